From an optimization exercise on the open Yosys and OpenROAD flow, aimed at small area, a short achievable clock period and few clock cycles per item; shortcuts taken in it are not production practice.
RTL that was checked went through simulation tests only; none was proved equivalent to the original.
The runs stand in the order in which they began. Some may have run side by side, so a run need not build on the results above it, and the first need not be the original design.
The series may have gaps, and a smaller design here may also do less where the tests do not look.
Function not checked in runs 2 to 16, 18 to 20, 22, 24, 26, 27, 30 and 40: the RTL went through the layout flow alone.
Power is estimated from default activity; no workload was simulated.

==> flow/design.v <==
module ble_tx (
    input  wire       clk,
    input  wire       rst,
    input  wire       start_valid,
    output wire       start_ready,
    input  wire [5:0] start_channel,
    input  wire [1:0] start_phy,
    input  wire [4:0] start_plen,
    input  wire       in_valid,
    output wire       in_ready,
    input  wire [7:0] in_data,
    output reg        out_valid,
    input  wire       out_ready,
    output reg  [7:0] out_data,
    output reg        out_last
);
    localparam [3:0] SEG_IDLE  = 4'd0,
                     SEG_PRE   = 4'd1,
                     SEG_AA    = 4'd2,
                     SEG_CI    = 4'd3,
                     SEG_TERM1 = 4'd4,
                     SEG_PDU   = 4'd5,
                     SEG_CRC   = 4'd6,
                     SEG_TERM2 = 4'd7,
                     SEG_LOAD  = 4'd8;
    localparam [7:0]  PRE_UNCODED = 8'h55;
    localparam [7:0]  PRE_CODED   = 8'h3C;
    localparam [31:0] AA_BITS   = 32'h6B7D9171;   
    localparam [23:0] CRC_POLY  = 24'h00065B;
    localparam [23:0] CRC_INIT  = 24'h555555;
    reg [3:0]  seg;
    reg [6:0]  cnt;         
    reg [1:0]  phy;
    reg [4:0]  plen;        
    reg [5:0]  idx;         
    reg [7:0]  buf_mem [0:36];  
    reg [7:0]  sh;          
    reg [3:0]  sh_cnt;      
    reg [23:0] crc;
    reg [6:0]  lfsr;
    reg [2:0]  fec;         
    reg [7:0]  pk;          
    reg [2:0]  pk_cnt;
    wire coded = phy[1];
    assign start_ready = (seg == SEG_IDLE);
    assign in_ready    = (seg == SEG_LOAD);
    wire start_fire = start_valid && start_ready;
    wire in_fire    = in_valid && in_ready;
    wire [5:0] n_in  = 6'd6 + {1'b0, plen};    
    wire [5:0] n_pdu = 6'd8 + {1'b0, plen};    
    function [7:0] rev8(input [7:0] x);
        integer b;
        begin
            for (b = 0; b < 8; b = b + 1)
                rev8[b] = x[7-b];
        end
    endfunction
    reg [7:0] pdu_byte;
    always @(*) begin
        if (idx == 6'd0)
            pdu_byte = 8'h40;                         
        else if (idx == 6'd1)
            pdu_byte = rev8({2'b00, n_in});           
        else if (idx < 6'd8)
            pdu_byte = rev8(buf_mem[6'd7 - idx]);
        else
            pdu_byte = rev8(buf_mem[6'd13 + {1'b0, plen} - idx]);
    end
    wire pdu_load = (seg == SEG_PDU) && (sh_cnt == 4'd0) && (idx != n_pdu);
    reg       bit_avail;
    reg       raw_bit;      
    reg       last_in_seg;
    always @(*) begin
        bit_avail   = 1'b1;
        raw_bit     = 1'b0;
        last_in_seg = (cnt == 7'd0);
        case (seg)
            SEG_IDLE:  bit_avail = 1'b0;
            SEG_LOAD:  bit_avail = 1'b0;
            SEG_PRE:   raw_bit = coded ? PRE_CODED[cnt[2:0]] : PRE_UNCODED[cnt[2:0]];
            SEG_AA:    raw_bit = AA_BITS[cnt[4:0]];
            SEG_CI:    raw_bit = (phy == 2'd2) && (cnt == 7'd1);
            SEG_TERM1: raw_bit = 1'b0;
            SEG_PDU: begin
                bit_avail   = (sh_cnt != 4'd0);
                raw_bit     = sh[7];
                last_in_seg = (idx == n_pdu) && (sh_cnt == 4'd1);
            end
            SEG_CRC:   raw_bit = crc[23];
            SEG_TERM2: raw_bit = 1'b0;
            default:   bit_avail = 1'b0;
        endcase
    end
    wire adv = bit_avail && (!out_valid || out_ready);
    wire whiten   = (seg == SEG_PDU) || (seg == SEG_CRC);
    wire wbit     = lfsr[6];
    wire frame_bit = raw_bit ^ (whiten & wbit);
    reg [1:0] mode;
    always @(*) begin
        if (!coded || seg == SEG_PRE)
            mode = 2'd0;
        else if (seg == SEG_AA || seg == SEG_CI || seg == SEG_TERM1 || phy == 2'd3)
            mode = 2'd1;
        else
            mode = 2'd2;
    end
    wire a1 = frame_bit ^ fec[1] ^ fec[2];
    wire a0 = a1 ^ fec[0];
    wire [7:0] s8_byte = a0 ? (a1 ? 8'hCC : 8'hC3) : (a1 ? 8'h3C : 8'h33);
    reg [7:0] pk_next;
    reg       byte_done;
    always @(*) begin
        case (mode)
            2'd1: begin
                pk_next   = s8_byte;
                byte_done = 1'b1;
            end
            2'd2: begin
                pk_next   = {pk[5:0], a0, a1};
                byte_done = (pk_cnt == 3'd3);
            end
            default: begin
                pk_next   = {pk[6:0], frame_bit};
                byte_done = (pk_cnt == 3'd7);
            end
        endcase
    end
    wire pkt_end = last_in_seg && (seg == SEG_TERM2 || (seg == SEG_CRC && !coded));
    always @(posedge clk) begin
        if (rst) begin
            seg        <= SEG_IDLE;
            cnt        <= 7'd0;
            phy        <= 2'd0;
            plen       <= 5'd0;
            idx        <= 6'd0;
            sh         <= 8'd0;
            sh_cnt     <= 4'd0;
            crc        <= CRC_INIT;
            lfsr       <= 7'd0;
            fec        <= 3'd0;
            pk         <= 8'd0;
            pk_cnt     <= 3'd0;
            out_valid  <= 1'b0;
            out_data   <= 8'd0;
            out_last   <= 1'b0;
        end else begin
            if (out_valid && out_ready)
                out_valid <= 1'b0;
            if (start_fire) begin
                seg        <= SEG_LOAD;
                phy        <= start_phy;
                plen       <= start_plen;
                idx        <= 6'd0;
                sh_cnt     <= 4'd0;
                crc        <= CRC_INIT;
                lfsr       <= {start_channel[0], start_channel[1], start_channel[2],
                               start_channel[3], start_channel[4], start_channel[5], 1'b1};
                fec        <= 3'd0;
                pk_cnt     <= 3'd0;
            end
            if (in_fire) begin
                buf_mem[idx] <= in_data;
                if (idx == n_in - 6'd1) begin
                    seg <= SEG_PRE;
                    idx <= 6'd0;
                    cnt <= phy[1] ? 7'd79 : (phy[0] ? 7'd15 : 7'd7);
                end else begin
                    idx <= idx + 6'd1;
                end
            end
            if (pdu_load) begin
                sh     <= pdu_byte;
                sh_cnt <= 4'd8;
                idx    <= idx + 6'd1;
            end
            if (adv) begin
                if (seg == SEG_PDU) begin
                    sh     <= {sh[6:0], 1'b0};
                    sh_cnt <= sh_cnt - 4'd1;
                    crc    <= {crc[22:0], 1'b0} ^ ((crc[23] ^ raw_bit) ? CRC_POLY : 24'd0);
                end else if (seg == SEG_CRC) begin
                    crc    <= {crc[22:0], 1'b0};
                end
                if (whiten)
                    lfsr <= {lfsr[5:0], wbit} ^ (wbit ? 7'h10 : 7'h00);
                if (mode != 2'd0)
                    fec <= {fec[1:0], frame_bit};
                if (byte_done) begin
                    pk_cnt    <= 3'd0;
                    out_valid <= 1'b1;
                    out_data  <= pk_next;
                    out_last  <= pkt_end;
                end else begin
                    pk_cnt    <= pk_cnt + 3'd1;
                    pk        <= pk_next;
                end
                if (seg != SEG_PDU)
                    cnt <= cnt - 7'd1;
                if (last_in_seg) begin
                    case (seg)
                        SEG_PRE: begin
                            seg <= SEG_AA;
                            cnt <= 7'd31;
                        end
                        SEG_AA: begin
                            if (coded) begin
                                seg <= SEG_CI;
                                cnt <= 7'd1;
                            end else begin
                                seg <= SEG_PDU;
                            end
                        end
                        SEG_CI: begin
                            seg <= SEG_TERM1;
                            cnt <= 7'd2;
                        end
                        SEG_TERM1: seg <= SEG_PDU;
                        SEG_PDU: begin
                            seg <= SEG_CRC;
                            cnt <= 7'd23;
                        end
                        SEG_CRC: begin
                            if (coded) begin
                                seg <= SEG_TERM2;
                                cnt <= (phy == 2'd3) ? 7'd2 : 7'd3;
                            end else begin
                                seg <= SEG_IDLE;
                            end
                        end
                        default: seg <= SEG_IDLE;
                    endcase
                end
            end
        end
    end
endmodule
==> flow/run.sh <==
#!/bin/bash
# synth_recipe.tcl (not shown) runs the flow's synth.tcl, then flattens the netlist and writes it again
# the make line also repeats each setting of config.mk as NAME=value (left out here)
make -C /OpenROAD-flow-scripts/flow DESIGN_CONFIG=/design/flow/config.mk WORK_HOME=/design/flow/orfs CLKGATE_MAP_FILE= SYNTH_SCRIPT=/design/flow/synth_recipe.tcl finish
==> flow/config.mk <==
export PLATFORM = sky130hd
export DESIGN_NAME = ble_tx
export DESIGN_NICKNAME = ble_tx
export VERILOG_FILES = /design/flow/design.v
export SDC_FILE = /design/flow/constraint.sdc
export NUM_CORES = 4
export LEC_CHECK = 0
export CAP_MARGIN = 20
export CORE_MARGIN = 2
export CORE_UTILIZATION = 40
export PLACE_DENSITY = 0.6
export SLEW_MARGIN = 20
==> flow/constraint.sdc <==
create_clock -name core_clock -period 5.0 [get_ports {clk}]
set_input_delay 1.0000 -clock core_clock [delete_from_list [all_inputs] [get_ports {clk}]]
set_output_delay 1.0000 -clock core_clock [all_outputs]
set_load 0.01 [all_outputs]
==> qor.yml, run 1 <==
worst_setup_path:
  cp_data_required_time_ns: 5.50
  rr_worst_depth: 13
  r2r_end: "sh[2]$_SDFF_PP0_"
  path_max_fanout: 12
  worstPathArrival_ns: 4.45
  slowest_delay_ns: 0.99
  crit_top_cell: "inv_1"
  crit_path_cell_trace: "inv_1 > ha_1 > inv_1 > ha_4 > inv_1 > fa_1 > inv_1 > nor2_1 > a22oi_1 > a21o_1 > a2111oi_0 > a2111oi_0 > a211oi_1"
  slowest_stage: "fa_1"
  crit_type: "reg -> reg"
  cp-end-kind: "register"
  critPathLaunchType: "register"
  r2r_slack_ns: 1.04
  r2r_start: "plen[1]$_SDFFE_PP0P_"
placed_design:
  dpl.hpwl_mm: 33.25
  routabilityCongestion: 0.9375
  placed_cells: 1982
  io_buffers: 37
finish:
  syn2layout_area_growth_pct: 12.77
  layout_commonest_cell: "edfxtp_1"
  antenna_cells: 0
  drive_gt1_frac: 0.1574
  final_nets: 1480
  fin_cells: 2055
  mostFrequentLayoutCells: "296 x edfxtp_1, 124 x nor2_1, 96 x nand2_1"
min_path:
  whs_endpoint: "crc[5]$_SDFF_PP0_"
  worstHoldStart: "crc[4]$_SDFF_PP1_"
  hold_depth: 2
  min_path_type: "reg -> reg"
synthesis:
  synthTopCellsByArea: "edfxtp_1 48%, mux4_2 11%, dfxtp_1 9.8%, nor2_1 2.5%, mux2i_1 2.2%"
  synth.avg_cell_area_um2: 13.11
  ys_ff_latch: 386
  synthCells: 1407
  yosysUniqueCellTypes: 86
  syn_nets: 1461
  ys_seq_area_frac: 0.5795
  yosys.area.top_type_share: 0.4819
  synthArstFlopShare: 0
  synth_flop_cell: "edfxtp_1"
  synth_warnings: 1
  synth_edf_count: 296
  yosysTopAreaCell: "edfxtp_1"
  syn_area_um2: 18450
status:
  status: "complete, no violations"
clock_network:
  cts.repair.resized: 0
  cts_tree: "done"
  path_clk_slew_ns: 0.06
  root_buffer: "clkbuf_16"
  numCtsBuffers: 42
  clkLatencyLatePin_ns: 0.59
  cts_sinks: 386
  cts_max_level: 2
  post_cts_buffers: 0
  clk_path_buf_depth: 3
  holdBufCountCts: 0
die:
  design.core.area_um2: 45480
  ios: 38
  die_area_um2: 47850
  dieWidth_um: 218.7
  initial_core_util: 0.4056
  die_h_um: 218.7
  fp-row-count: 78
route:
  viasPerCell: 5.984
  drt_iter0_drc: 1167
  drtAntennaViolNets: 0
  vias: 12298
  wl_per_cell_um: 24.41
  firstDrtPassIters: 5
  remaining_drc_errors: 0
  routed_wl_mm: 50.17
power_and_ir_drop:
  powerDensity_nw_per_um2: 351.2
  p_leak_nw: 6.598
  irDropWorstVdd_mv: 0.2841
sta:
  period_needed_ns: 3.956
  drv_slew: 0
  rsz0062_at_grt: "false"
  relSlewSlack: 0.2337
  finClkSkew_ns: 0.02110
  setup_violations: 0
  worst_pin_slew_ns: 1.120
  final_hold_viol_count: 0
  clock.fmax_ghz: 0.2528
  finalCritPeriodShare: 0.7913
  tns_ns: 0
global_route:
  grt_util_met2: 0.3310
  grt_max_degree: 68
  grt_pass1_wl_mm: 76.11
  grt_pass1_vias: 12042
  gr-total-overflow: 0
  globalRouteMet3Util: 0.04843
  met1_usage: 0.2852
  grt.total_usage: 0.2121
  antenna_found_initial: 0
  top_usage_layer: "met2"
job:
  max_cap_violations: 0
## report_power, final
group | total, mW | switching [mW] | leakage [nW] | internal [mW]
Sequential | 3.49 | 0.0284 | 3.39 | 3.47
Clock | 3.04 | 1.29 | 0.646 | 1.75
Combinational | 0.771 | 0.449 | 2.56 | 0.321
Total | 7.30 | 1.77 | 6.60 | 5.54
## synthesized netlist by cell type, drive strengths merged, types with 5 or more instances
| cell type | instances |
|---|---|
| edfxtp | 296 |
| nor2 | 124 |
| nand2 | 97 |
| dfxtp | 90 |
| mux4 | 88 |
| a21oi | 78 |
| o21ai | 60 |
| clkbuf | 54 |
| buf | 41 |
| mux2i | 41 |
| inv | 35 |
| nand3 | 34 |
| nor3 | 30 |
| xnor2 | 28 |
| ha | 27 |
| o22ai | 22 |
| a211oi | 21 |
| a311oi | 16 |
| mux2 | 16 |
| a31oi | 12 |
| nand2b | 12 |
| or3 | 11 |
| o221ai | 10 |
| nand4 | 9 |
| xor2 | 9 |
| a2111oi | 8 |
| and3 | 8 |
| nor2b | 8 |
| nor3b | 6 |
| o211ai | 6 |
| a221oi | 5 |
| a22oi | 5 |
| and2 | 5 |
| nor4 | 5 |
| o311a | 5 |
| o31ai | 5 |
| or3b | 5 |
| or4 | 5 |
## layout make-up
| class | instances | area (um2) |
|---|---|---|
| fillers | 4125 | 24680 |
| repair buffers | 70 | 628.1 |
| well taps | 600 | 750.7 |
| multi-input cells | 890 | 7241 |
| clock inverters | 23 | 241.5 |
| clock buffers | 50 | 1112 |
| flip-flops and latches | 386 | 10690 |
| inverters | 36 | 135.1 |
## cell families after synthesis
family,count (synthesis),synth area share
DFF,386,0.5795
and+or+nand+nor,378,0.09849
AOI/OAI and AO/OA,298,0.1091
muxes,145,0.1397
buffers and inverters,131,0.03045
xor gates and xnor gates,41,0.02333
adders and majority gates,28,0.01940
## worst max-delay path: cells and delay by family (launching register included)
kind	cells	cell delay [ns]
AOI/OAI and AO/OA	5	1.27
adders and majority gates	3	1.41
buffers and inverters	4	0.47
DFF	1	0.43
and+or+nand+nor	1	0.28
## stage by stage
step	utilization	area (um2)	power [mW]	setup WS [ns]	hold WS, ns
2_1_floorplan	-	18450	4.056	1.064	0.4287
3_3_place_gp	0.4270	19420	4.324	1.244	0.4384
3_5_place_dp	0.4275	19440	4.327	1.156	0.4446
4_1_cts	0.4573	20800	7.364	1.134	0.4480
5_1_grt	0.4574	20800	7.537	0.7210	0.4727
6_report	0.4574	20800	7.305	1.044	0.4502
## flip-flops by register name (all words and copies together), names as in the netlist, 6 cells and up, named ones only
register  flops
buf_mem     296
crc          24
out_data      8
cnt           7
lfsr          7
pk            7
sh            7
idx           6
## how the worst max path moves through the flow
stage                    startpoint          endpoint  slack, ns  cells past startpoint
2_1_floorplan   idx[0]$_SDFFE_PP0P_          register       1.06                     15
3_3_place_gp   plen[1]$_SDFFE_PP0P_  sh[2]$_SDFF_PP0_       1.24                     13
3_5_place_dp   plen[1]$_SDFFE_PP0P_  sh[2]$_SDFF_PP0_       1.16                     13
4_1_cts        plen[1]$_SDFFE_PP0P_  sh[2]$_SDFF_PP0_       1.13                     13
5_1_grt        plen[1]$_SDFFE_PP0P_  sh[2]$_SDFF_PP0_       0.72                     13
6_report       plen[1]$_SDFFE_PP0P_  sh[2]$_SDFF_PP0_       1.04                     13
## routing by layer
metal | vias up | wire length, um
met5 | - | 0
met4 | 0 | 1949
met3 | 112 | 4075
met2 | 522 | 23310
met1 | 6145 | 20840
li1 | 5519 | -
Testbench counts, summed over its fixed seeds: cycles 130,837, packets 384.
==> run 2: changes to the inputs <==
==> flow/design.v (replaced) <==
module ble_tx (
    input  wire       clk,
    input  wire       rst,
    input  wire       start_valid,
    output wire       start_ready,
    input  wire [5:0] start_channel,
    input  wire [1:0] start_phy,
    input  wire [4:0] start_plen,
    input  wire       in_valid,
    output wire       in_ready,
    input  wire [7:0] in_data,
    output reg        out_valid,
    input  wire       out_ready,
    output reg  [7:0] out_data,
    output reg        out_last
);
    localparam [23:0] CRC_POLY = 24'h00065B;
    localparam [23:0] CRC_INIT = 24'h555555;
    function [7:0] rev8(input [7:0] x);
        integer b;
        begin
            for (b = 0; b < 8; b = b + 1)
                rev8[b] = x[7-b];
        end
    endfunction
    function [23:0] crc8(input [23:0] c, input [7:0] d);
        integer b;
        reg [23:0] r;
        begin
            r = c;
            for (b = 7; b >= 0; b = b - 1)
                r = {r[22:0], 1'b0} ^ ((r[23] ^ d[b]) ? CRC_POLY : 24'd0);
            crc8 = r;
        end
    endfunction
    function [7:0] wbyte(input [6:0] l);
        integer b;
        reg [6:0] s;
        begin
            s = l;
            for (b = 7; b >= 0; b = b - 1) begin
                wbyte[b] = s[6];
                s = {s[5:0], s[6]} ^ (s[6] ? 7'h10 : 7'h00);
            end
        end
    endfunction
    function [6:0] lfsr8(input [6:0] l);
        integer b;
        reg [6:0] s;
        begin
            s = l;
            for (b = 0; b < 8; b = b + 1)
                s = {s[5:0], s[6]} ^ (s[6] ? 7'h10 : 7'h00);
            lfsr8 = s;
        end
    endfunction
    function [7:0] s8map(input a0, input a1);
        s8map = {a0, a0, ~a0, ~a0, a1, a1, ~a1, ~a1};
    endfunction
    reg       busy;         
    reg       pend;         
    reg [5:0] s_ch;
    reg [1:0] s_phy;
    reg [4:0] s_pl;
    assign start_ready = !busy;
    wire start_fire = start_valid && !busy;
    wire [4:0] ps      = (s_pl > 5'd25) ? s_pl - 5'd26 : s_pl + 5'd5;
    wire       ps_wrap = (s_pl > 5'd25);
    reg [7:0] mem [0:30];
    reg       ld_act;       
    reg [4:0] wslot;
    reg       wrapped;
    reg       a_in;         
    reg       all_in;       
    reg       a_rd;         
    assign in_ready = ld_act && (!wrapped || a_rd);
    wire in_fire = in_valid && in_ready;
    always @(posedge clk) begin
        if (in_fire)
            mem[wslot] <= in_data;
    end
    localparam [2:0] A_IDLE = 3'd0,
                     A_H0   = 3'd1,
                     A_H1   = 3'd2,
                     A_ADDR = 3'd3,
                     A_PAY  = 3'd4,
                     A_CRC  = 3'd5;
    reg [2:0] aph;
    reg [4:0] rslot;
    reg [1:0] ccnt;
    reg       rb_v;
    reg [7:0] rb;
    reg       rb_crc;
    reg       rb_last;
    reg       fb_v;
    reg [7:0] fb;
    reg       fb_last;
    reg [23:0] crc;
    reg [6:0]  lfsr;
    wire fb_take;           
    wire a_avail = (aph == A_H0) || (aph == A_H1) || (aph == A_CRC) ||
                   (aph == A_ADDR && a_in) || (aph == A_PAY && all_in);
    wire fb_load = rb_v && (!fb_v || fb_take);
    wire rb_load = a_avail && (!rb_v || fb_load);
    wire [7:0] pb   = rev8(rb);
    wire [7:0] bsrc = rb_crc ? crc[23:16] : pb;
    localparam [2:0] O_IDLE = 3'd0,
                     O_PRE  = 3'd1,
                     O_AA   = 3'd2,    
                     O_HDR  = 3'd3,    
                     O_FRM  = 3'd4,
                     O_TERM = 3'd5;
    reg [2:0] oph;
    reg [5:0] ocnt;         
    reg [1:0] o_phy;
    reg [2:0] fec;          
    reg [2:0] bc;           
    reg       sk_v;
    reg [7:0] sk_d;
    reg       sk_l;
    wire adv   = !sk_v;
    wire coded = o_phy[1];
    wire s8    = o_phy[0];
    wire       e_b  = (oph == O_HDR) ? (ocnt == 6'd4 ? (o_phy == 2'd2) :
                                        ocnt >= 6'd5 ? hdr_bit(ocnt) : 1'b0)
                                     : (oph == O_FRM ? fb[7] : 1'b0);
    wire       e_a1 = e_b ^ fec[1] ^ fec[2];
    wire       e_a0 = e_a1 ^ fec[0];
    function hdr_bit(input [5:0] n);
        reg [31:0] aa;
        begin
            aa = 32'h6B7D9171;
            hdr_bit = aa[n - 6'd5];
        end
    endfunction
    reg [7:0] s2_byte;
    reg [2:0] s2_fec;
    always @(*) begin : s2calc
        integer k;
        reg b, x1, x0;
        s2_fec = fec;
        s2_byte = 8'd0;
        for (k = 0; k < 4; k = k + 1) begin
            b  = (oph == O_FRM) ? fb[7-k] : 1'b0;
            x1 = b ^ s2_fec[1] ^ s2_fec[2];
            x0 = x1 ^ s2_fec[0];
            s2_byte[7-2*k]   = x0;
            s2_byte[6-2*k]   = x1;
            s2_fec = {s2_fec[1:0], b};
        end
    end
    wire use_s2 = coded && !s8 && (oph == O_FRM || oph == O_TERM);
    reg       nv;
    reg [7:0] nb;
    reg       nl;
    reg       fb_done;      
    always @(*) begin
        nv = 1'b0;
        nb = 8'h00;
        nl = 1'b0;
        fb_done = 1'b0;
        case (oph)
            O_PRE: begin
                nv = 1'b1;
                nb = coded ? 8'h3C : 8'h55;
            end
            O_AA: begin
                nv = 1'b1;
                case (ocnt[1:0])
                    2'd3: nb = 8'h6B;
                    2'd2: nb = 8'h7D;
                    2'd1: nb = 8'h91;
                    default: nb = 8'h71;
                endcase
            end
            O_HDR: begin
                nv = 1'b1;
                nb = s8map(e_a0, e_a1);
            end
            O_FRM: begin
                nv = fb_v;
                if (!coded) begin
                    nb = fb;
                    fb_done = 1'b1;
                    nl = fb_last;
                end else if (s8) begin
                    nb = s8map(e_a0, e_a1);
                    fb_done = (bc == 3'd7);
                end else begin
                    nb = s2_byte;
                    fb_done = (bc == 3'd4);
                end
            end
            O_TERM: begin
                nv = 1'b1;
                nb = s8 ? s8map(e_a0, e_a1) : s2_byte;
                nl = (ocnt == 6'd0);
            end
            default: ;
        endcase
    end
    wire emit = adv && nv;
    assign fb_take = emit && (oph == O_FRM) && fb_done;
    wire pkt_end = emit && nl;
    wire pstart = pend && ((oph == O_IDLE) || pkt_end);
    always @(posedge clk) begin
        if (rst) begin
            busy    <= 1'b0;
            pend    <= 1'b0;
            s_ch    <= 6'd0;
            s_phy   <= 2'd0;
            s_pl    <= 5'd0;
            ld_act  <= 1'b0;
            wslot   <= 5'd0;
            wrapped <= 1'b0;
            a_in    <= 1'b0;
            all_in  <= 1'b0;
            a_rd    <= 1'b0;
            aph     <= A_IDLE;
            rslot   <= 5'd0;
            ccnt    <= 2'd0;
            rb_v    <= 1'b0;
            rb      <= 8'd0;
            rb_crc  <= 1'b0;
            rb_last <= 1'b0;
            fb_v    <= 1'b0;
            fb      <= 8'd0;
            fb_last <= 1'b0;
            crc     <= CRC_INIT;
            lfsr    <= 7'd0;
            oph     <= O_IDLE;
            ocnt    <= 6'd0;
            o_phy   <= 2'd0;
            fec     <= 3'd0;
            bc      <= 3'd0;
            sk_v    <= 1'b0;
            sk_d    <= 8'd0;
            sk_l    <= 1'b0;
            out_valid <= 1'b0;
            out_data  <= 8'd0;
            out_last  <= 1'b0;
        end else begin
            if (start_fire) begin
                busy    <= 1'b1;
                pend    <= 1'b1;
                s_ch    <= start_channel;
                s_phy   <= start_phy;
                s_pl    <= start_plen;
                ld_act  <= 1'b1;
                wslot   <= 5'd0;
                wrapped <= 1'b0;
                a_in    <= 1'b0;
                all_in  <= 1'b0;
                a_rd    <= 1'b0;
            end
            if (in_fire) begin
                wslot <= (wslot == 5'd30) ? 5'd0 : wslot + 5'd1;
                if (wslot == 5'd30)
                    wrapped <= 1'b1;
                if (!wrapped && wslot == 5'd5)
                    a_in <= 1'b1;
                if (wslot == ps && wrapped == ps_wrap) begin
                    all_in <= 1'b1;
                    ld_act <= 1'b0;
                end
            end
            if (rb_load) begin
                rb_v    <= 1'b1;
                rb_crc  <= (aph == A_CRC);
                rb_last <= (aph == A_CRC) && (ccnt == 2'd2);
                case (aph)
                    A_H0:    rb <= 8'h02;                        
                    A_H1:    rb <= {3'b000, s_pl} + 8'd6;        
                    default: rb <= mem[rslot];
                endcase
                case (aph)
                    A_H0: aph <= A_H1;
                    A_H1: begin
                        aph   <= A_ADDR;
                        rslot <= 5'd5;
                    end
                    A_ADDR: begin
                        rslot <= rslot - 5'd1;
                        if (rslot == 5'd0) begin
                            a_rd <= 1'b1;
                            if (s_pl == 5'd0) begin
                                aph  <= A_CRC;
                                ccnt <= 2'd0;
                                busy <= 1'b0;
                            end else begin
                                aph   <= A_PAY;
                                rslot <= ps;
                            end
                        end
                    end
                    A_PAY: begin
                        rslot <= (rslot == 5'd0) ? 5'd30 : rslot - 5'd1;
                        if (rslot == 5'd6) begin
                            aph  <= A_CRC;
                            ccnt <= 2'd0;
                            busy <= 1'b0;
                        end
                    end
                    A_CRC: begin
                        ccnt <= ccnt + 2'd1;
                        if (ccnt == 2'd2)
                            aph <= A_IDLE;
                    end
                    default: ;
                endcase
            end else if (fb_load) begin
                rb_v <= 1'b0;
            end
            if (fb_load) begin
                fb_v    <= 1'b1;
                fb      <= bsrc ^ wbyte(lfsr);
                fb_last <= rb_last;
                crc     <= rb_crc ? {crc[15:0], 8'h00} : crc8(crc, pb);
                lfsr    <= lfsr8(lfsr);
            end else if (fb_take) begin
                fb_v <= 1'b0;
            end else if (emit && oph == O_FRM) begin
                fb <= s8 ? {fb[6:0], 1'b0} : {fb[3:0], 4'h0};
            end
            if (emit) begin
                if (coded && oph != O_PRE) begin
                    if (use_s2)
                        fec <= s2_fec;
                    else
                        fec <= {fec[1:0], e_b};
                end
                if (oph == O_FRM)
                    bc <= fb_done ? 3'd0 : bc + (s8 ? 3'd1 : 3'd4);
                ocnt <= ocnt - 6'd1;
                case (oph)
                    O_PRE: if (ocnt == 6'd0) begin
                        oph  <= coded ? O_HDR : O_AA;
                        ocnt <= coded ? 6'd36 : 6'd3;
                    end
                    O_AA: if (ocnt == 6'd0) oph <= O_FRM;
                    O_HDR: if (ocnt == 6'd0) oph <= O_FRM;
                    O_FRM: if (fb_done && fb_last) begin
                        if (coded) begin
                            oph  <= O_TERM;
                            ocnt <= s8 ? 6'd2 : 6'd0;
                        end else begin
                            oph  <= O_IDLE;
                        end
                    end
                    O_TERM: if (ocnt == 6'd0) oph <= O_IDLE;
                    default: ;
                endcase
            end
            if (pstart) begin
                pend  <= 1'b0;
                o_phy <= s_phy;
                oph   <= O_PRE;
                ocnt  <= s_phy[1] ? 6'd9 : (s_phy[0] ? 6'd1 : 6'd0);
                fec   <= 3'd0;
                bc    <= 3'd0;
                aph   <= A_H0;
                crc   <= CRC_INIT;
                lfsr  <= {s_ch[0], s_ch[1], s_ch[2], s_ch[3], s_ch[4], s_ch[5], 1'b1};
            end
            if (!out_valid || out_ready) begin
                if (sk_v) begin
                    out_valid <= 1'b1;
                    out_data  <= sk_d;
                    out_last  <= sk_l;
                    sk_v      <= 1'b0;
                end else if (emit) begin
                    out_valid <= 1'b1;
                    out_data  <= nb;
                    out_last  <= nl;
                end else begin
                    out_valid <= 1'b0;
                end
            end else if (emit) begin
                sk_v <= 1'b1;
                sk_d <= nb;
                sk_l <= nl;
            end
        end
    end
endmodule
==> qor.yml, run 2 <==
status:
  status: "complete, no violations"
clock_network:
  path_clk_slew_ns: 0.05  # about the same
  post_cts_buffers: 0  # unchanged
  cts_max_level: 2  # unchanged
  holdBufCountCts: 0  # unchanged
  cts_tree: "done"
  cts_sinks: 377  # -2.3%
  numCtsBuffers: 42  # unchanged
  root_buffer: "clkbuf_16"
  clk_path_buf_depth: 3  # unchanged
  cts.repair.resized: 0  # unchanged
  clkLatencyLatePin_ns: 0.58  # about the same
finish:
  drive_gt1_frac: 0.1213  # -0.03613
  layout_commonest_cell: "edfxtp_1"
  largest_reg_flops: 248  # -16%
  fill_cells: 3779  # -8.4%
  final_util: 0.4607  # +0.003243
  antenna_cells: 0  # unchanged
  reg_top3: "mem: 248 flops, crc: 24 flops"
  mostFrequentLayoutCells: "248 x edfxtp_1, 157 x nor2_1, 129 x nand2_1"
  register_area_um2: 10040  # -6.1%
  top_register: "mem"
  final_nets: 1455  # -1.7%
  syn2layout_area_growth_pct: 13.22
  multi_input_comb_area_um2: 6653  # -8.1%
synthesis:
  yosys.area.top_type_share: 0.4354  # -0.04648
  synth_common_cells: "248 x edfxtp_1, 157 x nor2_1, 129 x dfxtp_1, 129 x nand2_1, 93 x a21oi_1"
  synth_warnings: 1  # unchanged
  synthArstFlopShare: 0  # unchanged
  synth.avg_cell_area_um2: 12.35  # -5.8%
  synthTopCellsByArea: "edfxtp_1 44%, dfxtp_1 15%, mux4_2 9.5%, xnor2_1 3.7%, nor2_1 3.4%"
  synth_flop_cell: "edfxtp_1"
  synthCells: 1385  # -1.6%
  yosysTopAreaCell: "edfxtp_1"
  ys_seq_area_frac: 0.5864  # +0.006821
  syn_area_um2: 17110  # -7.3%
  synth_edf_count: 248  # -16%
  yosysUniqueCellTypes: 70  # -19%
  syn_nets: 1437  # -1.6%
  yosys.cell_count.top_type: "edfxtp_1"
  ys_ff_latch: 377  # -2.3%
die:
  ios: 38  # unchanged
  dieWidth_um: 210.8  # -3.6%
  initial_core_util: 0.4069  # +0.001268
  die_h_um: 210.8  # -3.6%
  die_area_um2: 44430  # -7.1%
  design.core.area_um2: 42040  # -7.6%
  fp-row-count: 75  # -3.8%
global_route:
  gr-total-overflow: 0  # unchanged
  grt_max_degree: 61  # -10%
  antenna_found_initial: 0  # unchanged
  grt_pass1_vias: 10940  # -9.2%
  grt_pass1_wl_mm: 63.90  # -16%
  grt.total_usage: 0.1868  # -0.02531
sta:
  rsz0062_at_grt: "false"
  finalCritPeriodShare: 0.7188  # -0.07247
  worst_pin_slew_ns: 1.084  # -0.03650 ns
  period_needed_ns: 3.594  # -0.3624 ns
  setup_violations: 0  # unchanged
  finClkSkew_ns: 0.03905  # +0.01795 ns
  tns_ns: 0  # unchanged
  hold_slack_ns: 0.4519  # +0.001769 ns
  drv_slew: 0  # unchanged
  relSlewSlack: 0.2774  # +0.04364
  clock.fmax_ghz: 0.2782  # +10%
  final_hold_viol_count: 0  # unchanged
placed_design:
  routabilityCongestion: 0.8563  # -8.7%
  dpl.hpwl_mm: 27.20  # -18%
  io_buffers: 37  # unchanged
route:
  drt_iter0_drc: 1082  # -7.3%
  routed_wl_mm: 40.93  # -18%
  firstDrtPassIters: 7  # +2
  viasPerCell: 5.582  # -6.7%
  vias: 11019  # -10%
  remaining_drc_errors: 0  # unchanged
  drtAntennaViolNets: 0  # unchanged
  wl_per_cell_um: 20.73  # -15%
job:
  max_cap_violations: 0  # unchanged
power_and_ir_drop:
  p_leak_nw: 6.117  # -7.3%
  irDropWorstVdd_mv: 0.3215  # +13%
  switching_share: 0.2413  # -0.0004151
  powerDensity_nw_per_um2: 374.4  # +6.6%
  p_sw_mw: 1.750  # -0.91%
  p_seq_frac: 0.476  # -0.002
  p_comb_frac: 0.098  # -0.007
  power.internal_mw: 5.501  # -0.69%
  clockPowerShare: 0.426  # +0.010
worst_setup_path:
  cp-end-kind: "register"
  slowest_delay_ns: 0.73  # -0.26 ns
  slowest_stage: "o31ai_1"
  rr_worst_depth: 11  # -2
  crit_family: "compound AO/OA/AOI/OAI gates"
  worstPathArrival_ns: 3.99  # -0.46 ns
  crit_type: "reg -> reg"
  cp_num_buf_inv: 1  # -3
  critPathLaunchType: "register"
  cp_data_required_time_ns: 5.40  # -0.10 ns
  r2r_slack_ns: 1.41  # +0.36 ns
  cp_num_cells: 11  # -2
  crit_path_cell_trace: "inv_1 > ha_1 > nor2b_1 > o31ai_1 > o31ai_1 > o31ai_1 > o31ai_2 > xor2_1 > o221ai_1 > a221oi_1 > nor3_1"
  path_max_fanout: 12  # unchanged
  crit_top_cell: "o31ai_1"
min_path:
  min_path_type: "reg -> reg"
  hold_depth: 2  # unchanged
[run 2: power groups by stage]
stage / logic (mW) / registers [mW] / clock network, mW
6_report: 0.713 / 3.45 / 3.09
5_1_grt: 0.791 / 3.46 / 3.28
4_1_cts: 0.715 / 3.45 / 3.16
3_5_place_dp: 0.711 / 3.51 / 0
3_3_place_gp: 0.705 / 3.51 / 0
2_1_floorplan: 0.532 / 3.48 / 0
[run 2: per-layer routing]
metal / GRT usage / routed length, um / vias up
met4: 0.05877 / 980 / 0
met2: 0.2941 / 18880 / 292
li1: - / - / 5184
met1: 0.2676 / 18860 / 5478
met3: 0.02825 / 2204 / 65
met5: 0 / 0 / -
[run 2: cell type report]
class / instances / area share
Clock buffer: 58 / 0.05950
Clock inverter: 18 / 0.01215
Inverter: 23 / 0.004458
Multi-Input combinational cell: 902 / 0.3435
Sequential cell: 377 / 0.5183
Tap cell: 539 / 0.03482
Timing Repair Buffer: 57 / 0.02726
[run 2: path summary, 6_finish.rpt]
| kind | endpoint | from |
|---|---|---|
| setup / recovery | out_data[1]$_SDFFE_PP0P_ | ocnt[0]$_SDFFE_PP0N_ |
| hold / removal | out_data[4]$_SDFFE_PP0P_ | out_data[4]$_SDFFE_PP0P_ |
| setup reg to reg | out_data[1]$_SDFFE_PP0P_ | ocnt[0]$_SDFFE_PP0N_ |
| hold reg to reg | out_data[4]$_SDFFE_PP0P_ | out_data[4]$_SDFFE_PP0P_ |
[run 2: tightest hold or removal path, cell delays in order, from the launching register on]
cell and delay (ns):
dfxtp_1 0.31, nand2_1 0.05, a21oi_1 0.05
[run 2: kinds of logic (layout without fill, tap and decap cells)]
kind of cell	after synthesis	count (layout)	synth area share
AND/OR/NAND/NOR	415	415	0.1077
flip-flops	377	377	0.5864
AO/OA/AOI/OAI	257	257	0.09612
multiplexers	111	111	0.1181
buffers and inverters	106	156	0.02509
XOR/XNOR	93	93	0.04762
adder cells (fa/ha/maj)	26	26	0.01902
[run 2: through the flow]
stage	setup slack, ns	power (mW)	instance area [um2]	cells
3_5_place_dp	1.421	4.224	17970	1898
2_1_floorplan	2.156	4.008	17110	1385
4_1_cts	1.445	7.325	19360	1974
3_3_place_gp	1.481	4.216	17970	1898
6_report	1.406	7.251	19370	1974
5_1_grt	1.099	7.527	19370	1974
==> run 3: changes to the inputs <==
==> flow/design.v (replaced) <==
module ble_tx (
    input  wire       clk,
    input  wire       rst,
    input  wire       start_valid,
    output wire       start_ready,
    input  wire [5:0] start_channel,
    input  wire [1:0] start_phy,
    input  wire [4:0] start_plen,
    input  wire       in_valid,
    output wire       in_ready,
    input  wire [7:0] in_data,
    output reg        out_valid,
    input  wire       out_ready,
    output reg  [7:0] out_data,
    output reg        out_last
);
    localparam [23:0] CRC_POLY = 24'h00065B;
    localparam [23:0] CRC_INIT = 24'h555555;
    function [7:0] rev8(input [7:0] x);
        integer b;
        begin
            for (b = 0; b < 8; b = b + 1)
                rev8[b] = x[7-b];
        end
    endfunction
    function [23:0] crc8(input [23:0] c, input [7:0] d);
        integer b;
        reg [23:0] r;
        begin
            r = c;
            for (b = 7; b >= 0; b = b - 1)
                r = {r[22:0], 1'b0} ^ ((r[23] ^ d[b]) ? CRC_POLY : 24'd0);
            crc8 = r;
        end
    endfunction
    function [7:0] wbyte(input [6:0] l);
        integer b;
        reg [6:0] s;
        begin
            s = l;
            for (b = 7; b >= 0; b = b - 1) begin
                wbyte[b] = s[6];
                s = {s[5:0], s[6]} ^ (s[6] ? 7'h10 : 7'h00);
            end
        end
    endfunction
    function [6:0] lfsr8(input [6:0] l);
        integer b;
        reg [6:0] s;
        begin
            s = l;
            for (b = 0; b < 8; b = b + 1)
                s = {s[5:0], s[6]} ^ (s[6] ? 7'h10 : 7'h00);
            lfsr8 = s;
        end
    endfunction
    function [7:0] s8map(input a0, input a1);
        s8map = {a0, a0, ~a0, ~a0, a1, a1, ~a1, ~a1};
    endfunction
    reg       busy;         
    reg       pend;         
    reg [5:0] s_ch;
    reg [1:0] s_phy;
    reg [4:0] s_pl;
    assign start_ready = !busy;
    wire start_fire = start_valid && !busy;
    wire [4:0] ps      = (s_pl > 5'd25) ? s_pl - 5'd26 : s_pl + 5'd5;
    wire       ps_wrap = (s_pl > 5'd25);
    reg [7:0] mem [0:30];
    reg       ld_act;       
    reg [4:0] wslot;
    reg       wrapped;
    reg       a_in;         
    reg       all_in;       
    reg       a_rd;         
    assign in_ready = ld_act && (!wrapped || a_rd);
    wire in_fire = in_valid && in_ready;
    always @(posedge clk) begin
        if (in_fire)
            mem[wslot] <= in_data;
    end
    localparam [2:0] A_IDLE = 3'd0,
                     A_H0   = 3'd1,
                     A_H1   = 3'd2,
                     A_ADDR = 3'd3,
                     A_PAY  = 3'd4,
                     A_CRC  = 3'd5;
    reg [2:0] aph;
    reg [4:0] rslot;
    reg [1:0] ccnt;
    reg       rb_v;
    reg [7:0] rb;
    reg       rb_crc;
    reg       rb_last;
    reg       fb_v;
    reg [7:0] fb;
    reg       fb_last;
    reg [23:0] crc;
    reg [6:0]  lfsr;
    wire fb_take;           
    wire a_avail = (aph == A_H0) || (aph == A_H1) || (aph == A_CRC) ||
                   (aph == A_ADDR && a_in) || (aph == A_PAY && all_in);
    wire fb_load = rb_v && (!fb_v || fb_take);
    wire rb_load = a_avail && (!rb_v || fb_load);
    wire [7:0] pb   = rev8(rb);
    wire [7:0] bsrc = rb_crc ? crc[23:16] : pb;
    localparam [1:0] O_IDLE = 2'd0,
                     O_HDR  = 2'd1,    
                     O_FRM  = 2'd2,    
                     O_TERM = 2'd3;    
    localparam [46:0] HDR_A0_S2 = {10'h000, 37'h092e71f762};
    localparam [46:0] HDR_A1_S2 = {10'h3ff, 37'h0f99a8e07a};
    localparam [46:0] HDR_A0_S8 = {10'h000, 37'h092e71f77c};
    localparam [46:0] HDR_A1_S8 = {10'h3ff, 37'h0f99a8e06c};
    reg [1:0] oph;
    reg [5:0] ocnt;         
    reg [1:0] o_phy;
    reg [2:0] fec;          
    reg [2:0] bc;           
    reg       sk_v;
    reg [7:0] sk_d;
    reg       sk_l;
    wire adv   = !sk_v;
    wire coded = o_phy[1];
    wire s8    = o_phy[0];
    wire e_b  = (oph == O_FRM) && fb[7];
    wire e_a1 = e_b ^ fec[1] ^ fec[2];
    wire e_a0 = e_a1 ^ fec[0];
    reg [7:0] s2_byte;
    reg [2:0] s2_fec;
    always @(*) begin : s2calc
        integer k;
        reg b, x1, x0;
        s2_fec = fec;
        s2_byte = 8'd0;
        for (k = 0; k < 4; k = k + 1) begin
            b  = (oph == O_FRM) && fb[7-k];
            x1 = b ^ s2_fec[1] ^ s2_fec[2];
            x0 = x1 ^ s2_fec[0];
            s2_byte[7-2*k] = x0;
            s2_byte[6-2*k] = x1;
            s2_fec = {s2_fec[1:0], b};
        end
    end
    reg [7:0] uhdr;
    always @(*) begin
        case (ocnt[2:0])
            3'd3:    uhdr = 8'h6B;
            3'd2:    uhdr = 8'h7D;
            3'd1:    uhdr = 8'h91;
            3'd0:    uhdr = 8'h71;
            default: uhdr = 8'h55;
        endcase
    end
    wire h_a0 = s8 ? HDR_A0_S8[ocnt] : HDR_A0_S2[ocnt];
    wire h_a1 = s8 ? HDR_A1_S8[ocnt] : HDR_A1_S2[ocnt];
    reg       nv;
    reg [7:0] nb;
    reg       nl;
    reg       fb_done;      
    always @(*) begin
        nv = 1'b0;
        nb = 8'h00;
        nl = 1'b0;
        fb_done = 1'b0;
        case (oph)
            O_HDR: begin
                nv = 1'b1;
                nb = coded ? s8map(h_a0, h_a1) : uhdr;
            end
            O_FRM: begin
                nv = fb_v;
                if (!coded) begin
                    nb = fb;
                    fb_done = 1'b1;
                    nl = fb_last;
                end else if (s8) begin
                    nb = s8map(e_a0, e_a1);
                    fb_done = (bc == 3'd7);
                end else begin
                    nb = s2_byte;
                    fb_done = (bc == 3'd4);
                end
            end
            O_TERM: begin
                nv = 1'b1;
                nb = s8 ? s8map(e_a0, e_a1) : s2_byte;
                nl = (ocnt == 6'd0);
            end
            default: ;
        endcase
    end
    wire emit = adv && nv;
    assign fb_take = emit && (oph == O_FRM) && fb_done;
    wire pkt_end = emit && nl;
    wire pstart = pend && ((oph == O_IDLE) || pkt_end);
    always @(posedge clk) begin
        if (rst) begin
            busy      <= 1'b0;
            pend      <= 1'b0;
            ld_act    <= 1'b0;
            aph       <= A_IDLE;
            rb_v      <= 1'b0;
            fb_v      <= 1'b0;
            oph       <= O_IDLE;
            sk_v      <= 1'b0;
            out_valid <= 1'b0;
        end else begin
            if (start_fire) begin
                busy   <= 1'b1;
                pend   <= 1'b1;
                ld_act <= 1'b1;
            end
            if (in_fire && wslot == ps && wrapped == ps_wrap)
                ld_act <= 1'b0;
            if (rb_load) begin
                rb_v <= 1'b1;
                case (aph)
                    A_H0: aph <= A_H1;
                    A_H1: aph <= A_ADDR;
                    A_ADDR: if (rslot == 5'd0) begin
                        if (s_pl == 5'd0) begin
                            aph  <= A_CRC;
                            busy <= 1'b0;
                        end else begin
                            aph  <= A_PAY;
                        end
                    end
                    A_PAY: if (rslot == 5'd6) begin
                        aph  <= A_CRC;
                        busy <= 1'b0;
                    end
                    A_CRC: if (ccnt == 2'd2) aph <= A_IDLE;
                    default: ;
                endcase
            end else if (fb_load) begin
                rb_v <= 1'b0;
            end
            if (fb_load)
                fb_v <= 1'b1;
            else if (fb_take)
                fb_v <= 1'b0;
            if (emit) begin
                case (oph)
                    O_HDR: if (ocnt == 6'd0) oph <= O_FRM;
                    O_FRM: if (fb_done && fb_last) oph <= coded ? O_TERM : O_IDLE;
                    O_TERM: if (ocnt == 6'd0) oph <= O_IDLE;
                    default: ;
                endcase
            end
            if (pstart) begin
                pend <= 1'b0;
                oph  <= O_HDR;
                aph  <= A_H0;
            end
            if (!out_valid || out_ready) begin
                if (sk_v) begin
                    out_valid <= 1'b1;
                    sk_v      <= 1'b0;
                end else begin
                    out_valid <= emit;
                end
            end else if (emit) begin
                sk_v <= 1'b1;
            end
        end
    end
    always @(posedge clk) begin
        if (start_fire) begin
            s_ch    <= start_channel;
            s_phy   <= start_phy;
            s_pl    <= start_plen;
            wslot   <= 5'd0;
            wrapped <= 1'b0;
            a_in    <= 1'b0;
            all_in  <= 1'b0;
            a_rd    <= 1'b0;
        end
        if (in_fire) begin
            wslot <= (wslot == 5'd30) ? 5'd0 : wslot + 5'd1;
            if (wslot == 5'd30)
                wrapped <= 1'b1;
            if (!wrapped && wslot == 5'd5)
                a_in <= 1'b1;
            if (wslot == ps && wrapped == ps_wrap)
                all_in <= 1'b1;
        end
        if (rb_load) begin
            rb_crc  <= (aph == A_CRC);
            rb_last <= (aph == A_CRC) && (ccnt == 2'd2);
            case (aph)
                A_H0:    rb <= 8'h02;                        
                A_H1:    rb <= {3'b000, s_pl} + 8'd6;        
                default: rb <= mem[rslot];
            endcase
            case (aph)
                A_H1: rslot <= 5'd5;
                A_ADDR: begin
                    rslot <= (rslot == 5'd0) ? ps : rslot - 5'd1;
                    if (rslot == 5'd0) begin
                        a_rd <= 1'b1;
                        ccnt <= 2'd0;
                    end
                end
                A_PAY: begin
                    rslot <= (rslot == 5'd0) ? 5'd30 : rslot - 5'd1;
                    ccnt  <= 2'd0;
                end
                A_CRC: ccnt <= ccnt + 2'd1;
                default: ;
            endcase
        end
        if (fb_load) begin
            fb      <= bsrc ^ wbyte(lfsr);
            fb_last <= rb_last;
            crc     <= rb_crc ? {crc[15:0], 8'h00} : crc8(crc, pb);
            lfsr    <= lfsr8(lfsr);
        end else if (emit && oph == O_FRM) begin
            fb <= s8 ? {fb[6:0], 1'b0} : {fb[3:0], 4'h0};
        end
        if (emit) begin
            if (oph == O_FRM || oph == O_TERM)
                fec <= s8 ? {fec[1:0], e_b} : s2_fec;
            if (oph == O_FRM)
                bc <= fb_done ? 3'd0 : bc + (s8 ? 3'd1 : 3'd4);
            ocnt <= ocnt - 6'd1;
            if (oph == O_FRM)
                ocnt <= s8 ? 6'd2 : 6'd0;
        end
        if (pstart) begin
            o_phy <= s_phy;
            ocnt  <= s_phy[1] ? 6'd46 : (s_phy[0] ? 6'd5 : 6'd4);
            fec   <= 3'd0;
            bc    <= 3'd0;
            crc   <= CRC_INIT;
            lfsr  <= {s_ch[0], s_ch[1], s_ch[2], s_ch[3], s_ch[4], s_ch[5], 1'b1};
        end
        if (!out_valid || out_ready) begin
            out_data <= sk_v ? sk_d : nb;
            out_last <= sk_v ? sk_l : nl;
        end else if (emit) begin
            sk_d <= nb;
            sk_l <= nl;
        end
    end
endmodule
--- a/flow/config.mk
+++ b/flow/config.mk
@@ -10,3 +10,5 @@
 export CORE_UTILIZATION = 40
+export CTS_BUF_LIST = sky130_fd_sc_hd__clkbuf_4 sky130_fd_sc_hd__clkbuf_8
 export PLACE_DENSITY = 0.6
+export SETUP_SLACK_MARGIN = 2.5
 export SLEW_MARGIN = 20
==> qor.yml, run 3 <==
route:
  vias: 10054  # -8.8%
  viasPerCell: 5.479  # -1.8%
  drtAntennaViolNets: 0  # unchanged
  drt_iter0_drc: 1072  # -0.92%
  firstDrtPassIters: 5  # -2
  remaining_drc_errors: 0  # unchanged
  wl_per_cell_um: 21.23  # +2.4%
  routed_wl_mm: 38.95  # -4.8%
die:
  design.core.area_um2: 41850  # -0.45%
  fp-row-count: 75  # unchanged
  die_h_um: 209.7  # -0.51%
  ios: 38  # unchanged
  dieWidth_um: 209.7  # -0.51%
  initial_core_util: 0.4045  # -0.002421
  die_area_um2: 43980  # -1.0%
synthesis:
  syn_nets: 1227  # -15%
  ys_ff_latch: 376  # -0.27%
  synth_flop_cell: "edfxtp_1"
  yosysUniqueCellTypes: 82  # +17%
  synthCells: 1177  # -15%
  synthArstFlopShare: 0  # unchanged
  syn_area_um2: 16930  # -1.0%
  synth_common_cells: "324 x edfxtp_1, 108 x nor2_1, 90 x nand2_1"
  synth_warnings: 1  # unchanged
  ys_seq_area_frac: 0.6363  # +0.04991
  synth_edf_count: 324  # +31%
  synth.avg_cell_area_um2: 14.38  # +16%
  yosys.cell_count.top_type: "edfxtp_1"
  synthTopCellsByArea: "edfxtp_1 57%, mux4_2 8.9%, dfxtp_1 6.1%, xnor2_1 3.1%, nor2_1 2.4%"
  yosys.area.top_type_share: 0.5748  # +0.1394
  yosysTopAreaCell: "edfxtp_1"
finish:
  syn2layout_area_growth_pct: 15.17
  fill_cells: 3648  # -3.5%
  drive_gt1_frac: 0.2245  # +0.1033
  fin_cells: 1835  # -7.0%
  largest_reg_flops: 248  # unchanged
  antenna_cells: 0  # unchanged
  final_util: 0.4658  # +0.005175
  layout_commonest_cell: "edfxtp_1"
  top_register: "mem"
  stdcell_area_um2: 19500  # +0.67%
  mostFrequentLayoutCells: "324 x edfxtp_1, 86 x nand2_1, 76 x nor2_1"
  final_nets: 1293  # -11%
  reg_top3: "mem: 248 flops, crc: 24 flops"
placed_design:
  placed_cells: 1701  # -10%
  routabilityCongestion: 0.8351  # -2.5%
  dpl_cell_area_um2: 17760  # -1.2%
  dpl.hpwl_mm: 24.68  # -9.3%
  io_buffers: 37  # unchanged
global_route:
  grt_pass1_vias: 9975  # -8.8%
  grt_max_degree: 47  # -23%
  antenna_found_initial: 0  # unchanged
  gr-total-overflow: 0  # unchanged
  grt.total_usage: 0.1792  # -0.007562
  grt_pass1_wl_mm: 60.29  # -5.6%
power_and_ir_drop:
  clockPowerShare: 0.378  # -0.048
  powerDensity_nw_per_um2: 375.4  # +0.27%
  p_seq_frac: 0.498  # +0.022
  p_leak_nw: 6.534  # +6.8%
  power.internal_mw: 5.434  # -1.2%
  p_sw_mw: 1.885  # +7.7%
  irDropWorstVdd_mv: 0.1832  # -43%
  p_comb_frac: 0.124  # +0.026
  switching_share: 0.2575  # +0.01624
status:
  status: "complete, no violations"
worst_setup_path:
  slowest_delay_ns: 0.57  # -0.16 ns
  worstPathArrival_ns: 2.97  # -1.02 ns
  critPathLaunchType: "primary input"
  cp_data_required_time_ns: 5.31  # -0.09 ns
  slowest_stage: "nor2_2"
  crit_path_cell_trace: "clkdlybuf4s50_1 > and2_1 > nand2_1 > nor2_2"
  cp-end-kind: "register"
  path_max_fanout: 8  # -4
  crit_type: "in -> reg"
sta:
  period_needed_ns: 2.659  # -0.9349 ns
  clock.fmax_ghz: 0.3761  # +35%
  drv_slew: 0  # unchanged
  tns_ns: 0  # unchanged
  final_hold_viol_count: 0  # unchanged
  setup_violations: 0  # unchanged
  relSlewSlack: 0.4407  # +0.1633
  hold_slack_ns: 0.4578  # +0.005823 ns
  finalCritPeriodShare: 0.5318  # -0.1870
  rsz0062_at_grt: "true"
  finClkSkew_ns: 0.01990  # -0.01915 ns
  worst_pin_slew_ns: 0.8378  # -0.2461 ns
clock_network:
  cts_max_level: 2  # unchanged
  root_buffer: "clkbuf_8"
  numCtsBuffers: 61  # +45%
  path_clk_slew_ns: 0.06  # about the same
  clk_path_buf_depth: 3  # unchanged
  clkLatencyLatePin_ns: 0.68  # +0.10 ns
  cts_tree: "done"
  cts_sinks: 376  # -0.27%
job:
  max_cap_violations: 0  # unchanged
min_path:
  min_path_type: "reg -> reg"
-- run 3: cell count changes after synthesis, sizes merged, moves of 12 or more --
cell and change:
nor3 -23, xnor2 -12, a21oi -58, clkbuf -33
edfxtp +76, a211oi -19, dfxtp -77, nor2 -49
nand2 -38, buf +14
-- run 3: cell families (layout without fill, tap and decap cells) --
family / Yosys count / in the layout / share of synthesized area
and+or+nand+nor: 309 / 309 / 0.08456
adders and majority gates: 24 / 24 / 0.01774
AOI/OAI and AO/OA: 179 / 179 / 0.07406
xor gates and xnor gates: 87 / 87 / 0.04834
DFF: 376 / 376 / 0.6363
muxes: 110 / 110 / 0.1152
buffers and inverters: 92 / 211 / 0.02380
-- run 3: worst paths after layout --
path | start | cells past startpoint | endpoint | slack, ns
worst max register to register | wrapped$_DFF_P_ | 4 | mem[15][2]$_DFFE_PP_ | 2.51
worst max-delay path | in_valid | 4 | mem[15][2]$_DFFE_PP_ | 2.34
worst min-delay path | crc[15]$_SDFFE_PP0P_ | 2 | crc[23]$_SDFFE_PP0P_ | 0.46
worst min register to register | crc[15]$_SDFFE_PP0P_ | 2 | crc[23]$_SDFFE_PP0P_ | 0.46
-- run 3: stage by stage --
stage | setup WS, ns | total power, mW
global placement | 1.636 | 4.577
detailed placement | 1.619 | 4.580
floorplan | 2.580 | 4.340
CTS | 2.372 | 7.368
global route | 2.298 | 7.638
finish | 2.341 | 7.319
-- run 3: power by group through the flow --
stage,Clock (mW),Sequential (mW),Combinational [mW]
after floorplan,0,3.67,0.666
after global placement,0,3.73,0.849
after detailed placement,0,3.73,0.851
after CTS,2.84,3.65,0.882
after global routing,2.98,3.66,1.00
final,2.77,3.65,0.908
-- run 3: per-layer routing --
| layer | global-route usage | wire length (um) |
|---|---|---|
| met1 | 0.2586 | 17660 |
| met2 | 0.2721 | 17980 |
| met3 | 0.03516 | 2561 |
| met4 | 0.06138 | 748 |
| met5 | 0 | 0 |
-- run 3: worst max-delay path: cells and delay by family --
family	cells	cell delay (ns)
simple gates	3	1.50
buf+inv	1	0.45
-- run 3: timing repair --
item	CTS	global route
hold buffers	0	0
setup buffers	11	7
gates resized for setup	53	50
endpoints found under the setup margin	324	288
gates cloned	0	0
pin swaps	1	6
-- run 3: cell type report --
cell class / count / area, um2 / share of cell area
well taps: 539 / 674.4 / 0.03459
flip-flops and latches: 376 / 10790 / 0.5532
clock buffers: 90 / 1107 / 0.05680
multi-input cells: 709 / 5995 / 0.3075
repair buffers: 67 / 626.9 / 0.03215
inverters: 28 / 127.6 / 0.006546
clock inverters: 26 / 180.2 / 0.009241
==> run 4: changes to the inputs <==
--- a/flow/config.mk
+++ b/flow/config.mk
@@ -10,5 +10,3 @@
 export CORE_UTILIZATION = 40
-export CTS_BUF_LIST = sky130_fd_sc_hd__clkbuf_4 sky130_fd_sc_hd__clkbuf_8
 export PLACE_DENSITY = 0.6
-export SETUP_SLACK_MARGIN = 2.5
 export SLEW_MARGIN = 20
==> qor.yml, run 4 <==
placed_design:
  preCtsSetupSlack_ns: 1.619  # unchanged
  routabilityCongestion: 0.8351  # unchanged
  dpl.hpwl_mm: 24.68  # unchanged
  io_buffers: 37  # unchanged
clock_network:
  cts_tree: "done"
  cts_max_level: 2  # unchanged
  post_cts_buffers: 0  # -11
  numCtsBuffers: 40  # -34%
  cts.repair.resized: 0  # -100%
  root_buffer: "clkbuf_16"
  clk_path_buf_depth: 3  # unchanged
  holdBufCountCts: 0  # unchanged
  clkLatencyLatePin_ns: 0.57  # -0.11 ns
  cts_sinks: 376  # unchanged
  path_clk_slew_ns: 0.06  # about the same
min_path:
  worstHoldStart: "crc[15]$_SDFFE_PP0P_"
  min_path_type: "reg -> reg"
  whs_endpoint: "crc[23]$_SDFFE_PP0P_"
  hold_depth: 2  # unchanged
synthesis:
  yosys.area.top_type_share: 0.5748  # unchanged
  syn_area_um2: 16930  # unchanged
  ys_seq_area_frac: 0.6363  # unchanged
  synthArstFlopShare: 0  # unchanged
  yosys.cell_count.top_type: "edfxtp_1"
  yosysTopAreaCell: "edfxtp_1"
  synthTopCellsByArea: "edfxtp_1 57%, mux4_2 8.9%, dfxtp_1 6.1%, xnor2_1 3.1%, nor2_1 2.4%"
  syn_nets: 1227  # unchanged
  yosysUniqueCellTypes: 82  # unchanged
  ys_ff_latch: 376  # unchanged
  synth.avg_cell_area_um2: 14.38  # unchanged
  synthCells: 1177  # unchanged
  synth_flop_cell: "edfxtp_1"
  synth_warnings: 1  # unchanged
  synth_common_cells: "324 x edfxtp_1, 108 x nor2_1, 90 x nand2_1"
  synth_edf_count: 324  # unchanged
route:
  drt_iter0_drc: 1124  # +4.9%
  wl_per_cell_um: 21.20  # -0.12%
  remaining_drc_errors: 0  # unchanged
  vias: 9815  # -2.4%
  routed_wl_mm: 37.63  # -3.4%
  viasPerCell: 5.530  # +0.92%
  drtAntennaViolNets: 0  # unchanged
  firstDrtPassIters: 5  # unchanged
die:
  die_area_um2: 43980  # unchanged
  dieWidth_um: 209.7  # unchanged
  design.core.area_um2: 41850  # unchanged
  fp-row-count: 75  # unchanged
  die_h_um: 209.7  # unchanged
  initial_core_util: 0.4045  # unchanged
  ios: 38  # unchanged
finish:
  mostFrequentLayoutCells: "324 x edfxtp_1, 108 x nor2_1, 90 x nand2_1"
  layout_commonest_cell: "edfxtp_1"
  drive_gt1_frac: 0.1400  # -0.08457
  syn2layout_area_growth_pct: 12.96
  final_nets: 1254  # -3.0%
  largest_reg_flops: 248  # unchanged
  top_register: "mem"
  antenna_cells: 0  # unchanged
  reg_top3: "mem: 248 flops, crc: 24 flops"
power_and_ir_drop:
  irDropWorstVdd_mv: 0.2007  # +9.6%
  p_leak_nw: 6.342  # -2.9%
  powerDensity_nw_per_um2: 396.3  # +5.6%
worst_setup_path:
  worstPathArrival_ns: 3.53  # +0.56 ns
  r2r_end: "crc[10]$_SDFFE_PP1P_"
  cp_data_required_time_ns: 5.44  # +0.13 ns
  r2r_slack_ns: 1.91  # -0.60 ns
  critPathLaunchType: "register"
  path_max_fanout: 38  # +30
  cp-end-kind: "register"
  r2r_start: "ocnt[1]$_DFFE_PP_"
  rr_worst_depth: 9  # +5
  crit_type: "reg -> reg"
sta:
  setup_violations: 0  # unchanged
  finalCritPeriodShare: 0.6181  # +0.08624
  drv_slew: 0  # unchanged
  worst_pin_slew_ns: 0.8881  # +0.05027 ns
  clock.fmax_ghz: 0.3236  # -14%
  period_needed_ns: 3.090  # +0.4312 ns
  rsz0062_at_grt: "false"
  final_hold_viol_count: 0  # unchanged
  finClkSkew_ns: 0.02185  # +0.001950 ns
  tns_ns: 0  # unchanged
  relSlewSlack: 0.3926  # -0.04806
  fin_ws_ns: 1.910  # -0.4312 ns
global_route:
  grt_max_degree: 47  # unchanged
  gr-total-overflow: 0  # unchanged
  globalRouteMet3Util: 0.03576  # +0.0005985
  top_usage_layer: "met2"
  grt_util_met2: 0.2666  # -0.005499
  grt_pass1_wl_mm: 58.72  # -2.6%
  met1_usage: 0.2521  # -0.006488
  antenna_found_initial: 0  # unchanged
  grt.total_usage: 0.1737  # -0.005513
  grt_pass1_vias: 9736  # -2.4%
job:
  max_cap_violations: 0  # unchanged
status:
  status: "complete, no violations"
==> run 4: cell counts after synthesis <==
Identical to the previous run, type by type.
==> run 4: worst max-delay path by stage <==
stage / to / cells past startpoint / from
detailed placement: mem[1][2]$_DFFE_PP_ / 4 / in_valid
finish: crc[10]$_SDFFE_PP1P_ / 9 / ocnt[1]$_DFFE_PP_
global placement: mem[30][3]$_DFFE_PP_ / 4 / in_valid
CTS: crc[10]$_SDFFE_PP1P_ / 9 / ocnt[1]$_DFFE_PP_
global route: crc[10]$_SDFFE_PP1P_ / 6 / oph[1]$_SDFFE_PP0P_
floorplan: out_data[5]$_DFFE_PP_ / 9 / ocnt[1]$_DFFE_PP_
==> run 4: critical path, stage by stage (launching register included) <==
cell and delay (ns):
edfxtp_1 0.62, inv_1 0.15, ha_1 0.28, a31o_2 0.24
and2_1 0.17, o21ai_4 0.13, buf_4 0.30, inv_2 0.36
or4_1 0.56, o311a_1 0.13
==> run 4: cells by family (layout without fill, tap and decap cells) <==
family | count (synthesis) | count (layout) | share of synthesized area
DFF | 376 | 376 | 0.6363
and+or+nand+nor | 309 | 309 | 0.08456
AOI/OAI and AO/OA | 179 | 179 | 0.07406
muxes | 110 | 110 | 0.1152
buffers and inverters | 92 | 151 | 0.02380
xor gates and xnor gates | 87 | 87 | 0.04834
adders and majority gates | 24 | 24 | 0.01774
==> run 4: final cells by class <==
cell class | instances | area [um2]
Clock buffer | 52 | 1099
Clock inverter | 22 | 257.7
Fill cell | 3655 | 22730
Inverter | 28 | 105.1
Multi-Input combinational cell | 709 | 5769
Sequential cell | 376 | 10780
Tap cell | 539 | 674.4
Timing Repair Buffer | 49 | 440.4
==> run 4: layer usage <==
layer / wire, um / vias to the layer above
met1: 17030 / 4903
li1: - / 4535
met5: 0 / -
met4: 776 / 0
met2: 17120 / 328
met3: 2701 / 49
==> run 4: power breakdown <==
group          internal, mW  switching, mW
logic                 0.385          0.465
clock network          1.82           1.24
registers              3.54          0.123
total                  5.75           1.83
==> run 4: stage by stage <==
stage	cell area (um2)	utilization	std cells	hold WS, ns	total power [mW]
6_report	19120	0.4569	1775	0.4521	7.577
3_5_place_dp	17760	0.4245	1701	0.4537	4.580
3_3_place_gp	17780	0.4249	1701	0.4404	4.577
4_1_cts	19120	0.4569	1775	0.4524	7.633
2_1_floorplan	16930	-	1177	0.4003	4.340
5_1_grt	19120	0.4569	1775	0.4708	7.862
==> run 5: changes to the inputs <==
--- a/flow/design.v
+++ b/flow/design.v
@@ -72,4 +72,4 @@
     reg       wrapped;
-    reg       a_in;         
-    reg       all_in;       
+    reg       wr_en;        
+    reg [7:0] wr_data;
     reg       a_rd;         
@@ -77,6 +77,9 @@
     wire in_fire = in_valid && in_ready;
+    wire [4:0] wr_slot = (wslot == 5'd0) ? 5'd30 : wslot - 5'd1;
     always @(posedge clk) begin
-        if (in_fire)
-            mem[wslot] <= in_data;
+        if (wr_en)
+            mem[wr_slot] <= wr_data;
     end
+    wire all_in = !ld_act && !wr_en;
+    wire a_in   = wrapped || (wslot > 5'd6) || (wslot == 5'd6 && !wr_en);
     localparam [2:0] A_IDLE = 3'd0,
@@ -205,2 +208,3 @@
             oph       <= O_IDLE;
+            wr_en     <= 1'b0;
             sk_v      <= 1'b0;
@@ -215,2 +219,3 @@
                 ld_act <= 1'b0;
+            wr_en <= in_fire;
             if (rb_load) begin
@@ -274,4 +279,2 @@
             wrapped <= 1'b0;
-            a_in    <= 1'b0;
-            all_in  <= 1'b0;
             a_rd    <= 1'b0;
@@ -282,7 +285,4 @@
                 wrapped <= 1'b1;
-            if (!wrapped && wslot == 5'd5)
-                a_in <= 1'b1;
-            if (wslot == ps && wrapped == ps_wrap)
-                all_in <= 1'b1;
         end
+        wr_data <= in_data;
         if (rb_load) begin
--- a/flow/config.mk
+++ b/flow/config.mk
@@ -10,3 +10,5 @@
 export CORE_UTILIZATION = 40
+export CTS_BUF_LIST = sky130_fd_sc_hd__clkbuf_4 sky130_fd_sc_hd__clkbuf_8
 export PLACE_DENSITY = 0.6
+export SETUP_SLACK_MARGIN = 3.0
 export SLEW_MARGIN = 20
==> qor.yml, run 5 <==
sta:
  clock.fmax_ghz: 0.4216  # +30%
  relSlewSlack: 0.2521  # -0.1405
  worst_pin_slew_ns: 1.122  # +0.2338 ns
  drv_slew: 0  # unchanged
  setup_violations: 0  # unchanged
  period_needed_ns: 2.372  # -0.7183 ns
  tns_ns: 0  # unchanged
  finalCritPeriodShare: 0.4744  # -0.1437
  rsz0062_at_grt: "true"
  finClkSkew_ns: 0.04132  # +0.01948 ns
  final_hold_viol_count: 0  # unchanged
  hold_slack_ns: 0.4415  # -0.01064 ns
finish:
  fin_cells: 2019  # +14%
  syn2layout_area_growth_pct: 35.58
  layout_commonest_cell: "edfxtp_1"
  mostFrequentLayoutCells: "324 x edfxtp_1, 85 x buf_4, 72 x clkbuf_8"
  largest_reg_flops: 248  # unchanged
  final_nets: 1477  # +18%
  antenna_cells: 0  # unchanged
  top_register: "mem"
  fill_cells: 3274  # -10%
  reg_top3: "mem: 248 flops, crc: 24 flops"
  drive_gt1_frac: 0.4372  # +0.2972
die:
  dieWidth_um: 210.0  # +0.14%
  design.core.area_um2: 41950  # +0.22%
  die_area_um2: 44100  # +0.28%
  fp-row-count: 75  # unchanged
  ios: 38  # unchanged
  die_h_um: 210.0  # +0.14%
  initial_core_util: 0.4047  # about the same
synthesis:
  synth.avg_cell_area_um2: 14.16  # -1.6%
  synthCells: 1199  # +1.9%
  syn_nets: 1248  # +1.7%
  synthTopCellsByArea: "edfxtp_1 57%, mux4_2 8.4%, dfxtp_1 7.0%, xnor2_1 3.1%, nand2_1 2.2%"
  yosys.cell_count.top_type: "edfxtp_1"
  syn_area_um2: 16980  # +0.29%
  synth_flop_cell: "edfxtp_1"
  synth_edf_count: 324  # unchanged
  yosysTopAreaCell: "edfxtp_1"
  ys_ff_latch: 383  # +1.9%
  yosys.area.top_type_share: 0.5731  # -0.001652
  synth_common_cells: "324 x edfxtp_1, 101 x nand2_1, 99 x nor2_1"
  synthArstFlopShare: 0  # unchanged
  ys_seq_area_frac: 0.6427  # +0.006426
  yosysUniqueCellTypes: 76  # -7.3%
  synth_warnings: 1  # unchanged
placed_design:
  io_buffers: 37  # unchanged
  routabilityCongestion: 0.8746  # +4.7%
  placed_cells: 1722  # +1.2%
  dpl.hpwl_mm: 24.50  # -0.72%
status:
  status: "complete, no violations"
clock_network:
  clkLatencyLatePin_ns: 0.62  # +0.05 ns
  holdBufCountCts: 0  # unchanged
  clk_path_buf_depth: 3  # unchanged
  cts_tree: "done"
  path_clk_slew_ns: 0.06  # about the same
  root_buffer: "clkbuf_8"
  cts_max_level: 3  # +1
  cts_sinks: 383  # +1.9%
  numCtsBuffers: 66  # +65%
power_and_ir_drop:
  powerDensity_nw_per_um2: 342.2  # -14%
  finalPower_mw: 7.876  # +3.9%
  irDropWorstVdd_mv: 0.2148  # +7.0%
  p_leak_nw: 7.781  # +23%
job:
  max_cap_violations: 0  # unchanged
route:
  drtAntennaViolNets: 0  # unchanged
  routed_wl_mm: 44.70  # +19%
  drt_iter0_drc: 871  # -23%
  viasPerCell: 5.520  # -0.17%
  wl_per_cell_um: 22.14  # +4.4%
  remaining_drc_errors: 0  # unchanged
  firstDrtPassIters: 7  # +2
  vias: 11145  # +14%
global_route:
  grt.total_usage: 0.1989  # +0.02524
  gr-total-overflow: 0  # unchanged
  grt_max_degree: 32  # -32%
  grt_pass1_vias: 11127  # +14%
  grt_pass1_wl_mm: 66.25  # +13%
  antenna_found_initial: 0  # unchanged
worst_setup_path:
  rr_worst_depth: 9  # unchanged
  cp-end-kind: "register"
  critPathLaunchType: "register"
  crit_type: "reg -> reg"
  path_max_fanout: 6  # -84%
  cp_data_required_time_ns: 5.35  # -0.09 ns
  worstPathArrival_ns: 2.72  # -0.81 ns
  r2r_slack_ns: 2.63  # +0.72 ns
min_path:
  min_path_type: "reg -> reg"
  hold_depth: 0  # -2
==> run 5: changes by cell type after synthesis, moves of 6 or more <==
| cell | before | now |
|---|---|---|
| a21oi_1 | 35 | 48 |
| dfxtp_1 | 52 | 59 |
| inv_1 | 21 | 27 |
| a211oi_1 | 6 | 12 |
| nor2_1 | 108 | 99 |
| o21ai_1 | 12 | 26 |
| o211ai_1 | 5 | 13 |
| and2_1 | 9 | 3 |
| nand2_1 | 90 | 101 |
==> run 5: logic make-up after synthesis <==
logic type	share of synthesized area
buffers and inverters	0.02270
muxes	0.1080
AOI/OAI and AO/OA	0.08240
and+or+nand+nor	0.08056
xor gates and xnor gates	0.04673
adders and majority gates	0.01695
DFF	0.6427
==> run 5: worst paths after layout <==
| kind | from | end |
|---|---|---|
| max | register | rb[1]$_DFFE_PP_ |
| min | rb_last$_DFFE_PP_ | fb_last$_DFFE_PP_ |
| max reg2reg | register | rb[1]$_DFFE_PP_ |
| min reg2reg | rb_last$_DFFE_PP_ | fb_last$_DFFE_PP_ |
==> run 5: area by class of cell <==
type / instances / area [um2] / area share
Sequential cell: 383 / 10950 / 0.4756
Multi-Input combinational cell: 725 / 7241 / 0.3146
Timing Repair Buffer: 215 / 2534 / 0.1101
Clock buffer: 105 / 1239 / 0.05382
Tap cell: 539 / 674.4 / 0.02930
Inverter: 30 / 171.4 / 0.007447
Timing Repair inverter: 7 / 110.1 / 0.004784
Clock inverter: 15 / 101.3 / 0.004403
==> run 5: per-layer routing <==
layer | global-route usage | wire length (um)
met4 | 0.06701 | 1251
met5 | 0 | 0
met1 | 0.2597 | 18440
met2 | 0.3355 | 22800
met3 | 0.03784 | 2209
==> run 5: power by group <==
group	leakage (nW)	total (mW)	internal (mW)	switching, mW
clock	0.725	2.87	1.59	1.28
combinational	3.61	1.24	0.597	0.647
sequential	3.45	3.76	3.60	0.166
total	7.78	7.88	5.78	2.09
==> run 5: timing repair <==
| item | 4_1_cts | 5_1_grt |
|---|---|---|
| gates cloned | 14 | 2 |
| resized for setup | 338 | 107 |
| setup endpoints to repair | 399 | 392 |
| setup buffers | 127 | 34 |
| pin swaps | 95 | 70 |
| endpoints found under the hold margin | 0 | 0 |
==> run 5: worst max-delay path: stages, from the launching register on <==
cell and delay [ns]:
dfxtp_4 0.39, buf_12 0.12, buf_12 0.13, buf_4 0.13, mux4_2 0.48, nor2b_1 0.16, a211oi_2 0.22, a211oi_2 0.09
a211oi_2 0.30, a21oi_1 0.08
==> run 5: through the flow <==
step	utilization	instance area [um2]	worst slack, ns
4_1_cts	0.5289	22190	2.651
6_report	0.5487	23020	2.628
3_3_place_gp	0.4310	18080	1.700
5_1_grt	0.5487	23020	2.564
2_1_floorplan	-	17380	2.796
3_5_place_dp	0.4310	18080	1.652
==> run 6: changes to the inputs <==
--- a/flow/design.v
+++ b/flow/design.v
@@ -96,2 +96,4 @@
     reg       rb_crc;
+    reg       rb_h0;        
+    reg       rb_h1;        
     reg       rb_last;
@@ -108,3 +110,13 @@
     wire [7:0] pb   = rev8(rb);
-    wire [7:0] bsrc = rb_crc ? crc[23:16] : pb;
+    reg  [7:0] bsrc;
+    always @(*) begin
+        if (rb_crc)
+            bsrc = crc[23:16];
+        else if (rb_h0)
+            bsrc = 8'h40;                             
+        else if (rb_h1)
+            bsrc = rev8({3'b000, s_pl} + 8'd6);       
+        else
+            bsrc = pb;
+    end
     localparam [1:0] O_IDLE = 2'd0,
@@ -290,7 +302,5 @@
             rb_last <= (aph == A_CRC) && (ccnt == 2'd2);
-            case (aph)
-                A_H0:    rb <= 8'h02;                        
-                A_H1:    rb <= {3'b000, s_pl} + 8'd6;        
-                default: rb <= mem[rslot];
-            endcase
+            rb_h0   <= (aph == A_H0);
+            rb_h1   <= (aph == A_H1);
+            rb      <= mem[rslot];
             case (aph)
@@ -315,3 +325,3 @@
             fb_last <= rb_last;
-            crc     <= rb_crc ? {crc[15:0], 8'h00} : crc8(crc, pb);
+            crc     <= rb_crc ? {crc[15:0], 8'h00} : crc8(crc, bsrc);
             lfsr    <= lfsr8(lfsr);
--- a/flow/config.mk
+++ b/flow/config.mk
@@ -10,5 +10,7 @@
 export CORE_UTILIZATION = 40
-export CTS_BUF_LIST = sky130_fd_sc_hd__clkbuf_4 sky130_fd_sc_hd__clkbuf_8
+export CTS_BUF_LIST = sky130_fd_sc_hd__clkbuf_16
+export CTS_CLUSTER_DIAMETER = 100
+export CTS_CLUSTER_SIZE = 30
 export PLACE_DENSITY = 0.6
-export SETUP_SLACK_MARGIN = 3.0
+export SETUP_SLACK_MARGIN = 2.5
 export SLEW_MARGIN = 20
==> qor.yml, run 6 <==
status:
  status: "complete, no violations"
die:
  ios: 38  # unchanged
  die_h_um: 210.0  # about the same
  dieWidth_um: 210.0  # about the same
  initial_core_util: 0.4046  # about the same
  fp-row-count: 75  # unchanged
  design.core.area_um2: 41950  # unchanged
  die_area_um2: 44090  # about the same
worst_setup_path:
  r2r_start: "s_pl[1]$_DFFE_PP_"
  path_max_fanout: 2  # -4
  crit_type: "reg -> reg"
  cp_data_required_time_ns: 5.47  # +0.12 ns
  cp-end-kind: "register"
  rr_worst_depth: 9  # unchanged
  critPathLaunchType: "register"
  r2r_slack_ns: 2.44  # -0.18 ns
  r2r_end: "crc[9]$_SDFFE_PP0P_"
  worstPathArrival_ns: 3.03  # +0.31 ns
sta:
  period_needed_ns: 2.556  # +0.1837 ns
  clock.fmax_ghz: 0.3913  # -7.2%
  relSlewSlack: 0.2908  # +0.03872
  setup_violations: 0  # unchanged
  tns_ns: 0  # unchanged
  worst_pin_slew_ns: 1.062  # -0.05953 ns
  finClkSkew_ns: 0.02595  # -0.01537 ns
  fin_ws_ns: 2.444  # -0.1837 ns
  drv_slew: 0  # unchanged
  rsz0062_at_grt: "true"
  finalCritPeriodShare: 0.5112  # +0.03674
  final_hold_viol_count: 0  # unchanged
finish:
  syn2layout_area_growth_pct: 15.82
  reg_top3: "mem: 248 flops, crc: 24 flops"
  final_nets: 1307  # -12%
  fill_cells: 3600  # +10%
  antenna_cells: 0  # unchanged
  top_register: "mem"
  drive_gt1_frac: 0.2370  # -0.2002
  mostFrequentLayoutCells: "326 x edfxtp_1, 91 x nand2_1, 72 x mux4_2"
  largest_reg_flops: 248  # unchanged
  layout_commonest_cell: "edfxtp_1"
clock_network:
  numCtsBuffers: 17  # -74%
  clkLatencyLatePin_ns: 0.55  # -0.07 ns
  cts_sinks: 380  # -0.78%
  holdBufCountCts: 0  # unchanged
  root_buffer: "clkbuf_16"
  clk_path_buf_depth: 3  # unchanged
  cts_max_level: 1  # -2
  cts_tree: "done"
  path_clk_slew_ns: 0.12  # +0.06 ns
global_route:
  grt_max_degree: 51  # +59%
  antenna_found_initial: 0  # unchanged
  grt_pass1_wl_mm: 58.21  # -12%
  gr-total-overflow: 0  # unchanged
  grt.total_usage: 0.1732  # -0.02570
  grt_pass1_vias: 9773  # -12%
synthesis:
  synth_common_cells: "326 x edfxtp_1, 93 x nand2_1, 90 x nor2_1"
  synth_flop_cell: "edfxtp_1"
  yosysUniqueCellTypes: 72  # -5.3%
  yosysTopAreaCell: "edfxtp_1"
  ys_ff_latch: 380  # -0.78%
  synthCells: 1174  # -2.1%
  synthArstFlopShare: 0  # unchanged
  yosys.area.top_type_share: 0.5768  # +0.003708
  synth_warnings: 1  # unchanged
  synthTopCellsByArea: "edfxtp_1 58%, mux4_2 9.6%, dfxtp_1 6.4%, xnor2_1 3.3%, nand2_1 2.1%"
  synth_edf_count: 326  # +0.62%
  syn_nets: 1224  # -1.9%
  synth.avg_cell_area_um2: 14.46  # +2.1%
  ys_seq_area_frac: 0.6405  # -0.002170
  syn_area_um2: 16970  # about the same
  yosys.cell_count.top_type: "edfxtp_1"
power_and_ir_drop:
  p_comb_frac: 0.184  # +0.026
  switching_share: 0.2714  # +0.005581
  p_sw_mw: 1.804  # -14%
  clockPowerShare: 0.248  # -0.116
  power.internal_mw: 4.842  # -16%
  p_seq_frac: 0.568  # +0.090
  p_leak_nw: 6.449  # -17%
  irDropWorstVdd_mv: 0.3762  # +75%
  finalPower_mw: 6.647  # -16%
  powerDensity_nw_per_um2: 338.1  # -1.2%
route:
  drt_iter0_drc: 792  # -9.1%
  vias: 9971  # -11%
  viasPerCell: 5.524  # about the same
  remaining_drc_errors: 0  # unchanged
  wl_per_cell_um: 21.57  # -2.6%
  firstDrtPassIters: 7  # unchanged
  routed_wl_mm: 38.93  # -13%
  drtAntennaViolNets: 0  # unchanged
placed_design:
  preCtsSetupSlack_ns: 1.598  # -0.05432 ns
  dpl.hpwl_mm: 23.67  # -3.4%
  io_buffers: 37  # unchanged
  routabilityCongestion: 0.8379  # -4.2%
min_path:
  hold_depth: 0  # unchanged
  worstHoldStart: "rb_last$_DFFE_PP_"
  whs_endpoint: "fb_last$_DFFE_PP_"
  min_path_type: "reg -> reg"
job:
  max_cap_violations: 0  # unchanged
## run 6: changes by cell type after synthesis, moves of 8 or more
| cell | previous run | this run |
|---|---|---|
| nor2_1 | 99 | 90 |
| clkbuf_1 | 34 | 47 |
| mux4_2 | 63 | 72 |
| o21ai_0 | 31 | 59 |
| o21ai_1 | 26 | 1 |
| nand2_1 | 101 | 93 |
| buf_2 | 20 | 7 |
| o211ai_1 | 13 | 4 |
## run 6: worst max-delay path, cell delays in order (launching register included)
cell      delay [ns]
edfxtp_1        0.41
inv_2           0.05
ha_1            0.32
nand2b_4        0.16
a21oi_4         0.22
mux2i_4         0.30
xor3_2          0.33
xor2_1          0.18
or3_1           0.32
a31oi_1         0.17
## run 6: how the worst max path moves through the flow
stage | startpoint | to | slack, ns | cells past startpoint
floorplan | rslot[0]$_DFFE_PP_ | aph[2]$_SDFFE_PP0P_ | 2.48 | 12
global placement | o_phy[0]$_DFFE_PP_ | lfsr[5]$_DFFE_PP_ | 1.69 | 9
detailed placement | o_phy[0]$_DFFE_PP_ | lfsr[3]$_DFFE_PP_ | 1.60 | 9
CTS | wslot[2]$_SDFFCE_PP0P_ | mem[6][0]$_DFFE_PP_ | 2.27 | 4
global route | s_pl[1]$_DFFE_PP_ | crc[9]$_SDFFE_PP0P_ | 2.39 | 9
finish | s_pl[1]$_DFFE_PP_ | crc[9]$_SDFFE_PP0P_ | 2.44 | 9
## run 6: layout make-up
class	count	area, um2	area share
clock buffers	17	425.4	0.02164
clock inverters	11	75.07	0.003819
inverters	31	123.9	0.006302
multi-input cells	700	6197	0.3153
flip-flops and latches	380	10880	0.5536
well taps	539	674.4	0.03431
repair buffers	126	1271	0.06467
repair inverters	1	7.507	0.0003819
## run 6: cells by family after synthesis
group	after synthesis	synth area share
flip-flops	380	0.6405
AND/OR/NAND/NOR	294	0.08169
AO/OA/AOI/OAI	183	0.07011
multiplexers	115	0.1222
buffers and inverters	94	0.02271
XOR/XNOR	84	0.04505
adder cells (fa/ha/maj)	24	0.01769
## run 6: repair_timing
item	4_1_cts	5_1_grt
setup endpoints to repair	356	313
gates cloned	3	2
setup buffers	43	30
hold endpoints to repair	0	0
gates resized for setup	88	55
pin swaps	10	13
## run 6: stage by stage
step	area, um2	hold slack [ns]	cells	util
2_1_floorplan	17010	0.4003	1174	-
3_3_place_gp	17860	0.4193	1699	0.4259
3_5_place_dp	17870	0.4125	1699	0.4260
4_1_cts	19070	0.4417	1773	0.4547
5_1_grt	19660	0.4546	1805	0.4686
6_report	19660	0.4437	1805	0.4686
## run 6: layer usage
metal,vias up,routed length [um],GRT usage
li1,4613,-,-
met1,5084,16970,0.2335
met2,220,19570,0.3031
met3,54,1546,0.02086
met4,0,835,0.03717
met5,-,0,0
## run 6: power by group through the flow
stage,Clock (mW),Sequential [mW],Combinational (mW)
floorplan,0,3.79,0.821
CTS,1.69,3.78,1.16
global route,1.78,3.80,1.33
detailed placement,0,3.87,1.02
global placement,0,3.87,1.01
finish,1.65,3.78,1.22
==> run 7: changes to the inputs <==
--- a/flow/design.v
+++ b/flow/design.v
@@ -63,7 +63,7 @@
     reg [1:0] s_phy;
-    reg [4:0] s_pl;
+    reg [5:0] s_len;        
     assign start_ready = !busy;
     wire start_fire = start_valid && !busy;
-    wire [4:0] ps      = (s_pl > 5'd25) ? s_pl - 5'd26 : s_pl + 5'd5;
-    wire       ps_wrap = (s_pl > 5'd25);
+    wire       ps_wrap = s_len[5];
+    wire [4:0] ps      = ps_wrap ? s_len[4:0] : s_len[4:0] - 5'd1;
     reg [7:0] mem [0:30];
@@ -117,3 +117,3 @@
         else if (rb_h1)
-            bsrc = rev8({3'b000, s_pl} + 8'd6);       
+            bsrc = rev8({2'b00, s_len});       
         else
@@ -238,3 +238,3 @@
                     A_ADDR: if (rslot == 5'd0) begin
-                        if (s_pl == 5'd0) begin
+                        if (s_len == 6'd6) begin
                             aph  <= A_CRC;
@@ -288,3 +288,3 @@
             s_phy   <= start_phy;
-            s_pl    <= start_plen;
+            s_len   <= {1'b0, start_plen} + 6'd6;
             wslot   <= 5'd0;
@@ -350,3 +350,4 @@
             out_last <= sk_v ? sk_l : nl;
-        end else if (emit) begin
+        end
+        if (!sk_v) begin
             sk_d <= nb;
==> qor.yml, run 7 <==
sta:
  setup_violations: 0  # unchanged
  worst_pin_slew_ns: 1.123  # +0.06071 ns
  tns_ns: 0  # unchanged
  finalCritPeriodShare: 0.4916  # -0.01954
  relSlewSlack: 0.2513  # -0.03951
  finClkSkew_ns: 0.03580  # +0.009846 ns
  drv_slew: 0  # unchanged
  clock.fmax_ghz: 0.4068  # +4.0%
  final_hold_viol_count: 0  # unchanged
  period_needed_ns: 2.458  # -0.09770 ns
  rsz0062_at_grt: "true"
clock_network:
  clkLatencyLatePin_ns: 0.53  # -0.02 ns
  cts_sinks: 381  # +0.26%
  root_buffer: "clkbuf_16"
  numCtsBuffers: 17  # unchanged
  path_clk_slew_ns: 0.11  # about the same
  cts_tree: "done"
  clk_path_buf_depth: 3  # unchanged
  cts_max_level: 1  # unchanged
synthesis:
  yosysUniqueCellTypes: 70  # -2.8%
  syn_area_um2: 16720  # -1.5%
  yosysTopAreaCell: "edfxtp_1"
  syn_nets: 1196  # -2.3%
  yosys.area.top_type_share: 0.5710  # -0.005863
  synth.avg_cell_area_um2: 14.54  # +0.60%
  synth_common_cells: "318 x edfxtp_1, 98 x nor2_1, 84 x nand2_1"
  synth_warnings: 1  # unchanged
  synthTopCellsByArea: "edfxtp_1 57%, mux4_2 9.7%, dfxtp_1 7.5%, xnor2_1 2.7%, nor2_1 2.2%"
  synthCells: 1150  # -2.0%
  ys_ff_latch: 381  # +0.26%
  synthArstFlopShare: 0  # unchanged
  ys_seq_area_frac: 0.6464  # +0.005849
  yosys.cell_count.top_type: "edfxtp_1"
  synth_edf_count: 318  # -2.5%
  synth_flop_cell: "edfxtp_1"
placed_design:
  dpl.hpwl_mm: 22.95  # -3.1%
  routabilityCongestion: 0.8302  # -0.92%
  io_buffers: 37  # unchanged
  dpl_cell_area_um2: 17580  # -1.6%
power_and_ir_drop:
  irDropWorstVdd_mv: 0.2230  # -41%
  powerDensity_nw_per_um2: 335.2  # -0.88%
  p_leak_nw: 6.071  # -5.8%
die:
  ios: 38  # unchanged
  die_area_um2: 43460  # -1.4%
  initial_core_util: 0.4078  # +0.003161
  design.core.area_um2: 41020  # -2.2%
  dieWidth_um: 208.5  # -0.71%
  die_h_um: 208.5  # -0.71%
  fp-row-count: 74  # -1.3%
route:
  vias: 9356  # -6.2%
  viasPerCell: 5.436  # -1.6%
  remaining_drc_errors: 0  # unchanged
  wl_per_cell_um: 21.08  # -2.2%
  routed_wl_mm: 36.29  # -6.8%
  drtAntennaViolNets: 0  # unchanged
  firstDrtPassIters: 5  # -2
  drt_iter0_drc: 897  # +13%
global_route:
  gr-total-overflow: 0  # unchanged
  antenna_found_initial: 0  # unchanged
  grt_pass1_wl_mm: 55.52  # -4.6%
  grt_pass1_vias: 9034  # -7.6%
  grt_max_degree: 76  # +49%
  grt.total_usage: 0.1663  # -0.006921
worst_setup_path:
  rr_worst_depth: 6  # -3
  cp_num_cells: 6  # -3
  r2r_slack_ns: 2.54  # +0.10 ns
  path_max_fanout: 8  # +6
  crit_type: "reg -> reg"
  critPathLaunchType: "register"
  r2r_start: "rslot[0]$_DFFE_PP_"
  crit_family: "multiplexers"
  cp_data_required_time_ns: 5.29  # -0.18 ns
  crit_path_cell_trace: "buf_6 > buf_12 > buf_16 > mux4_2 > mux4_2 > mux2_4"
  slowest_stage: "mux4_2"
  slowest_delay_ns: 0.54  # +0.13 ns
  worstPathArrival_ns: 2.74  # -0.29 ns
  crit_start: "rslot[0]$_DFFE_PP_"
  crit_top_cell: "mux4_2"
  cp-end-kind: "register"
  r2r_end: "rb[2]$_DFFE_PP_"
  cp_num_buf_inv: 3  # +2
finish:
  antenna_cells: 0  # unchanged
  reg_top3: "mem: 248 flops, crc: 24 flops"
  mostFrequentLayoutCells: "318 x edfxtp_1, 83 x nand2_1, 72 x mux4_2"
  stdcell_area_um2: 18740  # -4.7%
  drive_gt1_frac: 0.1876  # -0.04941
  top_register: "mem"
  final_nets: 1224  # -6.4%
  largest_reg_flops: 248  # unchanged
  syn2layout_area_growth_pct: 12.03
  layout_commonest_cell: "edfxtp_1"
min_path:
  hold_depth: 2  # +2
  min_path_type: "reg -> reg"
  whs_endpoint: "crc[19]$_SDFFE_PP0P_"
  worstHoldStart: "crc[11]$_SDFFE_PP0P_"
status:
  status: "complete, no violations"
job:
  max_cap_violations: 0  # unchanged
run 7: cell count changes in the layout (fill, tap and decap cells not counted), sizes merged, moves of 6 or more:
cell    before  now
buf         87   37
xor2        19   32
xnor2       63   52
dfxtp       54   63
nand2       93   84
edfxtp     326  318
nor2        90   98
mux2        18   11
a221o        0    6
inv         39   33
run 7: final cells by class:
cell class / count / area, um2
clock buffer: 17 / 425.4
clock inverter: 13 / 111.4
fill: 3586 / 22280
inverter: 27 / 128.9
multi-input combinational: 676 / 5772
sequential: 381 / 10820
tap: 532 / 665.6
timing repair buffer: 75 / 809.5
run 7: layer usage:
metal	vias up	GRT usage	wire [um]
li1	4375	-	-
met1	4736	0.2504	17270
met2	211	0.2574	16780
met3	34	0.02189	1567
met4	0	0.03771	665
met5	-	0	0
run 7: through the flow:
stage / power (mW) / utilization / worst slack (ns) / hold slack [ns] / std cells
4_1_cts: 6.314 / 0.4500 / 2.496 / 0.4641 / 1705
6_report: 6.280 / 0.4568 / 2.542 / 0.4639 / 1721
3_3_place_gp: 4.614 / 0.4287 / 1.927 / 0.4393 / 1659
2_1_floorplan: 4.400 / - / 2.509 / 0.4003 / 1150
3_5_place_dp: 4.622 / 0.4287 / 1.830 / 0.4450 / 1659
5_1_grt: 6.550 / 0.4568 / 2.411 / 0.4846 / 1721
run 7: worst max path at each step:
| stage | end | slack [ns] |
|---|---|---|
| after CTS | mem[2][4]$_DFFE_PP_ | 2.50 |
| after global placement | fb[5]$_DFFE_PP_ | 1.93 |
| after global routing | mem[9][2]$_DFFE_PP_ | 2.41 |
| after detailed placement | fb[5]$_DFFE_PP_ | 1.83 |
| after floorplan | mem[22][0]$_DFFE_PP_ | 2.51 |
| final | rb[2]$_DFFE_PP_ | 2.54 |
run 7: cells by family (layout without fill, tap and decap cells):
kind of cell    Yosys count  after routing  share of synthesized area
fa+ha+maj                20             20                    0.01496
xor+xnor                 85             85                    0.04668
buf+inv                  93            132                    0.02401
flops                   381            381                     0.6464
compound gates          168            168                    0.06262
simple gates            292            292                    0.08252
mux                     111            111                     0.1228
run 7: power by group:
group	switching [mW]	internal (mW)	leakage (nW)
Combinational	0.458	0.398	2.36
Clock	0.975	0.700	0.284
Sequential	0.155	3.59	3.43
run 7: worst min-delay path, delay by kind of cell, from the launching register on:
| family | cells | cell delay [ns] |
|---|---|---|
| flip-flops | 1 | 0.33 |
| AND/OR/NAND/NOR | 1 | 0.05 |
| AO/OA/AOI/OAI | 1 | 0.05 |
run 7: what timing repair did:
action,in CTS,in global routing
hold buffers,0,0
hold endpoints to repair,0,0
setup endpoints to repair,345,262
gates cloned,3,1
pin swaps,0,13
resized for setup,52,34
setup buffers,13,15
==> run 8: changes to the inputs <==
--- a/flow/config.mk
+++ b/flow/config.mk
@@ -14,3 +14,3 @@
 export PLACE_DENSITY = 0.6
-export SETUP_SLACK_MARGIN = 2.5
+export SETUP_SLACK_MARGIN = 2.75
 export SLEW_MARGIN = 20
==> qor.yml, run 8 <==
min_path:
  min_path_type: "reg -> reg"
  whs_endpoint: "fb_last$_DFFE_PP_"
  hold_depth: 0  # -2
  worstHoldStart: "rb_last$_DFFE_PP_"
worst_setup_path:
  cp_data_required_time_ns: 5.31  # +0.02 ns
  slowest_delay_ns: 0.52  # -0.02 ns
  slowest_stage: "mux4_2"
  r2r_slack_ns: 2.55  # about the same
  path_max_fanout: 7  # -1
  critPathLaunchType: "register"
  r2r_start: "rslot[0]$_DFFE_PP_"
  rr_worst_depth: 6  # unchanged
  crit_type: "reg -> reg"
  r2r_end: "rb[3]$_DFFE_PP_"
  cp-end-kind: "register"
  worstPathArrival_ns: 2.76  # +0.02 ns
  crit_path_cell_trace: "buf_6 > buf_12 > buf_16 > mux4_2 > mux4_2 > mux2_4"
  crit_top_cell: "mux4_2"
  crit_family: "multiplexers"
  cp_num_buf_inv: 3  # unchanged
global_route:
  met1_usage: 0.2420  # -0.008399
  grt.total_usage: 0.1739  # +0.007536
  grt_max_degree: 76  # unchanged
  grt_pass1_wl_mm: 58.30  # +5.0%
  antenna_found_initial: 0  # unchanged
  globalRouteMet3Util: 0.02113  # -0.0007547
  gr-total-overflow: 0  # unchanged
  grt_pass1_vias: 9572  # +6.0%
  grt_util_met2: 0.2910  # +0.03356
  top_usage_layer: "met2"
power_and_ir_drop:
  finalPower_mw: 6.464  # +2.9%
  irDropWorstVdd_mv: 0.2816  # +26%
  powerDensity_nw_per_um2: 325.4  # -2.9%
  p_leak_nw: 6.590  # +8.5%
die:
  ios: 38  # unchanged
  fp-row-count: 74  # unchanged
  initial_core_util: 0.4078  # unchanged
  die_h_um: 208.5  # unchanged
  die_area_um2: 43460  # unchanged
  dieWidth_um: 208.5  # unchanged
  design.core.area_um2: 41020  # unchanged
route:
  drt_iter0_drc: 826  # -7.9%
  vias: 9783  # +4.6%
  viasPerCell: 5.450  # +0.25%
  firstDrtPassIters: 5  # unchanged
  remaining_drc_errors: 0  # unchanged
  drtAntennaViolNets: 0  # unchanged
  routed_wl_mm: 38.54  # +6.2%
  wl_per_cell_um: 21.47  # +1.8%
job:
  max_cap_violations: 0  # unchanged
clock_network:
  cts_tree: "done"
  cts_sinks: 381  # unchanged
  numCtsBuffers: 17  # unchanged
  root_buffer: "clkbuf_16"
  clkLatencyLatePin_ns: 0.56  # +0.03 ns
  cts_max_level: 1  # unchanged
  clk_path_buf_depth: 3  # unchanged
  holdBufCountCts: 0  # unchanged
  path_clk_slew_ns: 0.12  # about the same
sta:
  tns_ns: 0  # unchanged
  worst_pin_slew_ns: 1.034  # -0.08895 ns
  period_needed_ns: 2.449  # -0.009320 ns
  setup_violations: 0  # unchanged
  relSlewSlack: 0.3089  # +0.05763
  clock.fmax_ghz: 0.4084  # +0.38%
  final_hold_viol_count: 0  # unchanged
  rsz0062_at_grt: "true"
  finClkSkew_ns: 0.02889  # -0.006907 ns
  finalCritPeriodShare: 0.4898  # -0.001864
  fin_ws_ns: 2.551  # +0.009320 ns
  drv_slew: 0  # unchanged
placed_design:
  routabilityCongestion: 0.8016  # -3.4%
  dpl_cell_area_um2: 17600  # about the same
  dpl.hpwl_mm: 22.87  # -0.32%
  preCtsSetupSlack_ns: 1.652  # -0.1778 ns
  io_buffers: 37  # unchanged
finish:
  reg_top3: "mem: 248 flops, crc: 24 flops"
  stdcell_area_um2: 19860  # +6.0%
  syn2layout_area_growth_pct: 18.77
  layout_commonest_cell: "edfxtp_1"
  largest_reg_flops: 248  # unchanged
  mostFrequentLayoutCells: "318 x edfxtp_1, 78 x buf_4, 77 x nand2_1"
  drive_gt1_frac: 0.2779  # +0.09036
  final_nets: 1298  # +6.0%
  top_register: "mem"
  antenna_cells: 0  # unchanged
status:
  status: "complete, no violations"
synthesis:
  yosys.cell_count.top_type: "edfxtp_1"
  synth_flop_cell: "edfxtp_1"
  synth_xor_xnor_area_share: 0.04668  # unchanged
  yosysUniqueCellTypes: 70  # unchanged
  synth_warnings: 1  # unchanged
  ys_seq_area_frac: 0.6464  # unchanged
  synth_edf_count: 318  # unchanged
  synth.avg_cell_area_um2: 14.54  # unchanged
  synthTopCellsByArea: "edfxtp_1 57%, mux4_2 9.7%, dfxtp_1 7.5%, xnor2_1 2.7%, nor2_1 2.2%"
  synth_comb_area_leader: "multiplexers"
  syn_area_um2: 16720  # unchanged
  synth_common_cells: "318 x edfxtp_1, 98 x nor2_1, 84 x nand2_1"
  synthCells: 1150  # unchanged
  synth_mux_area_frac: 0.1228  # unchanged
  synthArstFlopShare: 0  # unchanged
  yosysTopAreaCell: "edfxtp_1"
  synthSimpleGateAreaFrac: 0.08252  # unchanged
  ys_ff_latch: 381  # unchanged
  yosys.area.top_type_share: 0.5710  # unchanged
  syn_nets: 1196  # unchanged
  synth_compound_area_frac: 0.06262  # unchanged
  synth_fa_ha_area_frac: 0.01496  # unchanged
==> run 8: cell counts after synthesis <==
No cell type changed its count.
==> run 8: cell type report <==
class                   count  area [um2]
inverters                  27       131.4
repair buffers            148        1574
fillers                  3452       21150
well taps                 532       665.6
clock buffers              17       425.4
flip-flops and latches    381       10830
clock inverters            13       107.6
multi-input cells         677        6126
==> run 8: timing repair <==
action / in CTS / in global routing
setup buffers: 67 / 32
endpoints found under the hold margin: 0 / 0
pin swaps: 24 / 28
endpoints found under the setup margin: 383 / 239
cloned: 4 / 2
gates resized for setup: 134 / 63
==> run 8: routing by layer <==
layer,routed length [um],share of wire
met1,16950,0.44
met2,19040,0.49
met3,1675,0.043
met4,882,0.023
met5,0,0
==> run 8: metrics by stage <==
stage / util / std cells / hold WS, ns
after detailed placement: 0.4290 / 1660 / 0.4114
after CTS: 0.4700 / 1761 / 0.4385
after global routing: 0.4843 / 1795 / 0.4492
after floorplan: - / 1150 / 0.4003
after global placement: 0.4290 / 1660 / 0.4032
final: 0.4843 / 1795 / 0.4386
==> run 8: where the power goes <==
group	switching, mW	total, mW	internal, mW	leakage (nW)
sequential	0.145	3.74	3.59	3.43
clock	1.01	1.71	0.703	0.283
combinational	0.532	1.01	0.479	2.88
total	1.69	6.46	4.78	6.59
==> run 8: worst reg2reg max path, cell delays in order, from the launching register on <==
cell      delay, ns
edfxtp_1       0.40
buf_6          0.15
buf_12         0.14
buf_16         0.16
mux4_2         0.52
mux4_2         0.51
mux2_4         0.31
==> run 8: logic make-up (layout without fill, tap and decap cells) <==
logic type	Yosys count	after routing
xor+xnor	85	85
compound gates	168	168
simple gates	292	293
fa+ha+maj	20	20
mux	111	111
flops	381	381
buf+inv	93	205
==> run 8: worst max path at each step <==
stage                            from                   end  cells after the start
6_report           rslot[0]$_DFFE_PP_       rb[3]$_DFFE_PP_                      6
5_1_grt            rslot[0]$_DFFE_PP_       rb[2]$_DFFE_PP_                      6
4_1_cts            rslot[0]$_DFFE_PP_       rb[3]$_DFFE_PP_                      6
3_5_place_dp       o_phy[0]$_DFFE_PP_       fb[7]$_DFFE_PP_                      6
3_3_place_gp       o_phy[0]$_DFFE_PP_       fb[7]$_DFFE_PP_                      6
2_1_floorplan  wslot[1]$_SDFFCE_PP0P_  mem[19][0]$_DFFE_PP_                      8
==> run 9: changes to the inputs <==
--- a/flow/config.mk
+++ b/flow/config.mk
@@ -9,3 +9,3 @@
 export CORE_MARGIN = 2
-export CORE_UTILIZATION = 40
+export CORE_UTILIZATION = 60
 export CTS_BUF_LIST = sky130_fd_sc_hd__clkbuf_16
@@ -13,4 +13,4 @@
 export CTS_CLUSTER_SIZE = 30
-export PLACE_DENSITY = 0.6
-export SETUP_SLACK_MARGIN = 2.75
+export PLACE_DENSITY = 0.75
+export SETUP_SLACK_MARGIN = 2.5
 export SLEW_MARGIN = 20
==> qor.yml, run 9 <==
die:
  die_h_um: 171.0  # -18%
  fp-row-count: 61  # -18%
  design.core.area_um2: 27630  # -33%
  initial_core_util: 0.6053  # +0.1976
  dieWidth_um: 171.0  # -18%
  ios: 38  # unchanged
  die_area_um2: 29230  # -33%
power_and_ir_drop:
  power.internal_mw: 4.643  # -2.8%
  powerDensity_nw_per_um2: 334.6  # +2.8%
  p_comb_frac: 0.136  # -0.020
  p_seq_frac: 0.608  # +0.030
  p_sw_mw: 1.535  # -9.0%
  finalPower_mw: 6.178  # -4.4%
  clockPowerShare: 0.256  # -0.009
  switching_share: 0.2485  # -0.01260
  irDropWorstVdd_mv: 0.4538  # +61%
  p_leak_nw: 6.023  # -8.6%
finish:
  reg_top3: "mem: 248 flops, crc: 24 flops"
  layout_commonest_cell: "edfxtp_1"
  mostFrequentLayoutCells: "318 x edfxtp_1, 82 x nand2_1, 72 x mux4_2"
  fill_cells: 1926  # -44%
  largest_reg_flops: 248  # unchanged
  register_area_um2: 10820  # -0.13%
  antenna_cells: 0  # unchanged
  drive_gt1_frac: 0.1843  # -0.09357
  multi_input_comb_area_um2: 5757  # -6.0%
  top_register: "mem"
  syn2layout_area_growth_pct: 10.41
  final_nets: 1224  # -5.7%
synthesis:
  synthTopCellsByArea: "edfxtp_1 57%, mux4_2 9.7%, dfxtp_1 7.5%, xnor2_1 2.7%, nor2_1 2.2%"
  yosysTopAreaCell: "edfxtp_1"
  synthCells: 1150  # unchanged
  ys_ff_latch: 381  # unchanged
  syn_area_um2: 16720  # unchanged
  yosys.cell_count.top_type: "edfxtp_1"
  yosysUniqueCellTypes: 70  # unchanged
  synth_flop_cell: "edfxtp_1"
  synth_edf_count: 318  # unchanged
  synth.avg_cell_area_um2: 14.54  # unchanged
  synthArstFlopShare: 0  # unchanged
  yosys.area.top_type_share: 0.5710  # unchanged
  synth_warnings: 1  # unchanged
  synth_common_cells: "318 x edfxtp_1, 98 x nor2_1, 84 x nand2_1"
  syn_nets: 1196  # unchanged
  ys_seq_area_frac: 0.6464  # unchanged
placed_design:
  io_buffers: 37  # unchanged
  dpl.hpwl_mm: 21.41  # -6.4%
  routabilityCongestion: 0.8497  # +6.0%
sta:
  finClkSkew_ns: 0.02830  # -0.0005914 ns
  tns_ns: 0  # unchanged
  worst_pin_slew_ns: 1.107  # +0.07331 ns
  rsz0062_at_grt: "true"
  setup_violations: 0  # unchanged
  period_needed_ns: 2.495  # +0.04622 ns
  finalCritPeriodShare: 0.4990  # +0.009244
  clock.fmax_ghz: 0.4008  # -1.9%
  drv_slew: 0  # unchanged
  final_hold_viol_count: 0  # unchanged
  relSlewSlack: 0.2617  # -0.04720
worst_setup_path:
  slowest_delay_ns: 0.64  # +0.12 ns
  r2r_start: "wslot[0]$_SDFFCE_PP0P_"
  crit_path_cell_trace: "inv_1 > ha_2 > nand2_1 > o2bb2ai_1 > nand2_1 > nor2_1"
  r2r_end: "mem[16][6]$_DFFE_PP_"
  r2r_slack_ns: 2.51  # -0.05 ns
  crit_type: "reg -> reg"
  cp_data_required_time_ns: 5.17  # -0.14 ns
  critPathLaunchType: "register"
  path_max_fanout: 9  # +2
  worstPathArrival_ns: 2.66  # -0.10 ns
  slowest_stage: "nor2_1"
  cp-end-kind: "register"
  rr_worst_depth: 6  # unchanged
  crit_top_cell: "nand2_1"
clock_network:
  holdBufCountCts: 0  # unchanged
  root_buffer: "clkbuf_16"
  clkLatencyLatePin_ns: 0.54  # -0.02 ns
  cts_max_level: 1  # unchanged
  cts_sinks: 381  # unchanged
  cts_tree: "done"
  path_clk_slew_ns: 0.11  # about the same
  clk_path_buf_depth: 3  # unchanged
  numCtsBuffers: 16  # -1
route:
  remaining_drc_errors: 0  # unchanged
  routed_wl_mm: 33.87  # -12%
  wl_per_cell_um: 21.63  # +0.71%
  vias: 9480  # -3.1%
  drtAntennaViolNets: 0  # unchanged
  drt_iter0_drc: 869  # +5.2%
  viasPerCell: 6.054  # +11%
  firstDrtPassIters: 5  # unchanged
global_route:
  grt.total_usage: 0.2353  # +0.06145
  grt_pass1_wl_mm: 51.92  # -11%
  gr-total-overflow: 0  # unchanged
  grt_max_degree: 76  # unchanged
  antenna_found_initial: 0  # unchanged
  grt_pass1_vias: 9146  # -4.5%
min_path:
  worstHoldStart: "rb_last$_DFFE_PP_"
  whs_endpoint: "fb_last$_DFFE_PP_"
  min_path_type: "reg -> reg"
  hold_depth: 0  # unchanged
status:
  status: "complete, no violations"
job:
  max_cap_violations: 0  # unchanged
run 9: worst max-delay path by stage:
stage                                start                    to  slack (ns)  cells after the start
floorplan           wslot[0]$_SDFFCE_PP0P_  mem[22][0]$_DFFE_PP_        2.51                      9
global placement        o_phy[0]$_DFFE_PP_       fb[4]$_DFFE_PP_        1.75                      6
detailed placement      o_phy[0]$_DFFE_PP_       fb[6]$_DFFE_PP_        1.63                      6
CTS                 wslot[0]$_SDFFCE_PP0P_   mem[0][6]$_DFFE_PP_        2.50                      6
global route        wslot[0]$_SDFFCE_PP0P_  mem[16][6]$_DFFE_PP_        2.33                      6
finish              wslot[0]$_SDFFCE_PP0P_  mem[16][6]$_DFFE_PP_        2.51                      6
run 9: worst max-delay path: cells and delay by family, from the launching register on:
family                     cells  cell delay (ns)
buffers and inverters          1             0.15
AOI/OAI and AO/OA              1             0.25
adders and majority gates      1             0.29
and+or+nand+nor                3             0.94
DFF                            1             0.51
run 9: layout make-up:
class	instances	share of cell area
clock buffer	16	0.02168
clock inverter	12	0.004743
inverter	27	0.006708
multi-input combinational	676	0.3118
sequential	381	0.5860
tap	378	0.02561
timing repair buffer	76	0.04350
run 9: power by group through the flow:
stage               registers (mW)  clock network [mW]  logic [mW]
finish                        3.75                1.58       0.842
global route                  3.78                1.71       0.937
CTS                           3.76                1.61       0.817
detailed placement            3.84                   0       0.778
global placement              3.83                   0       0.763
floorplan                     3.76                   0       0.643
run 9: cell families (layout without fill, tap and decap cells):
family | after synthesis | after routing | synth area share
compound gates | 168 | 168 | 0.06262
fa+ha+maj | 20 | 20 | 0.01496
flops | 381 | 381 | 0.6464
xor+xnor | 85 | 85 | 0.04668
buf+inv | 93 | 131 | 0.02401
simple gates | 292 | 292 | 0.08252
mux | 111 | 111 | 0.1228
run 9: repair_timing:
action                                 in CTS  in global routing
cloned                                      0                  1
gates resized for setup                    51                 30
pin swaps                                   7                  3
endpoints found under the hold margin       0                  0
setup endpoints to repair                 350                288
setup buffers                              18                 12
run 9: metrics by stage:
step                cells  hold slack, ns  setup slack [ns]  utilization  cell area (um2)
global placement     1506          0.4042             1.755       0.6292            17380
floorplan            1150          0.4003             2.509            -            16790
global route         1566          0.4471             2.334       0.6683            18470
CTS                  1552          0.4360             2.500       0.6603            18240
detailed placement   1506          0.4072             1.632       0.6292            17380
finish               1566          0.4355             2.505       0.6683            18470
run 9: per-layer routing:
layer  vias to the layer above  global-route usage  wire [um]
met4                         0             0.05564        619
met1                      4754              0.3271      14170
li1                       4383                   -          -
met5                         -                   0          0
met3                        36             0.02591       1867
met2                       307              0.4049      17220
==> run 10: changes to the inputs <==
--- a/flow/design.v
+++ b/flow/design.v
@@ -91,4 +91,3 @@
     reg [2:0] aph;
-    reg [4:0] rslot;
-    reg [1:0] ccnt;
+    reg [4:0] rslot;        
     reg       rb_v;
@@ -133,3 +132,2 @@
     reg [2:0] fec;          
-    reg [2:0] bc;           
     reg       sk_v;
@@ -193,6 +191,6 @@
                     nb = s8map(e_a0, e_a1);
-                    fb_done = (bc == 3'd7);
+                    fb_done = (ocnt[2:0] == 3'd0);
                 end else begin
                     nb = s2_byte;
-                    fb_done = (bc == 3'd4);
+                    fb_done = !ocnt[2];
                 end
@@ -249,3 +247,3 @@
                     end
-                    A_CRC: if (ccnt == 2'd2) aph <= A_IDLE;
+                    A_CRC: if (rslot == 5'd0) aph <= A_IDLE;
                     default: ;
@@ -301,3 +299,3 @@
             rb_crc  <= (aph == A_CRC);
-            rb_last <= (aph == A_CRC) && (ccnt == 2'd2);
+            rb_last <= (aph == A_CRC) && (rslot == 5'd0);
             rb_h0   <= (aph == A_H0);
@@ -308,13 +306,10 @@
                 A_ADDR: begin
-                    rslot <= (rslot == 5'd0) ? ps : rslot - 5'd1;
-                    if (rslot == 5'd0) begin
+                    rslot <= (rslot != 5'd0) ? rslot - 5'd1 : (s_len == 6'd6) ? 5'd2 : ps;
+                    if (rslot == 5'd0)
                         a_rd <= 1'b1;
-                        ccnt <= 2'd0;
-                    end
                 end
                 A_PAY: begin
-                    rslot <= (rslot == 5'd0) ? 5'd30 : rslot - 5'd1;
-                    ccnt  <= 2'd0;
+                    rslot <= (rslot == 5'd6) ? 5'd2 : (rslot == 5'd0) ? 5'd30 : rslot - 5'd1;
                 end
-                A_CRC: ccnt <= ccnt + 2'd1;
+                A_CRC: rslot <= rslot - 5'd1;
                 default: ;
@@ -333,6 +328,4 @@
                 fec <= s8 ? {fec[1:0], e_b} : s2_fec;
-            if (oph == O_FRM)
-                bc <= fb_done ? 3'd0 : bc + (s8 ? 3'd1 : 3'd4);
-            ocnt <= ocnt - 6'd1;
-            if (oph == O_FRM)
+            ocnt <= ocnt - ((oph == O_FRM && !s8) ? 6'd4 : 6'd1);
+            if (oph == O_FRM && fb_done && fb_last)
                 ocnt <= s8 ? 6'd2 : 6'd0;
@@ -343,3 +336,2 @@
             fec   <= 3'd0;
-            bc    <= 3'd0;
             crc   <= CRC_INIT;
==> flow/flow/run.sh (new file) <==
#!/bin/bash
# The standard layout, with real buffers (not delay cells) on the ports.
set -euo pipefail
export BUFFER_PORTS_ARGS="-buffer_cell sky130_fd_sc_hd__buf_4"
bash standard.sh finish > layout.log 2>&1
==> flow/standard.sh (new file) <==
#!/bin/bash
# synth_recipe.tcl (not shown) runs the flow's synth.tcl, then flattens the netlist and writes it again
# the make line also repeats each setting of config.mk as NAME=value (left out here)
make -C /OpenROAD-flow-scripts/flow DESIGN_CONFIG=/design/flow/config.mk WORK_HOME=/design/flow/orfs CLKGATE_MAP_FILE= SYNTH_SCRIPT=/design/flow/synth_recipe.tcl "${@:-finish}"
--- a/flow/config.mk
+++ b/flow/config.mk
@@ -9,3 +9,3 @@
 export CORE_MARGIN = 2
-export CORE_UTILIZATION = 60
+export CORE_UTILIZATION = 40
 export CTS_BUF_LIST = sky130_fd_sc_hd__clkbuf_16
@@ -13,3 +13,3 @@
 export CTS_CLUSTER_SIZE = 30
-export PLACE_DENSITY = 0.75
+export PLACE_DENSITY = 0.6
 export SETUP_SLACK_MARGIN = 2.5
removed: flow/run.sh
==> qor.yml, run 10 <==
power_and_ir_drop:
  power.internal_mw: 4.868  # +4.9%
  switching_share: 0.2712  # +0.02270
  p_seq_frac: 0.562  # -0.046
  irDropWorstVdd_mv: 0.2583  # -43%
  p_sw_mw: 1.812  # +18%
  powerDensity_nw_per_um2: 350.6  # +4.8%
  clockPowerShare: 0.247  # -0.009
  p_comb_frac: 0.191  # +0.055
  finalPower_mw: 6.680  # +8.1%
  p_leak_nw: 6.355  # +5.5%
sta:
  finalCritPeriodShare: 0.4971  # -0.001860
  tns_ns: 0  # unchanged
  rsz0062_at_grt: "true"
  relSlewSlack: 0.3598  # +0.09808
  clock.fmax_ghz: 0.4023  # +0.37%
  finClkSkew_ns: 0.02025  # -0.008046 ns
  worst_pin_slew_ns: 0.9502  # -0.1572 ns
  drv_slew: 0  # unchanged
  setup_violations: 0  # unchanged
  final_hold_viol_count: 0  # unchanged
  period_needed_ns: 2.486  # -0.009300 ns
status:
  status: "complete, no violations"
synthesis:
  synthArstFlopShare: 0  # unchanged
  yosysTopAreaCell: "edfxtp_1"
  syn_area_um2: 16660  # -0.40%
  synth.avg_cell_area_um2: 14.57  # +0.21%
  synthCells: 1143  # -0.61%
  synth_warnings: 1  # unchanged
  ys_ff_latch: 376  # -1.3%
  synth_flop_cell: "edfxtp_1"
  ys_seq_area_frac: 0.6417  # -0.004637
  yosys.cell_count.top_type: "edfxtp_1"
  syn_nets: 1186  # -0.84%
  synth_common_cells: "316 x edfxtp_1, 102 x nor2_1, 82 x nand2_1"
  synth_edf_count: 316  # -0.63%
  yosysUniqueCellTypes: 73  # +4.3%
  yosys.area.top_type_share: 0.5696  # -0.001332
  synthTopCellsByArea: "edfxtp_1 57%, mux4_2 9.7%, dfxtp_1 7.2%, xnor2_1 2.5%, nor2_1 2.3%"
worst_setup_path:
  r2r_end: "mem[24][6]$_DFFE_PP_"
  r2r_slack_ns: 2.51  # about the same
  rr_worst_depth: 5  # -1
  path_max_fanout: 8  # -1
  cp-end-kind: "register"
  critPathLaunchType: "register"
  r2r_start: "wslot[0]$_SDFFCE_PP0P_"
  worstPathArrival_ns: 2.66  # about the same
  crit_type: "reg -> reg"
  cp_data_required_time_ns: 5.18  # about the same
route:
  drt_iter0_drc: 759  # -13%
  vias: 9505  # +0.26%
  routed_wl_mm: 36.56  # +7.9%
  viasPerCell: 5.435  # -10%
  met1_length_mm: 16.93  # +20%
  wl_met2_mm: 17.59  # +2.2%
  top_layer: "met4"
  drtAntennaViolNets: 0  # unchanged
  wl_met3_mm: 1.320  # -29%
  wl_per_cell_um: 20.90  # -3.3%
  firstDrtPassIters: 5  # unchanged
  remaining_drc_errors: 0  # unchanged
global_route:
  antenna_found_initial: 0  # unchanged
  gr-total-overflow: 0  # unchanged
  grt_max_degree: 54  # -29%
  grt.total_usage: 0.1633  # -0.07198
  grt_pass1_vias: 9136  # -0.11%
  grt_pass1_wl_mm: 55.11  # +6.2%
clock_network:
  clkLatencyLatePin_ns: 0.54  # about the same
  cts_max_level: 1  # unchanged
  cts_tree: "done"
  holdBufCountCts: 0  # unchanged
  path_clk_slew_ns: 0.12  # about the same
  cts_sinks: 376  # -1.3%
  root_buffer: "clkbuf_16"
  clk_path_buf_depth: 3  # unchanged
  numCtsBuffers: 17  # +1
finish:
  fill_cells: 3536  # +84%
  syn2layout_area_growth_pct: 14.38
  drive_gt1_frac: 0.2490  # +0.06463
  mostFrequentLayoutCells: "316 x edfxtp_1, 82 x buf_4, 79 x nand2_1"
  reg_top3: "mem: 248 flops, crc: 24 flops"
  largest_reg_flops: 248  # unchanged
  top_register: "mem"
  layout_commonest_cell: "edfxtp_1"
  antenna_cells: 0  # unchanged
  final_nets: 1249  # +2.0%
job:
  max_cap_violations: 0  # unchanged
die:
  fp-row-count: 74  # +21%
  dieWidth_um: 208.1  # +22%
  design.core.area_um2: 40920  # +48%
  die_h_um: 208.1  # +22%
  initial_core_util: 0.4071  # -0.1983
  die_area_um2: 43300  # +48%
  ios: 38  # unchanged
min_path:
  whs_endpoint: "fb_last$_DFFE_PP_"
  min_path_type: "reg -> reg"
  worstHoldStart: "rb_last$_DFFE_PP_"
  hold_depth: 0  # unchanged
placed_design:
  io_buffers: 37  # unchanged
  dpl.hpwl_mm: 22.87  # +6.8%
  routabilityCongestion: 0.8265  # -2.7%
==> run 10: logic make-up after synthesis <==
logic type	share of synthesized area
adders and majority gates	0.01277
AOI/OAI and AO/OA	0.06339
muxes	0.1232
and+or+nand+nor	0.08758
xor gates and xnor gates	0.04875
DFF	0.6417
buffers and inverters	0.02261
==> run 10: routing by layer <==
layer  track usage  up-vias
li1              -     4445
met1        0.2365     4841
met2        0.2674      180
met3       0.01932       39
met4       0.03277        0
met5             0        -
==> run 10: power by group through the flow <==
stage                     logic (mW)  clock network, mW  registers, mW
after detailed placement        1.12                  0           3.86
final                           1.28               1.65           3.76
after floorplan                0.944                  0           3.75
after CTS                       1.20               1.69           3.77
after global routing            1.40               1.79           3.78
after global placement          1.12                  0           3.86
==> run 10: worst max-delay path by stage <==
| stage | start | endpoint |
|---|---|---|
| floorplan | rslot[0]$_DFFE_PP_ | aph[2]$_SDFFE_PP0P_ |
| global placement | ocnt[1]$_DFFE_PP_ | lfsr[4]$_DFFE_PP_ |
| detailed placement | ocnt[1]$_DFFE_PP_ | lfsr[6]$_DFFE_PP_ |
| CTS | wslot[0]$_SDFFCE_PP0P_ | mem[6][1]$_DFFE_PP_ |
| global route | wslot[0]$_SDFFCE_PP0P_ | mem[25][6]$_DFFE_PP_ |
| finish | wslot[0]$_SDFFCE_PP0P_ | mem[24][6]$_DFFE_PP_ |
==> run 10: metrics by stage <==
| stage | std cells | hold slack [ns] | instance area [um2] | worst slack, ns | utilization |
|---|---|---|---|---|---|
| 2_1_floorplan | 1143 | 0.4003 | 16730 | 2.405 | - |
| 3_3_place_gp | 1660 | 0.4097 | 17480 | 1.759 | 0.4270 |
| 3_5_place_dp | 1660 | 0.4174 | 17480 | 1.714 | 0.4270 |
| 4_1_cts | 1716 | 0.4479 | 18410 | 2.325 | 0.4498 |
| 5_1_grt | 1749 | 0.4556 | 19050 | 2.313 | 0.4656 |
| 6_report | 1749 | 0.4407 | 19050 | 2.514 | 0.4656 |
==> run 10: cell type report <==
type,count,area [um2],share of cell area
well taps,532,665.6,0.03494
repair buffers,106,1036,0.05437
flip-flops and latches,376,10710,0.5619
inverters,29,115.1,0.006041
clock buffers,17,425.4,0.02233
multi-input cells,676,6013,0.3156
clock inverters,13,92.59,0.004859
==> run 10: what timing repair did <==
item	4_1_cts	5_1_grt
setup buffers	26	31
resized for setup	64	54
hold endpoints to repair	0	0
endpoints found under the setup margin	326	292
pin swaps	5	13
gates cloned	0	2
==> run 10: worst max-delay path: stages (launching register included) <==
cell and delay [ns]:
edfxtp_1 0.54, nor2_1 0.37, xnor2_1 0.14, o31ai_1 0.29
nand2_1 0.29, nor2_2 0.48
==> run 11: changes to the inputs <==
==> flow/run.sh (new file) <==
#!/bin/bash
# synth_recipe.tcl (not shown) runs the flow's synth.tcl, then flattens the netlist and writes it again
# the make line also repeats each setting of config.mk as NAME=value (left out here)
make -C /OpenROAD-flow-scripts/flow DESIGN_CONFIG=/design/flow/config.mk WORK_HOME=/design/flow/orfs CLKGATE_MAP_FILE= SYNTH_SCRIPT=/design/flow/synth_recipe.tcl finish
removed: flow/flow/run.sh
removed: flow/standard.sh
==> qor.yml, run 11 <==
synthesis:
  ys_seq_area_frac: 0.6417  # unchanged
  synthTopCellsByArea: "edfxtp_1 57%, mux4_2 9.7%, dfxtp_1 7.2%, xnor2_1 2.5%, nor2_1 2.3%"
  synth_edf_count: 316  # unchanged
  yosysTopAreaCell: "edfxtp_1"
  yosys.cell_count.top_type: "edfxtp_1"
  synthCells: 1143  # unchanged
  ys_ff_latch: 376  # unchanged
  yosys.area.top_type_share: 0.5696  # unchanged
  synthArstFlopShare: 0  # unchanged
  synth_flop_cell: "edfxtp_1"
  syn_nets: 1186  # unchanged
  yosysUniqueCellTypes: 73  # unchanged
  syn_area_um2: 16660  # unchanged
  synth.avg_cell_area_um2: 14.57  # unchanged
  synth_common_cells: "316 x edfxtp_1, 102 x nor2_1, 82 x nand2_1"
  synth_warnings: 1  # unchanged
route:
  firstDrtPassIters: 5  # unchanged
  routed_wl_mm: 36.65  # +0.25%
  drt_iter0_drc: 774  # +2.0%
  viasPerCell: 5.478  # +0.79%
  remaining_drc_errors: 0  # unchanged
  wl_per_cell_um: 21.09  # +0.88%
  vias: 9520  # +0.16%
  drtAntennaViolNets: 0  # unchanged
status:
  status: "complete, no violations"
worst_setup_path:
  r2r_end: "crc[9]$_SDFFE_PP0P_"
  worstSetupEndpoint: "crc[9]$_SDFFE_PP0P_"
  rr_worst_depth: 9  # +4
  slowest_delay_ns: 0.55  # about the same
  r2r_slack_ns: 2.58  # +0.06 ns
  worstPathArrival_ns: 2.91  # +0.25 ns
  slowest_stage: "or4_1"
  critPathLaunchType: "register"
  cp_data_required_time_ns: 5.48  # +0.30 ns
  crit_type: "reg -> reg"
  path_max_fanout: 41  # +33
  cp-end-kind: "register"
  r2r_start: "ocnt[0]$_DFFE_PP_"
  crit_top_cell: "nand2b_1"
  crit_start: "ocnt[0]$_DFFE_PP_"
  crit_path_cell_trace: "inv_2 > ha_4 > nand2b_1 > a21oi_2 > o31a_1 > nand2b_1 > buf_8 > or4_1 > nand3_1"
sta:
  tns_ns: 0  # unchanged
  period_needed_ns: 2.424  # -0.06146 ns
  drv_slew: 0  # unchanged
  fin_ws_ns: 2.576  # +0.06146 ns
  finalCritPeriodShare: 0.4848  # -0.01229
  worst_pin_slew_ns: 0.9020  # -0.04827 ns
  relSlewSlack: 0.3972  # +0.03742
  setup_violations: 0  # unchanged
  finClkSkew_ns: 0.02653  # +0.006272 ns
  rsz0062_at_grt: "true"
  clock.fmax_ghz: 0.4125  # +2.5%
  final_hold_viol_count: 0  # unchanged
power_and_ir_drop:
  p_leak_nw: 6.243  # -1.8%
  powerDensity_nw_per_um2: 353.4  # +0.81%
  irDropWorstVdd_mv: 0.2522  # -2.4%
clock_network:
  cts_sinks: 376  # unchanged
  cts_tree: "done"
  numCtsBuffers: 17  # unchanged
  path_clk_slew_ns: 0.12  # about the same
  cts_max_level: 1  # unchanged
  root_buffer: "clkbuf_16"
  holdBufCountCts: 0  # unchanged
  clk_path_buf_depth: 3  # unchanged
  clkLatencyLatePin_ns: 0.55  # about the same
finish:
  stdcell_area_um2: 19080  # +0.12%
  multi_input_comb_area_um2: 6010  # about the same
  final_nets: 1238  # -0.88%
  mostFrequentLayoutCells: "316 x edfxtp_1, 79 x nand2_1, 72 x mux4_2"
  largest_reg_flops: 248  # unchanged
  register_area_um2: 10700  # about the same
  reg_top3: "mem: 248 flops, crc: 24 flops"
  drive_gt1_frac: 0.2148  # -0.03421
  top_register: "mem"
  layout_commonest_cell: "edfxtp_1"
  antenna_cells: 0  # unchanged
  syn2layout_area_growth_pct: 14.51
  fill_cells: 3588  # +1.5%
global_route:
  grt_pass1_wl_mm: 56.10  # +1.8%
  grt_max_degree: 42  # -22%
  gr-total-overflow: 0  # unchanged
  antenna_found_initial: 0  # unchanged
  grt_pass1_vias: 9433  # +3.3%
  grt.total_usage: 0.1653  # +0.001982
die:
  design.core.area_um2: 40920  # unchanged
  die_h_um: 208.1  # unchanged
  initial_core_util: 0.4071  # unchanged
  fp-row-count: 74  # unchanged
  dieWidth_um: 208.1  # unchanged
  ios: 38  # unchanged
  die_area_um2: 43300  # unchanged
job:
  max_cap_violations: 0  # unchanged
placed_design:
  io_buffers: 37  # unchanged
  preCtsSetupSlack_ns: 1.789  # +0.07468 ns
  dpl_cell_area_um2: 17580  # +0.58%
  dpl.hpwl_mm: 23.03  # +0.67%
  routabilityCongestion: 0.8052  # -2.6%
min_path:
  min_path_type: "reg -> reg"
-- run 11: cell counts after synthesis --
No cell type changed its count.
-- run 11: cells by family after synthesis --
logic type,share of synthesized area
multiplexers,0.1232
AND/OR/NAND/NOR,0.08758
XOR/XNOR,0.04875
AO/OA/AOI/OAI,0.06339
buffers and inverters,0.02261
adder cells (fa/ha/maj),0.01277
flip-flops,0.6417
-- run 11: layer usage --
layer / routed length (um) / vias to the layer above / global-route usage
met5: 0 / - / 0
met3: 1434 / 35 / 0.02158
met1: 16660 / 4864 / 0.2370
li1: - / 4435 / -
met2: 17860 / 186 / 0.2711
met4: 697 / 0 / 0.03473
-- run 11: power by group --
group	internal [mW]	switching, mW
Sequential	3.58	0.172
Combinational	0.635	0.661
Clock	0.701	0.992
-- run 11: cell type report --
| class | instances | share of cell area |
|---|---|---|
| clock buffers | 17 | 0.02230 |
| multi-input cells | 676 | 0.3150 |
| inverters | 29 | 0.005903 |
| flip-flops and latches | 376 | 0.5611 |
| well taps | 532 | 0.03489 |
| repair buffers | 95 | 0.05497 |
| clock inverters | 13 | 0.005772 |
-- run 11: worst min path at each step --
stage,from,end,slack [ns],cells after the start
2_1_floorplan,rb_last$_DFFE_PP_,fb_last$_DFFE_PP_,0.40,0
3_3_place_gp,rb_last$_DFFE_PP_,fb_last$_DFFE_PP_,0.41,0
3_5_place_dp,rb_last$_DFFE_PP_,fb_last$_DFFE_PP_,0.42,0
4_1_cts,rb_last$_DFFE_PP_,fb_last$_DFFE_PP_,0.45,0
5_1_grt,rb_last$_DFFE_PP_,fb_last$_DFFE_PP_,0.46,0
6_report,rb_last$_DFFE_PP_,fb_last$_DFFE_PP_,0.44,0
-- run 11: timing repair --
item,CTS,global route
gates cloned,1,2
endpoints found under the hold margin,0,0
pin swaps,3,8
endpoints found under the setup margin,301,271
setup buffers,23,21
gates resized for setup,68,53
-- run 11: per-stage QoR --
stage / utilization / hold slack [ns] / power (mW) / std cells
final: 0.4661 / 0.4428 / 6.742 / 1738
after CTS: 0.4533 / 0.4451 / 6.720 / 1715
after global placement: 0.4295 / 0.4149 / 4.994 / 1661
after detailed placement: 0.4295 / 0.4170 / 5.004 / 1661
after floorplan: - / 0.4003 / 4.695 / 1143
after global routing: 0.4661 / 0.4644 / 7.023 / 1738
-- run 11: worst max-delay path: cells and delay by family, from the launching register on --
kind / cells / cell delay [ns]
and+or+nand+nor: 4 / 0.98
buffers and inverters: 2 / 0.33
AOI/OAI and AO/OA: 2 / 0.44
DFF: 1 / 0.43
adders and majority gates: 1 / 0.17
==> run 12: changes to the inputs <==
--- a/flow/design.v
+++ b/flow/design.v
@@ -68,3 +68,3 @@
     wire [4:0] ps      = ps_wrap ? s_len[4:0] : s_len[4:0] - 5'd1;
-    reg [7:0] mem [0:30];
+    reg [247:0] mem;        
     reg       ld_act;       
@@ -75,9 +75,16 @@
     reg       a_rd;         
-    assign in_ready = ld_act && (!wrapped || a_rd);
-    wire in_fire = in_valid && in_ready;
-    wire [4:0] wr_slot = (wslot == 5'd0) ? 5'd30 : wslot - 5'd1;
-    always @(posedge clk) begin
-        if (wr_en)
-            mem[wr_slot] <= wr_data;
+    reg       in_rdy;       
+    assign in_ready = in_rdy;
+    wire in_fire = in_valid && in_rdy;
+    reg [7:0] wp_hi;
+    reg [3:0] wp_lo;
+    always @(posedge clk) begin : wr
+        integer i;
+        wp_hi <= 8'd1 << wslot[4:2];
+        wp_lo <= in_fire ? 4'd1 << wslot[1:0] : 4'd0;
+        for (i = 0; i < 31; i = i + 1)
+            if (wp_hi[i/4] && wp_lo[i%4])
+                mem[8*i +: 8] <= wr_data;
     end
+    wire in_last = (wslot == ps) && (wrapped == ps_wrap);
     wire all_in = !ld_act && !wr_en;
@@ -91,3 +98,4 @@
     reg [2:0] aph;
-    reg [4:0] rslot;        
+    reg [4:0] rslot;
+    reg [3:0] rs_lo;        
     reg       rb_v;
@@ -109,2 +117,27 @@
     wire [7:0] pb   = rev8(rb);
+    reg [7:0] rd;
+    always @(*) begin : rdmux
+        integer g, j;
+        reg [7:0] grp [0:7];
+        for (g = 0; g < 8; g = g + 1) begin
+            grp[g] = 8'd0;
+            for (j = 0; j < 4; j = j + 1)
+                if (4*g + j < 31)
+                    grp[g] = grp[g] | (rs_lo[j] ? mem[8*(4*g+j) +: 8] : 8'd0);
+        end
+        rd = grp[rslot[4:2]];
+    end
+    reg [4:0] rslot_n;
+    always @(*) begin
+        rslot_n = rslot;
+        if (rb_load) begin
+            case (aph)
+                A_H1:   rslot_n = 5'd5;
+                A_ADDR: rslot_n = (rslot != 5'd0) ? rslot - 5'd1 : (s_len == 6'd6) ? 5'd2 : ps;
+                A_PAY:  rslot_n = (rslot == 5'd6) ? 5'd2 : (rslot == 5'd0) ? 5'd30 : rslot - 5'd1;
+                A_CRC:  rslot_n = rslot - 5'd1;
+                default: ;
+            endcase
+        end
+    end
     reg  [7:0] bsrc;
@@ -214,2 +247,3 @@
             ld_act    <= 1'b0;
+            in_rdy    <= 1'b0;
             aph       <= A_IDLE;
@@ -227,4 +261,7 @@
             end
-            if (in_fire && wslot == ps && wrapped == ps_wrap)
+            if (in_fire && in_last)
                 ld_act <= 1'b0;
+            in_rdy <= (start_fire || (ld_act && !(in_fire && in_last))) &&
+                      (start_fire || !(wrapped || (in_fire && wslot == 5'd30)) ||
+                       a_rd || (rb_load && aph == A_ADDR && rslot == 5'd0));
             wr_en <= in_fire;
@@ -302,17 +339,8 @@
             rb_h1   <= (aph == A_H1);
-            rb      <= mem[rslot];
-            case (aph)
-                A_H1: rslot <= 5'd5;
-                A_ADDR: begin
-                    rslot <= (rslot != 5'd0) ? rslot - 5'd1 : (s_len == 6'd6) ? 5'd2 : ps;
-                    if (rslot == 5'd0)
-                        a_rd <= 1'b1;
-                end
-                A_PAY: begin
-                    rslot <= (rslot == 5'd6) ? 5'd2 : (rslot == 5'd0) ? 5'd30 : rslot - 5'd1;
-                end
-                A_CRC: rslot <= rslot - 5'd1;
-                default: ;
-            endcase
+            rb      <= rd;
+            if (aph == A_ADDR && rslot == 5'd0)
+                a_rd <= 1'b1;
         end
+        rslot <= rslot_n;
+        rs_lo <= 4'd1 << rslot_n[1:0];
         if (fb_load) begin
--- a/flow/config.mk
+++ b/flow/config.mk
@@ -12,3 +12,3 @@
 export CTS_CLUSTER_DIAMETER = 100
-export CTS_CLUSTER_SIZE = 30
+export CTS_CLUSTER_SIZE = 24
 export PLACE_DENSITY = 0.6
==> qor.yml, run 12 <==
route:
  drtAntennaViolNets: 0  # unchanged
  viasPerCell: 5.725  # +4.5%
  vias: 10861  # +14%
  wl_per_cell_um: 21.55  # +2.2%
  firstDrtPassIters: 5  # unchanged
  routed_wl_mm: 40.89  # +12%
  drt_iter0_drc: 899  # +16%
  remaining_drc_errors: 0  # unchanged
sta:
  worst_pin_slew_ns: 1.105  # +0.2030 ns
  finClkSkew_ns: 0.01638  # -0.01015 ns
  setup_violations: 0  # unchanged
  tns_ns: 0  # unchanged
  final_hold_viol_count: 0  # unchanged
  finalCritPeriodShare: 0.4941  # +0.009206
  drv_slew: 0  # unchanged
  period_needed_ns: 2.470  # +0.04603 ns
  fin_ws_ns: 2.530  # -0.04603 ns
  relSlewSlack: 0.2623  # -0.1349
  rsz0062_at_grt: "true"
  clock.fmax_ghz: 0.4048  # -1.9%
  hold_slack_ns: 0.4370  # -0.005827 ns
worst_setup_path:
  cp_num_buf_inv: 2  # unchanged
  crit_start: "rb_h1$_DFFE_PN_"
  r2r_end: "crc[10]$_SDFFE_PP1P_"
  crit_type: "reg -> reg"
  slowest_delay_ns: 0.53  # -0.02 ns
  path_max_fanout: 7  # -83%
  cp_num_cells: 8  # -1
  cp-end-kind: "register"
  crit_path_cell_trace: "buf_4 > buf_4 > nor3b_2 > xnor2_1 > nor2_2 > xor2_2 > xnor3_1 > a211o_1"
  crit_family: "XOR/XNOR gates"
  crit_top_cell: "buf_4"
  rr_worst_depth: 8  # -1
  slowest_stage: "edfxtp_1"
  r2r_slack_ns: 2.53  # -0.05 ns
  worstSetupEndpoint: "crc[10]$_SDFFE_PP1P_"
  worstPathArrival_ns: 2.92  # about the same
  r2r_start: "rb_h1$_DFFE_PN_"
  cp_data_required_time_ns: 5.45  # -0.03 ns
  critPathLaunchType: "register"
finish:
  syn2layout_area_growth_pct: 14.07
  top_register: "mem"
  final_nets: 1391  # +12%
  largest_reg_flops: 248  # unchanged
  layout_commonest_cell: "edfxtp_1"
  fill_cells: 3671  # +2.3%
  antenna_cells: 0  # unchanged
  mostFrequentLayoutCells: "314 x edfxtp_1, 101 x nand2_1, 72 x buf_4"
  drive_gt1_frac: 0.1311  # -0.08362
  stdcell_area_um2: 19050  # -0.12%
  fin_cells: 1897  # +9.1%
  reg_top3: "mem: 248 flops, crc: 24 flops"
clock_network:
  clkLatencyLatePin_ns: 0.56  # about the same
  root_buffer: "clkbuf_16"
  cts_tree: "done"
  numCtsBuffers: 20  # +3
  path_clk_slew_ns: 0.10  # -0.02 ns
  cts_max_level: 1  # unchanged
  holdBufCountCts: 0  # unchanged
  cts_sinks: 393  # +4.5%
  clk_path_buf_depth: 3  # unchanged
synthesis:
  synth_common_cells: "314 x edfxtp_1, 101 x nand2_1, 79 x dfxtp_1"
  yosysUniqueCellTypes: 74  # +1.4%
  synthArstFlopShare: 0  # unchanged
  synth_flop_cell: "edfxtp_1"
  yosysTopAreaCell: "edfxtp_1"
  yosys.cell_count.top_type: "edfxtp_1"
  ys_seq_area_frac: 0.6592  # +0.01749
  syn_area_um2: 16700  # +0.26%
  syn_nets: 1323  # +12%
  synthCells: 1283  # +12%
  yosys.area.top_type_share: 0.5645  # -0.005089
  synth.avg_cell_area_um2: 13.02  # -11%
  ys_ff_latch: 393  # +4.5%
  synth_edf_count: 314  # -0.63%
  synth_warnings: 2  # +1
  synthTopCellsByArea: "edfxtp_1 56%, dfxtp_1 9.5%, nand2_1 2.3%, xnor2_1 2.2%, a22o_1 1.8%"
global_route:
  gr-total-overflow: 0  # unchanged
  grt_pass1_wl_mm: 62.31  # +11%
  antenna_found_initial: 0  # unchanged
  grt.total_usage: 0.1837  # +0.01836
  grt_pass1_vias: 10626  # +13%
  grt_max_degree: 54  # +29%
placed_design:
  preCtsSetupSlack_ns: 1.678  # -0.1110 ns
  dpl.hpwl_mm: 24.19  # +5.0%
  dpl_cell_area_um2: 17520  # -0.33%
  io_buffers: 37  # unchanged
  routabilityCongestion: 0.8809  # +9.4%
  placed_cells: 1784  # +7.4%
power_and_ir_drop:
  irDropWorstVdd_mv: 0.3555  # +41%
  p_seq_frac: 0.464  # -0.093
  powerDensity_nw_per_um2: 474.9  # +34%
  switching_share: 0.3289  # +0.05818
  p_sw_mw: 2.975  # +63%
  p_leak_nw: 6.440  # +3.2%
  power.internal_mw: 6.072  # +23%
  p_comb_frac: 0.334  # +0.142
  clockPowerShare: 0.202  # -0.049
die:
  fp-row-count: 74  # unchanged
  die_h_um: 208.3  # +0.13%
  design.core.area_um2: 41020  # +0.23%
  initial_core_util: 0.4072  # about the same
  dieWidth_um: 208.3  # +0.13%
  ios: 38  # unchanged
  die_area_um2: 43410  # +0.25%
job:
  max_cap_violations: 0  # unchanged
status:
  status: "complete, no violations"
min_path:
  min_path_type: "reg -> reg"
==> run 12: cell count changes after synthesis, sizes merged, moves of 12 or more <==
cell	previous run	this run
nand3	19	31
a221oi	1	30
mux4	72	0
nor2	103	63
a22oi	1	38
and2	3	36
dfxtp	60	79
a22o	0	35
nand2	82	101
clkbuf	42	66
o22ai	2	21
a222oi	0	17
==> run 12: what timing repair did <==
item,in CTS,in global routing
gates cloned,4,0
setup buffers,40,33
endpoints found under the setup margin,99,56
resized for setup,36,37
pin swaps,2,10
==> run 12: layer usage <==
| metal | GRT usage | up-vias | part of all wire | routed length (um) |
|---|---|---|---|---|
| met5 | 0 | - | 0 | 0 |
| met4 | 0.05358 | 0 | 0.028 | 1160 |
| met3 | 0.02777 | 73 | 0.055 | 2244 |
| met2 | 0.3043 | 301 | 0.49 | 19860 |
| met1 | 0.2508 | 5435 | 0.43 | 17620 |
| li1 | - | 5052 | - | - |
==> run 12: logic make-up (layout without fill, tap and decap cells) <==
kind of cell	Yosys count	in the layout	share of synthesized area
AO/OA/AOI/OAI	334	334	0.1453
XOR/XNOR	78	78	0.04719
buffers and inverters	108	190	0.02495
adder cells (fa/ha/maj)	14	14	0.01049
AND/OR/NAND/NOR	335	335	0.09978
flip-flops	393	393	0.6592
multiplexers	21	21	0.01311
==> run 12: power groups by stage <==
stage	Combinational, mW	Sequential (mW)	Clock [mW]
after floorplan	1.98	4.07	0
after global placement	2.33	4.34	0
after detailed placement	2.36	4.34	0
after CTS	2.69	4.21	1.87
after global routing	3.28	4.24	1.97
final	3.02	4.20	1.83
==> run 12: stage by stage <==
stage                     utilization  power (mW)
after detailed placement       0.4271       6.700
final                          0.4645       9.048
after global placement         0.4271       6.668
after CTS                      0.4536       8.766
after global routing           0.4645       9.491
after floorplan                     -       6.043
==> run 12: final cells by class <==
| type | count | area [um2] | share of cell area |
|---|---|---|---|
| flip-flops and latches | 393 | 11040 | 0.5792 |
| clock inverters | 15 | 75.07 | 0.003940 |
| multi-input cells | 782 | 5492 | 0.2882 |
| repair buffers | 122 | 1114 | 0.05845 |
| repair inverters | 3 | 22.52 | 0.001182 |
| well taps | 532 | 665.6 | 0.03494 |
| inverters | 29 | 122.6 | 0.006436 |
| clock buffers | 21 | 525.5 | 0.02758 |
==> run 12: worst min path at each step <==
stage / from / end / slack [ns] / cells past startpoint
after floorplan: rb_last$_DFFE_PN_ / fb_last$_DFFE_PP_ / 0.40 / 0
after global placement: rb_last$_DFFE_PN_ / fb_last$_DFFE_PP_ / 0.41 / 0
after detailed placement: rb_last$_DFFE_PN_ / fb_last$_DFFE_PP_ / 0.42 / 0
after CTS: rb_last$_DFFE_PN_ / fb_last$_DFFE_PP_ / 0.44 / 0
after global routing: rb_last$_DFFE_PN_ / fb_last$_DFFE_PP_ / 0.45 / 0
final: rb_last$_DFFE_PN_ / fb_last$_DFFE_PP_ / 0.44 / 0
==> run 13: changes to the inputs <==
==> flow/flow/run.sh (new file) <==
#!/bin/bash
# The standard layout, with real buffers (not delay cells) on the ports.
set -euo pipefail
export BUFFER_PORTS_ARGS="-buffer_cell sky130_fd_sc_hd__buf_4"
bash standard.sh finish > layout.log 2>&1
==> flow/standard.sh (new file) <==
#!/bin/bash
# synth_recipe.tcl (not shown) runs the flow's synth.tcl, then flattens the netlist and writes it again
# the make line also repeats each setting of config.mk as NAME=value (left out here)
make -C /OpenROAD-flow-scripts/flow DESIGN_CONFIG=/design/flow/config.mk WORK_HOME=/design/flow/orfs CLKGATE_MAP_FILE= SYNTH_SCRIPT=/design/flow/synth_recipe.tcl "${@:-finish}"
removed: flow/run.sh
==> qor.yml, run 13 <==
sta:
  finClkSkew_ns: 0.02868  # +0.01230 ns
  clock.fmax_ghz: 0.4088  # +0.98%
  period_needed_ns: 2.446  # -0.02405 ns
  final_hold_viol_count: 0  # unchanged
  finalCritPeriodShare: 0.4892  # -0.004810
  setup_violations: 0  # unchanged
  worst_pin_slew_ns: 1.056  # -0.04951 ns
  relSlewSlack: 0.2889  # +0.02658
  drv_slew: 0  # unchanged
  tns_ns: 0  # unchanged
  rsz0062_at_grt: "true"
power_and_ir_drop:
  clockPowerShare: 0.205  # +0.003
  power.internal_mw: 5.870  # -3.3%
  irDropWorstVdd_mv: 0.3013  # -15%
  powerDensity_nw_per_um2: 465.9  # -1.9%
  p_leak_nw: 6.364  # -1.2%
  p_seq_frac: 0.479  # +0.015
  switching_share: 0.3276  # -0.001255
  p_comb_frac: 0.315  # -0.019
  finalPower_mw: 8.730  # -3.5%
  p_sw_mw: 2.860  # -3.9%
die:
  initial_core_util: 0.4072  # unchanged
  dieWidth_um: 208.3  # unchanged
  die_area_um2: 43410  # unchanged
  fp-row-count: 74  # unchanged
  ios: 38  # unchanged
  design.core.area_um2: 41020  # unchanged
  die_h_um: 208.3  # unchanged
finish:
  drive_gt1_frac: 0.1390  # +0.007878
  register_area_um2: 11040  # about the same
  antenna_cells: 0  # unchanged
  largest_reg_flops: 248  # unchanged
  syn2layout_area_growth_pct: 12.17
  mostFrequentLayoutCells: "314 x edfxtp_1, 101 x nand2_1, 86 x buf_4"
  top_register: "mem"
  multi_input_comb_area_um2: 5444  # -0.87%
  reg_top3: "mem: 248 flops, crc: 24 flops"
  layout_commonest_cell: "edfxtp_1"
  final_util: 0.4568  # -0.007718
  fill_cells: 3702  # +0.84%
  stdcell_area_um2: 18740  # -1.7%
  final_nets: 1365  # -1.9%
placed_design:
  routabilityCongestion: 0.8601  # -2.4%
  dpl.hpwl_mm: 24.35  # +0.66%
  dpl_cell_area_um2: 17430  # -0.49%
  io_buffers: 37  # unchanged
clock_network:
  cts_tree: "done"
  cts_max_level: 1  # unchanged
  numCtsBuffers: 20  # unchanged
  cts_sinks: 393  # unchanged
  clkLatencyLatePin_ns: 0.57  # about the same
  holdBufCountCts: 0  # unchanged
  clk_path_buf_depth: 3  # unchanged
  path_clk_slew_ns: 0.10  # about the same
  root_buffer: "clkbuf_16"
synthesis:
  yosys.area.top_type_share: 0.5645  # unchanged
  synth_common_cells: "314 x edfxtp_1, 101 x nand2_1, 79 x dfxtp_1"
  syn_nets: 1323  # unchanged
  synthArstFlopShare: 0  # unchanged
  synth_warnings: 2  # unchanged
  ys_seq_area_frac: 0.6592  # unchanged
  synth.avg_cell_area_um2: 13.02  # unchanged
  synth_flop_cell: "edfxtp_1"
  yosysTopAreaCell: "edfxtp_1"
  synth_edf_count: 314  # unchanged
  ys_ff_latch: 393  # unchanged
  syn_area_um2: 16700  # unchanged
  yosysUniqueCellTypes: 74  # unchanged
  yosys.cell_count.top_type: "edfxtp_1"
  synthCells: 1283  # unchanged
  synthTopCellsByArea: "edfxtp_1 56%, dfxtp_1 9.5%, nand2_1 2.3%, xnor2_1 2.2%, a22o_1 1.8%"
worst_setup_path:
  cp_data_required_time_ns: 5.27  # -0.18 ns
  worstPathArrival_ns: 2.72  # -0.20 ns
  r2r_end: "rb[5]$_DFFE_PN_"
  path_max_fanout: 29  # +22
  rr_worst_depth: 7  # -1
  crit_type: "reg -> reg"
  r2r_start: "rs_lo[1]$_SDFF_PP0_"
  critPathLaunchType: "register"
  cp-end-kind: "register"
  r2r_slack_ns: 2.55  # +0.02 ns
min_path:
  worstHoldStart: "rb_last$_DFFE_PN_"
  min_path_type: "reg -> reg"
  hold_depth: 0  # unchanged
  whs_endpoint: "fb_last$_DFFE_PP_"
status:
  status: "complete, no violations"
route:
  drt_iter0_drc: 949  # +5.6%
  remaining_drc_errors: 0  # unchanged
  firstDrtPassIters: 5  # unchanged
  vias: 10658  # -1.9%
  viasPerCell: 5.699  # -0.45%
  wl_per_cell_um: 21.59  # +0.19%
  drtAntennaViolNets: 0  # unchanged
  routed_wl_mm: 40.38  # -1.2%
global_route:
  grt_max_degree: 38  # -30%
  grt_pass1_vias: 10530  # -0.90%
  grt_pass1_wl_mm: 61.55  # -1.2%
  antenna_found_initial: 0  # unchanged
  grt.total_usage: 0.1807  # -0.002980
  gr-total-overflow: 0  # unchanged
job:
  max_cap_violations: 0  # unchanged
[run 13: critical path, cell delays in order (launching register included)]
cell      delay (ns)
dfxtp_4         0.46
buf_6           0.23
a22o_1          0.24
a221oi_2        0.23
o22ai_1         0.19
a221o_1         0.44
a21oi_1         0.24
a31oi_1         0.07
[run 13: layout make-up]
| class | instances | area share |
|---|---|---|
| Timing Repair Buffer | 99 | 0.04668 |
| Sequential cell | 393 | 0.5892 |
| Clock buffer | 20 | 0.02671 |
| Inverter | 29 | 0.006411 |
| Multi-Input combinational cell | 782 | 0.2906 |
| Tap cell | 532 | 0.03553 |
| Clock inverter | 15 | 0.004942 |
[run 13: cell families after synthesis]
| logic type | Yosys count | share of synthesized area |
|---|---|---|
| mux | 21 | 0.01311 |
| fa+ha+maj | 14 | 0.01049 |
| buf+inv | 108 | 0.02495 |
| compound gates | 334 | 0.1453 |
| simple gates | 335 | 0.09978 |
| flops | 393 | 0.6592 |
| xor+xnor | 78 | 0.04719 |
[run 13: power by group through the flow]
| stage | Sequential [mW] | Clock (mW) | Combinational (mW) |
|---|---|---|---|
| 2_1_floorplan | 4.07 | 0 | 1.98 |
| 3_5_place_dp | 4.33 | 0 | 2.37 |
| 5_1_grt | 4.23 | 1.95 | 3.00 |
| 4_1_cts | 4.19 | 1.85 | 2.63 |
| 3_3_place_gp | 4.33 | 0 | 2.35 |
| 6_report | 4.18 | 1.79 | 2.75 |
[run 13: worst max-delay path by stage]
stage / slack [ns] / endpoint / cells past startpoint / from
floorplan: 2.53 / ocnt[0]$_DFFE_PP_ / 7 / ocnt[0]$_DFFE_PP_
global placement: 1.99 / crc[11]$_SDFFE_PP0P_ / 9 / ocnt[0]$_DFFE_PP_
detailed placement: 1.90 / aph[0]$_SDFFE_PP0P_ / 7 / o_phy[0]$_DFFE_PP_
CTS: 2.50 / rb[0]$_DFFE_PN_ / 7 / rs_lo[0]$_SDFF_PP0_
global route: 2.41 / rslot[2]$_DFFE_PP_ / 5 / rslot[4]$_DFFE_PP_
finish: 2.55 / rb[5]$_DFFE_PN_ / 7 / rs_lo[1]$_SDFF_PP0_
[run 13: metrics by stage]
step                      instances  worst slack, ns  hold slack, ns
after floorplan                1283            2.528          0.4003
after global placement         1785            1.988          0.4076
after detailed placement       1785            1.903          0.4220
after CTS                      1849            2.503          0.4469
after global routing           1870            2.406          0.4504
final                          1870            2.554          0.4443
[run 13: metal layers]
| metal | up-vias | share of wire | GRT usage |
|---|---|---|---|
| li1 | 4995 | - | - |
| met1 | 5342 | 0.43 | 0.2461 |
| met2 | 269 | 0.49 | 0.3103 |
| met3 | 52 | 0.048 | 0.02098 |
| met4 | 0 | 0.022 | 0.04118 |
| met5 | - | 0 | 0 |
[run 13: timing repair]
action,4_1_cts,5_1_grt
pin swaps,1,2
hold endpoints to repair,0,0
setup buffers,29,19
cloned,0,2
setup endpoints to repair,97,61
resized for setup,29,30
==> run 14: changes to the inputs <==
--- a/flow/config.mk
+++ b/flow/config.mk
@@ -14,3 +14,3 @@
 export PLACE_DENSITY = 0.6
-export SETUP_SLACK_MARGIN = 2.5
+export SETUP_SLACK_MARGIN = 2.9
 export SLEW_MARGIN = 20
==> qor.yml, run 14 <==
status:
  status: "complete, no violations"
global_route:
  grt_util_met2: 0.3279  # +0.01753
  globalRouteMet3Util: 0.02883  # +0.007849
  grt_max_degree: 37  # -2.6%
  grt_pass1_vias: 10804  # +2.6%
  gr-total-overflow: 0  # unchanged
  grt.total_usage: 0.1904  # +0.009706
  antenna_found_initial: 0  # unchanged
  top_usage_layer: "met2"
  grt_pass1_wl_mm: 64.16  # +4.2%
  met1_usage: 0.2529  # +0.006825
sta:
  clock.fmax_ghz: 0.4195  # +2.6%
  setup_violations: 0  # unchanged
  worst_pin_slew_ns: 0.7249  # -0.3307 ns
  relSlewSlack: 0.5162  # +0.2273
  finalCritPeriodShare: 0.4767  # -0.01253
  finClkSkew_ns: 0.02176  # -0.006917 ns
  final_hold_viol_count: 0  # unchanged
  drv_slew: 0  # unchanged
  fin_ws_ns: 2.616  # +0.06265 ns
  period_needed_ns: 2.384  # -0.06265 ns
  tns_ns: 0  # unchanged
  rsz0062_at_grt: "true"
clock_network:
  path_clk_slew_ns: 0.10  # about the same
  clk_path_buf_depth: 3  # unchanged
  clkLatencyLatePin_ns: 0.56  # about the same
  cts_sinks: 393  # unchanged
  numCtsBuffers: 20  # unchanged
  cts_max_level: 1  # unchanged
  root_buffer: "clkbuf_16"
  holdBufCountCts: 0  # unchanged
  cts_tree: "done"
placed_design:
  io_buffers: 37  # unchanged
  preCtsSetupSlack_ns: 1.781  # -0.1222 ns
  placed_cells: 1786  # +0.056%
  routabilityCongestion: 0.8447  # -1.8%
  dpl.hpwl_mm: 24.17  # -0.72%
min_path:
  min_path_type: "reg -> reg"
synthesis:
  synthArstFlopShare: 0  # unchanged
  synth_xor_xnor_area_share: 0.04719  # unchanged
  synth.avg_cell_area_um2: 13.02  # unchanged
  synth_common_cells: "314 x edfxtp_1, 101 x nand2_1, 79 x dfxtp_1"
  synth_compound_area_frac: 0.1453  # unchanged
  yosysUniqueCellTypes: 74  # unchanged
  synthSimpleGateAreaFrac: 0.09978  # unchanged
  yosys.cell_count.top_type: "edfxtp_1"
  ys_ff_latch: 393  # unchanged
  syn_area_um2: 16700  # unchanged
  synth_edf_count: 314  # unchanged
  synth_comb_area_leader: "compound AO/OA/AOI/OAI gates"
  syn_nets: 1323  # unchanged
  synth_fa_ha_area_frac: 0.01049  # unchanged
  synth_warnings: 2  # unchanged
  yosysTopAreaCell: "edfxtp_1"
  synthCells: 1283  # unchanged
  ys_seq_area_frac: 0.6592  # unchanged
  synth_flop_cell: "edfxtp_1"
  yosys.area.top_type_share: 0.5645  # unchanged
  synth_mux_area_frac: 0.01311  # unchanged
  synthTopCellsByArea: "edfxtp_1 56%, dfxtp_1 9.5%, nand2_1 2.3%, xnor2_1 2.2%, a22o_1 1.8%"
finish:
  layout_commonest_cell: "edfxtp_1"
  fin_cells: 1974  # +5.6%
  antenna_cells: 0  # unchanged
  drive_gt1_frac: 0.2920  # +0.1529
  final_nets: 1468  # +7.5%
  mostFrequentLayoutCells: "314 x edfxtp_1, 122 x buf_4, 83 x nand2_1"
  top_register: "mem"
  largest_reg_flops: 248  # unchanged
  syn2layout_area_growth_pct: 24.69
  reg_top3: "mem: 248 flops, crc: 24 flops"
  final_util: 0.5077  # +0.05097
worst_setup_path:
  worstPathArrival_ns: 2.77  # +0.05 ns
  r2r_start: "ocnt[0]$_DFFE_PP_"
  critPathLaunchType: "register"
  path_max_fanout: 4  # -86%
  r2r_slack_ns: 2.62  # +0.06 ns
  cp_data_required_time_ns: 5.39  # +0.12 ns
  cp-end-kind: "register"
  r2r_end: "out_data[0]$_DFFE_PP_"
  cp_num_cells: 9  # +2
  slowest_delay_ns: 0.48  # +0.02 ns
  worstSetupEndpoint: "out_data[0]$_DFFE_PP_"
  cp_num_buf_inv: 2  # +1
  rr_worst_depth: 9  # +2
  crit_type: "reg -> reg"
  crit_family: "compound AO/OA/AOI/OAI gates"
  slowest_stage: "edfxtp_1"
  crit_path_cell_trace: "buf_6 > ha_4 > mux2_4 > o2111a_2 > a211oi_4 > buf_4 > nor3_2 > o32a_1 > o21ai_2"
  crit_start: "ocnt[0]$_DFFE_PP_"
power_and_ir_drop:
  powerDensity_nw_per_um2: 487.6  # +4.7%
  irDropWorstVdd_mv: 0.2607  # -13%
  finalPower_mw: 10.16  # +16%
  p_leak_nw: 7.251  # +14%
die:
  design.core.area_um2: 41020  # unchanged
  initial_core_util: 0.4072  # unchanged
  die_h_um: 208.3  # unchanged
  ios: 38  # unchanged
  dieWidth_um: 208.3  # unchanged
  fp-row-count: 74  # unchanged
  die_area_um2: 43410  # unchanged
route:
  viasPerCell: 5.751  # +0.91%
  routed_wl_mm: 44.27  # +9.6%
  firstDrtPassIters: 5  # unchanged
  drt_iter0_drc: 990  # +4.3%
  wl_per_cell_um: 22.42  # +3.8%
  remaining_drc_errors: 0  # unchanged
  drtAntennaViolNets: 0  # unchanged
  vias: 11353  # +6.5%
job:
  max_cap_violations: 0  # unchanged
run 14: what timing repair did:
item,in CTS,in global routing
gates resized for setup,169,150
pin swaps,62,71
hold endpoints to repair,0,0
setup buffers,94,43
cloned,9,5
endpoints found under the setup margin,122,115
run 14: worst min-delay path by stage:
stage                       from           endpoint  slack [ns]  cells past startpoint
4_1_cts        rb_last$_DFFE_PN_  fb_last$_DFFE_PP_        0.45                      0
3_3_place_gp   rb_last$_DFFE_PN_  fb_last$_DFFE_PP_        0.41                      0
5_1_grt        rb_last$_DFFE_PN_  fb_last$_DFFE_PP_        0.48                      0
2_1_floorplan  rb_last$_DFFE_PN_  fb_last$_DFFE_PP_        0.40                      0
3_5_place_dp   rb_last$_DFFE_PN_  fb_last$_DFFE_PP_        0.43                      0
6_report       rb_last$_DFFE_PN_  fb_last$_DFFE_PP_        0.45                      0
run 14: power breakdown:
| group | internal [mW] | leakage, nW | switching, mW |
|---|---|---|---|
| sequential | 3.86 | 3.54 | 0.302 |
| clock | 0.746 | 0.327 | 1.04 |
| combinational | 2.11 | 3.38 | 2.10 |
| total | 6.71 | 7.25 | 3.44 |
run 14: logic make-up after synthesis:
logic type / after synthesis
flops: 393
simple gates: 335
fa+ha+maj: 14
mux: 21
xor+xnor: 78
buf+inv: 108
compound gates: 334
run 14: cell type report:
cell class / instances / area (um2)
Timing Repair Buffer: 196 / 2021
Multi-Input combinational cell: 782 / 6316
Tap cell: 532 / 665.6
Inverter: 29 / 143.9
Timing Repair inverter: 6 / 48.80
Fill cell: 3449 / 20190
Sequential cell: 393 / 11050
Clock buffer: 20 / 500.5
Clock inverter: 16 / 85.08
run 14: per-layer routing:
layer / share of wire / wire length [um]
met1: 0.42 / 18720
met4: 0.023 / 1025
met5: 0 / 0
met2: 0.50 / 21990
met3: 0.057 / 2537
run 14: per-stage QoR:
stage,hold WS (ns),instance area [um2]
finish,0.4505,20830
global route,0.4776,20830
CTS,0.4539,19760
detailed placement,0.4299,17550
global placement,0.4126,17540
floorplan,0.4003,16860
==> run 15: changes to the inputs <==
--- a/flow/config.mk
+++ b/flow/config.mk
@@ -14,3 +14,3 @@
 export PLACE_DENSITY = 0.6
-export SETUP_SLACK_MARGIN = 2.9
+export SETUP_SLACK_MARGIN = 2.7
 export SLEW_MARGIN = 20
==> qor.yml, run 15 <==
status:
  status: "complete, no violations"
worst_setup_path:
  critPathLaunchType: "register"
  rr_worst_depth: 8  # -1
  path_max_fanout: 5  # +1
  r2r_slack_ns: 2.66  # +0.04 ns
  cp-end-kind: "register"
  cp_data_required_time_ns: 5.50  # +0.11 ns
  r2r_end: "crc[11]$_SDFFE_PP0P_"
  worstPathArrival_ns: 2.84  # +0.07 ns
  r2r_start: "rb_h1$_DFFE_PN_"
  crit_type: "reg -> reg"
placed_design:
  routabilityCongestion: 0.8384  # -0.75%
  io_buffers: 37  # unchanged
  dpl.hpwl_mm: 24.07  # -0.43%
synthesis:
  synthCells: 1283  # unchanged
  synthArstFlopShare: 0  # unchanged
  ys_ff_latch: 393  # unchanged
  yosysUniqueCellTypes: 74  # unchanged
  syn_area_um2: 16700  # unchanged
  yosysTopAreaCell: "edfxtp_1"
  synth_warnings: 2  # unchanged
  synth_edf_count: 314  # unchanged
  synth_common_cells: "314 x edfxtp_1, 101 x nand2_1, 79 x dfxtp_1"
  synthTopCellsByArea: "edfxtp_1 56%, dfxtp_1 9.5%, nand2_1 2.3%, xnor2_1 2.2%, a22o_1 1.8%"
  yosys.cell_count.top_type: "edfxtp_1"
  syn_nets: 1323  # unchanged
  synth_flop_cell: "edfxtp_1"
  yosys.area.top_type_share: 0.5645  # unchanged
  ys_seq_area_frac: 0.6592  # unchanged
  synth.avg_cell_area_um2: 13.02  # unchanged
sta:
  setup_violations: 0  # unchanged
  finClkSkew_ns: 0.01833  # -0.003431 ns
  relSlewSlack: 0.4898  # -0.02644
  worst_pin_slew_ns: 0.7602  # +0.03536 ns
  drv_slew: 0  # unchanged
  final_hold_viol_count: 0  # unchanged
  tns_ns: 0  # unchanged
  period_needed_ns: 2.341  # -0.04256 ns
  finalCritPeriodShare: 0.4682  # -0.008512
  rsz0062_at_grt: "true"
  clock.fmax_ghz: 0.4272  # +1.8%
clock_network:
  clkLatencyLatePin_ns: 0.57  # about the same
  holdBufCountCts: 0  # unchanged
  clk_path_buf_depth: 3  # unchanged
  path_clk_slew_ns: 0.11  # about the same
  numCtsBuffers: 20  # unchanged
  root_buffer: "clkbuf_16"
  cts_max_level: 1  # unchanged
  cts_tree: "done"
  cts_sinks: 393  # unchanged
global_route:
  grt_pass1_vias: 10721  # -0.77%
  met1_usage: 0.2614  # +0.008434
  antenna_found_initial: 0  # unchanged
  gr-total-overflow: 0  # unchanged
  top_usage_layer: "met2"
  grt_util_met2: 0.3123  # -0.01557
  grt.total_usage: 0.1900  # -0.0003586
  globalRouteMet3Util: 0.02883  # unchanged
  grt_pass1_wl_mm: 64.43  # +0.41%
  grt_max_degree: 41  # +11%
finish:
  layout_commonest_cell: "edfxtp_1"
  fill_cells: 3644  # +5.7%
  mostFrequentLayoutCells: "314 x edfxtp_1, 119 x buf_4, 101 x nand2_1"
  antenna_cells: 0  # unchanged
  final_util: 0.4720  # -0.03575
  reg_top3: "mem: 248 flops, crc: 24 flops"
  syn2layout_area_growth_pct: 15.91
  multi_input_comb_area_um2: 5707  # -9.6%
  top_register: "mem"
  final_nets: 1407  # -4.2%
  largest_reg_flops: 248  # unchanged
  drive_gt1_frac: 0.1904  # -0.1015
  register_area_um2: 11040  # about the same
die:
  fp-row-count: 74  # unchanged
  ios: 38  # unchanged
  initial_core_util: 0.4072  # unchanged
  design.core.area_um2: 41020  # unchanged
  die_h_um: 208.3  # unchanged
  dieWidth_um: 208.3  # unchanged
  die_area_um2: 43410  # unchanged
power_and_ir_drop:
  clockPowerShare: 0.194  # +0.018
  p_sw_mw: 3.080  # -11%
  powerDensity_nw_per_um2: 477.5  # -2.1%
  switching_share: 0.3332  # -0.005960
  p_leak_nw: 6.631  # -8.6%
  p_seq_frac: 0.448  # +0.038
  irDropWorstVdd_mv: 0.3800  # +46%
  p_comb_frac: 0.358  # -0.056
  power.internal_mw: 6.163  # -8.2%
route:
  remaining_drc_errors: 0  # unchanged
  wl_per_cell_um: 22.02  # -1.8%
  routed_wl_mm: 42.13  # -4.8%
  viasPerCell: 5.733  # -0.32%
  drt_iter0_drc: 984  # -0.61%
  firstDrtPassIters: 5  # unchanged
  drtAntennaViolNets: 0  # unchanged
  vias: 10967  # -3.4%
min_path:
  min_path_type: "reg -> reg"
  worstHoldStart: "rb_last$_DFFE_PN_"
  whs_endpoint: "fb_last$_DFFE_PP_"
  hold_depth: 0  # unchanged
job:
  max_cap_violations: 0  # unchanged
[run 15: cells by family (layout without fill, tap and decap cells)]
logic type	after synthesis	after routing	share of synthesized area
and+or+nand+nor	335	335	0.09978
xor gates and xnor gates	78	78	0.04719
DFF	393	393	0.6592
buffers and inverters	108	206	0.02495
AOI/OAI and AO/OA	334	334	0.1453
muxes	21	21	0.01311
adders and majority gates	14	14	0.01049
[run 15: repair_timing]
action / in CTS / in global routing
pin swaps: 15 / 9
setup buffers: 72 / 17
cloned: 4 / 1
endpoints found under the setup margin: 112 / 69
resized for setup: 71 / 48
[run 15: cell type report]
type,count,area share
Clock buffer,20,0.02585
Clock inverter,16,0.004912
Inverter,29,0.006980
Multi-Input combinational cell,782,0.2948
Sequential cell,393,0.5702
Tap cell,532,0.03438
Timing Repair Buffer,137,0.06133
Timing Repair inverter,4,0.001616
[run 15: power by group through the flow]
stage	logic, mW	clock network, mW	registers, mW
2_1_floorplan	1.98	0	4.07
6_report	3.31	1.79	4.14
3_3_place_gp	2.33	0	4.35
3_5_place_dp	2.35	0	4.35
4_1_cts	3.05	1.84	4.14
5_1_grt	3.58	1.94	4.17
[run 15: stage by stage]
stage          hold slack (ns)  setup slack [ns]  instances  cell area [um2]  power [mW]
3_5_place_dp            0.4071             1.807       1783            17430       6.701
3_3_place_gp            0.4073             1.847       1783            17430       6.682
4_1_cts                 0.4327             2.680       1895            18960       9.023
2_1_floorplan           0.4003             2.717       1283            16710       6.049
6_report                0.4379             2.659       1913            19360       9.243
5_1_grt                 0.4368             2.562       1913            19360       9.696
[run 15: critical path, stage by stage, from the launching register on]
cell      delay, ns
edfxtp_1       0.47
buf_4          0.17
mux2i_1        0.15
or3_4          0.36
a21oi_4        0.16
buf_6          0.14
xnor3_1        0.34
or4_1          0.41
nand3_1        0.09
[run 15: worst max path at each step]
stage                             startpoint                   end  cells after the start
after global placement    o_phy[0]$_DFFE_PP_       fb[5]$_DFFE_PP_                      7
after CTS                    rb_h1$_DFFE_PN_  crc[11]$_SDFFE_PP0P_                      8
after global routing         rb_h1$_DFFE_PN_  crc[11]$_SDFFE_PP0P_                      8
after floorplan              rb_h1$_DFFE_PN_   crc[9]$_SDFFE_PP0P_                      6
final                        rb_h1$_DFFE_PN_  crc[11]$_SDFFE_PP0P_                      8
after detailed placement  o_phy[0]$_DFFE_PP_       fb[3]$_DFFE_PP_                      7
[run 15: layer usage]
metal	part of all wire	wire length, um	vias up
li1	-	-	5077
met1	0.44	18360	5521
met2	0.48	20350	312
met3	0.056	2356	57
met4	0.025	1062	0
met5	0	0	-
==> run 16: changes to the inputs <==
--- a/flow/design.v
+++ b/flow/design.v
@@ -66,10 +66,5 @@
     wire start_fire = start_valid && !busy;
-    wire       ps_wrap = s_len[5];
-    wire [4:0] ps      = ps_wrap ? s_len[4:0] : s_len[4:0] - 5'd1;
     reg [247:0] mem;        
     reg       ld_act;       
-    reg [4:0] wslot;
-    reg       wrapped;
-    reg       wr_en;        
-    reg [7:0] wr_data;
+    reg [5:0] wcnt;         
     reg       a_rd;         
@@ -78,15 +73,10 @@
     wire in_fire = in_valid && in_rdy;
-    reg [7:0] wp_hi;
-    reg [3:0] wp_lo;
-    always @(posedge clk) begin : wr
-        integer i;
-        wp_hi <= 8'd1 << wslot[4:2];
-        wp_lo <= in_fire ? 4'd1 << wslot[1:0] : 4'd0;
-        for (i = 0; i < 31; i = i + 1)
-            if (wp_hi[i/4] && wp_lo[i%4])
-                mem[8*i +: 8] <= wr_data;
+    always @(posedge clk) begin
+        if (in_fire)
+            mem <= {mem[239:0], in_data};
     end
-    wire in_last = (wslot == ps) && (wrapped == ps_wrap);
-    wire all_in = !ld_act && !wr_en;
-    wire a_in   = wrapped || (wslot > 5'd6) || (wslot == 5'd6 && !wr_en);
+    wire [5:0] wcnt_inc = wcnt + 6'd1;
+    wire in_last = (wcnt_inc == s_len);
+    wire all_in  = !ld_act;
+    wire a_in    = (wcnt >= 6'd6);
     localparam [2:0] A_IDLE = 3'd0,
@@ -98,4 +88,5 @@
     reg [2:0] aph;
-    reg [4:0] rslot;
-    reg [3:0] rs_lo;        
+    reg [5:0] pos;          
+    reg [3:0] pos_lo;       
+    reg [2:0] acnt;         
     reg       rb_v;
@@ -109,3 +100,3 @@
     reg       fb_last;
-    reg [23:0] crc;
+    reg [23:0] crc;         
     reg [6:0]  lfsr;
@@ -116,3 +107,4 @@
     wire rb_load = a_avail && (!rb_v || fb_load);
-    wire [7:0] pb   = rev8(rb);
+    wire addr_end = (acnt == 3'd0);
+    wire pay_end  = (pos[4:0] == s_len[4:0] - 5'd7);
     reg [7:0] rd;
@@ -125,18 +117,14 @@
                 if (4*g + j < 31)
-                    grp[g] = grp[g] | (rs_lo[j] ? mem[8*(4*g+j) +: 8] : 8'd0);
+                    grp[g] = grp[g] | (pos_lo[j] ? mem[8*(4*g+j) +: 8] : 8'd0);
         end
-        rd = grp[rslot[4:2]];
+        rd = grp[pos[4:2]];
     end
-    reg [4:0] rslot_n;
+    reg [5:0] pos_n;
     always @(*) begin
-        rslot_n = rslot;
-        if (rb_load) begin
-            case (aph)
-                A_H1:   rslot_n = 5'd5;
-                A_ADDR: rslot_n = (rslot != 5'd0) ? rslot - 5'd1 : (s_len == 6'd6) ? 5'd2 : ps;
-                A_PAY:  rslot_n = (rslot == 5'd6) ? 5'd2 : (rslot == 5'd0) ? 5'd30 : rslot - 5'd1;
-                A_CRC:  rslot_n = rslot - 5'd1;
-                default: ;
-            endcase
-        end
+        pos_n = pos + {5'd0, in_fire && aph != A_PAY} +
+                {5'd0, rb_load && (aph == A_ADDR || aph == A_PAY)};
+        if (start_fire)
+            pos_n = 6'd58;                            
+        else if (rb_load && aph == A_ADDR && addr_end)
+            pos_n = 6'd0;
     end
@@ -149,5 +137,5 @@
         else if (rb_h1)
-            bsrc = rev8({2'b00, s_len});       
+            bsrc = rev8({2'b00, s_len});              
         else
-            bsrc = pb;
+            bsrc = rev8(rb);
     end
@@ -242,2 +230,4 @@
     wire pstart = pend && ((oph == O_IDLE) || pkt_end);
+    wire last_rd = rb_load && ((aph == A_PAY && pay_end) ||
+                               (aph == A_ADDR && addr_end && s_len == 6'd6));
     always @(posedge clk) begin
@@ -252,3 +242,2 @@
             oph       <= O_IDLE;
-            wr_en     <= 1'b0;
             sk_v      <= 1'b0;
@@ -264,5 +253,6 @@
             in_rdy <= (start_fire || (ld_act && !(in_fire && in_last))) &&
-                      (start_fire || !(wrapped || (in_fire && wslot == 5'd30)) ||
-                       a_rd || (rb_load && aph == A_ADDR && rslot == 5'd0));
-            wr_en <= in_fire;
+                      (start_fire || (in_fire ? wcnt_inc : wcnt) < 6'd31 ||
+                       a_rd || (rb_load && aph == A_ADDR && addr_end));
+            if (last_rd)
+                busy <= 1'b0;
             if (rb_load) begin
@@ -272,15 +262,5 @@
                     A_H1: aph <= A_ADDR;
-                    A_ADDR: if (rslot == 5'd0) begin
-                        if (s_len == 6'd6) begin
-                            aph  <= A_CRC;
-                            busy <= 1'b0;
-                        end else begin
-                            aph  <= A_PAY;
-                        end
-                    end
-                    A_PAY: if (rslot == 5'd6) begin
-                        aph  <= A_CRC;
-                        busy <= 1'b0;
-                    end
-                    A_CRC: if (rslot == 5'd0) aph <= A_IDLE;
+                    A_ADDR: if (addr_end) aph <= (s_len == 6'd6) ? A_CRC : A_PAY;
+                    A_PAY: if (pay_end) aph <= A_CRC;
+                    A_CRC: if (addr_end) aph <= A_IDLE;
                     default: ;
@@ -321,18 +301,15 @@
         if (start_fire) begin
-            s_ch    <= start_channel;
-            s_phy   <= start_phy;
-            s_len   <= {1'b0, start_plen} + 6'd6;
-            wslot   <= 5'd0;
-            wrapped <= 1'b0;
-            a_rd    <= 1'b0;
+            s_ch  <= start_channel;
+            s_phy <= start_phy;
+            s_len <= {1'b0, start_plen} + 6'd6;
+            wcnt  <= 6'd0;
+            a_rd  <= 1'b0;
         end
-        if (in_fire) begin
-            wslot <= (wslot == 5'd30) ? 5'd0 : wslot + 5'd1;
-            if (wslot == 5'd30)
-                wrapped <= 1'b1;
-        end
-        wr_data <= in_data;
+        if (in_fire)
+            wcnt <= wcnt_inc;
+        pos    <= pos_n;
+        pos_lo <= 4'd1 << pos_n[1:0];
         if (rb_load) begin
             rb_crc  <= (aph == A_CRC);
-            rb_last <= (aph == A_CRC) && (rslot == 5'd0);
+            rb_last <= (aph == A_CRC) && addr_end;
             rb_h0   <= (aph == A_H0);
@@ -340,7 +317,13 @@
             rb      <= rd;
-            if (aph == A_ADDR && rslot == 5'd0)
-                a_rd <= 1'b1;
+            acnt    <= acnt - 3'd1;
+            case (aph)
+                A_H1:   acnt <= 3'd5;
+                A_ADDR: if (addr_end) begin
+                    acnt <= 3'd2;
+                    a_rd <= 1'b1;
+                end
+                A_PAY:  acnt <= 3'd2;
+                default: ;
+            endcase
         end
-        rslot <= rslot_n;
-        rs_lo <= 4'd1 << rslot_n[1:0];
         if (fb_load) begin
==> qor.yml, run 16 <==
sta:
  finClkSkew_ns: 0.01503  # -0.003297 ns
  fin_ws_ns: 2.597  # -0.06243 ns
  setup_violations: 0  # unchanged
  period_needed_ns: 2.403  # +0.06243 ns
  worst_pin_slew_ns: 0.8677  # +0.1075 ns
  finalCritPeriodShare: 0.4807  # +0.01249
  rsz0062_at_grt: "true"
  drv_slew: 0  # unchanged
  final_hold_viol_count: 0  # unchanged
  clock.fmax_ghz: 0.4161  # -2.6%
  tns_ns: 0  # unchanged
  relSlewSlack: 0.4209  # -0.06890
power_and_ir_drop:
  p_sw_mw: 2.108  # -32%
  switching_share: 0.2843  # -0.04893
  p_leak_nw: 6.496  # -2.0%
  powerDensity_nw_per_um2: 390.1  # -18%
  irDropWorstVdd_mv: 0.2588  # -32%
  clockPowerShare: 0.230  # +0.036
  power.internal_mw: 5.307  # -14%
  p_comb_frac: 0.236  # -0.122
  p_seq_frac: 0.533  # +0.085
synthesis:
  synth_xor_xnor_area_share: 0.05020  # +0.003008
  synthCells: 1210  # -5.7%
  yosysUniqueCellTypes: 70  # -5.4%
  synth_comb_area_leader: "compound AO/OA/AOI/OAI gates"
  yosys.area.top_type_share: 0.5893  # +0.02480
  yosys.cell_count.top_type: "edfxtp_1"
  syn_nets: 1254  # -5.2%
  synth.avg_cell_area_um2: 13.26  # +1.9%
  synth_mux_area_frac: 0.01411  # +0.001000
  yosysTopAreaCell: "edfxtp_1"
  synth_compound_area_frac: 0.1409  # -0.004391
  synthArstFlopShare: 0  # unchanged
  ys_seq_area_frac: 0.6642  # +0.004947
  synth_edf_count: 315  # +0.32%
  synthSimpleGateAreaFrac: 0.09160  # -0.008186
  synthTopCellsByArea: "edfxtp_1 59%, dfxtp_1 7.5%, xnor2_1 2.5%, a22oi_1 2.1%, a221oi_1 2.0%"
  syn_area_um2: 16050  # -3.9%
  ys_ff_latch: 375  # -4.6%
  synth_flop_cell: "edfxtp_1"
  synth_warnings: 2  # unchanged
  synth_common_cells: "315 x edfxtp_1, 82 x nand2_1, 67 x nor2_1"
  synth_fa_ha_area_frac: 0.01450  # +0.004012
worst_setup_path:
  crit_family: "compound AO/OA/AOI/OAI gates"
  crit_type: "reg -> reg"
  path_max_fanout: 3  # -2
  crit_path_cell_trace: "buf_6 > and3_4 > a2111o_1 > a221oi_4 > nor4_2 > a2111oi_2 > nor2_1"
  slowest_delay_ns: 0.48  # about the same
  critPathLaunchType: "register"
  worstPathArrival_ns: 2.68  # -0.16 ns
  cp_data_required_time_ns: 5.27  # -0.23 ns
  r2r_slack_ns: 2.60  # -0.06 ns
  cp-end-kind: "register"
  cp_num_buf_inv: 1  # -1
  slowest_stage: "edfxtp_1"
global_route:
  gr-total-overflow: 0  # unchanged
  grt_pass1_vias: 9964  # -7.1%
  grt_max_degree: 91  # +120%
  grt.total_usage: 0.1727  # -0.01737
  grt_pass1_wl_mm: 57.10  # -11%
  antenna_found_initial: 0  # unchanged
finish:
  drive_gt1_frac: 0.2189  # +0.02843
  syn2layout_area_growth_pct: 18.42
  largest_reg_flops: 248  # unchanged
  mostFrequentLayoutCells: "315 x edfxtp_1, 124 x buf_4, 76 x nand2_1"
  antenna_cells: 0  # unchanged
  final_nets: 1356  # -3.6%
  layout_commonest_cell: "edfxtp_1"
  top_register: "mem"
  reg_top3: "mem: 248 flops, crc: 24 flops"
clock_network:
  cts_max_level: 1  # unchanged
  clkLatencyLatePin_ns: 0.54  # -0.03 ns
  numCtsBuffers: 19  # -5.0%
  cts_sinks: 375  # -4.6%
  cts_tree: "done"
  holdBufCountCts: 0  # unchanged
  clk_path_buf_depth: 3  # unchanged
  path_clk_slew_ns: 0.11  # about the same
  root_buffer: "clkbuf_16"
placed_design:
  routabilityCongestion: 0.8832  # +5.3%
  io_buffers: 37  # unchanged
  dpl.hpwl_mm: 21.33  # -11%
  preCtsSetupSlack_ns: 1.525  # -0.2822 ns
route:
  vias: 10535  # -3.9%
  wl_per_cell_um: 20.24  # -8.1%
  routed_wl_mm: 37.45  # -11%
  remaining_drc_errors: 0  # unchanged
  drtAntennaViolNets: 0  # unchanged
  viasPerCell: 5.695  # -0.67%
  firstDrtPassIters: 7  # +2
  drt_iter0_drc: 1019  # +3.6%
min_path:
  min_path_type: "reg -> reg"
die:
  die_area_um2: 41740  # -3.8%
  dieWidth_um: 204.3  # -1.9%
  initial_core_util: 0.4049  # -0.002306
  design.core.area_um2: 39640  # -3.4%
  fp-row-count: 73  # -1.4%
  die_h_um: 204.3  # -1.9%
  ios: 38  # unchanged
status:
  status: "complete, no violations"
job:
  max_cap_violations: 0  # unchanged
[run 16: layout make-up]
cell class | instances | area, um2
clock inverter | 14 | 60.06
inverter | 24 | 123.9
multi-input combinational | 733 | 5534
fill | 3450 | 20630
sequential | 375 | 10690
timing repair inverter | 5 | 37.54
timing repair buffer | 154 | 1401
tap | 525 | 656.9
clock buffer | 20 | 500.5
[run 16: repair_timing]
action,4_1_cts,5_1_grt
gates resized for setup,69,75
setup endpoints to repair,95,67
setup buffers,61,36
pin swaps,28,30
cloned,6,2
[run 16: cell families (layout without fill, tap and decap cells)]
kind of cell,Yosys count,in the layout
flops,375,375
simple gates,292,292
mux,22,22
buf+inv,102,217
fa+ha+maj,18,18
xor+xnor,80,80
compound gates,321,321
[run 16: per-stage QoR]
stage	utilization	total power, mW	hold WS [ns]	instances	cell area (um2)
3_5_place_dp	0.4274	5.350	0.4345	1710	16940
5_1_grt	0.4795	7.754	0.4595	1850	19010
2_1_floorplan	-	4.980	0.4003	1210	16160
3_3_place_gp	0.4269	5.335	0.4160	1709	16920
4_1_cts	0.4634	7.284	0.4478	1811	18370
6_report	0.4795	7.414	0.4441	1850	19010
[run 16: power groups by stage]
stage / registers (mW) / logic [mW] / clock network, mW
finish: 3.95 / 1.75 / 1.71
global placement: 4.06 / 1.28 / 0
CTS: 3.98 / 1.54 / 1.77
detailed placement: 4.06 / 1.29 / 0
floorplan: 3.90 / 1.08 / 0
global route: 3.99 / 1.90 / 1.86
[run 16: worst reg2reg max path, stage by stage (launching register included)]
cell       delay [ns]
edfxtp_1         0.48
buf_6            0.17
and3_4           0.16
a2111o_1         0.40
a221oi_4         0.35
nor4_2           0.08
a2111oi_2        0.39
nor2_1           0.11
[run 16: per-layer routing]
| metal | up-vias | track usage | share of wire |
|---|---|---|---|
| li1 | 4841 | - | - |
| met1 | 5307 | 0.2445 | 0.44 |
| met2 | 330 | 0.2781 | 0.47 |
| met3 | 57 | 0.02599 | 0.059 |
| met4 | 0 | 0.04607 | 0.026 |
| met5 | - | 0 | 0 |
[run 16: path summary, 6_finish.rpt]
kind,depth (start not counted),from,end
worst max-delay path,7,ocnt[1]$_DFFE_PP_,out_data[1]$_DFFE_PP_
worst min-delay path,0,mem[8]$_DFFE_PP_,mem[16]$_DFFE_PP_
worst max register to register,7,ocnt[1]$_DFFE_PP_,out_data[1]$_DFFE_PP_
worst min register to register,0,mem[8]$_DFFE_PP_,mem[16]$_DFFE_PP_
==> run 17: changes to the inputs <==
--- a/flow/design.v
+++ b/flow/design.v
@@ -331,3 +331,6 @@
             fb_last <= rb_last;
-            crc     <= rb_crc ? {crc[15:0], 8'h00} : crc8(crc, bsrc);
+            if (rb_crc)
+                crc <= {crc[15:0], 8'h00};
+            else if (!rb_h0 && !rb_h1)
+                crc <= crc8(crc, rev8(rb));
             lfsr    <= lfsr8(lfsr);
@@ -347,3 +350,3 @@
             fec   <= 3'd0;
-            crc   <= CRC_INIT;
+            crc   <= crc8(crc8(CRC_INIT, 8'h40), rev8({2'b00, s_len}));
             lfsr  <= {s_ch[0], s_ch[1], s_ch[2], s_ch[3], s_ch[4], s_ch[5], 1'b1};
==> qor.yml, run 17 <==
worst_setup_path:
  cp-end-kind: "register"
  slowest_stage: "edfxtp_1"
  cp_data_required_time_ns: 5.28  # about the same
  worstPathArrival_ns: 2.67  # about the same
  critPathLaunchType: "register"
  crit_path_cell_trace: "buf_4 > buf_6 > or3_1 > a211o_1 > a32oi_2 > o31a_2 > a2111oi_4 > a221o_1"
  slowest_delay_ns: 0.45  # -0.03 ns
  path_max_fanout: 5  # +2
  crit_type: "reg -> reg"
clock_network:
  cts_tree: "done"
  root_buffer: "clkbuf_16"
  cts_max_level: 1  # unchanged
  numCtsBuffers: 20  # +1
  holdBufCountCts: 0  # unchanged
  path_clk_slew_ns: 0.10  # about the same
  cts_sinks: 375  # unchanged
  clkLatencyLatePin_ns: 0.54  # about the same
  clk_path_buf_depth: 3  # unchanged
global_route:
  grt_pass1_vias: 9452  # -5.1%
  grt_max_degree: 143  # +57%
  antenna_found_initial: 0  # unchanged
  grt.total_usage: 0.1678  # -0.004897
  grt_pass1_wl_mm: 55.68  # -2.5%
  gr-total-overflow: 0  # unchanged
synthesis:
  synth.avg_cell_area_um2: 13.83  # +4.2%
  syn_area_um2: 16300  # +1.6%
  ys_ff_latch: 375  # unchanged
  syn_nets: 1226  # -2.2%
  yosysUniqueCellTypes: 77  # +10%
  synth_common_cells: "339 x edfxtp_1, 74 x nor2_1, 73 x xnor2_1"
  yosysTopAreaCell: "edfxtp_1"
  synth_edf_count: 339  # +7.6%
  synth_flop_cell: "edfxtp_1"
  ys_seq_area_frac: 0.6687  # +0.004490
  yosys.cell_count.top_type: "edfxtp_1"
  synthCells: 1179  # -2.6%
  synthTopCellsByArea: "edfxtp_1 62%, dfxtp_1 4.4%, xnor2_1 3.9%, a22oi_1 2.2%, a22o_1 2.0%"
  synth_warnings: 2  # unchanged
  synthArstFlopShare: 0  # unchanged
  yosys.area.top_type_share: 0.6245  # +0.03512
sta:
  drv_slew: 0  # unchanged
  clock.fmax_ghz: 0.4189  # +0.67%
  period_needed_ns: 2.387  # -0.01605 ns
  setup_violations: 0  # unchanged
  relSlewSlack: 0.2813  # -0.1396
  worst_pin_slew_ns: 1.067  # +0.1991 ns
  finalCritPeriodShare: 0.4775  # -0.003210
  finClkSkew_ns: 0.01820  # +0.003167 ns
  rsz0062_at_grt: "true"
  fin_ws_ns: 2.613  # +0.01605 ns
  final_hold_viol_count: 0  # unchanged
die:
  dieWidth_um: 205.9  # +0.76%
  die_area_um2: 42380  # +1.5%
  initial_core_util: 0.4075  # +0.002589
  fp-row-count: 73  # unchanged
  ios: 38  # unchanged
  design.core.area_um2: 40010  # +0.92%
  die_h_um: 205.9  # +0.76%
finish:
  fin_cells: 1762  # -4.8%
  top_register: "mem"
  fill_cells: 3598  # +4.3%
  mostFrequentLayoutCells: "339 x edfxtp_1, 78 x buf_4, 73 x xnor2_1"
  largest_reg_flops: 248  # unchanged
  reg_top3: "mem: 248 flops, crc: 24 flops"
  register_area_um2: 10930  # +2.2%
  drive_gt1_frac: 0.1722  # -0.04668
  layout_commonest_cell: "edfxtp_1"
  antenna_cells: 0  # unchanged
  multi_input_comb_area_um2: 5150  # -6.9%
  final_nets: 1270  # -6.3%
  syn2layout_area_growth_pct: 12.23
  final_util: 0.4573  # -0.02214
power_and_ir_drop:
  p_leak_nw: 6.018  # -7.4%
  irDropWorstVdd_mv: 0.2127  # -18%
  powerDensity_nw_per_um2: 371.0  # -4.9%
  finalPower_mw: 6.787  # -8.5%
placed_design:
  dpl.hpwl_mm: 21.26  # -0.32%
  io_buffers: 37  # unchanged
  preCtsSetupSlack_ns: 1.949  # +0.4238 ns
  routabilityCongestion: 0.8735  # -1.1%
  placed_cells: 1674  # -2.1%
route:
  drtAntennaViolNets: 0  # unchanged
  viasPerCell: 5.645  # -0.87%
  routed_wl_mm: 35.83  # -4.3%
  firstDrtPassIters: 5  # -2
  wl_per_cell_um: 20.33  # +0.45%
  vias: 9947  # -5.6%
  remaining_drc_errors: 0  # unchanged
  drt_iter0_drc: 945  # -7.3%
min_path:
  min_path_type: "reg -> reg"
job:
  max_cap_violations: 0  # unchanged
status:
  status: "complete, no violations"
[run 17: worst paths after layout]
kind | start | endpoint | slack, ns | cells past startpoint
worst max-delay path | ocnt[1]$_DFFE_PP_ | out_data[6]$_DFFE_PP_ | 2.61 | 8
worst min-delay path | rb_last$_DFFE_PN_ | fb_last$_DFFE_PP_ | 0.43 | 0
worst max register to register | ocnt[1]$_DFFE_PP_ | out_data[6]$_DFFE_PP_ | 2.61 | 8
worst min register to register | rb_last$_DFFE_PN_ | fb_last$_DFFE_PP_ | 0.43 | 0
[run 17: metal layers]
metal	part of all wire	GRT usage
met1	0.48	0.2620
met2	0.44	0.2478
met3	0.061	0.02428
met4	0.015	0.03546
met5	0	0
[run 17: area by class of cell]
cell class / instances / share of cell area
repair inverters: 1 / 0.0002735
clock buffers: 21 / 0.02872
well taps: 525 / 0.03590
clock inverters: 15 / 0.004308
flip-flops and latches: 375 / 0.5976
inverters: 34 / 0.008343
repair buffers: 94 / 0.04342
multi-input cells: 697 / 0.2815
[run 17: critical path: cells and delay by family (launching register included)]
family | cells | cell delay, ns
flops | 1 | 0.45
compound gates | 5 | 1.10
simple gates | 1 | 0.32
buf+inv | 2 | 0.29
[run 17: stage by stage]
step           instance area [um2]  hold WS [ns]  TNS (ns)
2_1_floorplan                16400        0.4003    -80.57
3_3_place_gp                 17010        0.4056         0
3_5_place_dp                 17010        0.4052         0
4_1_cts                      17960        0.4303         0
5_1_grt                      18300        0.4367         0
6_report                     18300        0.4278         0
[run 17: cells by family after synthesis]
| logic type | after synthesis | share of synthesized area |
|---|---|---|
| mux | 17 | 0.01098 |
| fa+ha+maj | 21 | 0.01658 |
| flops | 375 | 0.6687 |
| buf+inv | 109 | 0.03162 |
| xor+xnor | 111 | 0.06401 |
| compound gates | 319 | 0.1405 |
| simple gates | 227 | 0.06762 |
[run 17: where the power goes]
part           total, mW  internal [mW]  leakage, nW  switching (mW)
logic               1.18          0.537         2.22           0.647
clock network       1.78          0.782        0.337           0.995
registers           3.83           3.65         3.46           0.174
[run 17: repair_timing]
action | 4_1_cts | 5_1_grt
setup buffers | 30 | 19
setup endpoints to repair | 169 | 158
pin swaps | 14 | 20
cloned | 3 | 0
gates resized for setup | 29 | 42
Testbench counts for the RTL of run 17, summed over its fixed seeds: cycles 41,279, packets 384.
==> run 18: changes to the inputs <==
--- a/flow/design.v
+++ b/flow/design.v
@@ -153,6 +153,3 @@
     reg [2:0] fec;          
-    reg       sk_v;
-    reg [7:0] sk_d;
-    reg       sk_l;
-    wire adv   = !sk_v;
+    wire adv   = !out_valid || out_ready;
     wire coded = o_phy[1];
@@ -242,3 +239,2 @@
             oph       <= O_IDLE;
-            sk_v      <= 1'b0;
             out_valid <= 1'b0;
@@ -287,12 +283,4 @@
             end
-            if (!out_valid || out_ready) begin
-                if (sk_v) begin
-                    out_valid <= 1'b1;
-                    sk_v      <= 1'b0;
-                end else begin
-                    out_valid <= emit;
-                end
-            end else if (emit) begin
-                sk_v <= 1'b1;
-            end
+            if (adv)
+                out_valid <= emit;
         end
@@ -353,9 +341,5 @@
         end
-        if (!out_valid || out_ready) begin
-            out_data <= sk_v ? sk_d : nb;
-            out_last <= sk_v ? sk_l : nl;
-        end
-        if (!sk_v) begin
-            sk_d <= nb;
-            sk_l <= nl;
+        if (adv) begin
+            out_data <= nb;
+            out_last <= nl;
         end
==> qor.yml, run 18 <==
clock_network:
  numCtsBuffers: 19  # -5.0%
  cts_sinks: 365  # -2.7%
  path_clk_slew_ns: 0.11  # about the same
  clk_path_buf_depth: 3  # unchanged
  clkLatencyLatePin_ns: 0.53  # about the same
  cts_max_level: 1  # unchanged
  root_buffer: "clkbuf_16"
  cts_tree: "done"
finish:
  drive_gt1_frac: 0.1521  # -0.02005
  final_nets: 1257  # -1.0%
  antenna_cells: 0  # unchanged
  final_util: 0.4517  # -0.005632
  mostFrequentLayoutCells: "339 x edfxtp_1, 78 x buf_4, 75 x xnor2_1"
  fin_cells: 1741  # -1.2%
  syn2layout_area_growth_pct: 11.23
  layout_commonest_cell: "edfxtp_1"
  largest_reg_flops: 248  # unchanged
  reg_top3: "mem: 248 flops, crc: 24 flops"
  fill_cells: 3505  # -2.6%
  top_register: "mem"
synthesis:
  synth_warnings: 2  # unchanged
  yosysUniqueCellTypes: 76  # -1.3%
  yosys.area.top_type_share: 0.6309  # +0.006440
  ys_ff_latch: 365  # -2.7%
  synth_edf_count: 339  # unchanged
  synth_common_cells: "339 x edfxtp_1, 76 x xnor2_1, 73 x nor2_1"
  synth_flop_cell: "edfxtp_1"
  ys_seq_area_frac: 0.6632  # -0.005511
  yosysTopAreaCell: "edfxtp_1"
  syn_nets: 1225  # -0.082%
  synthTopCellsByArea: "edfxtp_1 63%, xnor2_1 4.1%, dfxtp_1 3.2%, a22o_1 2.4%, a22oi_1 2.1%"
  synth.avg_cell_area_um2: 13.70  # -0.94%
  synthArstFlopShare: 0  # unchanged
  yosys.cell_count.top_type: "edfxtp_1"
  syn_area_um2: 16140  # -1.0%
  synthCells: 1178  # -0.085%
power_and_ir_drop:
  finalPower_mw: 6.456  # -4.9%
  irDropWorstVdd_mv: 0.2447  # +15%
  powerDensity_nw_per_um2: 359.7  # -3.0%
  p_leak_nw: 5.885  # -2.2%
route:
  drtAntennaViolNets: 0  # unchanged
  vias: 9807  # -1.4%
  drt_iter0_drc: 1028  # +8.8%
  routed_wl_mm: 34.82  # -2.8%
  viasPerCell: 5.633  # -0.22%
  wl_per_cell_um: 20.00  # -1.6%
  remaining_drc_errors: 0  # unchanged
  firstDrtPassIters: 5  # unchanged
min_path:
  hold_depth: 0  # unchanged
  min_path_type: "reg -> reg"
worst_setup_path:
  path_max_fanout: 5  # unchanged
  cp-end-kind: "register"
  cp_data_required_time_ns: 5.39  # +0.11 ns
  critPathLaunchType: "register"
  rr_worst_depth: 12  # +4
  worstPathArrival_ns: 2.76  # +0.09 ns
  crit_type: "reg -> reg"
sta:
  finClkSkew_ns: 0.01756  # -0.0006401 ns
  relSlewSlack: 0.3783  # +0.09705
  finalCritPeriodShare: 0.4749  # -0.002580
  setup_violations: 0  # unchanged
  drv_slew: 0  # unchanged
  hold_slack_ns: 0.4540  # +0.02614 ns
  clock.fmax_ghz: 0.4211  # +0.54%
  worst_pin_slew_ns: 0.9268  # -0.1400 ns
  period_needed_ns: 2.374  # -0.01290 ns
  rsz0062_at_grt: "true"
  final_hold_viol_count: 0  # unchanged
job:
  max_cap_violations: 0  # unchanged
global_route:
  grt_pass1_vias: 9600  # +1.6%
  grt.total_usage: 0.1652  # -0.002543
  grt_pass1_wl_mm: 55.27  # -0.74%
  grt_max_degree: 133  # -7.0%
  gr-total-overflow: 0  # unchanged
  antenna_found_initial: 0  # unchanged
die:
  design.core.area_um2: 39730  # -0.68%
  die_h_um: 204.8  # -0.50%
  initial_core_util: 0.4061  # -0.001378
  dieWidth_um: 204.8  # -0.50%
  ios: 38  # unchanged
  fp-row-count: 73  # unchanged
  die_area_um2: 41960  # -1.0%
placed_design:
  routabilityCongestion: 0.8400  # -3.8%
  io_buffers: 37  # unchanged
  placed_cells: 1678  # +0.24%
  dpl.hpwl_mm: 20.94  # -1.5%
status:
  status: "complete, no violations"
[run 18: cell count changes after synthesis, moves of 6 or more]
cell and change:
a31oi_1 -6, o22ai_1 -10, clkbuf_1 -9, nand2_1 +8
o21ai_0 +20, nor4_1 -7, nand3_1 +6, a22o_1 +7
dfxtp_1 -10, o211ai_1 +9, buf_2 +21, a221oi_1 -6
[run 18: path summary, 6_finish.rpt]
kind	startpoint	endpoint	slack, ns
worst max-delay path	ocnt[0]$_DFFE_PP_	pos_lo[0]$_SDFF_PP0_	2.63
worst min-delay path	mem[56]$_DFFE_PP_	mem[64]$_DFFE_PP_	0.45
worst max register to register	ocnt[0]$_DFFE_PP_	pos_lo[0]$_SDFF_PP0_	2.63
worst min register to register	mem[56]$_DFFE_PP_	mem[64]$_DFFE_PP_	0.45
[run 18: cell type report]
cell class / count / area [um2] / area share
well taps: 525 / 656.9 / 0.03660
clock buffers: 19 / 475.5 / 0.02649
flip-flops and latches: 365 / 10730 / 0.5978
inverters: 28 / 116.4 / 0.006484
clock inverters: 8 / 48.80 / 0.002719
repair buffers: 89 / 755.7 / 0.04211
multi-input cells: 707 / 5165 / 0.2878
[run 18: logic make-up after synthesis]
group / after synthesis / synth area share
simple gates: 230 / 0.06777
compound gates: 322 / 0.1424
buf+inv: 107 / 0.02978
xor+xnor: 112 / 0.06351
mux: 21 / 0.01667
fa+ha+maj: 21 / 0.01675
flops: 365 / 0.6632
[run 18: routing by layer]
| metal | wire, um | vias up | track usage |
|---|---|---|---|
| li1 | - | 4576 | - |
| met1 | 16660 | 4938 | 0.2512 |
| met2 | 15970 | 255 | 0.2570 |
| met3 | 1683 | 38 | 0.01686 |
| met4 | 501 | 0 | 0.03339 |
| met5 | 0 | - | 0 |
[run 18: report_power, final]
group          switching, mW  total (mW)  internal, mW
clock network          0.970        1.67         0.704
logic                  0.599        1.09         0.489
registers              0.145        3.69          3.55
[run 18: what timing repair did]
item / CTS / global route
cloned: 1 / 0
setup buffers: 25 / 10
resized for setup: 26 / 12
pin swaps: 11 / 5
setup endpoints to repair: 126 / 50
hold buffers: 0 / 0
[run 18: worst max-delay path, stage by stage, from the launching register on]
cell,delay [ns]
edfxtp_1,0.39
inv_2,0.07
ha_4,0.16
nand2b_4,0.14
a21oi_4,0.19
o211a_4,0.21
nor2_4,0.04
and2_4,0.15
fa_2,0.36
ha_4,0.31
nor2_2,0.04
nor2_1,0.10
nor2_1,0.06
[run 18: per-stage QoR]
stage | setup TNS [ns] | setup slack (ns) | area (um2)
final | 0 | 2.626 | 17950
after global routing | 0 | 2.543 | 17950
after CTS | 0 | 2.662 | 17810
after detailed placement | 0 | 1.767 | 16970
after global placement | 0 | 1.829 | 16970
after floorplan | -43.49 | -0.2945 | 16270
==> run 19: changes to the inputs <==
--- a/flow/design.v
+++ b/flow/design.v
@@ -17,3 +17,2 @@
     localparam [23:0] CRC_POLY = 24'h00065B;
-    localparam [23:0] CRC_INIT = 24'h555555;
     function [7:0] rev8(input [7:0] x);
@@ -304,3 +303,3 @@
             rb_h1   <= (aph == A_H1);
-            rb      <= rd;
+            rb      <= (aph == A_H0 || aph == A_H1) ? 8'h00 : rd;
             acnt    <= acnt - 3'd1;
@@ -319,6 +318,3 @@
             fb_last <= rb_last;
-            if (rb_crc)
-                crc <= {crc[15:0], 8'h00};
-            else if (!rb_h0 && !rb_h1)
-                crc <= crc8(crc, rev8(rb));
+            crc     <= rb_crc ? {crc[15:0], 8'h00} : crc8(crc, rev8(rb));
             lfsr    <= lfsr8(lfsr);
@@ -338,3 +334,3 @@
             fec   <= 3'd0;
-            crc   <= crc8(crc8(CRC_INIT, 8'h40), rev8({2'b00, s_len}));
+            crc   <= 24'h155555 ^ {8'h00, s_len[0], s_len[1], s_len[2], s_len[3], s_len[4], s_len[5], 10'h000};
             lfsr  <= {s_ch[0], s_ch[1], s_ch[2], s_ch[3], s_ch[4], s_ch[5], 1'b1};
==> qor.yml, run 19 <==
synthesis:
  synth.avg_cell_area_um2: 13.41  # -2.1%
  syn_nets: 1236  # +0.90%
  yosys.cell_count.top_type: "edfxtp_1"
  ys_ff_latch: 365  # unchanged
  synth_flop_cell: "edfxtp_1"
  ys_seq_area_frac: 0.6629  # about the same
  synth_edf_count: 329  # -2.9%
  synthCells: 1192  # +1.2%
  synth_common_cells: "329 x edfxtp_1, 84 x nand2_1, 82 x a22oi_1"
  yosysUniqueCellTypes: 82  # +7.9%
  synthTopCellsByArea: "edfxtp_1 62%, dfxtp_1 4.5%, a22oi_1 3.8%, xnor2_1 3.5%, nand2_1 2.0%"
  syn_area_um2: 15990  # -0.90%
  synthArstFlopShare: 0  # unchanged
  yosys.area.top_type_share: 0.6178  # -0.01305
  synth_warnings: 2  # unchanged
  yosysTopAreaCell: "edfxtp_1"
power_and_ir_drop:
  p_leak_nw: 6.098  # +3.6%
  powerDensity_nw_per_um2: 369.5  # +2.7%
  finalPower_mw: 6.764  # +4.8%
  irDropWorstVdd_mv: 0.2796  # +14%
placed_design:
  dpl.hpwl_mm: 21.56  # +3.0%
  dpl_cell_area_um2: 16870  # -0.59%
  preCtsSetupSlack_ns: 1.431  # -0.3364 ns
  io_buffers: 37  # unchanged
  placed_cells: 1694  # +0.95%
  routabilityCongestion: 0.8498  # +1.2%
global_route:
  grt_pass1_vias: 9670  # +0.73%
  grt_pass1_wl_mm: 55.19  # -0.15%
  gr-total-overflow: 0  # unchanged
  antenna_found_initial: 0  # unchanged
  grt.total_usage: 0.1673  # +0.002073
  grt_max_degree: 98  # -26%
worst_setup_path:
  critPathLaunchType: "register"
  r2r_end: "pos_lo[2]$_SDFF_PN0_"
  r2r_start: "ocnt[1]$_DFFE_PP_"
  path_max_fanout: 4  # -1
  rr_worst_depth: 11  # -1
  slowest_stage: "fa_2"
  slowest_delay_ns: 0.42  # +0.03 ns
  crit_path_cell_trace: "inv_2 > ha_4 > and3b_1 > a211o_1 > o211ai_4 > and2b_4 > nor2b_4 > fa_2 > ha_4 > inv_2 > o31ai_1"
  r2r_slack_ns: 2.48  # -0.15 ns
  worstPathArrival_ns: 2.96  # +0.20 ns
  crit_type: "reg -> reg"
  cp_data_required_time_ns: 5.44  # +0.05 ns
  cp-end-kind: "register"
route:
  drt_iter0_drc: 966  # -6.0%
  drtAntennaViolNets: 0  # unchanged
  viasPerCell: 5.565  # -1.2%
  remaining_drc_errors: 0  # unchanged
  routed_wl_mm: 35.54  # +2.1%
  wl_per_cell_um: 19.95  # -0.23%
  firstDrtPassIters: 6  # +1
  vias: 9911  # +1.1%
sta:
  rsz0062_at_grt: "true"
  drv_slew: 0  # unchanged
  setup_violations: 0  # unchanged
  fin_ws_ns: 2.479  # -0.1462 ns
  relSlewSlack: 0.3909  # +0.01260
  finClkSkew_ns: 0.02703  # +0.009468 ns
  final_hold_viol_count: 0  # unchanged
  worst_pin_slew_ns: 0.9126  # -0.01417 ns
  clock.fmax_ghz: 0.3967  # -5.8%
  period_needed_ns: 2.521  # +0.1462 ns
  finalCritPeriodShare: 0.5041  # +0.02924
die:
  ios: 38  # unchanged
  design.core.area_um2: 39640  # -0.23%
  die_area_um2: 41590  # -0.88%
  dieWidth_um: 203.9  # -0.44%
  fp-row-count: 73  # unchanged
  die_h_um: 203.9  # -0.44%
  initial_core_util: 0.4034  # -0.002726
clock_network:
  cts_sinks: 365  # unchanged
  cts_max_level: 1  # unchanged
  clkLatencyLatePin_ns: 0.52  # about the same
  clk_path_buf_depth: 3  # unchanged
  numCtsBuffers: 19  # unchanged
  root_buffer: "clkbuf_16"
  cts_tree: "done"
  path_clk_slew_ns: 0.10  # about the same
job:
  max_cap_violations: 0  # unchanged
finish:
  fill_cells: 3542  # +1.1%
  stdcell_area_um2: 18310  # +2.0%
  top_register: "mem"
  antenna_cells: 0  # unchanged
  syn2layout_area_growth_pct: 14.49
  drive_gt1_frac: 0.1919  # +0.03974
  mostFrequentLayoutCells: "329 x edfxtp_1, 93 x buf_4, 82 x a22oi_1"
  layout_commonest_cell: "edfxtp_1"
  fin_cells: 1781  # +2.3%
  largest_reg_flops: 248  # unchanged
  reg_top3: "mem: 248 flops, crc: 24 flops"
  final_nets: 1295  # +3.0%
status:
  status: "complete, no violations"
min_path:
  hold_depth: 0  # unchanged
  worstHoldStart: "mem[18]$_DFFE_PP_"
  min_path_type: "reg -> reg"
  whs_endpoint: "mem[26]$_DFFE_PP_"
## run 19: worst max-delay path: cells and delay by family, from the launching register on
kind / cells / cell delay (ns)
and+or+nand+nor: 3 / 0.55
buffers and inverters: 2 / 0.10
adders and majority gates: 3 / 0.89
DFF: 1 / 0.38
AOI/OAI and AO/OA: 3 / 0.51
## run 19: power by group
group          internal, mW  leakage [nW]  switching, mW  total (mW)
Clock                 0.698         0.264          0.931        1.63
Combinational         0.647          2.48          0.757        1.40
Sequential             3.55          3.36          0.185        3.73
Total                  4.89          6.10           1.87        6.76
## run 19: stage by stage
stage | setup TNS [ns] | util | hold WS, ns
6_report | 0 | 0.4618 | 0.4452
3_5_place_dp | 0 | 0.4256 | 0.4329
3_3_place_gp | 0 | 0.4256 | 0.4287
5_1_grt | 0 | 0.4618 | 0.4506
4_1_cts | 0 | 0.4498 | 0.4474
2_1_floorplan | -40.40 | - | 0.4003
## run 19: area by class of cell
class,instances,area (um2),area share
Timing Repair Buffer,110,964.7,0.05269
Multi-Input combinational cell,725,5380,0.2939
Timing Repair inverter,4,32.53,0.001777
Tap cell,525,656.9,0.03588
Sequential cell,365,10630,0.5806
Clock inverter,7,42.54,0.002324
Clock buffer,19,475.5,0.02597
Inverter,26,125.1,0.006834
## run 19: cells by family (layout without fill, tap and decap cells)
logic type               count (synthesis)  count (layout)  synth area share
AO/OA/AOI/OAI                          322             322            0.1413
XOR/XNOR                                97              97           0.06048
adder cells (fa/ha/maj)                 19              19           0.01518
buffers and inverters                  104             166           0.02801
flip-flops                             365             365            0.6629
multiplexers                            18              18           0.01260
AND/OR/NAND/NOR                        267             269           0.07950
## run 19: what timing repair did
action | in CTS | in global routing
endpoints found under the hold margin | 0 | 0
gates resized for setup | 48 | 59
cloned | 2 | 6
hold buffers | 0 | 0
setup endpoints to repair | 333 | 73
pin swaps | 11 | 25
setup buffers | 33 | 20
## run 19: how the worst max path moves through the flow
stage                      startpoint              endpoint  slack, ns  cells past startpoint
global placement            out_ready   aph[0]$_SDFFE_PP0P_       1.48                      8
CTS                 ocnt[1]$_DFFE_PP_  pos_lo[1]$_SDFF_PP0_       2.48                      9
floorplan                    in_valid     in_rdy$_SDFF_PP0_      -0.28                      7
global route        ocnt[1]$_DFFE_PP_  pos_lo[2]$_SDFF_PN0_       2.38                     11
finish              ocnt[1]$_DFFE_PP_  pos_lo[2]$_SDFF_PN0_       2.48                     11
detailed placement          out_ready   aph[0]$_SDFFE_PP0P_       1.43                      8
## run 19: routing by layer
| layer | part of all wire | GRT usage | vias to the layer above |
|---|---|---|---|
| met3 | 0.047 | 0.01977 | 37 |
| met2 | 0.45 | 0.2597 | 236 |
| met1 | 0.48 | 0.2497 | 4945 |
| met4 | 0.020 | 0.04374 | 0 |
| met5 | 0 | 0 | - |
| li1 | - | - | 4693 |
==> run 20: changes to the inputs <==
--- a/flow/design.v
+++ b/flow/design.v
@@ -17,2 +17,3 @@
     localparam [23:0] CRC_POLY = 24'h00065B;
+    localparam [23:0] CRC_INIT = 24'h555555;
     function [7:0] rev8(input [7:0] x);
@@ -120,11 +121,12 @@
     end
-    reg [5:0] pos_n;
-    always @(*) begin
-        pos_n = pos + {5'd0, in_fire && aph != A_PAY} +
-                {5'd0, rb_load && (aph == A_ADDR || aph == A_PAY)};
-        if (start_fire)
-            pos_n = 6'd58;                            
-        else if (rb_load && aph == A_ADDR && addr_end)
-            pos_n = 6'd0;
-    end
+    wire [5:0] pos_r  = pos + {5'd0, rb_load && (aph == A_ADDR || aph == A_PAY)};
+    wire [5:0] pos_rw = pos_r + 6'd1;
+    wire       pos_z  = rb_load && aph == A_ADDR && addr_end;
+    wire [5:0] pos_n  = start_fire ? 6'd58 :                  
+                        pos_z ? 6'd0 :
+                        (in_fire && aph != A_PAY) ? pos_rw : pos_r;
+    wire [3:0] lo_r   = 4'd1 << pos_r[1:0];
+    wire [3:0] lo_n   = start_fire ? 4'b0100 :
+                        pos_z ? 4'b0001 :
+                        (in_fire && aph != A_PAY) ? {lo_r[2:0], lo_r[3]} : lo_r;
     reg  [7:0] bsrc;
@@ -297,3 +299,3 @@
         pos    <= pos_n;
-        pos_lo <= 4'd1 << pos_n[1:0];
+        pos_lo <= lo_n;
         if (rb_load) begin
@@ -303,3 +305,3 @@
             rb_h1   <= (aph == A_H1);
-            rb      <= (aph == A_H0 || aph == A_H1) ? 8'h00 : rd;
+            rb      <= rd;
             acnt    <= acnt - 3'd1;
@@ -318,3 +320,3 @@
             fb_last <= rb_last;
-            crc     <= rb_crc ? {crc[15:0], 8'h00} : crc8(crc, rev8(rb));
+            crc     <= rb_crc ? {crc[15:0], 8'h00} : crc8(crc, bsrc);
             lfsr    <= lfsr8(lfsr);
@@ -334,3 +336,3 @@
             fec   <= 3'd0;
-            crc   <= 24'h155555 ^ {8'h00, s_len[0], s_len[1], s_len[2], s_len[3], s_len[4], s_len[5], 10'h000};
+            crc   <= CRC_INIT;
             lfsr  <= {s_ch[0], s_ch[1], s_ch[2], s_ch[3], s_ch[4], s_ch[5], 1'b1};
==> qor.yml, run 20 <==
status:
  status: "complete, no violations"
synthesis:
  synth_edf_count: 315  # -4.3%
  yosysUniqueCellTypes: 68  # -17%
  synth_warnings: 2  # unchanged
  ys_ff_latch: 365  # unchanged
  ys_seq_area_frac: 0.6649  # +0.002006
  yosysTopAreaCell: "edfxtp_1"
  yosys.area.top_type_share: 0.6013  # -0.01655
  synth_flop_cell: "edfxtp_1"
  synthArstFlopShare: 0  # unchanged
  syn_nets: 1239  # +0.24%
  syn_area_um2: 15730  # -1.6%
  synth_common_cells: "315 x edfxtp_1, 77 x nand2_1, 70 x nor2_1"
  synthCells: 1191  # -0.084%
  synthTopCellsByArea: "edfxtp_1 60%, dfxtp_1 6.4%, xnor2_1 3.3%, a22oi_1 2.4%, a221oi_1 1.9%"
  yosys.cell_count.top_type: "edfxtp_1"
  synth.avg_cell_area_um2: 13.21  # -1.5%
worst_setup_path:
  rr_worst_depth: 14  # +3
  r2r_slack_ns: 2.56  # +0.08 ns
  r2r_start: "ocnt[1]$_DFFE_PP_"
  r2r_end: "pos[4]$_SDFF_PP1_"
  critPathLaunchType: "register"
  cp_data_required_time_ns: 5.41  # -0.03 ns
  worstPathArrival_ns: 2.85  # -0.11 ns
  cp-end-kind: "register"
  path_max_fanout: 4  # unchanged
  crit_type: "reg -> reg"
finish:
  reg_top3: "mem: 248 flops, crc: 24 flops"
  fill_cells: 3393  # -4.2%
  layout_commonest_cell: "edfxtp_1"
  syn2layout_area_growth_pct: 16.57
  final_nets: 1311  # +1.2%
  largest_reg_flops: 248  # unchanged
  fin_cells: 1788  # +0.39%
  mostFrequentLayoutCells: "315 x edfxtp_1, 97 x buf_4, 71 x nand2_1"
  drive_gt1_frac: 0.1953  # +0.003397
  antenna_cells: 0  # unchanged
  top_register: "mem"
  final_util: 0.4734  # +0.01155
die:
  fp-row-count: 72  # -1.4%
  die_h_um: 202.3  # -0.80%
  die_area_um2: 40930  # -1.6%
  initial_core_util: 0.4061  # +0.002721
  design.core.area_um2: 38740  # -2.3%
  dieWidth_um: 202.3  # -0.80%
  ios: 38  # unchanged
clock_network:
  path_clk_slew_ns: 0.10  # about the same
  cts_tree: "done"
  clkLatencyLatePin_ns: 0.52  # about the same
  clk_path_buf_depth: 3  # unchanged
  root_buffer: "clkbuf_16"
  cts_max_level: 1  # unchanged
  numCtsBuffers: 19  # unchanged
  cts_sinks: 365  # unchanged
min_path:
  hold_depth: 0  # unchanged
  min_path_type: "reg -> reg"
  whs_endpoint: "fb_last$_DFFE_PP_"
  worstHoldStart: "rb_last$_DFFE_PP_"
route:
  remaining_drc_errors: 0  # unchanged
  vias: 10082  # +1.7%
  routed_wl_mm: 35.31  # -0.63%
  drtAntennaViolNets: 0  # unchanged
  wl_per_cell_um: 19.75  # -1.0%
  viasPerCell: 5.639  # +1.3%
  firstDrtPassIters: 6  # unchanged
  drt_iter0_drc: 922  # -4.6%
placed_design:
  routabilityCongestion: 0.8246  # -3.0%
  preCtsSetupSlack_ns: 1.863  # +0.4322 ns
  dpl.hpwl_mm: 20.11  # -6.7%
  placed_cells: 1682  # -0.71%
  io_buffers: 37  # unchanged
sta:
  setup_violations: 0  # unchanged
  finalCritPeriodShare: 0.4888  # -0.01530
  relSlewSlack: 0.4154  # +0.02452
  finClkSkew_ns: 0.01424  # -0.01279 ns
  tns_ns: 0  # unchanged
  drv_slew: 0  # unchanged
  final_hold_viol_count: 0  # unchanged
  period_needed_ns: 2.444  # -0.07649 ns
  clock.fmax_ghz: 0.4091  # +3.1%
  rsz0062_at_grt: "true"
  worst_pin_slew_ns: 0.8768  # -0.03578 ns
  fin_ws_ns: 2.556  # +0.07649 ns
global_route:
  grt_pass1_wl_mm: 54.84  # -0.63%
  grt_pass1_vias: 9770  # +1.0%
  grt.total_usage: 0.1654  # -0.001886
  grt_max_degree: 88  # -10%
  antenna_found_initial: 0  # unchanged
  gr-total-overflow: 0  # unchanged
job:
  max_cap_violations: 0  # unchanged
power_and_ir_drop:
  finalPower_mw: 7.614  # +13%
  p_leak_nw: 6.142  # +0.72%
  powerDensity_nw_per_um2: 415.2  # +12%
  irDropWorstVdd_mv: 0.2749  # -1.7%
==> run 20: changes by cell type after synthesis, moves of 11 or more <==
cell,previous run,this run
clkbuf_1,38,51
o22ai_1,7,18
dfxtp_1,36,50
buf_2,22,7
a22o_1,12,32
edfxtp_1,329,315
a22oi_1,82,50
a221oi_1,12,35
==> run 20: area by class of cell <==
type / instances / area [um2] / area share
flip-flops and latches: 365 / 10490 / 0.5718
multi-input cells: 720 / 5368 / 0.2927
repair buffers: 118 / 1087 / 0.05929
well taps: 518 / 648.1 / 0.03534
clock buffers: 19 / 475.5 / 0.02593
inverters: 34 / 172.7 / 0.009416
clock inverters: 9 / 56.30 / 0.003070
repair inverters: 5 / 45.04 / 0.002456
==> run 20: cell families (layout without fill, tap and decap cells) <==
family / after synthesis / after routing / synth area share
simple gates: 253 / 253 / 0.07620
buf+inv: 106 / 185 / 0.02680
mux: 24 / 24 / 0.01646
xor+xnor: 93 / 93 / 0.05361
fa+ha+maj: 22 / 22 / 0.01750
flops: 365 / 365 / 0.6649
compound gates: 328 / 328 / 0.1445
==> run 20: repair_timing <==
item / CTS / global route
setup buffers: 41 / 29
cloned: 3 / 5
hold buffers: 0 / 0
pin swaps: 13 / 24
setup endpoints to repair: 140 / 78
gates resized for setup: 44 / 59
==> run 20: routing by layer <==
layer | share of wire | vias up | wire length [um] | global-route usage
met5 | 0 | - | 0 | 0
met4 | 0.013 | 0 | 468 | 0.03180
met3 | 0.060 | 33 | 2102 | 0.02628
met2 | 0.46 | 308 | 16210 | 0.2589
met1 | 0.47 | 5041 | 16530 | 0.2452
li1 | - | 4700 | - | -
==> run 20: how the worst max path moves through the flow <==
stage	start	endpoint	slack, ns	cells after the start
after floorplan	in_valid	mem[0]$_DFFE_PP_	-0.18	2
after global routing	aph[1]$_SDFFE_PP0P_	pos[4]$_SDFF_PP1_	2.40	12
after detailed placement	out_ready	pos[4]$_SDFF_PP1_	1.86	13
final	ocnt[1]$_DFFE_PP_	pos[4]$_SDFF_PP1_	2.56	14
after global placement	out_ready	pos[4]$_SDFF_PP1_	1.85	13
after CTS	ocnt[1]$_DFFE_PP_	pos[4]$_SDFF_PP1_	2.54	14
==> run 20: power by group <==
part           internal [mW]  switching (mW)  leakage [nW]  total [mW]
Sequential              3.65           0.265          3.36        3.92
Clock                  0.705           0.949         0.282        1.65
Combinational          0.965            1.08          2.50        2.04
Total                   5.32            2.29          6.14        7.61
==> run 20: through the flow <==
step,hold WS (ns),cell area (um2)
after CTS,0.4358,17740
after detailed placement,0.4118,16660
after global routing,0.4546,18340
final,0.4349,18340
after global placement,0.4085,16660
after floorplan,0.4003,15930
==> run 20: worst max-delay path, stage by stage, from the launching register on <==
cell      delay (ns)
edfxtp_1        0.43
inv_2           0.11
ha_4            0.14
nor2b_2         0.04
o21ai_2         0.15
a31oi_2         0.14
or2_4           0.27
a21oi_4         0.13
ha_4            0.16
ha_4            0.17
ha_4            0.16
nand2_4         0.06
nor3_4          0.14
xnor2_1         0.13
o21ai_1         0.08
==> run 21: changes to the inputs <==
--- a/flow/design.v
+++ b/flow/design.v
@@ -121,12 +121,11 @@
     end
-    wire [5:0] pos_r  = pos + {5'd0, rb_load && (aph == A_ADDR || aph == A_PAY)};
-    wire [5:0] pos_rw = pos_r + 6'd1;
-    wire       pos_z  = rb_load && aph == A_ADDR && addr_end;
-    wire [5:0] pos_n  = start_fire ? 6'd58 :                  
-                        pos_z ? 6'd0 :
-                        (in_fire && aph != A_PAY) ? pos_rw : pos_r;
-    wire [3:0] lo_r   = 4'd1 << pos_r[1:0];
-    wire [3:0] lo_n   = start_fire ? 4'b0100 :
-                        pos_z ? 4'b0001 :
-                        (in_fire && aph != A_PAY) ? {lo_r[2:0], lo_r[3]} : lo_r;
+    reg [5:0] pos_n;
+    always @(*) begin
+        pos_n = pos + {5'd0, in_fire && aph != A_PAY} +
+                {5'd0, rb_load && (aph == A_ADDR || aph == A_PAY)};
+        if (start_fire)
+            pos_n = 6'd58;                            
+        else if (rb_load && aph == A_ADDR && addr_end)
+            pos_n = 6'd0;
+    end
     reg  [7:0] bsrc;
@@ -299,3 +298,3 @@
         pos    <= pos_n;
-        pos_lo <= lo_n;
+        pos_lo <= 4'd1 << pos_n[1:0];
         if (rb_load) begin
==> qor.yml, run 21 <==
status:
  status: "complete, no violations"
placed_design:
  placed_cells: 1651  # -1.8%
  routabilityCongestion: 0.8358  # +1.4%
  io_buffers: 37  # unchanged
  dpl_cell_area_um2: 16390  # -1.6%
  dpl.hpwl_mm: 19.89  # -1.1%
global_route:
  globalRouteMet3Util: 0.01571  # -0.01057
  antenna_found_initial: 0  # unchanged
  gr-total-overflow: 0  # unchanged
  grt_max_degree: 174  # +98%
  grt_pass1_wl_mm: 53.68  # -2.1%
  top_usage_layer: "met2"
  grt_util_met2: 0.2560  # -0.002894
  grt_pass1_vias: 9326  # -4.5%
  grt.total_usage: 0.1647  # -0.0007070
  met1_usage: 0.2531  # +0.007908
finish:
  fill_cells: 3409  # +0.47%
  drive_gt1_frac: 0.1864  # -0.008890
  final_nets: 1271  # -3.1%
  layout_commonest_cell: "edfxtp_1"
  syn2layout_area_growth_pct: 14.72
  largest_reg_flops: 248  # unchanged
  antenna_cells: 0  # unchanged
  reg_top3: "mem: 248 flops, crc: 24 flops"
  top_register: "mem"
  stdcell_area_um2: 17930  # -2.2%
  fin_cells: 1752  # -2.0%
  mostFrequentLayoutCells: "315 x edfxtp_1, 98 x buf_4, 72 x nand2_1"
worst_setup_path:
  critPathLaunchType: "register"
  slowest_delay_ns: 0.47  # +0.04 ns
  crit_path_cell_trace: "ha_2 > o21ai_2 > a21oi_1 > mux2i_1 > a21o_1 > nor2_2 > fa_2 > ha_4 > buf_4 > xnor2_1 > nor3_1"
  path_max_fanout: 3  # -1
  crit_type: "reg -> reg"
  cp-end-kind: "register"
  cp_data_required_time_ns: 5.45  # +0.04 ns
  worstPathArrival_ns: 2.79  # -0.06 ns
  slowest_stage: "edfxtp_1"
sta:
  final_hold_viol_count: 0  # unchanged
  drv_slew: 0  # unchanged
  finClkSkew_ns: 0.02519  # +0.01095 ns
  setup_violations: 0  # unchanged
  relSlewSlack: 0.4254  # +0.009934
  finalCritPeriodShare: 0.4686  # -0.02023
  rsz0062_at_grt: "true"
  worst_pin_slew_ns: 0.8610  # -0.01585 ns
  clock.fmax_ghz: 0.4268  # +4.3%
  period_needed_ns: 2.343  # -0.1012 ns
synthesis:
  yosysUniqueCellTypes: 71  # +4.4%
  syn_nets: 1205  # -2.7%
  synth.avg_cell_area_um2: 13.46  # +1.9%
  synthCells: 1161  # -2.5%
  syn_area_um2: 15630  # -0.67%
  synth_edf_count: 315  # unchanged
  synth_warnings: 2  # unchanged
  synthTopCellsByArea: "edfxtp_1 61%, dfxtp_1 6.4%, xnor2_1 2.7%, xor2_1 2.2%, a22oi_1 2.1%"
  yosys.area.top_type_share: 0.6053  # +0.004044
  yosysTopAreaCell: "edfxtp_1"
  synth_flop_cell: "edfxtp_1"
  synthArstFlopShare: 0  # unchanged
  ys_ff_latch: 365  # unchanged
  ys_seq_area_frac: 0.6694  # +0.004472
  yosys.cell_count.top_type: "edfxtp_1"
  synth_common_cells: "315 x edfxtp_1, 78 x nand2_1, 69 x nor2_1"
die:
  design.core.area_um2: 38650  # -0.23%
  die_area_um2: 40660  # -0.66%
  dieWidth_um: 201.7  # -0.33%
  initial_core_util: 0.4043  # -0.001773
  fp-row-count: 72  # unchanged
  die_h_um: 201.7  # -0.33%
  ios: 38  # unchanged
power_and_ir_drop:
  powerDensity_nw_per_um2: 378.3  # -8.9%
  p_leak_nw: 6.066  # -1.2%
  irDropWorstVdd_mv: 0.2606  # -5.2%
clock_network:
  clkLatencyLatePin_ns: 0.53  # about the same
  clk_path_buf_depth: 3  # unchanged
  cts_sinks: 365  # unchanged
  cts_tree: "done"
  numCtsBuffers: 19  # unchanged
  root_buffer: "clkbuf_16"
  path_clk_slew_ns: 0.10  # about the same
  cts_max_level: 1  # unchanged
route:
  vias: 9898  # -1.8%
  drt_iter0_drc: 871  # -5.5%
  viasPerCell: 5.650  # +0.19%
  firstDrtPassIters: 5  # -1
  routed_wl_mm: 35.24  # -0.21%
  wl_per_cell_um: 20.11  # +1.8%
  drtAntennaViolNets: 0  # unchanged
  remaining_drc_errors: 0  # unchanged
min_path:
  min_path_type: "reg -> reg"
job:
  max_cap_violations: 0  # unchanged
==> run 21: cell count changes in the layout (fill, tap and decap cells not counted), sizes merged, moves of 4 or more <==
cell	change
inv	-7
nor3	-4
a21oi	-7
xor2	+8
xnor2	-11
a22oi	-6
ha	-5
o21ai	-10
==> run 21: metal layers <==
layer | part of all wire | wire [um]
met1 | 0.48 | 16790
met2 | 0.46 | 16300
met3 | 0.049 | 1721
met4 | 0.012 | 427
met5 | 0 | 0
==> run 21: per-stage QoR <==
step	utilization	setup slack [ns]	power [mW]	hold slack (ns)	TNS, ns
floorplan	-	-0.1931	4.673	0.4003	-39.40
global placement	0.4241	1.788	4.958	0.4168	0
detailed placement	0.4241	1.743	4.972	0.4247	0
CTS	0.4493	2.703	6.687	0.4400	0
global route	0.4638	2.589	7.088	0.4514	0
finish	0.4638	2.657	6.781	0.4313	0
==> run 21: what timing repair did <==
action | 4_1_cts | 5_1_grt
pin swaps | 5 | 16
resized for setup | 36 | 45
endpoints found under the setup margin | 117 | 52
cloned | 3 | 1
hold buffers | 0 | 0
setup buffers | 39 | 30
==> run 21: cell families (layout without fill, tap and decap cells) <==
logic type / Yosys count / count (layout) / share of synthesized area
AO/OA/AOI/OAI: 311 / 311 / 0.1411
XOR/XNOR: 90 / 90 / 0.05181
adder cells (fa/ha/maj): 19 / 19 / 0.01553
buffers and inverters: 99 / 170 / 0.02682
flip-flops: 365 / 365 / 0.6694
multiplexers: 24 / 24 / 0.01818
AND/OR/NAND/NOR: 253 / 255 / 0.07719
==> run 21: worst max-delay path: cells and delay by family, from the launching register on <==
family	cells	cell delay, ns
flops	1	0.47
mux	1	0.21
buf+inv	1	0.13
compound gates	3	0.37
xor+xnor	1	0.11
simple gates	2	0.19
fa+ha+maj	3	0.78
==> run 21: path summary, 6_finish.rpt <==
kind	startpoint	end	slack [ns]	cells past startpoint
worst max-delay path	wcnt[1]$_SDFFCE_PN0P_	pos[2]$_SDFF_PP0_	2.66	11
worst min-delay path	rb_last$_DFFE_PN_	fb_last$_DFFE_PP_	0.43	0
worst max register to register	wcnt[1]$_SDFFCE_PN0P_	pos[2]$_SDFF_PP0_	2.66	11
worst min register to register	rb_last$_DFFE_PN_	fb_last$_DFFE_PP_	0.43	0
==> run 21: power by group <==
part	total (mW)	internal, mW	switching, mW
sequential	3.75	3.57	0.181
clock	1.65	0.704	0.941
combinational	1.38	0.625	0.758
total	6.78	4.90	1.88
==> run 21: layout make-up <==
class                      count  area (um2)  share of cell area
timing repair buffer         113        1002             0.05591
clock inverter                 9       51.30            0.002862
inverter                      27       127.6            0.007119
tap                          518       648.1             0.03616
multi-input combinational    699        5124              0.2858
sequential                   365       10480              0.5847
clock buffer                  19       475.5             0.02652
timing repair inverter         2       16.27           0.0009074
Testbench counts for the RTL of run 21, summed over its fixed seeds: cycles 41,279, packets 384.
==> run 22: changes to the inputs <==
--- a/flow/design.v
+++ b/flow/design.v
@@ -121,11 +121,12 @@
     end
-    reg [5:0] pos_n;
-    always @(*) begin
-        pos_n = pos + {5'd0, in_fire && aph != A_PAY} +
-                {5'd0, rb_load && (aph == A_ADDR || aph == A_PAY)};
-        if (start_fire)
-            pos_n = 6'd58;                            
-        else if (rb_load && aph == A_ADDR && addr_end)
-            pos_n = 6'd0;
-    end
+    wire [5:0] pos_r  = pos + {5'd0, rb_load && (aph == A_ADDR || aph == A_PAY)};
+    wire [5:0] pos_rw = pos_r + 6'd1;
+    wire       pos_z  = rb_load && aph == A_ADDR && addr_end;
+    wire [5:0] pos_n  = start_fire ? 6'd58 :                  
+                        pos_z ? 6'd0 :
+                        (in_fire && aph != A_PAY) ? pos_rw : pos_r;
+    wire [3:0] lo_r   = 4'd1 << pos_r[1:0];
+    wire [3:0] lo_n   = start_fire ? 4'b0100 :
+                        pos_z ? 4'b0001 :
+                        (in_fire && aph != A_PAY) ? {lo_r[2:0], lo_r[3]} : lo_r;
     reg  [7:0] bsrc;
@@ -185,4 +186,7 @@
     end
-    wire h_a0 = s8 ? HDR_A0_S8[ocnt] : HDR_A0_S2[ocnt];
-    wire h_a1 = s8 ? HDR_A1_S8[ocnt] : HDR_A1_S2[ocnt];
+    reg  h_a0, h_a1;
+    wire [47:0] HDR_A0_S2_N = {HDR_A0_S2, 1'b0};    
+    wire [47:0] HDR_A1_S2_N = {HDR_A1_S2, 1'b0};
+    wire [47:0] HDR_A0_S8_N = {HDR_A0_S8, 1'b0};
+    wire [47:0] HDR_A1_S8_N = {HDR_A1_S8, 1'b0};
     reg       nv;
@@ -298,3 +302,3 @@
         pos    <= pos_n;
-        pos_lo <= 4'd1 << pos_n[1:0];
+        pos_lo <= lo_n;
         if (rb_load) begin
@@ -331,3 +335,9 @@
         end
+        if (emit && oph == O_HDR) begin
+            h_a0 <= s8 ? HDR_A0_S8_N[ocnt] : HDR_A0_S2_N[ocnt];
+            h_a1 <= s8 ? HDR_A1_S8_N[ocnt] : HDR_A1_S2_N[ocnt];
+        end
         if (pstart) begin
+            h_a0  <= 1'b0;                            
+            h_a1  <= 1'b1;
             o_phy <= s_phy;
==> qor.yml, run 22 <==
status:
  status: "complete, no violations"
sta:
  finalCritPeriodShare: 0.4866  # +0.01800
  period_needed_ns: 2.433  # +0.09000 ns
  fin_ws_ns: 2.567  # -0.09000 ns
  rsz0062_at_grt: "true"
  worst_pin_slew_ns: 0.9231  # +0.06216 ns
  clock.fmax_ghz: 0.4110  # -3.7%
  finClkSkew_ns: 0.03325  # +0.008056 ns
  final_hold_viol_count: 0  # unchanged
  setup_violations: 0  # unchanged
  relSlewSlack: 0.3839  # -0.04148
  drv_slew: 0  # unchanged
  tns_ns: 0  # unchanged
clock_network:
  holdBufCountCts: 0  # unchanged
  path_clk_slew_ns: 0.10  # about the same
  clk_path_buf_depth: 3  # unchanged
  cts_tree: "done"
  cts_max_level: 1  # unchanged
  root_buffer: "clkbuf_16"
  clkLatencyLatePin_ns: 0.53  # about the same
  numCtsBuffers: 19  # unchanged
  cts_sinks: 367  # +0.55%
finish:
  reg_top3: "mem: 248 flops, crc: 24 flops"
  fin_cells: 1814  # +3.5%
  antenna_cells: 0  # unchanged
  mostFrequentLayoutCells: "315 x edfxtp_1, 102 x buf_4, 97 x nand2_1"
  layout_commonest_cell: "edfxtp_1"
  syn2layout_area_growth_pct: 14.18
  final_nets: 1319  # +3.8%
  largest_reg_flops: 248  # unchanged
  fill_cells: 3559  # +4.4%
  drive_gt1_frac: 0.1808  # -0.005625
  top_register: "mem"
synthesis:
  yosysUniqueCellTypes: 77  # +8.5%
  synth_common_cells: "315 x edfxtp_1, 104 x nand2_1, 73 x o21ai_0"
  synthSimpleGateAreaFrac: 0.08098  # +0.003794
  synth_edf_count: 315  # unchanged
  synth_xor_xnor_area_share: 0.05566  # +0.003850
  synth_flop_cell: "edfxtp_1"
  synthCells: 1212  # +4.4%
  synth_mux_area_frac: 0.02298  # +0.004805
  synth.avg_cell_area_um2: 13.21  # -1.9%
  syn_area_um2: 16010  # +2.4%
  synthTopCellsByArea: "edfxtp_1 59%, dfxtp_1 6.5%, xnor2_1 2.8%, nand2_1 2.4%, o21ai_0 2.3%"
  synth_fa_ha_area_frac: 0.01329  # -0.002245
  ys_ff_latch: 367  # +0.55%
  yosys.area.top_type_share: 0.5909  # -0.01438
  yosysTopAreaCell: "edfxtp_1"
  yosys.cell_count.top_type: "edfxtp_1"
  syn_nets: 1255  # +4.1%
  synthArstFlopShare: 0  # unchanged
  ys_seq_area_frac: 0.6560  # -0.01341
  synth_comb_area_leader: "compound AO/OA/AOI/OAI gates"
  synth_compound_area_frac: 0.1435  # +0.002432
  synth_warnings: 2  # unchanged
placed_design:
  io_buffers: 37  # unchanged
  placed_cells: 1717  # +4.0%
  routabilityCongestion: 0.8042  # -3.8%
  dpl.hpwl_mm: 20.51  # +3.1%
  preCtsSetupSlack_ns: 1.929  # +0.1867 ns
worst_setup_path:
  worstPathArrival_ns: 2.82  # +0.03 ns
  crit_start: "ocnt[1]$_DFFE_PP_"
  path_max_fanout: 5  # +2
  cp-end-kind: "register"
  cp_data_required_time_ns: 5.39  # -0.06 ns
  r2r_start: "ocnt[1]$_DFFE_PP_"
  crit_type: "reg -> reg"
  critPathLaunchType: "register"
power_and_ir_drop:
  p_leak_nw: 6.247  # +3.0%
  switching_share: 0.2822  # +0.004963
  power.internal_mw: 5.124  # +4.6%
  p_sw_mw: 2.015  # +7.2%
  p_seq_frac: 0.541  # -0.012
  irDropWorstVdd_mv: 0.2251  # -14%
  clockPowerShare: 0.234  # -0.009
  p_comb_frac: 0.225  # +0.021
  powerDensity_nw_per_um2: 390.6  # +3.3%
global_route:
  antenna_found_initial: 0  # unchanged
  gr-total-overflow: 0  # unchanged
  grt_pass1_wl_mm: 54.34  # +1.2%
  grt_max_degree: 107  # -39%
  grt_pass1_vias: 9668  # +3.7%
  grt.total_usage: 0.1628  # -0.001953
die:
  initial_core_util: 0.4038  # -0.0005378
  die_area_um2: 41630  # +2.4%
  fp-row-count: 73  # +1.4%
  design.core.area_um2: 39640  # +2.6%
  die_h_um: 204.0  # +1.2%
  dieWidth_um: 204.0  # +1.2%
  ios: 38  # unchanged
route:
  drt_iter0_drc: 791  # -9.2%
  routed_wl_mm: 34.56  # -1.9%
  drtAntennaViolNets: 0  # unchanged
  wl_per_cell_um: 19.05  # -5.3%
  vias: 10097  # +2.0%
  firstDrtPassIters: 5  # unchanged
  remaining_drc_errors: 0  # unchanged
  viasPerCell: 5.566  # -1.5%
job:
  max_cap_violations: 0  # unchanged
min_path:
  min_path_type: "reg -> reg"
  worstHoldStart: "mem[105]$_DFFE_PP_"
==> run 22: changes by cell type in the layout (fill, tap and decap cells not counted), sizes merged, moves of 8 or more <==
cell / delta
a221oi: -9
o211ai: +9
xor2: -11
o21ai: +26
nor3: +16
nor2: -21
nand2: +26
o22ai: -17
inv: +8
nand3: +10
==> run 22: worst max-delay path, cell delays in order (launching register included) <==
cell,delay [ns]
edfxtp_1,0.48
o21a_1,0.23
o21a_1,0.21
o21a_4,0.23
a211oi_2,0.16
ha_2,0.24
ha_4,0.20
ha_4,0.15
nand2_4,0.07
nor3_4,0.14
xnor2_1,0.12
o21ai_0,0.08
==> run 22: cell type report <==
class	count	area (um2)	share of cell area
Clock buffer	19	475.5	0.02601
Clock inverter	15	75.07	0.004108
Inverter	31	128.9	0.007051
Multi-Input combinational cell	735	5408	0.2959
Sequential cell	367	10530	0.5760
Tap cell	525	656.9	0.03594
Timing Repair Buffer	121	1001	0.05477
Timing Repair inverter	1	5.005	0.0002738
==> run 22: routing by layer <==
metal	share of wire	global-route usage
met3	0.044	0.01403
met5	0	0
met4	0.018	0.03183
met1	0.48	0.2503
met2	0.46	0.2532
==> run 22: final timing paths <==
kind | depth (start not counted) | slack, ns | to
setup reg to reg | 11 | 2.57 | pos[4]$_SDFF_PP1_
hold reg to reg | 0 | 0.45 | mem[113]$_DFFE_PP_
setup / recovery | 11 | 2.57 | pos[4]$_SDFF_PP1_
hold / removal | 0 | 0.45 | mem[113]$_DFFE_PP_
==> run 22: stage by stage <==
step	area, um2	hold slack, ns	util	total power [mW]
floorplan	16260	0.4003	-	4.976
global placement	17000	0.4281	0.4289	5.307
detailed placement	17000	0.4346	0.4289	5.331
CTS	18040	0.4496	0.4551	7.122
global route	18280	0.4600	0.4611	7.484
finish	18280	0.4517	0.4611	7.139
==> run 22: repair_timing <==
item | CTS | global route
cloned | 1 | 0
setup buffers | 48 | 14
gates resized for setup | 33 | 29
pin swaps | 8 | 20
setup endpoints to repair | 141 | 68
==> run 22: cell families after synthesis <==
group | after synthesis
mux | 27
simple gates | 273
compound gates | 329
buf+inv | 110
fa+ha+maj | 17
flops | 367
xor+xnor | 89
==> run 22: power by group through the flow <==
stage / clock network (mW) / registers (mW) / logic, mW
after floorplan: 0 / 3.85 / 1.13
after global placement: 0 / 3.98 / 1.33
after detailed placement: 0 / 3.98 / 1.35
after CTS: 1.72 / 3.86 / 1.54
after global routing: 1.81 / 3.90 / 1.78
final: 1.67 / 3.86 / 1.61
==> run 23: changes to the inputs <==
--- a/flow/design.v
+++ b/flow/design.v
@@ -121,4 +121,6 @@
     end
-    wire [5:0] pos_r  = pos + {5'd0, rb_load && (aph == A_ADDR || aph == A_PAY)};
-    wire [5:0] pos_rw = pos_r + 6'd1;
+    wire [5:0] pos_1  = pos + 6'd1;
+    wire [5:0] pos_2  = pos + 6'd2;
+    wire       inc_r  = rb_load && (aph == A_ADDR || aph == A_PAY);
+    wire       inc_w  = in_fire && aph != A_PAY;
     wire       pos_z  = rb_load && aph == A_ADDR && addr_end;
@@ -126,7 +128,8 @@
                         pos_z ? 6'd0 :
-                        (in_fire && aph != A_PAY) ? pos_rw : pos_r;
-    wire [3:0] lo_r   = 4'd1 << pos_r[1:0];
+                        (inc_r && inc_w) ? pos_2 :
+                        (inc_r || inc_w) ? pos_1 : pos;
     wire [3:0] lo_n   = start_fire ? 4'b0100 :
                         pos_z ? 4'b0001 :
-                        (in_fire && aph != A_PAY) ? {lo_r[2:0], lo_r[3]} : lo_r;
+                        (inc_r && inc_w) ? {pos_lo[1:0], pos_lo[3:2]} :
+                        (inc_r || inc_w) ? {pos_lo[2:0], pos_lo[3]} : pos_lo;
     reg  [7:0] bsrc;
--- a/flow/config.mk
+++ b/flow/config.mk
@@ -14,3 +14,3 @@
 export PLACE_DENSITY = 0.6
-export SETUP_SLACK_MARGIN = 2.7
+export SETUP_SLACK_MARGIN = 2.85
 export SLEW_MARGIN = 20
==> qor.yml, run 23 <==
placed_design:
  dpl.hpwl_mm: 21.09  # +2.8%
  placed_cells: 1690  # -1.6%
  preCtsSetupSlack_ns: 1.458  # -0.4709 ns
  routabilityCongestion: 0.8586  # +6.8%
  dpl_cell_area_um2: 16800  # -1.2%
  io_buffers: 37  # unchanged
die:
  ios: 38  # unchanged
  die_h_um: 203.4  # -0.31%
  design.core.area_um2: 39460  # -0.46%
  initial_core_util: 0.4031  # -0.0006674
  dieWidth_um: 203.4  # -0.31%
  die_area_um2: 41380  # -0.61%
  fp-row-count: 73  # unchanged
worst_setup_path:
  crit_start: "s_len[1]$_DFFE_PP_"
  cp_num_buf_inv: 0  # unchanged
  slowest_stage: "edfxtp_1"
  cp-end-kind: "register"
  r2r_start: "s_len[1]$_DFFE_PP_"
  critPathLaunchType: "register"
  r2r_slack_ns: 2.73  # +0.16 ns
  worstPathArrival_ns: 2.76  # -0.06 ns
  crit_path_cell_trace: "and2_1 > o31a_1 > nor3_4 > xor2_2 > or4_1 > nand3_1"
  slowest_delay_ns: 0.57  # +0.09 ns
  cp_data_required_time_ns: 5.49  # +0.10 ns
  path_max_fanout: 5  # unchanged
  crit_family: "simple AND/OR/NAND/NOR gates"
  crit_type: "reg -> reg"
route:
  drt_iter0_drc: 893  # +13%
  vias: 10431  # +3.3%
  routed_wl_mm: 38.16  # +10%
  firstDrtPassIters: 5  # unchanged
  drtAntennaViolNets: 0  # unchanged
  remaining_drc_errors: 0  # unchanged
  viasPerCell: 5.681  # +2.1%
  wl_per_cell_um: 20.79  # +9.1%
synthesis:
  yosysUniqueCellTypes: 77  # unchanged
  synth_warnings: 2  # unchanged
  yosysTopAreaCell: "edfxtp_1"
  synth_flop_cell: "edfxtp_1"
  yosys.cell_count.top_type: "edfxtp_1"
  yosys.area.top_type_share: 0.5947  # +0.003719
  synth_edf_count: 315  # unchanged
  ys_seq_area_frac: 0.6601  # +0.004128
  synth.avg_cell_area_um2: 13.38  # +1.3%
  syn_area_um2: 15910  # -0.63%
  synthArstFlopShare: 0  # unchanged
  synthTopCellsByArea: "edfxtp_1 59%, dfxtp_1 6.5%, xnor2_1 2.5%, a22o_1 2.1%, a22oi_1 2.0%"
  synthCells: 1189  # -1.9%
  synth_common_cells: "315 x edfxtp_1, 84 x nand2_1, 60 x nor2_1"
  syn_nets: 1228  # -2.2%
  ys_ff_latch: 367  # unchanged
clock_network:
  root_buffer: "clkbuf_16"
  clk_path_buf_depth: 3  # unchanged
  cts_max_level: 1  # unchanged
  path_clk_slew_ns: 0.10  # about the same
  cts_sinks: 367  # unchanged
  cts_tree: "done"
  numCtsBuffers: 19  # unchanged
  clkLatencyLatePin_ns: 0.55  # +0.02 ns
  holdBufCountCts: 0  # unchanged
global_route:
  antenna_found_initial: 0  # unchanged
  gr-total-overflow: 0  # unchanged
  grt_pass1_vias: 10091  # +4.4%
  grt.total_usage: 0.1809  # +0.01812
  grt_pass1_wl_mm: 58.83  # +8.3%
  grt_max_degree: 95  # -11%
finish:
  fill_cells: 3377  # -5.1%
  final_nets: 1337  # +1.4%
  antenna_cells: 0  # unchanged
  layout_commonest_cell: "edfxtp_1"
  final_util: 0.4880  # +0.02696
  drive_gt1_frac: 0.2601  # +0.07935
  reg_top3: "mem: 248 flops, crc: 24 flops"
  syn2layout_area_growth_pct: 21.06
  stdcell_area_um2: 19260  # +5.4%
  fin_cells: 1836  # +1.2%
  top_register: "mem"
  largest_reg_flops: 248  # unchanged
  mostFrequentLayoutCells: "315 x edfxtp_1, 121 x buf_4, 77 x nand2_1"
sta:
  rsz0062_at_grt: "true"
  finClkSkew_ns: 0.02549  # -0.007759 ns
  drv_slew: 0  # unchanged
  clock.fmax_ghz: 0.4398  # +7.0%
  hold_slack_ns: 0.4317  # -0.02005 ns
  worst_pin_slew_ns: 0.6543  # -0.2689 ns
  relSlewSlack: 0.5638  # +0.1799
  setup_violations: 0  # unchanged
  period_needed_ns: 2.274  # -0.1594 ns
  final_hold_viol_count: 0  # unchanged
  fin_ws_ns: 2.726  # +0.1594 ns
  finalCritPeriodShare: 0.4547  # -0.03188
  tns_ns: 0  # unchanged
power_and_ir_drop:
  powerDensity_nw_per_um2: 457.5  # +17%
  p_leak_nw: 6.628  # +6.1%
  finalPower_mw: 8.811  # +23%
  irDropWorstVdd_mv: 0.2545  # +13%
min_path:
  min_path_type: "reg -> reg"
  worstHoldStart: "rb_last$_DFFE_PP_"
status:
  status: "complete, no violations"
job:
  max_cap_violations: 0  # unchanged
run 23: worst register-to-register path, cell delays in order, from the launching register on:
cell	delay (ns)
edfxtp_1	0.57
and2_1	0.24
o31a_1	0.27
nor3_4	0.35
xor2_2	0.18
or4_1	0.51
nand3_1	0.11
run 23: cells by family after synthesis:
family,share of synthesized area
AO/OA/AOI/OAI,0.1538
XOR/XNOR,0.05262
adder cells (fa/ha/maj),0.01023
buffers and inverters,0.02580
flip-flops,0.6601
multiplexers,0.01715
AND/OR/NAND/NOR,0.08031
run 23: repair_timing:
| item | in CTS | in global routing |
|---|---|---|
| pin swaps | 39 | 41 |
| gates resized for setup | 99 | 69 |
| setup buffers | 77 | 25 |
| gates cloned | 8 | 2 |
| setup endpoints to repair | 313 | 133 |
run 23: power breakdown:
group	total [mW]	switching [mW]	internal, mW
Clock	1.67	0.966	0.709
Combinational	3.07	1.58	1.50
Sequential	4.06	0.302	3.76
Total	8.81	2.84	5.97
run 23: area by class of cell:
type	instances	area, um2	area share
tap	525	656.9	0.03411
timing repair buffer	155	1554	0.08070
multi-input combinational	723	5808	0.3016
inverter	30	141.4	0.007342
sequential	367	10540	0.5472
clock buffer	19	475.5	0.02469
timing repair inverter	2	12.51	0.0006498
clock inverter	15	71.32	0.003704
run 23: routing by layer:
| layer | global-route usage | share of wire | vias to the layer above |
|---|---|---|---|
| li1 | - | - | 4858 |
| met1 | 0.2651 | 0.46 | 5257 |
| met2 | 0.2903 | 0.48 | 272 |
| met3 | 0.02125 | 0.044 | 44 |
| met4 | 0.03910 | 0.016 | 0 |
| met5 | 0 | 0 | - |
run 23: path summary, 6_finish.rpt:
check                   endpoint  depth (start not counted)
min            fb_last$_DFFE_PP_                          0
min reg2reg    fb_last$_DFFE_PP_                          0
max          crc[9]$_SDFFE_PP0P_                          6
max reg2reg  crc[9]$_SDFFE_PP0P_                          6
Testbench counts for the RTL of run 23, summed over its fixed seeds: cycles 41,279, packets 384.
==> run 24: changes to the inputs <==
--- a/flow/design.v
+++ b/flow/design.v
@@ -17,3 +17,2 @@
     localparam [23:0] CRC_POLY = 24'h00065B;
-    localparam [23:0] CRC_INIT = 24'h555555;
     function [7:0] rev8(input [7:0] x);
@@ -90,3 +89,3 @@
     reg [3:0] pos_lo;       
-    reg [2:0] acnt;         
+    reg [4:0] acnt;         
     reg       rb_v;
@@ -107,4 +106,4 @@
     wire rb_load = a_avail && (!rb_v || fb_load);
-    wire addr_end = (acnt == 3'd0);
-    wire pay_end  = (pos[4:0] == s_len[4:0] - 5'd7);
+    wire addr_end = (acnt == 5'd0);
+    wire pay_end  = addr_end;
     reg [7:0] rd;
@@ -311,11 +310,11 @@
             rb_h1   <= (aph == A_H1);
-            rb      <= rd;
-            acnt    <= acnt - 3'd1;
+            rb      <= (aph == A_H0 || aph == A_H1) ? 8'h00 : rd;
+            acnt    <= acnt - 5'd1;
             case (aph)
-                A_H1:   acnt <= 3'd5;
+                A_H1:   acnt <= 5'd5;
                 A_ADDR: if (addr_end) begin
-                    acnt <= 3'd2;
+                    acnt <= (s_len == 6'd6) ? 5'd2 : s_len[4:0] - 5'd7;    
                     a_rd <= 1'b1;
                 end
-                A_PAY:  acnt <= 3'd2;
+                A_PAY:  if (pay_end) acnt <= 5'd2;
                 default: ;
@@ -326,3 +325,3 @@
             fb_last <= rb_last;
-            crc     <= rb_crc ? {crc[15:0], 8'h00} : crc8(crc, bsrc);
+            crc     <= rb_crc ? {crc[15:0], 8'h00} : crc8(crc, rev8(rb));
             lfsr    <= lfsr8(lfsr);
@@ -348,3 +347,3 @@
             fec   <= 3'd0;
-            crc   <= CRC_INIT;
+            crc   <= 24'h155555 ^ {8'h00, s_len[0], s_len[1], s_len[2], s_len[3], s_len[4], s_len[5], 10'h000};
             lfsr  <= {s_ch[0], s_ch[1], s_ch[2], s_ch[3], s_ch[4], s_ch[5], 1'b1};
--- a/flow/config.mk
+++ b/flow/config.mk
@@ -14,3 +14,3 @@
 export PLACE_DENSITY = 0.6
-export SETUP_SLACK_MARGIN = 2.85
+export SETUP_SLACK_MARGIN = 2.7
 export SLEW_MARGIN = 20
==> qor.yml, run 24 <==
synthesis:
  synth_flop_cell: "edfxtp_1"
  synth_compound_area_frac: 0.1481  # -0.005669
  synth.avg_cell_area_um2: 13.43  # +0.41%
  yosys.area.top_type_share: 0.6176  # +0.02297
  yosysUniqueCellTypes: 73  # -5.2%
  yosys.cell_count.top_type: "edfxtp_1"
  synthTopCellsByArea: "edfxtp_1 62%, dfxtp_1 4.7%, xnor2_1 3.6%, a22oi_1 2.9%, nand2_1 2.6%"
  yosysTopAreaCell: "edfxtp_1"
  ys_ff_latch: 369  # +0.54%
  synth_xor_xnor_area_share: 0.05777  # +0.005144
  synthSimpleGateAreaFrac: 0.07720  # -0.003107
  synthArstFlopShare: 0  # unchanged
  ys_seq_area_frac: 0.6649  # +0.004793
  synth_mux_area_frac: 0.01524  # -0.001909
  syn_area_um2: 16090  # +1.2%
  synth_fa_ha_area_frac: 0.009330  # -0.0008959
  synth_comb_area_leader: "compound AO/OA/AOI/OAI gates"
  synth_common_cells: "331 x edfxtp_1, 112 x nand2_1, 67 x xnor2_1"
  synthCells: 1198  # +0.76%
  synth_warnings: 2  # unchanged
  syn_nets: 1236  # +0.65%
  synth_edf_count: 331  # +5.1%
die:
  fp-row-count: 73  # unchanged
  ios: 38  # unchanged
  dieWidth_um: 204.6  # +0.57%
  initial_core_util: 0.4050  # +0.001912
  die_area_um2: 41850  # +1.1%
  die_h_um: 204.6  # +0.57%
  design.core.area_um2: 39730  # +0.69%
sta:
  period_needed_ns: 2.210  # -0.06354 ns
  rsz0062_at_grt: "true"
  final_hold_viol_count: 0  # unchanged
  clock.fmax_ghz: 0.4525  # +2.9%
  tns_ns: 0  # unchanged
  finalCritPeriodShare: 0.4420  # -0.01271
  relSlewSlack: 0.4108  # -0.1530
  drv_slew: 0  # unchanged
  fin_ws_ns: 2.790  # +0.06354 ns
  worst_pin_slew_ns: 0.8779  # +0.2236 ns
  setup_violations: 0  # unchanged
  finClkSkew_ns: 0.02114  # -0.004345 ns
clock_network:
  cts_sinks: 369  # +0.54%
  clkLatencyLatePin_ns: 0.53  # -0.02 ns
  clk_path_buf_depth: 3  # unchanged
  cts_tree: "done"
  path_clk_slew_ns: 0.09  # about the same
  root_buffer: "clkbuf_16"
  cts_max_level: 1  # unchanged
  numCtsBuffers: 19  # unchanged
finish:
  layout_commonest_cell: "edfxtp_1"
  fill_cells: 3572  # +5.8%
  reg_top3: "mem: 248 flops, crc: 24 flops"
  mostFrequentLayoutCells: "331 x edfxtp_1, 107 x nand2_1, 66 x xnor2_1"
  syn2layout_area_growth_pct: 10.76
  top_register: "mem"
  stdcell_area_um2: 17820  # -7.4%
  final_nets: 1255  # -6.1%
  antenna_cells: 0  # unchanged
  largest_reg_flops: 248  # unchanged
  drive_gt1_frac: 0.1349  # -0.1252
placed_design:
  dpl_cell_area_um2: 16910  # +0.63%
  dpl.hpwl_mm: 21.22  # +0.65%
  routabilityCongestion: 0.8112  # -5.5%
  preCtsSetupSlack_ns: 1.942  # +0.4834 ns
  io_buffers: 37  # unchanged
min_path:
  min_path_type: "reg -> reg"
job:
  max_cap_violations: 0  # unchanged
route:
  drtAntennaViolNets: 0  # unchanged
  remaining_drc_errors: 0  # unchanged
  routed_wl_mm: 34.83  # -8.7%
  firstDrtPassIters: 5  # unchanged
  drt_iter0_drc: 1012  # +13%
  wl_per_cell_um: 19.93  # -4.1%
  viasPerCell: 5.720  # +0.67%
  vias: 9998  # -4.2%
worst_setup_path:
  crit_path_cell_trace: "buf_4 > nand2_8 > clkinvlp_4 > buf_12"
  slowest_stage: "buf_12"
  crit_type: "in -> reg"
  slowest_delay_ns: 0.64  # +0.07 ns
  path_max_fanout: 164  # +159
  worstPathArrival_ns: 2.36  # -0.40 ns
  cp_data_required_time_ns: 5.15  # -0.34 ns
  r2r_slack_ns: 2.81  # +0.08 ns
  critPathLaunchType: "primary input"
  cp-end-kind: "register"
power_and_ir_drop:
  irDropWorstVdd_mv: 0.3730  # +47%
  finalPower_mw: 6.399  # -27%
  p_leak_nw: 5.823  # -12%
  powerDensity_nw_per_um2: 359.0  # -22%
global_route:
  grt_max_degree: 165  # +74%
  grt_pass1_vias: 9454  # -6.3%
  grt_pass1_wl_mm: 54.49  # -7.4%
  gr-total-overflow: 0  # unchanged
  antenna_found_initial: 0  # unchanged
  grt.total_usage: 0.1630  # -0.01788
status:
  status: "complete, no violations"
[run 24: worst paths after layout]
path                               from                   to  cells past startpoint
setup / recovery               in_valid   mem[110]$_DFFE_PP_                      4
hold / removal       mem[118]$_DFFE_PP_   mem[126]$_DFFE_PP_                      0
setup reg to reg  wcnt[0]$_SDFFCE_PN0P_  pos[3]$_SDFFE_PP1P_                      8
hold reg to reg      mem[118]$_DFFE_PP_   mem[126]$_DFFE_PP_                      0
[run 24: area by class of cell]
cell class	instances	area, um2	share of cell area
Tap cell	525	656.9	0.03685
Multi-Input combinational cell	727	5162	0.2896
Clock inverter	8	47.55	0.002667
Timing Repair Buffer	73	633.1	0.03552
Clock buffer	19	475.5	0.02667
Sequential cell	369	10730	0.6020
Inverter	27	118.9	0.006669
[run 24: cell families after synthesis]
logic type | Yosys count
fa+ha+maj | 12
xor+xnor | 97
flops | 369
buf+inv | 103
mux | 20
simple gates | 270
compound gates | 327
[run 24: routing by layer]
layer / up-vias / track usage / wire length (um)
met5: - / 0 / 0
met1: 5024 / 0.2503 / 16880
met3: 29 / 0.02195 / 1903
met4: 0 / 0.02692 / 374
met2: 274 / 0.2495 / 15670
li1: 4671 / - / -
[run 24: repair_timing]
action	CTS	global route
gates cloned	1	0
gates resized for setup	28	23
hold endpoints to repair	0	0
setup buffers	10	14
endpoints found under the setup margin	123	114
hold buffers	0	0
pin swaps	1	3
[run 24: metrics by stage]
| step | hold WS (ns) | utilization | instances |
|---|---|---|---|
| after floorplan | 0.4003 | - | 1198 |
| after detailed placement | 0.4190 | 0.4256 | 1696 |
| after global routing | 0.4555 | 0.4486 | 1748 |
| final | 0.4517 | 0.4486 | 1748 |
| after CTS | 0.4551 | 0.4436 | 1734 |
| after global placement | 0.4113 | 0.4256 | 1696 |
[run 24: critical path, delay by kind of cell]
kind	cells	cell delay (ns)
buffers and inverters	3	1.10
AND/OR/NAND/NOR	1	0.10
[run 24: report_power, final]
part | internal, mW | switching (mW) | leakage (nW) | total, mW
Clock | 0.702 | 0.953 | 0.275 | 1.66
Combinational | 0.455 | 0.590 | 2.15 | 1.05
Sequential | 3.54 | 0.157 | 3.39 | 3.70
==> run 25: changes to the inputs <==
--- a/flow/design.v
+++ b/flow/design.v
@@ -17,2 +17,3 @@
     localparam [23:0] CRC_POLY = 24'h00065B;
+    localparam [23:0] CRC_INIT = 24'h555555;
     function [7:0] rev8(input [7:0] x);
@@ -89,3 +90,3 @@
     reg [3:0] pos_lo;       
-    reg [4:0] acnt;         
+    reg [2:0] acnt;         
     reg       rb_v;
@@ -106,4 +107,4 @@
     wire rb_load = a_avail && (!rb_v || fb_load);
-    wire addr_end = (acnt == 5'd0);
-    wire pay_end  = addr_end;
+    wire addr_end = (acnt == 3'd0);
+    wire pay_end  = (pos[4:0] == s_len[4:0] - 5'd7);
     reg [7:0] rd;
@@ -310,11 +311,11 @@
             rb_h1   <= (aph == A_H1);
-            rb      <= (aph == A_H0 || aph == A_H1) ? 8'h00 : rd;
-            acnt    <= acnt - 5'd1;
+            rb      <= rd;
+            acnt    <= acnt - 3'd1;
             case (aph)
-                A_H1:   acnt <= 5'd5;
+                A_H1:   acnt <= 3'd5;
                 A_ADDR: if (addr_end) begin
-                    acnt <= (s_len == 6'd6) ? 5'd2 : s_len[4:0] - 5'd7;    
+                    acnt <= 3'd2;
                     a_rd <= 1'b1;
                 end
-                A_PAY:  if (pay_end) acnt <= 5'd2;
+                A_PAY:  acnt <= 3'd2;
                 default: ;
@@ -325,3 +326,3 @@
             fb_last <= rb_last;
-            crc     <= rb_crc ? {crc[15:0], 8'h00} : crc8(crc, rev8(rb));
+            crc     <= rb_crc ? {crc[15:0], 8'h00} : crc8(crc, bsrc);
             lfsr    <= lfsr8(lfsr);
@@ -347,3 +348,3 @@
             fec   <= 3'd0;
-            crc   <= 24'h155555 ^ {8'h00, s_len[0], s_len[1], s_len[2], s_len[3], s_len[4], s_len[5], 10'h000};
+            crc   <= CRC_INIT;
             lfsr  <= {s_ch[0], s_ch[1], s_ch[2], s_ch[3], s_ch[4], s_ch[5], 1'b1};
==> qor.yml, run 25 <==
power_and_ir_drop:
  irDropWorstVdd_mv: 0.2862  # -23%
  p_leak_nw: 6.212  # +6.7%
  powerDensity_nw_per_um2: 456.0  # +27%
clock_network:
  path_clk_slew_ns: 0.11  # +0.02 ns
  cts_sinks: 367  # -0.54%
  numCtsBuffers: 19  # unchanged
  cts_max_level: 1  # unchanged
  clk_path_buf_depth: 3  # unchanged
  clkLatencyLatePin_ns: 0.54  # about the same
  root_buffer: "clkbuf_16"
  cts_tree: "done"
  holdBufCountCts: 0  # unchanged
synthesis:
  synth.avg_cell_area_um2: 13.38  # -0.41%
  syn_nets: 1228  # -0.65%
  yosys.cell_count.top_type: "edfxtp_1"
  syn_area_um2: 15910  # -1.2%
  yosysUniqueCellTypes: 77  # +5.5%
  synth_flop_cell: "edfxtp_1"
  ys_ff_latch: 367  # -0.54%
  synth_edf_count: 315  # -4.8%
  yosys.area.top_type_share: 0.5947  # -0.02297
  yosysTopAreaCell: "edfxtp_1"
  ys_seq_area_frac: 0.6601  # -0.004793
  synthCells: 1189  # -0.75%
  synthArstFlopShare: 0  # unchanged
  synth_common_cells: "315 x edfxtp_1, 84 x nand2_1, 60 x nor2_1"
  synthTopCellsByArea: "edfxtp_1 59%, dfxtp_1 6.5%, xnor2_1 2.5%, a22o_1 2.1%, a22oi_1 2.0%"
  synth_warnings: 2  # unchanged
route:
  wl_per_cell_um: 20.28  # +1.8%
  vias: 10193  # +2.0%
  viasPerCell: 5.707  # -0.22%
  drtAntennaViolNets: 0  # unchanged
  drt_iter0_drc: 772  # -24%
  remaining_drc_errors: 0  # unchanged
  firstDrtPassIters: 6  # +1
  routed_wl_mm: 36.22  # +4.0%
sta:
  finalCritPeriodShare: 0.4509  # +0.008910
  tns_ns: 0  # unchanged
  period_needed_ns: 2.255  # +0.04455 ns
  worst_pin_slew_ns: 0.9179  # +0.03999 ns
  setup_violations: 0  # unchanged
  fin_ws_ns: 2.745  # -0.04455 ns
  relSlewSlack: 0.3881  # -0.02273
  clock.fmax_ghz: 0.4435  # -2.0%
  final_hold_viol_count: 0  # unchanged
  finClkSkew_ns: 0.02681  # +0.005668 ns
  drv_slew: 0  # unchanged
  rsz0062_at_grt: "true"
finish:
  top_register: "mem"
  antenna_cells: 0  # unchanged
  final_nets: 1293  # +3.0%
  mostFrequentLayoutCells: "315 x edfxtp_1, 93 x buf_4, 81 x nand2_1"
  fill_cells: 3534  # -1.1%
  register_area_um2: 10530  # -1.8%
  syn2layout_area_growth_pct: 14.72
  layout_commonest_cell: "edfxtp_1"
  stdcell_area_um2: 18250  # +2.4%
  drive_gt1_frac: 0.1800  # +0.04510
  largest_reg_flops: 248  # unchanged
  multi_input_comb_area_um2: 5314  # +2.9%
  reg_top3: "mem: 248 flops, crc: 24 flops"
placed_design:
  dpl.hpwl_mm: 20.63  # -2.8%
  routabilityCongestion: 0.8357  # +3.0%
  dpl_cell_area_um2: 16710  # -1.2%
  io_buffers: 37  # unchanged
  preCtsSetupSlack_ns: 1.762  # -0.1800 ns
global_route:
  grt_max_degree: 148  # -10%
  gr-total-overflow: 0  # unchanged
  grt.total_usage: 0.1715  # +0.008541
  grt_pass1_vias: 9893  # +4.6%
  grt_pass1_wl_mm: 56.55  # +3.8%
  antenna_found_initial: 0  # unchanged
worst_setup_path:
  rr_worst_depth: 7  # -1
  path_max_fanout: 4  # -98%
  cp-end-kind: "register"
  r2r_start: "rb_h1$_DFFE_PP_"
  critPathLaunchType: "register"
  slowest_stage: "or4_1"
  worstPathArrival_ns: 2.73  # +0.37 ns
  crit_path_cell_trace: "buf_4 > mux2i_1 > nor2_2 > mux2i_4 > xnor3_1 > or4_1 > nand3_1"
  slowest_delay_ns: 0.50  # -0.14 ns
  r2r_end: "crc[7]$_SDFFE_PP0P_"
  r2r_slack_ns: 2.75  # -0.06 ns
  crit_type: "reg -> reg"
  cp_data_required_time_ns: 5.48  # +0.33 ns
die:
  dieWidth_um: 203.4  # -0.57%
  die_area_um2: 41380  # -1.1%
  ios: 38  # unchanged
  die_h_um: 203.4  # -0.57%
  initial_core_util: 0.4031  # -0.001912
  fp-row-count: 73  # unchanged
  design.core.area_um2: 39460  # -0.69%
min_path:
  min_path_type: "reg -> reg"
  hold_depth: 0  # unchanged
  whs_endpoint: "mem[242]$_DFFE_PP_"
  worstHoldStart: "mem[234]$_DFFE_PP_"
job:
  max_cap_violations: 0  # unchanged
status:
  status: "complete, no violations"
==> run 25: cell count changes after synthesis, sizes merged, moves of 14 or more <==
cell,before,now
a22oi,63,43
dfxtp,38,52
edfxtp,331,315
nand2,112,84
o22ai,9,24
xnor2,74,46
==> run 25: per-stage QoR <==
stage,hold slack [ns],instances,power (mW),utilization
floorplan,0.4003,1189,5.801,-
global placement,0.4308,1690,6.278,0.4236
detailed placement,0.4341,1690,6.308,0.4236
CTS,0.4521,1758,8.228,0.4527
global route,0.4583,1786,8.777,0.4625
finish,0.4494,1786,8.320,0.4625
==> run 25: kinds of logic (layout without fill, tap and decap cells) <==
logic type                 count (synthesis)  in the layout  synth area share
DFF                                      367            367            0.6601
AOI/OAI and AO/OA                        341            341            0.1538
and+or+nand+nor                          262            264           0.08031
buffers and inverters                    101            171           0.02580
xor gates and xnor gates                  81             81           0.05262
muxes                                     24             24           0.01715
adders and majority gates                 13             13           0.01023
==> run 25: worst max-delay path by stage <==
stage	startpoint	to	slack, ns	cells past startpoint
2_1_floorplan	in_valid	mem[0]$_DFFE_PP_	-0.31	3
3_3_place_gp	out_ready	crc[9]$_SDFFE_PP0P_	1.85	9
3_5_place_dp	oph[1]$_SDFFE_PP0P_	crc[6]$_SDFFE_PP1P_	1.76	8
4_1_cts	pos_lo[3]$_SDFFE_PP0P_	rb[5]$_DFFE_PP_	2.70	7
5_1_grt	rb_h1$_DFFE_PP_	crc[7]$_SDFFE_PP0P_	2.64	7
6_report	rb_h1$_DFFE_PP_	crc[7]$_SDFFE_PP0P_	2.75	7
==> run 25: power by group <==
group | leakage, nW | switching, mW | internal (mW)
Combinational | 2.55 | 1.39 | 1.22
Clock | 0.278 | 0.956 | 0.703
Sequential | 3.38 | 0.292 | 3.76
==> run 25: worst max-delay path: cells and delay by family (launching register included) <==
| kind | cells | cell delay (ns) |
|---|---|---|
| mux | 2 | 0.44 |
| flops | 1 | 0.40 |
| xor+xnor | 1 | 0.43 |
| buf+inv | 1 | 0.17 |
| simple gates | 3 | 0.76 |
==> run 25: layout make-up <==
cell class,instances,area share
Timing Repair Buffer,113,0.05945
Tap cell,525,0.03600
Clock inverter,9,0.002674
Multi-Input combinational cell,723,0.2912
Clock buffer,19,0.02606
Inverter,30,0.007405
Sequential cell,367,0.5772
==> run 25: per-layer routing <==
layer,up-vias,global-route usage,share of wire
li1,4752,-,-
met1,5124,0.2525,0.47
met2,268,0.2722,0.47
met3,49,0.01806,0.046
met4,0,0.04484,0.021
met5,-,0,0
==> run 25: timing repair <==
item	in CTS	in global routing
resized for setup	57	32
pin swaps	12	12
cloned	4	2
setup buffers	36	26
setup endpoints to repair	120	33
Testbench counts for the RTL of run 25, summed over its fixed seeds: cycles 41,279, packets 384.
==> run 26: changes to the inputs <==
--- a/flow/design.v
+++ b/flow/design.v
@@ -17,3 +17,2 @@
     localparam [23:0] CRC_POLY = 24'h00065B;
-    localparam [23:0] CRC_INIT = 24'h555555;
     function [7:0] rev8(input [7:0] x);
@@ -90,3 +89,3 @@
     reg [3:0] pos_lo;       
-    reg [2:0] acnt;         
+    reg [4:0] acnt;         
     reg       rb_v;
@@ -107,4 +106,4 @@
     wire rb_load = a_avail && (!rb_v || fb_load);
-    wire addr_end = (acnt == 3'd0);
-    wire pay_end  = (pos[4:0] == s_len[4:0] - 5'd7);
+    wire addr_end = (acnt == 5'd0);
+    wire pay_end  = addr_end;
     reg [7:0] rd;
@@ -311,11 +310,11 @@
             rb_h1   <= (aph == A_H1);
-            rb      <= rd;
-            acnt    <= acnt - 3'd1;
+            rb      <= (aph == A_H0 || aph == A_H1) ? 8'h00 : rd;
+            acnt    <= acnt - 5'd1;
             case (aph)
-                A_H1:   acnt <= 3'd5;
+                A_H1:   acnt <= 5'd5;
                 A_ADDR: if (addr_end) begin
-                    acnt <= 3'd2;
+                    acnt <= (s_len == 6'd6) ? 5'd2 : s_len[4:0] - 5'd7;    
                     a_rd <= 1'b1;
                 end
-                A_PAY:  acnt <= 3'd2;
+                A_PAY:  if (pay_end) acnt <= 5'd2;
                 default: ;
@@ -326,3 +325,3 @@
             fb_last <= rb_last;
-            crc     <= rb_crc ? {crc[15:0], 8'h00} : crc8(crc, bsrc);
+            crc     <= rb_crc ? {crc[15:0], 8'h00} : crc8(crc, rev8(rb));
             lfsr    <= lfsr8(lfsr);
@@ -348,3 +347,3 @@
             fec   <= 3'd0;
-            crc   <= CRC_INIT;
+            crc   <= 24'h155555 ^ {8'h00, s_len[0], s_len[1], s_len[2], s_len[3], s_len[4], s_len[5], 10'h000};
             lfsr  <= {s_ch[0], s_ch[1], s_ch[2], s_ch[3], s_ch[4], s_ch[5], 1'b1};
==> flow/flow/run.sh (replaced) <==
#!/bin/bash
# The standard layout, with real buffers (not delay cells) on the ports.
set -euo pipefail
export BUFFER_PORTS_ARGS="-buffer_cell sky130_fd_sc_hd__buf_2"
bash standard.sh finish > layout.log 2>&1
==> qor.yml, run 26 <==
synthesis:
  synth_edf_count: 331  # +5.1%
  yosys.area.top_type_share: 0.6176  # +0.02297
  synthArstFlopShare: 0  # unchanged
  synthCells: 1198  # +0.76%
  yosys.cell_count.top_type: "edfxtp_1"
  synth_common_cells: "331 x edfxtp_1, 112 x nand2_1, 67 x xnor2_1"
  yosysUniqueCellTypes: 73  # -5.2%
  synth_warnings: 2  # unchanged
  synthTopCellsByArea: "edfxtp_1 62%, dfxtp_1 4.7%, xnor2_1 3.6%, a22oi_1 2.9%, nand2_1 2.6%"
  synth_flop_cell: "edfxtp_1"
  yosysTopAreaCell: "edfxtp_1"
  ys_seq_area_frac: 0.6649  # +0.004793
  ys_ff_latch: 369  # +0.54%
  syn_area_um2: 16090  # +1.2%
  syn_nets: 1236  # +0.65%
  synth.avg_cell_area_um2: 13.43  # +0.41%
placed_design:
  dpl.hpwl_mm: 21.16  # +2.6%
  routabilityCongestion: 0.8222  # -1.6%
  io_buffers: 37  # unchanged
die:
  ios: 38  # unchanged
  dieWidth_um: 204.6  # +0.57%
  die_area_um2: 41850  # +1.1%
  fp-row-count: 73  # unchanged
  initial_core_util: 0.4050  # +0.001912
  die_h_um: 204.6  # +0.57%
  design.core.area_um2: 39730  # +0.69%
power_and_ir_drop:
  p_seq_frac: 0.578  # +0.091
  p_comb_frac: 0.160  # -0.153
  irDropWorstVdd_mv: 0.2231  # -22%
  powerDensity_nw_per_um2: 360.1  # -21%
  finalPower_mw: 6.404  # -23%
  p_sw_mw: 1.710  # -35%
  clockPowerShare: 0.262  # +0.063
  power.internal_mw: 4.694  # -17%
  switching_share: 0.2670  # -0.05011
  p_leak_nw: 5.851  # -5.8%
route:
  firstDrtPassIters: 5  # -1
  drtAntennaViolNets: 0  # unchanged
  viasPerCell: 5.675  # -0.57%
  wl_per_cell_um: 19.73  # -2.7%
  vias: 9982  # -2.1%
  remaining_drc_errors: 0  # unchanged
  routed_wl_mm: 34.70  # -4.2%
  drt_iter0_drc: 1043  # +35%
sta:
  worst_pin_slew_ns: 0.8367  # -0.08121 ns
  clock.fmax_ghz: 0.4390  # -1.0%
  period_needed_ns: 2.278  # +0.02329 ns
  drv_slew: 0  # unchanged
  final_hold_viol_count: 0  # unchanged
  setup_violations: 0  # unchanged
  finClkSkew_ns: 0.03045  # +0.003636 ns
  hold_slack_ns: 0.4312  # -0.01819 ns
  rsz0062_at_grt: "true"
  relSlewSlack: 0.4388  # +0.05069
  finalCritPeriodShare: 0.4556  # +0.004658
worst_setup_path:
  r2r_start: "pos_lo[2]$_SDFFE_PP1P_"
  critPathLaunchType: "register"
  cp_data_required_time_ns: 5.24  # -0.24 ns
  path_max_fanout: 22  # +18
  cp-end-kind: "register"
  crit_start: "pos_lo[2]$_SDFFE_PP1P_"
  crit_type: "reg -> reg"
  worstPathArrival_ns: 2.52  # -0.21 ns
finish:
  antenna_cells: 0  # unchanged
  layout_commonest_cell: "edfxtp_1"
  largest_reg_flops: 248  # unchanged
  reg_top3: "mem: 248 flops, crc: 24 flops"
  drive_gt1_frac: 0.1402  # -0.03982
  top_register: "mem"
  mostFrequentLayoutCells: "331 x edfxtp_1, 107 x nand2_1, 66 x xnor2_1"
  final_util: 0.4476  # -0.01490
  final_nets: 1259  # -2.6%
  fill_cells: 3587  # +1.5%
  syn2layout_area_growth_pct: 10.50
clock_network:
  cts_tree: "done"
  numCtsBuffers: 19  # unchanged
  path_clk_slew_ns: 0.12  # about the same
  clkLatencyLatePin_ns: 0.54  # about the same
  root_buffer: "clkbuf_16"
  clk_path_buf_depth: 3  # unchanged
  cts_max_level: 1  # unchanged
  cts_sinks: 369  # +0.54%
min_path:
  min_path_type: "reg -> reg"
  worstHoldStart: "rb_last$_DFFE_PP_"
global_route:
  grt_pass1_wl_mm: 54.43  # -3.7%
  grt_max_degree: 145  # -2.0%
  gr-total-overflow: 0  # unchanged
  grt_pass1_vias: 9477  # -4.2%
  antenna_found_initial: 0  # unchanged
  grt.total_usage: 0.1625  # -0.009008
status:
  status: "complete, no violations"
job:
  max_cap_violations: 0  # unchanged
==> run 26: power by group through the flow <==
stage,registers (mW),logic [mW],clock network [mW]
5_1_grt,3.72,1.13,1.83
3_5_place_dp,3.78,0.963,0
2_1_floorplan,3.70,0.792,0
4_1_cts,3.71,0.991,1.74
3_3_place_gp,3.77,0.956,0
6_report,3.70,1.03,1.68
==> run 26: final timing paths <==
check	end	slack, ns	cells past startpoint
worst max-delay path	rb[7]$_SDFFCE_PP0P_	2.72	8
worst min-delay path	fb_last$_DFFE_PP_	0.43	0
worst max register to register	rb[7]$_SDFFCE_PP0P_	2.72	8
worst min register to register	fb_last$_DFFE_PP_	0.43	0
==> run 26: final cells by class <==
type                            instances  area [um2]  share of cell area
Clock buffer                           19       475.5             0.02674
Clock inverter                         15       75.07            0.004222
Inverter                               27       112.6            0.006333
Multi-Input combinational cell        727        5196              0.2922
Sequential cell                       369       10730              0.6034
Tap cell                              525       656.9             0.03694
Timing Repair Buffer                   77       536.8             0.03019
==> run 26: what timing repair did <==
item / 4_1_cts / 5_1_grt
hold buffers: 0 / 0
pin swaps: 1 / 3
setup endpoints to repair: 124 / 84
resized for setup: 27 / 21
cloned: 1 / 0
setup buffers: 1 / 24
==> run 26: through the flow <==
step           instances  cell area, um2  setup TNS [ns]  worst slack [ns]
3_3_place_gp        1699           16850               0             2.038
2_1_floorplan       1198           16280          -45.79           -0.5639
3_5_place_dp        1699           16850               0             1.992
6_report            1759           17780               0             2.722
5_1_grt             1759           17780               0             2.604
4_1_cts             1735           17520               0             2.620
==> run 26: kinds of logic (layout without fill, tap and decap cells) <==
logic type,after synthesis,in the layout,synth area share
and+or+nand+nor,270,271,0.07720
xor gates and xnor gates,97,97,0.05777
muxes,20,20,0.01524
AOI/OAI and AO/OA,327,327,0.1481
buffers and inverters,103,138,0.02745
adders and majority gates,12,12,0.009330
DFF,369,369,0.6649
==> run 26: worst max-delay path, stage by stage (launching register included) <==
cell	delay (ns)
dfxtp_4	0.45
buf_6	0.21
buf_4	0.22
a222oi_1	0.31
a31oi_1	0.16
a21oi_1	0.14
nor2_1	0.05
a211oi_1	0.32
a311oi_1	0.09
==> run 26: metal layers <==
metal	global-route usage	routed length [um]	up-vias
met4	0.03416	586	0
met2	0.2408	15280	271
met3	0.02132	1978	31
met5	0	0	-
li1	-	-	4682
met1	0.2538	16860	4998
==> run 27: changes to the inputs <==
==> flow/flow/run.sh (replaced) <==
#!/bin/bash
# The standard layout, with real buffers (not delay cells) on the ports.
set -euo pipefail
export BUFFER_PORTS_ARGS="-buffer_cell sky130_fd_sc_hd__buf_4"
bash standard.sh finish > layout.log 2>&1
--- a/flow/config.mk
+++ b/flow/config.mk
@@ -10,5 +10,5 @@
 export CORE_UTILIZATION = 40
-export CTS_BUF_LIST = sky130_fd_sc_hd__clkbuf_16
-export CTS_CLUSTER_DIAMETER = 100
-export CTS_CLUSTER_SIZE = 24
+export CTS_BUF_LIST = sky130_fd_sc_hd__clkbuf_8
+export CTS_CLUSTER_DIAMETER = 60
+export CTS_CLUSTER_SIZE = 16
 export PLACE_DENSITY = 0.6
==> qor.yml, run 27 <==
sta:
  hold_slack_ns: 0.4360  # +0.004822 ns
  setup_violations: 0  # unchanged
  period_needed_ns: 2.210  # -0.06775 ns
  worst_pin_slew_ns: 0.9018  # +0.06509 ns
  drv_slew: 0  # unchanged
  rsz0062_at_grt: "true"
  relSlewSlack: 0.3988  # -0.03995
  finalCritPeriodShare: 0.4420  # -0.01355
  clock.fmax_ghz: 0.4525  # +3.1%
  final_hold_viol_count: 0  # unchanged
  finClkSkew_ns: 0.01615  # -0.01430 ns
route:
  firstDrtPassIters: 7  # +2
  drt_iter0_drc: 1025  # -1.7%
  wl_per_cell_um: 19.83  # +0.50%
  routed_wl_mm: 35.33  # +1.8%
  remaining_drc_errors: 0  # unchanged
  viasPerCell: 5.681  # +0.10%
  vias: 10123  # +1.4%
  drtAntennaViolNets: 0  # unchanged
finish:
  mostFrequentLayoutCells: "331 x edfxtp_1, 107 x nand2_1, 66 x xnor2_1"
  final_nets: 1269  # +0.79%
  fill_cells: 3581  # -0.17%
  largest_reg_flops: 248  # unchanged
  drive_gt1_frac: 0.1489  # +0.008691
  reg_top3: "mem: 248 flops, crc: 24 flops"
  top_register: "mem"
  syn2layout_area_growth_pct: 11.43
  layout_commonest_cell: "edfxtp_1"
status:
  status: "complete, no violations"
synthesis:
  synth_warnings: 2  # unchanged
  yosys.area.top_type_share: 0.6176  # unchanged
  synthArstFlopShare: 0  # unchanged
  synth.avg_cell_area_um2: 13.43  # unchanged
  synth_xor_xnor_area_share: 0.05777  # unchanged
  syn_area_um2: 16090  # unchanged
  synth_edf_count: 331  # unchanged
  yosysTopAreaCell: "edfxtp_1"
  ys_seq_area_frac: 0.6649  # unchanged
  synth_compound_area_frac: 0.1481  # unchanged
  ys_ff_latch: 369  # unchanged
  synth_common_cells: "331 x edfxtp_1, 112 x nand2_1, 67 x xnor2_1"
  yosysUniqueCellTypes: 73  # unchanged
  synth_fa_ha_area_frac: 0.009330  # unchanged
  synth_comb_area_leader: "compound AO/OA/AOI/OAI gates"
  synthSimpleGateAreaFrac: 0.07720  # unchanged
  synthCells: 1198  # unchanged
  synth_flop_cell: "edfxtp_1"
  yosys.cell_count.top_type: "edfxtp_1"
  synth_mux_area_frac: 0.01524  # unchanged
  syn_nets: 1236  # unchanged
  synthTopCellsByArea: "edfxtp_1 62%, dfxtp_1 4.7%, xnor2_1 3.6%, a22oi_1 2.9%, nand2_1 2.6%"
worst_setup_path:
  crit_type: "reg -> out"
  slowest_stage: "dfxtp_2"
  cp_num_buf_inv: 1  # -1
  crit_path_cell_trace: "buf_4"
  critPathLaunchType: "register"
  cp-end-kind: "output pin"
  cp_data_required_time_ns: 4.00  # -1.24 ns
  path_max_fanout: 2  # -91%
  r2r_start: "pos[4]$_SDFFE_PP1P_"
  crit_start: "in_rdy$_SDFF_PP0_"
  crit_family: "flip-flops"
  r2r_slack_ns: 2.79  # +0.07 ns
  worstPathArrival_ns: 1.21  # -1.31 ns
  slowest_delay_ns: 0.42  # -0.03 ns
power_and_ir_drop:
  powerDensity_nw_per_um2: 360.0  # about the same
  p_leak_nw: 5.913  # +1.1%
  irDropWorstVdd_mv: 0.2528  # +13%
  finalPower_mw: 6.455  # +0.79%
clock_network:
  clk_path_buf_depth: 3  # unchanged
  clkLatencyLatePin_ns: 0.64  # +0.10 ns
  root_buffer: "clkbuf_8"
  path_clk_slew_ns: 0.09  # -0.03 ns
  cts_tree: "done"
  cts_sinks: 369  # unchanged
  numCtsBuffers: 31  # +12
  cts_max_level: 1  # unchanged
  holdBufCountCts: 0  # unchanged
die:
  design.core.area_um2: 39730  # unchanged
  die_area_um2: 41850  # unchanged
  initial_core_util: 0.4050  # unchanged
  ios: 38  # unchanged
  dieWidth_um: 204.6  # unchanged
  die_h_um: 204.6  # unchanged
  fp-row-count: 73  # unchanged
placed_design:
  routabilityCongestion: 0.8112  # -1.3%
  io_buffers: 37  # unchanged
  dpl.hpwl_mm: 21.22  # +0.29%
job:
  max_cap_violations: 0  # unchanged
global_route:
  antenna_found_initial: 1  # +1
  grt_max_degree: 165  # +14%
  grt_pass1_vias: 9611  # +1.4%
  grt.total_usage: 0.1653  # +0.002792
  gr-total-overflow: 0  # unchanged
  grt_pass1_wl_mm: 55.06  # +1.2%
min_path:
  worstHoldStart: "rb_last$_DFFE_PP_"
  min_path_type: "reg -> reg"
-- run 27: cell count changes in the layout (fill, tap and decap cells not counted), sizes merged --
cell      change
clkinvlp      +2
diode         +1
buf           -2
clkbuf       +15
clkinv        +7
-- run 27: area by class of cell --
class                   count  area [um2]  share of cell area
clock buffers              34       467.9             0.02610
repair buffers             75       631.9             0.03524
flip-flops and latches    369       10730              0.5984
well taps                 525       656.9             0.03663
clock inverters            24       151.4            0.008443
multi-input cells         727        5171              0.2884
diodes                      1       2.502           0.0001395
inverters                  27       118.9            0.006629
-- run 27: cells by family (layout without fill, tap and decap cells) --
family,Yosys count,count (layout)
other,0,1
xor gates and xnor gates,97,97
muxes,20,20
adders and majority gates,12,12
DFF,369,369
and+or+nand+nor,270,271
AOI/OAI and AO/OA,327,327
buffers and inverters,103,160
-- run 27: report_power, final --
part           switching [mW]  internal (mW)
clock network            1.05          0.657
registers               0.160           3.54
logic                   0.590          0.456
total                    1.80           4.65
-- run 27: repair_timing --
action / in CTS / in global routing
resized for setup: 29 / 20
pin swaps: 1 / 4
setup buffers: 10 / 16
cloned: 1 / 0
setup endpoints to repair: 124 / 64
-- run 27: stage by stage --
step           setup slack, ns  cells  utilization  instance area (um2)  setup TNS, ns
3_3_place_gp             2.021   1696       0.4256                16910              0
3_5_place_dp             1.942   1696       0.4256                16910              0
4_1_cts                  2.659   1765       0.4460                17720              0
5_1_grt                  2.654   1782       0.4513                17930              0
2_1_floorplan          -0.5639   1198            -                16280         -45.79
6_report                 2.790   1782       0.4513                17930              0
-- run 27: worst paths after layout --
kind / end / cells after the start
max reg2reg: rb[3]$_SDFFCE_PP0P_ / 7
min reg2reg: fb_last$_DFFE_PP_ / 0
max: in_ready / 1
min: fb_last$_DFFE_PP_ / 0
-- run 27: metal layers --
metal / GRT usage / vias up / routed length (um)
met1: 0.2485 / 5059 / 16760
met2: 0.2522 / 308 / 15920
met4: 0.03675 / 0 / 494
li1: - / 4711 / -
met5: 0 / - / 0
met3: 0.02577 / 45 / 2152
==> run 28: changes to the inputs <==
--- a/flow/design.v
+++ b/flow/design.v
@@ -66,2 +66,3 @@
     reg [247:0] mem;        
+    reg [4:0] wp;           
     reg       ld_act;       
@@ -73,5 +74,7 @@
     always @(posedge clk) begin
-        if (in_fire)
-            mem <= {mem[239:0], in_data};
+        mem <= {mem[239:0], in_fire ? in_data : mem[247:240]};
     end
+    function [4:0] inc31(input [4:0] x);
+        inc31 = (x == 5'd30) ? 5'd0 : x + 5'd1;
+    endfunction
     wire [5:0] wcnt_inc = wcnt + 6'd1;
@@ -87,4 +90,5 @@
     reg [2:0] aph;
-    reg [5:0] pos;          
+    reg [4:0] pos;          
     reg [3:0] pos_lo;       
+    reg [4:0] lpos;         
     reg [4:0] acnt;         
@@ -120,15 +124,15 @@
     end
-    wire [5:0] pos_1  = pos + 6'd1;
-    wire [5:0] pos_2  = pos + 6'd2;
+    wire       first  = in_fire && wcnt == 6'd0;
     wire       inc_r  = rb_load && (aph == A_ADDR || aph == A_PAY);
-    wire       inc_w  = in_fire && aph != A_PAY;
     wire       pos_z  = rb_load && aph == A_ADDR && addr_end;
-    wire [5:0] pos_n  = start_fire ? 6'd58 :                  
-                        pos_z ? 6'd0 :
-                        (inc_r && inc_w) ? pos_2 :
-                        (inc_r || inc_w) ? pos_1 : pos;
-    wire [3:0] lo_n   = start_fire ? 4'b0100 :
-                        pos_z ? 4'b0001 :
-                        (inc_r && inc_w) ? {pos_lo[1:0], pos_lo[3:2]} :
-                        (inc_r || inc_w) ? {pos_lo[2:0], pos_lo[3]} : pos_lo;
+    wire [4:0] pos_1  = inc31(pos);
+    wire [4:0] pos_2  = inc31(pos_1);
+    wire [4:0] lpos_1 = inc31(lpos);
+    wire [6:0] l0     = 7'd32 - {1'b0, s_len};
+    wire [4:0] lpos_0 = l0[6] ? l0[4:0] + 5'd31 : l0[4:0];    
+    wire [4:0] pos_n  = first ? 5'd26 :                        
+                        pos_z ? lpos_1 :
+                        inc_r ? pos_2 : pos_1;
+    wire [4:0] lpos_n = first ? lpos_0 : lpos_1;
+    wire [3:0] lo_n   = 4'd1 << pos_n[1:0];
     reg  [7:0] bsrc;
@@ -255,2 +259,4 @@
             in_rdy <= (start_fire || (ld_act && !(in_fire && in_last))) &&
+                      (start_fire || first || (wcnt == 6'd0 && !in_fire) ||
+                       (in_fire ? wp == 5'd0 : wp == 5'd30)) &&
                       (start_fire || (in_fire ? wcnt_inc : wcnt) < 6'd31 ||
@@ -305,2 +311,4 @@
         pos_lo <= lo_n;
+        lpos   <= lpos_n;
+        wp     <= first ? 5'd0 : in_fire ? wp : inc31(wp);
         if (rb_load) begin
--- a/flow/config.mk
+++ b/flow/config.mk
@@ -10,5 +10,5 @@
 export CORE_UTILIZATION = 40
-export CTS_BUF_LIST = sky130_fd_sc_hd__clkbuf_8
-export CTS_CLUSTER_DIAMETER = 60
-export CTS_CLUSTER_SIZE = 16
+export CTS_BUF_LIST = sky130_fd_sc_hd__clkbuf_16
+export CTS_CLUSTER_DIAMETER = 100
+export CTS_CLUSTER_SIZE = 24
 export PLACE_DENSITY = 0.6
==> qor.yml, run 28 <==
route:
  vias: 9926  # -1.9%
  routed_wl_mm: 33.42  # -5.4%
  viasPerCell: 5.487  # -3.4%
  drtAntennaViolNets: 0  # unchanged
  remaining_drc_errors: 0  # unchanged
  wl_per_cell_um: 18.48  # -6.8%
  drt_iter0_drc: 537  # -48%
  firstDrtPassIters: 5  # -2
synthesis:
  synthCells: 1310  # +9.3%
  synth_edf_count: 83  # -75%
  yosys.area.top_type_share: 0.4109  # -0.2067
  synth_common_cells: "296 x dfxtp_1, 111 x nand2_1, 83 x edfxtp_1"
  synthArstFlopShare: 0  # unchanged
  synthTopCellsByArea: "dfxtp_1 41%, edfxtp_1 17%, xnor2_1 4.1%, nand2_1 2.9%, a22o_1 2.6%"
  ys_seq_area_frac: 0.5837  # -0.08118
  synth.avg_cell_area_um2: 11.01  # -18%
  synth_flop_cell: "dfxtp_1"
  ys_ff_latch: 379  # +2.7%
  yosysUniqueCellTypes: 85  # +16%
  yosys.cell_count.top_type: "dfxtp_1"
  syn_nets: 1357  # +9.8%
  syn_area_um2: 14420  # -10%
  synth_warnings: 2  # unchanged
  yosysTopAreaCell: "dfxtp_1"
finish:
  layout_commonest_cell: "dfxtp_1"
  drive_gt1_frac: 0.1439  # -0.004968
  mostFrequentLayoutCells: "284 x dfxtp_1, 108 x nand2_1, 83 x edfxtp_1"
  top_register: "mem"
  antenna_cells: 0  # -1
  syn2layout_area_growth_pct: 13.33
  reg_top3: "mem: 248 flops, crc: 24 flops"
  largest_reg_flops: 248  # unchanged
  final_util: 0.4595  # +0.008182
  final_nets: 1385  # +9.1%
worst_setup_path:
  crit_path_cell_trace: "inv_1 > ha_1 > or4b_4 > nor2_8 > o211ai_2 > a221oi_4 > o2111a_1"
  cp_data_required_time_ns: 5.49  # +1.49 ns
  cp-end-kind: "register"
  slowest_stage: "or4b_4"
  critPathLaunchType: "register"
  path_max_fanout: 7  # +5
  worstPathArrival_ns: 2.74  # +1.53 ns
  cp_num_buf_inv: 1  # unchanged
  crit_family: "compound AO/OA/AOI/OAI gates"
  crit_type: "reg -> reg"
  slowest_delay_ns: 0.57  # +0.15 ns
die:
  design.core.area_um2: 35570  # -10%
  ios: 38  # unchanged
  die_area_um2: 37590  # -10%
  fp-row-count: 69  # -5.5%
  initial_core_util: 0.4054  # +0.0004068
  dieWidth_um: 193.9  # -5.2%
  die_h_um: 193.9  # -5.2%
sta:
  setup_violations: 0  # unchanged
  tns_ns: 0  # unchanged
  rsz0062_at_grt: "true"
  finalCritPeriodShare: 0.4512  # +0.009188
  period_needed_ns: 2.256  # +0.04594 ns
  relSlewSlack: 0.3545  # -0.04433
  final_hold_viol_count: 0  # unchanged
  drv_slew: 0  # unchanged
  clock.fmax_ghz: 0.4432  # -2.0%
  fin_ws_ns: 2.744  # -0.04594 ns
  finClkSkew_ns: 0.02204  # +0.005887 ns
  hold_slack_ns: 0.3379  # -0.09813 ns
  worst_pin_slew_ns: 0.9618  # +0.06004 ns
clock_network:
  clkLatencyLatePin_ns: 0.55  # -0.09 ns
  numCtsBuffers: 21  # -32%
  cts_max_level: 1  # unchanged
  clk_path_buf_depth: 3  # unchanged
  root_buffer: "clkbuf_16"
  cts_sinks: 379  # +2.7%
  path_clk_slew_ns: 0.10  # about the same
  cts_tree: "done"
power_and_ir_drop:
  p_sw_mw: 2.709  # +50%
  p_comb_frac: 0.277  # +0.115
  p_leak_nw: 6.063  # +2.5%
  finalPower_mw: 8.008  # +24%
  powerDensity_nw_per_um2: 490.0  # +36%
  p_seq_frac: 0.488  # -0.085
  power.internal_mw: 5.299  # +14%
  switching_share: 0.3383  # +0.05937
  clockPowerShare: 0.235  # -0.029
  irDropWorstVdd_mv: 0.2990  # +18%
global_route:
  gr-total-overflow: 0  # unchanged
  grt_max_degree: 43  # -74%
  grt_pass1_wl_mm: 53.76  # -2.4%
  grt.total_usage: 0.1733  # +0.007935
  antenna_found_initial: 1  # unchanged
  grt_pass1_vias: 9892  # +2.9%
placed_design:
  dpl.hpwl_mm: 21.23  # about the same
  preCtsSetupSlack_ns: 1.546  # -0.3961 ns
  routabilityCongestion: 0.8389  # +3.4%
  io_buffers: 37  # unchanged
status:
  status: "complete, no violations"
job:
  max_cap_violations: 0  # unchanged
min_path:
  min_path_type: "reg -> reg"
## run 28: worst paths after layout
check	start	to	slack [ns]	cells after the start
setup / recovery	acnt[0]$_DFFE_PP_	pos_lo[1]$_SDFF_PP0_	2.74	7
hold / removal	mem[188]$_DFF_P_	mem[196]$_DFF_P_	0.34	0
setup reg to reg	acnt[0]$_DFFE_PP_	pos_lo[1]$_SDFF_PP0_	2.74	7
hold reg to reg	mem[188]$_DFF_P_	mem[196]$_DFF_P_	0.34	0
## run 28: cell families after synthesis
kind of cell / count (synthesis) / synth area share
buffers and inverters: 111 / 0.03106
multiplexers: 16 / 0.01241
AO/OA/AOI/OAI: 365 / 0.1834
AND/OR/NAND/NOR: 312 / 0.1052
XOR/XNOR: 106 / 0.06594
adder cells (fa/ha/maj): 21 / 0.01822
flip-flops: 379 / 0.5837
## run 28: timing repair
item                                    4_1_cts  5_1_grt
pin swaps                                     5        6
setup buffers                                14       26
hold buffers                                  0        0
cloned                                        1        0
endpoints found under the setup margin      133       58
gates resized for setup                      39       30
## run 28: routing by layer
| layer | vias to the layer above | wire (um) | track usage |
|---|---|---|---|
| met5 | - | 13 | 0 |
| met4 | 2 | 659 | 0.04209 |
| met3 | 35 | 1107 | 0.02331 |
| met2 | 165 | 15550 | 0.2854 |
| met1 | 4860 | 16090 | 0.2419 |
| li1 | 4864 | - | - |
## run 28: area by class of cell
class	count	area [um2]
fillers	3338	19220
flip-flops and latches	379	8453
multi-input cells	820	5841
repair buffers	86	684.4
well taps	461	576.8
clock buffers	23	575.6
inverters	29	122.6
clock inverters	10	83.83
repair inverters	1	7.507
## run 28: metrics by stage
stage | instances | instance area, um2
finish | 1809 | 16340
global route | 1809 | 16340
CTS | 1783 | 16000
detailed placement | 1735 | 15060
global placement | 1735 | 15060
floorplan | 1310 | 14490
## run 28: power groups by stage
stage               Sequential (mW)  Combinational [mW]  Clock (mW)
CTS                            3.92                2.06        1.92
detailed placement             3.98                1.94           0
global placement               3.98                1.93           0
floorplan                      3.70                1.65           0
global route                   3.96                2.46        2.04
finish                         3.91                2.22        1.88
Testbench counts for the RTL of run 28, summed over its fixed seeds: cycles 42,368, packets 384.
==> run 29: changes to the inputs <==
--- a/flow/config.mk
+++ b/flow/config.mk
@@ -14,3 +14,3 @@
 export PLACE_DENSITY = 0.6
-export SETUP_SLACK_MARGIN = 2.7
+export SETUP_SLACK_MARGIN = 2.6
 export SLEW_MARGIN = 20
==> qor.yml, run 29 <==
status:
  status: "complete, no violations"
placed_design:
  io_buffers: 37  # unchanged
  dpl.hpwl_mm: 21.50  # +1.3%
  placed_cells: 1733  # -0.12%
  routabilityCongestion: 0.8391  # about the same
global_route:
  antenna_found_initial: 0  # -1
  grt_max_degree: 39  # -9.3%
  grt.total_usage: 0.1728  # -0.0005037
  gr-total-overflow: 0  # unchanged
  grt_pass1_vias: 9675  # -2.2%
  grt_pass1_wl_mm: 53.76  # about the same
route:
  firstDrtPassIters: 5  # unchanged
  remaining_drc_errors: 0  # unchanged
  vias: 9939  # +0.13%
  drt_iter0_drc: 698  # +30%
  routed_wl_mm: 33.45  # about the same
  viasPerCell: 5.556  # +1.3%
  drtAntennaViolNets: 0  # unchanged
  wl_per_cell_um: 18.70  # +1.2%
synthesis:
  synth.avg_cell_area_um2: 11.01  # unchanged
  synth_compound_area_frac: 0.1834  # unchanged
  synthArstFlopShare: 0  # unchanged
  yosys.cell_count.top_type: "dfxtp_1"
  ys_ff_latch: 379  # unchanged
  synth_fa_ha_area_frac: 0.01822  # unchanged
  yosysUniqueCellTypes: 85  # unchanged
  syn_nets: 1357  # unchanged
  ys_seq_area_frac: 0.5837  # unchanged
  synth_mux_area_frac: 0.01241  # unchanged
  synthSimpleGateAreaFrac: 0.1052  # unchanged
  synth_common_cells: "296 x dfxtp_1, 111 x nand2_1, 83 x edfxtp_1"
  synth_warnings: 2  # unchanged
  synth_xor_xnor_area_share: 0.06594  # unchanged
  syn_area_um2: 14420  # unchanged
  yosys.area.top_type_share: 0.4109  # unchanged
  yosysTopAreaCell: "dfxtp_1"
  synth_flop_cell: "dfxtp_1"
  synth_comb_area_leader: "compound AO/OA/AOI/OAI gates"
  synthTopCellsByArea: "dfxtp_1 41%, edfxtp_1 17%, xnor2_1 4.1%, nand2_1 2.9%, a22o_1 2.6%"
  synth_edf_count: 83  # unchanged
  synthCells: 1310  # unchanged
worst_setup_path:
  critPathLaunchType: "primary input"
  crit_type: "in -> reg"
  crit_start: "out_ready"
  r2r_start: "pos_lo[1]$_SDFF_PP0_"
  cp-end-kind: "register"
  r2r_end: "rb[6]$_SDFFCE_PP0P_"
  r2r_slack_ns: 2.72  # -0.03 ns
  worstPathArrival_ns: 2.57  # -0.17 ns
  cp_data_required_time_ns: 5.28  # -0.21 ns
  worstSetupEndpoint: "ocnt[1]$_DFFE_PP_"
  path_max_fanout: 34  # +27
  rr_worst_depth: 6  # -1
clock_network:
  clk_path_buf_depth: 3  # unchanged
  root_buffer: "clkbuf_16"
  path_clk_slew_ns: 0.10  # about the same
  cts_tree: "done"
  cts_sinks: 379  # unchanged
  clkLatencyLatePin_ns: 0.54  # about the same
  cts_max_level: 1  # unchanged
  numCtsBuffers: 20  # -4.8%
sta:
  tns_ns: 0  # unchanged
  worst_pin_slew_ns: 0.7998  # -0.1620 ns
  final_hold_viol_count: 0  # unchanged
  period_needed_ns: 2.283  # +0.02705 ns
  relSlewSlack: 0.4668  # +0.1123
  drv_slew: 0  # unchanged
  setup_violations: 0  # unchanged
  clock.fmax_ghz: 0.4380  # -1.2%
  finClkSkew_ns: 0.02244  # +0.0003994 ns
  rsz0062_at_grt: "true"
  finalCritPeriodShare: 0.4566  # +0.005410
die:
  dieWidth_um: 193.9  # unchanged
  ios: 38  # unchanged
  die_h_um: 193.9  # unchanged
  design.core.area_um2: 35570  # unchanged
  initial_core_util: 0.4054  # unchanged
  die_area_um2: 37590  # unchanged
  fp-row-count: 69  # unchanged
finish:
  drive_gt1_frac: 0.1235  # -0.02042
  fin_cells: 1789  # -1.1%
  final_nets: 1368  # -1.2%
  top_register: "mem"
  largest_reg_flops: 248  # unchanged
  fill_cells: 3301  # -1.1%
  syn2layout_area_growth_pct: 11.50
  mostFrequentLayoutCells: "284 x dfxtp_1, 108 x nand2_1, 83 x edfxtp_1"
  register_area_um2: 8456  # about the same
  reg_top3: "mem: 248 flops, crc: 24 flops"
  layout_commonest_cell: "dfxtp_1"
  multi_input_comb_area_um2: 5782  # -1.0%
  antenna_cells: 0  # unchanged
min_path:
  worstHoldStart: "mem[204]$_DFF_P_"
  min_path_type: "reg -> reg"
  hold_depth: 0  # unchanged
power_and_ir_drop:
  irDropWorstVdd_mv: 0.3291  # +10%
  powerDensity_nw_per_um2: 486.2  # -0.76%
  finalPower_mw: 7.819  # -2.4%
  p_leak_nw: 5.925  # -2.3%
job:
  max_cap_violations: 0  # unchanged
run 29: cell counts after synthesis:
Identical to the previous run, type by type.
run 29: cells by family (layout without fill, tap and decap cells):
kind of cell / after synthesis / after routing
compound gates: 365 / 365
xor+xnor: 106 / 106
buf+inv: 111 / 129
flops: 379 / 379
fa+ha+maj: 21 / 21
mux: 16 / 16
simple gates: 312 / 312
run 29: cell type report:
class,count,area share
Timing Repair inverter,1,0.0004669
Clock inverter,9,0.004435
Inverter,29,0.007547
Sequential cell,379,0.5258
Multi-Input combinational cell,820,0.3596
Tap cell,461,0.03587
Clock buffer,20,0.03112
Timing Repair Buffer,70,0.03517
run 29: routing by layer:
layer	part of all wire	global-route usage
met5	0	0
met4	0.021	0.04405
met3	0.046	0.02261
met2	0.47	0.2837
met1	0.47	0.2414
run 29: where the power goes:
part / switching [mW] / internal, mW
logic: 1.23 / 0.935
clock network: 0.986 / 0.746
registers: 0.438 / 3.49
run 29: worst max-delay path: stages:
cell	delay, ns
buf_4	0.11
nor2b_2	0.31
or2_4	0.24
a21oi_2	0.06
o21ai_2	0.11
buf_4	0.34
inv_8	0.16
nand2_1	0.13
o21ai_0	0.09
run 29: worst min path at each step:
stage | to | slack [ns]
3_5_place_dp | mem[55]$_DFF_P_ | 0.34
3_3_place_gp | mem[244]$_DFF_P_ | 0.33
5_1_grt | mem[84]$_DFF_P_ | 0.35
6_report | mem[212]$_DFF_P_ | 0.34
2_1_floorplan | mem[240]$_DFF_P_ | 0.33
4_1_cts | mem[63]$_DFF_P_ | 0.35
run 29: repair_timing:
action / 4_1_cts / 5_1_grt
hold buffers: 0 / 0
pin swaps: 1 / 6
setup endpoints to repair: 127 / 69
gates cloned: 1 / 0
setup buffers: 6 / 20
gates resized for setup: 29 / 29
endpoints found under the hold margin: 0 / 0
run 29: per-stage QoR:
stage               utilization  hold WS (ns)  setup WS (ns)  instance area [um2]
finish                   0.4521        0.3405          2.717                16080
global route             0.4521        0.3482          2.588                16080
CTS                      0.4434        0.3457          2.603                15770
detailed placement       0.4229        0.3366          1.867                15040
global placement         0.4229        0.3308          1.940                15040
floorplan                     -        0.3304          2.608                14470
==> run 30: changes to the inputs <==
--- a/flow/design.v
+++ b/flow/design.v
@@ -94,2 +94,3 @@
     reg [4:0] acnt;         
+    reg       acnt_z;       
     reg       rb_v;
@@ -110,3 +111,3 @@
     wire rb_load = a_avail && (!rb_v || fb_load);
-    wire addr_end = (acnt == 5'd0);
+    wire addr_end = acnt_z;
     wire pay_end  = addr_end;
@@ -320,9 +321,17 @@
             acnt    <= acnt - 5'd1;
+            acnt_z  <= (acnt == 5'd1);
             case (aph)
-                A_H1:   acnt <= 5'd5;
+                A_H1: begin
+                    acnt   <= 5'd5;
+                    acnt_z <= 1'b0;
+                end
                 A_ADDR: if (addr_end) begin
-                    acnt <= (s_len == 6'd6) ? 5'd2 : s_len[4:0] - 5'd7;    
-                    a_rd <= 1'b1;
+                    acnt   <= (s_len == 6'd6) ? 5'd2 : s_len[4:0] - 5'd7;    
+                    acnt_z <= (s_len == 6'd7);
+                    a_rd   <= 1'b1;
+                end
+                A_PAY: if (pay_end) begin
+                    acnt   <= 5'd2;
+                    acnt_z <= 1'b0;
                 end
-                A_PAY:  if (pay_end) acnt <= 5'd2;
                 default: ;
--- a/flow/config.mk
+++ b/flow/config.mk
@@ -14,3 +14,3 @@
 export PLACE_DENSITY = 0.6
-export SETUP_SLACK_MARGIN = 2.6
+export SETUP_SLACK_MARGIN = 2.7
 export SLEW_MARGIN = 20
==> qor.yml, run 30 <==
die:
  initial_core_util: 0.4047  # -0.0007414
  die_h_um: 193.5  # -0.21%
  die_area_um2: 37430  # -0.41%
  fp-row-count: 69  # unchanged
  dieWidth_um: 193.5  # -0.21%
  ios: 38  # unchanged
  design.core.area_um2: 35480  # -0.24%
synthesis:
  synth.avg_cell_area_um2: 11.09  # +0.73%
  syn_nets: 1343  # -1.0%
  synthTopCellsByArea: "dfxtp_1 41%, edfxtp_1 18%, xnor2_1 4.4%, nand2_1 2.9%, a221oi_1 2.4%"
  synth_edf_count: 84  # +1.2%
  syn_area_um2: 14360  # -0.43%
  synthArstFlopShare: 0  # unchanged
  ys_seq_area_frac: 0.5883  # +0.004583
  yosys.cell_count.top_type: "dfxtp_1"
  yosys.area.top_type_share: 0.4127  # +0.001754
  synthCells: 1295  # -1.1%
  yosysTopAreaCell: "dfxtp_1"
  ys_ff_latch: 380  # +0.26%
  synth_flop_cell: "dfxtp_1"
  synth_common_cells: "296 x dfxtp_1, 111 x nand2_1, 84 x edfxtp_1"
  yosysUniqueCellTypes: 88  # +3.5%
  synth_warnings: 2  # unchanged
route:
  routed_wl_mm: 33.43  # about the same
  drtAntennaViolNets: 0  # unchanged
  wl_per_cell_um: 18.62  # -0.40%
  viasPerCell: 5.542  # -0.24%
  firstDrtPassIters: 5  # unchanged
  drt_iter0_drc: 624  # -11%
  vias: 9948  # +0.091%
  remaining_drc_errors: 0  # unchanged
clock_network:
  cts_sinks: 380  # +0.26%
  numCtsBuffers: 19  # -5.0%
  root_buffer: "clkbuf_16"
  cts_tree: "done"
  clkLatencyLatePin_ns: 0.53  # about the same
  path_clk_slew_ns: 0.10  # about the same
  holdBufCountCts: 0  # unchanged
  clk_path_buf_depth: 3  # unchanged
  cts_max_level: 1  # unchanged
global_route:
  grt_max_degree: 42  # +7.7%
  gr-total-overflow: 0  # unchanged
  top_usage_layer: "met2"
  met1_usage: 0.2446  # +0.003198
  antenna_found_initial: 0  # unchanged
  grt_pass1_vias: 9586  # -0.92%
  grt_util_met2: 0.2839  # about the same
  globalRouteMet3Util: 0.02109  # -0.001518
  grt_pass1_wl_mm: 53.17  # -1.1%
  grt.total_usage: 0.1734  # +0.0006329
placed_design:
  dpl.hpwl_mm: 20.52  # -4.6%
  io_buffers: 37  # unchanged
  placed_cells: 1722  # -0.63%
  routabilityCongestion: 0.8242  # -1.8%
  preCtsSetupSlack_ns: 1.661  # -0.2061 ns
sta:
  setup_violations: 0  # unchanged
  clock.fmax_ghz: 0.4461  # +1.9%
  relSlewSlack: 0.4081  # -0.05871
  worst_pin_slew_ns: 0.8857  # +0.08593 ns
  period_needed_ns: 2.241  # -0.04172 ns
  drv_slew: 0  # unchanged
  fin_ws_ns: 2.759  # +0.04172 ns
  finalCritPeriodShare: 0.4483  # -0.008344
  rsz0062_at_grt: "true"
  tns_ns: 0  # unchanged
  finClkSkew_ns: 0.01662  # -0.005820 ns
  final_hold_viol_count: 0  # unchanged
power_and_ir_drop:
  powerDensity_nw_per_um2: 493.9  # +1.6%
  irDropWorstVdd_mv: 0.2383  # -28%
  finalPower_mw: 7.998  # +2.3%
  p_leak_nw: 5.992  # +1.1%
finish:
  antenna_cells: 0  # unchanged
  top_register: "mem"
  final_util: 0.4564  # +0.004309
  syn2layout_area_growth_pct: 12.77
  mostFrequentLayoutCells: "282 x dfxtp_1, 109 x nand2_1, 84 x edfxtp_1"
  largest_reg_flops: 248  # unchanged
  final_nets: 1376  # +0.58%
  fin_cells: 1795  # +0.34%
  drive_gt1_frac: 0.1424  # +0.01893
  reg_top3: "mem: 248 flops, crc: 24 flops"
  layout_commonest_cell: "dfxtp_1"
worst_setup_path:
  cp-end-kind: "register"
  crit_type: "reg -> reg"
  cp_data_required_time_ns: 5.28  # about the same
  worstPathArrival_ns: 2.52  # -0.05 ns
  slowest_delay_ns: 0.55  # +0.21 ns
  slowest_stage: "nand3b_1"
  crit_path_cell_trace: "buf_12 > nand3b_1 > a21oi_1 > or3_1 > nor4_1 > nor4_2"
  path_max_fanout: 16  # -53%
  critPathLaunchType: "register"
status:
  status: "complete, no violations"
job:
  max_cap_violations: 0  # unchanged
min_path:
  min_path_type: "reg -> reg"
[run 30: cell types whose count changed in the layout (fill, tap and decap cells not counted), sizes merged, moves of 7 or more]
cell / delta
and3: +7
a22oi: -7
a21oi: +8
o21ai: -17
a22o: -12
nand3: -8
buf: +19
a31oi: +9
o22ai: +8
nor2: +7
nor4: +7
[run 30: area by class of cell]
class                   count  area, um2
clock inverters             7      31.28
clock buffers              20      500.5
inverters                  33      142.6
repair buffers             89      743.2
flip-flops and latches    380       8491
multi-input cells         804       5700
fillers                  3287      19290
repair inverters            1      8.758
well taps                 461      576.8
[run 30: worst paths after layout]
path / from / to / slack [ns] / cells after the start
worst min register to register: mem[5]$_DFF_P_ / mem[13]$_DFF_P_ / 0.35 / 0
worst min-delay path: mem[5]$_DFF_P_ / mem[13]$_DFF_P_ / 0.35 / 0
worst max register to register: pos[3]$_SDFF_PP1_ / rb[2]$_SDFFCE_PP0P_ / 2.76 / 6
worst max-delay path: pos[3]$_SDFF_PP1_ / rb[2]$_SDFFCE_PP0P_ / 2.76 / 6
[run 30: worst max-delay path, delay by kind of cell (launching register included)]
| family | cells | cell delay (ns) |
|---|---|---|
| buf+inv | 1 | 0.14 |
| compound gates | 1 | 0.29 |
| flops | 1 | 0.37 |
| simple gates | 4 | 1.19 |
[run 30: kinds of logic after synthesis]
logic type / count (synthesis) / share of synthesized area
xor gates and xnor gates: 105 / 0.06561
muxes: 15 / 0.01124
AOI/OAI and AO/OA: 338 / 0.1737
buffers and inverters: 113 / 0.03381
and+or+nand+nor: 322 / 0.1081
adders and majority gates: 22 / 0.01917
DFF: 380 / 0.5883
[run 30: timing repair]
action,4_1_cts,5_1_grt
cloned,2,1
pin swaps,6,6
setup endpoints to repair,132,75
gates resized for setup,38,37
setup buffers,25,18
[run 30: routing by layer]
layer	wire length, um	part of all wire
met5	0	0
met4	626	0.019
met3	1446	0.043
met2	15510	0.46
met1	15840	0.47
[run 30: stage by stage]
stage | area (um2) | hold slack, ns
2_1_floorplan | 14420 | 0.3304
3_5_place_dp | 14970 | 0.3360
3_3_place_gp | 14970 | 0.3345
6_report | 16190 | 0.3472
5_1_grt | 16190 | 0.3546
4_1_cts | 15910 | 0.3446
[run 30: report_power, final]
part	leakage, nW	internal [mW]	switching, mW
Combinational	2.46	1.07	1.38
Clock	0.283	0.727	0.940
Sequential	3.25	3.52	0.372
==> run 31: changes to the inputs <==
--- a/flow/design.v
+++ b/flow/design.v
@@ -91,3 +91,3 @@
     reg [4:0] pos;          
-    reg [3:0] pos_lo;       
+    wire [3:0] pos_lo = 4'd1 << pos[1:0];
     reg [4:0] lpos;         
@@ -137,3 +137,2 @@
     wire [4:0] lpos_n = first ? lpos_0 : lpos_1;
-    wire [3:0] lo_n   = 4'd1 << pos_n[1:0];
     reg  [7:0] bsrc;
@@ -311,3 +310,2 @@
         pos    <= pos_n;
-        pos_lo <= lo_n;
         lpos   <= lpos_n;
==> qor.yml, run 31 <==
synthesis:
  synth.avg_cell_area_um2: 10.93  # -1.4%
  yosysTopAreaCell: "dfxtp_1"
  yosys.area.top_type_share: 0.4080  # -0.004688
  synth_comb_area_leader: "compound AO/OA/AOI/OAI gates"
  synth_edf_count: 84  # unchanged
  yosysUniqueCellTypes: 74  # -16%
  synthCells: 1311  # +1.2%
  synth_common_cells: "292 x dfxtp_1, 113 x nand2_1, 84 x edfxtp_1"
  synth_mux_area_frac: 0.01249  # +0.001247
  synthTopCellsByArea: "dfxtp_1 41%, edfxtp_1 18%, xnor2_1 4.2%, nand2_1 3.0%, a22o_1 2.4%"
  syn_nets: 1361  # +1.3%
  ys_ff_latch: 376  # -1.1%
  synth_xor_xnor_area_share: 0.06418  # -0.001429
  synth_compound_area_frac: 0.1739  # about the same
  synth_flop_cell: "dfxtp_1"
  synthSimpleGateAreaFrac: 0.1121  # +0.003991
  synth_fa_ha_area_frac: 0.02096  # +0.001788
  ys_seq_area_frac: 0.5840  # -0.004304
  synth_warnings: 2  # unchanged
  syn_area_um2: 14330  # -0.22%
  synthArstFlopShare: 0  # unchanged
  yosys.cell_count.top_type: "dfxtp_1"
finish:
  reg_top3: "mem: 248 flops, crc: 24 flops"
  largest_reg_flops: 248  # unchanged
  mostFrequentLayoutCells: "288 x dfxtp_1, 110 x nand2_1, 84 x edfxtp_1"
  fill_cells: 3336  # +1.5%
  final_nets: 1393  # +1.2%
  drive_gt1_frac: 0.1347  # -0.007714
  antenna_cells: 0  # unchanged
  layout_commonest_cell: "dfxtp_1"
  top_register: "mem"
  syn2layout_area_growth_pct: 13.08
power_and_ir_drop:
  finalPower_mw: 7.953  # -0.56%
  switching_share: 0.3393  # +0.002953
  clockPowerShare: 0.206  # -0.002
  p_sw_mw: 2.699  # +0.31%
  p_leak_nw: 6.020  # +0.46%
  irDropWorstVdd_mv: 0.2040  # -14%
  p_comb_frac: 0.328  # +0.022
  powerDensity_nw_per_um2: 490.9  # -0.61%
  p_seq_frac: 0.466  # -0.020
  power.internal_mw: 5.255  # -1.0%
worst_setup_path:
  cp-end-kind: "register"
  worstPathArrival_ns: 2.52  # about the same
  cp_data_required_time_ns: 5.26  # -0.02 ns
  path_max_fanout: 6  # -10
  critPathLaunchType: "register"
  crit_type: "reg -> reg"
global_route:
  antenna_found_initial: 0  # unchanged
  grt_max_degree: 43  # +2.4%
  grt_pass1_wl_mm: 52.47  # -1.3%
  gr-total-overflow: 0  # unchanged
  grt_pass1_vias: 9678  # +0.96%
  grt.total_usage: 0.1711  # -0.002335
route:
  remaining_drc_errors: 0  # unchanged
  viasPerCell: 5.491  # -0.93%
  wl_per_cell_um: 18.62  # about the same
  drtAntennaViolNets: 0  # unchanged
  drt_iter0_drc: 740  # +19%
  firstDrtPassIters: 5  # unchanged
  vias: 9949  # +0.010%
  routed_wl_mm: 33.73  # +0.91%
clock_network:
  path_clk_slew_ns: 0.10  # about the same
  root_buffer: "clkbuf_16"
  holdBufCountCts: 0  # unchanged
  numCtsBuffers: 19  # unchanged
  clkLatencyLatePin_ns: 0.53  # about the same
  clk_path_buf_depth: 3  # unchanged
  cts_sinks: 376  # -1.1%
  cts_max_level: 1  # unchanged
  cts_tree: "done"
placed_design:
  routabilityCongestion: 0.8168  # -0.90%
  io_buffers: 37  # unchanged
  preCtsSetupSlack_ns: 1.774  # +0.1135 ns
  dpl.hpwl_mm: 20.96  # +2.2%
sta:
  fin_ws_ns: 2.749  # -0.009360 ns
  hold_slack_ns: 0.3457  # -0.001462 ns
  final_hold_viol_count: 0  # unchanged
  drv_slew: 0  # unchanged
  setup_violations: 0  # unchanged
  finClkSkew_ns: 0.01711  # +0.0004961 ns
  worst_pin_slew_ns: 0.9007  # +0.01493 ns
  clock.fmax_ghz: 0.4443  # -0.42%
  tns_ns: 0  # unchanged
  finalCritPeriodShare: 0.4502  # +0.001872
  rsz0062_at_grt: "true"
  relSlewSlack: 0.3981  # -0.009977
  period_needed_ns: 2.251  # +0.009360 ns
die:
  fp-row-count: 69  # unchanged
  design.core.area_um2: 35400  # -0.24%
  initial_core_util: 0.4048  # about the same
  ios: 38  # unchanged
  die_h_um: 193.3  # -0.11%
  dieWidth_um: 193.3  # -0.11%
  die_area_um2: 37350  # -0.22%
job:
  max_cap_violations: 0  # unchanged
min_path:
  min_path_type: "reg -> reg"
status:
  status: "complete, no violations"
-- run 31: cell types whose count changed in the layout (fill, tap and decap cells not counted), moves of 7 or more --
cell / previous run / this run
o21ai_0: 44 / 54
nor2b_1: 7 / 15
o22ai_1: 27 / 18
a221oi_1: 40 / 26
nor3_1: 16 / 27
a221oi_2: 0 / 11
or3_1: 10 / 2
o211ai_1: 7 / 15
nor4_1: 12 / 4
nand3_1: 17 / 31
a22o_1: 31 / 40
a221o_1: 9 / 2
-- run 31: layout make-up --
type	instances	area [um2]	share of cell area
flip-flops and latches	376	8383	0.5174
clock inverters	10	47.55	0.002934
clock buffers	19	475.5	0.02934
repair buffers	92	812.0	0.05012
multi-input cells	826	5768	0.3560
inverters	27	131.4	0.008108
well taps	461	576.8	0.03560
repair inverters	1	8.758	0.0005405
-- run 31: power groups by stage --
stage	sequential [mW]	combinational [mW]	clock, mW
detailed placement	3.76	2.25	0
floorplan	3.66	1.75	0
finish	3.70	2.61	1.64
global route	3.74	2.85	1.79
global placement	3.76	2.23	0
CTS	3.70	2.38	1.68
-- run 31: path summary, 6_finish.rpt --
kind | from | to | slack [ns] | cells past startpoint
max | pos[1]$_SDFF_PP1_ | rb[5]$_SDFFCE_PP0P_ | 2.75 | 9
min | mem[151]$_DFF_P_ | mem[159]$_DFF_P_ | 0.35 | 0
max reg2reg | pos[1]$_SDFF_PP1_ | rb[5]$_SDFFCE_PP0P_ | 2.75 | 9
min reg2reg | mem[151]$_DFF_P_ | mem[159]$_DFF_P_ | 0.35 | 0
-- run 31: kinds of logic (layout without fill, tap and decap cells) --
group,after synthesis,in the layout
AND/OR/NAND/NOR,335,335
XOR/XNOR,100,100
multiplexers,16,16
flip-flops,376,376
AO/OA/AOI/OAI,350,351
buffers and inverters,110,149
adder cells (fa/ha/maj),24,24
-- run 31: stage by stage --
step	instance area, um2	util	instances
after floorplan	14460	-	1311
after global placement	15000	0.4237	1736
after detailed placement	15000	0.4237	1736
after CTS	15760	0.4451	1781
after global routing	16200	0.4578	1812
final	16200	0.4578	1812
-- run 31: worst max-delay path, stage by stage (launching register included) --
cell      delay [ns]
dfxtp_4         0.41
inv_2           0.08
ha_4            0.20
buf_4           0.15
a22o_1          0.21
a221oi_1        0.30
mux4_2          0.31
a21oi_1         0.08
nor3_1          0.18
nor4_1          0.07
-- run 31: repair_timing --
action                     4_1_cts  5_1_grt
setup buffers                   15       28
gates resized for setup         24       36
setup endpoints to repair      106       42
cloned                           1        3
pin swaps                        7       15
-- run 31: routing by layer --
layer  vias up  wire (um)  track usage
met4         0        736      0.04495
met3        47       1288      0.01970
met2       204      15910       0.2831
li1       4829          -            -
met5         -          0            0
met1      4869      15800       0.2383
Testbench counts for the RTL of run 31, summed over its fixed seeds: cycles 42,368, packets 384.
==> run 32: changes to the inputs <==
--- a/flow/config.mk
+++ b/flow/config.mk
@@ -9,3 +9,3 @@
 export CORE_MARGIN = 2
-export CORE_UTILIZATION = 40
+export CORE_UTILIZATION = 50
 export CTS_BUF_LIST = sky130_fd_sc_hd__clkbuf_16
@@ -13,3 +13,3 @@
 export CTS_CLUSTER_SIZE = 24
-export PLACE_DENSITY = 0.6
+export PLACE_DENSITY = 0.65
 export SETUP_SLACK_MARGIN = 2.7
==> qor.yml, run 32 <==
die:
  fp-row-count: 61  # -12%
  dieWidth_um: 173.3  # -10%
  die_area_um2: 30030  # -20%
  initial_core_util: 0.5115  # +0.1067
  ios: 38  # unchanged
  die_h_um: 173.3  # -10%
  design.core.area_um2: 28010  # -21%
worst_setup_path:
  cp-end-kind: "register"
  critPathLaunchType: "register"
  crit_start: "pos[0]$_SDFF_PP0_"
  r2r_start: "pos[0]$_SDFF_PP0_"
  crit_type: "reg -> reg"
  cp_data_required_time_ns: 5.25  # about the same
  rr_worst_depth: 8  # -1
  path_max_fanout: 7  # +1
  r2r_slack_ns: 2.68  # -0.06 ns
  worstPathArrival_ns: 2.57  # +0.05 ns
  r2r_end: "rb[6]$_SDFFCE_PP0P_"
clock_network:
  cts_max_level: 1  # unchanged
  clk_path_buf_depth: 3  # unchanged
  cts_sinks: 376  # unchanged
  path_clk_slew_ns: 0.11  # about the same
  numCtsBuffers: 19  # unchanged
  cts_tree: "done"
  root_buffer: "clkbuf_16"
  clkLatencyLatePin_ns: 0.53  # about the same
finish:
  reg_top3: "mem: 248 flops, crc: 24 flops"
  layout_commonest_cell: "dfxtp_1"
  largest_reg_flops: 248  # unchanged
  top_register: "mem"
  final_nets: 1387  # -0.43%
  drive_gt1_frac: 0.1353  # +0.0006010
  mostFrequentLayoutCells: "287 x dfxtp_1, 110 x nand2_1, 84 x edfxtp_1"
  antenna_cells: 0  # unchanged
  syn2layout_area_growth_pct: 13.15  # about the same
route:
  vias: 10002  # +0.53%
  viasPerCell: 5.805  # +5.7%
  wl_per_cell_um: 19.41  # +4.3%
  drtAntennaViolNets: 0  # unchanged
  routed_wl_mm: 33.44  # -0.86%
  drt_iter0_drc: 745  # +0.68%
  firstDrtPassIters: 5  # unchanged
  remaining_drc_errors: 0  # unchanged
power_and_ir_drop:
  clockPowerShare: 0.213  # +0.007
  switching_share: 0.3376  # -0.001740
  power.internal_mw: 5.354  # +1.9%
  p_leak_nw: 6.040  # +0.33%
  irDropWorstVdd_mv: 0.3427  # +68%
  p_seq_frac: 0.460  # -0.006
  p_sw_mw: 2.728  # +1.1%
  p_comb_frac: 0.327  # about the same
  powerDensity_nw_per_um2: 498.5  # +1.6%
  finalPower_mw: 8.083  # +1.6%
placed_design:
  io_buffers: 37  # unchanged
  routabilityCongestion: 0.8176  # about the same
  dpl.hpwl_mm: 20.36  # -2.9%
sta:
  finClkSkew_ns: 0.02387  # +0.006752 ns
  tns_ns: 0  # unchanged
  clock.fmax_ghz: 0.4319  # -2.8%
  final_hold_viol_count: 0  # unchanged
  finalCritPeriodShare: 0.4631  # +0.01293
  drv_slew: 0  # unchanged
  worst_pin_slew_ns: 0.9078  # +0.007176 ns
  setup_violations: 0  # unchanged
  rsz0062_at_grt: "true"
  relSlewSlack: 0.3933  # -0.004796
  period_needed_ns: 2.315  # +0.06466 ns
synthesis:
  synth_flop_cell: "dfxtp_1"
  syn_nets: 1361  # unchanged
  synthArstFlopShare: 0  # unchanged
  syn_area_um2: 14330  # unchanged
  synthCells: 1311  # unchanged
  yosys.cell_count.top_type: "dfxtp_1"
  synth_edf_count: 84  # unchanged
  ys_seq_area_frac: 0.5840  # unchanged
  synth.avg_cell_area_um2: 10.93  # unchanged
  synth_warnings: 2  # unchanged
  synth_common_cells: "292 x dfxtp_1, 113 x nand2_1, 84 x edfxtp_1"
  ys_ff_latch: 376  # unchanged
  yosysUniqueCellTypes: 74  # unchanged
  yosysTopAreaCell: "dfxtp_1"
  synthTopCellsByArea: "dfxtp_1 41%, edfxtp_1 18%, xnor2_1 4.2%, nand2_1 3.0%, a22o_1 2.4%"
  yosys.area.top_type_share: 0.4080  # unchanged
global_route:
  grt_max_degree: 39  # -9.3%
  gr-total-overflow: 0  # unchanged
  grt.total_usage: 0.2142  # +0.04312
  antenna_found_initial: 0  # unchanged
  grt_pass1_vias: 9585  # -0.96%
  grt_pass1_wl_mm: 52.30  # -0.33%
status:
  status: "complete, no violations"
min_path:
  worstHoldStart: "mem[11]$_DFF_P_"
  min_path_type: "reg -> reg"
  hold_depth: 0  # unchanged
  whs_endpoint: "mem[19]$_DFF_P_"
job:
  max_cap_violations: 0  # unchanged
[run 32: changes by cell type in the layout (fill, tap and decap cells not counted), moves of 2 or more]
| cell | before | now |
|---|---|---|
| a21oi_1 | 60 | 58 |
| a21oi_2 | 1 | 3 |
| a221oi_2 | 11 | 9 |
| a221oi_4 | 0 | 2 |
| buf_12 | 5 | 2 |
| buf_16 | 0 | 2 |
| buf_4 | 77 | 74 |
| buf_6 | 7 | 3 |
| buf_8 | 0 | 3 |
| inv_6 | 3 | 1 |
| nor3_1 | 27 | 24 |
| nor3_2 | 0 | 3 |
[run 32: per-stage QoR]
step | hold slack, ns | utilization | area, um2 | std cells | setup WS [ns]
floorplan | 0.3304 | - | 14460 | 1311 | 2.587
global placement | 0.3321 | 0.5307 | 14870 | 1651 | 1.331
detailed placement | 0.3368 | 0.5307 | 14870 | 1651 | 1.254
CTS | 0.3432 | 0.5660 | 15850 | 1705 | 2.674
global route | 0.3469 | 0.5788 | 16210 | 1723 | 2.583
finish | 0.3367 | 0.5788 | 16210 | 1723 | 2.685
[run 32: cells by family (layout without fill, tap and decap cells)]
logic type / Yosys count / count (layout) / share of synthesized area
xor+xnor: 100 / 100 / 0.06418
mux: 16 / 16 / 0.01249
buf+inv: 110 / 143 / 0.03240
simple gates: 335 / 335 / 0.1121
fa+ha+maj: 24 / 24 / 0.02096
compound gates: 350 / 351 / 0.1739
flops: 376 / 376 / 0.5840
[run 32: how the worst max path moves through the flow]
stage                            to  slack (ns)
3_3_place_gp   crc[6]$_SDFFCE_PP1P_        1.33
3_5_place_dp   crc[4]$_SDFFCE_PP1P_        1.25
4_1_cts         rb[7]$_SDFFCE_PP0P_        2.67
5_1_grt           pos[3]$_SDFF_PP1_        2.58
2_1_floorplan     ocnt[0]$_DFFE_PP_        2.59
6_report        rb[6]$_SDFFCE_PP0P_        2.68
[run 32: final cells by class]
class                           instances  area [um2]
Fill cell                            2369       11800
Sequential cell                       376        8387
Multi-Input combinational cell        826        5847
Timing Repair Buffer                   87       812.0
Clock buffer                           20       500.5
Tap cell                              378       473.0
Inverter                               27       128.9
Clock inverter                          9       65.06
[run 32: worst max-delay path, cell delays in order (launching register included)]
cell and delay [ns]:
dfxtp_4 0.41, inv_4 0.06, ha_4 0.22, buf_12 0.17, a22o_1 0.20, a221oi_1 0.29
o22ai_1 0.15, nor4_2 0.36, a21oi_1 0.17
[run 32: routing by layer]
metal	wire, um	global-route usage
met4	895	0.05756
met2	15750	0.3607
met1	15300	0.2926
met3	1499	0.02675
met5	0	0
[run 32: power groups by stage]
| stage | Combinational (mW) | Clock [mW] | Sequential, mW |
|---|---|---|---|
| floorplan | 1.75 | 0 | 3.66 |
| global placement | 2.20 | 0 | 3.77 |
| detailed placement | 2.21 | 0 | 3.77 |
| CTS | 2.45 | 1.76 | 3.71 |
| global route | 2.85 | 1.86 | 3.76 |
| finish | 2.64 | 1.72 | 3.72 |
[run 32: what timing repair did]
action | 4_1_cts | 5_1_grt
setup endpoints to repair | 108 | 40
hold endpoints to repair | 0 | 0
setup buffers | 22 | 16
hold buffers | 0 | 0
resized for setup | 36 | 35
pin swaps | 7 | 14
gates cloned | 3 | 2
==> run 33: changes to the inputs <==
--- a/flow/config.mk
+++ b/flow/config.mk
@@ -9,7 +9,7 @@
 export CORE_MARGIN = 2
-export CORE_UTILIZATION = 50
+export CORE_UTILIZATION = 40
 export CTS_BUF_LIST = sky130_fd_sc_hd__clkbuf_16
 export CTS_CLUSTER_DIAMETER = 100
-export CTS_CLUSTER_SIZE = 24
-export PLACE_DENSITY = 0.65
+export CTS_CLUSTER_SIZE = 30
+export PLACE_DENSITY = 0.6
 export SETUP_SLACK_MARGIN = 2.7
==> qor.yml, run 33 <==
worst_setup_path:
  cp-end-kind: "register"
  critPathLaunchType: "register"
  worstPathArrival_ns: 2.55  # -0.02 ns
  crit_start: "pos[0]$_SDFF_PP0_"
  path_max_fanout: 33  # +26
  crit_type: "reg -> reg"
  worstSetupEndpoint: "rb[1]$_SDFFCE_PP0P_"
  r2r_slack_ns: 2.72  # +0.04 ns
  cp_data_required_time_ns: 5.28  # +0.03 ns
  r2r_end: "rb[1]$_SDFFCE_PP0P_"
  rr_worst_depth: 9  # +1
  r2r_start: "pos[0]$_SDFF_PP0_"
die:
  die_h_um: 193.3  # +12%
  design.core.area_um2: 35400  # +26%
  fp-row-count: 69  # +13%
  initial_core_util: 0.4048  # -0.1067
  die_area_um2: 37350  # +24%
  ios: 38  # unchanged
  dieWidth_um: 193.3  # +12%
synthesis:
  synth_compound_area_frac: 0.1739  # unchanged
  synth_common_cells: "292 x dfxtp_1, 113 x nand2_1, 84 x edfxtp_1"
  syn_nets: 1361  # unchanged
  synth.avg_cell_area_um2: 10.93  # unchanged
  synthCells: 1311  # unchanged
  synth_fa_ha_area_frac: 0.02096  # unchanged
  yosysUniqueCellTypes: 74  # unchanged
  yosys.cell_count.top_type: "dfxtp_1"
  yosysTopAreaCell: "dfxtp_1"
  synth_xor_xnor_area_share: 0.06418  # unchanged
  synth_comb_area_leader: "compound AO/OA/AOI/OAI gates"
  synth_flop_cell: "dfxtp_1"
  synth_edf_count: 84  # unchanged
  synthArstFlopShare: 0  # unchanged
  syn_area_um2: 14330  # unchanged
  ys_ff_latch: 376  # unchanged
  synth_mux_area_frac: 0.01249  # unchanged
  ys_seq_area_frac: 0.5840  # unchanged
  yosys.area.top_type_share: 0.4080  # unchanged
  synthTopCellsByArea: "dfxtp_1 41%, edfxtp_1 18%, xnor2_1 4.2%, nand2_1 3.0%, a22o_1 2.4%"
  synthSimpleGateAreaFrac: 0.1121  # unchanged
  synth_warnings: 2  # unchanged
global_route:
  antenna_found_initial: 0  # unchanged
  grt.total_usage: 0.1711  # -0.04311
  gr-total-overflow: 0  # unchanged
  grt_pass1_vias: 9617  # +0.33%
  grt_max_degree: 43  # +10%
  grt_pass1_wl_mm: 52.52  # +0.43%
clock_network:
  clk_path_buf_depth: 3  # unchanged
  numCtsBuffers: 17  # -2
  cts_tree: "done"
  path_clk_slew_ns: 0.11  # about the same
  cts_max_level: 1  # unchanged
  clkLatencyLatePin_ns: 0.53  # about the same
  cts_sinks: 376  # unchanged
  root_buffer: "clkbuf_16"
sta:
  tns_ns: 0  # unchanged
  rsz0062_at_grt: "true"
  final_hold_viol_count: 0  # unchanged
  finClkSkew_ns: 0.02875  # +0.004885 ns
  setup_violations: 0  # unchanged
  finalCritPeriodShare: 0.4559  # -0.007226
  drv_slew: 0  # unchanged
  period_needed_ns: 2.279  # -0.03613 ns
  hold_slack_ns: 0.3497  # +0.01307 ns
  relSlewSlack: 0.3971  # +0.003779
  worst_pin_slew_ns: 0.9022  # -0.005654 ns
  clock.fmax_ghz: 0.4387  # +1.6%
min_path:
  hold_depth: 0  # unchanged
  min_path_type: "reg -> reg"
status:
  status: "complete, no violations"
route:
  vias: 9875  # -1.3%
  viasPerCell: 5.483  # -5.5%
  drtAntennaViolNets: 0  # unchanged
  firstDrtPassIters: 5  # unchanged
  drt_iter0_drc: 770  # +3.4%
  wl_per_cell_um: 18.53  # -4.5%
  routed_wl_mm: 33.38  # -0.19%
  remaining_drc_errors: 0  # unchanged
placed_design:
  routabilityCongestion: 0.8168  # about the same
  dpl.hpwl_mm: 20.96  # +3.0%
  io_buffers: 37  # unchanged
power_and_ir_drop:
  p_leak_nw: 5.950  # -1.5%
  powerDensity_nw_per_um2: 487.0  # -2.3%
  irDropWorstVdd_mv: 0.3095  # -9.7%
  finalPower_mw: 7.854  # -2.8%
finish:
  mostFrequentLayoutCells: "288 x dfxtp_1, 110 x nand2_1, 84 x edfxtp_1"
  layout_commonest_cell: "dfxtp_1"
  syn2layout_area_growth_pct: 12.56
  largest_reg_flops: 248  # unchanged
  reg_top3: "mem: 248 flops, crc: 24 flops"
  antenna_cells: 0  # unchanged
  final_nets: 1385  # -0.14%
  drive_gt1_frac: 0.1373  # +0.001997
  top_register: "mem"
job:
  max_cap_violations: 0  # unchanged
## run 33: critical path, cell delays in order, from the launching register on
cell and delay (ns):
dfxtp_4 0.39, inv_1 0.11, ha_4 0.21, buf_4 0.16
buf_8 0.19, a22o_1 0.23, a221oi_1 0.29, o22ai_1 0.15
nor3_2 0.15, a21oi_1 0.13
## run 33: timing repair
item / CTS / global route
gates resized for setup: 24 / 44
endpoints found under the setup margin: 106 / 42
pin swaps: 7 / 15
hold buffers: 0 / 0
cloned: 1 / 1
setup buffers: 17 / 22
## run 33: cell families after synthesis
logic type / Yosys count
muxes: 16
AOI/OAI and AO/OA: 350
and+or+nand+nor: 335
adders and majority gates: 24
buffers and inverters: 110
DFF: 376
xor gates and xnor gates: 100
## run 33: metal layers
layer  part of all wire  track usage  up-vias
met5                  0            0        -
met1               0.47       0.2402     4818
met2               0.47       0.2840      201
li1                   -            -     4818
met4              0.017      0.03958        0
met3              0.039      0.01900       38
## run 33: worst min path at each step
stage / endpoint / start
floorplan: mem[64]$_DFF_P_ / mem[56]$_DFF_P_
global placement: mem[115]$_DFF_P_ / mem[107]$_DFF_P_
detailed placement: mem[74]$_DFF_P_ / mem[66]$_DFF_P_
CTS: mem[68]$_DFF_P_ / mem[60]$_DFF_P_
global route: mem[68]$_DFF_P_ / mem[60]$_DFF_P_
finish: mem[116]$_DFF_P_ / mem[108]$_DFF_P_
## run 33: power breakdown
part           internal [mW]  switching [mW]
registers               3.44           0.257
logic                   1.06            1.49
clock network          0.648           0.958
## run 33: stage by stage
stage | utilization | worst slack (ns) | cells | instance area [um2]
after floorplan | - | 2.587 | 1311 | 14460
after global placement | 0.4237 | 1.784 | 1736 | 15000
after detailed placement | 0.4237 | 1.774 | 1736 | 15000
after CTS | 0.4449 | 2.648 | 1778 | 15750
after global routing | 0.4556 | 2.627 | 1801 | 16130
final | 0.4556 | 2.721 | 1801 | 16130
## run 33: final cells by class
cell class,instances,area [um2]
clock inverter,7,72.57
inverter,27,128.9
sequential,376,8383
multi-input combinational,826,5818
timing repair buffer,86,714.4
clock buffer,17,425.4
timing repair inverter,1,8.758
fill,3337,19270
tap,461,576.8
==> run 34: changes to the inputs <==
--- a/flow/config.mk
+++ b/flow/config.mk
@@ -12,3 +12,3 @@
 export CTS_CLUSTER_DIAMETER = 100
-export CTS_CLUSTER_SIZE = 30
+export CTS_CLUSTER_SIZE = 24
 export PLACE_DENSITY = 0.6
@@ -16 +16,2 @@
 export SLEW_MARGIN = 20
+export TNS_END_PERCENT = 20
==> qor.yml, run 34 <==
worst_setup_path:
  cp-end-kind: "register"
  r2r_end: "crc[0]$_SDFFCE_PP1P_"
  crit_type: "reg -> reg"
  path_max_fanout: 24  # -27%
  crit_family: "compound AO/OA/AOI/OAI gates"
  worstPathArrival_ns: 2.68  # +0.13 ns
  slowest_delay_ns: 0.54  # +0.15 ns
  crit_path_cell_trace: "o211ai_1 > buf_4 > nand4_4 > a21bo_4 > inv_2 > nand2b_1 > o21ai_0"
  rr_worst_depth: 7  # -2
  r2r_start: "ocnt[0]$_DFFE_PP_"
  slowest_stage: "edfxtp_1"
  cp_num_buf_inv: 2  # -1
  r2r_slack_ns: 2.70  # -0.02 ns
  cp_data_required_time_ns: 5.38  # +0.10 ns
  critPathLaunchType: "register"
route:
  viasPerCell: 5.496  # +0.23%
  top_layer: "met4"
  wl_met2_mm: 15.88  # +0.80%
  remaining_drc_errors: 0  # unchanged
  drt_iter0_drc: 671  # -13%
  wl_per_cell_um: 19.00  # +2.5%
  drtAntennaViolNets: 0  # unchanged
  met1_length_mm: 15.98  # +1.3%
  wl_met3_mm: 1.667  # +29%
  vias: 9914  # +0.39%
  firstDrtPassIters: 6  # +1
  routed_wl_mm: 34.27  # +2.7%
power_and_ir_drop:
  p_sw_mw: 2.732  # +1.1%
  p_comb_frac: 0.313  # -0.011
  power.internal_mw: 5.278  # +2.4%
  powerDensity_nw_per_um2: 494.0  # +1.4%
  p_leak_nw: 6.014  # +1.1%
  clockPowerShare: 0.218  # +0.014
  irDropWorstVdd_mv: 0.3050  # -1.4%
  p_seq_frac: 0.469  # -0.002
  switching_share: 0.3411  # -0.002912
status:
  status: "complete, no violations"
min_path:
  min_path_type: "reg -> reg"
  whs_endpoint: "mem[215]$_DFF_P_"
  worstHoldStart: "mem[207]$_DFF_P_"
  hold_depth: 0  # unchanged
clock_network:
  numCtsBuffers: 20  # +3
  cts_sinks: 376  # unchanged
  cts_tree: "done"
  cts_max_level: 1  # unchanged
  path_clk_slew_ns: 0.10  # about the same
  clk_path_buf_depth: 3  # unchanged
  clkLatencyLatePin_ns: 0.55  # +0.02 ns
  root_buffer: "clkbuf_16"
synthesis:
  synth_flop_cell: "dfxtp_1"
  ys_seq_area_frac: 0.5840  # unchanged
  syn_area_um2: 14330  # unchanged
  ys_ff_latch: 376  # unchanged
  yosysUniqueCellTypes: 74  # unchanged
  yosys.area.top_type_share: 0.4080  # unchanged
  synth_common_cells: "292 x dfxtp_1, 113 x nand2_1, 84 x edfxtp_1"
  synth_warnings: 2  # unchanged
  synth_edf_count: 84  # unchanged
  synthArstFlopShare: 0  # unchanged
  synth.avg_cell_area_um2: 10.93  # unchanged
  yosysTopAreaCell: "dfxtp_1"
  yosys.cell_count.top_type: "dfxtp_1"
  syn_nets: 1361  # unchanged
  synthTopCellsByArea: "dfxtp_1 41%, edfxtp_1 18%, xnor2_1 4.2%, nand2_1 3.0%, a22o_1 2.4%"
  synthCells: 1311  # unchanged
die:
  dieWidth_um: 193.3  # unchanged
  die_area_um2: 37350  # unchanged
  design.core.area_um2: 35400  # unchanged
  die_h_um: 193.3  # unchanged
  ios: 38  # unchanged
  initial_core_util: 0.4048  # unchanged
  fp-row-count: 69  # unchanged
finish:
  fill_cells: 3236  # -3.0%
  reg_top3: "mem: 248 flops, crc: 24 flops"
  antenna_cells: 0  # unchanged
  mostFrequentLayoutCells: "285 x dfxtp_1, 111 x nand2_1, 84 x edfxtp_1"
  layout_commonest_cell: "dfxtp_1"
  drive_gt1_frac: 0.1296  # -0.007753
  multi_input_comb_area_um2: 5738  # -1.4%
  syn2layout_area_growth_pct: 13.16
  final_nets: 1384  # -0.072%
  register_area_um2: 8389  # about the same
  largest_reg_flops: 248  # unchanged
  fin_cells: 1804  # +0.17%
  top_register: "mem"
placed_design:
  routabilityCongestion: 0.8734  # +6.9%
  dpl.hpwl_mm: 21.06  # +0.48%
  io_buffers: 37  # unchanged
  placed_cells: 1735  # -0.058%
job:
  max_cap_violations: 0  # unchanged
sta:
  drv_slew: 0  # unchanged
  final_hold_viol_count: 0  # unchanged
  relSlewSlack: 0.3658  # -0.03130
  finClkSkew_ns: 0.02050  # -0.008254 ns
  worst_pin_slew_ns: 0.9490  # +0.04683 ns
  rsz0062_at_grt: "true"
  clock.fmax_ghz: 0.4353  # -0.78%
  finalCritPeriodShare: 0.4594  # +0.003566
  tns_ns: 0  # unchanged
  setup_violations: 0  # unchanged
  period_needed_ns: 2.297  # +0.01783 ns
global_route:
  grt_pass1_vias: 9378  # -2.5%
  grt_max_degree: 42  # -2.3%
  antenna_found_initial: 0  # unchanged
  grt_pass1_wl_mm: 53.05  # +1.0%
  gr-total-overflow: 0  # unchanged
  grt.total_usage: 0.1735  # +0.002427
==> run 34: cell count changes in the layout (fill, tap and decap cells not counted), moves of 3 or more <==
cell / previous run / this run
o21ai_1: 6 / 0
buf_4: 75 / 66
nor2_2: 3 / 0
dfxtp_1: 288 / 285
o21ai_0: 53 / 59
inv_1: 23 / 27
nor2_1: 76 / 79
clkbuf_16: 17 / 22
==> run 34: final cells by class <==
| cell class | count | area share |
|---|---|---|
| clock buffers | 20 | 0.03087 |
| clock inverters | 11 | 0.004939 |
| inverters | 27 | 0.007948 |
| multi-input cells | 826 | 0.3539 |
| flip-flops and latches | 376 | 0.5174 |
| well taps | 461 | 0.03557 |
| repair buffers | 82 | 0.04885 |
| repair inverters | 1 | 0.0005402 |
==> run 34: worst max-delay path by stage <==
| stage | cells after the start | end | slack [ns] | startpoint |
|---|---|---|---|---|
| 2_1_floorplan | 10 | crc[13]$_DFFE_PP_ | 2.58 | out_ready |
| 3_3_place_gp | 9 | crc[4]$_SDFFCE_PP1P_ | 1.78 | out_ready |
| 3_5_place_dp | 9 | crc[0]$_SDFFCE_PP1P_ | 1.77 | out_ready |
| 4_1_cts | 9 | rb[2]$_SDFFCE_PP0P_ | 2.64 | pos[1]$_SDFF_PP1_ |
| 5_1_grt | 7 | crc[4]$_SDFFCE_PP1P_ | 2.58 | ocnt[0]$_DFFE_PP_ |
| 6_report | 7 | crc[0]$_SDFFCE_PP1P_ | 2.70 | ocnt[0]$_DFFE_PP_ |
==> run 34: what timing repair did <==
action                     in CTS  in global routing
pin swaps                       4                 18
setup endpoints to repair     105                 45
setup buffers                  13                 20
cloned                          2                  3
hold endpoints to repair        0                  0
hold buffers                    0                  0
resized for setup              30                 34
==> run 34: power by group through the flow <==
stage	clock, mW	combinational, mW	sequential [mW]
2_1_floorplan	0	1.75	3.66
3_3_place_gp	0	2.17	3.81
3_5_place_dp	0	2.17	3.81
4_1_cts	1.79	2.31	3.75
5_1_grt	1.90	2.74	3.79
6_report	1.74	2.51	3.76
==> run 34: layer usage <==
metal  vias up  GRT usage
met3        49    0.01900
met4         0    0.04100
met5         -          0
met2       236     0.2823
li1       4832          -
met1      4797     0.2482
==> run 34: cell families after synthesis <==
logic type	count (synthesis)	synth area share
fa+ha+maj	24	0.02096
simple gates	335	0.1121
flops	376	0.5840
xor+xnor	100	0.06418
compound gates	350	0.1739
mux	16	0.01249
buf+inv	110	0.03240
==> run 34: per-stage QoR <==
step | hold WS [ns] | area (um2) | power [mW] | utilization | setup WS [ns]
floorplan | 0.3304 | 14420 | 5.406 | - | 2.582
CTS | 0.3473 | 15820 | 7.855 | 0.4469 | 2.641
global placement | 0.3332 | 14970 | 5.977 | 0.4228 | 1.784
detailed placement | 0.3356 | 14970 | 5.983 | 0.4228 | 1.771
global route | 0.3524 | 16210 | 8.434 | 0.4581 | 2.575
finish | 0.3437 | 16210 | 8.010 | 0.4581 | 2.703
==> run 35: changes to the inputs <==
--- a/flow/config.mk
+++ b/flow/config.mk
@@ -16,2 +16,2 @@
 export SLEW_MARGIN = 20
-export TNS_END_PERCENT = 20
+export TNS_END_PERCENT = 0
==> qor.yml, run 35 <==
placed_design:
  dpl.hpwl_mm: 20.78  # -1.3%
  routabilityCongestion: 0.8391  # -3.9%
  io_buffers: 37  # unchanged
worst_setup_path:
  crit_path_cell_trace: "ha_1 > o21ai_0 > a311o_1 > a32o_4 > inv_8 > a22oi_2 > nor3_1 > a2111o_1"
  crit_type: "reg -> reg"
  cp-end-kind: "register"
  cp_data_required_time_ns: 5.40  # +0.02 ns
  path_max_fanout: 26  # +8.3%
  slowest_stage: "edfxtp_1"
  critPathLaunchType: "register"
  slowest_delay_ns: 0.47  # -0.07 ns
  worstPathArrival_ns: 2.67  # about the same
route:
  vias: 9886  # -0.28%
  drt_iter0_drc: 608  # -9.4%
  wl_per_cell_um: 18.34  # -3.4%
  remaining_drc_errors: 0  # unchanged
  viasPerCell: 5.520  # +0.44%
  firstDrtPassIters: 6  # unchanged
  routed_wl_mm: 32.85  # -4.1%
  drtAntennaViolNets: 0  # unchanged
synthesis:
  synthArstFlopShare: 0  # unchanged
  synthCells: 1311  # unchanged
  yosysTopAreaCell: "dfxtp_1"
  syn_nets: 1361  # unchanged
  synthSimpleGateAreaFrac: 0.1121  # unchanged
  synth_fa_ha_area_frac: 0.02096  # unchanged
  synth_compound_area_frac: 0.1739  # unchanged
  synth_flop_cell: "dfxtp_1"
  synth_xor_xnor_area_share: 0.06418  # unchanged
  yosys.area.top_type_share: 0.4080  # unchanged
  synth.avg_cell_area_um2: 10.93  # unchanged
  synth_warnings: 2  # unchanged
  ys_ff_latch: 376  # unchanged
  syn_area_um2: 14330  # unchanged
  synthTopCellsByArea: "dfxtp_1 41%, edfxtp_1 18%, xnor2_1 4.2%, nand2_1 3.0%, a22o_1 2.4%"
  yosysUniqueCellTypes: 74  # unchanged
  synth_common_cells: "292 x dfxtp_1, 113 x nand2_1, 84 x edfxtp_1"
  synth_edf_count: 84  # unchanged
  synth_comb_area_leader: "compound AO/OA/AOI/OAI gates"
  yosys.cell_count.top_type: "dfxtp_1"
  ys_seq_area_frac: 0.5840  # unchanged
  synth_mux_area_frac: 0.01249  # unchanged
finish:
  layout_commonest_cell: "dfxtp_1"
  largest_reg_flops: 248  # unchanged
  top_register: "mem"
  final_nets: 1372  # -0.87%
  mostFrequentLayoutCells: "288 x dfxtp_1, 111 x nand2_1, 84 x edfxtp_1"
  drive_gt1_frac: 0.1150  # -0.01452
  syn2layout_area_growth_pct: 11.70
  reg_top3: "mem: 248 flops, crc: 24 flops"
  antenna_cells: 0  # unchanged
sta:
  rsz0062_at_grt: "true"
  worst_pin_slew_ns: 0.9340  # -0.01503 ns
  final_hold_viol_count: 0  # unchanged
  finalCritPeriodShare: 0.4538  # -0.005642
  tns_ns: 0  # unchanged
  clock.fmax_ghz: 0.4407  # +1.2%
  period_needed_ns: 2.269  # -0.02821 ns
  setup_violations: 0  # unchanged
  finClkSkew_ns: 0.03645  # +0.01596 ns
  relSlewSlack: 0.3758  # +0.01004
  drv_slew: 0  # unchanged
clock_network:
  root_buffer: "clkbuf_16"
  clkLatencyLatePin_ns: 0.54  # about the same
  path_clk_slew_ns: 0.09  # about the same
  clk_path_buf_depth: 3  # unchanged
  numCtsBuffers: 20  # unchanged
  cts_sinks: 376  # unchanged
  cts_tree: "done"
  cts_max_level: 1  # unchanged
  holdBufCountCts: 0  # unchanged
die:
  design.core.area_um2: 35400  # unchanged
  initial_core_util: 0.4048  # unchanged
  die_h_um: 193.3  # unchanged
  dieWidth_um: 193.3  # unchanged
  ios: 38  # unchanged
  die_area_um2: 37350  # unchanged
  fp-row-count: 69  # unchanged
min_path:
  min_path_type: "reg -> reg"
global_route:
  grt.total_usage: 0.1725  # -0.001017
  grt_pass1_vias: 9640  # +2.8%
  gr-total-overflow: 0  # unchanged
  grt_max_degree: 40  # -4.8%
  grt_pass1_wl_mm: 52.94  # -0.22%
  antenna_found_initial: 0  # unchanged
power_and_ir_drop:
  finalPower_mw: 7.868  # -1.8%
  irDropWorstVdd_mv: 0.2697  # -12%
  powerDensity_nw_per_um2: 491.6  # -0.49%
  p_leak_nw: 5.908  # -1.8%
job:
  max_cap_violations: 0  # unchanged
status:
  status: "complete, no violations"
-- run 35: cell types whose count changed in the layout (fill, tap and decap cells not counted), sizes merged --
cell,previous run,this run
clkbuf,23,20
buf,78,70
clkinv,4,3
inv,35,34
-- run 35: power by group --
| part | switching [mW] | leakage, nW | internal (mW) |
|---|---|---|---|
| sequential | 0.265 | 3.21 | 3.44 |
| combinational | 1.42 | 2.40 | 1.01 |
| clock | 0.981 | 0.299 | 0.746 |
-- run 35: final cells by class --
| type | instances | area, um2 |
|---|---|---|
| clock inverters | 10 | 75.07 |
| inverters | 27 | 123.9 |
| repair buffers | 71 | 638.1 |
| well taps | 461 | 576.8 |
| multi-input cells | 826 | 5708 |
| flip-flops and latches | 376 | 8383 |
| clock buffers | 20 | 500.5 |
| fillers | 3285 | 19390 |
-- run 35: kinds of logic after synthesis --
| family | Yosys count |
|---|---|
| flops | 376 |
| compound gates | 350 |
| simple gates | 335 |
| buf+inv | 110 |
| xor+xnor | 100 |
| fa+ha+maj | 24 |
| mux | 16 |
-- run 35: final timing paths --
path / cells after the start / slack [ns] / to / start
worst min-delay path: 0 / 0.33 / mem[218]$_DFF_P_ / mem[210]$_DFF_P_
worst min register to register: 0 / 0.33 / mem[218]$_DFF_P_ / mem[210]$_DFF_P_
worst max-delay path: 8 / 2.73 / pos[1]$_SDFF_PP1_ / wcnt[1]$_SDFFCE_PN0P_
worst max register to register: 8 / 2.73 / pos[1]$_SDFF_PP1_ / wcnt[1]$_SDFFCE_PN0P_
-- run 35: through the flow --
stage          cell area (um2)  worst slack, ns  hold WS [ns]    util  instances
2_1_floorplan            14420            2.581        0.3304       -       1311
3_3_place_gp             14970            1.792        0.3322  0.4228       1735
3_5_place_dp             14970            1.762        0.3356  0.4228       1735
4_1_cts                  15870            2.640        0.3384  0.4483       1784
5_1_grt                  16010            2.623        0.3401  0.4522       1791
6_report                 16010            2.731        0.3341  0.4522       1791
-- run 35: worst max-delay path: cells and delay by family (launching register included) --
kind            cells  cell delay, ns
buf+inv             1            0.11
fa+ha+maj           1            0.21
flops               1            0.47
simple gates        1            0.06
compound gates      5            1.28
-- run 35: timing repair --
| item | in CTS | in global routing |
|---|---|---|
| pin swaps | 3 | 7 |
| resized for setup | 29 | 22 |
| setup endpoints to repair | 105 | 57 |
| cloned | 2 | 0 |
| setup buffers | 17 | 7 |
| hold endpoints to repair | 0 | 0 |
-- run 35: routing by layer --
metal / part of all wire / GRT usage / up-vias
met2: 0.47 / 0.2873 / 202
li1: - / - / 4798
met3: 0.043 / 0.02458 / 40
met5: 0 / 0 / -
met4: 0.016 / 0.03675 / 0
met1: 0.47 / 0.2390 / 4846
==> run 36: changes to the inputs <==
==> flow/flow/run.sh (replaced) <==
#!/bin/bash
# The standard layout, with real buffers (not delay cells) on the ports.
set -euo pipefail
export BUFFER_PORTS_ARGS="-buffer_cell sky130_fd_sc_hd__buf_2"
bash standard.sh finish > layout.log 2>&1
==> qor.yml, run 36 <==
status:
  status: "complete, no violations"
sta:
  clock.fmax_ghz: 0.4382  # -0.57%
  setup_violations: 0  # unchanged
  rsz0062_at_grt: "true"
  hold_slack_ns: 0.3424  # +0.008356 ns
  drv_slew: 0  # unchanged
  relSlewSlack: 0.3709  # -0.004914
  fin_ws_ns: 2.718  # -0.01291 ns
  period_needed_ns: 2.282  # +0.01291 ns
  worst_pin_slew_ns: 0.9413  # +0.007354 ns
  final_hold_viol_count: 0  # unchanged
  finalCritPeriodShare: 0.4564  # +0.002582
  tns_ns: 0  # unchanged
  finClkSkew_ns: 0.02791  # -0.008539 ns
worst_setup_path:
  critPathLaunchType: "register"
  crit_type: "reg -> reg"
  worstPathArrival_ns: 2.58  # -0.09 ns
  cp-end-kind: "register"
  path_max_fanout: 3  # -88%
  cp_data_required_time_ns: 5.30  # -0.10 ns
global_route:
  grt_max_degree: 41  # +2.5%
  antenna_found_initial: 0  # unchanged
  grt.total_usage: 0.1713  # -0.001206
  gr-total-overflow: 0  # unchanged
  grt_pass1_wl_mm: 52.49  # -0.85%
  grt_pass1_vias: 9681  # +0.43%
finish:
  reg_top3: "mem: 248 flops, crc: 24 flops"
  stdcell_area_um2: 15940  # -0.41%
  top_register: "mem"
  largest_reg_flops: 248  # unchanged
  mostFrequentLayoutCells: "287 x dfxtp_1, 111 x nand2_1, 84 x edfxtp_1"
  layout_commonest_cell: "dfxtp_1"
  multi_input_comb_area_um2: 5710  # about the same
  register_area_um2: 8384  # about the same
  final_nets: 1376  # +0.29%
  drive_gt1_frac: 0.1205  # +0.005471
  antenna_cells: 0  # unchanged
  fill_cells: 3278  # -0.21%
  syn2layout_area_growth_pct: 11.24
die:
  design.core.area_um2: 35400  # unchanged
  ios: 38  # unchanged
  fp-row-count: 69  # unchanged
  initial_core_util: 0.4048  # unchanged
  die_h_um: 193.3  # unchanged
  die_area_um2: 37350  # unchanged
  dieWidth_um: 193.3  # unchanged
clock_network:
  cts_max_level: 1  # unchanged
  clkLatencyLatePin_ns: 0.54  # about the same
  clk_path_buf_depth: 3  # unchanged
  root_buffer: "clkbuf_16"
  holdBufCountCts: 0  # unchanged
  cts_sinks: 376  # unchanged
  numCtsBuffers: 20  # unchanged
  cts_tree: "done"
  path_clk_slew_ns: 0.10  # about the same
placed_design:
  io_buffers: 37  # unchanged
  routabilityCongestion: 0.8481  # +1.1%
  preCtsSetupSlack_ns: 1.754  # -0.008740 ns
  dpl_cell_area_um2: 14880  # -0.57%
  dpl.hpwl_mm: 21.29  # +2.4%
route:
  viasPerCell: 5.523  # about the same
  vias: 9924  # +0.38%
  wl_per_cell_um: 18.50  # +0.84%
  firstDrtPassIters: 7  # +1
  drt_iter0_drc: 677  # +11%
  drtAntennaViolNets: 0  # unchanged
  remaining_drc_errors: 0  # unchanged
  routed_wl_mm: 33.24  # +1.2%
synthesis:
  synthCells: 1311  # unchanged
  synth.avg_cell_area_um2: 10.93  # unchanged
  yosysTopAreaCell: "dfxtp_1"
  yosys.area.top_type_share: 0.4080  # unchanged
  ys_seq_area_frac: 0.5840  # unchanged
  synthArstFlopShare: 0  # unchanged
  syn_area_um2: 14330  # unchanged
  synth_common_cells: "292 x dfxtp_1, 113 x nand2_1, 84 x edfxtp_1"
  yosysUniqueCellTypes: 74  # unchanged
  synthTopCellsByArea: "dfxtp_1 41%, edfxtp_1 18%, xnor2_1 4.2%, nand2_1 3.0%, a22o_1 2.4%"
  synth_edf_count: 84  # unchanged
  ys_ff_latch: 376  # unchanged
  synth_flop_cell: "dfxtp_1"
  synth_warnings: 2  # unchanged
  yosys.cell_count.top_type: "dfxtp_1"
  syn_nets: 1361  # unchanged
power_and_ir_drop:
  irDropWorstVdd_mv: 0.2550  # -5.4%
  p_leak_nw: 5.914  # +0.11%
  p_comb_frac: 0.305  # -0.004
  powerDensity_nw_per_um2: 495.6  # +0.82%
  switching_share: 0.3376  # -0.0009636
  p_sw_mw: 2.667  # +0.12%
  p_seq_frac: 0.473  # +0.002
  clockPowerShare: 0.223  # +0.003
  power.internal_mw: 5.232  # +0.55%
job:
  max_cap_violations: 0  # unchanged
min_path:
  min_path_type: "reg -> reg"
## run 36: cell families after synthesis
kind of cell / synth area share
AOI/OAI and AO/OA: 0.1739
xor gates and xnor gates: 0.06418
adders and majority gates: 0.02096
buffers and inverters: 0.03240
DFF: 0.5840
muxes: 0.01249
and+or+nand+nor: 0.1121
## run 36: per-stage QoR
| stage | utilization | total power, mW | cells |
|---|---|---|---|
| after global routing | 0.4503 | 8.333 | 1797 |
| after global placement | 0.4204 | 5.956 | 1736 |
| after CTS | 0.4439 | 7.835 | 1783 |
| after floorplan | - | 5.406 | 1311 |
| final | 0.4503 | 7.899 | 1797 |
| after detailed placement | 0.4204 | 5.981 | 1736 |
## run 36: worst max-delay path, cell delays in order (launching register included)
cell      delay, ns
edfxtp_1       0.47
xnor2_1        0.41
xnor2_1        0.24
xor3_1         0.40
nor2_1         0.18
xor2_1         0.10
a31o_2         0.25
## run 36: routing by layer
layer	wire [um]	vias to the layer above	GRT usage
met5	0	-	0
met4	804	0	0.04665
met3	1493	55	0.01970
met2	15530	249	0.2866
met1	15410	4807	0.2352
li1	-	4813	-
## run 36: worst paths after layout
path         slack [ns]  cells past startpoint           endpoint                   from
max                2.72                      6  crc[10]$_DFFE_PP_  crc[20]$_SDFFCE_PP1P_
min                0.34                      0   mem[175]$_DFF_P_       mem[167]$_DFF_P_
max reg2reg        2.72                      6  crc[10]$_DFFE_PP_  crc[20]$_SDFFCE_PP1P_
min reg2reg        0.34                      0   mem[175]$_DFF_P_       mem[167]$_DFF_P_
## run 36: power by group through the flow
stage	registers (mW)	clock network [mW]	logic, mW
5_1_grt	3.77	1.91	2.65
4_1_cts	3.74	1.80	2.30
2_1_floorplan	3.66	0	1.74
3_3_place_gp	3.79	0	2.17
6_report	3.73	1.76	2.41
3_5_place_dp	3.79	0	2.19
## run 36: layout make-up
| class | instances | share of cell area |
|---|---|---|
| clock inverter | 11 | 0.004631 |
| tap | 461 | 0.03619 |
| timing repair buffer | 74 | 0.03328 |
| multi-input combinational | 826 | 0.3583 |
| clock buffer | 21 | 0.03297 |
| sequential | 376 | 0.5260 |
| inverter | 27 | 0.008085 |
| timing repair inverter | 1 | 0.0005495 |
## run 36: what timing repair did
action | 4_1_cts | 5_1_grt
pin swaps | 4 | 10
hold endpoints to repair | 0 | 0
resized for setup | 26 | 31
setup endpoints to repair | 107 | 43
gates cloned | 1 | 1
setup buffers | 14 | 13
==> run 37: changes to the inputs <==
==> flow/flow/run.sh (replaced) <==
#!/bin/bash
# The standard layout, with real buffers (not delay cells) on the ports.
set -euo pipefail
export BUFFER_PORTS_ARGS="-buffer_cell sky130_fd_sc_hd__buf_4"
bash standard.sh finish > layout.log 2>&1
--- a/flow/config.mk
+++ b/flow/config.mk
@@ -14,3 +14,3 @@
 export PLACE_DENSITY = 0.6
-export SETUP_SLACK_MARGIN = 2.7
+export SETUP_SLACK_MARGIN = 2.8
 export SLEW_MARGIN = 20
==> qor.yml, run 37 <==
status:
  status: "complete, no violations"
finish:
  top_register: "mem"
  layout_commonest_cell: "dfxtp_1"
  drive_gt1_frac: 0.1288  # +0.008307
  mostFrequentLayoutCells: "288 x dfxtp_1, 110 x nand2_1, 84 x edfxtp_1"
  antenna_cells: 0  # unchanged
  reg_top3: "mem: 248 flops, crc: 24 flops"
  largest_reg_flops: 248  # unchanged
  fill_cells: 3265  # -0.40%
  final_nets: 1385  # +0.65%
  syn2layout_area_growth_pct: 13.16
worst_setup_path:
  worstPathArrival_ns: 2.56  # -0.02 ns
  critPathLaunchType: "register"
  slowest_delay_ns: 0.39  # -0.08 ns
  crit_start: "pos[1]$_SDFF_PP1_"
  r2r_slack_ns: 2.74  # +0.02 ns
  crit_type: "reg -> reg"
  worstSetupEndpoint: "rb[0]$_SDFFCE_PP0P_"
  r2r_end: "rb[0]$_SDFFCE_PP0P_"
  cp_data_required_time_ns: 5.30  # about the same
  path_max_fanout: 24  # +21
  cp-end-kind: "register"
  r2r_start: "pos[1]$_SDFF_PP1_"
  slowest_stage: "dfxtp_4"
  rr_worst_depth: 8  # +2
  crit_path_cell_trace: "inv_2 > ha_4 > bufbuf_16 > a22o_1 > a221oi_1 > o22ai_1 > nor3_1 > a21oi_1"
power_and_ir_drop:
  p_leak_nw: 6.013  # +1.7%
  powerDensity_nw_per_um2: 493.0  # -0.51%
  irDropWorstVdd_mv: 0.2699  # +5.8%
  finalPower_mw: 7.994  # +1.2%
clock_network:
  path_clk_slew_ns: 0.09  # about the same
  cts_sinks: 376  # unchanged
  numCtsBuffers: 20  # unchanged
  cts_max_level: 1  # unchanged
  clk_path_buf_depth: 3  # unchanged
  cts_tree: "done"
  root_buffer: "clkbuf_16"
  clkLatencyLatePin_ns: 0.54  # about the same
global_route:
  antenna_found_initial: 0  # unchanged
  grt_pass1_vias: 9669  # -0.12%
  gr-total-overflow: 0  # unchanged
  grt_pass1_wl_mm: 53.26  # +1.5%
  grt.total_usage: 0.1736  # +0.002335
  grt_max_degree: 40  # -2.4%
sta:
  tns_ns: 0  # unchanged
  final_hold_viol_count: 0  # unchanged
  drv_slew: 0  # unchanged
  period_needed_ns: 2.263  # -0.01846 ns
  clock.fmax_ghz: 0.4418  # +0.82%
  worst_pin_slew_ns: 0.7718  # -0.1696 ns
  finalCritPeriodShare: 0.4527  # -0.003692
  finClkSkew_ns: 0.03966  # +0.01175 ns
  relSlewSlack: 0.4855  # +0.1146
  fin_ws_ns: 2.737  # +0.01846 ns
  setup_violations: 0  # unchanged
  rsz0062_at_grt: "true"
synthesis:
  synth.avg_cell_area_um2: 10.93  # unchanged
  synth_warnings: 2  # unchanged
  yosys.cell_count.top_type: "dfxtp_1"
  synthTopCellsByArea: "dfxtp_1 41%, edfxtp_1 18%, xnor2_1 4.2%, nand2_1 3.0%, a22o_1 2.4%"
  ys_ff_latch: 376  # unchanged
  synth_common_cells: "292 x dfxtp_1, 113 x nand2_1, 84 x edfxtp_1"
  synth_flop_cell: "dfxtp_1"
  yosysUniqueCellTypes: 74  # unchanged
  yosys.area.top_type_share: 0.4080  # unchanged
  synth_edf_count: 84  # unchanged
  synthCells: 1311  # unchanged
  syn_nets: 1361  # unchanged
  ys_seq_area_frac: 0.5840  # unchanged
  yosysTopAreaCell: "dfxtp_1"
  syn_area_um2: 14330  # unchanged
  synthArstFlopShare: 0  # unchanged
die:
  design.core.area_um2: 35400  # unchanged
  die_area_um2: 37350  # unchanged
  ios: 38  # unchanged
  fp-row-count: 69  # unchanged
  dieWidth_um: 193.3  # unchanged
  die_h_um: 193.3  # unchanged
  initial_core_util: 0.4048  # unchanged
min_path:
  min_path_type: "reg -> reg"
route:
  remaining_drc_errors: 0  # unchanged
  routed_wl_mm: 33.55  # +0.93%
  vias: 9906  # -0.18%
  drtAntennaViolNets: 0  # unchanged
  firstDrtPassIters: 5  # -2
  drt_iter0_drc: 679  # +0.30%
  viasPerCell: 5.491  # -0.57%
  wl_per_cell_um: 18.60  # +0.54%
job:
  max_cap_violations: 0  # unchanged
placed_design:
  io_buffers: 37  # unchanged
  preCtsSetupSlack_ns: 1.762  # +0.008740 ns
  routabilityCongestion: 0.8391  # -1.1%
  dpl.hpwl_mm: 20.78  # -2.4%
run 37: cells by family after synthesis:
family                     share of synthesized area
AOI/OAI and AO/OA                             0.1739
xor gates and xnor gates                     0.06418
adders and majority gates                    0.02096
buffers and inverters                        0.03240
DFF                                           0.5840
muxes                                        0.01249
and+or+nand+nor                               0.1121
run 37: worst min-delay path by stage:
stage | from | to | slack [ns] | cells past startpoint
3_5_place_dp | mem[107]$_DFF_P_ | mem[115]$_DFF_P_ | 0.34 | 0
2_1_floorplan | mem[56]$_DFF_P_ | mem[64]$_DFF_P_ | 0.33 | 0
5_1_grt | mem[61]$_DFF_P_ | mem[69]$_DFF_P_ | 0.34 | 0
4_1_cts | mem[210]$_DFF_P_ | mem[218]$_DFF_P_ | 0.34 | 0
3_3_place_gp | mem[59]$_DFF_P_ | mem[67]$_DFF_P_ | 0.33 | 0
6_report | mem[210]$_DFF_P_ | mem[218]$_DFF_P_ | 0.33 | 0
run 37: worst max-delay path, delay by kind of cell, from the launching register on:
family	cells	cell delay (ns)
flops	1	0.39
simple gates	1	0.19
buf+inv	2	0.39
fa+ha+maj	1	0.21
compound gates	4	0.86
run 37: through the flow:
| step | instances | hold WS (ns) | util | cell area [um2] |
|---|---|---|---|---|
| 6_report | 1804 | 0.3317 | 0.4581 | 16210 |
| 5_1_grt | 1804 | 0.3415 | 0.4581 | 16210 |
| 4_1_cts | 1790 | 0.3384 | 0.4517 | 15990 |
| 3_5_place_dp | 1735 | 0.3356 | 0.4228 | 14970 |
| 3_3_place_gp | 1735 | 0.3322 | 0.4228 | 14970 |
| 2_1_floorplan | 1311 | 0.3304 | - | 14420 |
run 37: layout make-up:
| cell class | instances | area (um2) | area share |
|---|---|---|---|
| repair inverters | 1 | 8.758 | 0.0005402 |
| multi-input cells | 826 | 5741 | 0.3540 |
| inverters | 27 | 128.9 | 0.007948 |
| repair buffers | 83 | 800.8 | 0.04939 |
| well taps | 461 | 576.8 | 0.03557 |
| clock inverters | 10 | 75.07 | 0.004630 |
| flip-flops and latches | 376 | 8383 | 0.5170 |
| clock buffers | 20 | 500.5 | 0.03087 |
run 37: where the power goes:
group	internal (mW)	switching (mW)	total, mW
Clock	0.747	0.985	1.73
Sequential	3.44	0.262	3.70
Combinational	1.09	1.47	2.56
Total	5.28	2.71	7.99
run 37: repair_timing:
item | 4_1_cts | 5_1_grt
pin swaps | 10 | 11
setup buffers | 22 | 11
gates resized for setup | 41 | 23
gates cloned | 3 | 3
hold endpoints to repair | 0 | 0
setup endpoints to repair | 128 | 58
hold buffers | 0 | 0
run 37: layer usage:
metal,global-route usage,part of all wire,vias to the layer above
met2,0.2884,0.47,170
met3,0.02354,0.038,40
met5,0,0,-
met1,0.2419,0.47,4874
li1,-,-,4822
met4,0.03732,0.015,0
==> run 38: changes to the inputs <==
--- a/flow/config.mk
+++ b/flow/config.mk
@@ -14,3 +14,3 @@
 export PLACE_DENSITY = 0.6
-export SETUP_SLACK_MARGIN = 2.8
+export SETUP_SLACK_MARGIN = 2.9
 export SLEW_MARGIN = 20
==> qor.yml, run 38 <==
global_route:
  met1_usage: 0.2527  # +0.01071
  grt_util_met2: 0.2999  # +0.01151
  top_usage_layer: "met2"
  grt_pass1_wl_mm: 54.89  # +3.1%
  globalRouteMet3Util: 0.02319  # -0.0003487
  gr-total-overflow: 0  # unchanged
  grt.total_usage: 0.1804  # +0.006808
  grt_max_degree: 40  # unchanged
  grt_pass1_vias: 9795  # +1.3%
  antenna_found_initial: 0  # unchanged
job:
  max_cap_violations: 0  # unchanged
worst_setup_path:
  cp_data_required_time_ns: 5.26  # -0.04 ns
  critPathLaunchType: "register"
  path_max_fanout: 9  # -63%
  crit_path_cell_trace: "buf_4 > ha_4 > buf_12 > a22o_1 > a221oi_4 > o22ai_2 > a2111oi_2 > a21oi_1"
  worstPathArrival_ns: 2.53  # -0.03 ns
  slowest_delay_ns: 0.41  # +0.02 ns
  crit_type: "reg -> reg"
  slowest_stage: "a2111oi_2"
  cp-end-kind: "register"
  r2r_slack_ns: 2.73  # about the same
route:
  routed_wl_mm: 34.79  # +3.7%
  drtAntennaViolNets: 0  # unchanged
  drt_iter0_drc: 694  # +2.2%
  viasPerCell: 5.507  # +0.30%
  wl_per_cell_um: 19.06  # +2.5%
  vias: 10051  # +1.5%
  firstDrtPassIters: 5  # unchanged
  remaining_drc_errors: 0  # unchanged
finish:
  antenna_cells: 0  # unchanged
  largest_reg_flops: 248  # unchanged
  final_util: 0.4713  # +0.01322
  reg_top3: "mem: 248 flops, crc: 24 flops"
  top_register: "mem"
  stdcell_area_um2: 16680  # +2.9%
  layout_commonest_cell: "dfxtp_1"
  drive_gt1_frac: 0.1532  # +0.02441
  syn2layout_area_growth_pct: 16.42
  fin_cells: 1825  # +1.2%
  mostFrequentLayoutCells: "288 x dfxtp_1, 110 x nand2_1, 84 x edfxtp_1"
  final_nets: 1406  # +1.5%
die:
  design.core.area_um2: 35400  # unchanged
  initial_core_util: 0.4048  # unchanged
  fp-row-count: 69  # unchanged
  dieWidth_um: 193.3  # unchanged
  ios: 38  # unchanged
  die_h_um: 193.3  # unchanged
  die_area_um2: 37350  # unchanged
sta:
  fin_ws_ns: 2.729  # -0.008000 ns
  final_hold_viol_count: 0  # unchanged
  finClkSkew_ns: 0.03874  # -0.0009266 ns
  drv_slew: 0  # unchanged
  rsz0062_at_grt: "true"
  finalCritPeriodShare: 0.4543  # +0.001600
  period_needed_ns: 2.271  # +0.008000 ns
  setup_violations: 0  # unchanged
  worst_pin_slew_ns: 0.7573  # -0.01447 ns
  tns_ns: 0  # unchanged
  hold_slack_ns: 0.3336  # +0.001882 ns
  relSlewSlack: 0.4951  # +0.009645
  clock.fmax_ghz: 0.4403  # -0.35%
power_and_ir_drop:
  p_leak_nw: 6.226  # +3.5%
  finalPower_mw: 8.354  # +4.5%
  powerDensity_nw_per_um2: 500.8  # +1.6%
  irDropWorstVdd_mv: 0.2720  # +0.79%
synthesis:
  yosys.area.top_type_share: 0.4080  # unchanged
  synthCells: 1311  # unchanged
  syn_nets: 1361  # unchanged
  synth.avg_cell_area_um2: 10.93  # unchanged
  yosysUniqueCellTypes: 74  # unchanged
  ys_ff_latch: 376  # unchanged
  synth_edf_count: 84  # unchanged
  synth_common_cells: "292 x dfxtp_1, 113 x nand2_1, 84 x edfxtp_1"
  yosys.cell_count.top_type: "dfxtp_1"
  synth_warnings: 2  # unchanged
  ys_seq_area_frac: 0.5840  # unchanged
  synthTopCellsByArea: "dfxtp_1 41%, edfxtp_1 18%, xnor2_1 4.2%, nand2_1 3.0%, a22o_1 2.4%"
  yosysTopAreaCell: "dfxtp_1"
  syn_area_um2: 14330  # unchanged
  synthArstFlopShare: 0  # unchanged
  synth_flop_cell: "dfxtp_1"
clock_network:
  clkLatencyLatePin_ns: 0.55  # about the same
  cts_tree: "done"
  holdBufCountCts: 0  # unchanged
  clk_path_buf_depth: 3  # unchanged
  numCtsBuffers: 20  # unchanged
  path_clk_slew_ns: 0.10  # about the same
  root_buffer: "clkbuf_16"
  cts_sinks: 376  # unchanged
  cts_max_level: 1  # unchanged
status:
  status: "complete, no violations"
min_path:
  min_path_type: "reg -> reg"
placed_design:
  placed_cells: 1735  # unchanged
  routabilityCongestion: 0.8391  # unchanged
  dpl.hpwl_mm: 20.78  # unchanged
  dpl_cell_area_um2: 14970  # unchanged
  preCtsSetupSlack_ns: 1.762  # unchanged
  io_buffers: 37  # unchanged
-- run 38: cells by family after synthesis --
group / Yosys count / share of synthesized area
flops: 376 / 0.5840
compound gates: 350 / 0.1739
simple gates: 335 / 0.1121
buf+inv: 110 / 0.03240
xor+xnor: 100 / 0.06418
fa+ha+maj: 24 / 0.02096
mux: 16 / 0.01249
-- run 38: timing repair --
item                                    in CTS  in global routing
gates cloned                                 9                  2
gates resized for setup                     72                 29
setup buffers                               34                 15
pin swaps                                   22                 15
endpoints found under the setup margin     138                 98
-- run 38: final timing paths --
kind                           from                  end  cells past startpoint
setup / recovery  pos[0]$_SDFF_PP0_  rb[7]$_SDFFCE_PP0P_                      8
hold / removal      mem[21]$_DFF_P_      mem[29]$_DFF_P_                      0
setup reg to reg  pos[0]$_SDFF_PP0_  rb[7]$_SDFFCE_PP0P_                      8
hold reg to reg     mem[21]$_DFF_P_      mem[29]$_DFF_P_                      0
-- run 38: area by class of cell --
cell class,instances,area (um2)
repair buffers,104,1160
multi-input cells,826,5844
clock inverters,10,75.07
fillers,3204,18710
flip-flops and latches,376,8383
well taps,461,576.8
repair inverters,1,8.758
clock buffers,20,500.5
inverters,27,133.9
-- run 38: critical path: cells and delay by family, from the launching register on --
kind / cells / cell delay [ns]
buf+inv: 2 / 0.30
flops: 1 / 0.38
compound gates: 5 / 1.14
fa+ha+maj: 1 / 0.20
-- run 38: routing by layer --
metal	vias to the layer above	routed length, um
li1	4876	-
met1	4901	16340
met2	228	16440
met3	46	1432
met4	0	576
met5	-	0
-- run 38: power breakdown --
group          internal, mW  switching [mW]
Clock                 0.746           0.987
Sequential             3.44           0.265
Combinational          1.34            1.57
==> run 39: changes to the inputs <==
--- a/flow/config.mk
+++ b/flow/config.mk
@@ -14,3 +14,3 @@
 export PLACE_DENSITY = 0.6
-export SETUP_SLACK_MARGIN = 2.9
+export SETUP_SLACK_MARGIN = 2.75
 export SLEW_MARGIN = 20
==> qor.yml, run 39 <==
job:
  max_cap_violations: 0  # unchanged
sta:
  final_hold_viol_count: 0  # unchanged
  rsz0062_at_grt: "true"
  worst_pin_slew_ns: 0.7713  # +0.01405 ns
  setup_violations: 0  # unchanged
  finClkSkew_ns: 0.03623  # -0.002501 ns
  period_needed_ns: 2.220  # -0.05154 ns
  hold_slack_ns: 0.3356  # +0.001988 ns
  finalCritPeriodShare: 0.4440  # -0.01031
  fin_ws_ns: 2.780  # +0.05154 ns
  relSlewSlack: 0.4858  # -0.009369
  tns_ns: 0  # unchanged
  clock.fmax_ghz: 0.4505  # +2.3%
  drv_slew: 0  # unchanged
worst_setup_path:
  crit_type: "reg -> reg"
  cp_data_required_time_ns: 5.25  # about the same
  rr_worst_depth: 8  # unchanged
  crit_path_cell_trace: "buf_4 > ha_4 > buf_4 > a22o_1 > a221oi_2 > o22ai_1 > a2111oi_4 > nor4_1"
  r2r_slack_ns: 2.78  # +0.05 ns
  cp-end-kind: "register"
  path_max_fanout: 8  # -1
  critPathLaunchType: "register"
  worstPathArrival_ns: 2.47  # -0.06 ns
  slowest_delay_ns: 0.41  # about the same
  crit_top_cell: "buf_4"
  slowest_stage: "a2111oi_4"
clock_network:
  root_buffer: "clkbuf_16"
  cts_sinks: 376  # unchanged
  path_clk_slew_ns: 0.11  # about the same
  cts_max_level: 1  # unchanged
  holdBufCountCts: 0  # unchanged
  clkLatencyLatePin_ns: 0.54  # about the same
  numCtsBuffers: 20  # unchanged
  cts_tree: "done"
  clk_path_buf_depth: 3  # unchanged
placed_design:
  placed_cells: 1735  # unchanged
  preCtsSetupSlack_ns: 1.762  # unchanged
  dpl.hpwl_mm: 20.78  # unchanged
  io_buffers: 37  # unchanged
  dpl_cell_area_um2: 14970  # unchanged
  routabilityCongestion: 0.8391  # unchanged
route:
  vias: 9924  # -1.3%
  drt_iter0_drc: 737  # +6.2%
  remaining_drc_errors: 0  # unchanged
  routed_wl_mm: 33.26  # -4.4%
  viasPerCell: 5.507  # about the same
  drtAntennaViolNets: 0  # unchanged
  wl_per_cell_um: 18.46  # -3.2%
  firstDrtPassIters: 7  # +2
synthesis:
  ys_ff_latch: 376  # unchanged
  yosysTopAreaCell: "dfxtp_1"
  synthCells: 1311  # unchanged
  synth.avg_cell_area_um2: 10.93  # unchanged
  synth_flop_cell: "dfxtp_1"
  synth_common_cells: "292 x dfxtp_1, 113 x nand2_1, 84 x edfxtp_1"
  syn_nets: 1361  # unchanged
  yosys.area.top_type_share: 0.4080  # unchanged
  syn_area_um2: 14330  # unchanged
  synthArstFlopShare: 0  # unchanged
  yosysUniqueCellTypes: 74  # unchanged
  synthTopCellsByArea: "dfxtp_1 41%, edfxtp_1 18%, xnor2_1 4.2%, nand2_1 3.0%, a22o_1 2.4%"
  yosys.cell_count.top_type: "dfxtp_1"
  ys_seq_area_frac: 0.5840  # unchanged
  synth_warnings: 2  # unchanged
  synth_edf_count: 84  # unchanged
die:
  ios: 38  # unchanged
  initial_core_util: 0.4048  # unchanged
  die_area_um2: 37350  # unchanged
  fp-row-count: 69  # unchanged
  die_h_um: 193.3  # unchanged
  dieWidth_um: 193.3  # unchanged
  design.core.area_um2: 35400  # unchanged
finish:
  fin_cells: 1802  # -1.3%
  layout_commonest_cell: "dfxtp_1"
  reg_top3: "mem: 248 flops, crc: 24 flops"
  final_nets: 1383  # -1.6%
  antenna_cells: 0  # unchanged
  top_register: "mem"
  mostFrequentLayoutCells: "288 x dfxtp_1, 110 x nand2_1, 84 x edfxtp_1"
  largest_reg_flops: 248  # unchanged
  drive_gt1_frac: 0.1260  # -0.02720
  stdcell_area_um2: 16140  # -3.2%
  final_util: 0.4561  # -0.01520
  syn2layout_area_growth_pct: 12.67
global_route:
  top_usage_layer: "met2"
  grt_pass1_wl_mm: 53.07  # -3.3%
  gr-total-overflow: 0  # unchanged
  grt.total_usage: 0.1727  # -0.007674
  globalRouteMet3Util: 0.02371  # +0.0005230
  grt_pass1_vias: 9669  # -1.3%
  antenna_found_initial: 0  # unchanged
  met1_usage: 0.2398  # -0.01283
  grt_util_met2: 0.2876  # -0.01230
  grt_max_degree: 40  # unchanged
min_path:
  min_path_type: "reg -> reg"
  hold_depth: 0  # unchanged
power_and_ir_drop:
  irDropWorstVdd_mv: 0.2701  # -0.72%
  powerDensity_nw_per_um2: 492.3  # -1.7%
  p_leak_nw: 5.981  # -3.9%
  finalPower_mw: 7.948  # -4.9%
status:
  status: "complete, no violations"
-- run 39: cell counts after synthesis --
Identical to the previous run, type by type.
-- run 39: report_power, final --
part | internal, mW | switching (mW) | total, mW
combinational | 1.06 | 1.45 | 2.52
clock | 0.746 | 0.981 | 1.73
sequential | 3.44 | 0.263 | 3.71
total | 5.25 | 2.70 | 7.95
-- run 39: area by class of cell --
class                      count  area [um2]
fill                        3268       19250
sequential                   376        8383
multi-input combinational    826        5728
timing repair buffer          81       743.2
tap                          461       576.8
clock buffer                  20       500.5
inverter                      27       128.9
clock inverter                10       75.07
timing repair inverter         1       8.758
-- run 39: path summary, 6_finish.rpt --
check	from	to
setup / recovery	pos[1]$_SDFF_PP1_	rb[3]$_SDFFCE_PP0P_
hold / removal	mem[21]$_DFF_P_	mem[29]$_DFF_P_
setup reg to reg	pos[1]$_SDFF_PP1_	rb[3]$_SDFFCE_PP0P_
hold reg to reg	mem[21]$_DFF_P_	mem[29]$_DFF_P_
-- run 39: cell families (layout without fill, tap and decap cells) --
logic type,count (synthesis),after routing,share of synthesized area
flops,376,376,0.5840
compound gates,350,351,0.1739
simple gates,335,335,0.1121
buf+inv,110,139,0.03240
xor+xnor,100,100,0.06418
fa+ha+maj,24,24,0.02096
mux,16,16,0.01249
-- run 39: timing repair --
| action | in CTS | in global routing |
|---|---|---|
| pin swaps | 7 | 9 |
| cloned | 2 | 2 |
| setup buffers | 22 | 11 |
| hold endpoints to repair | 0 | 0 |
| resized for setup | 39 | 23 |
| endpoints found under the setup margin | 113 | 52 |
-- run 39: critical path: cells and delay by family, from the launching register on --
kind                     cells  cell delay (ns)
AND/OR/NAND/NOR              1             0.10
flip-flops                   1             0.38
buffers and inverters        2             0.32
adder cells (fa/ha/maj)      1             0.19
AO/OA/AOI/OAI                4             0.97
-- run 39: routing by layer --
metal	routed length (um)	vias up
met3	1343	38
met2	15780	202
met4	488	0
li1	-	4821
met5	0	-
met1	15660	4863
==> run 40: changes to the inputs <==
--- a/flow/design.v
+++ b/flow/design.v
@@ -91,3 +91,3 @@
     reg [4:0] pos;          
-    wire [3:0] pos_lo = 4'd1 << pos[1:0];
+    reg [3:0] pos_lo;       
     reg [4:0] lpos;         
@@ -137,2 +137,3 @@
     wire [4:0] lpos_n = first ? lpos_0 : lpos_1;
+    wire [3:0] lo_n   = 4'd1 << pos_n[1:0];
     reg  [7:0] bsrc;
@@ -310,2 +311,3 @@
         pos    <= pos_n;
+        pos_lo <= lo_n;
         lpos   <= lpos_n;
==> qor.yml, run 40 <==
finish:
  final_nets: 1379  # -0.29%
  largest_reg_flops: 248  # unchanged
  layout_commonest_cell: "dfxtp_1"
  syn2layout_area_growth_pct: 13.03
  drive_gt1_frac: 0.1473  # +0.02132
  mostFrequentLayoutCells: "283 x dfxtp_1, 109 x nand2_1, 85 x buf_4"
  reg_top3: "mem: 248 flops, crc: 24 flops"
  top_register: "mem"
  antenna_cells: 0  # unchanged
  final_util: 0.4575  # +0.001358
  fin_cells: 1798  # -0.22%
worst_setup_path:
  r2r_start: "pos_lo[3]$_SDFF_PN0_"
  crit_type: "reg -> reg"
  worstPathArrival_ns: 2.56  # +0.09 ns
  path_max_fanout: 31  # +23
  rr_worst_depth: 7  # -1
  r2r_end: "rb[1]$_SDFFCE_PP0P_"
  cp_data_required_time_ns: 5.27  # +0.02 ns
  r2r_slack_ns: 2.70  # -0.08 ns
  critPathLaunchType: "register"
  cp-end-kind: "register"
synthesis:
  ys_seq_area_frac: 0.5883  # +0.004304
  yosys.area.top_type_share: 0.4127  # +0.004688
  synth_flop_cell: "dfxtp_1"
  yosysTopAreaCell: "dfxtp_1"
  yosysUniqueCellTypes: 88  # +19%
  synthCells: 1295  # -1.2%
  syn_area_um2: 14360  # +0.22%
  syn_nets: 1343  # -1.3%
  synth.avg_cell_area_um2: 11.09  # +1.5%
  ys_ff_latch: 380  # +1.1%
  synth_warnings: 2  # unchanged
  yosys.cell_count.top_type: "dfxtp_1"
  synthArstFlopShare: 0  # unchanged
  synthTopCellsByArea: "dfxtp_1 41%, edfxtp_1 18%, xnor2_1 4.4%, nand2_1 2.9%, a221oi_1 2.4%"
  synth_common_cells: "296 x dfxtp_1, 111 x nand2_1, 84 x edfxtp_1"
  synth_edf_count: 84  # unchanged
clock_network:
  cts_max_level: 1  # unchanged
  holdBufCountCts: 0  # unchanged
  clk_path_buf_depth: 3  # unchanged
  cts_tree: "done"
  clkLatencyLatePin_ns: 0.53  # about the same
  path_clk_slew_ns: 0.11  # about the same
  root_buffer: "clkbuf_16"
  numCtsBuffers: 19  # -5.0%
  cts_sinks: 380  # +1.1%
global_route:
  grt_pass1_vias: 9604  # -0.67%
  antenna_found_initial: 0  # unchanged
  grt_pass1_wl_mm: 52.78  # -0.54%
  grt_max_degree: 41  # +2.5%
  grt.total_usage: 0.1723  # -0.0004504
  gr-total-overflow: 0  # unchanged
route:
  viasPerCell: 5.534  # +0.49%
  wl_per_cell_um: 18.79  # +1.8%
  vias: 9950  # +0.26%
  firstDrtPassIters: 5  # -2
  routed_wl_mm: 33.79  # +1.6%
  remaining_drc_errors: 0  # unchanged
  drtAntennaViolNets: 0  # unchanged
  drt_iter0_drc: 678  # -8.0%
sta:
  drv_slew: 0  # unchanged
  relSlewSlack: 0.3680  # -0.1178
  worst_pin_slew_ns: 0.9458  # +0.1744 ns
  finalCritPeriodShare: 0.4591  # +0.01510
  finClkSkew_ns: 0.01880  # -0.01743 ns
  hold_slack_ns: 0.3373  # +0.001674 ns
  period_needed_ns: 2.295  # +0.07548 ns
  final_hold_viol_count: 0  # unchanged
  fin_ws_ns: 2.705  # -0.07548 ns
  setup_violations: 0  # unchanged
  clock.fmax_ghz: 0.4357  # -3.3%
  rsz0062_at_grt: "true"
  tns_ns: 0  # unchanged
die:
  initial_core_util: 0.4047  # about the same
  dieWidth_um: 193.5  # +0.11%
  design.core.area_um2: 35480  # +0.24%
  die_h_um: 193.5  # +0.11%
  die_area_um2: 37430  # +0.22%
  ios: 38  # unchanged
  fp-row-count: 69  # unchanged
min_path:
  hold_depth: 0  # unchanged
  whs_endpoint: "mem[85]$_DFF_P_"
  worstHoldStart: "mem[77]$_DFF_P_"
  min_path_type: "reg -> reg"
power_and_ir_drop:
  powerDensity_nw_per_um2: 493.2  # +0.19%
  p_leak_nw: 5.979  # about the same
  irDropWorstVdd_mv: 0.2330  # -14%
placed_design:
  io_buffers: 37  # unchanged
  dpl.hpwl_mm: 20.52  # -1.2%
  preCtsSetupSlack_ns: 1.623  # -0.1399 ns
  placed_cells: 1721  # -0.81%
  routabilityCongestion: 0.8360  # -0.37%
status:
  status: "complete, no violations"
job:
  max_cap_violations: 0  # unchanged
[run 40: changes by cell type after synthesis, sizes merged, moves of 6 or more]
cell    before  now
o21ai       60   46
or3          2   10
nor2b       15    9
nor3        28   18
a221o        2    9
o22ai       19   28
a31oi        6   12
o211ai      17    7
nand3       31   18
nor4         6   17
a22o        40   31
[run 40: kinds of logic (layout without fill, tap and decap cells)]
group                    count (synthesis)  in the layout  synth area share
AO/OA/AOI/OAI                          338            340            0.1737
adder cells (fa/ha/maj)                 22             22           0.01917
multiplexers                            15             15           0.01124
AND/OR/NAND/NOR                        322            322            0.1081
buffers and inverters                  113            153           0.03381
XOR/XNOR                               105            105           0.06561
flip-flops                             380            380            0.5883
[run 40: report_power, final]
| group | leakage [nW] | internal (mW) | total (mW) | switching, mW |
|---|---|---|---|---|
| sequential | 3.25 | 3.51 | 3.87 | 0.363 |
| combinational | 2.44 | 1.06 | 2.46 | 1.40 |
| clock | 0.283 | 0.727 | 1.67 | 0.947 |
| total | 5.98 | 5.29 | 8.01 | 2.71 |
[run 40: through the flow]
stage          power (mW)  cell area (um2)
2_1_floorplan       5.450            14410
3_3_place_gp        6.033            14960
3_5_place_dp        6.048            14960
4_1_cts             7.852            15820
5_1_grt             8.416            16230
6_report            8.006            16230
[run 40: final cells by class]
class | count | area (um2)
Tap cell | 461 | 576.8
Timing Repair Buffer | 92 | 747.0
Sequential cell | 380 | 8484
Clock inverter | 7 | 31.28
Inverter | 33 | 140.1
Fill cell | 3287 | 19250
Multi-Input combinational cell | 804 | 5743
Timing Repair inverter | 1 | 8.758
Clock buffer | 20 | 500.5
[run 40: per-layer routing]
layer / GRT usage / routed length (um) / vias to the layer above
li1: - / - / 4793
met1: 0.2462 / 15960 / 4843
met2: 0.2766 / 15430 / 267
met3: 0.02040 / 1601 / 47
met4: 0.04637 / 800 / 0
met5: 0 / 0 / -
[run 40: worst max path at each step]
stage	from	end	slack, ns
2_1_floorplan	out_ready	crc[10]$_DFFE_PP_	2.61
3_3_place_gp	out_ready	ocnt[5]$_DFFE_PP_	1.69
3_5_place_dp	out_ready	ocnt[5]$_DFFE_PP_	1.62
4_1_cts	aph[0]$_SDFFE_PP0P_	aph[0]$_SDFFE_PP0P_	2.68
5_1_grt	oph[1]$_SDFFE_PP0P_	ocnt[5]$_DFFE_PP_	2.64
6_report	pos_lo[3]$_SDFF_PN0_	rb[1]$_SDFFCE_PP0P_	2.70
[run 40: timing repair]
action	CTS	global route
pin swaps	6	11
setup endpoints to repair	134	96
setup buffers	24	23
gates cloned	2	1
gates resized for setup	32	41
[run 40: critical path: stages, from the launching register on]
cell      delay [ns]
dfxtp_4         0.63
buf_6           0.32
a22o_1          0.19
a221oi_1        0.05
o22ai_1         0.17
or3_1           0.13
nor4_1          0.04
nor4_1          0.48
==> run 41: changes to the inputs <==
--- a/flow/design.v
+++ b/flow/design.v
@@ -91,3 +91,3 @@
     reg [4:0] pos;          
-    reg [3:0] pos_lo;       
+    wire [3:0] pos_lo = 4'd1 << pos[1:0];
     reg [4:0] lpos;         
@@ -137,3 +137,2 @@
     wire [4:0] lpos_n = first ? lpos_0 : lpos_1;
-    wire [3:0] lo_n   = 4'd1 << pos_n[1:0];
     reg  [7:0] bsrc;
@@ -311,3 +310,2 @@
         pos    <= pos_n;
-        pos_lo <= lo_n;
         lpos   <= lpos_n;
--- a/flow/config.mk
+++ b/flow/config.mk
@@ -13,3 +13,3 @@
 export CTS_CLUSTER_SIZE = 24
-export PLACE_DENSITY = 0.6
+export PLACE_DENSITY = 0.55
 export SETUP_SLACK_MARGIN = 2.75
==> qor.yml, run 41 <==
min_path:
  min_path_type: "reg -> reg"
  whs_endpoint: "mem[93]$_DFF_P_"
  worstHoldStart: "mem[85]$_DFF_P_"
  hold_depth: 0  # unchanged
global_route:
  met1_usage: 0.2517  # +0.005469
  globalRouteMet3Util: 0.02005  # -0.0003487
  grt.total_usage: 0.1820  # +0.009757
  grt_max_degree: 39  # -4.9%
  grt_util_met2: 0.3063  # +0.02976
  grt_pass1_wl_mm: 55.53  # +5.2%
  grt_pass1_vias: 9871  # +2.8%
  top_usage_layer: "met2"
  antenna_found_initial: 0  # unchanged
  gr-total-overflow: 0  # unchanged
sta:
  setup_violations: 0  # unchanged
  relSlewSlack: 0.3623  # -0.005672
  finalCritPeriodShare: 0.4613  # +0.002260
  final_hold_viol_count: 0  # unchanged
  finClkSkew_ns: 0.02413  # +0.005326 ns
  period_needed_ns: 2.307  # +0.01130 ns
  drv_slew: 0  # unchanged
  tns_ns: 0  # unchanged
  worst_pin_slew_ns: 0.9543  # +0.008489 ns
  rsz0062_at_grt: "true"
  clock.fmax_ghz: 0.4335  # -0.49%
synthesis:
  ys_ff_latch: 376  # -1.1%
  ys_seq_area_frac: 0.5840  # -0.004304
  synth.avg_cell_area_um2: 10.93  # -1.4%
  yosys.area.top_type_share: 0.4080  # -0.004688
  synthCells: 1311  # +1.2%
  synth_flop_cell: "dfxtp_1"
  synth_common_cells: "292 x dfxtp_1, 113 x nand2_1, 84 x edfxtp_1"
  synthArstFlopShare: 0  # unchanged
  yosysTopAreaCell: "dfxtp_1"
  syn_area_um2: 14330  # -0.22%
  synth_warnings: 2  # unchanged
  yosys.cell_count.top_type: "dfxtp_1"
  yosysUniqueCellTypes: 74  # -16%
  syn_nets: 1361  # +1.3%
  synth_edf_count: 84  # unchanged
  synthTopCellsByArea: "dfxtp_1 41%, edfxtp_1 18%, xnor2_1 4.2%, nand2_1 3.0%, a22o_1 2.4%"
die:
  initial_core_util: 0.4048  # about the same
  design.core.area_um2: 35400  # -0.24%
  fp-row-count: 69  # unchanged
  die_area_um2: 37350  # -0.22%
  die_h_um: 193.3  # -0.11%
  ios: 38  # unchanged
  dieWidth_um: 193.3  # -0.11%
placed_design:
  io_buffers: 37  # unchanged
  dpl.hpwl_mm: 21.35  # +4.0%
  routabilityCongestion: 0.8215  # -1.7%
clock_network:
  path_clk_slew_ns: 0.10  # about the same
  numCtsBuffers: 20  # +1
  clk_path_buf_depth: 3  # unchanged
  cts_max_level: 1  # unchanged
  cts_sinks: 376  # -1.1%
  root_buffer: "clkbuf_16"
  cts_tree: "done"
  clkLatencyLatePin_ns: 0.53  # about the same
worst_setup_path:
  crit_path_cell_trace: "buf_4 > ha_4 > buf_4 > buf_6 > a22o_1 > a221oi_1 > o22ai_1 > nor3_1 > a21oi_1"
  critPathLaunchType: "register"
  cp_data_required_time_ns: 5.28  # about the same
  r2r_slack_ns: 2.69  # about the same
  r2r_end: "rb[4]$_SDFFCE_PP0P_"
  slowest_stage: "dfxtp_4"
  rr_worst_depth: 9  # +2
  crit_top_cell: "buf_4"
  cp-end-kind: "register"
  slowest_delay_ns: 0.37  # -0.26 ns
  r2r_start: "pos[0]$_SDFF_PP0_"
  worstPathArrival_ns: 2.58  # +0.02 ns
  path_max_fanout: 32  # +3.2%
  crit_type: "reg -> reg"
job:
  max_cap_violations: 0  # unchanged
finish:
  mostFrequentLayoutCells: "287 x dfxtp_1, 111 x nand2_1, 85 x buf_4"
  top_register: "mem"
  antenna_cells: 0  # unchanged
  reg_top3: "mem: 248 flops, crc: 24 flops"
  fill_cells: 3293  # +0.18%
  final_util: 0.4576  # about the same
  final_nets: 1398  # +1.4%
  register_area_um2: 8382  # -1.2%
  largest_reg_flops: 248  # unchanged
  layout_commonest_cell: "dfxtp_1"
  multi_input_comb_area_um2: 5707  # -0.63%
  drive_gt1_frac: 0.1356  # -0.01175
  syn2layout_area_growth_pct: 13.04  # about the same
status:
  status: "complete, no violations"
route:
  viasPerCell: 5.467  # -1.2%
  vias: 9939  # -0.11%
  routed_wl_mm: 34.45  # +2.0%
  drtAntennaViolNets: 0  # unchanged
  remaining_drc_errors: 0  # unchanged
  wl_per_cell_um: 18.95  # +0.83%
  firstDrtPassIters: 5  # unchanged
  drt_iter0_drc: 652  # -3.8%
power_and_ir_drop:
  irDropWorstVdd_mv: 0.2444  # +4.9%
  finalPower_mw: 8.065  # +0.74%
  powerDensity_nw_per_um2: 497.9  # +0.96%
  p_leak_nw: 6.040  # +1.0%
run 41: changes by cell type after synthesis, sizes merged, moves of 7 or more:
cell | before | now
o21ai | 46 | 60
nor3 | 18 | 28
a22o | 31 | 40
or3 | 10 | 2
nand3 | 18 | 31
a221o | 9 | 2
nor4 | 17 | 6
o211ai | 7 | 17
o22ai | 28 | 19
run 41: routing by layer:
layer / wire [um] / share of wire
met1: 16010 / 0.46
met5: 0 / 0
met2: 16320 / 0.47
met4: 738 / 0.021
met3: 1375 / 0.040
run 41: final cells by class:
type / instances / share of cell area
sequential: 376 / 0.5175
multi-input combinational: 826 / 0.3523
timing repair buffer: 97 / 0.05137
tap: 461 / 0.03561
clock buffer: 20 / 0.03090
inverter: 27 / 0.007648
clock inverter: 11 / 0.004635
run 41: where the power goes:
group | internal [mW] | switching, mW | total (mW)
Combinational | 1.14 | 1.49 | 2.63
Sequential | 3.44 | 0.260 | 3.70
Clock | 0.748 | 0.980 | 1.73
Total | 5.33 | 2.73 | 8.07
run 41: metrics by stage:
step	hold WS (ns)	setup slack, ns	area (um2)	std cells
after floorplan	0.3304	2.581	14420	1311
after global placement	0.3332	1.773	14970	1735
after detailed placement	0.3360	1.713	14970	1735
after CTS	0.3500	2.687	16100	1809
after global routing	0.3534	2.601	16200	1818
final	0.3465	2.693	16200	1818
run 41: timing repair:
| action | 4_1_cts | 5_1_grt |
|---|---|---|
| hold buffers | 0 | 0 |
| pin swaps | 13 | 6 |
| cloned | 2 | 0 |
| setup buffers | 41 | 9 |
| gates resized for setup | 42 | 10 |
| setup endpoints to repair | 119 | 57 |
run 41: logic make-up (layout without fill, tap and decap cells):
group	count (synthesis)	in the layout	synth area share
DFF	376	376	0.5840
AOI/OAI and AO/OA	350	351	0.1739
and+or+nand+nor	335	335	0.1121
buffers and inverters	110	155	0.03240
xor gates and xnor gates	100	100	0.06418
adders and majority gates	24	24	0.02096
muxes	16	16	0.01249
run 41: critical path, delay by kind of cell, from the launching register on:
kind	cells	cell delay (ns)
flip-flops	1	0.37
AND/OR/NAND/NOR	1	0.25
AO/OA/AOI/OAI	4	0.72
buffers and inverters	3	0.51
adder cells (fa/ha/maj)	1	0.18
run 41: worst max path at each step:
stage / from / endpoint / slack (ns) / depth (start not counted)
finish: pos[0]$_SDFF_PP0_ / rb[4]$_SDFFCE_PP0P_ / 2.69 / 9
global placement: out_ready / crc[4]$_SDFFCE_PP1P_ / 1.77 / 9
CTS: out_ready / ocnt[5]$_DFFE_PP_ / 2.69 / 11
floorplan: out_ready / crc[13]$_DFFE_PP_ / 2.58 / 10
detailed placement: out_ready / crc[4]$_SDFFCE_PP1P_ / 1.71 / 9
global route: pos[0]$_SDFF_PP0_ / rb[7]$_SDFFCE_PP0P_ / 2.60 / 8
Testbench counts for the RTL of run 41, summed over its fixed seeds: cycles 42,368, packets 384.
==> run 42: changes to the inputs <==
--- a/flow/config.mk
+++ b/flow/config.mk
@@ -9,3 +9,3 @@
 export CORE_MARGIN = 2
-export CORE_UTILIZATION = 40
+export CORE_UTILIZATION = 35
 export CTS_BUF_LIST = sky130_fd_sc_hd__clkbuf_16
@@ -13,3 +13,3 @@
 export CTS_CLUSTER_SIZE = 24
-export PLACE_DENSITY = 0.55
+export PLACE_DENSITY = 0.6
 export SETUP_SLACK_MARGIN = 2.75
==> qor.yml, run 42 <==
status:
  status: "complete, no violations"
worst_setup_path:
  path_max_fanout: 27  # -16%
  rr_worst_depth: 9  # unchanged
  cp_data_required_time_ns: 5.27  # about the same
  crit_start: "pos[0]$_SDFF_PP0_"
  worstPathArrival_ns: 2.58  # about the same
  r2r_start: "pos[0]$_SDFF_PP0_"
  critPathLaunchType: "register"
  cp-end-kind: "register"
  r2r_slack_ns: 2.69  # about the same
  r2r_end: "rb[6]$_SDFFCE_PP0P_"
  crit_type: "reg -> reg"
power_and_ir_drop:
  p_sw_mw: 2.727  # -0.24%
  p_comb_frac: 0.316  # -0.011
  power.internal_mw: 5.268  # -1.2%
  clockPowerShare: 0.216  # +0.002
  powerDensity_nw_per_um2: 491.7  # -1.3%
  switching_share: 0.3411  # +0.002142
  p_leak_nw: 5.994  # -0.77%
  irDropWorstVdd_mv: 0.2072  # -15%
  p_seq_frac: 0.468  # +0.009
clock_network:
  cts_sinks: 376  # unchanged
  cts_max_level: 1  # unchanged
  cts_tree: "done"
  holdBufCountCts: 0  # unchanged
  clk_path_buf_depth: 3  # unchanged
  path_clk_slew_ns: 0.10  # about the same
  root_buffer: "clkbuf_16"
  numCtsBuffers: 20  # unchanged
  clkLatencyLatePin_ns: 0.54  # about the same
route:
  drtAntennaViolNets: 0  # unchanged
  remaining_drc_errors: 0  # unchanged
  drt_iter0_drc: 648  # -0.61%
  wl_per_cell_um: 17.96  # -5.2%
  vias: 9946  # +0.070%
  firstDrtPassIters: 5  # unchanged
  routed_wl_mm: 33.61  # -2.4%
  viasPerCell: 5.313  # -2.8%
finish:
  drive_gt1_frac: 0.1269  # -0.008728
  final_util: 0.4000  # -0.05753
  layout_commonest_cell: "dfxtp_1"
  largest_reg_flops: 248  # unchanged
  final_nets: 1382  # -1.1%
  top_register: "mem"
  reg_top3: "mem: 248 flops, crc: 24 flops"
  syn2layout_area_growth_pct: 13.48
  mostFrequentLayoutCells: "287 x dfxtp_1, 111 x nand2_1, 84 x edfxtp_1"
  antenna_cells: 0  # unchanged
synthesis:
  synthArstFlopShare: 0  # unchanged
  yosys.cell_count.top_type: "dfxtp_1"
  ys_ff_latch: 376  # unchanged
  synth_edf_count: 84  # unchanged
  yosys.area.top_type_share: 0.4080  # unchanged
  synth_flop_cell: "dfxtp_1"
  syn_area_um2: 14330  # unchanged
  yosysUniqueCellTypes: 74  # unchanged
  synthCells: 1311  # unchanged
  syn_nets: 1361  # unchanged
  synth.avg_cell_area_um2: 10.93  # unchanged
  ys_seq_area_frac: 0.5840  # unchanged
  synth_warnings: 2  # unchanged
  synthTopCellsByArea: "dfxtp_1 41%, edfxtp_1 18%, xnor2_1 4.2%, nand2_1 3.0%, a22o_1 2.4%"
  synth_common_cells: "292 x dfxtp_1, 113 x nand2_1, 84 x edfxtp_1"
  yosysTopAreaCell: "dfxtp_1"
sta:
  finClkSkew_ns: 0.02377  # -0.0003631 ns
  clock.fmax_ghz: 0.4327  # -0.18%
  rsz0062_at_grt: "true"
  tns_ns: 0  # unchanged
  setup_violations: 0  # unchanged
  drv_slew: 0  # unchanged
  finalCritPeriodShare: 0.4622  # +0.0008420
  relSlewSlack: 0.3790  # +0.01675
  period_needed_ns: 2.311  # +0.004210 ns
  fin_ws_ns: 2.689  # -0.004210 ns
  final_hold_viol_count: 0  # unchanged
  worst_pin_slew_ns: 0.9292  # -0.02506 ns
global_route:
  grt_max_degree: 39  # unchanged
  grt_pass1_wl_mm: 52.57  # -5.3%
  grt_pass1_vias: 9650  # -2.2%
  gr-total-overflow: 0  # unchanged
  grt.total_usage: 0.1544  # -0.02764
  antenna_found_initial: 0  # unchanged
die:
  dieWidth_um: 206.3  # +6.8%
  initial_core_util: 0.3525  # -0.05229
  design.core.area_um2: 40650  # +15%
  ios: 38  # unchanged
  die_area_um2: 42570  # +14%
  die_h_um: 206.3  # +6.8%
  fp-row-count: 74  # +7.2%
placed_design:
  io_buffers: 37  # unchanged
  preCtsSetupSlack_ns: 1.757  # +0.04439 ns
  dpl.hpwl_mm: 20.98  # -1.7%
  routabilityCongestion: 0.8369  # +1.9%
min_path:
  min_path_type: "reg -> reg"
  whs_endpoint: "mem[45]$_DFF_P_"
  worstHoldStart: "mem[37]$_DFF_P_"
  hold_depth: 0  # unchanged
job:
  max_cap_violations: 0  # unchanged
[run 42: worst max-delay path by stage]
stage	endpoint	depth (start not counted)
6_report	rb[6]$_SDFFCE_PP0P_	9
5_1_grt	rb[7]$_SDFFCE_PP0P_	9
4_1_cts	rb[6]$_SDFFCE_PP0P_	9
3_5_place_dp	crc[4]$_SDFFCE_PP1P_	9
3_3_place_gp	crc[7]$_SDFFE_PP0P_	10
2_1_floorplan	crc[13]$_DFFE_PP_	10
[run 42: power groups by stage]
stage / clock network, mW / logic [mW] / registers (mW)
2_1_floorplan: 0 / 1.74 / 3.66
3_3_place_gp: 0 / 2.20 / 3.79
3_5_place_dp: 0 / 2.21 / 3.79
4_1_cts: 1.78 / 2.43 / 3.74
5_1_grt: 1.88 / 2.74 / 3.78
6_report: 1.73 / 2.53 / 3.74
[run 42: repair_timing]
action                                  CTS  global route
endpoints found under the hold margin     0             0
gates cloned                              2             1
resized for setup                        29            25
setup buffers                            20            14
endpoints found under the setup margin  107            62
pin swaps                                 9            13
[run 42: metrics by stage]
stage	cell area [um2]	hold slack (ns)	power (mW)	cells
detailed placement	15060	0.3355	6.008	1805
finish	16260	0.3482	7.995	1872
CTS	16000	0.3436	7.938	1857
floorplan	14420	0.3304	5.406	1311
global placement	15060	0.3326	5.985	1805
global route	16260	0.3471	8.403	1872
[run 42: worst max-delay path, cell delays in order (launching register included)]
cell	delay (ns)
dfxtp_4	0.38
inv_2	0.06
ha_4	0.19
buf_12	0.14
bufbuf_16	0.31
a22o_1	0.22
a221oi_2	0.16
o22ai_1	0.11
nor4_1	0.32
a21oi_1	0.15
[run 42: final cells by class]
| cell class | count | area (um2) |
|---|---|---|
| tap | 532 | 665.6 |
| fill | 3816 | 24390 |
| clock buffer | 20 | 500.5 |
| clock inverter | 10 | 76.32 |
| timing repair buffer | 81 | 765.7 |
| inverter | 27 | 128.9 |
| multi-input combinational | 826 | 5739 |
| sequential | 376 | 8384 |
[run 42: routing by layer]
layer	track usage	wire length, um	vias up
li1	-	-	4809
met1	0.2054	15270	4857
met4	0.04541	884	0
met3	0.02003	1599	57
met5	0	0	-
met2	0.2619	15860	223
[run 42: kinds of logic (layout without fill, tap and decap cells)]
logic type / Yosys count / in the layout / synth area share
AO/OA/AOI/OAI: 350 / 351 / 0.1739
XOR/XNOR: 100 / 100 / 0.06418
adder cells (fa/ha/maj): 24 / 24 / 0.02096
buffers and inverters: 110 / 138 / 0.03240
flip-flops: 376 / 376 / 0.5840
multiplexers: 16 / 16 / 0.01249
AND/OR/NAND/NOR: 335 / 335 / 0.1121

-- separate check: timing with driven ports --
In the flow no input, the clock included, has a driving cell. The finished layouts below were timed again as built, in two steps.
Step 1 assumes that a clkbuf_16 drives the clock port and a buf_2 every other input.
Step 2, shift: input delay + t, output delay - t, t = (earliest + latest rising clock arrival at the registers) / 2. This alone moves slack from input paths to output paths.
Slacks: ideal ports / drivers / drivers and shift; pairs: ideal ports / drivers.
run	t, ns	setup slack, ns	worst setup path after step 2	latest minus earliest clock arrival (ns)	worst register clock-pin slew, ns
run 1	0.635	1.044 / 1.044 / 1.044	register to register	0.023 / 0.024	0.06 / 0.06
run 2	0.613	1.406 / 1.406 / 1.392	input to register	0.040 / 0.040	0.06 / 0.06
run 3	0.722	2.341 / 2.344 / 1.622	input to register	0.028 / 0.029	0.07 / 0.07
run 4	0.613	1.910 / 1.910 / 1.502	input to register	0.023 / 0.023	0.06 / 0.06
run 5	0.655	2.628 / 2.628 / 2.341	input to register	0.042 / 0.041	0.07 / 0.07
run 6	0.589	2.444 / 2.444 / 2.073	input to register	0.029 / 0.029	0.12 / 0.12
run 7	0.575	2.542 / 2.529 / 2.129	input to register	0.047 / 0.047	0.11 / 0.11
run 8	0.599	2.551 / 2.551 / 2.325	input to register	0.033 / 0.034	0.12 / 0.12
run 9	0.579	2.505 / 2.505 / 2.305	input to register	0.032 / 0.033	0.12 / 0.12
run 10	0.582	2.514 / 2.514 / 2.514	register to register	0.026 / 0.026	0.12 / 0.12
run 11	0.589	2.576 / 2.534 / 2.200	input to register	0.029 / 0.029	0.12 / 0.12
run 12	0.605	2.530 / 2.514 / 2.294	input to register	0.017 / 0.017	0.10 / 0.10
run 13	0.611	2.554 / 2.554 / 2.554	register to register	0.029 / 0.029	0.10 / 0.10
run 14	0.603	2.616 / 2.616 / 2.616	register to register	0.024 / 0.025	0.10 / 0.10
run 15	0.609	2.659 / 2.659 / 2.659	register to register	0.023 / 0.023	0.11 / 0.11
run 16	0.584	2.597 / 2.597 / 2.250	input to register	0.018 / 0.018	0.11 / 0.11
run 17	0.583	2.613 / 2.613 / 2.222	input to register	0.022 / 0.022	0.10 / 0.10
run 18	0.575	2.626 / 2.626 / 2.129	input to register	0.020 / 0.021	0.11 / 0.11
run 19	0.564	2.479 / 2.479 / 1.952	input to register	0.029 / 0.028	0.10 / 0.10
run 20	0.565	2.556 / 2.556 / 2.088	input to register	0.018 / 0.018	0.10 / 0.10
run 21	0.574	2.657 / 2.657 / 2.126	input to register	0.033 / 0.032	0.10 / 0.10
run 22	0.567	2.567 / 2.567 / 2.072	input to register	0.035 / 0.035	0.10 / 0.10
run 23	0.582	2.726 / 2.726 / 2.235	input to register	0.030 / 0.030	0.10 / 0.10
run 24	0.574	2.790 / 2.746 / 2.238	input to register	0.022 / 0.022	0.11 / 0.11
run 25	0.579	2.745 / 2.705 / 2.212	input to register	0.027 / 0.028	0.11 / 0.11
run 26	0.574	2.722 / 2.722 / 2.287	input to register	0.031 / 0.032	0.12 / 0.12
run 27	0.679	2.790 / 2.741 / 2.235	input to register	0.020 / 0.020	0.11 / 0.11
run 28	0.587	2.744 / 2.744 / 2.265	input to register	0.023 / 0.022	0.10 / 0.10
run 29	0.587	2.717 / 2.721 / 2.158	input to register	0.027 / 0.026	0.10 / 0.10
run 30	0.570	2.759 / 2.759 / 2.261	input to register	0.018 / 0.018	0.11 / 0.11
run 31	0.574	2.749 / 2.749 / 2.251	input to register	0.024 / 0.025	0.10 / 0.10
run 32	0.567	2.685 / 2.685 / 2.213	input to register	0.025 / 0.025	0.11 / 0.11
run 33	0.565	2.721 / 2.721 / 2.259	input to register	0.029 / 0.030	0.11 / 0.11
run 34	0.591	2.703 / 2.703 / 2.191	input to register	0.025 / 0.025	0.11 / 0.11
run 35	0.578	2.731 / 2.731 / 2.210	input to register	0.037 / 0.037	0.11 / 0.11
run 36	0.580	2.718 / 2.718 / 2.195	input to register	0.030 / 0.030	0.11 / 0.11
run 37	0.582	2.737 / 2.737 / 2.253	input to register	0.040 / 0.040	0.11 / 0.11
run 38	0.583	2.729 / 2.729 / 2.329	input to register	0.039 / 0.039	0.10 / 0.10
run 39	0.580	2.780 / 2.780 / 2.252	input to register	0.036 / 0.036	0.11 / 0.11
run 40	0.573	2.705 / 2.705 / 2.259	input to register	0.019 / 0.019	0.11 / 0.11
run 41	0.570	2.693 / 2.693 / 2.173	input to register	0.025 / 0.026	0.10 / 0.10
run 42	0.580	2.689 / 2.689 / 2.268	input to register	0.024 / 0.024	0.10 / 0.10
After both steps every run listed still meets setup and hold. For run 3, which loses most, drivers alone change the setup slack by +0.003 ns; drivers and shift together by -0.719 ns.
